What follows belongs to an exercise in optimizing a design on an open flow for small area and a short achievable clock period; a production flow would make more cautious choices.
RTL that was checked went through simulation tests only; none was proved equivalent to the original.
Runs are listed by start time; runs that overlapped did not see each other's results, and the first one shown may already differ from the original design.
Some runs may be left out. An edit can pass the tests and still lose a function that they never use.
Function not checked in runs 1, 11 to 13 and 17: the RTL went through the layout flow alone.
Power figures rest on the tool's default switching activity, not on a simulated workload.

===== run.sh =====
#!/bin/bash
# synth_recipe.tcl (not shown) runs the flow's synth.tcl, then flattens the netlist and writes it again
# the make line also repeats each setting of config.mk as NAME=value (left out here)
make -C /OpenROAD-flow-scripts/flow DESIGN_CONFIG=/design/flow/config.mk WORK_HOME=/design/flow/orfs CLKGATE_MAP_FILE= SYNTH_SCRIPT=/design/flow/synth_recipe.tcl finish

===== config.mk =====
export PLATFORM = sky130hd
export DESIGN_NAME = bit_twiddle
export DESIGN_NICKNAME = bit_twiddle
export VERILOG_FILES = /design/flow/design.v
export SDC_FILE = /design/flow/constraint.sdc
export NUM_CORES = 4
export LEC_CHECK = 0
export ABC_AREA = 1
export CAP_MARGIN = 40
export CELL_PAD_IN_SITES_DETAIL_PLACEMENT = 2
export CELL_PAD_IN_SITES_GLOBAL_PLACEMENT = 2
export CORE_MARGIN = 2
export CORE_UTILIZATION = 30
export PLACE_DENSITY = 0.55
export SETUP_SLACK_MARGIN = 5
export SLEW_MARGIN = 40

===== constraint.sdc =====
create_clock -name core_clock -period 9.0 [get_ports {clk}]
set_input_delay 1.8000 -clock core_clock [delete_from_list [all_inputs] [get_ports {clk}]]
set_output_delay 1.8000 -clock core_clock [all_outputs]
set_load 0.01 [all_outputs]

===== design.v =====
module bt_ctl (
    input  wire [5:0]   cmd,
    input  wire         vneg,        
    input  wire [127:0] distance,
    output wire [5:0]   t,           
    output wire [5:0]   tn,          
    output wire [3:0]   w,           
    output wire [5:0]   u,           
    output wire         ka,          
    output wire         kb,          
    output wire         kc,          
    output wire         fillen,      
    output wire         k_o,         
    output wire         k_b,         
    output wire         k_r,         
    output wire         k_pop,       
    output wire         k_hib,       
    output wire         k_lob,       
    output wire [1:0]   status
);
    wire [3:0] op   = cmd[5:2];
    wire [1:0] wsel = cmd[1:0];
    wire w8  = (wsel == 2'd0);
    wire w16 = (wsel == 2'd1);
    wire w32 = (wsel == 2'd2);
    wire w64 = (wsel == 2'd3);
    assign w = {w64, w32, w16, w8};
    wire dneg = distance[127];
    wire negt = (op == 4'd0) | (op == 4'd2);
    wire [5:0] dlo = distance[5:0];
    assign t  = negt ? (~dlo + 6'd1) : dlo;
    assign tn = ~t;
    wire hz6 = ~|distance[127:6];
    wire ho6 =  &distance[127:6];
    wire hz5 = hz6 & ~distance[5], ho5 = ho6 & distance[5];
    wire hz4 = hz5 & ~distance[4], ho4 = ho5 & distance[4];
    wire hz3 = hz4 & ~distance[3], ho3 = ho4 & distance[3];
    wire hz  = w8 ? hz3 : w16 ? hz4 : w32 ? hz5 : hz6;
    wire ho  = w8 ? ho3 : w16 ? ho4 : w32 ? ho5 : ho6;
    wire [5:0] kmask = {w64, w64 | w32, w64 | w32 | w16, 3'b111};
    wire lnz = |(dlo & kmask);
    wire big = dneg ? ~(ho & lnz) : ~hz;
    wire [5:0] tk   = t & kmask;
    wire       tknz = |tk;
    assign u = tk | {~w64, w8 | w16, w8, 3'b000};
    wire is_sh = (op == 4'd2) | (op == 4'd3) | (op == 4'd4);
    wire right = (op == 4'd2) ? dneg : ~dneg;
    assign ka     = is_sh & big;
    assign kb     = is_sh & right;
    assign kc     = is_sh & ~right & tknz;
    assign fillen = (op == 4'd4) & ~dneg;
    assign k_o   = (op <= 4'd4);
    assign k_b   = (op == 4'd5);
    assign k_r   = (op == 4'd6);
    assign k_pop = (op == 4'd7);
    assign k_hib = (op == 4'd8);
    assign k_lob = (op == 4'd9);
    wire illegal = (op > 4'd9) | (op == 4'd5 && w8) | (op >= 4'd7 && !w8);
    wire domain  = (op == 4'd6 || op == 4'd7) && vneg;
    assign status = illegal ? 2'd2 : (domain ? 2'd1 : 2'd0);
endmodule
module bt_window (
    input  wire [63:0] x,
    input  wire [5:0]  t,
    input  wire [5:0]  tn,
    input  wire [3:0]  w,
    input  wire [5:0]  u,
    input  wire        ka,
    input  wire        kb,
    input  wire        kc,
    input  wire        fillen,
    input  wire        k_o,
    input  wire        k_b,
    input  wire        k_r,
    output wire [63:0] y
);
    reg [63:0] rep;
    reg [63:0] rev;      
    reg [63:0] bsw;      
    integer j;
    always @(*) begin
        for (j = 0; j < 64; j = j + 1) begin
            if (j < 8)
                rep[j] = x[j];
            else if (j < 16)
                rep[j] = (x[j % 8] & w[0]) | (x[j] & ~w[0]);
            else if (j < 32)
                rep[j] = (x[j % 8] & w[0]) | (x[j % 16] & w[1]) | (x[j] & (w[2] | w[3]));
            else
                rep[j] = (x[j % 8] & w[0]) | (x[j % 16] & w[1]) | (x[j % 32] & w[2]) | (x[j] & w[3]);
        end
        for (j = 0; j < 64; j = j + 1) begin
            rev[j] = rep[63 - j];
            bsw[j] = rep[(7 - j / 8) * 8 + j % 8];
        end
    end
    wire [63:0] r0  = ({64{t[0]}} & {rep[0],    rep[63:1]})  | ({64{tn[0]}} & rep);
    wire [63:0] r1  = ({64{t[1]}} & {r0[1:0],   r0[63:2]})   | ({64{tn[1]}} & r0);
    wire [63:0] r2  = ({64{t[2]}} & {r1[3:0],   r1[63:4]})   | ({64{tn[2]}} & r1);
    wire [63:0] r3  = ({64{t[3]}} & {r2[7:0],   r2[63:8]})   | ({64{tn[3]}} & r2);
    wire [63:0] r4  = ({64{t[4]}} & {r3[15:0],  r3[63:16]})  | ({64{tn[4]}} & r3);
    wire [63:0] rot = ({64{t[5]}} & {r4[31:0],  r4[63:32]})  | ({64{tn[5]}} & r4);
    wire [7:0] uh_eq, uh_gt, ul_gt;
    genvar k;
    generate
        for (k = 0; k < 8; k = k + 1) begin : g_dec
            assign uh_eq[k] = (u[5:3] == k);
            assign uh_gt[k] = (u[5:3] >  k);
            assign ul_gt[k] = (u[2:0] >  k);
        end
    endgenerate
    reg [63:0] g, kill;
    always @(*)
        for (j = 0; j < 64; j = j + 1) begin
            g[j]    = uh_gt[(63 - j) / 8] | (uh_eq[(63 - j) / 8] & ul_gt[(63 - j) % 8]);
            kill[j] = ka | (g[j] & kb) | (~g[j] & kc);
        end
    wire sign = (x[7] & w[0]) | (x[15] & w[1]) | (x[31] & w[2]) | (x[63] & w[3]);
    wire fill = fillen & sign;
    reg [63:0] inw;
    reg [63:0] yr;
    always @(*)
        for (j = 0; j < 64; j = j + 1) begin
            if (j < 8)       inw[j] = 1'b1;
            else if (j < 16) inw[j] = ~w[0];
            else if (j < 32) inw[j] = w[2] | w[3];
            else             inw[j] = w[3];
            yr[j] = (x[j] & ~inw[j] & (k_o | k_b | k_r)) |
                    (bsw[j] & inw[j] & k_b) |
                    (rev[j] & inw[j] & k_r) |
                    (inw[j] & k_o & ((kill[j] & fill) | (~kill[j] & rot[j])));
        end
    assign y = yr;
endmodule
module bt_pop_a (
    input  wire [126:0] value,
    output wire [56:0] p
);
    wire pa_1, pa_2, pa_3, pa_4, pa_5, pa_6, pa_7, pa_8, pa_9, pa_10, pa_11, pa_12, pa_13, pa_14, pa_15, pa_16, pa_17, pa_18, pa_19, pa_20, pa_21, pa_22, pa_23, pa_24, pa_25, pa_26, pa_27, pa_28, pa_29, pa_30, pa_31, pa_32, pa_33, pa_34, pa_35, pa_36, pa_37, pa_38, pa_39, pa_40, pa_41, pa_42, pa_43, pa_44, pa_45, pa_46, pa_47, pa_48, pa_49, pa_50, pa_51, pa_52, pa_53, pa_54, pa_55, pa_56, pa_57, pa_58, pa_59, pa_60, pa_61, pa_62, pa_63, pa_64, pa_65, pa_66, pa_67, pa_68, pa_69, pa_70, pa_71, pa_72, pa_73, pa_74, pa_75, pa_76, pa_77, pa_78, pa_79, pa_80, pa_81, pa_82, pa_83, pa_84, pa_85, pa_86, pa_87, pa_88, pa_89, pa_90, pa_91, pa_92, pa_93, pa_94, pa_95, pa_96, pa_97, pa_98, pa_99, pa_100, pa_101, pa_102, pa_103, pa_104, pa_105, pa_106, pa_107, pa_108, pa_109, pa_110, pa_111, pa_112, pa_113, pa_114, pa_115, pa_116, pa_117, pa_118, pa_119, pa_120, pa_121, pa_122, pa_123, pa_124, pa_125, pa_126, pa_127, pa_128, pa_129, pa_130, pa_131, pa_132, pa_133, pa_134, pa_135, pa_136, pa_137, pa_138, pa_139, pa_140;
    assign pa_1 = value[0] ^ value[100] ^ value[101];
    assign pa_2 = (value[0] & value[100]) | (value[101] & (value[0] ^ value[100]));
    assign pa_3 = value[102] ^ value[103] ^ value[104];
    assign pa_4 = (value[102] & value[103]) | (value[104] & (value[102] ^ value[103]));
    assign pa_5 = value[105] ^ value[106] ^ value[107];
    assign pa_6 = (value[105] & value[106]) | (value[107] & (value[105] ^ value[106]));
    assign pa_7 = value[108] ^ value[109] ^ value[10];
    assign pa_8 = (value[108] & value[109]) | (value[10] & (value[108] ^ value[109]));
    assign pa_9 = value[110] ^ value[111] ^ value[112];
    assign pa_10 = (value[110] & value[111]) | (value[112] & (value[110] ^ value[111]));
    assign pa_11 = value[113] ^ value[114] ^ value[115];
    assign pa_12 = (value[113] & value[114]) | (value[115] & (value[113] ^ value[114]));
    assign pa_13 = value[116] ^ value[117] ^ value[118];
    assign pa_14 = (value[116] & value[117]) | (value[118] & (value[116] ^ value[117]));
    assign pa_15 = value[119] ^ value[11] ^ value[120];
    assign pa_16 = (value[119] & value[11]) | (value[120] & (value[119] ^ value[11]));
    assign pa_17 = value[121] ^ value[122] ^ value[123];
    assign pa_18 = (value[121] & value[122]) | (value[123] & (value[121] ^ value[122]));
    assign pa_19 = value[124] ^ value[125] ^ value[126];
    assign pa_20 = (value[124] & value[125]) | (value[126] & (value[124] ^ value[125]));
    assign pa_21 = value[12] ^ value[13] ^ value[14];
    assign pa_22 = (value[12] & value[13]) | (value[14] & (value[12] ^ value[13]));
    assign pa_23 = value[15] ^ value[16] ^ value[17];
    assign pa_24 = (value[15] & value[16]) | (value[17] & (value[15] ^ value[16]));
    assign pa_25 = value[18] ^ value[19] ^ value[1];
    assign pa_26 = (value[18] & value[19]) | (value[1] & (value[18] ^ value[19]));
    assign pa_27 = value[20] ^ value[21] ^ value[22];
    assign pa_28 = (value[20] & value[21]) | (value[22] & (value[20] ^ value[21]));
    assign pa_29 = value[23] ^ value[24] ^ value[25];
    assign pa_30 = (value[23] & value[24]) | (value[25] & (value[23] ^ value[24]));
    assign pa_31 = value[26] ^ value[27] ^ value[28];
    assign pa_32 = (value[26] & value[27]) | (value[28] & (value[26] ^ value[27]));
    assign pa_33 = value[29] ^ value[2] ^ value[30];
    assign pa_34 = (value[29] & value[2]) | (value[30] & (value[29] ^ value[2]));
    assign pa_35 = value[31] ^ value[32] ^ value[33];
    assign pa_36 = (value[31] & value[32]) | (value[33] & (value[31] ^ value[32]));
    assign pa_37 = value[34] ^ value[35] ^ value[36];
    assign pa_38 = (value[34] & value[35]) | (value[36] & (value[34] ^ value[35]));
    assign pa_39 = value[37] ^ value[38] ^ value[39];
    assign pa_40 = (value[37] & value[38]) | (value[39] & (value[37] ^ value[38]));
    assign pa_41 = value[3] ^ value[40] ^ value[41];
    assign pa_42 = (value[3] & value[40]) | (value[41] & (value[3] ^ value[40]));
    assign pa_43 = value[42] ^ value[43] ^ value[44];
    assign pa_44 = (value[42] & value[43]) | (value[44] & (value[42] ^ value[43]));
    assign pa_45 = value[45] ^ value[46] ^ value[47];
    assign pa_46 = (value[45] & value[46]) | (value[47] & (value[45] ^ value[46]));
    assign pa_47 = value[48] ^ value[49] ^ value[4];
    assign pa_48 = (value[48] & value[49]) | (value[4] & (value[48] ^ value[49]));
    assign pa_49 = value[50] ^ value[51] ^ value[52];
    assign pa_50 = (value[50] & value[51]) | (value[52] & (value[50] ^ value[51]));
    assign pa_51 = value[53] ^ value[54] ^ value[55];
    assign pa_52 = (value[53] & value[54]) | (value[55] & (value[53] ^ value[54]));
    assign pa_53 = value[56] ^ value[57] ^ value[58];
    assign pa_54 = (value[56] & value[57]) | (value[58] & (value[56] ^ value[57]));
    assign pa_55 = value[59] ^ value[5] ^ value[60];
    assign pa_56 = (value[59] & value[5]) | (value[60] & (value[59] ^ value[5]));
    assign pa_57 = value[61] ^ value[62] ^ value[63];
    assign pa_58 = (value[61] & value[62]) | (value[63] & (value[61] ^ value[62]));
    assign pa_59 = value[64] ^ value[65] ^ value[66];
    assign pa_60 = (value[64] & value[65]) | (value[66] & (value[64] ^ value[65]));
    assign pa_61 = value[67] ^ value[68] ^ value[69];
    assign pa_62 = (value[67] & value[68]) | (value[69] & (value[67] ^ value[68]));
    assign pa_63 = value[6] ^ value[70] ^ value[71];
    assign pa_64 = (value[6] & value[70]) | (value[71] & (value[6] ^ value[70]));
    assign pa_65 = value[72] ^ value[73] ^ value[74];
    assign pa_66 = (value[72] & value[73]) | (value[74] & (value[72] ^ value[73]));
    assign pa_67 = value[75] ^ value[76] ^ value[77];
    assign pa_68 = (value[75] & value[76]) | (value[77] & (value[75] ^ value[76]));
    assign pa_69 = value[78] ^ value[79] ^ value[7];
    assign pa_70 = (value[78] & value[79]) | (value[7] & (value[78] ^ value[79]));
    assign pa_71 = value[80] ^ value[81] ^ value[82];
    assign pa_72 = (value[80] & value[81]) | (value[82] & (value[80] ^ value[81]));
    assign pa_73 = value[83] ^ value[84] ^ value[85];
    assign pa_74 = (value[83] & value[84]) | (value[85] & (value[83] ^ value[84]));
    assign pa_75 = value[86] ^ value[87] ^ value[88];
    assign pa_76 = (value[86] & value[87]) | (value[88] & (value[86] ^ value[87]));
    assign pa_77 = value[89] ^ value[8] ^ value[90];
    assign pa_78 = (value[89] & value[8]) | (value[90] & (value[89] ^ value[8]));
    assign pa_79 = value[91] ^ value[92] ^ value[93];
    assign pa_80 = (value[91] & value[92]) | (value[93] & (value[91] ^ value[92]));
    assign pa_81 = value[94] ^ value[95] ^ value[96];
    assign pa_82 = (value[94] & value[95]) | (value[96] & (value[94] ^ value[95]));
    assign pa_83 = value[97] ^ value[98] ^ value[99];
    assign pa_84 = (value[97] & value[98]) | (value[99] & (value[97] ^ value[98]));
    assign pa_85 = value[9] ^ pa_1 ^ pa_11;
    assign pa_86 = (value[9] & pa_1) | (pa_11 & (value[9] ^ pa_1));
    assign pa_87 = pa_13 ^ pa_15 ^ pa_17;
    assign pa_88 = (pa_13 & pa_15) | (pa_17 & (pa_13 ^ pa_15));
    assign pa_89 = pa_19 ^ pa_21 ^ pa_23;
    assign pa_90 = (pa_19 & pa_21) | (pa_23 & (pa_19 ^ pa_21));
    assign pa_91 = pa_25 ^ pa_27 ^ pa_29;
    assign pa_92 = (pa_25 & pa_27) | (pa_29 & (pa_25 ^ pa_27));
    assign pa_93 = pa_3 ^ pa_31 ^ pa_33;
    assign pa_94 = (pa_3 & pa_31) | (pa_33 & (pa_3 ^ pa_31));
    assign pa_95 = pa_35 ^ pa_37 ^ pa_39;
    assign pa_96 = (pa_35 & pa_37) | (pa_39 & (pa_35 ^ pa_37));
    assign pa_97 = pa_41 ^ pa_43 ^ pa_45;
    assign pa_98 = (pa_41 & pa_43) | (pa_45 & (pa_41 ^ pa_43));
    assign pa_99 = pa_47 ^ pa_49 ^ pa_5;
    assign pa_100 = (pa_47 & pa_49) | (pa_5 & (pa_47 ^ pa_49));
    assign pa_101 = pa_51 ^ pa_53 ^ pa_55;
    assign pa_102 = (pa_51 & pa_53) | (pa_55 & (pa_51 ^ pa_53));
    assign pa_103 = pa_57 ^ pa_59 ^ pa_61;
    assign pa_104 = (pa_57 & pa_59) | (pa_61 & (pa_57 ^ pa_59));
    assign pa_105 = pa_63 ^ pa_65 ^ pa_67;
    assign pa_106 = (pa_63 & pa_65) | (pa_67 & (pa_63 ^ pa_65));
    assign pa_107 = pa_69 ^ pa_7 ^ pa_71;
    assign pa_108 = (pa_69 & pa_7) | (pa_71 & (pa_69 ^ pa_7));
    assign pa_109 = pa_73 ^ pa_75 ^ pa_77;
    assign pa_110 = (pa_73 & pa_75) | (pa_77 & (pa_73 ^ pa_75));
    assign pa_111 = pa_79 ^ pa_81 ^ pa_83;
    assign pa_112 = (pa_79 & pa_81) | (pa_83 & (pa_79 ^ pa_81));
    assign pa_113 = pa_10 ^ pa_12 ^ pa_14;
    assign pa_114 = (pa_10 & pa_12) | (pa_14 & (pa_10 ^ pa_12));
    assign pa_115 = pa_16 ^ pa_18 ^ pa_2;
    assign pa_116 = (pa_16 & pa_18) | (pa_2 & (pa_16 ^ pa_18));
    assign pa_117 = pa_20 ^ pa_22 ^ pa_24;
    assign pa_118 = (pa_20 & pa_22) | (pa_24 & (pa_20 ^ pa_22));
    assign pa_119 = pa_26 ^ pa_28 ^ pa_30;
    assign pa_120 = (pa_26 & pa_28) | (pa_30 & (pa_26 ^ pa_28));
    assign pa_121 = pa_32 ^ pa_34 ^ pa_36;
    assign pa_122 = (pa_32 & pa_34) | (pa_36 & (pa_32 ^ pa_34));
    assign pa_123 = pa_38 ^ pa_4 ^ pa_40;
    assign pa_124 = (pa_38 & pa_4) | (pa_40 & (pa_38 ^ pa_4));
    assign pa_125 = pa_42 ^ pa_44 ^ pa_46;
    assign pa_126 = (pa_42 & pa_44) | (pa_46 & (pa_42 ^ pa_44));
    assign pa_127 = pa_48 ^ pa_50 ^ pa_52;
    assign pa_128 = (pa_48 & pa_50) | (pa_52 & (pa_48 ^ pa_50));
    assign pa_129 = pa_54 ^ pa_56 ^ pa_58;
    assign pa_130 = (pa_54 & pa_56) | (pa_58 & (pa_54 ^ pa_56));
    assign pa_131 = pa_6 ^ pa_60 ^ pa_62;
    assign pa_132 = (pa_6 & pa_60) | (pa_62 & (pa_6 ^ pa_60));
    assign pa_133 = pa_64 ^ pa_66 ^ pa_68;
    assign pa_134 = (pa_64 & pa_66) | (pa_68 & (pa_64 ^ pa_66));
    assign pa_135 = pa_70 ^ pa_72 ^ pa_74;
    assign pa_136 = (pa_70 & pa_72) | (pa_74 & (pa_70 ^ pa_72));
    assign pa_137 = pa_76 ^ pa_78 ^ pa_8;
    assign pa_138 = (pa_76 & pa_78) | (pa_8 & (pa_76 ^ pa_78));
    assign pa_139 = pa_80 ^ pa_82 ^ pa_84;
    assign pa_140 = (pa_80 & pa_82) | (pa_84 & (pa_80 ^ pa_82));
    assign p[0] = pa_9;
    assign p[1] = pa_101;
    assign p[2] = pa_103;
    assign p[3] = pa_105;
    assign p[4] = pa_107;
    assign p[5] = pa_109;
    assign p[6] = pa_111;
    assign p[7] = pa_85;
    assign p[8] = pa_87;
    assign p[9] = pa_89;
    assign p[10] = pa_91;
    assign p[11] = pa_93;
    assign p[12] = pa_95;
    assign p[13] = pa_97;
    assign p[14] = pa_99;
    assign p[15] = pa_100;
    assign p[16] = pa_102;
    assign p[17] = pa_104;
    assign p[18] = pa_106;
    assign p[19] = pa_108;
    assign p[20] = pa_110;
    assign p[21] = pa_112;
    assign p[22] = pa_113;
    assign p[23] = pa_115;
    assign p[24] = pa_117;
    assign p[25] = pa_119;
    assign p[26] = pa_121;
    assign p[27] = pa_123;
    assign p[28] = pa_125;
    assign p[29] = pa_127;
    assign p[30] = pa_129;
    assign p[31] = pa_131;
    assign p[32] = pa_133;
    assign p[33] = pa_135;
    assign p[34] = pa_137;
    assign p[35] = pa_139;
    assign p[36] = pa_86;
    assign p[37] = pa_88;
    assign p[38] = pa_90;
    assign p[39] = pa_92;
    assign p[40] = pa_94;
    assign p[41] = pa_96;
    assign p[42] = pa_98;
    assign p[43] = pa_114;
    assign p[44] = pa_116;
    assign p[45] = pa_118;
    assign p[46] = pa_120;
    assign p[47] = pa_122;
    assign p[48] = pa_124;
    assign p[49] = pa_126;
    assign p[50] = pa_128;
    assign p[51] = pa_130;
    assign p[52] = pa_132;
    assign p[53] = pa_134;
    assign p[54] = pa_136;
    assign p[55] = pa_138;
    assign p[56] = pa_140;
endmodule
module bt_pop_b (
    input  wire [56:0] p,
    output wire [8:0] q
);
    wire pb_1, pb_2, pb_3, pb_4, pb_5, pb_6, pb_7, pb_8, pb_9, pb_10, pb_11, pb_12, pb_13, pb_14, pb_15, pb_16, pb_17, pb_18, pb_19, pb_20, pb_21, pb_22, pb_23, pb_24, pb_25, pb_26, pb_27, pb_28, pb_29, pb_30, pb_31, pb_32, pb_33, pb_34, pb_35, pb_36, pb_37, pb_38, pb_39, pb_40, pb_41, pb_42, pb_43, pb_44, pb_45, pb_46, pb_47, pb_48, pb_49, pb_50, pb_51, pb_52, pb_53, pb_54, pb_55, pb_56, pb_57, pb_58, pb_59, pb_60, pb_61, pb_62, pb_63, pb_64, pb_65, pb_66, pb_67, pb_68, pb_69, pb_70, pb_71, pb_72, pb_73, pb_74, pb_75, pb_76, pb_77, pb_78, pb_79, pb_80, pb_81, pb_82, pb_83, pb_84, pb_85, pb_86, pb_87, pb_88, pb_89, pb_90, pb_91, pb_92, pb_93, pb_94, pb_95, pb_96;
    assign pb_1 = p[0] ^ p[10] ^ p[11];
    assign pb_2 = (p[0] & p[10]) | (p[11] & (p[0] ^ p[10]));
    assign pb_3 = p[12] ^ p[13] ^ p[14];
    assign pb_4 = (p[12] & p[13]) | (p[14] & (p[12] ^ p[13]));
    assign pb_5 = p[1] ^ p[2] ^ p[3];
    assign pb_6 = (p[1] & p[2]) | (p[3] & (p[1] ^ p[2]));
    assign pb_7 = p[4] ^ p[5] ^ p[6];
    assign pb_8 = (p[4] & p[5]) | (p[6] & (p[4] ^ p[5]));
    assign pb_9 = p[7] ^ p[8] ^ p[9];
    assign pb_10 = (p[7] & p[8]) | (p[9] & (p[7] ^ p[8]));
    assign pb_11 = pb_1 ^ pb_3 ^ pb_5;
    assign pb_12 = (pb_1 & pb_3) | (pb_5 & (pb_1 ^ pb_3));
    assign pb_13 = pb_7 ^ pb_9 ^ pb_11;
    assign pb_14 = (pb_7 & pb_9) | (pb_11 & (pb_7 ^ pb_9));
    assign pb_15 = p[15] ^ p[16] ^ p[17];
    assign pb_16 = (p[15] & p[16]) | (p[17] & (p[15] ^ p[16]));
    assign pb_17 = p[18] ^ p[19] ^ p[20];
    assign pb_18 = (p[18] & p[19]) | (p[20] & (p[18] ^ p[19]));
    assign pb_19 = p[21] ^ p[22] ^ p[23];
    assign pb_20 = (p[21] & p[22]) | (p[23] & (p[21] ^ p[22]));
    assign pb_21 = p[24] ^ p[25] ^ p[26];
    assign pb_22 = (p[24] & p[25]) | (p[26] & (p[24] ^ p[25]));
    assign pb_23 = p[27] ^ p[28] ^ p[29];
    assign pb_24 = (p[27] & p[28]) | (p[29] & (p[27] ^ p[28]));
    assign pb_25 = p[30] ^ p[31] ^ p[32];
    assign pb_26 = (p[30] & p[31]) | (p[32] & (p[30] ^ p[31]));
    assign pb_27 = p[33] ^ p[34] ^ p[35];
    assign pb_28 = (p[33] & p[34]) | (p[35] & (p[33] ^ p[34]));
    assign pb_29 = p[36] ^ p[37] ^ p[38];
    assign pb_30 = (p[36] & p[37]) | (p[38] & (p[36] ^ p[37]));
    assign pb_31 = p[39] ^ p[40] ^ p[41];
    assign pb_32 = (p[39] & p[40]) | (p[41] & (p[39] ^ p[40]));
    assign pb_33 = p[42] ^ pb_10 ^ pb_2;
    assign pb_34 = (p[42] & pb_10) | (pb_2 & (p[42] ^ pb_10));
    assign pb_35 = pb_4 ^ pb_6 ^ pb_8;
    assign pb_36 = (pb_4 & pb_6) | (pb_8 & (pb_4 ^ pb_6));
    assign pb_37 = pb_15 ^ pb_17 ^ pb_19;
    assign pb_38 = (pb_15 & pb_17) | (pb_19 & (pb_15 ^ pb_17));
    assign pb_39 = pb_21 ^ pb_23 ^ pb_25;
    assign pb_40 = (pb_21 & pb_23) | (pb_25 & (pb_21 ^ pb_23));
    assign pb_41 = pb_27 ^ pb_29 ^ pb_31;
    assign pb_42 = (pb_27 & pb_29) | (pb_31 & (pb_27 ^ pb_29));
    assign pb_43 = pb_12 ^ pb_33 ^ pb_35;
    assign pb_44 = (pb_12 & pb_33) | (pb_35 & (pb_12 ^ pb_33));
    assign pb_45 = pb_37 ^ pb_39 ^ pb_41;
    assign pb_46 = (pb_37 & pb_39) | (pb_41 & (pb_37 ^ pb_39));
    assign pb_47 = pb_14 ^ pb_43 ^ pb_45;
    assign pb_48 = (pb_14 & pb_43) | (pb_45 & (pb_14 ^ pb_43));
    assign pb_49 = p[43] ^ p[44] ^ p[45];
    assign pb_50 = (p[43] & p[44]) | (p[45] & (p[43] ^ p[44]));
    assign pb_51 = p[46] ^ p[47] ^ p[48];
    assign pb_52 = (p[46] & p[47]) | (p[48] & (p[46] ^ p[47]));
    assign pb_53 = p[49] ^ p[50] ^ p[51];
    assign pb_54 = (p[49] & p[50]) | (p[51] & (p[49] ^ p[50]));
    assign pb_55 = p[52] ^ p[53] ^ p[54];
    assign pb_56 = (p[52] & p[53]) | (p[54] & (p[52] ^ p[53]));
    assign pb_57 = p[55] ^ p[56] ^ pb_16;
    assign pb_58 = (p[55] & p[56]) | (pb_16 & (p[55] ^ p[56]));
    assign pb_59 = pb_18 ^ pb_20 ^ pb_22;
    assign pb_60 = (pb_18 & pb_20) | (pb_22 & (pb_18 ^ pb_20));
    assign pb_61 = pb_24 ^ pb_26 ^ pb_28;
    assign pb_62 = (pb_24 & pb_26) | (pb_28 & (pb_24 ^ pb_26));
    assign pb_63 = pb_30 ^ pb_32 ^ pb_49;
    assign pb_64 = (pb_30 & pb_32) | (pb_49 & (pb_30 ^ pb_32));
    assign pb_65 = pb_51 ^ pb_53 ^ pb_55;
    assign pb_66 = (pb_51 & pb_53) | (pb_55 & (pb_51 ^ pb_53));
    assign pb_67 = pb_34 ^ pb_36 ^ pb_38;
    assign pb_68 = (pb_34 & pb_36) | (pb_38 & (pb_34 ^ pb_36));
    assign pb_69 = pb_40 ^ pb_42 ^ pb_57;
    assign pb_70 = (pb_40 & pb_42) | (pb_57 & (pb_40 ^ pb_42));
    assign pb_71 = pb_59 ^ pb_61 ^ pb_63;
    assign pb_72 = (pb_59 & pb_61) | (pb_63 & (pb_59 ^ pb_61));
    assign pb_73 = pb_65 ^ pb_44 ^ pb_46;
    assign pb_74 = (pb_65 & pb_44) | (pb_46 & (pb_65 ^ pb_44));
    assign pb_75 = pb_67 ^ pb_69 ^ pb_71;
    assign pb_76 = (pb_67 & pb_69) | (pb_71 & (pb_67 ^ pb_69));
    assign pb_77 = pb_48 ^ pb_73 ^ pb_75;
    assign pb_78 = (pb_48 & pb_73) | (pb_75 & (pb_48 ^ pb_73));
    assign pb_79 = pb_50 ^ pb_52 ^ pb_54;
    assign pb_80 = (pb_50 & pb_52) | (pb_54 & (pb_50 ^ pb_52));
    assign pb_81 = pb_56 ^ pb_58 ^ pb_60;
    assign pb_82 = (pb_56 & pb_58) | (pb_60 & (pb_56 ^ pb_58));
    assign pb_83 = pb_62 ^ pb_64 ^ pb_66;
    assign pb_84 = (pb_62 & pb_64) | (pb_66 & (pb_62 ^ pb_64));
    assign pb_85 = pb_79 ^ pb_68 ^ pb_70;
    assign pb_86 = (pb_79 & pb_68) | (pb_70 & (pb_79 ^ pb_68));
    assign pb_87 = pb_81 ^ pb_72 ^ pb_83;
    assign pb_88 = (pb_81 & pb_72) | (pb_83 & (pb_81 ^ pb_72));
    assign pb_89 = pb_74 ^ pb_85 ^ pb_76;
    assign pb_90 = (pb_74 & pb_85) | (pb_76 & (pb_74 ^ pb_85));
    assign pb_91 = pb_87 ^ pb_78 ^ pb_89;
    assign pb_92 = (pb_87 & pb_78) | (pb_89 & (pb_87 ^ pb_78));
    assign pb_93 = pb_80 ^ pb_82 ^ pb_84;
    assign pb_94 = (pb_80 & pb_82) | (pb_84 & (pb_80 ^ pb_82));
    assign pb_95 = pb_86 ^ pb_88 ^ pb_93;
    assign pb_96 = (pb_86 & pb_88) | (pb_93 & (pb_86 ^ pb_88));
    assign q[0] = pb_13;
    assign q[1] = pb_47;
    assign q[2] = pb_77;
    assign q[3] = pb_91;
    assign q[4] = pb_90;
    assign q[5] = pb_95;
    assign q[6] = pb_92;
    assign q[7] = pb_94;
    assign q[8] = pb_96;
endmodule
module bt_pop_c (
    input  wire [8:0] p,
    output wire [6:0] q
);
    wire pc_1, pc_2, pc_3, pc_4;
    assign pc_1 = p[4] ^ p[5] ^ p[6];
    assign pc_2 = (p[4] & p[5]) | (p[6] & (p[4] ^ p[5]));
    assign pc_3 = p[7] ^ p[8] ^ pc_2;
    assign pc_4 = (p[7] & p[8]) | (pc_2 & (p[7] ^ p[8]));
    assign q[0] = p[0];
    assign q[1] = p[1];
    assign q[2] = p[2];
    assign q[3] = p[3];
    assign q[4] = pc_1;
    assign q[5] = pc_3;
    assign q[6] = pc_4;
endmodule
module bt_count (
    input  wire [127:0] value,
    input  wire         npow2,
    output wire [7:0]   hib,
    output wire [7:0]   lob
);
    wire [127:0] hv = {value[126:0] ^ value[127:1], 1'b0};
    wire [127:0] lv = {value[126:0], 1'b0};
    wire hb_v1_0;
    wire hb_i1_0;
    wire hb_v1_1;
    wire hb_i1_1;
    wire hb_v1_2;
    wire hb_i1_2;
    wire hb_v1_3;
    wire hb_i1_3;
    wire hb_v1_4;
    wire hb_i1_4;
    wire hb_v1_5;
    wire hb_i1_5;
    wire hb_v1_6;
    wire hb_i1_6;
    wire hb_v1_7;
    wire hb_i1_7;
    wire hb_v1_8;
    wire hb_i1_8;
    wire hb_v1_9;
    wire hb_i1_9;
    wire hb_v1_10;
    wire hb_i1_10;
    wire hb_v1_11;
    wire hb_i1_11;
    wire hb_v1_12;
    wire hb_i1_12;
    wire hb_v1_13;
    wire hb_i1_13;
    wire hb_v1_14;
    wire hb_i1_14;
    wire hb_v1_15;
    wire hb_i1_15;
    wire hb_v1_16;
    wire hb_i1_16;
    wire hb_v1_17;
    wire hb_i1_17;
    wire hb_v1_18;
    wire hb_i1_18;
    wire hb_v1_19;
    wire hb_i1_19;
    wire hb_v1_20;
    wire hb_i1_20;
    wire hb_v1_21;
    wire hb_i1_21;
    wire hb_v1_22;
    wire hb_i1_22;
    wire hb_v1_23;
    wire hb_i1_23;
    wire hb_v1_24;
    wire hb_i1_24;
    wire hb_v1_25;
    wire hb_i1_25;
    wire hb_v1_26;
    wire hb_i1_26;
    wire hb_v1_27;
    wire hb_i1_27;
    wire hb_v1_28;
    wire hb_i1_28;
    wire hb_v1_29;
    wire hb_i1_29;
    wire hb_v1_30;
    wire hb_i1_30;
    wire hb_v1_31;
    wire hb_i1_31;
    wire hb_v1_32;
    wire hb_i1_32;
    wire hb_v1_33;
    wire hb_i1_33;
    wire hb_v1_34;
    wire hb_i1_34;
    wire hb_v1_35;
    wire hb_i1_35;
    wire hb_v1_36;
    wire hb_i1_36;
    wire hb_v1_37;
    wire hb_i1_37;
    wire hb_v1_38;
    wire hb_i1_38;
    wire hb_v1_39;
    wire hb_i1_39;
    wire hb_v1_40;
    wire hb_i1_40;
    wire hb_v1_41;
    wire hb_i1_41;
    wire hb_v1_42;
    wire hb_i1_42;
    wire hb_v1_43;
    wire hb_i1_43;
    wire hb_v1_44;
    wire hb_i1_44;
    wire hb_v1_45;
    wire hb_i1_45;
    wire hb_v1_46;
    wire hb_i1_46;
    wire hb_v1_47;
    wire hb_i1_47;
    wire hb_v1_48;
    wire hb_i1_48;
    wire hb_v1_49;
    wire hb_i1_49;
    wire hb_v1_50;
    wire hb_i1_50;
    wire hb_v1_51;
    wire hb_i1_51;
    wire hb_v1_52;
    wire hb_i1_52;
    wire hb_v1_53;
    wire hb_i1_53;
    wire hb_v1_54;
    wire hb_i1_54;
    wire hb_v1_55;
    wire hb_i1_55;
    wire hb_v1_56;
    wire hb_i1_56;
    wire hb_v1_57;
    wire hb_i1_57;
    wire hb_v1_58;
    wire hb_i1_58;
    wire hb_v1_59;
    wire hb_i1_59;
    wire hb_v1_60;
    wire hb_i1_60;
    wire hb_v1_61;
    wire hb_i1_61;
    wire hb_v1_62;
    wire hb_i1_62;
    wire hb_v1_63;
    wire hb_i1_63;
    wire hb_v2_0;
    wire [1:0] hb_i2_0;
    wire hb_v2_1;
    wire [1:0] hb_i2_1;
    wire hb_v2_2;
    wire [1:0] hb_i2_2;
    wire hb_v2_3;
    wire [1:0] hb_i2_3;
    wire hb_v2_4;
    wire [1:0] hb_i2_4;
    wire hb_v2_5;
    wire [1:0] hb_i2_5;
    wire hb_v2_6;
    wire [1:0] hb_i2_6;
    wire hb_v2_7;
    wire [1:0] hb_i2_7;
    wire hb_v2_8;
    wire [1:0] hb_i2_8;
    wire hb_v2_9;
    wire [1:0] hb_i2_9;
    wire hb_v2_10;
    wire [1:0] hb_i2_10;
    wire hb_v2_11;
    wire [1:0] hb_i2_11;
    wire hb_v2_12;
    wire [1:0] hb_i2_12;
    wire hb_v2_13;
    wire [1:0] hb_i2_13;
    wire hb_v2_14;
    wire [1:0] hb_i2_14;
    wire hb_v2_15;
    wire [1:0] hb_i2_15;
    wire hb_v2_16;
    wire [1:0] hb_i2_16;
    wire hb_v2_17;
    wire [1:0] hb_i2_17;
    wire hb_v2_18;
    wire [1:0] hb_i2_18;
    wire hb_v2_19;
    wire [1:0] hb_i2_19;
    wire hb_v2_20;
    wire [1:0] hb_i2_20;
    wire hb_v2_21;
    wire [1:0] hb_i2_21;
    wire hb_v2_22;
    wire [1:0] hb_i2_22;
    wire hb_v2_23;
    wire [1:0] hb_i2_23;
    wire hb_v2_24;
    wire [1:0] hb_i2_24;
    wire hb_v2_25;
    wire [1:0] hb_i2_25;
    wire hb_v2_26;
    wire [1:0] hb_i2_26;
    wire hb_v2_27;
    wire [1:0] hb_i2_27;
    wire hb_v2_28;
    wire [1:0] hb_i2_28;
    wire hb_v2_29;
    wire [1:0] hb_i2_29;
    wire hb_v2_30;
    wire [1:0] hb_i2_30;
    wire hb_v2_31;
    wire [1:0] hb_i2_31;
    wire hb_v3_0;
    wire [2:0] hb_i3_0;
    wire hb_v3_1;
    wire [2:0] hb_i3_1;
    wire hb_v3_2;
    wire [2:0] hb_i3_2;
    wire hb_v3_3;
    wire [2:0] hb_i3_3;
    wire hb_v3_4;
    wire [2:0] hb_i3_4;
    wire hb_v3_5;
    wire [2:0] hb_i3_5;
    wire hb_v3_6;
    wire [2:0] hb_i3_6;
    wire hb_v3_7;
    wire [2:0] hb_i3_7;
    wire hb_v3_8;
    wire [2:0] hb_i3_8;
    wire hb_v3_9;
    wire [2:0] hb_i3_9;
    wire hb_v3_10;
    wire [2:0] hb_i3_10;
    wire hb_v3_11;
    wire [2:0] hb_i3_11;
    wire hb_v3_12;
    wire [2:0] hb_i3_12;
    wire hb_v3_13;
    wire [2:0] hb_i3_13;
    wire hb_v3_14;
    wire [2:0] hb_i3_14;
    wire hb_v3_15;
    wire [2:0] hb_i3_15;
    wire hb_v4_0;
    wire [3:0] hb_i4_0;
    wire hb_v4_1;
    wire [3:0] hb_i4_1;
    wire hb_v4_2;
    wire [3:0] hb_i4_2;
    wire hb_v4_3;
    wire [3:0] hb_i4_3;
    wire hb_v4_4;
    wire [3:0] hb_i4_4;
    wire hb_v4_5;
    wire [3:0] hb_i4_5;
    wire hb_v4_6;
    wire [3:0] hb_i4_6;
    wire hb_v4_7;
    wire [3:0] hb_i4_7;
    wire hb_v5_0;
    wire [4:0] hb_i5_0;
    wire hb_v5_1;
    wire [4:0] hb_i5_1;
    wire hb_v5_2;
    wire [4:0] hb_i5_2;
    wire hb_v5_3;
    wire [4:0] hb_i5_3;
    wire hb_v6_0;
    wire [5:0] hb_i6_0;
    wire hb_v6_1;
    wire [5:0] hb_i6_1;
    wire hb_v7_0;
    wire [6:0] hb_i7_0;
    assign hb_v1_0 = hv[0] | hv[1];
    assign hb_i1_0 = hv[1];
    assign hb_v1_1 = hv[2] | hv[3];
    assign hb_i1_1 = hv[3];
    assign hb_v1_2 = hv[4] | hv[5];
    assign hb_i1_2 = hv[5];
    assign hb_v1_3 = hv[6] | hv[7];
    assign hb_i1_3 = hv[7];
    assign hb_v1_4 = hv[8] | hv[9];
    assign hb_i1_4 = hv[9];
    assign hb_v1_5 = hv[10] | hv[11];
    assign hb_i1_5 = hv[11];
    assign hb_v1_6 = hv[12] | hv[13];
    assign hb_i1_6 = hv[13];
    assign hb_v1_7 = hv[14] | hv[15];
    assign hb_i1_7 = hv[15];
    assign hb_v1_8 = hv[16] | hv[17];
    assign hb_i1_8 = hv[17];
    assign hb_v1_9 = hv[18] | hv[19];
    assign hb_i1_9 = hv[19];
    assign hb_v1_10 = hv[20] | hv[21];
    assign hb_i1_10 = hv[21];
    assign hb_v1_11 = hv[22] | hv[23];
    assign hb_i1_11 = hv[23];
    assign hb_v1_12 = hv[24] | hv[25];
    assign hb_i1_12 = hv[25];
    assign hb_v1_13 = hv[26] | hv[27];
    assign hb_i1_13 = hv[27];
    assign hb_v1_14 = hv[28] | hv[29];
    assign hb_i1_14 = hv[29];
    assign hb_v1_15 = hv[30] | hv[31];
    assign hb_i1_15 = hv[31];
    assign hb_v1_16 = hv[32] | hv[33];
    assign hb_i1_16 = hv[33];
    assign hb_v1_17 = hv[34] | hv[35];
    assign hb_i1_17 = hv[35];
    assign hb_v1_18 = hv[36] | hv[37];
    assign hb_i1_18 = hv[37];
    assign hb_v1_19 = hv[38] | hv[39];
    assign hb_i1_19 = hv[39];
    assign hb_v1_20 = hv[40] | hv[41];
    assign hb_i1_20 = hv[41];
    assign hb_v1_21 = hv[42] | hv[43];
    assign hb_i1_21 = hv[43];
    assign hb_v1_22 = hv[44] | hv[45];
    assign hb_i1_22 = hv[45];
    assign hb_v1_23 = hv[46] | hv[47];
    assign hb_i1_23 = hv[47];
    assign hb_v1_24 = hv[48] | hv[49];
    assign hb_i1_24 = hv[49];
    assign hb_v1_25 = hv[50] | hv[51];
    assign hb_i1_25 = hv[51];
    assign hb_v1_26 = hv[52] | hv[53];
    assign hb_i1_26 = hv[53];
    assign hb_v1_27 = hv[54] | hv[55];
    assign hb_i1_27 = hv[55];
    assign hb_v1_28 = hv[56] | hv[57];
    assign hb_i1_28 = hv[57];
    assign hb_v1_29 = hv[58] | hv[59];
    assign hb_i1_29 = hv[59];
    assign hb_v1_30 = hv[60] | hv[61];
    assign hb_i1_30 = hv[61];
    assign hb_v1_31 = hv[62] | hv[63];
    assign hb_i1_31 = hv[63];
    assign hb_v1_32 = hv[64] | hv[65];
    assign hb_i1_32 = hv[65];
    assign hb_v1_33 = hv[66] | hv[67];
    assign hb_i1_33 = hv[67];
    assign hb_v1_34 = hv[68] | hv[69];
    assign hb_i1_34 = hv[69];
    assign hb_v1_35 = hv[70] | hv[71];
    assign hb_i1_35 = hv[71];
    assign hb_v1_36 = hv[72] | hv[73];
    assign hb_i1_36 = hv[73];
    assign hb_v1_37 = hv[74] | hv[75];
    assign hb_i1_37 = hv[75];
    assign hb_v1_38 = hv[76] | hv[77];
    assign hb_i1_38 = hv[77];
    assign hb_v1_39 = hv[78] | hv[79];
    assign hb_i1_39 = hv[79];
    assign hb_v1_40 = hv[80] | hv[81];
    assign hb_i1_40 = hv[81];
    assign hb_v1_41 = hv[82] | hv[83];
    assign hb_i1_41 = hv[83];
    assign hb_v1_42 = hv[84] | hv[85];
    assign hb_i1_42 = hv[85];
    assign hb_v1_43 = hv[86] | hv[87];
    assign hb_i1_43 = hv[87];
    assign hb_v1_44 = hv[88] | hv[89];
    assign hb_i1_44 = hv[89];
    assign hb_v1_45 = hv[90] | hv[91];
    assign hb_i1_45 = hv[91];
    assign hb_v1_46 = hv[92] | hv[93];
    assign hb_i1_46 = hv[93];
    assign hb_v1_47 = hv[94] | hv[95];
    assign hb_i1_47 = hv[95];
    assign hb_v1_48 = hv[96] | hv[97];
    assign hb_i1_48 = hv[97];
    assign hb_v1_49 = hv[98] | hv[99];
    assign hb_i1_49 = hv[99];
    assign hb_v1_50 = hv[100] | hv[101];
    assign hb_i1_50 = hv[101];
    assign hb_v1_51 = hv[102] | hv[103];
    assign hb_i1_51 = hv[103];
    assign hb_v1_52 = hv[104] | hv[105];
    assign hb_i1_52 = hv[105];
    assign hb_v1_53 = hv[106] | hv[107];
    assign hb_i1_53 = hv[107];
    assign hb_v1_54 = hv[108] | hv[109];
    assign hb_i1_54 = hv[109];
    assign hb_v1_55 = hv[110] | hv[111];
    assign hb_i1_55 = hv[111];
    assign hb_v1_56 = hv[112] | hv[113];
    assign hb_i1_56 = hv[113];
    assign hb_v1_57 = hv[114] | hv[115];
    assign hb_i1_57 = hv[115];
    assign hb_v1_58 = hv[116] | hv[117];
    assign hb_i1_58 = hv[117];
    assign hb_v1_59 = hv[118] | hv[119];
    assign hb_i1_59 = hv[119];
    assign hb_v1_60 = hv[120] | hv[121];
    assign hb_i1_60 = hv[121];
    assign hb_v1_61 = hv[122] | hv[123];
    assign hb_i1_61 = hv[123];
    assign hb_v1_62 = hv[124] | hv[125];
    assign hb_i1_62 = hv[125];
    assign hb_v1_63 = hv[126] | hv[127];
    assign hb_i1_63 = hv[127];
    assign hb_v2_0 = hb_v1_0 | hb_v1_1;
    assign hb_i2_0 = hb_v1_1 ? {1'b1, hb_i1_1} : {1'b0, hb_i1_0};
    assign hb_v2_1 = hb_v1_2 | hb_v1_3;
    assign hb_i2_1 = hb_v1_3 ? {1'b1, hb_i1_3} : {1'b0, hb_i1_2};
    assign hb_v2_2 = hb_v1_4 | hb_v1_5;
    assign hb_i2_2 = hb_v1_5 ? {1'b1, hb_i1_5} : {1'b0, hb_i1_4};
    assign hb_v2_3 = hb_v1_6 | hb_v1_7;
    assign hb_i2_3 = hb_v1_7 ? {1'b1, hb_i1_7} : {1'b0, hb_i1_6};
    assign hb_v2_4 = hb_v1_8 | hb_v1_9;
    assign hb_i2_4 = hb_v1_9 ? {1'b1, hb_i1_9} : {1'b0, hb_i1_8};
    assign hb_v2_5 = hb_v1_10 | hb_v1_11;
    assign hb_i2_5 = hb_v1_11 ? {1'b1, hb_i1_11} : {1'b0, hb_i1_10};
    assign hb_v2_6 = hb_v1_12 | hb_v1_13;
    assign hb_i2_6 = hb_v1_13 ? {1'b1, hb_i1_13} : {1'b0, hb_i1_12};
    assign hb_v2_7 = hb_v1_14 | hb_v1_15;
    assign hb_i2_7 = hb_v1_15 ? {1'b1, hb_i1_15} : {1'b0, hb_i1_14};
    assign hb_v2_8 = hb_v1_16 | hb_v1_17;
    assign hb_i2_8 = hb_v1_17 ? {1'b1, hb_i1_17} : {1'b0, hb_i1_16};
    assign hb_v2_9 = hb_v1_18 | hb_v1_19;
    assign hb_i2_9 = hb_v1_19 ? {1'b1, hb_i1_19} : {1'b0, hb_i1_18};
    assign hb_v2_10 = hb_v1_20 | hb_v1_21;
    assign hb_i2_10 = hb_v1_21 ? {1'b1, hb_i1_21} : {1'b0, hb_i1_20};
    assign hb_v2_11 = hb_v1_22 | hb_v1_23;
    assign hb_i2_11 = hb_v1_23 ? {1'b1, hb_i1_23} : {1'b0, hb_i1_22};
    assign hb_v2_12 = hb_v1_24 | hb_v1_25;
    assign hb_i2_12 = hb_v1_25 ? {1'b1, hb_i1_25} : {1'b0, hb_i1_24};
    assign hb_v2_13 = hb_v1_26 | hb_v1_27;
    assign hb_i2_13 = hb_v1_27 ? {1'b1, hb_i1_27} : {1'b0, hb_i1_26};
    assign hb_v2_14 = hb_v1_28 | hb_v1_29;
    assign hb_i2_14 = hb_v1_29 ? {1'b1, hb_i1_29} : {1'b0, hb_i1_28};
    assign hb_v2_15 = hb_v1_30 | hb_v1_31;
    assign hb_i2_15 = hb_v1_31 ? {1'b1, hb_i1_31} : {1'b0, hb_i1_30};
    assign hb_v2_16 = hb_v1_32 | hb_v1_33;
    assign hb_i2_16 = hb_v1_33 ? {1'b1, hb_i1_33} : {1'b0, hb_i1_32};
    assign hb_v2_17 = hb_v1_34 | hb_v1_35;
    assign hb_i2_17 = hb_v1_35 ? {1'b1, hb_i1_35} : {1'b0, hb_i1_34};
    assign hb_v2_18 = hb_v1_36 | hb_v1_37;
    assign hb_i2_18 = hb_v1_37 ? {1'b1, hb_i1_37} : {1'b0, hb_i1_36};
    assign hb_v2_19 = hb_v1_38 | hb_v1_39;
    assign hb_i2_19 = hb_v1_39 ? {1'b1, hb_i1_39} : {1'b0, hb_i1_38};
    assign hb_v2_20 = hb_v1_40 | hb_v1_41;
    assign hb_i2_20 = hb_v1_41 ? {1'b1, hb_i1_41} : {1'b0, hb_i1_40};
    assign hb_v2_21 = hb_v1_42 | hb_v1_43;
    assign hb_i2_21 = hb_v1_43 ? {1'b1, hb_i1_43} : {1'b0, hb_i1_42};
    assign hb_v2_22 = hb_v1_44 | hb_v1_45;
    assign hb_i2_22 = hb_v1_45 ? {1'b1, hb_i1_45} : {1'b0, hb_i1_44};
    assign hb_v2_23 = hb_v1_46 | hb_v1_47;
    assign hb_i2_23 = hb_v1_47 ? {1'b1, hb_i1_47} : {1'b0, hb_i1_46};
    assign hb_v2_24 = hb_v1_48 | hb_v1_49;
    assign hb_i2_24 = hb_v1_49 ? {1'b1, hb_i1_49} : {1'b0, hb_i1_48};
    assign hb_v2_25 = hb_v1_50 | hb_v1_51;
    assign hb_i2_25 = hb_v1_51 ? {1'b1, hb_i1_51} : {1'b0, hb_i1_50};
    assign hb_v2_26 = hb_v1_52 | hb_v1_53;
    assign hb_i2_26 = hb_v1_53 ? {1'b1, hb_i1_53} : {1'b0, hb_i1_52};
    assign hb_v2_27 = hb_v1_54 | hb_v1_55;
    assign hb_i2_27 = hb_v1_55 ? {1'b1, hb_i1_55} : {1'b0, hb_i1_54};
    assign hb_v2_28 = hb_v1_56 | hb_v1_57;
    assign hb_i2_28 = hb_v1_57 ? {1'b1, hb_i1_57} : {1'b0, hb_i1_56};
    assign hb_v2_29 = hb_v1_58 | hb_v1_59;
    assign hb_i2_29 = hb_v1_59 ? {1'b1, hb_i1_59} : {1'b0, hb_i1_58};
    assign hb_v2_30 = hb_v1_60 | hb_v1_61;
    assign hb_i2_30 = hb_v1_61 ? {1'b1, hb_i1_61} : {1'b0, hb_i1_60};
    assign hb_v2_31 = hb_v1_62 | hb_v1_63;
    assign hb_i2_31 = hb_v1_63 ? {1'b1, hb_i1_63} : {1'b0, hb_i1_62};
    assign hb_v3_0 = hb_v2_0 | hb_v2_1;
    assign hb_i3_0 = hb_v2_1 ? {1'b1, hb_i2_1} : {1'b0, hb_i2_0};
    assign hb_v3_1 = hb_v2_2 | hb_v2_3;
    assign hb_i3_1 = hb_v2_3 ? {1'b1, hb_i2_3} : {1'b0, hb_i2_2};
    assign hb_v3_2 = hb_v2_4 | hb_v2_5;
    assign hb_i3_2 = hb_v2_5 ? {1'b1, hb_i2_5} : {1'b0, hb_i2_4};
    assign hb_v3_3 = hb_v2_6 | hb_v2_7;
    assign hb_i3_3 = hb_v2_7 ? {1'b1, hb_i2_7} : {1'b0, hb_i2_6};
    assign hb_v3_4 = hb_v2_8 | hb_v2_9;
    assign hb_i3_4 = hb_v2_9 ? {1'b1, hb_i2_9} : {1'b0, hb_i2_8};
    assign hb_v3_5 = hb_v2_10 | hb_v2_11;
    assign hb_i3_5 = hb_v2_11 ? {1'b1, hb_i2_11} : {1'b0, hb_i2_10};
    assign hb_v3_6 = hb_v2_12 | hb_v2_13;
    assign hb_i3_6 = hb_v2_13 ? {1'b1, hb_i2_13} : {1'b0, hb_i2_12};
    assign hb_v3_7 = hb_v2_14 | hb_v2_15;
    assign hb_i3_7 = hb_v2_15 ? {1'b1, hb_i2_15} : {1'b0, hb_i2_14};
    assign hb_v3_8 = hb_v2_16 | hb_v2_17;
    assign hb_i3_8 = hb_v2_17 ? {1'b1, hb_i2_17} : {1'b0, hb_i2_16};
    assign hb_v3_9 = hb_v2_18 | hb_v2_19;
    assign hb_i3_9 = hb_v2_19 ? {1'b1, hb_i2_19} : {1'b0, hb_i2_18};
    assign hb_v3_10 = hb_v2_20 | hb_v2_21;
    assign hb_i3_10 = hb_v2_21 ? {1'b1, hb_i2_21} : {1'b0, hb_i2_20};
    assign hb_v3_11 = hb_v2_22 | hb_v2_23;
    assign hb_i3_11 = hb_v2_23 ? {1'b1, hb_i2_23} : {1'b0, hb_i2_22};
    assign hb_v3_12 = hb_v2_24 | hb_v2_25;
    assign hb_i3_12 = hb_v2_25 ? {1'b1, hb_i2_25} : {1'b0, hb_i2_24};
    assign hb_v3_13 = hb_v2_26 | hb_v2_27;
    assign hb_i3_13 = hb_v2_27 ? {1'b1, hb_i2_27} : {1'b0, hb_i2_26};
    assign hb_v3_14 = hb_v2_28 | hb_v2_29;
    assign hb_i3_14 = hb_v2_29 ? {1'b1, hb_i2_29} : {1'b0, hb_i2_28};
    assign hb_v3_15 = hb_v2_30 | hb_v2_31;
    assign hb_i3_15 = hb_v2_31 ? {1'b1, hb_i2_31} : {1'b0, hb_i2_30};
    assign hb_v4_0 = hb_v3_0 | hb_v3_1;
    assign hb_i4_0 = hb_v3_1 ? {1'b1, hb_i3_1} : {1'b0, hb_i3_0};
    assign hb_v4_1 = hb_v3_2 | hb_v3_3;
    assign hb_i4_1 = hb_v3_3 ? {1'b1, hb_i3_3} : {1'b0, hb_i3_2};
    assign hb_v4_2 = hb_v3_4 | hb_v3_5;
    assign hb_i4_2 = hb_v3_5 ? {1'b1, hb_i3_5} : {1'b0, hb_i3_4};
    assign hb_v4_3 = hb_v3_6 | hb_v3_7;
    assign hb_i4_3 = hb_v3_7 ? {1'b1, hb_i3_7} : {1'b0, hb_i3_6};
    assign hb_v4_4 = hb_v3_8 | hb_v3_9;
    assign hb_i4_4 = hb_v3_9 ? {1'b1, hb_i3_9} : {1'b0, hb_i3_8};
    assign hb_v4_5 = hb_v3_10 | hb_v3_11;
    assign hb_i4_5 = hb_v3_11 ? {1'b1, hb_i3_11} : {1'b0, hb_i3_10};
    assign hb_v4_6 = hb_v3_12 | hb_v3_13;
    assign hb_i4_6 = hb_v3_13 ? {1'b1, hb_i3_13} : {1'b0, hb_i3_12};
    assign hb_v4_7 = hb_v3_14 | hb_v3_15;
    assign hb_i4_7 = hb_v3_15 ? {1'b1, hb_i3_15} : {1'b0, hb_i3_14};
    assign hb_v5_0 = hb_v4_0 | hb_v4_1;
    assign hb_i5_0 = hb_v4_1 ? {1'b1, hb_i4_1} : {1'b0, hb_i4_0};
    assign hb_v5_1 = hb_v4_2 | hb_v4_3;
    assign hb_i5_1 = hb_v4_3 ? {1'b1, hb_i4_3} : {1'b0, hb_i4_2};
    assign hb_v5_2 = hb_v4_4 | hb_v4_5;
    assign hb_i5_2 = hb_v4_5 ? {1'b1, hb_i4_5} : {1'b0, hb_i4_4};
    assign hb_v5_3 = hb_v4_6 | hb_v4_7;
    assign hb_i5_3 = hb_v4_7 ? {1'b1, hb_i4_7} : {1'b0, hb_i4_6};
    assign hb_v6_0 = hb_v5_0 | hb_v5_1;
    assign hb_i6_0 = hb_v5_1 ? {1'b1, hb_i5_1} : {1'b0, hb_i5_0};
    assign hb_v6_1 = hb_v5_2 | hb_v5_3;
    assign hb_i6_1 = hb_v5_3 ? {1'b1, hb_i5_3} : {1'b0, hb_i5_2};
    assign hb_v7_0 = hb_v6_0 | hb_v6_1;
    assign hb_i7_0 = hb_v6_1 ? {1'b1, hb_i6_1} : {1'b0, hb_i6_0};
    wire lb_v1_0;
    wire lb_i1_0;
    wire lb_v1_1;
    wire lb_i1_1;
    wire lb_v1_2;
    wire lb_i1_2;
    wire lb_v1_3;
    wire lb_i1_3;
    wire lb_v1_4;
    wire lb_i1_4;
    wire lb_v1_5;
    wire lb_i1_5;
    wire lb_v1_6;
    wire lb_i1_6;
    wire lb_v1_7;
    wire lb_i1_7;
    wire lb_v1_8;
    wire lb_i1_8;
    wire lb_v1_9;
    wire lb_i1_9;
    wire lb_v1_10;
    wire lb_i1_10;
    wire lb_v1_11;
    wire lb_i1_11;
    wire lb_v1_12;
    wire lb_i1_12;
    wire lb_v1_13;
    wire lb_i1_13;
    wire lb_v1_14;
    wire lb_i1_14;
    wire lb_v1_15;
    wire lb_i1_15;
    wire lb_v1_16;
    wire lb_i1_16;
    wire lb_v1_17;
    wire lb_i1_17;
    wire lb_v1_18;
    wire lb_i1_18;
    wire lb_v1_19;
    wire lb_i1_19;
    wire lb_v1_20;
    wire lb_i1_20;
    wire lb_v1_21;
    wire lb_i1_21;
    wire lb_v1_22;
    wire lb_i1_22;
    wire lb_v1_23;
    wire lb_i1_23;
    wire lb_v1_24;
    wire lb_i1_24;
    wire lb_v1_25;
    wire lb_i1_25;
    wire lb_v1_26;
    wire lb_i1_26;
    wire lb_v1_27;
    wire lb_i1_27;
    wire lb_v1_28;
    wire lb_i1_28;
    wire lb_v1_29;
    wire lb_i1_29;
    wire lb_v1_30;
    wire lb_i1_30;
    wire lb_v1_31;
    wire lb_i1_31;
    wire lb_v1_32;
    wire lb_i1_32;
    wire lb_v1_33;
    wire lb_i1_33;
    wire lb_v1_34;
    wire lb_i1_34;
    wire lb_v1_35;
    wire lb_i1_35;
    wire lb_v1_36;
    wire lb_i1_36;
    wire lb_v1_37;
    wire lb_i1_37;
    wire lb_v1_38;
    wire lb_i1_38;
    wire lb_v1_39;
    wire lb_i1_39;
    wire lb_v1_40;
    wire lb_i1_40;
    wire lb_v1_41;
    wire lb_i1_41;
    wire lb_v1_42;
    wire lb_i1_42;
    wire lb_v1_43;
    wire lb_i1_43;
    wire lb_v1_44;
    wire lb_i1_44;
    wire lb_v1_45;
    wire lb_i1_45;
    wire lb_v1_46;
    wire lb_i1_46;
    wire lb_v1_47;
    wire lb_i1_47;
    wire lb_v1_48;
    wire lb_i1_48;
    wire lb_v1_49;
    wire lb_i1_49;
    wire lb_v1_50;
    wire lb_i1_50;
    wire lb_v1_51;
    wire lb_i1_51;
    wire lb_v1_52;
    wire lb_i1_52;
    wire lb_v1_53;
    wire lb_i1_53;
    wire lb_v1_54;
    wire lb_i1_54;
    wire lb_v1_55;
    wire lb_i1_55;
    wire lb_v1_56;
    wire lb_i1_56;
    wire lb_v1_57;
    wire lb_i1_57;
    wire lb_v1_58;
    wire lb_i1_58;
    wire lb_v1_59;
    wire lb_i1_59;
    wire lb_v1_60;
    wire lb_i1_60;
    wire lb_v1_61;
    wire lb_i1_61;
    wire lb_v1_62;
    wire lb_i1_62;
    wire lb_v1_63;
    wire lb_i1_63;
    wire lb_v2_0;
    wire [1:0] lb_i2_0;
    wire lb_v2_1;
    wire [1:0] lb_i2_1;
    wire lb_v2_2;
    wire [1:0] lb_i2_2;
    wire lb_v2_3;
    wire [1:0] lb_i2_3;
    wire lb_v2_4;
    wire [1:0] lb_i2_4;
    wire lb_v2_5;
    wire [1:0] lb_i2_5;
    wire lb_v2_6;
    wire [1:0] lb_i2_6;
    wire lb_v2_7;
    wire [1:0] lb_i2_7;
    wire lb_v2_8;
    wire [1:0] lb_i2_8;
    wire lb_v2_9;
    wire [1:0] lb_i2_9;
    wire lb_v2_10;
    wire [1:0] lb_i2_10;
    wire lb_v2_11;
    wire [1:0] lb_i2_11;
    wire lb_v2_12;
    wire [1:0] lb_i2_12;
    wire lb_v2_13;
    wire [1:0] lb_i2_13;
    wire lb_v2_14;
    wire [1:0] lb_i2_14;
    wire lb_v2_15;
    wire [1:0] lb_i2_15;
    wire lb_v2_16;
    wire [1:0] lb_i2_16;
    wire lb_v2_17;
    wire [1:0] lb_i2_17;
    wire lb_v2_18;
    wire [1:0] lb_i2_18;
    wire lb_v2_19;
    wire [1:0] lb_i2_19;
    wire lb_v2_20;
    wire [1:0] lb_i2_20;
    wire lb_v2_21;
    wire [1:0] lb_i2_21;
    wire lb_v2_22;
    wire [1:0] lb_i2_22;
    wire lb_v2_23;
    wire [1:0] lb_i2_23;
    wire lb_v2_24;
    wire [1:0] lb_i2_24;
    wire lb_v2_25;
    wire [1:0] lb_i2_25;
    wire lb_v2_26;
    wire [1:0] lb_i2_26;
    wire lb_v2_27;
    wire [1:0] lb_i2_27;
    wire lb_v2_28;
    wire [1:0] lb_i2_28;
    wire lb_v2_29;
    wire [1:0] lb_i2_29;
    wire lb_v2_30;
    wire [1:0] lb_i2_30;
    wire lb_v2_31;
    wire [1:0] lb_i2_31;
    wire lb_v3_0;
    wire [2:0] lb_i3_0;
    wire lb_v3_1;
    wire [2:0] lb_i3_1;
    wire lb_v3_2;
    wire [2:0] lb_i3_2;
    wire lb_v3_3;
    wire [2:0] lb_i3_3;
    wire lb_v3_4;
    wire [2:0] lb_i3_4;
    wire lb_v3_5;
    wire [2:0] lb_i3_5;
    wire lb_v3_6;
    wire [2:0] lb_i3_6;
    wire lb_v3_7;
    wire [2:0] lb_i3_7;
    wire lb_v3_8;
    wire [2:0] lb_i3_8;
    wire lb_v3_9;
    wire [2:0] lb_i3_9;
    wire lb_v3_10;
    wire [2:0] lb_i3_10;
    wire lb_v3_11;
    wire [2:0] lb_i3_11;
    wire lb_v3_12;
    wire [2:0] lb_i3_12;
    wire lb_v3_13;
    wire [2:0] lb_i3_13;
    wire lb_v3_14;
    wire [2:0] lb_i3_14;
    wire lb_v3_15;
    wire [2:0] lb_i3_15;
    wire lb_v4_0;
    wire [3:0] lb_i4_0;
    wire lb_v4_1;
    wire [3:0] lb_i4_1;
    wire lb_v4_2;
    wire [3:0] lb_i4_2;
    wire lb_v4_3;
    wire [3:0] lb_i4_3;
    wire lb_v4_4;
    wire [3:0] lb_i4_4;
    wire lb_v4_5;
    wire [3:0] lb_i4_5;
    wire lb_v4_6;
    wire [3:0] lb_i4_6;
    wire lb_v4_7;
    wire [3:0] lb_i4_7;
    wire lb_v5_0;
    wire [4:0] lb_i5_0;
    wire lb_v5_1;
    wire [4:0] lb_i5_1;
    wire lb_v5_2;
    wire [4:0] lb_i5_2;
    wire lb_v5_3;
    wire [4:0] lb_i5_3;
    wire lb_v6_0;
    wire [5:0] lb_i6_0;
    wire lb_v6_1;
    wire [5:0] lb_i6_1;
    wire lb_v7_0;
    wire [6:0] lb_i7_0;
    assign lb_v1_0 = lv[0] | lv[1];
    assign lb_i1_0 = ~lv[0];
    assign lb_v1_1 = lv[2] | lv[3];
    assign lb_i1_1 = ~lv[2];
    assign lb_v1_2 = lv[4] | lv[5];
    assign lb_i1_2 = ~lv[4];
    assign lb_v1_3 = lv[6] | lv[7];
    assign lb_i1_3 = ~lv[6];
    assign lb_v1_4 = lv[8] | lv[9];
    assign lb_i1_4 = ~lv[8];
    assign lb_v1_5 = lv[10] | lv[11];
    assign lb_i1_5 = ~lv[10];
    assign lb_v1_6 = lv[12] | lv[13];
    assign lb_i1_6 = ~lv[12];
    assign lb_v1_7 = lv[14] | lv[15];
    assign lb_i1_7 = ~lv[14];
    assign lb_v1_8 = lv[16] | lv[17];
    assign lb_i1_8 = ~lv[16];
    assign lb_v1_9 = lv[18] | lv[19];
    assign lb_i1_9 = ~lv[18];
    assign lb_v1_10 = lv[20] | lv[21];
    assign lb_i1_10 = ~lv[20];
    assign lb_v1_11 = lv[22] | lv[23];
    assign lb_i1_11 = ~lv[22];
    assign lb_v1_12 = lv[24] | lv[25];
    assign lb_i1_12 = ~lv[24];
    assign lb_v1_13 = lv[26] | lv[27];
    assign lb_i1_13 = ~lv[26];
    assign lb_v1_14 = lv[28] | lv[29];
    assign lb_i1_14 = ~lv[28];
    assign lb_v1_15 = lv[30] | lv[31];
    assign lb_i1_15 = ~lv[30];
    assign lb_v1_16 = lv[32] | lv[33];
    assign lb_i1_16 = ~lv[32];
    assign lb_v1_17 = lv[34] | lv[35];
    assign lb_i1_17 = ~lv[34];
    assign lb_v1_18 = lv[36] | lv[37];
    assign lb_i1_18 = ~lv[36];
    assign lb_v1_19 = lv[38] | lv[39];
    assign lb_i1_19 = ~lv[38];
    assign lb_v1_20 = lv[40] | lv[41];
    assign lb_i1_20 = ~lv[40];
    assign lb_v1_21 = lv[42] | lv[43];
    assign lb_i1_21 = ~lv[42];
    assign lb_v1_22 = lv[44] | lv[45];
    assign lb_i1_22 = ~lv[44];
    assign lb_v1_23 = lv[46] | lv[47];
    assign lb_i1_23 = ~lv[46];
    assign lb_v1_24 = lv[48] | lv[49];
    assign lb_i1_24 = ~lv[48];
    assign lb_v1_25 = lv[50] | lv[51];
    assign lb_i1_25 = ~lv[50];
    assign lb_v1_26 = lv[52] | lv[53];
    assign lb_i1_26 = ~lv[52];
    assign lb_v1_27 = lv[54] | lv[55];
    assign lb_i1_27 = ~lv[54];
    assign lb_v1_28 = lv[56] | lv[57];
    assign lb_i1_28 = ~lv[56];
    assign lb_v1_29 = lv[58] | lv[59];
    assign lb_i1_29 = ~lv[58];
    assign lb_v1_30 = lv[60] | lv[61];
    assign lb_i1_30 = ~lv[60];
    assign lb_v1_31 = lv[62] | lv[63];
    assign lb_i1_31 = ~lv[62];
    assign lb_v1_32 = lv[64] | lv[65];
    assign lb_i1_32 = ~lv[64];
    assign lb_v1_33 = lv[66] | lv[67];
    assign lb_i1_33 = ~lv[66];
    assign lb_v1_34 = lv[68] | lv[69];
    assign lb_i1_34 = ~lv[68];
    assign lb_v1_35 = lv[70] | lv[71];
    assign lb_i1_35 = ~lv[70];
    assign lb_v1_36 = lv[72] | lv[73];
    assign lb_i1_36 = ~lv[72];
    assign lb_v1_37 = lv[74] | lv[75];
    assign lb_i1_37 = ~lv[74];
    assign lb_v1_38 = lv[76] | lv[77];
    assign lb_i1_38 = ~lv[76];
    assign lb_v1_39 = lv[78] | lv[79];
    assign lb_i1_39 = ~lv[78];
    assign lb_v1_40 = lv[80] | lv[81];
    assign lb_i1_40 = ~lv[80];
    assign lb_v1_41 = lv[82] | lv[83];
    assign lb_i1_41 = ~lv[82];
    assign lb_v1_42 = lv[84] | lv[85];
    assign lb_i1_42 = ~lv[84];
    assign lb_v1_43 = lv[86] | lv[87];
    assign lb_i1_43 = ~lv[86];
    assign lb_v1_44 = lv[88] | lv[89];
    assign lb_i1_44 = ~lv[88];
    assign lb_v1_45 = lv[90] | lv[91];
    assign lb_i1_45 = ~lv[90];
    assign lb_v1_46 = lv[92] | lv[93];
    assign lb_i1_46 = ~lv[92];
    assign lb_v1_47 = lv[94] | lv[95];
    assign lb_i1_47 = ~lv[94];
    assign lb_v1_48 = lv[96] | lv[97];
    assign lb_i1_48 = ~lv[96];
    assign lb_v1_49 = lv[98] | lv[99];
    assign lb_i1_49 = ~lv[98];
    assign lb_v1_50 = lv[100] | lv[101];
    assign lb_i1_50 = ~lv[100];
    assign lb_v1_51 = lv[102] | lv[103];
    assign lb_i1_51 = ~lv[102];
    assign lb_v1_52 = lv[104] | lv[105];
    assign lb_i1_52 = ~lv[104];
    assign lb_v1_53 = lv[106] | lv[107];
    assign lb_i1_53 = ~lv[106];
    assign lb_v1_54 = lv[108] | lv[109];
    assign lb_i1_54 = ~lv[108];
    assign lb_v1_55 = lv[110] | lv[111];
    assign lb_i1_55 = ~lv[110];
    assign lb_v1_56 = lv[112] | lv[113];
    assign lb_i1_56 = ~lv[112];
    assign lb_v1_57 = lv[114] | lv[115];
    assign lb_i1_57 = ~lv[114];
    assign lb_v1_58 = lv[116] | lv[117];
    assign lb_i1_58 = ~lv[116];
    assign lb_v1_59 = lv[118] | lv[119];
    assign lb_i1_59 = ~lv[118];
    assign lb_v1_60 = lv[120] | lv[121];
    assign lb_i1_60 = ~lv[120];
    assign lb_v1_61 = lv[122] | lv[123];
    assign lb_i1_61 = ~lv[122];
    assign lb_v1_62 = lv[124] | lv[125];
    assign lb_i1_62 = ~lv[124];
    assign lb_v1_63 = lv[126] | lv[127];
    assign lb_i1_63 = ~lv[126];
    assign lb_v2_0 = lb_v1_0 | lb_v1_1;
    assign lb_i2_0 = lb_v1_0 ? {1'b0, lb_i1_0} : {1'b1, lb_i1_1};
    assign lb_v2_1 = lb_v1_2 | lb_v1_3;
    assign lb_i2_1 = lb_v1_2 ? {1'b0, lb_i1_2} : {1'b1, lb_i1_3};
    assign lb_v2_2 = lb_v1_4 | lb_v1_5;
    assign lb_i2_2 = lb_v1_4 ? {1'b0, lb_i1_4} : {1'b1, lb_i1_5};
    assign lb_v2_3 = lb_v1_6 | lb_v1_7;
    assign lb_i2_3 = lb_v1_6 ? {1'b0, lb_i1_6} : {1'b1, lb_i1_7};
    assign lb_v2_4 = lb_v1_8 | lb_v1_9;
    assign lb_i2_4 = lb_v1_8 ? {1'b0, lb_i1_8} : {1'b1, lb_i1_9};
    assign lb_v2_5 = lb_v1_10 | lb_v1_11;
    assign lb_i2_5 = lb_v1_10 ? {1'b0, lb_i1_10} : {1'b1, lb_i1_11};
    assign lb_v2_6 = lb_v1_12 | lb_v1_13;
    assign lb_i2_6 = lb_v1_12 ? {1'b0, lb_i1_12} : {1'b1, lb_i1_13};
    assign lb_v2_7 = lb_v1_14 | lb_v1_15;
    assign lb_i2_7 = lb_v1_14 ? {1'b0, lb_i1_14} : {1'b1, lb_i1_15};
    assign lb_v2_8 = lb_v1_16 | lb_v1_17;
    assign lb_i2_8 = lb_v1_16 ? {1'b0, lb_i1_16} : {1'b1, lb_i1_17};
    assign lb_v2_9 = lb_v1_18 | lb_v1_19;
    assign lb_i2_9 = lb_v1_18 ? {1'b0, lb_i1_18} : {1'b1, lb_i1_19};
    assign lb_v2_10 = lb_v1_20 | lb_v1_21;
    assign lb_i2_10 = lb_v1_20 ? {1'b0, lb_i1_20} : {1'b1, lb_i1_21};
    assign lb_v2_11 = lb_v1_22 | lb_v1_23;
    assign lb_i2_11 = lb_v1_22 ? {1'b0, lb_i1_22} : {1'b1, lb_i1_23};
    assign lb_v2_12 = lb_v1_24 | lb_v1_25;
    assign lb_i2_12 = lb_v1_24 ? {1'b0, lb_i1_24} : {1'b1, lb_i1_25};
    assign lb_v2_13 = lb_v1_26 | lb_v1_27;
    assign lb_i2_13 = lb_v1_26 ? {1'b0, lb_i1_26} : {1'b1, lb_i1_27};
    assign lb_v2_14 = lb_v1_28 | lb_v1_29;
    assign lb_i2_14 = lb_v1_28 ? {1'b0, lb_i1_28} : {1'b1, lb_i1_29};
    assign lb_v2_15 = lb_v1_30 | lb_v1_31;
    assign lb_i2_15 = lb_v1_30 ? {1'b0, lb_i1_30} : {1'b1, lb_i1_31};
    assign lb_v2_16 = lb_v1_32 | lb_v1_33;
    assign lb_i2_16 = lb_v1_32 ? {1'b0, lb_i1_32} : {1'b1, lb_i1_33};
    assign lb_v2_17 = lb_v1_34 | lb_v1_35;
    assign lb_i2_17 = lb_v1_34 ? {1'b0, lb_i1_34} : {1'b1, lb_i1_35};
    assign lb_v2_18 = lb_v1_36 | lb_v1_37;
    assign lb_i2_18 = lb_v1_36 ? {1'b0, lb_i1_36} : {1'b1, lb_i1_37};
    assign lb_v2_19 = lb_v1_38 | lb_v1_39;
    assign lb_i2_19 = lb_v1_38 ? {1'b0, lb_i1_38} : {1'b1, lb_i1_39};
    assign lb_v2_20 = lb_v1_40 | lb_v1_41;
    assign lb_i2_20 = lb_v1_40 ? {1'b0, lb_i1_40} : {1'b1, lb_i1_41};
    assign lb_v2_21 = lb_v1_42 | lb_v1_43;
    assign lb_i2_21 = lb_v1_42 ? {1'b0, lb_i1_42} : {1'b1, lb_i1_43};
    assign lb_v2_22 = lb_v1_44 | lb_v1_45;
    assign lb_i2_22 = lb_v1_44 ? {1'b0, lb_i1_44} : {1'b1, lb_i1_45};
    assign lb_v2_23 = lb_v1_46 | lb_v1_47;
    assign lb_i2_23 = lb_v1_46 ? {1'b0, lb_i1_46} : {1'b1, lb_i1_47};
    assign lb_v2_24 = lb_v1_48 | lb_v1_49;
    assign lb_i2_24 = lb_v1_48 ? {1'b0, lb_i1_48} : {1'b1, lb_i1_49};
    assign lb_v2_25 = lb_v1_50 | lb_v1_51;
    assign lb_i2_25 = lb_v1_50 ? {1'b0, lb_i1_50} : {1'b1, lb_i1_51};
    assign lb_v2_26 = lb_v1_52 | lb_v1_53;
    assign lb_i2_26 = lb_v1_52 ? {1'b0, lb_i1_52} : {1'b1, lb_i1_53};
    assign lb_v2_27 = lb_v1_54 | lb_v1_55;
    assign lb_i2_27 = lb_v1_54 ? {1'b0, lb_i1_54} : {1'b1, lb_i1_55};
    assign lb_v2_28 = lb_v1_56 | lb_v1_57;
    assign lb_i2_28 = lb_v1_56 ? {1'b0, lb_i1_56} : {1'b1, lb_i1_57};
    assign lb_v2_29 = lb_v1_58 | lb_v1_59;
    assign lb_i2_29 = lb_v1_58 ? {1'b0, lb_i1_58} : {1'b1, lb_i1_59};
    assign lb_v2_30 = lb_v1_60 | lb_v1_61;
    assign lb_i2_30 = lb_v1_60 ? {1'b0, lb_i1_60} : {1'b1, lb_i1_61};
    assign lb_v2_31 = lb_v1_62 | lb_v1_63;
    assign lb_i2_31 = lb_v1_62 ? {1'b0, lb_i1_62} : {1'b1, lb_i1_63};
    assign lb_v3_0 = lb_v2_0 | lb_v2_1;
    assign lb_i3_0 = lb_v2_0 ? {1'b0, lb_i2_0} : {1'b1, lb_i2_1};
    assign lb_v3_1 = lb_v2_2 | lb_v2_3;
    assign lb_i3_1 = lb_v2_2 ? {1'b0, lb_i2_2} : {1'b1, lb_i2_3};
    assign lb_v3_2 = lb_v2_4 | lb_v2_5;
    assign lb_i3_2 = lb_v2_4 ? {1'b0, lb_i2_4} : {1'b1, lb_i2_5};
    assign lb_v3_3 = lb_v2_6 | lb_v2_7;
    assign lb_i3_3 = lb_v2_6 ? {1'b0, lb_i2_6} : {1'b1, lb_i2_7};
    assign lb_v3_4 = lb_v2_8 | lb_v2_9;
    assign lb_i3_4 = lb_v2_8 ? {1'b0, lb_i2_8} : {1'b1, lb_i2_9};
    assign lb_v3_5 = lb_v2_10 | lb_v2_11;
    assign lb_i3_5 = lb_v2_10 ? {1'b0, lb_i2_10} : {1'b1, lb_i2_11};
    assign lb_v3_6 = lb_v2_12 | lb_v2_13;
    assign lb_i3_6 = lb_v2_12 ? {1'b0, lb_i2_12} : {1'b1, lb_i2_13};
    assign lb_v3_7 = lb_v2_14 | lb_v2_15;
    assign lb_i3_7 = lb_v2_14 ? {1'b0, lb_i2_14} : {1'b1, lb_i2_15};
    assign lb_v3_8 = lb_v2_16 | lb_v2_17;
    assign lb_i3_8 = lb_v2_16 ? {1'b0, lb_i2_16} : {1'b1, lb_i2_17};
    assign lb_v3_9 = lb_v2_18 | lb_v2_19;
    assign lb_i3_9 = lb_v2_18 ? {1'b0, lb_i2_18} : {1'b1, lb_i2_19};
    assign lb_v3_10 = lb_v2_20 | lb_v2_21;
    assign lb_i3_10 = lb_v2_20 ? {1'b0, lb_i2_20} : {1'b1, lb_i2_21};
    assign lb_v3_11 = lb_v2_22 | lb_v2_23;
    assign lb_i3_11 = lb_v2_22 ? {1'b0, lb_i2_22} : {1'b1, lb_i2_23};
    assign lb_v3_12 = lb_v2_24 | lb_v2_25;
    assign lb_i3_12 = lb_v2_24 ? {1'b0, lb_i2_24} : {1'b1, lb_i2_25};
    assign lb_v3_13 = lb_v2_26 | lb_v2_27;
    assign lb_i3_13 = lb_v2_26 ? {1'b0, lb_i2_26} : {1'b1, lb_i2_27};
    assign lb_v3_14 = lb_v2_28 | lb_v2_29;
    assign lb_i3_14 = lb_v2_28 ? {1'b0, lb_i2_28} : {1'b1, lb_i2_29};
    assign lb_v3_15 = lb_v2_30 | lb_v2_31;
    assign lb_i3_15 = lb_v2_30 ? {1'b0, lb_i2_30} : {1'b1, lb_i2_31};
    assign lb_v4_0 = lb_v3_0 | lb_v3_1;
    assign lb_i4_0 = lb_v3_0 ? {1'b0, lb_i3_0} : {1'b1, lb_i3_1};
    assign lb_v4_1 = lb_v3_2 | lb_v3_3;
    assign lb_i4_1 = lb_v3_2 ? {1'b0, lb_i3_2} : {1'b1, lb_i3_3};
    assign lb_v4_2 = lb_v3_4 | lb_v3_5;
    assign lb_i4_2 = lb_v3_4 ? {1'b0, lb_i3_4} : {1'b1, lb_i3_5};
    assign lb_v4_3 = lb_v3_6 | lb_v3_7;
    assign lb_i4_3 = lb_v3_6 ? {1'b0, lb_i3_6} : {1'b1, lb_i3_7};
    assign lb_v4_4 = lb_v3_8 | lb_v3_9;
    assign lb_i4_4 = lb_v3_8 ? {1'b0, lb_i3_8} : {1'b1, lb_i3_9};
    assign lb_v4_5 = lb_v3_10 | lb_v3_11;
    assign lb_i4_5 = lb_v3_10 ? {1'b0, lb_i3_10} : {1'b1, lb_i3_11};
    assign lb_v4_6 = lb_v3_12 | lb_v3_13;
    assign lb_i4_6 = lb_v3_12 ? {1'b0, lb_i3_12} : {1'b1, lb_i3_13};
    assign lb_v4_7 = lb_v3_14 | lb_v3_15;
    assign lb_i4_7 = lb_v3_14 ? {1'b0, lb_i3_14} : {1'b1, lb_i3_15};
    assign lb_v5_0 = lb_v4_0 | lb_v4_1;
    assign lb_i5_0 = lb_v4_0 ? {1'b0, lb_i4_0} : {1'b1, lb_i4_1};
    assign lb_v5_1 = lb_v4_2 | lb_v4_3;
    assign lb_i5_1 = lb_v4_2 ? {1'b0, lb_i4_2} : {1'b1, lb_i4_3};
    assign lb_v5_2 = lb_v4_4 | lb_v4_5;
    assign lb_i5_2 = lb_v4_4 ? {1'b0, lb_i4_4} : {1'b1, lb_i4_5};
    assign lb_v5_3 = lb_v4_6 | lb_v4_7;
    assign lb_i5_3 = lb_v4_6 ? {1'b0, lb_i4_6} : {1'b1, lb_i4_7};
    assign lb_v6_0 = lb_v5_0 | lb_v5_1;
    assign lb_i6_0 = lb_v5_0 ? {1'b0, lb_i5_0} : {1'b1, lb_i5_1};
    assign lb_v6_1 = lb_v5_2 | lb_v5_3;
    assign lb_i6_1 = lb_v5_2 ? {1'b0, lb_i5_2} : {1'b1, lb_i5_3};
    assign lb_v7_0 = lb_v6_0 | lb_v6_1;
    assign lb_i7_0 = lb_v6_0 ? {1'b0, lb_i6_0} : {1'b1, lb_i6_1};
    assign lob = {~lb_v7_0 & value[127], lb_i7_0 & {7{lb_v7_0}}};
    assign hib = npow2 ? lob : {1'b0, hb_i7_0};
endmodule
module bit_twiddle (
    input  wire         clk,
    input  wire         rst,
    input  wire         in_valid,
    input  wire [5:0]   cmd,
    input  wire [127:0] value,
    input  wire [127:0] distance,
    output reg          out_valid,
    output reg  [1:0]   status,
    output wire [127:0] result
);
    localparam NP = 57;      
    localparam NQ = 9;       
    wire [5:0] t, tn, u;
    wire [3:0] w;
    wire       ka, kb, kc, fillen, k_o, k_b, k_r, k_pop, k_hib, k_lob;
    wire [1:0] st;
    bt_ctl u_ctl (
        .cmd(cmd), .vneg(value[127]), .distance(distance),
        .t(t), .tn(tn), .w(w), .u(u), .ka(ka), .kb(kb), .kc(kc), .fillen(fillen),
        .k_o(k_o), .k_b(k_b), .k_r(k_r), .k_pop(k_pop), .k_hib(k_hib), .k_lob(k_lob),
        .status(st)
    );
    wire npow2 = value[127] & ~|(value[126:0] & ~value[127:1]);
    wire [NP-1:0] p;
    bt_pop_a u_pop_a (.value(value[126:0]), .p(p));
    reg          s1_valid;
    reg          s1_npow2;
    reg [5:0]    s1_t, s1_tn, s1_u;
    reg [3:0]    s1_w;
    reg          s1_ka, s1_kb, s1_kc, s1_fillen;
    reg          s1_k_o, s1_k_b, s1_k_r, s1_k_pop, s1_k_hib, s1_k_lob;
    reg [1:0]    s1_status;
    reg [127:0]  s1_value;
    reg [NP-1:0] s1_p;
    always @(posedge clk) begin
        if (rst) s1_valid <= 1'b0;
        else     s1_valid <= in_valid;
        s1_npow2  <= npow2;
        s1_t      <= t;
        s1_tn     <= tn;
        s1_u      <= u;
        s1_w      <= w;
        s1_ka     <= ka;
        s1_kb     <= kb;
        s1_kc     <= kc;
        s1_fillen <= fillen;
        s1_k_o    <= k_o;
        s1_k_b    <= k_b;
        s1_k_r    <= k_r;
        s1_k_pop  <= k_pop;
        s1_k_hib  <= k_hib;
        s1_k_lob  <= k_lob;
        s1_status <= st;
        s1_value  <= value;
        s1_p      <= p;
    end
    wire [63:0] y;
    bt_window u_win (
        .x(s1_value[63:0]), .t(s1_t), .tn(s1_tn), .w(s1_w), .u(s1_u),
        .ka(s1_ka), .kb(s1_kb), .kc(s1_kc), .fillen(s1_fillen),
        .k_o(s1_k_o), .k_b(s1_k_b), .k_r(s1_k_r), .y(y)
    );
    wire [NQ-1:0] q;
    bt_pop_b u_pop_b (.p(s1_p), .q(q));
    wire [7:0] hib, lob;
    bt_count u_count (.value(s1_value), .npow2(s1_npow2), .hib(hib), .lob(lob));
    wire [7:0] cnt = ({8{s1_k_hib}} & hib) | ({8{s1_k_lob}} & lob);
    wire       win = s1_k_o | s1_k_b | s1_k_r;
    reg [127:0]  s2_res;
    reg [NQ-1:0] s2_q;
    reg          s2_pop;
    always @(posedge clk) begin
        if (rst) out_valid <= 1'b0;
        else     out_valid <= s1_valid;
        status <= s1_status;
        s2_res <= {s1_value[127:64] & {64{win}}, y[63:8], y[7:0] | cnt};
        s2_q   <= q;
        s2_pop <= s1_k_pop;
    end
    wire [6:0] pop;
    bt_pop_c u_pop_c (.p(s2_q), .q(pop));
    assign result = {s2_res[127:7], s2_res[6:0] | (pop & {7{s2_pop}})};
endmodule

==> impl_metrics.yaml, run 1 <==
setup_path:
  critPathBufInv: 2
  path_class: "reg -> out"
  critPathLaunchType: "flip-flop"
  r2r_slack_ns: 5.27
  regToRegStartpoint: "s1_u[0]"
  timing.rr.end: "s2_res[57]"
  path_max_fanout: 1
  critical_path_arrival_ns: 2.06
  required_ns: 7.20
  slowest_stage: "fa_1"
  crit_chain: "fa_2 -> inv_1 -> fa_1 -> o21bai_1 -> buf_2"
  reg2reg_depth: 10
  slowest_delay_ns: 0.41
  critical-path-top-delay-family: "adder cells"
  endpoint_kind: "output port"
clocking:
  cts_max_level: 2
  cts_setup_buffers: 0
  hold_buffers: 0
  cts_inserted_buffers: 45
  cts_tree: "built"
  insertion_delay_ns: 0.65
  clockBufferDepth: 3
  clk_pin_slew_ns: 0.06
  clock-sinks: 359
  ctsRootBufferMaster: "clkbuf_16"
sta:
  finalClockSkew_ns: 0.05197
  fin_setup_tns_ns: 0
  min_period_over_period_pct: 42.86
  period_minus_slack_ns: 3.858
  max_slew_margin_pct: 40.42
  rsz0062_at_grt: "false"
  slew_violations: 0
  max_freq_ghz: 0.2592
  hold_ws_ns: 0.3269
  finalSetupViolations: 0
  worst_pin_slew_ns: 0.8711
  hold_viol: 0
yosys:
  synthDistinctLibCells: 55
  synth_enable_flop_cells: 0
  synth_area_leaders: "dfxtp_1, nand2_1, fa_1, inv_1, nor2_1"
  synth_fp_nets: 4739
  synth_top_cell_by_area: "dfxtp_1"
  ys_ff_latch: 359
  synth_ff_type: "dfxtp_1"
  syn_area_per_cell_um2: 6.312
  netlist_instances: 4289
  yosys_warnings: 2
  synth_area_mm2: 0.02707
  ys_seq_area_share_pct: 26.55
  synth_top_area_share_pct: 26.55
  async_reset_ff_share_pct: 0
placed_design:
  dp_hpwl_um: 127500
  numPortBuffers: 395
  gp_congestion: 0.9584
global_route:
  gr-usage-all-layers_pct: 32.54
  grt_first_pass_wirelength_um: 219900
  grt_pass1_vias: 30840
  antenna_found_initial: 10
  grt_max_degree: 75
  grt-ovfl-total: 0
hold_path:
  holdPathStages: 0
  hold_path.class: "reg -> reg"
  min_from: "s1_k_pop"
  hold_path_end: "s2_pop"
floorplanning:
  dieWidth_um: 304.4
  start_util_pct: 30.17
  die_h_um: 304.4
  core_mm2: 0.08974
  row_count: 110
  io_pins: 396
  dieArea_mm2: 0.09266
finish:
  drive_gt1_share_pct: 4.539
  nFillCells: 10950
  syn2layout_area_growth_pct: 20.95
  num-nets-final: 4931
routing:
  first_iter_violations: 2442
  vias: 29630
  antenna_left: 0
  drt-pass1-iter-count: 5
  routed_wl_um: 153900
  wl_per_cell_um: 27.02
  route.detailed.drc: 0
  via_per_inst: 5.202
status:
  status: "complete, no violations"
power_and_ir_drop:
  p_leak_nw: 16.00
  powerDensity_mw_per_mm2: 215.8
  vdd_ir_drop_max_mv: 0.3172
flow_run:
  max-cap-violations: 0
## stage by stage
stage	total power [W]	setup WS [ns]	cells	util [%]	area, µm²
after global routing	0.007555	5.012	5693	36.48	32730
after CTS	0.007099	4.870	5691	36.45	32710
final	0.007065	5.143	5696	36.49	32740
after detailed placement	0.004968	5.009	5609	34.66	31100
after floorplan	0.003698	5.638	4289	-	27070
after global placement	0.004912	4.803	5607	34.60	31050
## report_power, final
part           switching [W]  leakage, nW  internal [W]
clock network       0.000817        0.780       0.00121
logic                0.00194         12.2       0.00111
registers           0.000164         3.00       0.00182
## per-layer routing
metal  GRT usage, %  routed length (µm)  up-vias
met5              0                  14        -
met4          6.919                3221        2
met3          6.087               10180      124
met2          50.57               66920      901
met1          46.63               73590    14910
li1               -                   -    13700
## synthesized netlist by cell type, types with 54 or more instances
cell / n
o22ai_1: 73
buf_4: 127
fa_1: 120
a21oi_1: 150
o21ai_0: 139
dfxtp_1: 359
buf_2: 81
nand2_1: 1762
inv_1: 486
nand3_1: 119
nand4_1: 54
ha_1: 65
nor2_1: 321
## logic make-up after synthesis
group	synth area share (%)
AO/OA/AOI/OAI	11.00
XOR/XNOR	1.747
adder cells (fa/ha/maj)	11.88
buffers and inverters	13.29
flip-flops	26.55
multiplexers	0.04159
AND/OR/NAND/NOR	35.49
## worst max-delay path by stage
stage	from	endpoint	slack (ns)	cells past startpoint
2_1_floorplan	s1_p[15]	s2_q[3]	5.64	10
3_3_place_gp	value[45]	s1_npow2	4.80	7
3_5_place_dp	distance[0]	s1_kc	5.01	9
4_1_cts	s2_q[4]	result[5]	4.87	5
5_1_grt	s2_q[5]	result[6]	5.01	5
6_report	s2_q[4]	result[5]	5.14	5
## layout make-up
cell class	instances	area, µm²	share of cell area, %
Antenna cell	4	10.01	0.03057
Timing Repair Buffer	421	4153	12.68
Multi-Input combinational cell	3134	16340	49.90
Sequential cell	359	7204	22.00
Clock inverter	22	366.6	1.120
Clock buffer	60	1242	3.795
Inverter	520	1956	5.973
Tap cell	1176	1471	4.494
## sequential cells by signal (all words and copies together) (netlist names), 2 cells and up
register and cells:
s1_u 6, s1_value 128, s1_p 57, s1_t 3, s2_q 9, status 2, s1_tn 6, s1_w 4
s2_res 128, s1_status 2
## what timing repair did
| item | CTS | global route |
|---|---|---|
| endpoints found under the setup margin | 3 | 2 |
| resized for setup | 3 | 5 |
| pin swaps | 0 | 1 |
| hold endpoints to repair | 0 | 0 |
## placed cells by master (no fill, tap or decap), drive strengths merged, types with 4 or more instances in the layout
cell              n
a211oi           10
a21o              7
a21oi           150
a221oi            9
a22oi             9
a31oi            40
a32o              8
and2              4
buf              26
bufinv            8
clkbuf           61
clkdlybuf4s50   392
clkinv           16
dfxtp           359
diode             4
fa              120
ha               65
inv             516
nand2          1777
nand3           121
nand3b           11
nand4            54
nor2            344
nor3             34
nor4             33
o2111ai           5
o211ai           18
o21a              4
o21ai           152
o21bai            6
o221ai            4
o22ai            73
or2               5
xnor2            31
xor2             23
==> run 2: changes to the inputs <==
--- a/design.v
+++ b/design.v
@@ -136,5 +136,5 @@
     input  wire [126:0] value,
-    output wire [56:0] p
+    output wire [26:0] p
 );
-    wire pa_1, pa_2, pa_3, pa_4, pa_5, pa_6, pa_7, pa_8, pa_9, pa_10, pa_11, pa_12, pa_13, pa_14, pa_15, pa_16, pa_17, pa_18, pa_19, pa_20, pa_21, pa_22, pa_23, pa_24, pa_25, pa_26, pa_27, pa_28, pa_29, pa_30, pa_31, pa_32, pa_33, pa_34, pa_35, pa_36, pa_37, pa_38, pa_39, pa_40, pa_41, pa_42, pa_43, pa_44, pa_45, pa_46, pa_47, pa_48, pa_49, pa_50, pa_51, pa_52, pa_53, pa_54, pa_55, pa_56, pa_57, pa_58, pa_59, pa_60, pa_61, pa_62, pa_63, pa_64, pa_65, pa_66, pa_67, pa_68, pa_69, pa_70, pa_71, pa_72, pa_73, pa_74, pa_75, pa_76, pa_77, pa_78, pa_79, pa_80, pa_81, pa_82, pa_83, pa_84, pa_85, pa_86, pa_87, pa_88, pa_89, pa_90, pa_91, pa_92, pa_93, pa_94, pa_95, pa_96, pa_97, pa_98, pa_99, pa_100, pa_101, pa_102, pa_103, pa_104, pa_105, pa_106, pa_107, pa_108, pa_109, pa_110, pa_111, pa_112, pa_113, pa_114, pa_115, pa_116, pa_117, pa_118, pa_119, pa_120, pa_121, pa_122, pa_123, pa_124, pa_125, pa_126, pa_127, pa_128, pa_129, pa_130, pa_131, pa_132, pa_133, pa_134, pa_135, pa_136, pa_137, pa_138, pa_139, pa_140;
+    wire pa_1, pa_2, pa_3, pa_4, pa_5, pa_6, pa_7, pa_8, pa_9, pa_10, pa_11, pa_12, pa_13, pa_14, pa_15, pa_16, pa_17, pa_18, pa_19, pa_20, pa_21, pa_22, pa_23, pa_24, pa_25, pa_26, pa_27, pa_28, pa_29, pa_30, pa_31, pa_32, pa_33, pa_34, pa_35, pa_36, pa_37, pa_38, pa_39, pa_40, pa_41, pa_42, pa_43, pa_44, pa_45, pa_46, pa_47, pa_48, pa_49, pa_50, pa_51, pa_52, pa_53, pa_54, pa_55, pa_56, pa_57, pa_58, pa_59, pa_60, pa_61, pa_62, pa_63, pa_64, pa_65, pa_66, pa_67, pa_68, pa_69, pa_70, pa_71, pa_72, pa_73, pa_74, pa_75, pa_76, pa_77, pa_78, pa_79, pa_80, pa_81, pa_82, pa_83, pa_84, pa_85, pa_86, pa_87, pa_88, pa_89, pa_90, pa_91, pa_92, pa_93, pa_94, pa_95, pa_96, pa_97, pa_98, pa_99, pa_100, pa_101, pa_102, pa_103, pa_104, pa_105, pa_106, pa_107, pa_108, pa_109, pa_110, pa_111, pa_112, pa_113, pa_114, pa_115, pa_116, pa_117, pa_118, pa_119, pa_120, pa_121, pa_122, pa_123, pa_124, pa_125, pa_126, pa_127, pa_128, pa_129, pa_130, pa_131, pa_132, pa_133, pa_134, pa_135, pa_136, pa_137, pa_138, pa_139, pa_140, pa_141, pa_142, pa_143, pa_144, pa_145, pa_146, pa_147, pa_148, pa_149, pa_150, pa_151, pa_152, pa_153, pa_154, pa_155, pa_156, pa_157, pa_158, pa_159, pa_160, pa_161, pa_162, pa_163, pa_164, pa_165, pa_166, pa_167, pa_168, pa_169, pa_170, pa_171, pa_172, pa_173, pa_174, pa_175, pa_176, pa_177, pa_178, pa_179, pa_180, pa_181, pa_182, pa_183, pa_184, pa_185, pa_186, pa_187, pa_188, pa_189, pa_190, pa_191, pa_192, pa_193, pa_194, pa_195, pa_196, pa_197, pa_198, pa_199, pa_200;
     assign pa_1 = value[0] ^ value[100] ^ value[101];
@@ -251,215 +251,170 @@
     assign pa_112 = (pa_79 & pa_81) | (pa_83 & (pa_79 ^ pa_81));
-    assign pa_113 = pa_10 ^ pa_12 ^ pa_14;
-    assign pa_114 = (pa_10 & pa_12) | (pa_14 & (pa_10 ^ pa_12));
-    assign pa_115 = pa_16 ^ pa_18 ^ pa_2;
-    assign pa_116 = (pa_16 & pa_18) | (pa_2 & (pa_16 ^ pa_18));
-    assign pa_117 = pa_20 ^ pa_22 ^ pa_24;
-    assign pa_118 = (pa_20 & pa_22) | (pa_24 & (pa_20 ^ pa_22));
-    assign pa_119 = pa_26 ^ pa_28 ^ pa_30;
-    assign pa_120 = (pa_26 & pa_28) | (pa_30 & (pa_26 ^ pa_28));
-    assign pa_121 = pa_32 ^ pa_34 ^ pa_36;
-    assign pa_122 = (pa_32 & pa_34) | (pa_36 & (pa_32 ^ pa_34));
-    assign pa_123 = pa_38 ^ pa_4 ^ pa_40;
-    assign pa_124 = (pa_38 & pa_4) | (pa_40 & (pa_38 ^ pa_4));
-    assign pa_125 = pa_42 ^ pa_44 ^ pa_46;
-    assign pa_126 = (pa_42 & pa_44) | (pa_46 & (pa_42 ^ pa_44));
-    assign pa_127 = pa_48 ^ pa_50 ^ pa_52;
-    assign pa_128 = (pa_48 & pa_50) | (pa_52 & (pa_48 ^ pa_50));
-    assign pa_129 = pa_54 ^ pa_56 ^ pa_58;
-    assign pa_130 = (pa_54 & pa_56) | (pa_58 & (pa_54 ^ pa_56));
-    assign pa_131 = pa_6 ^ pa_60 ^ pa_62;
-    assign pa_132 = (pa_6 & pa_60) | (pa_62 & (pa_6 ^ pa_60));
-    assign pa_133 = pa_64 ^ pa_66 ^ pa_68;
-    assign pa_134 = (pa_64 & pa_66) | (pa_68 & (pa_64 ^ pa_66));
-    assign pa_135 = pa_70 ^ pa_72 ^ pa_74;
-    assign pa_136 = (pa_70 & pa_72) | (pa_74 & (pa_70 ^ pa_72));
-    assign pa_137 = pa_76 ^ pa_78 ^ pa_8;
-    assign pa_138 = (pa_76 & pa_78) | (pa_8 & (pa_76 ^ pa_78));
-    assign pa_139 = pa_80 ^ pa_82 ^ pa_84;
-    assign pa_140 = (pa_80 & pa_82) | (pa_84 & (pa_80 ^ pa_82));
-    assign p[0] = pa_9;
-    assign p[1] = pa_101;
-    assign p[2] = pa_103;
-    assign p[3] = pa_105;
-    assign p[4] = pa_107;
-    assign p[5] = pa_109;
-    assign p[6] = pa_111;
-    assign p[7] = pa_85;
-    assign p[8] = pa_87;
-    assign p[9] = pa_89;
-    assign p[10] = pa_91;
-    assign p[11] = pa_93;
-    assign p[12] = pa_95;
-    assign p[13] = pa_97;
-    assign p[14] = pa_99;
-    assign p[15] = pa_100;
-    assign p[16] = pa_102;
-    assign p[17] = pa_104;
-    assign p[18] = pa_106;
-    assign p[19] = pa_108;
-    assign p[20] = pa_110;
-    assign p[21] = pa_112;
-    assign p[22] = pa_113;
-    assign p[23] = pa_115;
-    assign p[24] = pa_117;
-    assign p[25] = pa_119;
-    assign p[26] = pa_121;
-    assign p[27] = pa_123;
-    assign p[28] = pa_125;
-    assign p[29] = pa_127;
-    assign p[30] = pa_129;
-    assign p[31] = pa_131;
-    assign p[32] = pa_133;
-    assign p[33] = pa_135;
-    assign p[34] = pa_137;
-    assign p[35] = pa_139;
-    assign p[36] = pa_86;
-    assign p[37] = pa_88;
-    assign p[38] = pa_90;
-    assign p[39] = pa_92;
-    assign p[40] = pa_94;
-    assign p[41] = pa_96;
-    assign p[42] = pa_98;
-    assign p[43] = pa_114;
-    assign p[44] = pa_116;
-    assign p[45] = pa_118;
-    assign p[46] = pa_120;
-    assign p[47] = pa_122;
-    assign p[48] = pa_124;
-    assign p[49] = pa_126;
-    assign p[50] = pa_128;
-    assign p[51] = pa_130;
-    assign p[52] = pa_132;
-    assign p[53] = pa_134;
-    assign p[54] = pa_136;
-    assign p[55] = pa_138;
-    assign p[56] = pa_140;
+    assign pa_113 = pa_9 ^ pa_101 ^ pa_103;
+    assign pa_114 = (pa_9 & pa_101) | (pa_103 & (pa_9 ^ pa_101));
+    assign pa_115 = pa_105 ^ pa_107 ^ pa_109;
+    assign pa_116 = (pa_105 & pa_107) | (pa_109 & (pa_105 ^ pa_107));
+    assign pa_117 = pa_111 ^ pa_85 ^ pa_87;
+    assign pa_118 = (pa_111 & pa_85) | (pa_87 & (pa_111 ^ pa_85));
+    assign pa_119 = pa_89 ^ pa_91 ^ pa_93;
+    assign pa_120 = (pa_89 & pa_91) | (pa_93 & (pa_89 ^ pa_91));
+    assign pa_121 = pa_95 ^ pa_97 ^ pa_99;
+    assign pa_122 = (pa_95 & pa_97) | (pa_99 & (pa_95 ^ pa_97));
+    assign pa_123 = pa_113 ^ pa_115 ^ pa_117;
+    assign pa_124 = (pa_113 & pa_115) | (pa_117 & (pa_113 ^ pa_115));
+    assign pa_125 = pa_10 ^ pa_12 ^ pa_14;
+    assign pa_126 = (pa_10 & pa_12) | (pa_14 & (pa_10 ^ pa_12));
+    assign pa_127 = pa_16 ^ pa_18 ^ pa_2;
+    assign pa_128 = (pa_16 & pa_18) | (pa_2 & (pa_16 ^ pa_18));
+    assign pa_129 = pa_20 ^ pa_22 ^ pa_24;
+    assign pa_130 = (pa_20 & pa_22) | (pa_24 & (pa_20 ^ pa_22));
+    assign pa_131 = pa_26 ^ pa_28 ^ pa_30;
+    assign pa_132 = (pa_26 & pa_28) | (pa_30 & (pa_26 ^ pa_28));
+    assign pa_133 = pa_32 ^ pa_34 ^ pa_36;
+    assign pa_134 = (pa_32 & pa_34) | (pa_36 & (pa_32 ^ pa_34));
+    assign pa_135 = pa_38 ^ pa_4 ^ pa_40;
+    assign pa_136 = (pa_38 & pa_4) | (pa_40 & (pa_38 ^ pa_4));
+    assign pa_137 = pa_42 ^ pa_44 ^ pa_46;
+    assign pa_138 = (pa_42 & pa_44) | (pa_46 & (pa_42 ^ pa_44));
+    assign pa_139 = pa_48 ^ pa_50 ^ pa_52;
+    assign pa_140 = (pa_48 & pa_50) | (pa_52 & (pa_48 ^ pa_50));
+    assign pa_141 = pa_54 ^ pa_56 ^ pa_58;
+    assign pa_142 = (pa_54 & pa_56) | (pa_58 & (pa_54 ^ pa_56));
+    assign pa_143 = pa_6 ^ pa_60 ^ pa_62;
+    assign pa_144 = (pa_6 & pa_60) | (pa_62 & (pa_6 ^ pa_60));
+    assign pa_145 = pa_64 ^ pa_66 ^ pa_68;
+    assign pa_146 = (pa_64 & pa_66) | (pa_68 & (pa_64 ^ pa_66));
+    assign pa_147 = pa_70 ^ pa_72 ^ pa_74;
+    assign pa_148 = (pa_70 & pa_72) | (pa_74 & (pa_70 ^ pa_72));
+    assign pa_149 = pa_76 ^ pa_78 ^ pa_8;
+    assign pa_150 = (pa_76 & pa_78) | (pa_8 & (pa_76 ^ pa_78));
+    assign pa_151 = pa_80 ^ pa_82 ^ pa_84;
+    assign pa_152 = (pa_80 & pa_82) | (pa_84 & (pa_80 ^ pa_82));
+    assign pa_153 = pa_100 ^ pa_102 ^ pa_104;
+    assign pa_154 = (pa_100 & pa_102) | (pa_104 & (pa_100 ^ pa_102));
+    assign pa_155 = pa_106 ^ pa_108 ^ pa_110;
+    assign pa_156 = (pa_106 & pa_108) | (pa_110 & (pa_106 ^ pa_108));
+    assign pa_157 = pa_112 ^ pa_125 ^ pa_127;
+    assign pa_158 = (pa_112 & pa_125) | (pa_127 & (pa_112 ^ pa_125));
+    assign pa_159 = pa_129 ^ pa_131 ^ pa_133;
+    assign pa_160 = (pa_129 & pa_131) | (pa_133 & (pa_129 ^ pa_131));
+    assign pa_161 = pa_135 ^ pa_137 ^ pa_139;
+    assign pa_162 = (pa_135 & pa_137) | (pa_139 & (pa_135 ^ pa_137));
+    assign pa_163 = pa_141 ^ pa_143 ^ pa_145;
+    assign pa_164 = (pa_141 & pa_143) | (pa_145 & (pa_141 ^ pa_143));
+    assign pa_165 = pa_147 ^ pa_149 ^ pa_151;
+    assign pa_166 = (pa_147 & pa_149) | (pa_151 & (pa_147 ^ pa_149));
+    assign pa_167 = pa_86 ^ pa_88 ^ pa_90;
+    assign pa_168 = (pa_86 & pa_88) | (pa_90 & (pa_86 ^ pa_88));
+    assign pa_169 = pa_92 ^ pa_94 ^ pa_96;
+    assign pa_170 = (pa_92 & pa_94) | (pa_96 & (pa_92 ^ pa_94));
+    assign pa_171 = pa_98 ^ pa_114 ^ pa_116;
+    assign pa_172 = (pa_98 & pa_114) | (pa_116 & (pa_98 ^ pa_114));
+    assign pa_173 = pa_118 ^ pa_120 ^ pa_122;
+    assign pa_174 = (pa_118 & pa_120) | (pa_122 & (pa_118 ^ pa_120));
+    assign pa_175 = pa_153 ^ pa_155 ^ pa_157;
+    assign pa_176 = (pa_153 & pa_155) | (pa_157 & (pa_153 ^ pa_155));
+    assign pa_177 = pa_159 ^ pa_161 ^ pa_163;
+    assign pa_178 = (pa_159 & pa_161) | (pa_163 & (pa_159 ^ pa_161));
+    assign pa_179 = pa_165 ^ pa_167 ^ pa_169;
+    assign pa_180 = (pa_165 & pa_167) | (pa_169 & (pa_165 ^ pa_167));
+    assign pa_181 = pa_126 ^ pa_128 ^ pa_130;
+    assign pa_182 = (pa_126 & pa_128) | (pa_130 & (pa_126 ^ pa_128));
+    assign pa_183 = pa_132 ^ pa_134 ^ pa_136;
+    assign pa_184 = (pa_132 & pa_134) | (pa_136 & (pa_132 ^ pa_134));
+    assign pa_185 = pa_138 ^ pa_140 ^ pa_142;
+    assign pa_186 = (pa_138 & pa_140) | (pa_142 & (pa_138 ^ pa_140));
+    assign pa_187 = pa_144 ^ pa_146 ^ pa_148;
+    assign pa_188 = (pa_144 & pa_146) | (pa_148 & (pa_144 ^ pa_146));
+    assign pa_189 = pa_150 ^ pa_152 ^ pa_154;
+    assign pa_190 = (pa_150 & pa_152) | (pa_154 & (pa_150 ^ pa_152));
+    assign pa_191 = pa_156 ^ pa_158 ^ pa_160;
+    assign pa_192 = (pa_156 & pa_158) | (pa_160 & (pa_156 ^ pa_158));
+    assign pa_193 = pa_162 ^ pa_164 ^ pa_166;
+    assign pa_194 = (pa_162 & pa_164) | (pa_166 & (pa_162 ^ pa_164));
+    assign pa_195 = pa_168 ^ pa_170 ^ pa_181;
+    assign pa_196 = (pa_168 & pa_170) | (pa_181 & (pa_168 ^ pa_170));
+    assign pa_197 = pa_183 ^ pa_185 ^ pa_187;
+    assign pa_198 = (pa_183 & pa_185) | (pa_187 & (pa_183 ^ pa_185));
+    assign pa_199 = pa_182 ^ pa_184 ^ pa_186;
+    assign pa_200 = (pa_182 & pa_184) | (pa_186 & (pa_182 ^ pa_184));
+    assign p[0] = pa_119;
+    assign p[1] = pa_121;
+    assign p[2] = pa_123;
+    assign p[3] = pa_124;
+    assign p[4] = pa_171;
+    assign p[5] = pa_173;
+    assign p[6] = pa_175;
+    assign p[7] = pa_177;
+    assign p[8] = pa_179;
+    assign p[9] = pa_172;
+    assign p[10] = pa_174;
+    assign p[11] = pa_176;
+    assign p[12] = pa_178;
+    assign p[13] = pa_180;
+    assign p[14] = pa_189;
+    assign p[15] = pa_191;
+    assign p[16] = pa_193;
+    assign p[17] = pa_195;
+    assign p[18] = pa_197;
+    assign p[19] = pa_188;
+    assign p[20] = pa_190;
+    assign p[21] = pa_192;
+    assign p[22] = pa_194;
+    assign p[23] = pa_196;
+    assign p[24] = pa_198;
+    assign p[25] = pa_199;
+    assign p[26] = pa_200;
 endmodule
 module bt_pop_b (
-    input  wire [56:0] p,
-    output wire [8:0] q
-);
-    wire pb_1, pb_2, pb_3, pb_4, pb_5, pb_6, pb_7, pb_8, pb_9, pb_10, pb_11, pb_12, pb_13, pb_14, pb_15, pb_16, pb_17, pb_18, pb_19, pb_20, pb_21, pb_22, pb_23, pb_24, pb_25, pb_26, pb_27, pb_28, pb_29, pb_30, pb_31, pb_32, pb_33, pb_34, pb_35, pb_36, pb_37, pb_38, pb_39, pb_40, pb_41, pb_42, pb_43, pb_44, pb_45, pb_46, pb_47, pb_48, pb_49, pb_50, pb_51, pb_52, pb_53, pb_54, pb_55, pb_56, pb_57, pb_58, pb_59, pb_60, pb_61, pb_62, pb_63, pb_64, pb_65, pb_66, pb_67, pb_68, pb_69, pb_70, pb_71, pb_72, pb_73, pb_74, pb_75, pb_76, pb_77, pb_78, pb_79, pb_80, pb_81, pb_82, pb_83, pb_84, pb_85, pb_86, pb_87, pb_88, pb_89, pb_90, pb_91, pb_92, pb_93, pb_94, pb_95, pb_96;
-    assign pb_1 = p[0] ^ p[10] ^ p[11];
-    assign pb_2 = (p[0] & p[10]) | (p[11] & (p[0] ^ p[10]));
-    assign pb_3 = p[12] ^ p[13] ^ p[14];
-    assign pb_4 = (p[12] & p[13]) | (p[14] & (p[12] ^ p[13]));
-    assign pb_5 = p[1] ^ p[2] ^ p[3];
-    assign pb_6 = (p[1] & p[2]) | (p[3] & (p[1] ^ p[2]));
-    assign pb_7 = p[4] ^ p[5] ^ p[6];
-    assign pb_8 = (p[4] & p[5]) | (p[6] & (p[4] ^ p[5]));
-    assign pb_9 = p[7] ^ p[8] ^ p[9];
-    assign pb_10 = (p[7] & p[8]) | (p[9] & (p[7] ^ p[8]));
-    assign pb_11 = pb_1 ^ pb_3 ^ pb_5;
-    assign pb_12 = (pb_1 & pb_3) | (pb_5 & (pb_1 ^ pb_3));
-    assign pb_13 = pb_7 ^ pb_9 ^ pb_11;
-    assign pb_14 = (pb_7 & pb_9) | (pb_11 & (pb_7 ^ pb_9));
-    assign pb_15 = p[15] ^ p[16] ^ p[17];
-    assign pb_16 = (p[15] & p[16]) | (p[17] & (p[15] ^ p[16]));
-    assign pb_17 = p[18] ^ p[19] ^ p[20];
-    assign pb_18 = (p[18] & p[19]) | (p[20] & (p[18] ^ p[19]));
-    assign pb_19 = p[21] ^ p[22] ^ p[23];
-    assign pb_20 = (p[21] & p[22]) | (p[23] & (p[21] ^ p[22]));
-    assign pb_21 = p[24] ^ p[25] ^ p[26];
-    assign pb_22 = (p[24] & p[25]) | (p[26] & (p[24] ^ p[25]));
-    assign pb_23 = p[27] ^ p[28] ^ p[29];
-    assign pb_24 = (p[27] & p[28]) | (p[29] & (p[27] ^ p[28]));
-    assign pb_25 = p[30] ^ p[31] ^ p[32];
-    assign pb_26 = (p[30] & p[31]) | (p[32] & (p[30] ^ p[31]));
-    assign pb_27 = p[33] ^ p[34] ^ p[35];
-    assign pb_28 = (p[33] & p[34]) | (p[35] & (p[33] ^ p[34]));
-    assign pb_29 = p[36] ^ p[37] ^ p[38];
-    assign pb_30 = (p[36] & p[37]) | (p[38] & (p[36] ^ p[37]));
-    assign pb_31 = p[39] ^ p[40] ^ p[41];
-    assign pb_32 = (p[39] & p[40]) | (p[41] & (p[39] ^ p[40]));
-    assign pb_33 = p[42] ^ pb_10 ^ pb_2;
-    assign pb_34 = (p[42] & pb_10) | (pb_2 & (p[42] ^ pb_10));
-    assign pb_35 = pb_4 ^ pb_6 ^ pb_8;
-    assign pb_36 = (pb_4 & pb_6) | (pb_8 & (pb_4 ^ pb_6));
-    assign pb_37 = pb_15 ^ pb_17 ^ pb_19;
-    assign pb_38 = (pb_15 & pb_17) | (pb_19 & (pb_15 ^ pb_17));
-    assign pb_39 = pb_21 ^ pb_23 ^ pb_25;
-    assign pb_40 = (pb_21 & pb_23) | (pb_25 & (pb_21 ^ pb_23));
-    assign pb_41 = pb_27 ^ pb_29 ^ pb_31;
-    assign pb_42 = (pb_27 & pb_29) | (pb_31 & (pb_27 ^ pb_29));
-    assign pb_43 = pb_12 ^ pb_33 ^ pb_35;
-    assign pb_44 = (pb_12 & pb_33) | (pb_35 & (pb_12 ^ pb_33));
-    assign pb_45 = pb_37 ^ pb_39 ^ pb_41;
-    assign pb_46 = (pb_37 & pb_39) | (pb_41 & (pb_37 ^ pb_39));
-    assign pb_47 = pb_14 ^ pb_43 ^ pb_45;
-    assign pb_48 = (pb_14 & pb_43) | (pb_45 & (pb_14 ^ pb_43));
-    assign pb_49 = p[43] ^ p[44] ^ p[45];
-    assign pb_50 = (p[43] & p[44]) | (p[45] & (p[43] ^ p[44]));
-    assign pb_51 = p[46] ^ p[47] ^ p[48];
-    assign pb_52 = (p[46] & p[47]) | (p[48] & (p[46] ^ p[47]));
-    assign pb_53 = p[49] ^ p[50] ^ p[51];
-    assign pb_54 = (p[49] & p[50]) | (p[51] & (p[49] ^ p[50]));
-    assign pb_55 = p[52] ^ p[53] ^ p[54];
-    assign pb_56 = (p[52] & p[53]) | (p[54] & (p[52] ^ p[53]));
-    assign pb_57 = p[55] ^ p[56] ^ pb_16;
-    assign pb_58 = (p[55] & p[56]) | (pb_16 & (p[55] ^ p[56]));
-    assign pb_59 = pb_18 ^ pb_20 ^ pb_22;
-    assign pb_60 = (pb_18 & pb_20) | (pb_22 & (pb_18 ^ pb_20));
-    assign pb_61 = pb_24 ^ pb_26 ^ pb_28;
-    assign pb_62 = (pb_24 & pb_26) | (pb_28 & (pb_24 ^ pb_26));
-    assign pb_63 = pb_30 ^ pb_32 ^ pb_49;
-    assign pb_64 = (pb_30 & pb_32) | (pb_49 & (pb_30 ^ pb_32));
-    assign pb_65 = pb_51 ^ pb_53 ^ pb_55;
-    assign pb_66 = (pb_51 & pb_53) | (pb_55 & (pb_51 ^ pb_53));
-    assign pb_67 = pb_34 ^ pb_36 ^ pb_38;
-    assign pb_68 = (pb_34 & pb_36) | (pb_38 & (pb_34 ^ pb_36));
-    assign pb_69 = pb_40 ^ pb_42 ^ pb_57;
-    assign pb_70 = (pb_40 & pb_42) | (pb_57 & (pb_40 ^ pb_42));
-    assign pb_71 = pb_59 ^ pb_61 ^ pb_63;
-    assign pb_72 = (pb_59 & pb_61) | (pb_63 & (pb_59 ^ pb_61));
-    assign pb_73 = pb_65 ^ pb_44 ^ pb_46;
-    assign pb_74 = (pb_65 & pb_44) | (pb_46 & (pb_65 ^ pb_44));
-    assign pb_75 = pb_67 ^ pb_69 ^ pb_71;
-    assign pb_76 = (pb_67 & pb_69) | (pb_71 & (pb_67 ^ pb_69));
-    assign pb_77 = pb_48 ^ pb_73 ^ pb_75;
-    assign pb_78 = (pb_48 & pb_73) | (pb_75 & (pb_48 ^ pb_73));
-    assign pb_79 = pb_50 ^ pb_52 ^ pb_54;
-    assign pb_80 = (pb_50 & pb_52) | (pb_54 & (pb_50 ^ pb_52));
-    assign pb_81 = pb_56 ^ pb_58 ^ pb_60;
-    assign pb_82 = (pb_56 & pb_58) | (pb_60 & (pb_56 ^ pb_58));
-    assign pb_83 = pb_62 ^ pb_64 ^ pb_66;
-    assign pb_84 = (pb_62 & pb_64) | (pb_66 & (pb_62 ^ pb_64));
-    assign pb_85 = pb_79 ^ pb_68 ^ pb_70;
-    assign pb_86 = (pb_79 & pb_68) | (pb_70 & (pb_79 ^ pb_68));
-    assign pb_87 = pb_81 ^ pb_72 ^ pb_83;
-    assign pb_88 = (pb_81 & pb_72) | (pb_83 & (pb_81 ^ pb_72));
-    assign pb_89 = pb_74 ^ pb_85 ^ pb_76;
-    assign pb_90 = (pb_74 & pb_85) | (pb_76 & (pb_74 ^ pb_85));
-    assign pb_91 = pb_87 ^ pb_78 ^ pb_89;
-    assign pb_92 = (pb_87 & pb_78) | (pb_89 & (pb_87 ^ pb_78));
-    assign pb_93 = pb_80 ^ pb_82 ^ pb_84;
-    assign pb_94 = (pb_80 & pb_82) | (pb_84 & (pb_80 ^ pb_82));
-    assign pb_95 = pb_86 ^ pb_88 ^ pb_93;
-    assign pb_96 = (pb_86 & pb_88) | (pb_93 & (pb_86 ^ pb_88));
-    assign q[0] = pb_13;
-    assign q[1] = pb_47;
-    assign q[2] = pb_77;
-    assign q[3] = pb_91;
-    assign q[4] = pb_90;
-    assign q[5] = pb_95;
-    assign q[6] = pb_92;
-    assign q[7] = pb_94;
-    assign q[8] = pb_96;
-endmodule
-module bt_pop_c (
-    input  wire [8:0] p,
+    input  wire [26:0] p,
     output wire [6:0] q
 );
-    wire pc_1, pc_2, pc_3, pc_4;
-    assign pc_1 = p[4] ^ p[5] ^ p[6];
-    assign pc_2 = (p[4] & p[5]) | (p[6] & (p[4] ^ p[5]));
-    assign pc_3 = p[7] ^ p[8] ^ pc_2;
-    assign pc_4 = (p[7] & p[8]) | (pc_2 & (p[7] ^ p[8]));
-    assign q[0] = p[0];
-    assign q[1] = p[1];
-    assign q[2] = p[2];
-    assign q[3] = p[3];
-    assign q[4] = pc_1;
-    assign q[5] = pc_3;
-    assign q[6] = pc_4;
+    wire pb_1, pb_2, pb_3, pb_4, pb_5, pb_6, pb_7, pb_8, pb_9, pb_10, pb_11, pb_12, pb_13, pb_14, pb_15, pb_16, pb_17, pb_18, pb_19, pb_20, pb_21, pb_22, pb_23, pb_24, pb_25, pb_26, pb_27, pb_28, pb_29, pb_30, pb_31, pb_32, pb_33, pb_34, pb_35, pb_36, pb_37, pb_38, pb_39, pb_40;
+    assign pb_1 = p[0] ^ p[1] ^ p[2];
+    assign pb_2 = (p[0] & p[1]) | (p[2] & (p[0] ^ p[1]));
+    assign pb_3 = p[3] ^ p[4] ^ p[5];
+    assign pb_4 = (p[3] & p[4]) | (p[5] & (p[3] ^ p[4]));
+    assign pb_5 = p[6] ^ p[7] ^ p[8];
+    assign pb_6 = (p[6] & p[7]) | (p[8] & (p[6] ^ p[7]));
+    assign pb_7 = pb_2 ^ pb_3 ^ pb_5;
+    assign pb_8 = (pb_2 & pb_3) | (pb_5 & (pb_2 ^ pb_3));
+    assign pb_9 = p[10] ^ p[11] ^ p[12];
+    assign pb_10 = (p[10] & p[11]) | (p[12] & (p[10] ^ p[11]));
+    assign pb_11 = p[13] ^ p[14] ^ p[15];
+    assign pb_12 = (p[13] & p[14]) | (p[15] & (p[13] ^ p[14]));
+    assign pb_13 = p[16] ^ p[17] ^ p[18];
+    assign pb_14 = (p[16] & p[17]) | (p[18] & (p[16] ^ p[17]));
+    assign pb_15 = p[9] ^ pb_4 ^ pb_6;
+    assign pb_16 = (p[9] & pb_4) | (pb_6 & (p[9] ^ pb_4));
+    assign pb_17 = pb_11 ^ pb_13 ^ pb_9;
+    assign pb_18 = (pb_11 & pb_13) | (pb_9 & (pb_11 ^ pb_13));
+    assign pb_19 = pb_15 ^ pb_8 ^ pb_17;
+    assign pb_20 = (pb_15 & pb_8) | (pb_17 & (pb_15 ^ pb_8));
+    assign pb_21 = p[19] ^ p[20] ^ p[21];
+    assign pb_22 = (p[19] & p[20]) | (p[21] & (p[19] ^ p[20]));
+    assign pb_23 = p[22] ^ p[23] ^ p[24];
+    assign pb_24 = (p[22] & p[23]) | (p[24] & (p[22] ^ p[23]));
+    assign pb_25 = p[25] ^ pb_10 ^ pb_12;
+    assign pb_26 = (p[25] & pb_10) | (pb_12 & (p[25] ^ pb_10));
+    assign pb_27 = pb_14 ^ pb_21 ^ pb_23;
+    assign pb_28 = (pb_14 & pb_21) | (pb_23 & (pb_14 ^ pb_21));
+    assign pb_29 = pb_16 ^ pb_18 ^ pb_25;
+    assign pb_30 = (pb_16 & pb_18) | (pb_25 & (pb_16 ^ pb_18));
+    assign pb_31 = pb_27 ^ pb_20 ^ pb_29;
+    assign pb_32 = (pb_27 & pb_20) | (pb_29 & (pb_27 ^ pb_20));
+    assign pb_33 = p[26] ^ pb_22 ^ pb_24;
+    assign pb_34 = (p[26] & pb_22) | (pb_24 & (p[26] ^ pb_22));
+    assign pb_35 = pb_26 ^ pb_28 ^ pb_33;
+    assign pb_36 = (pb_26 & pb_28) | (pb_33 & (pb_26 ^ pb_28));
+    assign pb_37 = pb_30 ^ pb_35 ^ pb_32;
+    assign pb_38 = (pb_30 & pb_35) | (pb_32 & (pb_30 ^ pb_35));
+    assign pb_39 = pb_34 ^ pb_36 ^ pb_38;
+    assign pb_40 = (pb_34 & pb_36) | (pb_38 & (pb_34 ^ pb_36));
+    assign q[0] = pb_1;
+    assign q[1] = pb_7;
+    assign q[2] = pb_19;
+    assign q[3] = pb_31;
+    assign q[4] = pb_37;
+    assign q[5] = pb_39;
+    assign q[6] = pb_40;
 endmodule
@@ -1501,6 +1456,5 @@
     output reg  [1:0]   status,
-    output wire [127:0] result
+    output reg  [127:0] result
 );
-    localparam NP = 57;      
-    localparam NQ = 9;       
+    localparam NP = 27;      
     wire [5:0] t, tn, u;
@@ -1555,4 +1509,4 @@
     );
-    wire [NQ-1:0] q;
-    bt_pop_b u_pop_b (.p(s1_p), .q(q));
+    wire [6:0] pop;
+    bt_pop_b u_pop_b (.p(s1_p), .q(pop));
     wire [7:0] hib, lob;
@@ -1561,5 +1515,2 @@
     wire       win = s1_k_o | s1_k_b | s1_k_r;
-    reg [127:0]  s2_res;
-    reg [NQ-1:0] s2_q;
-    reg          s2_pop;
     always @(posedge clk) begin
@@ -1568,9 +1519,5 @@
         status <= s1_status;
-        s2_res <= {s1_value[127:64] & {64{win}}, y[63:8], y[7:0] | cnt};
-        s2_q   <= q;
-        s2_pop <= s1_k_pop;
+        result <= {s1_value[127:64] & {64{win}}, y[63:8],
+                   y[7:0] | cnt | {1'b0, pop & {7{s1_k_pop}}}};
     end
-    wire [6:0] pop;
-    bt_pop_c u_pop_c (.p(s2_q), .q(pop));
-    assign result = {s2_res[127:7], s2_res[6:0] | (pop & {7{s2_pop}})};
 endmodule
--- a/config.mk
+++ b/config.mk
@@ -7,3 +7,3 @@
 export LEC_CHECK = 0
-export ABC_AREA = 1
+export ABC_CLOCK_PERIOD_IN_PS = 3400
 export CAP_MARGIN = 40
==> impl_metrics.yaml, run 2 <==
status:
  status: "complete, no violations"
setup_path:
  endpoint_kind: "flip-flop"
  slowest_delay_ns: 0.76
  critical-path-top-delay-family: "compound AO/OA/AOI/OAI gates"
  critical_path_arrival_ns: 4.62
  crit_chain: "a22oi_2 -> nand2_1 -> a22oi_1 -> o22a_1 -> nor2_1 -> a211oi_1 -> o22ai_1 -> o221ai_1 -> nand3_1"
  timing.rr.end: "result[39]"
  required_ns: 9.40
  r2r_slack_ns: 4.79
  path_class: "reg -> reg"
  slowest_stage: "a22oi_2"
  critPathLaunchType: "flip-flop"
  path_max_fanout: 9
  reg2reg_depth: 9
  critPathBufInv: 0
  regToRegStartpoint: "s1_value[6]"
global_route:
  gr-usage-all-layers_pct: 37.01
  grt_max_degree: 69
  grt-ovfl-total: 0
  antenna_found_initial: 6
  grt_pass1_vias: 29320
  grt_first_pass_wirelength_um: 219300
flow_run:
  max-cap-violations: 0
yosys:
  synth_enable_flop_cells: 0
  syn_area_per_cell_um2: 7.917
  ys_ff_latch: 319
  synth_area_mm2: 0.02411
  synth_ff_type: "dfxtp_1"
  yosys_warnings: 2
  netlist_instances: 3045
  ys_seq_area_share_pct: 26.49
  synth_fp_nets: 3495
  synthDistinctLibCells: 82
  synth_area_leaders: "dfxtp_1, fa_1, inv_1, a21oi_1, o21ai_0"
  async_reset_ff_share_pct: 0
  synth_most_common_cell: "inv_1"
  synth_common_cells: "inv_1, dfxtp_1, nor2_1, a21oi_1, nand2_1"
  synth_top_area_share_pct: 26.49
  synth_top_cell_by_area: "dfxtp_1"
sta:
  finalSetupViolations: 0
  max_slew_margin_pct: 28.21
  period_minus_slack_ns: 4.215
  min_period_over_period_pct: 46.83
  finalClockSkew_ns: 0.05329
  hold_viol: 0
  fin_setup_tns_ns: 0
  rsz0062_at_grt: "true"
  worst_pin_slew_ns: 1.077
  slew_violations: 0
  max_freq_ghz: 0.2373
finish:
  layout.cells.non_filler: 4457
  reg_top3: "result (128), s1_value (128), s1_p (27)"
  layout_common_cells: "inv_1, dfxtp_1, clkdlybuf4s50_1"
  drive_gt1_share_pct: 7.988
  syn2layout_area_growth_pct: 27.90
  num-nets-final: 3822
  nFillCells: 8943
  layout_commonest_cell: "inv_1"
power_and_ir_drop:
  p_leak_nw: 12.75
  vdd_ir_drop_max_mv: 0.3664
  powerDensity_mw_per_mm2: 211.1
floorplanning:
  dieWidth_um: 287.5
  row_count: 103
  io_pins: 396
  die_h_um: 287.5
  start_util_pct: 30.42
  dieArea_mm2: 0.08264
  core_mm2: 0.07926
routing:
  antenna_left: 0
  routed_wl_um: 157200
  vias: 27790
  drt-pass1-iter-count: 9
  route.detailed.drc: 0
  via_per_inst: 6.236
  wl_per_cell_um: 35.27
  first_iter_violations: 2468
clocking:
  hold_buffers: 0
  cts_inserted_buffers: 42
  cts_max_level: 2
  insertion_delay_ns: 0.62
  clockBufferDepth: 3
  clock-sinks: 319
  cts_tree: "built"
  ctsRootBufferMaster: "clkbuf_16"
  clk_pin_slew_ns: 0.06
hold_path:
  min_from: "s1_status[1]"
  hold_path_end: "status[1]"
  holdPathStages: 0
  hold_path.class: "reg -> reg"
placed_design:
  dpl.cell_count: 4373
  numPortBuffers: 395
  gp_congestion: 1.005
  dp_hpwl_um: 126700
==> run 2: cell count changes after synthesis, sizes merged, moves of 52 or more <==
cell	delta
o21ai	+83
a21oi	+88
buf	-187
clkbuf	+89
nor2	-105
a22o	+52
nand2	-1548
a22oi	+136
inv	-159
nand3	-91
==> run 2: worst max path at each step <==
stage               slack [ns]    startpoint         end  depth (start not counted)
finish                    4.79   s1_value[6]  result[39]                          9
global route              4.96  s1_value[35]   result[0]                         10
CTS                       5.00   s1_value[2]  result[39]                          9
detailed placement        4.09     value[54]     s1_p[2]                          7
global placement          4.16     value[91]     s1_p[2]                          7
floorplan                 5.00     value[53]     s1_p[2]                          6
==> run 2: cell families after synthesis <==
group | count (synthesis) | share of synthesized area (%)
AO/OA/AOI/OAI | 1089 | 30.99
multiplexers | 48 | 2.149
XOR/XNOR | 68 | 2.471
flip-flops | 319 | 26.49
adder cells (fa/ha/maj) | 185 | 13.34
AND/OR/NAND/NOR | 796 | 15.70
buffers and inverters | 540 | 8.860
==> run 2: power breakdown <==
part / total [W] / leakage (nW) / switching (W) / internal (W)
Combinational: 0.00291 / 9.35 / 0.00183 / 0.00108
Sequential: 0.00174 / 2.67 / 0.000153 / 0.00158
Clock: 0.00186 / 0.733 / 0.000743 / 0.00112
==> run 2: through the flow <==
stage	instance area [µm²]	hold WS [ns]	power, W	utilization, %	setup slack, ns
floorplan	24110	0.3096	0.003121	-	4.997
global placement	28990	0.3167	0.004463	36.57	4.159
finish	30830	0.3300	0.006508	38.90	4.785
global route	30830	0.3453	0.006799	38.90	4.963
detailed placement	29190	0.3179	0.004603	36.83	4.085
CTS	30660	0.3313	0.006498	38.69	5.004
==> run 2: cell type report <==
type | count | area (µm²) | area share (%)
clock buffer | 49 | 1139 | 3.693
timing repair buffer | 461 | 4372 | 14.18
tap | 1050 | 1314 | 4.261
inverter | 362 | 1359 | 4.407
antenna | 2 | 5.005 | 0.01623
sequential | 319 | 6392 | 20.73
clock inverter | 28 | 367.9 | 1.193
multi-input combinational | 2186 | 15880 | 51.52
==> run 2: layer usage <==
layer,track usage [%],vias up,part of all wire (%),routed length (µm)
met2,61.06,1357,46,72880
met1,44.66,14280,39,61430
met3,5.777,393,6.7,10490
li1,-,11760,-,-
met5,0,-,0.0070,11
met4,24.23,2,7.9,12390
==> run 2: timing repair <==
item	4_1_cts	5_1_grt
resized for setup	107	47
setup endpoints to repair	31	13
gates cloned	0	0
setup buffers	2	2
pin swaps	6	5
==> run 3: changes to the inputs <==
--- a/design.v
+++ b/design.v
@@ -7,4 +7,4 @@
     output wire [3:0]   w,           
-    output wire [5:0]   u,           
     output wire         ka,          
+    output wire [5:0]   u,           
     output wire         kb,          
@@ -29,4 +29,5 @@
     wire negt = (op == 4'd0) | (op == 4'd2);
+    wire zt   = (op == 4'd5) | (op == 4'd6);
     wire [5:0] dlo = distance[5:0];
-    assign t  = negt ? (~dlo + 6'd1) : dlo;
+    assign t  = zt ? 6'd0 : negt ? (~dlo + 6'd1) : dlo;
     assign tn = ~t;
@@ -66,4 +67,4 @@
     input  wire [3:0]  w,
-    input  wire [5:0]  u,
     input  wire        ka,
+    input  wire [5:0]  u,
     input  wire        kb,
@@ -96,3 +97,4 @@
     end
-    wire [63:0] r0  = ({64{t[0]}} & {rep[0],    rep[63:1]})  | ({64{tn[0]}} & rep);
+    wire [63:0] rin = ({64{k_o}} & rep) | ({64{k_b}} & bsw) | ({64{k_r}} & rev);
+    wire [63:0] r0  = ({64{t[0]}} & {rin[0],    rin[63:1]})  | ({64{tn[0]}} & rin);
     wire [63:0] r1  = ({64{t[1]}} & {r0[1:0],   r0[63:2]})   | ({64{tn[1]}} & r0);
@@ -128,5 +130,3 @@
             yr[j] = (x[j] & ~inw[j] & (k_o | k_b | k_r)) |
-                    (bsw[j] & inw[j] & k_b) |
-                    (rev[j] & inw[j] & k_r) |
-                    (inw[j] & k_o & ((kill[j] & fill) | (~kill[j] & rot[j])));
+                    (inw[j] & ((kill[j] & fill) | (~kill[j] & rot[j])));
         end
==> flow/run.sh (new file) <==
#!/bin/bash
# Layout flow: the standard flow (standard.sh: the standard synthesis,
# floorplan, placement, CTS, routing), except that the ports are buffered
# with plain buffers (buf_1) instead of the delay buffers buffer_ports picks
# by default. Every input and output port still gets its own buffer.
set -euo pipefail
bash standard.sh "BUFFER_PORTS_ARGS=-buffer_cell sky130_fd_sc_hd__buf_1" finish > standard.log 2>&1
==> standard.sh (new file) <==
#!/bin/bash
# synth_recipe.tcl (not shown) runs the flow's synth.tcl, then flattens the netlist and writes it again
# the make line also repeats each setting of config.mk as NAME=value (left out here)
make -C /OpenROAD-flow-scripts/flow DESIGN_CONFIG=/design/flow/config.mk WORK_HOME=/design/flow/orfs CLKGATE_MAP_FILE= SYNTH_SCRIPT=/design/flow/synth_recipe.tcl "${@:-finish}"
removed: run.sh
==> impl_metrics.yaml, run 3 <==
yosys:
  synth-compound-area-share_pct: 32.96
  synth_xor_area_share_pct: 2.282
  synth_comb_area_leader: "compound AO/OA/AOI/OAI gates"
  synth_area_mm2: 0.02533
  yosys.area_share.simple_pct: 16.87
  synth_common_cells: "a21oi_1, inv_1, dfxtp_1, nor2_1, nand2_1"
  ys_ff_latch: 319
  synth_fa_ha_area_share_pct: 12.69
  synth_top_area_share_pct: 25.21
  synth_enable_flop_cells: 0
  muxShareOfSynthArea_pct: 1.467
  async_reset_ff_share_pct: 0
  syn_area_per_cell_um2: 7.770
  synth_area_leaders: "dfxtp_1, fa_1, a21oi_1, inv_1, nor2_1"
  yosys_warnings: 2
  synth_ff_type: "dfxtp_1"
  ys_seq_area_share_pct: 25.21
  synth_top_cell_by_area: "dfxtp_1"
  synth_fp_nets: 3710
  synth_most_common_cell: "a21oi_1"
  synthDistinctLibCells: 94
  netlist_instances: 3260
finish:
  reg_top3: "result (128), s1_value (128), s1_p (27)"
  num-nets-final: 4059
  layout_commonest_cell: "buf_1"
  post-route-util_pct: 36.54
  layout_common_cells: "buf_1, a21oi_1, inv_1"
  drive_gt1_share_pct: 9.503
  design_area_mm2: 0.03058
  syn2layout_area_growth_pct: 20.73
placed_design:
  gp_congestion: 1.042
  numPortBuffers: 395
  dpl_cell_area_mm2: 0.02817
  dp_hpwl_um: 138100
sta:
  hold_viol: 0
  finalClockSkew_ns: 0.02687
  rsz0062_at_grt: "true"
  max_slew_margin_pct: 32.39
  finalSetupViolations: 0
  period_minus_slack_ns: 4.101
  slew_violations: 0
  min_period_over_period_pct: 45.57
  max_freq_ghz: 0.2438
  worst_pin_slew_ns: 1.007
  fin_setup_tns_ns: 0
floorplanning:
  core_mm2: 0.08369
  start_util_pct: 30.27
  dieArea_mm2: 0.08677
  io_pins: 396
  row_count: 106
  die_h_um: 294.6
  dieWidth_um: 294.6
power_and_ir_drop:
  p_clk_share_pct: 29.8
  powerDensity_mw_per_mm2: 210.7
  power_frac_comb_pct: 42.7
  vdd_ir_drop_max_mv: 0.2588
  p_leak_nw: 12.05
  power.switching_w: 0.002761
  sequentialPowerShare_pct: 27.6
  p_int_w: 0.003682
  p_sw_share_pct: 42.85
setup_path:
  critical_path_arrival_ns: 4.57
  path_max_fanout: 5
  required_ns: 9.47
  endpoint_kind: "flip-flop"
  path_class: "reg -> reg"
  critPathLaunchType: "flip-flop"
clocking:
  clock-sinks: 319
  ctsRootBufferMaster: "clkbuf_16"
  cts_inserted_buffers: 42
  cts_tree: "built"
  insertion_delay_ns: 0.62
  clockBufferDepth: 3
  clk_pin_slew_ns: 0.06
  cts_max_level: 2
global_route:
  grt-ovfl-total: 0
  antenna_found_initial: 13
  grt_first_pass_wirelength_um: 239200
  gr-usage-all-layers_pct: 38.72
  grt_max_degree: 95
  grt_pass1_vias: 30870
routing:
  first_iter_violations: 3519
  antenna_left: 0
  via_per_inst: 6.350
  wl_per_cell_um: 36.04
  route.detailed.drc: 0
  vias: 30340
  routed_wl_um: 172200
  drt-pass1-iter-count: 8
hold_path:
  hold_path.class: "reg -> reg"
status:
  status: "complete, no violations"
flow_run:
  max-cap-violations: 0
-- run 3: changes by cell type in the layout (fill, tap and decap cells not counted), moves of 25 or more --
cell	delta
dlymetal6s2s_1	-28
dlygate4sd2_1	-88
buf_4	+47
a21oi_1	+139
o21ai_0	-68
clkdlybuf4s50_1	-276
o21ai_1	+25
buf_1	+392
-- run 3: worst max-delay path, stage by stage (launching register included) --
cell and delay [ns]:
dfxtp_1 0.85, inv_1 0.11, ha_1 0.35, nor4_2 0.69, and2_1 0.32, o21ai_0 0.13, a2111oi_0 0.52, buf_4 0.23
o221ai_1 0.16, a221oi_2 0.45, o31ai_1 0.14
-- run 3: power groups by stage --
stage	Clock [W]	Combinational (W)	Sequential (W)
2_1_floorplan	0	0.00142	0.00172
3_3_place_gp	0	0.00252	0.00179
3_5_place_dp	0	0.00259	0.00179
4_1_cts	0.00194	0.00265	0.00177
5_1_grt	0.00200	0.00295	0.00178
6_report	0.00192	0.00275	0.00178
-- run 3: cell families after synthesis --
kind of cell               Yosys count
muxes                               35
buffers and inverters              556
and+or+nand+nor                    872
xor gates and xnor gates            66
adders and majority gates          185
DFF                                319
AOI/OAI and AO/OA                 1227
-- run 3: cell type report --
cell class	count	area [µm²]
well taps	1134	1419
multi-input cells	2385	17530
fillers	9757	53110
clock inverters	23	382.9
clock buffers	53	1162
inverters	358	1344
diodes	3	7.507
repair buffers	503	2341
flip-flops and latches	319	6394
-- run 3: through the flow --
| step | setup WS (ns) | power, W | std cells | hold WS (ns) |
|---|---|---|---|---|
| floorplan | 4.997 | 0.003134 | 3260 | 0.3096 |
| global placement | 4.057 | 0.004310 | 4658 | 0.3213 |
| detailed placement | 4.045 | 0.004380 | 4664 | 0.3161 |
| CTS | 4.960 | 0.006353 | 4753 | 0.3302 |
| global route | 4.878 | 0.006731 | 4775 | 0.3458 |
| finish | 4.899 | 0.006443 | 4778 | 0.3297 |
-- run 3: repair_timing --
action | in CTS | in global routing
pin swaps | 11 | 18
endpoints found under the setup margin | 69 | 62
hold buffers | 0 | 0
setup buffers | 13 | 21
resized for setup | 41 | 50
-- run 3: per-layer routing --
layer / routed length [µm] / vias to the layer above / track usage (%)
met3: 15370 / 338 / 8.197
met2: 74160 / 1615 / 58.51
met5: 91 / - / 0
met1: 74680 / 15700 / 53.46
li1: - / 12680 / -
met4: 7908 / 14 / 15.43
-- run 3: final timing paths --
path | startpoint | end | slack [ns] | cells after the start
setup / recovery | s1_value[43] | result[3] | 4.90 | 10
hold / removal | s1_status[1] | status[1] | 0.33 | 0
setup reg to reg | s1_value[43] | result[3] | 4.90 | 10
hold reg to reg | s1_status[1] | status[1] | 0.33 | 0
==> run 4: changes to the inputs <==
==> flow/run.sh (replaced) <==
#!/bin/bash
set -euo pipefail
bash standard.sh "BUFFER_PORTS_ARGS=-buffer_cell sky130_fd_sc_hd__buf_1" SETUP_SLACK_MARGIN=6.0 finish > standard.log 2>&1
==> impl_metrics.yaml, run 4 <==
placed_design:
  dp_hpwl_um: 136200
  dpl_cell_area_mm2: 0.02824
  gp_congestion: 0.9997
  numPortBuffers: 395
floorplanning:
  row_count: 106
  die_h_um: 294.6
  core_mm2: 0.08369
  dieArea_mm2: 0.08677
  dieWidth_um: 294.6
  start_util_pct: 30.27
  io_pins: 396
status:
  status: "complete, no violations"
setup_path:
  reg2reg_depth: 13
  endpoint_kind: "flip-flop"
  path_class: "reg -> reg"
  timing.rr.end: "result[24]"
  r2r_slack_ns: 5.09
  required_ns: 9.39
  path_max_fanout: 5
  critPathLaunchType: "flip-flop"
  critical_path_arrival_ns: 4.30
  regToRegStartpoint: "s1_w[0]"
sta:
  finalSetupViolations: 0
  min_period_over_period_pct: 43.46
  fin_setup_tns_ns: 0
  max_slew_margin_pct: 30.13
  period_minus_slack_ns: 3.911
  hold_viol: 0
  worst_pin_slew_ns: 1.044
  slew_violations: 0
  max_freq_ghz: 0.2557
  finalClockSkew_ns: 0.04865
  rsz0062_at_grt: "true"
routing:
  wl_per_cell_um: 36.77
  via_per_inst: 6.391
  antenna_left: 0
  routed_wl_um: 183000
  route.detailed.drc: 0
  first_iter_violations: 3484
  vias: 31810
  drt-pass1-iter-count: 9
yosys:
  synth_area_leaders: "dfxtp_1, fa_1, a21oi_1, inv_1, nor2_1"
  synthDistinctLibCells: 94
  synth_top_area_share_pct: 25.21
  ys_ff_latch: 319
  netlist_instances: 3260
  synth_ff_type: "dfxtp_1"
  synth_area_mm2: 0.02533
  synth_most_common_cell: "a21oi_1"
  synth_top_cell_by_area: "dfxtp_1"
  async_reset_ff_share_pct: 0
  ys_seq_area_share_pct: 25.21
  syn_area_per_cell_um2: 7.770
  yosys_warnings: 2
  synth_common_cells: "a21oi_1, inv_1, dfxtp_1, nor2_1, nand2_1"
  synth_enable_flop_cells: 0
  synth_fp_nets: 3710
clocking:
  clock-sinks: 319
  cts_inserted_buffers: 43
  clockBufferDepth: 3
  clk_pin_slew_ns: 0.06
  cts_tree: "built"
  insertion_delay_ns: 0.60
  ctsRootBufferMaster: "clkbuf_16"
  cts_max_level: 2
global_route:
  gr-usage-all-layers_pct: 40.28
  grt_first_pass_wirelength_um: 250100
  grt_pass1_vias: 32560
  grt_max_degree: 67
  antenna_found_initial: 8
  grt-ovfl-total: 0
power_and_ir_drop:
  powerDensity_mw_per_mm2: 195.1
  p_clk_share_pct: 26.5
  p_int_w: 0.003973
  p_sw_share_pct: 43.24
  power.switching_w: 0.003026
  p_leak_nw: 14.06
  power_frac_comb_pct: 48.0
  vdd_ir_drop_max_mv: 0.2784
  sequentialPowerShare_pct: 25.5
finish:
  design_area_mm2: 0.03588
  num-nets-final: 4255
  drive_gt1_share_pct: 31.18
  layout_commonest_cell: "a21oi_1"
  syn2layout_area_growth_pct: 41.65
  reg_top3: "result (128), s1_value (128), s1_p (27)"
  layout_common_cells: "a21oi_1, dfxtp_1, inv_1"
hold_path:
  min_from: "s1_status[0]"
  hold_path.class: "reg -> reg"
  hold_path_end: "status[0]"
  holdPathStages: 0
flow_run:
  max-cap-violations: 0
run 4: cell counts after synthesis:
No cell type changed its count.
run 4: cell type report:
type	count	area [µm²]
well taps	1134	1419
multi-input cells	2386	20030
inverters	358	1383
fillers	9229	47810
clock inverters	24	284.0
repair buffers	697	5101
flip-flops and latches	319	6446
diodes	4	10.01
clock buffers	55	1212
run 4: stage by stage:
step	util [%]	hold WS, ns	instances	setup slack, ns	total power (W)
6_report	42.87	0.3370	4977	5.089	0.006999
3_3_place_gp	33.55	0.3237	4656	3.737	0.004384
3_5_place_dp	33.74	0.3164	4659	4.164	0.004459
5_1_grt	42.86	0.3478	4973	5.147	0.007303
4_1_cts	41.39	0.3406	4923	5.242	0.006786
2_1_floorplan	-	0.3096	3260	4.998	0.003200
run 4: cells by family (layout without fill, tap and decap cells):
family	count (synthesis)	in the layout	share of synthesized area (%)
mux	35	35	1.467
fa+ha+maj	185	185	12.69
flops	319	319	25.21
simple gates	872	873	16.87
buf+inv	556	1134	8.511
xor+xnor	66	66	2.282
compound gates	1227	1227	32.96
other cells	0	4	0
run 4: per-layer routing:
metal	track usage, %	vias to the layer above	wire length, µm
met5	0	-	38
met3	8.755	468	18170
met4	18.21	6	10440
li1	-	13080	-
met1	54.64	16340	75880
met2	60.89	1916	78480
run 4: worst max-delay path: stages, from the launching register on:
cell	delay, ns
dfxtp_4	0.42
buf_12	0.17
or3_4	0.43
a22o_4	0.26
buf_12	0.14
a222oi_1	0.53
buf_4	0.24
a21oi_1	0.10
nor4_2	0.23
buf_4	0.23
nor2_2	0.04
a221o_1	0.32
a22oi_2	0.30
a41oi_2	0.28
run 4: repair_timing:
item                       in CTS  in global routing
hold buffers                    0                  0
pin swaps                     269                162
setup buffers                 173                 49
cloned                         12                  0
hold endpoints to repair        0                  0
setup endpoints to repair     117                100
gates resized for setup       877                231
run 4: worst max-delay path by stage:
| stage | to | slack [ns] | from |
|---|---|---|---|
| after global placement | result[33] | 3.74 | s1_w[0] |
| after floorplan | s1_p[2] | 5.00 | value[6] |
| after detailed placement | result[24] | 4.16 | s1_w[0] |
| after global routing | result[20] | 5.15 | s1_w[0] |
| final | result[24] | 5.09 | s1_w[0] |
| after CTS | s1_p[2] | 5.24 | value[108] |
run 4: power by group through the flow:
stage | Sequential [W] | Combinational [W] | Clock (W)
floorplan | 0.00172 | 0.00148 | 0
global placement | 0.00179 | 0.00259 | 0
detailed placement | 0.00179 | 0.00267 | 0
CTS | 0.00177 | 0.00314 | 0.00187
global route | 0.00179 | 0.00358 | 0.00193
finish | 0.00179 | 0.00336 | 0.00185
==> run 5: changes to the inputs <==
--- a/config.mk
+++ b/config.mk
@@ -7,3 +7,2 @@
 export LEC_CHECK = 0
-export ABC_CLOCK_PERIOD_IN_PS = 3400
 export CAP_MARGIN = 40
@@ -12,4 +11,4 @@
 export CORE_MARGIN = 2
-export CORE_UTILIZATION = 30
-export PLACE_DENSITY = 0.55
+export CORE_UTILIZATION = 55
+export PLACE_DENSITY = 0.7
 export SETUP_SLACK_MARGIN = 5
==> impl_metrics.yaml, run 5 <==
yosys:
  ys_ff_latch: 319
  netlist_instances: 3260
  async_reset_ff_share_pct: 0
  synth_fp_nets: 3710
  syn_area_per_cell_um2: 7.770
  ys_seq_area_share_pct: 25.21
  synth_top_area_share_pct: 25.21
  synth_area_mm2: 0.02533
  synth_top_cell_by_area: "dfxtp_1"
  yosys_warnings: 2
  synthDistinctLibCells: 94
  synth_enable_flop_cells: 0
  synth_most_common_cell: "a21oi_1"
  synth_common_cells: "a21oi_1, inv_1, dfxtp_1, nor2_1, nand2_1"
  synth_area_leaders: "dfxtp_1, fa_1, a21oi_1, inv_1, nor2_1"
  synth_ff_type: "dfxtp_1"
status:
  status: "aborted with a tool error"
  failing_step: "global placement without I/O"
  tool.error: "[ERROR GPL-0301] Utilization 106.203 % exceeds 100%."
floorplanning:
  die_h_um: 218.6
  dieWidth_um: 218.6
  row_count: 78
  start_util_pct: 55.82
## run 5: cells by family after synthesis
kind of cell	count (synthesis)	synth area share (%)
multiplexers	35	1.467
adder cells (fa/ha/maj)	185	12.69
flip-flops	319	25.21
AO/OA/AOI/OAI	1227	32.96
XOR/XNOR	66	2.282
AND/OR/NAND/NOR	872	16.87
buffers and inverters	556	8.511
==> run 6: changes to the inputs <==
--- a/config.mk
+++ b/config.mk
@@ -8,7 +8,7 @@
 export CAP_MARGIN = 40
-export CELL_PAD_IN_SITES_DETAIL_PLACEMENT = 2
-export CELL_PAD_IN_SITES_GLOBAL_PLACEMENT = 2
+export CELL_PAD_IN_SITES_DETAIL_PLACEMENT = 1
+export CELL_PAD_IN_SITES_GLOBAL_PLACEMENT = 1
 export CORE_MARGIN = 2
-export CORE_UTILIZATION = 55
-export PLACE_DENSITY = 0.7
+export CORE_UTILIZATION = 40
+export PLACE_DENSITY = 0.65
 export SETUP_SLACK_MARGIN = 5
==> impl_metrics.yaml, run 6 <==
status:
  status: "complete, no violations"
power_and_ir_drop:
  vdd_ir_drop_max_mv: 0.2348
  p_leak_nw: 14.15
  powerDensity_mw_per_mm2: 192.1
  total_power_w: 0.006901
yosys:
  async_reset_ff_share_pct: 0
  synth_area_mm2: 0.02533
  synth_xor_area_share_pct: 2.282
  synth_fp_nets: 3710
  muxShareOfSynthArea_pct: 1.467
  synth_comb_area_leader: "compound AO/OA/AOI/OAI gates"
  synth_most_common_cell: "a21oi_1"
  synth_common_cells: "a21oi_1, inv_1, dfxtp_1, nor2_1, nand2_1"
  synth_fa_ha_area_share_pct: 12.69
  ys_ff_latch: 319
  synth_top_area_share_pct: 25.21
  yosys_warnings: 2
  yosys.area_share.simple_pct: 16.87
  syn_area_per_cell_um2: 7.770
  synth_area_leaders: "dfxtp_1, fa_1, a21oi_1, inv_1, nor2_1"
  synth-compound-area-share_pct: 32.96
  synth_top_cell_by_area: "dfxtp_1"
  synth_enable_flop_cells: 0
  synth_ff_type: "dfxtp_1"
  synthDistinctLibCells: 94
  netlist_instances: 3260
  ys_seq_area_share_pct: 25.21
setup_path:
  crit_chain: "buf_6 -> a22oi_1 -> nor2b_1 -> a2111oi_4 -> buf_4 -> a21oi_1 -> nor4_4 -> buf_4 -> o22ai_1 -> a221oi_4 -> nand2b_4 -> a211oi_2"
  slowest_stage: "nor2b_1"
  critical_path_arrival_ns: 4.19
  slowest_delay_ns: 1.00
  path_max_fanout: 24
  required_ns: 9.45
  critPathLaunchType: "flip-flop"
  path_class: "reg -> reg"
  critical-path-top-delay-family: "compound AO/OA/AOI/OAI gates"
  path_common_cell: "buf_4"
  endpoint_kind: "flip-flop"
  critPathBufInv: 3
floorplanning:
  core_mm2: 0.06285
  die_h_um: 255.6
  io_pins: 396
  row_count: 92
  dieArea_mm2: 0.06535
  start_util_pct: 40.30
  dieWidth_um: 255.6
finish:
  layout_commonest_cell: "a21oi_1"
  multi_input_area_mm2: 0.02031
  regArea_mm2: 0.006482
  nFillCells: 7392
  post-route-util_pct: 57.15
  reg_top3: "result (128), s1_value (128), s1_p (27)"
  layout_common_cells: "a21oi_1, inv_1, dfxtp_1"
  drive_gt1_share_pct: 31.71
  syn2layout_area_growth_pct: 41.81
  num-nets-final: 4272
sta:
  max_slew_margin_pct: 14.18
  fin_setup_tns_ns: 0
  period_minus_slack_ns: 3.743
  slew_violations: 0
  worst_pin_slew_ns: 1.285
  hold_ws_ns: 0.3375
  min_period_over_period_pct: 41.59
  rsz0062_at_grt: "true"
  hold_viol: 0
  finalClockSkew_ns: 0.02426
  layout_setup_ws_ns: 5.257
  max_freq_ghz: 0.2672
  finalSetupViolations: 0
routing:
  vias: 32800
  drt-pass1-iter-count: 9
  via_per_inst: 6.975
  wl_per_cell_um: 35.77
  route.detailed.drc: 0
  routed_wl_um: 168200
  first_iter_violations: 4880
  antenna_left: 0
clocking:
  insertion_delay_ns: 0.59
  clk_pin_slew_ns: 0.06
  cts_inserted_buffers: 38
  cts_tree: "built"
  clockBufferDepth: 3
  cts_max_level: 2
  ctsRootBufferMaster: "clkbuf_16"
  clock-sinks: 319
global_route:
  grt_first_pass_wirelength_um: 226400
  antenna_found_initial: 9
  grt_max_degree: 73
  grt-ovfl-total: 0
  gr-usage-all-layers_pct: 47.16
  grt_pass1_vias: 32010
hold_path:
  hold_path.class: "reg -> reg"
flow_run:
  max-cap-violations: 0
placed_design:
  dp_hpwl_um: 120200
  gp_congestion: 1.117
  post-place-ws_ns: 4.314
  numPortBuffers: 395
-- run 6: cell counts after synthesis --
Identical to the previous run, type by type.
-- run 6: path summary, 6_finish.rpt --
kind                startpoint          to  slack (ns)  depth (start not counted)
setup / recovery       s1_u[0]  result[19]        5.26                         12
hold / removal    s1_status[0]   status[0]        0.34                          0
setup reg to reg       s1_u[0]  result[19]        5.26                         12
hold reg to reg   s1_status[0]   status[0]        0.34                          0
-- run 6: area by class of cell --
cell class	instances	share of cell area, %
clock inverters	17	0.7454
clock buffers	51	2.950
repair buffers	719	14.92
inverters	358	3.797
flip-flops and latches	319	18.05
multi-input cells	2386	56.55
diodes	7	0.04876
well taps	846	2.947
-- run 6: through the flow --
stage | cells | area (µm²)
2_1_floorplan | 3260 | 25490
3_3_place_gp | 4363 | 27670
3_5_place_dp | 4366 | 27780
4_1_cts | 4590 | 33610
5_1_grt | 4696 | 35900
6_report | 4703 | 35920
-- run 6: per-layer routing --
metal,part of all wire [%],track usage (%),vias to the layer above
met4,8.1,28.35,8
li1,-,-,13120
met1,37,59.44,16240
met5,0.11,0,-
met2,40,67.80,2603
met3,14,18.36,831
-- run 6: power breakdown --
part	leakage [nW]	total, W	switching, W	internal [W]
Sequential	2.68	0.00180	0.000209	0.00159
Combinational	10.8	0.00340	0.00206	0.00134
Clock	0.635	0.00170	0.000714	0.000985
-- run 6: timing repair --
item                       4_1_cts  5_1_grt
setup buffers                  148      100
hold buffers                     0        0
cloned                           8        6
pin swaps                      269      230
setup endpoints to repair      102       96
hold endpoints to repair         0        0
gates resized for setup        867      333
-- run 6: cells by family (layout without fill, tap and decap cells) --
kind of cell / Yosys count / count (layout)
compound gates: 1227 / 1227
xor+xnor: 66 / 66
fa+ha+maj: 185 / 185
buf+inv: 556 / 1145
flops: 319 / 319
mux: 35 / 35
other cells: 0 / 7
simple gates: 872 / 873
==> run 7: changes to the inputs <==
--- a/design.v
+++ b/design.v
@@ -136,5 +136,5 @@
     input  wire [126:0] value,
-    output wire [26:0] p
+    output wire [56:0] p
 );
-    wire pa_1, pa_2, pa_3, pa_4, pa_5, pa_6, pa_7, pa_8, pa_9, pa_10, pa_11, pa_12, pa_13, pa_14, pa_15, pa_16, pa_17, pa_18, pa_19, pa_20, pa_21, pa_22, pa_23, pa_24, pa_25, pa_26, pa_27, pa_28, pa_29, pa_30, pa_31, pa_32, pa_33, pa_34, pa_35, pa_36, pa_37, pa_38, pa_39, pa_40, pa_41, pa_42, pa_43, pa_44, pa_45, pa_46, pa_47, pa_48, pa_49, pa_50, pa_51, pa_52, pa_53, pa_54, pa_55, pa_56, pa_57, pa_58, pa_59, pa_60, pa_61, pa_62, pa_63, pa_64, pa_65, pa_66, pa_67, pa_68, pa_69, pa_70, pa_71, pa_72, pa_73, pa_74, pa_75, pa_76, pa_77, pa_78, pa_79, pa_80, pa_81, pa_82, pa_83, pa_84, pa_85, pa_86, pa_87, pa_88, pa_89, pa_90, pa_91, pa_92, pa_93, pa_94, pa_95, pa_96, pa_97, pa_98, pa_99, pa_100, pa_101, pa_102, pa_103, pa_104, pa_105, pa_106, pa_107, pa_108, pa_109, pa_110, pa_111, pa_112, pa_113, pa_114, pa_115, pa_116, pa_117, pa_118, pa_119, pa_120, pa_121, pa_122, pa_123, pa_124, pa_125, pa_126, pa_127, pa_128, pa_129, pa_130, pa_131, pa_132, pa_133, pa_134, pa_135, pa_136, pa_137, pa_138, pa_139, pa_140, pa_141, pa_142, pa_143, pa_144, pa_145, pa_146, pa_147, pa_148, pa_149, pa_150, pa_151, pa_152, pa_153, pa_154, pa_155, pa_156, pa_157, pa_158, pa_159, pa_160, pa_161, pa_162, pa_163, pa_164, pa_165, pa_166, pa_167, pa_168, pa_169, pa_170, pa_171, pa_172, pa_173, pa_174, pa_175, pa_176, pa_177, pa_178, pa_179, pa_180, pa_181, pa_182, pa_183, pa_184, pa_185, pa_186, pa_187, pa_188, pa_189, pa_190, pa_191, pa_192, pa_193, pa_194, pa_195, pa_196, pa_197, pa_198, pa_199, pa_200;
+    wire pa_1, pa_2, pa_3, pa_4, pa_5, pa_6, pa_7, pa_8, pa_9, pa_10, pa_11, pa_12, pa_13, pa_14, pa_15, pa_16, pa_17, pa_18, pa_19, pa_20, pa_21, pa_22, pa_23, pa_24, pa_25, pa_26, pa_27, pa_28, pa_29, pa_30, pa_31, pa_32, pa_33, pa_34, pa_35, pa_36, pa_37, pa_38, pa_39, pa_40, pa_41, pa_42, pa_43, pa_44, pa_45, pa_46, pa_47, pa_48, pa_49, pa_50, pa_51, pa_52, pa_53, pa_54, pa_55, pa_56, pa_57, pa_58, pa_59, pa_60, pa_61, pa_62, pa_63, pa_64, pa_65, pa_66, pa_67, pa_68, pa_69, pa_70, pa_71, pa_72, pa_73, pa_74, pa_75, pa_76, pa_77, pa_78, pa_79, pa_80, pa_81, pa_82, pa_83, pa_84, pa_85, pa_86, pa_87, pa_88, pa_89, pa_90, pa_91, pa_92, pa_93, pa_94, pa_95, pa_96, pa_97, pa_98, pa_99, pa_100, pa_101, pa_102, pa_103, pa_104, pa_105, pa_106, pa_107, pa_108, pa_109, pa_110, pa_111, pa_112, pa_113, pa_114, pa_115, pa_116, pa_117, pa_118, pa_119, pa_120, pa_121, pa_122, pa_123, pa_124, pa_125, pa_126, pa_127, pa_128, pa_129, pa_130, pa_131, pa_132, pa_133, pa_134, pa_135, pa_136, pa_137, pa_138, pa_139, pa_140;
     assign pa_1 = value[0] ^ value[100] ^ value[101];
@@ -251,170 +251,219 @@
     assign pa_112 = (pa_79 & pa_81) | (pa_83 & (pa_79 ^ pa_81));
-    assign pa_113 = pa_9 ^ pa_101 ^ pa_103;
-    assign pa_114 = (pa_9 & pa_101) | (pa_103 & (pa_9 ^ pa_101));
-    assign pa_115 = pa_105 ^ pa_107 ^ pa_109;
-    assign pa_116 = (pa_105 & pa_107) | (pa_109 & (pa_105 ^ pa_107));
-    assign pa_117 = pa_111 ^ pa_85 ^ pa_87;
-    assign pa_118 = (pa_111 & pa_85) | (pa_87 & (pa_111 ^ pa_85));
-    assign pa_119 = pa_89 ^ pa_91 ^ pa_93;
-    assign pa_120 = (pa_89 & pa_91) | (pa_93 & (pa_89 ^ pa_91));
-    assign pa_121 = pa_95 ^ pa_97 ^ pa_99;
-    assign pa_122 = (pa_95 & pa_97) | (pa_99 & (pa_95 ^ pa_97));
-    assign pa_123 = pa_113 ^ pa_115 ^ pa_117;
-    assign pa_124 = (pa_113 & pa_115) | (pa_117 & (pa_113 ^ pa_115));
-    assign pa_125 = pa_10 ^ pa_12 ^ pa_14;
-    assign pa_126 = (pa_10 & pa_12) | (pa_14 & (pa_10 ^ pa_12));
-    assign pa_127 = pa_16 ^ pa_18 ^ pa_2;
-    assign pa_128 = (pa_16 & pa_18) | (pa_2 & (pa_16 ^ pa_18));
-    assign pa_129 = pa_20 ^ pa_22 ^ pa_24;
-    assign pa_130 = (pa_20 & pa_22) | (pa_24 & (pa_20 ^ pa_22));
-    assign pa_131 = pa_26 ^ pa_28 ^ pa_30;
-    assign pa_132 = (pa_26 & pa_28) | (pa_30 & (pa_26 ^ pa_28));
-    assign pa_133 = pa_32 ^ pa_34 ^ pa_36;
-    assign pa_134 = (pa_32 & pa_34) | (pa_36 & (pa_32 ^ pa_34));
-    assign pa_135 = pa_38 ^ pa_4 ^ pa_40;
-    assign pa_136 = (pa_38 & pa_4) | (pa_40 & (pa_38 ^ pa_4));
-    assign pa_137 = pa_42 ^ pa_44 ^ pa_46;
-    assign pa_138 = (pa_42 & pa_44) | (pa_46 & (pa_42 ^ pa_44));
-    assign pa_139 = pa_48 ^ pa_50 ^ pa_52;
-    assign pa_140 = (pa_48 & pa_50) | (pa_52 & (pa_48 ^ pa_50));
-    assign pa_141 = pa_54 ^ pa_56 ^ pa_58;
-    assign pa_142 = (pa_54 & pa_56) | (pa_58 & (pa_54 ^ pa_56));
-    assign pa_143 = pa_6 ^ pa_60 ^ pa_62;
-    assign pa_144 = (pa_6 & pa_60) | (pa_62 & (pa_6 ^ pa_60));
-    assign pa_145 = pa_64 ^ pa_66 ^ pa_68;
-    assign pa_146 = (pa_64 & pa_66) | (pa_68 & (pa_64 ^ pa_66));
-    assign pa_147 = pa_70 ^ pa_72 ^ pa_74;
-    assign pa_148 = (pa_70 & pa_72) | (pa_74 & (pa_70 ^ pa_72));
-    assign pa_149 = pa_76 ^ pa_78 ^ pa_8;
-    assign pa_150 = (pa_76 & pa_78) | (pa_8 & (pa_76 ^ pa_78));
-    assign pa_151 = pa_80 ^ pa_82 ^ pa_84;
-    assign pa_152 = (pa_80 & pa_82) | (pa_84 & (pa_80 ^ pa_82));
-    assign pa_153 = pa_100 ^ pa_102 ^ pa_104;
-    assign pa_154 = (pa_100 & pa_102) | (pa_104 & (pa_100 ^ pa_102));
-    assign pa_155 = pa_106 ^ pa_108 ^ pa_110;
-    assign pa_156 = (pa_106 & pa_108) | (pa_110 & (pa_106 ^ pa_108));
-    assign pa_157 = pa_112 ^ pa_125 ^ pa_127;
-    assign pa_158 = (pa_112 & pa_125) | (pa_127 & (pa_112 ^ pa_125));
-    assign pa_159 = pa_129 ^ pa_131 ^ pa_133;
-    assign pa_160 = (pa_129 & pa_131) | (pa_133 & (pa_129 ^ pa_131));
-    assign pa_161 = pa_135 ^ pa_137 ^ pa_139;
-    assign pa_162 = (pa_135 & pa_137) | (pa_139 & (pa_135 ^ pa_137));
-    assign pa_163 = pa_141 ^ pa_143 ^ pa_145;
-    assign pa_164 = (pa_141 & pa_143) | (pa_145 & (pa_141 ^ pa_143));
-    assign pa_165 = pa_147 ^ pa_149 ^ pa_151;
-    assign pa_166 = (pa_147 & pa_149) | (pa_151 & (pa_147 ^ pa_149));
-    assign pa_167 = pa_86 ^ pa_88 ^ pa_90;
-    assign pa_168 = (pa_86 & pa_88) | (pa_90 & (pa_86 ^ pa_88));
-    assign pa_169 = pa_92 ^ pa_94 ^ pa_96;
-    assign pa_170 = (pa_92 & pa_94) | (pa_96 & (pa_92 ^ pa_94));
-    assign pa_171 = pa_98 ^ pa_114 ^ pa_116;
-    assign pa_172 = (pa_98 & pa_114) | (pa_116 & (pa_98 ^ pa_114));
-    assign pa_173 = pa_118 ^ pa_120 ^ pa_122;
-    assign pa_174 = (pa_118 & pa_120) | (pa_122 & (pa_118 ^ pa_120));
-    assign pa_175 = pa_153 ^ pa_155 ^ pa_157;
-    assign pa_176 = (pa_153 & pa_155) | (pa_157 & (pa_153 ^ pa_155));
-    assign pa_177 = pa_159 ^ pa_161 ^ pa_163;
-    assign pa_178 = (pa_159 & pa_161) | (pa_163 & (pa_159 ^ pa_161));
-    assign pa_179 = pa_165 ^ pa_167 ^ pa_169;
-    assign pa_180 = (pa_165 & pa_167) | (pa_169 & (pa_165 ^ pa_167));
-    assign pa_181 = pa_126 ^ pa_128 ^ pa_130;
-    assign pa_182 = (pa_126 & pa_128) | (pa_130 & (pa_126 ^ pa_128));
-    assign pa_183 = pa_132 ^ pa_134 ^ pa_136;
-    assign pa_184 = (pa_132 & pa_134) | (pa_136 & (pa_132 ^ pa_134));
-    assign pa_185 = pa_138 ^ pa_140 ^ pa_142;
-    assign pa_186 = (pa_138 & pa_140) | (pa_142 & (pa_138 ^ pa_140));
-    assign pa_187 = pa_144 ^ pa_146 ^ pa_148;
-    assign pa_188 = (pa_144 & pa_146) | (pa_148 & (pa_144 ^ pa_146));
-    assign pa_189 = pa_150 ^ pa_152 ^ pa_154;
-    assign pa_190 = (pa_150 & pa_152) | (pa_154 & (pa_150 ^ pa_152));
-    assign pa_191 = pa_156 ^ pa_158 ^ pa_160;
-    assign pa_192 = (pa_156 & pa_158) | (pa_160 & (pa_156 ^ pa_158));
-    assign pa_193 = pa_162 ^ pa_164 ^ pa_166;
-    assign pa_194 = (pa_162 & pa_164) | (pa_166 & (pa_162 ^ pa_164));
-    assign pa_195 = pa_168 ^ pa_170 ^ pa_181;
-    assign pa_196 = (pa_168 & pa_170) | (pa_181 & (pa_168 ^ pa_170));
-    assign pa_197 = pa_183 ^ pa_185 ^ pa_187;
-    assign pa_198 = (pa_183 & pa_185) | (pa_187 & (pa_183 ^ pa_185));
-    assign pa_199 = pa_182 ^ pa_184 ^ pa_186;
-    assign pa_200 = (pa_182 & pa_184) | (pa_186 & (pa_182 ^ pa_184));
-    assign p[0] = pa_119;
-    assign p[1] = pa_121;
-    assign p[2] = pa_123;
-    assign p[3] = pa_124;
-    assign p[4] = pa_171;
-    assign p[5] = pa_173;
-    assign p[6] = pa_175;
-    assign p[7] = pa_177;
-    assign p[8] = pa_179;
-    assign p[9] = pa_172;
-    assign p[10] = pa_174;
-    assign p[11] = pa_176;
-    assign p[12] = pa_178;
-    assign p[13] = pa_180;
-    assign p[14] = pa_189;
-    assign p[15] = pa_191;
-    assign p[16] = pa_193;
-    assign p[17] = pa_195;
-    assign p[18] = pa_197;
-    assign p[19] = pa_188;
-    assign p[20] = pa_190;
-    assign p[21] = pa_192;
-    assign p[22] = pa_194;
-    assign p[23] = pa_196;
-    assign p[24] = pa_198;
-    assign p[25] = pa_199;
-    assign p[26] = pa_200;
+    assign pa_113 = pa_10 ^ pa_12 ^ pa_14;
+    assign pa_114 = (pa_10 & pa_12) | (pa_14 & (pa_10 ^ pa_12));
+    assign pa_115 = pa_16 ^ pa_18 ^ pa_2;
+    assign pa_116 = (pa_16 & pa_18) | (pa_2 & (pa_16 ^ pa_18));
+    assign pa_117 = pa_20 ^ pa_22 ^ pa_24;
+    assign pa_118 = (pa_20 & pa_22) | (pa_24 & (pa_20 ^ pa_22));
+    assign pa_119 = pa_26 ^ pa_28 ^ pa_30;
+    assign pa_120 = (pa_26 & pa_28) | (pa_30 & (pa_26 ^ pa_28));
+    assign pa_121 = pa_32 ^ pa_34 ^ pa_36;
+    assign pa_122 = (pa_32 & pa_34) | (pa_36 & (pa_32 ^ pa_34));
+    assign pa_123 = pa_38 ^ pa_4 ^ pa_40;
+    assign pa_124 = (pa_38 & pa_4) | (pa_40 & (pa_38 ^ pa_4));
+    assign pa_125 = pa_42 ^ pa_44 ^ pa_46;
+    assign pa_126 = (pa_42 & pa_44) | (pa_46 & (pa_42 ^ pa_44));
+    assign pa_127 = pa_48 ^ pa_50 ^ pa_52;
+    assign pa_128 = (pa_48 & pa_50) | (pa_52 & (pa_48 ^ pa_50));
+    assign pa_129 = pa_54 ^ pa_56 ^ pa_58;
+    assign pa_130 = (pa_54 & pa_56) | (pa_58 & (pa_54 ^ pa_56));
+    assign pa_131 = pa_6 ^ pa_60 ^ pa_62;
+    assign pa_132 = (pa_6 & pa_60) | (pa_62 & (pa_6 ^ pa_60));
+    assign pa_133 = pa_64 ^ pa_66 ^ pa_68;
+    assign pa_134 = (pa_64 & pa_66) | (pa_68 & (pa_64 ^ pa_66));
+    assign pa_135 = pa_70 ^ pa_72 ^ pa_74;
+    assign pa_136 = (pa_70 & pa_72) | (pa_74 & (pa_70 ^ pa_72));
+    assign pa_137 = pa_76 ^ pa_78 ^ pa_8;
+    assign pa_138 = (pa_76 & pa_78) | (pa_8 & (pa_76 ^ pa_78));
+    assign pa_139 = pa_80 ^ pa_82 ^ pa_84;
+    assign pa_140 = (pa_80 & pa_82) | (pa_84 & (pa_80 ^ pa_82));
+    assign p[0] = pa_9;
+    assign p[1] = pa_101;
+    assign p[2] = pa_103;
+    assign p[3] = pa_105;
+    assign p[4] = pa_107;
+    assign p[5] = pa_109;
+    assign p[6] = pa_111;
+    assign p[7] = pa_85;
+    assign p[8] = pa_87;
+    assign p[9] = pa_89;
+    assign p[10] = pa_91;
+    assign p[11] = pa_93;
+    assign p[12] = pa_95;
+    assign p[13] = pa_97;
+    assign p[14] = pa_99;
+    assign p[15] = pa_100;
+    assign p[16] = pa_102;
+    assign p[17] = pa_104;
+    assign p[18] = pa_106;
+    assign p[19] = pa_108;
+    assign p[20] = pa_110;
+    assign p[21] = pa_112;
+    assign p[22] = pa_113;
+    assign p[23] = pa_115;
+    assign p[24] = pa_117;
+    assign p[25] = pa_119;
+    assign p[26] = pa_121;
+    assign p[27] = pa_123;
+    assign p[28] = pa_125;
+    assign p[29] = pa_127;
+    assign p[30] = pa_129;
+    assign p[31] = pa_131;
+    assign p[32] = pa_133;
+    assign p[33] = pa_135;
+    assign p[34] = pa_137;
+    assign p[35] = pa_139;
+    assign p[36] = pa_86;
+    assign p[37] = pa_88;
+    assign p[38] = pa_90;
+    assign p[39] = pa_92;
+    assign p[40] = pa_94;
+    assign p[41] = pa_96;
+    assign p[42] = pa_98;
+    assign p[43] = pa_114;
+    assign p[44] = pa_116;
+    assign p[45] = pa_118;
+    assign p[46] = pa_120;
+    assign p[47] = pa_122;
+    assign p[48] = pa_124;
+    assign p[49] = pa_126;
+    assign p[50] = pa_128;
+    assign p[51] = pa_130;
+    assign p[52] = pa_132;
+    assign p[53] = pa_134;
+    assign p[54] = pa_136;
+    assign p[55] = pa_138;
+    assign p[56] = pa_140;
 endmodule
 module bt_pop_b (
-    input  wire [26:0] p,
+    input  wire [56:0] p,
+    output wire [12:0] q
+);
+    wire pb_1, pb_2, pb_3, pb_4, pb_5, pb_6, pb_7, pb_8, pb_9, pb_10, pb_11, pb_12, pb_13, pb_14, pb_15, pb_16, pb_17, pb_18, pb_19, pb_20, pb_21, pb_22, pb_23, pb_24, pb_25, pb_26, pb_27, pb_28, pb_29, pb_30, pb_31, pb_32, pb_33, pb_34, pb_35, pb_36, pb_37, pb_38, pb_39, pb_40, pb_41, pb_42, pb_43, pb_44, pb_45, pb_46, pb_47, pb_48, pb_49, pb_50, pb_51, pb_52, pb_53, pb_54, pb_55, pb_56, pb_57, pb_58, pb_59, pb_60, pb_61, pb_62, pb_63, pb_64, pb_65, pb_66, pb_67, pb_68, pb_69, pb_70, pb_71, pb_72, pb_73, pb_74, pb_75, pb_76, pb_77, pb_78, pb_79, pb_80, pb_81, pb_82, pb_83, pb_84, pb_85, pb_86, pb_87, pb_88;
+    assign pb_1 = p[0] ^ p[10] ^ p[11];
+    assign pb_2 = (p[0] & p[10]) | (p[11] & (p[0] ^ p[10]));
+    assign pb_3 = p[12] ^ p[13] ^ p[14];
+    assign pb_4 = (p[12] & p[13]) | (p[14] & (p[12] ^ p[13]));
+    assign pb_5 = p[1] ^ p[2] ^ p[3];
+    assign pb_6 = (p[1] & p[2]) | (p[3] & (p[1] ^ p[2]));
+    assign pb_7 = p[4] ^ p[5] ^ p[6];
+    assign pb_8 = (p[4] & p[5]) | (p[6] & (p[4] ^ p[5]));
+    assign pb_9 = p[7] ^ p[8] ^ p[9];
+    assign pb_10 = (p[7] & p[8]) | (p[9] & (p[7] ^ p[8]));
+    assign pb_11 = pb_1 ^ pb_3 ^ pb_5;
+    assign pb_12 = (pb_1 & pb_3) | (pb_5 & (pb_1 ^ pb_3));
+    assign pb_13 = pb_7 ^ pb_9 ^ pb_11;
+    assign pb_14 = (pb_7 & pb_9) | (pb_11 & (pb_7 ^ pb_9));
+    assign pb_15 = p[15] ^ p[16] ^ p[17];
+    assign pb_16 = (p[15] & p[16]) | (p[17] & (p[15] ^ p[16]));
+    assign pb_17 = p[18] ^ p[19] ^ p[20];
+    assign pb_18 = (p[18] & p[19]) | (p[20] & (p[18] ^ p[19]));
+    assign pb_19 = p[21] ^ p[22] ^ p[23];
+    assign pb_20 = (p[21] & p[22]) | (p[23] & (p[21] ^ p[22]));
+    assign pb_21 = p[24] ^ p[25] ^ p[26];
+    assign pb_22 = (p[24] & p[25]) | (p[26] & (p[24] ^ p[25]));
+    assign pb_23 = p[27] ^ p[28] ^ p[29];
+    assign pb_24 = (p[27] & p[28]) | (p[29] & (p[27] ^ p[28]));
+    assign pb_25 = p[30] ^ p[31] ^ p[32];
+    assign pb_26 = (p[30] & p[31]) | (p[32] & (p[30] ^ p[31]));
+    assign pb_27 = p[33] ^ p[34] ^ p[35];
+    assign pb_28 = (p[33] & p[34]) | (p[35] & (p[33] ^ p[34]));
+    assign pb_29 = p[36] ^ p[37] ^ p[38];
+    assign pb_30 = (p[36] & p[37]) | (p[38] & (p[36] ^ p[37]));
+    assign pb_31 = p[39] ^ p[40] ^ p[41];
+    assign pb_32 = (p[39] & p[40]) | (p[41] & (p[39] ^ p[40]));
+    assign pb_33 = p[42] ^ pb_10 ^ pb_2;
+    assign pb_34 = (p[42] & pb_10) | (pb_2 & (p[42] ^ pb_10));
+    assign pb_35 = pb_4 ^ pb_6 ^ pb_8;
+    assign pb_36 = (pb_4 & pb_6) | (pb_8 & (pb_4 ^ pb_6));
+    assign pb_37 = pb_15 ^ pb_17 ^ pb_19;
+    assign pb_38 = (pb_15 & pb_17) | (pb_19 & (pb_15 ^ pb_17));
+    assign pb_39 = pb_21 ^ pb_23 ^ pb_25;
+    assign pb_40 = (pb_21 & pb_23) | (pb_25 & (pb_21 ^ pb_23));
+    assign pb_41 = pb_27 ^ pb_29 ^ pb_31;
+    assign pb_42 = (pb_27 & pb_29) | (pb_31 & (pb_27 ^ pb_29));
+    assign pb_43 = pb_12 ^ pb_33 ^ pb_35;
+    assign pb_44 = (pb_12 & pb_33) | (pb_35 & (pb_12 ^ pb_33));
+    assign pb_45 = pb_37 ^ pb_39 ^ pb_41;
+    assign pb_46 = (pb_37 & pb_39) | (pb_41 & (pb_37 ^ pb_39));
+    assign pb_47 = pb_14 ^ pb_43 ^ pb_45;
+    assign pb_48 = (pb_14 & pb_43) | (pb_45 & (pb_14 ^ pb_43));
+    assign pb_49 = p[43] ^ p[44] ^ p[45];
+    assign pb_50 = (p[43] & p[44]) | (p[45] & (p[43] ^ p[44]));
+    assign pb_51 = p[46] ^ p[47] ^ p[48];
+    assign pb_52 = (p[46] & p[47]) | (p[48] & (p[46] ^ p[47]));
+    assign pb_53 = p[49] ^ p[50] ^ p[51];
+    assign pb_54 = (p[49] & p[50]) | (p[51] & (p[49] ^ p[50]));
+    assign pb_55 = p[52] ^ p[53] ^ p[54];
+    assign pb_56 = (p[52] & p[53]) | (p[54] & (p[52] ^ p[53]));
+    assign pb_57 = p[55] ^ p[56] ^ pb_16;
+    assign pb_58 = (p[55] & p[56]) | (pb_16 & (p[55] ^ p[56]));
+    assign pb_59 = pb_18 ^ pb_20 ^ pb_22;
+    assign pb_60 = (pb_18 & pb_20) | (pb_22 & (pb_18 ^ pb_20));
+    assign pb_61 = pb_24 ^ pb_26 ^ pb_28;
+    assign pb_62 = (pb_24 & pb_26) | (pb_28 & (pb_24 ^ pb_26));
+    assign pb_63 = pb_30 ^ pb_32 ^ pb_49;
+    assign pb_64 = (pb_30 & pb_32) | (pb_49 & (pb_30 ^ pb_32));
+    assign pb_65 = pb_51 ^ pb_53 ^ pb_55;
+    assign pb_66 = (pb_51 & pb_53) | (pb_55 & (pb_51 ^ pb_53));
+    assign pb_67 = pb_34 ^ pb_36 ^ pb_38;
+    assign pb_68 = (pb_34 & pb_36) | (pb_38 & (pb_34 ^ pb_36));
+    assign pb_69 = pb_40 ^ pb_42 ^ pb_57;
+    assign pb_70 = (pb_40 & pb_42) | (pb_57 & (pb_40 ^ pb_42));
+    assign pb_71 = pb_59 ^ pb_61 ^ pb_63;
+    assign pb_72 = (pb_59 & pb_61) | (pb_63 & (pb_59 ^ pb_61));
+    assign pb_73 = pb_65 ^ pb_44 ^ pb_46;
+    assign pb_74 = (pb_65 & pb_44) | (pb_46 & (pb_65 ^ pb_44));
+    assign pb_75 = pb_67 ^ pb_69 ^ pb_71;
+    assign pb_76 = (pb_67 & pb_69) | (pb_71 & (pb_67 ^ pb_69));
+    assign pb_77 = pb_50 ^ pb_52 ^ pb_54;
+    assign pb_78 = (pb_50 & pb_52) | (pb_54 & (pb_50 ^ pb_52));
+    assign pb_79 = pb_56 ^ pb_58 ^ pb_60;
+    assign pb_80 = (pb_56 & pb_58) | (pb_60 & (pb_56 ^ pb_58));
+    assign pb_81 = pb_62 ^ pb_64 ^ pb_66;
+    assign pb_82 = (pb_62 & pb_64) | (pb_66 & (pb_62 ^ pb_64));
+    assign pb_83 = pb_77 ^ pb_68 ^ pb_70;
+    assign pb_84 = (pb_77 & pb_68) | (pb_70 & (pb_77 ^ pb_68));
+    assign pb_85 = pb_79 ^ pb_72 ^ pb_81;
+    assign pb_86 = (pb_79 & pb_72) | (pb_81 & (pb_79 ^ pb_72));
+    assign pb_87 = pb_78 ^ pb_80 ^ pb_82;
+    assign pb_88 = (pb_78 & pb_80) | (pb_82 & (pb_78 ^ pb_80));
+    assign q[0] = pb_13;
+    assign q[1] = pb_47;
+    assign q[2] = pb_48;
+    assign q[3] = pb_73;
+    assign q[4] = pb_75;
+    assign q[5] = pb_74;
+    assign q[6] = pb_83;
+    assign q[7] = pb_76;
+    assign q[8] = pb_85;
+    assign q[9] = pb_84;
+    assign q[10] = pb_86;
+    assign q[11] = pb_87;
+    assign q[12] = pb_88;
+endmodule
+module bt_pop_c (
+    input  wire [12:0] p,
     output wire [6:0] q
 );
-    wire pb_1, pb_2, pb_3, pb_4, pb_5, pb_6, pb_7, pb_8, pb_9, pb_10, pb_11, pb_12, pb_13, pb_14, pb_15, pb_16, pb_17, pb_18, pb_19, pb_20, pb_21, pb_22, pb_23, pb_24, pb_25, pb_26, pb_27, pb_28, pb_29, pb_30, pb_31, pb_32, pb_33, pb_34, pb_35, pb_36, pb_37, pb_38, pb_39, pb_40;
-    assign pb_1 = p[0] ^ p[1] ^ p[2];
-    assign pb_2 = (p[0] & p[1]) | (p[2] & (p[0] ^ p[1]));
-    assign pb_3 = p[3] ^ p[4] ^ p[5];
-    assign pb_4 = (p[3] & p[4]) | (p[5] & (p[3] ^ p[4]));
-    assign pb_5 = p[6] ^ p[7] ^ p[8];
-    assign pb_6 = (p[6] & p[7]) | (p[8] & (p[6] ^ p[7]));
-    assign pb_7 = pb_2 ^ pb_3 ^ pb_5;
-    assign pb_8 = (pb_2 & pb_3) | (pb_5 & (pb_2 ^ pb_3));
-    assign pb_9 = p[10] ^ p[11] ^ p[12];
-    assign pb_10 = (p[10] & p[11]) | (p[12] & (p[10] ^ p[11]));
-    assign pb_11 = p[13] ^ p[14] ^ p[15];
-    assign pb_12 = (p[13] & p[14]) | (p[15] & (p[13] ^ p[14]));
-    assign pb_13 = p[16] ^ p[17] ^ p[18];
-    assign pb_14 = (p[16] & p[17]) | (p[18] & (p[16] ^ p[17]));
-    assign pb_15 = p[9] ^ pb_4 ^ pb_6;
-    assign pb_16 = (p[9] & pb_4) | (pb_6 & (p[9] ^ pb_4));
-    assign pb_17 = pb_11 ^ pb_13 ^ pb_9;
-    assign pb_18 = (pb_11 & pb_13) | (pb_9 & (pb_11 ^ pb_13));
-    assign pb_19 = pb_15 ^ pb_8 ^ pb_17;
-    assign pb_20 = (pb_15 & pb_8) | (pb_17 & (pb_15 ^ pb_8));
-    assign pb_21 = p[19] ^ p[20] ^ p[21];
-    assign pb_22 = (p[19] & p[20]) | (p[21] & (p[19] ^ p[20]));
-    assign pb_23 = p[22] ^ p[23] ^ p[24];
-    assign pb_24 = (p[22] & p[23]) | (p[24] & (p[22] ^ p[23]));
-    assign pb_25 = p[25] ^ pb_10 ^ pb_12;
-    assign pb_26 = (p[25] & pb_10) | (pb_12 & (p[25] ^ pb_10));
-    assign pb_27 = pb_14 ^ pb_21 ^ pb_23;
-    assign pb_28 = (pb_14 & pb_21) | (pb_23 & (pb_14 ^ pb_21));
-    assign pb_29 = pb_16 ^ pb_18 ^ pb_25;
-    assign pb_30 = (pb_16 & pb_18) | (pb_25 & (pb_16 ^ pb_18));
-    assign pb_31 = pb_27 ^ pb_20 ^ pb_29;
-    assign pb_32 = (pb_27 & pb_20) | (pb_29 & (pb_27 ^ pb_20));
-    assign pb_33 = p[26] ^ pb_22 ^ pb_24;
-    assign pb_34 = (p[26] & pb_22) | (pb_24 & (p[26] ^ pb_22));
-    assign pb_35 = pb_26 ^ pb_28 ^ pb_33;
-    assign pb_36 = (pb_26 & pb_28) | (pb_33 & (pb_26 ^ pb_28));
-    assign pb_37 = pb_30 ^ pb_35 ^ pb_32;
-    assign pb_38 = (pb_30 & pb_35) | (pb_32 & (pb_30 ^ pb_35));
-    assign pb_39 = pb_34 ^ pb_36 ^ pb_38;
-    assign pb_40 = (pb_34 & pb_36) | (pb_38 & (pb_34 ^ pb_36));
-    assign q[0] = pb_1;
-    assign q[1] = pb_7;
-    assign q[2] = pb_19;
-    assign q[3] = pb_31;
-    assign q[4] = pb_37;
-    assign q[5] = pb_39;
-    assign q[6] = pb_40;
+    wire pc_1, pc_2, pc_3, pc_4, pc_5, pc_6, pc_7, pc_8, pc_9, pc_10, pc_11, pc_12;
+    assign pc_1 = p[2] ^ p[3] ^ p[4];
+    assign pc_2 = (p[2] & p[3]) | (p[4] & (p[2] ^ p[3]));
+    assign pc_3 = p[5] ^ p[6] ^ p[7];
+    assign pc_4 = (p[5] & p[6]) | (p[7] & (p[5] ^ p[6]));
+    assign pc_5 = p[8] ^ pc_2 ^ pc_3;
+    assign pc_6 = (p[8] & pc_2) | (pc_3 & (p[8] ^ pc_2));
+    assign pc_7 = p[10] ^ p[11] ^ p[9];
+    assign pc_8 = (p[10] & p[11]) | (p[9] & (p[10] ^ p[11]));
+    assign pc_9 = pc_4 ^ pc_7 ^ pc_6;
+    assign pc_10 = (pc_4 & pc_7) | (pc_6 & (pc_4 ^ pc_7));
+    assign pc_11 = p[12] ^ pc_8 ^ pc_10;
+    assign pc_12 = (p[12] & pc_8) | (pc_10 & (p[12] ^ pc_8));
+    assign q[0] = p[0];
+    assign q[1] = p[1];
+    assign q[2] = pc_1;
+    assign q[3] = pc_5;
+    assign q[4] = pc_9;
+    assign q[5] = pc_11;
+    assign q[6] = pc_12;
 endmodule
@@ -1458,3 +1507,4 @@
 );
-    localparam NP = 27;      
+    localparam NP = 57;      
+    localparam NQ = 13;      
     wire [5:0] t, tn, u;
@@ -1509,4 +1559,4 @@
     );
-    wire [6:0] pop;
-    bt_pop_b u_pop_b (.p(s1_p), .q(pop));
+    wire [NQ-1:0] q;
+    bt_pop_b u_pop_b (.p(s1_p), .q(q));
     wire [7:0] hib, lob;
@@ -1515,8 +1565,22 @@
     wire       win = s1_k_o | s1_k_b | s1_k_r;
+    reg          s2_valid;
+    reg [127:0]  s2_res;
+    reg [NQ-1:0] s2_q;
+    reg          s2_pop;
+    reg [1:0]    s2_status;
+    always @(posedge clk) begin
+        if (rst) s2_valid <= 1'b0;
+        else     s2_valid <= s1_valid;
+        s2_res    <= {s1_value[127:64] & {64{win}}, y[63:8], y[7:0] | cnt};
+        s2_q      <= q;
+        s2_pop    <= s1_k_pop;
+        s2_status <= s1_status;
+    end
+    wire [6:0] pop;
+    bt_pop_c u_pop_c (.p(s2_q), .q(pop));
     always @(posedge clk) begin
         if (rst) out_valid <= 1'b0;
-        else     out_valid <= s1_valid;
-        status <= s1_status;
-        result <= {s1_value[127:64] & {64{win}}, y[63:8],
-                   y[7:0] | cnt | {1'b0, pop & {7{s1_k_pop}}}};
+        else     out_valid <= s2_valid;
+        status <= s2_status;
+        result <= {s2_res[127:7], s2_res[6:0] | (pop & {7{s2_pop}})};
     end
==> flow/run.sh (replaced) <==
#!/bin/bash
# Layout flow: the standard flow (standard.sh: the standard synthesis,
# floorplan, placement, CTS, routing), except that the ports are buffered
# with plain buffers (buf_1) instead of the delay buffers buffer_ports picks
# by default. Every input and output port still gets its own buffer.
set -euo pipefail
bash standard.sh "BUFFER_PORTS_ARGS=-buffer_cell sky130_fd_sc_hd__buf_1" finish > standard.log 2>&1
--- a/config.mk
+++ b/config.mk
@@ -7,8 +7,9 @@
 export LEC_CHECK = 0
+export ABC_CLOCK_PERIOD_IN_PS = 3400
 export CAP_MARGIN = 40
-export CELL_PAD_IN_SITES_DETAIL_PLACEMENT = 1
-export CELL_PAD_IN_SITES_GLOBAL_PLACEMENT = 1
+export CELL_PAD_IN_SITES_DETAIL_PLACEMENT = 2
+export CELL_PAD_IN_SITES_GLOBAL_PLACEMENT = 2
 export CORE_MARGIN = 2
-export CORE_UTILIZATION = 40
-export PLACE_DENSITY = 0.65
+export CORE_UTILIZATION = 30
+export PLACE_DENSITY = 0.55
 export SETUP_SLACK_MARGIN = 5
==> impl_metrics.yaml, run 7 <==
placed_design:
  post-place-ws_ns: 4.210
  gp_congestion: 1.011
  dp_hpwl_um: 152100
  numPortBuffers: 395
sta:
  layout_setup_ws_ns: 4.931
  finalSetupViolations: 0
  period_minus_slack_ns: 4.069
  hold_viol: 0
  finalClockSkew_ns: 0.03013
  hold_ws_ns: 0.3082
  rsz0062_at_grt: "true"
  max_slew_margin_pct: 36.30
  min_period_over_period_pct: 45.21
  slew_violations: 0
  fin_setup_tns_ns: 0
  worst_pin_slew_ns: 0.9542
  max_freq_ghz: 0.2458
clocking:
  insertion_delay_ns: 0.69
  clockBufferDepth: 3
  ctsRootBufferMaster: "clkbuf_16"
  clock-sinks: 494
  cts_max_level: 2
  clk_pin_slew_ns: 0.07
  cts_inserted_buffers: 57
  cts_tree: "built"
yosys:
  synth_top_cell_by_area: "dfxtp_1"
  synth_top_area_share_pct: 33.88
  synth_common_cells: "dfxtp_1, a21oi_1, inv_1, nor2_1, nand2_1"
  ys_ff_latch: 494
  yosys_warnings: 2
  synth_enable_flop_cells: 0
  synth_ff_type: "dfxtp_1"
  syn_area_per_cell_um2: 8.380
  netlist_instances: 3483
  synth_area_mm2: 0.02919
  synthDistinctLibCells: 89
  synth_fp_nets: 3933
  ys_seq_area_share_pct: 33.88
  async_reset_ff_share_pct: 0
  synth_area_leaders: "dfxtp_1, fa_1, a21oi_1, inv_1, nor2_1"
  synth_most_common_cell: "dfxtp_1"
setup_path:
  critPathLaunchType: "flip-flop"
  required_ns: 9.54
  path_common_cell: "buf_4"
  critical_path_arrival_ns: 4.61
  crit_chain: "a22oi_2 -> nand2_2 -> a222oi_1 -> buf_4 -> buf_4 -> a21oi_1 -> or4_4 -> a2bb2oi_2 -> o221ai_2 -> a2111o_1 -> a211o_1"
  path_class: "reg -> reg"
  slowest_delay_ns: 0.68
  path_max_fanout: 11
  endpoint_kind: "flip-flop"
  slowest_stage: "or4_4"
power_and_ir_drop:
  power.switching_w: 0.003101
  p_sw_share_pct: 38.63
  sequentialPowerShare_pct: 34.1
  p_leak_nw: 13.80
  p_clk_share_pct: 32.8
  power_frac_comb_pct: 33.2
  vdd_ir_drop_max_mv: 0.1580
  p_int_w: 0.004926
  powerDensity_mw_per_mm2: 227.0
finish:
  nFillCells: 10860
  layout_common_cells: "dfxtp_1, buf_1, a21oi_1"
  reg_top3: "result (128), s1_value (128), s2_res (128)"
  syn2layout_area_growth_pct: 21.17
  layout_commonest_cell: "dfxtp_1"
  post-route-util_pct: 36.62
  num-nets-final: 4307
  drive_gt1_share_pct: 10.70
global_route:
  grt_pass1_vias: 33660
  grt_first_pass_wirelength_um: 266800
  gr-usage-all-layers_pct: 37.72
  grtUsageMet3_pct: 9.006
  grt_max_degree: 68
  top_usage_layer: "met2"
  antenna_found_initial: 24
  grt-ovfl-total: 0
  met2_usage_pct: 57.01
  grt_use_met1_pct: 51.04
flow_run:
  max-cap-violations: 0
routing:
  vias: 32470
  wl_per_cell_um: 37.03
  routed_wl_um: 192200
  via_per_inst: 6.255
  antenna_left: 0
  first_iter_violations: 3645
  route.detailed.drc: 0
  drt-pass1-iter-count: 6
floorplanning:
  core_mm2: 0.09657
  die_h_um: 315.9
  dieArea_mm2: 0.09980
  start_util_pct: 30.22
  dieWidth_um: 315.9
  io_pins: 396
  row_count: 114
hold_path:
  hold_path.class: "reg -> reg"
status:
  status: "complete, no violations"
-- run 7: cell count changes after synthesis, sizes merged, moves of 16 or more --
| cell | change |
|---|---|
| a21o | +16 |
| inv | -43 |
| a21oi | -17 |
| a22oi | -30 |
| nor2 | +34 |
| nor3 | +16 |
| dfxtp | +175 |
| nand2 | +19 |
-- run 7: power by group through the flow --
stage | clock network (W) | registers, W | logic (W)
floorplan | 0 | 0.00265 | 0.00138
global placement | 0 | 0.00276 | 0.00236
detailed placement | 0 | 0.00277 | 0.00250
CTS | 0.00267 | 0.00272 | 0.00256
global route | 0.00276 | 0.00275 | 0.00288
finish | 0.00263 | 0.00273 | 0.00266
-- run 7: worst paths after layout --
| kind | startpoint | endpoint | slack (ns) | cells after the start |
|---|---|---|---|---|
| max | s1_value[0] | s2_res[4] | 4.93 | 11 |
| min | s2_res[123] | result[123] | 0.31 | 0 |
| max reg2reg | s1_value[0] | s2_res[4] | 4.93 | 11 |
| min reg2reg | s2_res[123] | result[123] | 0.31 | 0 |
-- run 7: kinds of logic (layout without fill, tap and decap cells) --
| group | after synthesis | count (layout) | share of synthesized area (%) |
|---|---|---|---|
| and+or+nand+nor | 951 | 951 | 15.77 |
| AOI/OAI and AO/OA | 1225 | 1225 | 29.01 |
| muxes | 35 | 35 | 1.273 |
| other | 0 | 8 | 0 |
| DFF | 494 | 494 | 33.88 |
| buffers and inverters | 523 | 946 | 6.949 |
| xor gates and xnor gates | 70 | 70 | 2.101 |
| adders and majority gates | 185 | 185 | 11.02 |
-- run 7: final cells by class --
cell class	count	area [µm²]	area share, %
repair buffers	520	2460	6.955
inverters	318	1194	3.375
clock buffers	73	1618	4.574
clock inverters	35	490.5	1.387
diodes	8	20.02	0.05661
flip-flops and latches	494	9907	28.01
well taps	1276	1597	4.514
multi-input cells	2466	18080	51.13
-- run 7: metal layers --
layer,share of wire (%),vias up,wire [µm]
li1,-,13540,-
met1,43,16680,81760
met2,43,1793,82580
met3,9.4,446,18080
met4,5.0,12,9691
met5,0.044,-,84
-- run 7: repair_timing --
action                     4_1_cts  5_1_grt
pin swaps                       12       15
hold buffers                     0        0
setup buffers                   21       22
setup endpoints to repair       63       58
gates resized for setup         49       40
-- run 7: worst max-delay path, delay by kind of cell (launching register included) --
| kind | cells | cell delay [ns] |
|---|---|---|
| AOI/OAI and AO/OA | 7 | 2.04 |
| DFF | 1 | 0.51 |
| and+or+nand+nor | 2 | 1.03 |
| buffers and inverters | 2 | 0.32 |
-- run 7: metrics by stage --
step | instance area, µm² | cells | total power (W)
6_report | 35370 | 5190 | 0.008027
3_5_place_dp | 32280 | 5031 | 0.005265
5_1_grt | 35350 | 5183 | 0.008388
3_3_place_gp | 32050 | 5024 | 0.005125
2_1_floorplan | 29190 | 3483 | 0.004030
4_1_cts | 34850 | 5160 | 0.007959
==> run 8: changes to the inputs <==
==> design.v: back to that of run 3 <==
==> config.mk (replaced) <==
export PLATFORM = sky130hd
export DESIGN_NAME = bit_twiddle
export DESIGN_NICKNAME = bit_twiddle
export VERILOG_FILES = /design/flow/design.v
export SDC_FILE = /design/flow/constraint.sdc
export NUM_CORES = 4
export LEC_CHECK = 0
export CAP_MARGIN = 40
export CELL_PAD_IN_SITES_DETAIL_PLACEMENT = 1
export CELL_PAD_IN_SITES_GLOBAL_PLACEMENT = 1
export CORE_MARGIN = 2
export CORE_UTILIZATION = 40
export PLACE_DENSITY = 0.65
export SETUP_SLACK_MARGIN = 4
export SLEW_MARGIN = 40
==> impl_metrics.yaml, run 8 <==
sta:
  hold_viol: 0
  max_slew_margin_pct: 34.38
  slew_violations: 0
  worst_pin_slew_ns: 0.9776
  layout_setup_ws_ns: 4.287
  finalSetupViolations: 0
  rsz0062_at_grt: "false"
  max_freq_ghz: 0.2122
  fin_setup_tns_ns: 0
  period_minus_slack_ns: 4.713
  min_period_over_period_pct: 52.36
  finalClockSkew_ns: 0.04070
setup_path:
  timing.rr.end: "result[26]"
  cp-startpoint: "s1_w[0]"
  critical_path_arrival_ns: 5.17
  critPathLaunchType: "flip-flop"
  path_max_fanout: 28
  endpoint_kind: "flip-flop"
  required_ns: 9.45
  r2r_slack_ns: 4.29
  reg2reg_depth: 10
  path_class: "reg -> reg"
  regToRegStartpoint: "s1_w[0]"
global_route:
  antenna_found_initial: 9
  gr-usage-all-layers_pct: 44.86
  grt-ovfl-total: 0
  grt_pass1_vias: 30190
  grt_max_degree: 72
  grt_first_pass_wirelength_um: 215100
placed_design:
  numPortBuffers: 395
  gp_congestion: 1.117
  dp_hpwl_um: 120000
  post-place-ws_ns: 4.412
routing:
  routed_wl_um: 152400
  route.detailed.drc: 0
  via_per_inst: 6.898
  antenna_left: 0
  vias: 30620
  wl_per_cell_um: 34.32
  drt-pass1-iter-count: 7
  first_iter_violations: 4699
power_and_ir_drop:
  p_leak_nw: 11.59
  power.switching_w: 0.002684
  p_sw_share_pct: 43.40
  vdd_ir_drop_max_mv: 0.2184
  sequentialPowerShare_pct: 29.1
  p_clk_share_pct: 28.1
  p_int_w: 0.003500
  power_frac_comb_pct: 42.8
  powerDensity_mw_per_mm2: 211.5
clocking:
  cts_inserted_buffers: 40
  insertion_delay_ns: 0.63
  cts_tree: "built"
  clock-sinks: 319
  cts_resized: 0
  clk_pin_slew_ns: 0.06
  ctsRootBufferMaster: "clkbuf_16"
  clockBufferDepth: 3
  cts_setup_buffers: 0
  cts_max_level: 2
  hold_buffers: 0
hold_path:
  holdPathStages: 0
  hold_path_end: "status[0]"
  min_from: "s1_status[0]"
  hold_path.class: "reg -> reg"
yosys:
  synth_ff_type: "dfxtp_1"
  syn_area_per_cell_um2: 7.770
  netlist_instances: 3260
  synth_area_leaders: "dfxtp_1, fa_1, a21oi_1, inv_1, nor2_1"
  synth_top_area_share_pct: 25.21
  ys_ff_latch: 319
  synth_most_common_cell: "a21oi_1"
  async_reset_ff_share_pct: 0
  synth_area_mm2: 0.02533
  synth_enable_flop_cells: 0
  synth_fp_nets: 3710
  ys_seq_area_share_pct: 25.21
  synth_common_cells: "a21oi_1, inv_1, dfxtp_1, nor2_1, nand2_1"
  yosys_warnings: 2
  synth_top_cell_by_area: "dfxtp_1"
  synthDistinctLibCells: 94
status:
  status: "complete, no violations"
floorplanning:
  core_mm2: 0.06285
  io_pins: 396
  start_util_pct: 40.30
  die_h_um: 255.6
  dieArea_mm2: 0.06535
  dieWidth_um: 255.6
  row_count: 92
finish:
  layout_common_cells: "buf_1, a21oi_1, inv_1"
  syn2layout_area_growth_pct: 15.45
  reg_top3: "result (128), s1_value (128), s1_p (27)"
  nFillCells: 7861
  layout_commonest_cell: "buf_1"
  drive_gt1_share_pct: 7.075
  num-nets-final: 4011
flow_run:
  max-cap-violations: 0
## run 8: power by group through the flow
stage	combinational [W]	sequential, W	clock [W]
floorplan	0.00142	0.00172	0
global placement	0.00241	0.00180	0
detailed placement	0.00249	0.00180	0
CTS	0.00252	0.00178	0.00174
global route	0.00278	0.00180	0.00180
finish	0.00265	0.00180	0.00174
## run 8: how the worst max path moves through the flow
| stage | to | slack [ns] | cells after the start |
|---|---|---|---|
| floorplan | s1_p[2] | 5.00 | 6 |
| global placement | result[3] | 4.31 | 9 |
| detailed placement | result[28] | 4.41 | 10 |
| CTS | result[28] | 4.41 | 10 |
| global route | result[50] | 4.34 | 10 |
| finish | result[26] | 4.29 | 10 |
## run 8: routing by layer
metal / up-vias / part of all wire (%) / track usage [%]
met5: - / 0.047 / 0.07310
met2: 2388 / 41 / 65.59
li1: 12560 / - / -
met1: 15070 / 38 / 57.46
met3: 589 / 14 / 16.47
met4: 10 / 7.0 / 23.72
## run 8: cell type report
type | instances | area, µm² | area share (%)
multi-input cells | 2385 | 17110 | 58.51
flip-flops and latches | 319 | 6392 | 21.86
repair buffers | 457 | 1937 | 6.623
inverters | 358 | 1344 | 4.595
clock buffers | 46 | 1064 | 3.637
well taps | 846 | 1059 | 3.620
clock inverters | 25 | 330.3 | 1.130
diodes | 3 | 7.507 | 0.02567
## run 8: metrics by stage
stage               std cells  power, W  area, µm²  hold slack, ns  utilization (%)
floorplan                3260  0.003134      25330          0.3096                -
global placement         4356  0.004206      27480          0.3208            43.73
detailed placement       4361  0.004297      27680          0.3263            44.04
CTS                      4432  0.006032      29070          0.2942            46.26
global route             4436  0.006376      29240          0.2993            46.52
finish                   4439  0.006184      29240          0.2987            46.53
## run 8: kinds of logic (layout without fill, tap and decap cells)
kind of cell             after synthesis  in the layout  share of synthesized area [%]
buffers and inverters                556            886                          8.511
adder cells (fa/ha/maj)              185            185                          12.69
AND/OR/NAND/NOR                      872            872                          16.87
XOR/XNOR                              66             66                          2.282
AO/OA/AOI/OAI                       1227           1227                          32.96
other                                  0              3                              0
flip-flops                           319            319                          25.21
multiplexers                          35             35                          1.467
## run 8: worst max-delay path: stages (launching register included)
cell       delay, ns
dfxtp_2         0.59
buf_4           0.45
mux2_1          0.43
a22o_1          0.27
a2111oi_2       0.60
nand2_1         0.34
a2111oi_2       0.82
o22a_1          0.24
o211a_1         0.17
a2bb2oi_1       0.46
a31oi_1         0.17
==> run 9: changes to the inputs <==
--- a/flow/run.sh
+++ b/flow/run.sh
@@ -6,2 +6,2 @@
 set -euo pipefail
-bash standard.sh "BUFFER_PORTS_ARGS=-buffer_cell sky130_fd_sc_hd__buf_1" finish > standard.log 2>&1
+bash standard.sh "BUFFER_PORTS_ARGS=-buffer_cell sky130_fd_sc_hd__buf_1" SETUP_SLACK_MARGIN=5.4 finish > standard.log 2>&1
--- a/config.mk
+++ b/config.mk
@@ -13,3 +13,3 @@
 export PLACE_DENSITY = 0.65
-export SETUP_SLACK_MARGIN = 4
+export SETUP_SLACK_MARGIN = 5
 export SLEW_MARGIN = 40
==> impl_metrics.yaml, run 9 <==
power_and_ir_drop:
  p_leak_nw: 12.44
  p_int_w: 0.003689
  powerDensity_mw_per_mm2: 206.0
  sequentialPowerShare_pct: 27.7
  p_clk_share_pct: 27.0
  p_sw_share_pct: 42.74
  power.switching_w: 0.002753
  power_frac_comb_pct: 45.3
  vdd_ir_drop_max_mv: 0.3900
finish:
  layout_commonest_cell: "a21oi_1"
  drive_gt1_share_pct: 16.97
  nFillCells: 7780
  post-route-util_pct: 49.75
  num-nets-final: 4074
  syn2layout_area_growth_pct: 23.44
  regArea_mm2: 0.006419
  design_area_mm2: 0.03127
  multi_input_area_mm2: 0.01823
  reg_top3: "result (128), s1_value (128), s1_p (27)"
  layout_common_cells: "a21oi_1, inv_1, buf_1"
yosys:
  synth_area_leaders: "dfxtp_1, fa_1, a21oi_1, inv_1, nor2_1"
  synth_common_cells: "a21oi_1, inv_1, dfxtp_1, nor2_1, nand2_1"
  netlist_instances: 3260
  yosys_warnings: 2
  syn_area_per_cell_um2: 7.770
  synth_most_common_cell: "a21oi_1"
  synth_enable_flop_cells: 0
  synth_area_mm2: 0.02533
  synth_top_cell_by_area: "dfxtp_1"
  async_reset_ff_share_pct: 0
  synth_top_area_share_pct: 25.21
  synth_ff_type: "dfxtp_1"
  ys_seq_area_share_pct: 25.21
  synthDistinctLibCells: 94
  synth_fp_nets: 3710
  ys_ff_latch: 319
setup_path:
  timing.rr.end: "result[23]"
  path_class: "in -> reg"
  critical_path_arrival_ns: 4.19
  path_max_fanout: 4
  r2r_slack_ns: 5.27
  critPathLaunchType: "primary input"
  required_ns: 9.44
  reg2reg_depth: 11
  regToRegStartpoint: "s1_w[2]"
  endpoint_kind: "flip-flop"
routing:
  antenna_left: 0
  drt-met1-wl_um: 59560
  wl_met2_um: 63380
  wl_per_cell_um: 33.88
  via_per_inst: 6.750
  routed_wl_um: 152700
  vias: 30420
  drt-pass1-iter-count: 9
  first_iter_violations: 4311
  top_layer: "met5"
  route.detailed.drc: 0
  met3_length_um: 19600
clocking:
  ctsRootBufferMaster: "clkbuf_16"
  insertion_delay_ns: 0.61
  hold_buffers: 0
  clock-sinks: 319
  cts_inserted_buffers: 39
  cts_tree: "built"
  clk_pin_slew_ns: 0.06
  cts_max_level: 2
  clockBufferDepth: 3
global_route:
  antenna_found_initial: 12
  grt_first_pass_wirelength_um: 216500
  grt_pass1_vias: 30550
  grt_max_degree: 72
  grt-ovfl-total: 0
  gr-usage-all-layers_pct: 44.84
placed_design:
  gp_congestion: 1.132
  numPortBuffers: 395
  dpl_cell_area_mm2: 0.02776
  dp_hpwl_um: 119300
hold_path:
  hold_path_end: "status[0]"
  min_from: "s1_status[0]"
  holdPathStages: 0
  hold_path.class: "reg -> reg"
sta:
  max_freq_ghz: 0.2670
  slew_violations: 0
  hold_viol: 0
  period_minus_slack_ns: 3.746
  finalClockSkew_ns: 0.04697
  max_slew_margin_pct: 37.13
  fin_setup_tns_ns: 0
  rsz0062_at_grt: "true"
  worst_pin_slew_ns: 0.9283
  min_period_over_period_pct: 41.62
  finalSetupViolations: 0
flow_run:
  max-cap-violations: 0
floorplanning:
  io_pins: 396
  start_util_pct: 40.30
  die_h_um: 255.6
  core_mm2: 0.06285
  dieArea_mm2: 0.06535
  row_count: 92
  dieWidth_um: 255.6
status:
  status: "complete, no violations"
[run 9: cell counts after synthesis]
Identical to the previous run, type by type.
[run 9: logic make-up (layout without fill, tap and decap cells)]
logic type      after synthesis  after routing  synth area share [%]
buf+inv                     556            950                 8.511
other cells                   0              6                     0
simple gates                872            872                 16.87
mux                          35             35                 1.467
fa+ha+maj                   185            185                 12.69
flops                       319            319                 25.21
compound gates             1227           1227                 32.96
xor+xnor                     66             66                 2.282
[run 9: power groups by stage]
stage	combinational (W)	clock, W	sequential [W]
floorplan	0.00143	0	0.00172
global placement	0.00243	0	0.00179
detailed placement	0.00248	0	0.00179
CTS	0.00266	0.00174	0.00176
global route	0.00313	0.00180	0.00179
finish	0.00292	0.00174	0.00179
[run 9: layout make-up]
class | instances | area share [%]
antenna | 6 | 0.04802
clock buffer | 51 | 3.521
clock inverter | 20 | 0.9123
inverter | 358 | 4.350
multi-input combinational | 2385 | 58.30
sequential | 319 | 20.53
tap | 846 | 3.385
timing repair buffer | 521 | 8.955
[run 9: how the worst max path moves through the flow]
stage	start	to	slack, ns	cells after the start
after floorplan	value[6]	s1_p[2]	5.00	6
after global placement	s1_w[0]	result[9]	4.11	10
after detailed placement	value[3]	s1_p[5]	4.26	7
after CTS	value[77]	s1_p[2]	5.29	7
after global routing	value[53]	s1_p[2]	5.25	7
final	value[56]	s1_p[2]	5.25	7
[run 9: per-stage QoR]
step,hold slack [ns],worst slack (ns),power [W],instances
after floorplan,0.3096,4.998,0.003148,3260
after global placement,0.3188,4.111,0.004216,4361
after detailed placement,0.3135,4.261,0.004272,4365
after CTS,0.3364,5.287,0.006158,4471
after global routing,0.3461,5.246,0.006721,4501
final,0.3367,5.254,0.006442,4506
[run 9: repair_timing]
action | 4_1_cts | 5_1_grt
cloned | 0 | 2
setup buffers | 35 | 25
pin swaps | 57 | 70
resized for setup | 229 | 222
endpoints found under the setup margin | 85 | 76
[run 9: per-layer routing]
metal	track usage (%)	up-vias
met1	57.68	15070
li1	-	12700
met5	0.2193	-
met4	23.28	12
met3	15.53	543
met2	66.18	2093
[run 9: worst max-delay path: stages]
cell and delay (ns):
buf_1 0.15, fa_1 0.57, inv_1 0.06, fa_1 0.51, inv_1 0.11, fa_2 0.57, fa_1 0.43
==> run 10: changes to the inputs <==
--- a/flow/run.sh
+++ b/flow/run.sh
@@ -6,2 +6,2 @@
 set -euo pipefail
-bash standard.sh "BUFFER_PORTS_ARGS=-buffer_cell sky130_fd_sc_hd__buf_1" SETUP_SLACK_MARGIN=5.4 finish > standard.log 2>&1
+bash standard.sh "BUFFER_PORTS_ARGS=-buffer_cell sky130_fd_sc_hd__buf_1" finish > standard.log 2>&1
==> impl_metrics.yaml, run 10 <==
sta:
  slew_violations: 0
  hold_ws_ns: 0.3262
  max_freq_ghz: 0.2436
  hold_viol: 0
  fin_setup_tns_ns: 0
  min_period_over_period_pct: 45.62
  finalSetupViolations: 0
  period_minus_slack_ns: 4.106
  max_slew_margin_pct: 37.28
  finalClockSkew_ns: 0.04278
  rsz0062_at_grt: "true"
  worst_pin_slew_ns: 0.9309
clocking:
  cts_inserted_buffers: 40
  clock-sinks: 319
  clk_pin_slew_ns: 0.06
  ctsRootBufferMaster: "clkbuf_16"
  hold_buffers: 0
  cts_tree: "built"
  insertion_delay_ns: 0.61
  cts_max_level: 2
  clockBufferDepth: 3
yosys:
  synthDistinctLibCells: 94
  synth_common_cells: "a21oi_1, inv_1, dfxtp_1, nor2_1, nand2_1"
  netlist_instances: 3260
  yosys_warnings: 2
  synth_most_common_cell: "a21oi_1"
  ys_ff_latch: 319
  synth_enable_flop_cells: 0
  synth_top_cell_by_area: "dfxtp_1"
  ys_seq_area_share_pct: 25.21
  synth_top_area_share_pct: 25.21
  synth_ff_type: "dfxtp_1"
  synth_fp_nets: 3710
  synth_area_mm2: 0.02533
  async_reset_ff_share_pct: 0
  syn_area_per_cell_um2: 7.770
  synth_area_leaders: "dfxtp_1, fa_1, a21oi_1, inv_1, nor2_1"
floorplanning:
  core_mm2: 0.06285
  die_h_um: 255.6
  row_count: 92
  io_pins: 396
  start_util_pct: 40.30
  dieWidth_um: 255.6
  dieArea_mm2: 0.06535
routing:
  routed_wl_um: 154600
  via_per_inst: 6.829
  drt-pass1-iter-count: 8
  first_iter_violations: 4828
  vias: 30630
  wl_per_cell_um: 34.48
  antenna_left: 0
  route.detailed.drc: 0
hold_path:
  holdPathStages: 0
  hold_path_end: "status[1]"
  min_from: "s1_status[1]"
  hold_path.class: "reg -> reg"
finish:
  reg_top3: "result (128), s1_value (128), s1_p (27)"
  layout_commonest_cell: "buf_1"
  drive_gt1_share_pct: 9.118
  num-nets-final: 4048
  layout_common_cells: "buf_1, a21oi_1, inv_1"
  syn2layout_area_growth_pct: 18.36
setup_path:
  critical-path-top-delay-family: "compound AO/OA/AOI/OAI gates"
  crit_chain: "buf_6 -> buf_6 -> o21ai_0 -> nand2_2 -> a2111oi_4 -> a21oi_1 -> or4_4 -> a221o_1 -> a22oi_1 -> a31oi_1"
  reg2reg_depth: 10
  path_class: "reg -> reg"
  path_max_fanout: 51
  slowest_stage: "or4_4"
  critical_path_arrival_ns: 4.48
  critPathLaunchType: "flip-flop"
  slowest_delay_ns: 0.65
  required_ns: 9.37
  critPathBufInv: 2
  endpoint_kind: "flip-flop"
  cp.depth: 10
  regToRegStartpoint: "s1_w[3]"
  timing.rr.end: "result[56]"
  r2r_slack_ns: 4.89
  path_common_cell: "buf_6"
  cp-startpoint: "s1_w[3]"
status:
  status: "complete, no violations"
power_and_ir_drop:
  sequentialPowerShare_pct: 27.9
  p_clk_share_pct: 28.5
  powerDensity_mw_per_mm2: 212.0
  power.switching_w: 0.002749
  p_leak_nw: 11.91
  p_sw_share_pct: 43.25
  power_frac_comb_pct: 43.6
  p_int_w: 0.003607
  vdd_ir_drop_max_mv: 0.3998
global_route:
  met2_usage_pct: 65.13
  antenna_found_initial: 8
  grt_pass1_vias: 30070
  gr-usage-all-layers_pct: 45.24
  grt_first_pass_wirelength_um: 216400
  grt-ovfl-total: 0
  grtUsageMet3_pct: 15.98
  top_usage_layer: "met2"
  grt_use_met1_pct: 58.42
  grt_max_degree: 73
flow_run:
  max-cap-violations: 0
placed_design:
  gp_congestion: 1.144
  dp_hpwl_um: 120800
  numPortBuffers: 395
run 10: cell counts after synthesis:
Identical to the previous run, type by type.
run 10: what timing repair did:
action,4_1_cts,5_1_grt
setup buffers,7,18
setup endpoints to repair,68,64
pin swaps,6,13
resized for setup,43,55
run 10: kinds of logic (layout without fill, tap and decap cells):
kind of cell    count (synthesis)  count (layout)  share of synthesized area, %
compound gates               1227            1227                         32.96
other cells                     0               9                             0
mux                            35              35                         1.467
simple gates                  872             872                         16.87
flops                         319             319                         25.21
fa+ha+maj                     185             185                         12.69
buf+inv                       556             926                         8.511
xor+xnor                       66              66                         2.282
run 10: power by group through the flow:
stage               combinational (W)  sequential [W]  clock (W)
floorplan                     0.00142         0.00172          0
global placement              0.00246         0.00178          0
CTS                           0.00261         0.00175    0.00181
detailed placement            0.00255         0.00178          0
finish                        0.00277         0.00177    0.00181
global route                  0.00295         0.00177    0.00186
run 10: layout make-up:
| cell class | instances | area, µm² |
|---|---|---|
| Inverter | 358 | 1344 |
| Clock inverter | 25 | 346.6 |
| Clock buffer | 49 | 1106 |
| Antenna cell | 9 | 22.52 |
| Multi-Input combinational cell | 2385 | 17450 |
| Tap cell | 846 | 1059 |
| Timing Repair Buffer | 494 | 2251 |
| Sequential cell | 319 | 6397 |
| Fill cell | 7796 | 32870 |
run 10: stage by stage:
step	cells	area, µm²	setup slack [ns]	power [W]	utilization [%]
after global placement	4372	27600	4.324	0.004237	43.91
after detailed placement	4374	27690	4.288	0.004329	44.05
after floorplan	3260	25330	4.997	0.003134	-
after CTS	4455	29470	5.002	0.006171	46.88
after global routing	4476	29960	4.943	0.006586	47.66
final	4485	29980	4.894	0.006355	47.70
run 10: how the worst max path moves through the flow:
| stage | end | slack (ns) |
|---|---|---|
| after global placement | result[56] | 4.32 |
| after global routing | result[2] | 4.94 |
| after floorplan | s1_p[2] | 5.00 |
| after detailed placement | s1_p[7] | 4.29 |
| final | result[56] | 4.89 |
| after CTS | result[39] | 5.00 |
run 10: per-layer routing:
layer | routed length, µm | up-vias
li1 | - | 12660
met1 | 59950 | 15180
met2 | 62960 | 2238
met3 | 20980 | 548
met4 | 10710 | 8
met5 | 35 | -
==> run 11: changes to the inputs <==
--- a/design.v
+++ b/design.v
@@ -372,4 +372,4 @@
     wire pb_1, pb_2, pb_3, pb_4, pb_5, pb_6, pb_7, pb_8, pb_9, pb_10, pb_11, pb_12, pb_13, pb_14, pb_15, pb_16, pb_17, pb_18, pb_19, pb_20, pb_21, pb_22, pb_23, pb_24, pb_25, pb_26, pb_27, pb_28, pb_29, pb_30, pb_31, pb_32, pb_33, pb_34, pb_35, pb_36, pb_37, pb_38, pb_39, pb_40;
-    assign pb_1 = p[0] ^ p[1] ^ p[2];
-    assign pb_2 = (p[0] & p[1]) | (p[2] & (p[0] ^ p[1]));
+    assign pb_1 = p[0] ^ p[1];
+    assign pb_2 = p[0] & p[1];
     assign pb_3 = p[3] ^ p[4] ^ p[5];
@@ -378,4 +378,4 @@
     assign pb_6 = (p[6] & p[7]) | (p[8] & (p[6] ^ p[7]));
-    assign pb_7 = pb_2 ^ pb_3 ^ pb_5;
-    assign pb_8 = (pb_2 & pb_3) | (pb_5 & (pb_2 ^ pb_3));
+    assign pb_7 = pb_2 ^ pb_3;
+    assign pb_8 = pb_2 & pb_3;
     assign pb_9 = p[10] ^ p[11] ^ p[12];
@@ -390,4 +390,4 @@
     assign pb_18 = (pb_11 & pb_13) | (pb_9 & (pb_11 ^ pb_13));
-    assign pb_19 = pb_15 ^ pb_8 ^ pb_17;
-    assign pb_20 = (pb_15 & pb_8) | (pb_17 & (pb_15 ^ pb_8));
+    assign pb_19 = pb_8 ^ pb_15;
+    assign pb_20 = pb_8 & pb_15;
     assign pb_21 = p[19] ^ p[20] ^ p[21];
@@ -402,4 +402,4 @@
     assign pb_30 = (pb_16 & pb_18) | (pb_25 & (pb_16 ^ pb_18));
-    assign pb_31 = pb_27 ^ pb_20 ^ pb_29;
-    assign pb_32 = (pb_27 & pb_20) | (pb_29 & (pb_27 ^ pb_20));
+    assign pb_31 = pb_27 ^ pb_20;
+    assign pb_32 = pb_27 & pb_20;
     assign pb_33 = p[26] ^ pb_22 ^ pb_24;
@@ -408,13 +408,9 @@
     assign pb_36 = (pb_26 & pb_28) | (pb_33 & (pb_26 ^ pb_28));
-    assign pb_37 = pb_30 ^ pb_35 ^ pb_32;
-    assign pb_38 = (pb_30 & pb_35) | (pb_32 & (pb_30 ^ pb_35));
-    assign pb_39 = pb_34 ^ pb_36 ^ pb_38;
-    assign pb_40 = (pb_34 & pb_36) | (pb_38 & (pb_34 ^ pb_36));
-    assign q[0] = pb_1;
-    assign q[1] = pb_7;
-    assign q[2] = pb_19;
-    assign q[3] = pb_31;
-    assign q[4] = pb_37;
-    assign q[5] = pb_39;
-    assign q[6] = pb_40;
+    assign pb_37 = pb_30 ^ pb_32;
+    assign pb_38 = pb_30 & pb_32;
+    assign pb_39 = pb_34 ^ pb_36;
+    assign pb_40 = pb_34 & pb_36;
+    wire [6:0] ra = {pb_40, pb_39, pb_35, pb_29, pb_17, pb_5, p[2]};
+    wire [6:0] rb = {1'b0, pb_38, pb_37, pb_31, pb_19, pb_7, pb_1};
+    assign q = ra + rb;
 endmodule
==> flow/run.sh (replaced) <==
#!/bin/bash
set -euo pipefail
bash standard.sh "BUFFER_PORTS_ARGS=-buffer_cell sky130_fd_sc_hd__buf_1" SETUP_SLACK_MARGIN=5.4 finish > standard.log 2>&1
==> impl_metrics.yaml, run 11 <==
finish:
  drive_gt1_share_pct: 18.53
  nFillCells: 7754
  syn2layout_area_growth_pct: 25.36
  num-nets-final: 4169
  layout_commonest_cell: "a21oi_1"
  reg_top3: "result (128), s1_value (128), s1_p (27)"
  regArea_mm2: 0.006426
  layout_common_cells: "a21oi_1, inv_1, dfxtp_1"
  multi_input_area_mm2: 0.01860
  layout.cells.non_filler: 4595
clocking:
  cts_inserted_buffers: 38
  cts_max_level: 2
  insertion_delay_ns: 0.59
  cts_tree: "built"
  ctsRootBufferMaster: "clkbuf_16"
  clockBufferDepth: 3
  clk_pin_slew_ns: 0.07
  clock-sinks: 319
  hold_buffers: 0
power_and_ir_drop:
  power_frac_comb_pct: 48.5
  p_int_w: 0.003909
  p_clk_share_pct: 25.6
  p_sw_share_pct: 43.67
  powerDensity_mw_per_mm2: 216.5
  power.switching_w: 0.003030
  p_leak_nw: 12.80
  vdd_ir_drop_max_mv: 0.4021
  sequentialPowerShare_pct: 25.9
floorplanning:
  start_util_pct: 40.53
  core_mm2: 0.06308
  dieWidth_um: 256.8
  row_count: 92
  die_h_um: 256.8
  dieArea_mm2: 0.06595
  io_pins: 396
yosys:
  yosys_warnings: 2
  syn_area_per_cell_um2: 7.735
  synthDistinctLibCells: 91
  synth_area_leaders: "dfxtp_1, fa_1, a21oi_1, inv_1, nor2_1"
  synth_most_common_cell: "a21oi_1"
  synth_xor_area_share_pct: 2.467
  synth_top_cell_by_area: "dfxtp_1"
  synth_ff_type: "dfxtp_1"
  netlist_instances: 3305
  ys_ff_latch: 319
  synth_enable_flop_cells: 0
  ys_seq_area_share_pct: 24.98
  synth_common_cells: "a21oi_1, inv_1, dfxtp_1, nor2_1, nand2_1"
  synth_area_mm2: 0.02557
  muxShareOfSynthArea_pct: 1.365
  async_reset_ff_share_pct: 0
  synth_fp_nets: 3762
  synth_comb_area_leader: "compound AO/OA/AOI/OAI gates"
  synth-compound-area-share_pct: 33.12
  synth_fa_ha_area_share_pct: 12.77
  synth_top_area_share_pct: 24.98
  yosys.area_share.simple_pct: 16.96
routing:
  drt-pass1-iter-count: 7
  via_per_inst: 7.049
  routed_wl_um: 167800
  vias: 32390
  route.detailed.drc: 0
  first_iter_violations: 4365
  antenna_left: 0
  wl_per_cell_um: 36.52
sta:
  period_minus_slack_ns: 3.787
  max_freq_ghz: 0.2641
  max_slew_margin_pct: 31.87
  worst_pin_slew_ns: 1.014
  slew_violations: 0
  rsz0062_at_grt: "true"
  hold_viol: 0
  layout_setup_ws_ns: 5.213
  fin_setup_tns_ns: 0
  finalClockSkew_ns: 0.02939
  min_period_over_period_pct: 42.07
  finalSetupViolations: 0
setup_path:
  path_class: "reg -> reg"
  critPathLaunchType: "flip-flop"
  path_max_fanout: 5
  critical_path_arrival_ns: 4.19
  endpoint_kind: "flip-flop"
  required_ns: 9.40
global_route:
  grt_pass1_vias: 32710
  grt-ovfl-total: 0
  grt_first_pass_wirelength_um: 235200
  gr-usage-all-layers_pct: 48.81
  grt_max_degree: 50
  antenna_found_initial: 19
status:
  status: "complete, no violations"
placed_design:
  dpl.cell_count: 4412
  gp_congestion: 1.101
  dp_hpwl_um: 125000
  post-place-ws_ns: 4.419
  numPortBuffers: 395
flow_run:
  max-cap-violations: 0
hold_path:
  hold_path.class: "reg -> reg"
run 11: worst max-delay path, cell delays in order (launching register included):
cell	delay, ns
dfxtp_1	0.35
inv_1	0.16
ha_1	0.28
nand4_1	0.22
nor2b_1	0.72
nor2b_1	0.45
a21oi_1	0.26
o211ai_1	0.22
a21oi_1	0.12
a2111oi_1	0.58
o211ai_1	0.26
run 11: cell type report:
cell class / count / share of cell area, %
clock buffers: 47 / 3.357
well taps: 846 / 3.303
multi-input cells: 2446 / 58.03
flip-flops and latches: 319 / 20.05
inverters: 346 / 4.103
clock inverters: 20 / 0.9409
repair buffers: 561 / 10.14
diodes: 10 / 0.07808
run 11: final timing paths:
path | end | depth (start not counted) | from | slack [ns]
worst min-delay path | status[0] | 0 | s1_status[0] | 0.33
worst max register to register | result[2] | 10 | s1_value[95] | 5.21
worst max-delay path | result[2] | 10 | s1_value[95] | 5.21
worst min register to register | status[0] | 0 | s1_status[0] | 0.33
run 11: per-layer routing:
metal / share of wire (%) / GRT usage [%]
met3: 12 / 16.95
met4: 10 / 39.62
met2: 42 / 73.58
met1: 35 / 55.96
met5: 0.089 / 0
run 11: metrics by stage:
step | power (W) | util, % | instance area (µm²) | hold slack, ns
floorplan | 0.003579 | - | 25640 | 0.3096
global placement | 0.004546 | 44.09 | 27810 | 0.3239
detailed placement | 0.004740 | 44.39 | 28000 | 0.3238
CTS | 0.006679 | 49.19 | 31030 | 0.3352
global route | 0.007229 | 50.78 | 32030 | 0.3496
finish | 0.006939 | 50.81 | 32050 | 0.3253
run 11: power groups by stage:
stage,logic (W),clock network [W],registers (W)
6_report,0.00337,0.00177,0.00180
5_1_grt,0.00362,0.00182,0.00179
4_1_cts,0.00315,0.00176,0.00177
3_5_place_dp,0.00294,0,0.00180
3_3_place_gp,0.00275,0,0.00180
2_1_floorplan,0.00186,0,0.00172
run 11: cell families (layout without fill, tap and decap cells):
| group | count (synthesis) | after routing |
|---|---|---|
| other | 0 | 10 |
| adder cells (fa/ha/maj) | 192 | 192 |
| buffers and inverters | 540 | 974 |
| XOR/XNOR | 72 | 72 |
| AND/OR/NAND/NOR | 898 | 898 |
| flip-flops | 319 | 319 |
| AO/OA/AOI/OAI | 1251 | 1251 |
| multiplexers | 33 | 33 |
run 11: repair_timing:
action	CTS	global route
setup endpoints to repair	81	70
gates resized for setup	285	192
pin swaps	84	78
setup buffers	70	33
gates cloned	0	3
==> run 12: changes to the inputs <==
--- a/config.mk
+++ b/config.mk
@@ -12,2 +12,4 @@
 export CORE_UTILIZATION = 40
+export CTS_BUF_LIST = sky130_fd_sc_hd__clkbuf_8
+export GPL_TIMING_DRIVEN = 0
 export PLACE_DENSITY = 0.65
==> impl_metrics.yaml, run 12 <==
yosys:
  synth_area_leaders: "dfxtp_1, fa_1, a21oi_1, inv_1, nor2_1"
  ys_ff_latch: 319
  synth_most_common_cell: "a21oi_1"
  synth_enable_flop_cells: 0
  synth_top_cell_by_area: "dfxtp_1"
  synth_area_mm2: 0.02557
  ys_seq_area_share_pct: 24.98
  synth_top_area_share_pct: 24.98
  yosys_warnings: 2
  netlist_instances: 3305
  synth_fp_nets: 3762
  synth_common_cells: "a21oi_1, inv_1, dfxtp_1, nor2_1, nand2_1"
  async_reset_ff_share_pct: 0
  synthDistinctLibCells: 91
  synth_ff_type: "dfxtp_1"
  syn_area_per_cell_um2: 7.735
clocking:
  ctsRootBufferMaster: "clkbuf_8"
  clock-sinks: 319
  clockBufferDepth: 3
  cts_inserted_buffers: 57
  cts_max_level: 2
floorplanning:
  io_pins: 396
  start_util_pct: 40.53
  row_count: 92
  die_h_um: 256.8
  dieWidth_um: 256.8
status:
  failing_step: "global routing"
  tool.error: "[ERROR GRT-0232] Routing congestion too high. Check the congestion heatmap in the GUI."
  status: "aborted with a tool error"
sta:
  crit_endpoint: "s1_p[2]$_DFF_P_/D"
  worstEndpointType: "register data pin"
global_route:
  grt_max_degree: 19
  gr-usage-all-layers_pct: 78.76
  antenna_found_initial: 62
  grt-ovfl-total: 17
placed_design:
  dp_hpwl_um: 135600
  gp_congestion: 1.092
  numPortBuffers: 393
==> run 12: cell counts after synthesis <==
Identical to the previous run, type by type.
==> run 12: per-layer routing <==
metal | GRT usage, % | overflow
met5 | 50.29 | 0
met4 | 75.02 | 7
met3 | 68.24 | 2
met2 | 91.15 | 7
met1 | 78.98 | 1
==> run 12: logic make-up after synthesis <==
kind of cell,synth area share [%]
compound gates,33.12
xor+xnor,2.467
fa+ha+maj,12.77
buf+inv,8.335
mux,1.365
simple gates,16.96
flops,24.98
==> run 12: repair_timing <==
action	4_1_cts
setup endpoints to repair	74
gates resized for setup	283
pin swaps	76
setup buffers	71
cloned	0
hold buffers	0
==> run 12: worst min-delay path by stage <==
stage	depth (start not counted)	end	start	slack (ns)
2_1_floorplan	0	status[0]	s1_status[0]	0.31
3_3_place_gp	0	status[1]	s1_status[1]	0.32
3_5_place_dp	0	status[1]	s1_status[1]	0.32
4_1_cts	0	status[1]	s1_status[1]	0.33
==> run 12: power groups by stage <==
stage	clock, W	sequential [W]	combinational, W
3_5_place_dp	0	0.00176	0.00318
3_3_place_gp	0	0.00174	0.00284
4_1_cts	0.00164	0.00174	0.00350
2_1_floorplan	0	0.00172	0.00186
==> run 12: per-stage QoR <==
stage / cells / hold slack, ns / worst slack, ns / instance area [µm²] / utilization [%]
3_3_place_gp: 4544 / 0.3163 / 3.720 / 28170 / 44.66
2_1_floorplan: 3305 / 0.3096 / 4.998 / 25640 / -
4_1_cts: 4731 / 0.3295 / 5.268 / 31630 / 50.14
3_5_place_dp: 4554 / 0.3164 / 4.348 / 28480 / 45.15
==> run 13: changes to the inputs <==
--- a/config.mk
+++ b/config.mk
@@ -11,6 +11,4 @@
 export CORE_MARGIN = 2
-export CORE_UTILIZATION = 40
-export CTS_BUF_LIST = sky130_fd_sc_hd__clkbuf_8
-export GPL_TIMING_DRIVEN = 0
-export PLACE_DENSITY = 0.65
+export CORE_UTILIZATION = 50
+export PLACE_DENSITY = 0.72
 export SETUP_SLACK_MARGIN = 5
==> impl_metrics.yaml, run 13 <==
status:
  status: "aborted with a tool error"
  failing_step: "global routing"
  tool.error: "[ERROR GRT-0116] Global routing finished with congestion. Check the congestion regions in the DRC Viewer."
yosys:
  synth_most_common_cell: "a21oi_1"
  synth_fp_nets: 3762
  ys_ff_latch: 319
  synth_area_leaders: "dfxtp_1, fa_1, a21oi_1, inv_1, nor2_1"
  synthDistinctLibCells: 91
  synth_area_mm2: 0.02557
  ys_seq_area_share_pct: 24.98
  yosys_warnings: 2
  synth_enable_flop_cells: 0
  syn_area_per_cell_um2: 7.735
  synth_top_area_share_pct: 24.98
  synth_top_cell_by_area: "dfxtp_1"
  netlist_instances: 3305
  synth_ff_type: "dfxtp_1"
  async_reset_ff_share_pct: 0
  synth_common_cells: "a21oi_1, inv_1, dfxtp_1, nor2_1, nand2_1"
placed_design:
  dpl_cell_area_mm2: 0.02762
  gp_congestion: 1.223
  dp_hpwl_um: 118600
  numPortBuffers: 395
floorplanning:
  dieWidth_um: 230.1
  die_h_um: 230.1
  row_count: 82
  io_pins: 396
  start_util_pct: 50.85
clocking:
  clockBufferDepth: 3
  cts_inserted_buffers: 38
  cts_max_level: 2
  ctsRootBufferMaster: "clkbuf_16"
  clock-sinks: 319
global_route:
  grt_pass1_vias: 39480
  grt_max_degree: 56
  grt_first_pass_wirelength_um: 299700
  gr-usage-all-layers_pct: 76.98
  grt-ovfl-total: 119
run 13: worst min path at each step:
| stage | from | to | slack, ns |
|---|---|---|---|
| global placement | s1_status[1] | status[1] | 0.32 |
| CTS | s1_status[0] | status[0] | 0.35 |
| floorplan | s1_status[0] | status[0] | 0.31 |
| detailed placement | s1_status[0] | status[0] | 0.32 |
run 13: metrics by stage:
| stage | total power (W) | instances | hold WS (ns) | setup WS (ns) |
|---|---|---|---|---|
| after floorplan | 0.003579 | 3305 | 0.3096 | 4.998 |
| after global placement | 0.004424 | 4224 | 0.3166 | 4.474 |
| after detailed placement | 0.004802 | 4227 | 0.3185 | 4.559 |
| after CTS | 0.006939 | 4351 | 0.3474 | 5.290 |
run 13: power by group through the flow:
stage | clock (W) | combinational (W) | sequential [W]
after floorplan | 0 | 0.00186 | 0.00172
after global placement | 0 | 0.00265 | 0.00177
after detailed placement | 0 | 0.00301 | 0.00179
after CTS | 0.00176 | 0.00341 | 0.00177
run 13: cell families after synthesis:
family / Yosys count / synth area share (%)
simple gates: 898 / 16.96
mux: 33 / 1.365
buf+inv: 540 / 8.335
flops: 319 / 24.98
fa+ha+maj: 192 / 12.77
xor+xnor: 72 / 2.467
compound gates: 1251 / 33.12
run 13: metal layers:
layer / global-route usage (%) / overflow
met1: 77.39 / 0
met2: 91.59 / 74
met3: 64.43 / 2
met4: 75.08 / 42
met5: 30.88 / 1
run 13: timing repair:
action	CTS
pin swaps	74
hold buffers	0
endpoints found under the hold margin	0
gates resized for setup	273
setup endpoints to repair	81
setup buffers	54
cloned	1
==> run 14: changes to the inputs <==
--- a/design.v
+++ b/design.v
@@ -372,4 +372,4 @@
     wire pb_1, pb_2, pb_3, pb_4, pb_5, pb_6, pb_7, pb_8, pb_9, pb_10, pb_11, pb_12, pb_13, pb_14, pb_15, pb_16, pb_17, pb_18, pb_19, pb_20, pb_21, pb_22, pb_23, pb_24, pb_25, pb_26, pb_27, pb_28, pb_29, pb_30, pb_31, pb_32, pb_33, pb_34, pb_35, pb_36, pb_37, pb_38, pb_39, pb_40;
-    assign pb_1 = p[0] ^ p[1];
-    assign pb_2 = p[0] & p[1];
+    assign pb_1 = p[0] ^ p[1] ^ p[2];
+    assign pb_2 = (p[0] & p[1]) | (p[2] & (p[0] ^ p[1]));
     assign pb_3 = p[3] ^ p[4] ^ p[5];
@@ -378,4 +378,4 @@
     assign pb_6 = (p[6] & p[7]) | (p[8] & (p[6] ^ p[7]));
-    assign pb_7 = pb_2 ^ pb_3;
-    assign pb_8 = pb_2 & pb_3;
+    assign pb_7 = pb_2 ^ pb_3 ^ pb_5;
+    assign pb_8 = (pb_2 & pb_3) | (pb_5 & (pb_2 ^ pb_3));
     assign pb_9 = p[10] ^ p[11] ^ p[12];
@@ -390,4 +390,4 @@
     assign pb_18 = (pb_11 & pb_13) | (pb_9 & (pb_11 ^ pb_13));
-    assign pb_19 = pb_8 ^ pb_15;
-    assign pb_20 = pb_8 & pb_15;
+    assign pb_19 = pb_15 ^ pb_8 ^ pb_17;
+    assign pb_20 = (pb_15 & pb_8) | (pb_17 & (pb_15 ^ pb_8));
     assign pb_21 = p[19] ^ p[20] ^ p[21];
@@ -402,4 +402,4 @@
     assign pb_30 = (pb_16 & pb_18) | (pb_25 & (pb_16 ^ pb_18));
-    assign pb_31 = pb_27 ^ pb_20;
-    assign pb_32 = pb_27 & pb_20;
+    assign pb_31 = pb_27 ^ pb_20 ^ pb_29;
+    assign pb_32 = (pb_27 & pb_20) | (pb_29 & (pb_27 ^ pb_20));
     assign pb_33 = p[26] ^ pb_22 ^ pb_24;
@@ -408,9 +408,13 @@
     assign pb_36 = (pb_26 & pb_28) | (pb_33 & (pb_26 ^ pb_28));
-    assign pb_37 = pb_30 ^ pb_32;
-    assign pb_38 = pb_30 & pb_32;
-    assign pb_39 = pb_34 ^ pb_36;
-    assign pb_40 = pb_34 & pb_36;
-    wire [6:0] ra = {pb_40, pb_39, pb_35, pb_29, pb_17, pb_5, p[2]};
-    wire [6:0] rb = {1'b0, pb_38, pb_37, pb_31, pb_19, pb_7, pb_1};
-    assign q = ra + rb;
+    assign pb_37 = pb_30 ^ pb_35 ^ pb_32;
+    assign pb_38 = (pb_30 & pb_35) | (pb_32 & (pb_30 ^ pb_35));
+    assign pb_39 = pb_34 ^ pb_36 ^ pb_38;
+    assign pb_40 = (pb_34 & pb_36) | (pb_38 & (pb_34 ^ pb_36));
+    assign q[0] = pb_1;
+    assign q[1] = pb_7;
+    assign q[2] = pb_19;
+    assign q[3] = pb_31;
+    assign q[4] = pb_37;
+    assign q[5] = pb_39;
+    assign q[6] = pb_40;
 endmodule
--- a/config.mk
+++ b/config.mk
@@ -11,4 +11,4 @@
 export CORE_MARGIN = 2
-export CORE_UTILIZATION = 50
-export PLACE_DENSITY = 0.72
+export CORE_UTILIZATION = 40
+export PLACE_DENSITY = 0.65
 export SETUP_SLACK_MARGIN = 5
==> impl_metrics.yaml, run 14 <==
placed_design:
  numPortBuffers: 395
  dp_hpwl_um: 119300
  gp_congestion: 1.132
routing:
  vias: 30420
  first_iter_violations: 4311
  drt-pass1-iter-count: 9
  antenna_left: 0
  routed_wl_um: 152700
  route.detailed.drc: 0
  via_per_inst: 6.750
  wl_per_cell_um: 33.88
yosys:
  synth_area_mm2: 0.02533
  synth_common_cells: "a21oi_1, inv_1, dfxtp_1, nor2_1, nand2_1"
  synth_top_cell_by_area: "dfxtp_1"
  netlist_instances: 3260
  synth_fp_nets: 3710
  ys_ff_latch: 319
  synth_top_area_share_pct: 25.21
  synth_enable_flop_cells: 0
  synth_most_common_cell: "a21oi_1"
  yosys_warnings: 2
  syn_area_per_cell_um2: 7.770
  ys_seq_area_share_pct: 25.21
  synth_ff_type: "dfxtp_1"
  synthDistinctLibCells: 94
  async_reset_ff_share_pct: 0
  synth_area_leaders: "dfxtp_1, fa_1, a21oi_1, inv_1, nor2_1"
clocking:
  cts_tree: "built"
  clk_pin_slew_ns: 0.06
  cts_max_level: 2
  clock-sinks: 319
  insertion_delay_ns: 0.61
  cts_inserted_buffers: 39
  clockBufferDepth: 3
  ctsRootBufferMaster: "clkbuf_16"
finish:
  num-nets-final: 4074
  syn2layout_area_growth_pct: 23.44
  layout_common_cells: "a21oi_1, inv_1, buf_1"
  layout_commonest_cell: "a21oi_1"
  reg_top3: "result (128), s1_value (128), s1_p (27)"
  drive_gt1_share_pct: 16.97
global_route:
  grt_first_pass_wirelength_um: 216500
  antenna_found_initial: 12
  gr-usage-all-layers_pct: 44.84
  grt-ovfl-total: 0
  grt_max_degree: 72
  grt_pass1_vias: 30550
power_and_ir_drop:
  p_leak_nw: 12.44
  powerDensity_mw_per_mm2: 206.0
  vdd_ir_drop_max_mv: 0.3900
setup_path:
  reg2reg_depth: 11
  critical_path_arrival_ns: 4.19
  r2r_slack_ns: 5.27
  regToRegStartpoint: "s1_w[2]"
  timing.rr.end: "result[23]"
  path_class: "in -> reg"
  endpoint_kind: "flip-flop"
  required_ns: 9.44
  path_max_fanout: 4
  critPathLaunchType: "primary input"
hold_path:
  hold_path.class: "reg -> reg"
  min_from: "s1_status[0]"
  hold_path_end: "status[0]"
  holdPathStages: 0
floorplanning:
  io_pins: 396
  row_count: 92
  die_h_um: 255.6
  core_mm2: 0.06285
  start_util_pct: 40.30
  dieArea_mm2: 0.06535
  dieWidth_um: 255.6
sta:
  max_freq_ghz: 0.2670
  worst_pin_slew_ns: 0.9283
  period_minus_slack_ns: 3.746
  hold_viol: 0
  min_period_over_period_pct: 41.62
  slew_violations: 0
  finalClockSkew_ns: 0.04697
  fin_setup_tns_ns: 0
  hold_ws_ns: 0.3367
  rsz0062_at_grt: "true"
  max_slew_margin_pct: 37.13
  finalSetupViolations: 0
status:
  status: "complete, no violations"
flow_run:
  max-cap-violations: 0
[run 14: cell count changes after synthesis, moves of 12 or more]
cell / previous run / this run
o21ai_1: 16 / 36
o21ai_0: 196 / 151
a31oi_1: 21 / 35
a21oi_1: 394 / 376
nor2_1: 305 / 255
a22oi_1: 99 / 117
a21o_1: 23 / 9
inv_1: 343 / 357
ha_1: 77 / 65
o22ai_1: 77 / 64
[run 14: worst max-delay path by stage]
stage | startpoint | to | slack, ns | cells past startpoint
finish | value[56] | s1_p[2] | 5.25 | 7
floorplan | value[6] | s1_p[2] | 5.00 | 6
global placement | s1_w[0] | result[9] | 4.11 | 10
global route | value[53] | s1_p[2] | 5.25 | 7
detailed placement | value[3] | s1_p[5] | 4.26 | 7
CTS | value[77] | s1_p[2] | 5.29 | 7
[run 14: where the power goes]
group	total, W	switching [W]	leakage, nW	internal, W
registers	0.00179	0.000193	2.67	0.00159
clock network	0.00174	0.000719	0.677	0.00102
logic	0.00292	0.00184	9.10	0.00108
total	0.00644	0.00275	12.4	0.00369
[run 14: final cells by class]
class                   count  area [µm²]
diodes                      6       15.01
clock buffers              51        1101
clock inverters            20       285.3
fillers                  7780       31580
inverters                 358        1360
multi-input cells        2385       18230
flip-flops and latches    319        6419
well taps                 846        1059
repair buffers            521        2800
[run 14: per-stage QoR]
stage                     cells  utilization, %  setup WS [ns]  power (W)  cell area (µm²)
after global placement     4361           43.90          4.111   0.004216            27590
after floorplan            3260               -          4.998   0.003148            25400
after CTS                  4471           48.20          5.287   0.006158            30290
after detailed placement   4365           44.17          4.261   0.004272            27760
after global routing       4501           49.73          5.246   0.006721            31260
final                      4506           49.75          5.254   0.006442            31270
[run 14: logic make-up after synthesis]
kind of cell,after synthesis,synth area share (%)
compound gates,1227,32.96
xor+xnor,66,2.282
fa+ha+maj,185,12.69
buf+inv,556,8.511
flops,319,25.21
mux,35,1.467
simple gates,872,16.87
[run 14: critical path, cell delays in order]
cell,delay (ns)
buf_1,0.15
fa_1,0.57
inv_1,0.06
fa_1,0.51
inv_1,0.11
fa_2,0.57
fa_1,0.43
[run 14: routing by layer]
| layer | wire [µm] | GRT usage [%] |
|---|---|---|
| met1 | 59560 | 57.68 |
| met2 | 63380 | 66.18 |
| met3 | 19600 | 15.53 |
| met4 | 10050 | 23.28 |
| met5 | 73 | 0.2193 |
[run 14: timing repair]
item	in CTS	in global routing
hold buffers	0	0
setup buffers	35	25
gates cloned	0	2
endpoints found under the setup margin	85	76
resized for setup	229	222
pin swaps	57	70
==> run 15: changes to the inputs <==
==> flow/run.sh (replaced) <==
#!/bin/bash
set -euo pipefail
bash standard.sh "BUFFER_PORTS_ARGS=-buffer_cell sky130_fd_sc_hd__buf_1" SETUP_SLACK_MARGIN=5.7 finish > standard.log 2>&1
==> impl_metrics.yaml, run 15 <==
sta:
  rsz0062_at_grt: "true"
  max_freq_ghz: 0.2656
  slew_violations: 0
  fin_setup_tns_ns: 0
  hold_viol: 0
  finalClockSkew_ns: 0.03274
  worst_pin_slew_ns: 1.048
  max_slew_margin_pct: 29.69
  period_minus_slack_ns: 3.765
  finalSetupViolations: 0
  min_period_over_period_pct: 41.84
setup_path:
  path_class: "in -> reg"
  critical_path_arrival_ns: 4.23
  path_max_fanout: 4
  r2r_slack_ns: 5.34
  endpoint_kind: "flip-flop"
  slowest_delay_ns: 0.63
  critPathLaunchType: "primary input"
  regToRegStartpoint: "s1_p[15]"
  required_ns: 9.46
  reg2reg_depth: 12
  critical-path-top-delay-family: "adder cells"
  timing.rr.end: "result[6]"
  critPathBufInv: 3
  slowest_stage: "fa_2"
  crit_chain: "buf_4 -> fa_2 -> inv_2 -> fa_2 -> fa_1 -> inv_2 -> fa_1"
routing:
  wl_per_cell_um: 35.91
  via_per_inst: 6.986
  route.detailed.drc: 0
  drt-met1-wl_um: 61630
  vias: 32370
  met3_length_um: 23970
  first_iter_violations: 5323
  routed_wl_um: 166400
  drt-pass1-iter-count: 7
  wl_met2_um: 68370
  top_layer: "met5"
  antenna_left: 0
hold_path:
  holdPathStages: 0
  hold_path.class: "reg -> reg"
  hold_path_end: "status[1]"
  min_from: "s1_status[1]"
power_and_ir_drop:
  power.switching_w: 0.003018
  p_int_w: 0.003892
  power_frac_comb_pct: 48.6
  p_sw_share_pct: 43.67
  p_clk_share_pct: 25.5
  sequentialPowerShare_pct: 25.9
  p_leak_nw: 13.56
  powerDensity_mw_per_mm2: 200.0
  vdd_ir_drop_max_mv: 0.4765
flow_run:
  max-cap-violations: 0
yosys:
  synth_common_cells: "a21oi_1, inv_1, dfxtp_1, nor2_1, nand2_1"
  synth_ff_type: "dfxtp_1"
  synth_top_cell_by_area: "dfxtp_1"
  async_reset_ff_share_pct: 0
  synth_fp_nets: 3710
  syn_area_per_cell_um2: 7.770
  synth_area_leaders: "dfxtp_1, fa_1, a21oi_1, inv_1, nor2_1"
  ys_seq_area_share_pct: 25.21
  ys_ff_latch: 319
  synth_most_common_cell: "a21oi_1"
  synth_top_area_share_pct: 25.21
  yosys_warnings: 2
  synth_enable_flop_cells: 0
  synth_area_mm2: 0.02533
  synthDistinctLibCells: 94
  netlist_instances: 3260
global_route:
  grt-ovfl-total: 0
  grt_max_degree: 64
  grt_pass1_vias: 31650
  gr-usage-all-layers_pct: 47.16
  grt_first_pass_wirelength_um: 226400
  antenna_found_initial: 10
finish:
  num-nets-final: 4204
  syn2layout_area_growth_pct: 36.41
  reg_top3: "result (128), s1_value (128), s1_p (27)"
  layout_commonest_cell: "a21oi_1"
  layout_common_cells: "a21oi_1, inv_1, buf_1"
  drive_gt1_share_pct: 28.63
  post-route-util_pct: 54.98
clocking:
  cts_inserted_buffers: 39
  insertion_delay_ns: 0.60
  cts_tree: "built"
  clock-sinks: 319
  clockBufferDepth: 3
  clk_pin_slew_ns: 0.06
  ctsRootBufferMaster: "clkbuf_16"
  hold_buffers: 0
  cts_max_level: 2
floorplanning:
  dieWidth_um: 255.6
  row_count: 92
  die_h_um: 255.6
  io_pins: 396
  start_util_pct: 40.30
  core_mm2: 0.06285
  dieArea_mm2: 0.06535
placed_design:
  numPortBuffers: 395
  dp_hpwl_um: 121900
  gp_congestion: 1.131
status:
  status: "complete, no violations"
==> run 15: routing by layer <==
metal	global-route usage [%]	vias to the layer above
met5	0.5117	-
met4	26.14	10
met2	69.24	2622
met3	18.53	739
met1	58.94	16020
li1	-	12980
==> run 15: worst max path at each step <==
stage               startpoint    endpoint  slack, ns  depth (start not counted)
floorplan             value[6]     s1_p[2]       5.00                          6
global placement       s1_w[0]  result[31]       4.43                          9
detailed placement   value[10]     s1_p[2]       4.42                          7
CTS                  value[69]     s1_p[2]       5.26                          7
global route        value[109]     s1_p[2]       5.24                          7
finish              value[109]     s1_p[2]       5.23                          7
==> run 15: through the flow <==
step,setup WS (ns),instance area (µm²),hold WS [ns],instances,power (W)
after CTS,5.258,32310,0.3380,4543,0.006507
after detailed placement,4.416,27830,0.3178,4369,0.004371
after global routing,5.241,34540,0.3497,4630,0.007109
final,5.235,34550,0.3373,4634,0.006910
after floorplan,4.998,25480,0.3096,3260,0.003157
after global placement,4.428,27680,0.3225,4365,0.004240
==> run 15: final cells by class <==
| type | instances | area [µm²] |
|---|---|---|
| Timing Repair Buffer | 650 | 4317 |
| Clock inverter | 23 | 314.1 |
| Fill cell | 7467 | 28300 |
| Multi-Input combinational cell | 2386 | 19930 |
| Clock buffer | 47 | 1066 |
| Inverter | 358 | 1371 |
| Tap cell | 846 | 1059 |
| Sequential cell | 319 | 6482 |
| Antenna cell | 5 | 12.51 |
==> run 15: kinds of logic after synthesis <==
group	share of synthesized area [%]
adder cells (fa/ha/maj)	12.69
buffers and inverters	8.511
AO/OA/AOI/OAI	32.96
flip-flops	25.21
multiplexers	1.467
AND/OR/NAND/NOR	16.87
XOR/XNOR	2.282
==> run 15: power by group through the flow <==
stage                     clock network [W]  registers (W)  logic, W
final                               0.00176        0.00179   0.00336
after global routing                0.00181        0.00179   0.00351
after CTS                           0.00174        0.00176   0.00300
after detailed placement                  0        0.00179   0.00258
after global placement                    0        0.00178   0.00246
after floorplan                           0        0.00172   0.00144
==> run 15: timing repair <==
action | CTS | global route
gates resized for setup | 607 | 353
setup buffers | 99 | 79
pin swaps | 170 | 212
setup endpoints to repair | 90 | 87
gates cloned | 5 | 6
==> run 16: changes to the inputs <==
==> flow/run.sh (replaced) <==
#!/bin/bash
set -euo pipefail
bash standard.sh "BUFFER_PORTS_ARGS=-buffer_cell sky130_fd_sc_hd__buf_1" SETUP_SLACK_MARGIN=5.2 finish > standard.log 2>&1
==> impl_metrics.yaml, run 16 <==
yosys:
  synth-compound-area-share_pct: 32.96
  synth_most_common_cell: "a21oi_1"
  ys_seq_area_share_pct: 25.21
  synth_ff_type: "dfxtp_1"
  synthDistinctLibCells: 94
  muxShareOfSynthArea_pct: 1.467
  async_reset_ff_share_pct: 0
  synth_xor_area_share_pct: 2.282
  synth_comb_area_leader: "compound AO/OA/AOI/OAI gates"
  synth_top_cell_by_area: "dfxtp_1"
  synth_common_cells: "a21oi_1, inv_1, dfxtp_1, nor2_1, nand2_1"
  syn_area_per_cell_um2: 7.770
  synth_fp_nets: 3710
  synth_enable_flop_cells: 0
  synth_top_area_share_pct: 25.21
  synth_fa_ha_area_share_pct: 12.69
  ys_ff_latch: 319
  yosys.area_share.simple_pct: 16.87
  synth_area_mm2: 0.02533
  netlist_instances: 3260
  yosys_warnings: 2
  synth_area_leaders: "dfxtp_1, fa_1, a21oi_1, inv_1, nor2_1"
routing:
  drt-pass1-iter-count: 8
  first_iter_violations: 4378
  route.detailed.drc: 0
  antenna_left: 0
  routed_wl_um: 151300
  vias: 30460
  wl_per_cell_um: 33.56
  via_per_inst: 6.754
hold_path:
  hold_path.class: "reg -> reg"
sta:
  finalSetupViolations: 0
  fin_setup_tns_ns: 0
  worst_pin_slew_ns: 0.9247
  slew_violations: 0
  finalClockSkew_ns: 0.03551
  min_period_over_period_pct: 43.07
  max_freq_ghz: 0.2580
  rsz0062_at_grt: "true"
  period_minus_slack_ns: 3.876
  max_slew_margin_pct: 37.57
  layout_setup_ws_ns: 5.124
  hold_viol: 0
setup_path:
  path_max_fanout: 65
  r2r_slack_ns: 5.12
  critPathLaunchType: "flip-flop"
  endpoint_kind: "flip-flop"
  cp-startpoint: "s1_w[3]"
  critical_path_arrival_ns: 4.26
  reg2reg_depth: 12
  crit_end: "result[51]"
  path_class: "reg -> reg"
  required_ns: 9.39
  timing.rr.end: "result[51]"
  regToRegStartpoint: "s1_w[3]"
global_route:
  grt_max_degree: 73
  antenna_found_initial: 13
  grt-ovfl-total: 0
  gr-usage-all-layers_pct: 44.47
  grt_pass1_vias: 30260
  grt_first_pass_wirelength_um: 214200
floorplanning:
  start_util_pct: 40.30
  dieArea_mm2: 0.06535
  core_mm2: 0.06285
  die_h_um: 255.6
  row_count: 92
  dieWidth_um: 255.6
  io_pins: 396
power_and_ir_drop:
  power_frac_comb_pct: 46.0
  p_sw_share_pct: 43.44
  power.switching_w: 0.002720
  sequentialPowerShare_pct: 28.4
  p_int_w: 0.003542
  powerDensity_mw_per_mm2: 204.2
  p_clk_share_pct: 25.6
  p_leak_nw: 12.26
  vdd_ir_drop_max_mv: 0.2968
status:
  status: "complete, no violations"
clocking:
  ctsRootBufferMaster: "clkbuf_16"
  cts_tree: "built"
  clockBufferDepth: 3
  cts_inserted_buffers: 39
  cts_max_level: 2
  clk_pin_slew_ns: 0.06
  clock-sinks: 319
  hold_buffers: 0
  insertion_delay_ns: 0.59
finish:
  syn2layout_area_growth_pct: 21.05
  reg_top3: "result (128), s1_value (128), s1_p (27)"
  nFillCells: 7756
  regArea_mm2: 0.006401
  layout_common_cells: "a21oi_1, inv_1, buf_1"
  drive_gt1_share_pct: 12.97
  multi_input_area_mm2: 0.01790
  layout_commonest_cell: "a21oi_1"
  layout.cells.non_filler: 4509
  post-route-util_pct: 48.79
  num-nets-final: 4078
placed_design:
  gp_congestion: 1.152
  dp_hpwl_um: 118800
  post-place-ws_ns: 4.326
  numPortBuffers: 395
  dpl.cell_count: 4367
flow_run:
  max-cap-violations: 0
-- run 16: cell count changes in the layout (fill, tap and decap cells not counted), sizes merged, moves of 4 or more --
cell / previous run / this run
bufinv: 6 / 2
clkbuf: 67 / 61
clkinvlp: 5 / 0
buf: 629 / 515
diode: 5 / 9
-- run 16: layout make-up --
cell class	instances	share of cell area (%)
Multi-Input combinational cell	2385	58.38
Inverter	358	4.387
Tap cell	846	3.452
Clock inverter	16	0.5346
Clock buffer	51	3.591
Antenna cell	9	0.07345
Sequential cell	319	20.88
Timing Repair Buffer	525	8.708
-- run 16: critical path, cell delays in order (launching register included) --
cell       delay, ns
dfxtp_2         0.32
buf_4           0.36
buf_12          0.34
nand2_1         0.38
a21oi_1         0.38
a2111oi_4       0.06
buf_4           0.20
o22ai_1         0.14
a21oi_1         0.06
nand2_1         0.41
a221o_1         0.34
a21oi_1         0.10
a211oi_1        0.50
-- run 16: logic make-up (layout without fill, tap and decap cells) --
kind of cell	Yosys count	count (layout)
other	0	9
XOR/XNOR	66	66
adder cells (fa/ha/maj)	185	185
flip-flops	319	319
AO/OA/AOI/OAI	1227	1227
buffers and inverters	556	950
multiplexers	35	35
AND/OR/NAND/NOR	872	872
-- run 16: worst min path at each step --
stage / from / to / cells after the start
3_5_place_dp: s1_status[0] / status[0] / 0
2_1_floorplan: s1_status[0] / status[0] / 0
5_1_grt: s1_status[0] / status[0] / 0
6_report: s1_status[0] / status[0] / 0
4_1_cts: s1_status[0] / status[0] / 0
3_3_place_gp: s1_status[1] / status[1] / 0
-- run 16: layer usage --
metal  track usage [%]  up-vias  routed length (µm)
li1                  -    12720                   -
met1             57.38    15010               59200
met2             65.35     2172               62310
met3             15.57      541               19510
met4             22.97       16               10190
met5                 0        -                  96
-- run 16: repair_timing --
action                     in CTS  in global routing
setup endpoints to repair      75                 69
gates cloned                    0                  0
pin swaps                      39                 36
setup buffers                  32                 34
gates resized for setup       165                 94
-- run 16: metrics by stage --
step / total power, W / area (µm²) / hold slack (ns)
final: 0.006263 / 30660 / 0.3359
after global routing: 0.006476 / 30640 / 0.3461
after CTS: 0.006035 / 29930 / 0.3355
after detailed placement: 0.004370 / 27700 / 0.3175
after global placement: 0.004257 / 27570 / 0.3212
after floorplan: 0.003136 / 25350 / 0.3096
-- run 16: power by group through the flow --
stage                     Clock, W  Sequential (W)  Combinational [W]
after CTS                  0.00160         0.00176            0.00267
after global routing       0.00166         0.00178            0.00304
final                      0.00160         0.00178            0.00288
after global placement           0         0.00179            0.00247
after floorplan                  0         0.00172            0.00142
after detailed placement         0         0.00179            0.00258
==> run 17: changes to the inputs <==
--- a/design.v
+++ b/design.v
@@ -136,5 +136,5 @@
     input  wire [126:0] value,
-    output wire [26:0] p
+    output wire [38:0] p
 );
-    wire pa_1, pa_2, pa_3, pa_4, pa_5, pa_6, pa_7, pa_8, pa_9, pa_10, pa_11, pa_12, pa_13, pa_14, pa_15, pa_16, pa_17, pa_18, pa_19, pa_20, pa_21, pa_22, pa_23, pa_24, pa_25, pa_26, pa_27, pa_28, pa_29, pa_30, pa_31, pa_32, pa_33, pa_34, pa_35, pa_36, pa_37, pa_38, pa_39, pa_40, pa_41, pa_42, pa_43, pa_44, pa_45, pa_46, pa_47, pa_48, pa_49, pa_50, pa_51, pa_52, pa_53, pa_54, pa_55, pa_56, pa_57, pa_58, pa_59, pa_60, pa_61, pa_62, pa_63, pa_64, pa_65, pa_66, pa_67, pa_68, pa_69, pa_70, pa_71, pa_72, pa_73, pa_74, pa_75, pa_76, pa_77, pa_78, pa_79, pa_80, pa_81, pa_82, pa_83, pa_84, pa_85, pa_86, pa_87, pa_88, pa_89, pa_90, pa_91, pa_92, pa_93, pa_94, pa_95, pa_96, pa_97, pa_98, pa_99, pa_100, pa_101, pa_102, pa_103, pa_104, pa_105, pa_106, pa_107, pa_108, pa_109, pa_110, pa_111, pa_112, pa_113, pa_114, pa_115, pa_116, pa_117, pa_118, pa_119, pa_120, pa_121, pa_122, pa_123, pa_124, pa_125, pa_126, pa_127, pa_128, pa_129, pa_130, pa_131, pa_132, pa_133, pa_134, pa_135, pa_136, pa_137, pa_138, pa_139, pa_140, pa_141, pa_142, pa_143, pa_144, pa_145, pa_146, pa_147, pa_148, pa_149, pa_150, pa_151, pa_152, pa_153, pa_154, pa_155, pa_156, pa_157, pa_158, pa_159, pa_160, pa_161, pa_162, pa_163, pa_164, pa_165, pa_166, pa_167, pa_168, pa_169, pa_170, pa_171, pa_172, pa_173, pa_174, pa_175, pa_176, pa_177, pa_178, pa_179, pa_180, pa_181, pa_182, pa_183, pa_184, pa_185, pa_186, pa_187, pa_188, pa_189, pa_190, pa_191, pa_192, pa_193, pa_194, pa_195, pa_196, pa_197, pa_198, pa_199, pa_200;
+    wire pa_1, pa_2, pa_3, pa_4, pa_5, pa_6, pa_7, pa_8, pa_9, pa_10, pa_11, pa_12, pa_13, pa_14, pa_15, pa_16, pa_17, pa_18, pa_19, pa_20, pa_21, pa_22, pa_23, pa_24, pa_25, pa_26, pa_27, pa_28, pa_29, pa_30, pa_31, pa_32, pa_33, pa_34, pa_35, pa_36, pa_37, pa_38, pa_39, pa_40, pa_41, pa_42, pa_43, pa_44, pa_45, pa_46, pa_47, pa_48, pa_49, pa_50, pa_51, pa_52, pa_53, pa_54, pa_55, pa_56, pa_57, pa_58, pa_59, pa_60, pa_61, pa_62, pa_63, pa_64, pa_65, pa_66, pa_67, pa_68, pa_69, pa_70, pa_71, pa_72, pa_73, pa_74, pa_75, pa_76, pa_77, pa_78, pa_79, pa_80, pa_81, pa_82, pa_83, pa_84, pa_85, pa_86, pa_87, pa_88, pa_89, pa_90, pa_91, pa_92, pa_93, pa_94, pa_95, pa_96, pa_97, pa_98, pa_99, pa_100, pa_101, pa_102, pa_103, pa_104, pa_105, pa_106, pa_107, pa_108, pa_109, pa_110, pa_111, pa_112, pa_113, pa_114, pa_115, pa_116, pa_117, pa_118, pa_119, pa_120, pa_121, pa_122, pa_123, pa_124, pa_125, pa_126, pa_127, pa_128, pa_129, pa_130, pa_131, pa_132, pa_133, pa_134, pa_135, pa_136, pa_137, pa_138, pa_139, pa_140, pa_141, pa_142, pa_143, pa_144, pa_145, pa_146, pa_147, pa_148, pa_149, pa_150, pa_151, pa_152, pa_153, pa_154, pa_155, pa_156, pa_157, pa_158, pa_159, pa_160, pa_161, pa_162, pa_163, pa_164, pa_165, pa_166, pa_167, pa_168, pa_169, pa_170, pa_171, pa_172, pa_173, pa_174, pa_175, pa_176;
     assign pa_1 = value[0] ^ value[100] ^ value[101];
@@ -261,160 +261,172 @@
     assign pa_122 = (pa_95 & pa_97) | (pa_99 & (pa_95 ^ pa_97));
-    assign pa_123 = pa_113 ^ pa_115 ^ pa_117;
-    assign pa_124 = (pa_113 & pa_115) | (pa_117 & (pa_113 ^ pa_115));
-    assign pa_125 = pa_10 ^ pa_12 ^ pa_14;
-    assign pa_126 = (pa_10 & pa_12) | (pa_14 & (pa_10 ^ pa_12));
-    assign pa_127 = pa_16 ^ pa_18 ^ pa_2;
-    assign pa_128 = (pa_16 & pa_18) | (pa_2 & (pa_16 ^ pa_18));
-    assign pa_129 = pa_20 ^ pa_22 ^ pa_24;
-    assign pa_130 = (pa_20 & pa_22) | (pa_24 & (pa_20 ^ pa_22));
-    assign pa_131 = pa_26 ^ pa_28 ^ pa_30;
-    assign pa_132 = (pa_26 & pa_28) | (pa_30 & (pa_26 ^ pa_28));
-    assign pa_133 = pa_32 ^ pa_34 ^ pa_36;
-    assign pa_134 = (pa_32 & pa_34) | (pa_36 & (pa_32 ^ pa_34));
-    assign pa_135 = pa_38 ^ pa_4 ^ pa_40;
-    assign pa_136 = (pa_38 & pa_4) | (pa_40 & (pa_38 ^ pa_4));
-    assign pa_137 = pa_42 ^ pa_44 ^ pa_46;
-    assign pa_138 = (pa_42 & pa_44) | (pa_46 & (pa_42 ^ pa_44));
-    assign pa_139 = pa_48 ^ pa_50 ^ pa_52;
-    assign pa_140 = (pa_48 & pa_50) | (pa_52 & (pa_48 ^ pa_50));
-    assign pa_141 = pa_54 ^ pa_56 ^ pa_58;
-    assign pa_142 = (pa_54 & pa_56) | (pa_58 & (pa_54 ^ pa_56));
-    assign pa_143 = pa_6 ^ pa_60 ^ pa_62;
-    assign pa_144 = (pa_6 & pa_60) | (pa_62 & (pa_6 ^ pa_60));
-    assign pa_145 = pa_64 ^ pa_66 ^ pa_68;
-    assign pa_146 = (pa_64 & pa_66) | (pa_68 & (pa_64 ^ pa_66));
-    assign pa_147 = pa_70 ^ pa_72 ^ pa_74;
-    assign pa_148 = (pa_70 & pa_72) | (pa_74 & (pa_70 ^ pa_72));
-    assign pa_149 = pa_76 ^ pa_78 ^ pa_8;
-    assign pa_150 = (pa_76 & pa_78) | (pa_8 & (pa_76 ^ pa_78));
-    assign pa_151 = pa_80 ^ pa_82 ^ pa_84;
-    assign pa_152 = (pa_80 & pa_82) | (pa_84 & (pa_80 ^ pa_82));
-    assign pa_153 = pa_100 ^ pa_102 ^ pa_104;
-    assign pa_154 = (pa_100 & pa_102) | (pa_104 & (pa_100 ^ pa_102));
-    assign pa_155 = pa_106 ^ pa_108 ^ pa_110;
-    assign pa_156 = (pa_106 & pa_108) | (pa_110 & (pa_106 ^ pa_108));
-    assign pa_157 = pa_112 ^ pa_125 ^ pa_127;
-    assign pa_158 = (pa_112 & pa_125) | (pa_127 & (pa_112 ^ pa_125));
-    assign pa_159 = pa_129 ^ pa_131 ^ pa_133;
-    assign pa_160 = (pa_129 & pa_131) | (pa_133 & (pa_129 ^ pa_131));
-    assign pa_161 = pa_135 ^ pa_137 ^ pa_139;
-    assign pa_162 = (pa_135 & pa_137) | (pa_139 & (pa_135 ^ pa_137));
-    assign pa_163 = pa_141 ^ pa_143 ^ pa_145;
-    assign pa_164 = (pa_141 & pa_143) | (pa_145 & (pa_141 ^ pa_143));
-    assign pa_165 = pa_147 ^ pa_149 ^ pa_151;
-    assign pa_166 = (pa_147 & pa_149) | (pa_151 & (pa_147 ^ pa_149));
-    assign pa_167 = pa_86 ^ pa_88 ^ pa_90;
-    assign pa_168 = (pa_86 & pa_88) | (pa_90 & (pa_86 ^ pa_88));
-    assign pa_169 = pa_92 ^ pa_94 ^ pa_96;
-    assign pa_170 = (pa_92 & pa_94) | (pa_96 & (pa_92 ^ pa_94));
-    assign pa_171 = pa_98 ^ pa_114 ^ pa_116;
-    assign pa_172 = (pa_98 & pa_114) | (pa_116 & (pa_98 ^ pa_114));
-    assign pa_173 = pa_118 ^ pa_120 ^ pa_122;
-    assign pa_174 = (pa_118 & pa_120) | (pa_122 & (pa_118 ^ pa_120));
-    assign pa_175 = pa_153 ^ pa_155 ^ pa_157;
-    assign pa_176 = (pa_153 & pa_155) | (pa_157 & (pa_153 ^ pa_155));
-    assign pa_177 = pa_159 ^ pa_161 ^ pa_163;
-    assign pa_178 = (pa_159 & pa_161) | (pa_163 & (pa_159 ^ pa_161));
-    assign pa_179 = pa_165 ^ pa_167 ^ pa_169;
-    assign pa_180 = (pa_165 & pa_167) | (pa_169 & (pa_165 ^ pa_167));
-    assign pa_181 = pa_126 ^ pa_128 ^ pa_130;
-    assign pa_182 = (pa_126 & pa_128) | (pa_130 & (pa_126 ^ pa_128));
-    assign pa_183 = pa_132 ^ pa_134 ^ pa_136;
-    assign pa_184 = (pa_132 & pa_134) | (pa_136 & (pa_132 ^ pa_134));
-    assign pa_185 = pa_138 ^ pa_140 ^ pa_142;
-    assign pa_186 = (pa_138 & pa_140) | (pa_142 & (pa_138 ^ pa_140));
-    assign pa_187 = pa_144 ^ pa_146 ^ pa_148;
-    assign pa_188 = (pa_144 & pa_146) | (pa_148 & (pa_144 ^ pa_146));
-    assign pa_189 = pa_150 ^ pa_152 ^ pa_154;
-    assign pa_190 = (pa_150 & pa_152) | (pa_154 & (pa_150 ^ pa_152));
-    assign pa_191 = pa_156 ^ pa_158 ^ pa_160;
-    assign pa_192 = (pa_156 & pa_158) | (pa_160 & (pa_156 ^ pa_158));
-    assign pa_193 = pa_162 ^ pa_164 ^ pa_166;
-    assign pa_194 = (pa_162 & pa_164) | (pa_166 & (pa_162 ^ pa_164));
-    assign pa_195 = pa_168 ^ pa_170 ^ pa_181;
-    assign pa_196 = (pa_168 & pa_170) | (pa_181 & (pa_168 ^ pa_170));
-    assign pa_197 = pa_183 ^ pa_185 ^ pa_187;
-    assign pa_198 = (pa_183 & pa_185) | (pa_187 & (pa_183 ^ pa_185));
-    assign pa_199 = pa_182 ^ pa_184 ^ pa_186;
-    assign pa_200 = (pa_182 & pa_184) | (pa_186 & (pa_182 ^ pa_184));
-    assign p[0] = pa_119;
-    assign p[1] = pa_121;
-    assign p[2] = pa_123;
-    assign p[3] = pa_124;
-    assign p[4] = pa_171;
-    assign p[5] = pa_173;
-    assign p[6] = pa_175;
-    assign p[7] = pa_177;
-    assign p[8] = pa_179;
-    assign p[9] = pa_172;
-    assign p[10] = pa_174;
-    assign p[11] = pa_176;
-    assign p[12] = pa_178;
-    assign p[13] = pa_180;
-    assign p[14] = pa_189;
-    assign p[15] = pa_191;
-    assign p[16] = pa_193;
-    assign p[17] = pa_195;
-    assign p[18] = pa_197;
-    assign p[19] = pa_188;
-    assign p[20] = pa_190;
-    assign p[21] = pa_192;
-    assign p[22] = pa_194;
-    assign p[23] = pa_196;
-    assign p[24] = pa_198;
-    assign p[25] = pa_199;
-    assign p[26] = pa_200;
+    assign pa_123 = pa_10 ^ pa_12 ^ pa_14;
+    assign pa_124 = (pa_10 & pa_12) | (pa_14 & (pa_10 ^ pa_12));
+    assign pa_125 = pa_16 ^ pa_18 ^ pa_2;
+    assign pa_126 = (pa_16 & pa_18) | (pa_2 & (pa_16 ^ pa_18));
+    assign pa_127 = pa_20 ^ pa_22 ^ pa_24;
+    assign pa_128 = (pa_20 & pa_22) | (pa_24 & (pa_20 ^ pa_22));
+    assign pa_129 = pa_26 ^ pa_28 ^ pa_30;
+    assign pa_130 = (pa_26 & pa_28) | (pa_30 & (pa_26 ^ pa_28));
+    assign pa_131 = pa_32 ^ pa_34 ^ pa_36;
+    assign pa_132 = (pa_32 & pa_34) | (pa_36 & (pa_32 ^ pa_34));
+    assign pa_133 = pa_38 ^ pa_4 ^ pa_40;
+    assign pa_134 = (pa_38 & pa_4) | (pa_40 & (pa_38 ^ pa_4));
+    assign pa_135 = pa_42 ^ pa_44 ^ pa_46;
+    assign pa_136 = (pa_42 & pa_44) | (pa_46 & (pa_42 ^ pa_44));
+    assign pa_137 = pa_48 ^ pa_50 ^ pa_52;
+    assign pa_138 = (pa_48 & pa_50) | (pa_52 & (pa_48 ^ pa_50));
+    assign pa_139 = pa_54 ^ pa_56 ^ pa_58;
+    assign pa_140 = (pa_54 & pa_56) | (pa_58 & (pa_54 ^ pa_56));
+    assign pa_141 = pa_6 ^ pa_60 ^ pa_62;
+    assign pa_142 = (pa_6 & pa_60) | (pa_62 & (pa_6 ^ pa_60));
+    assign pa_143 = pa_64 ^ pa_66 ^ pa_68;
+    assign pa_144 = (pa_64 & pa_66) | (pa_68 & (pa_64 ^ pa_66));
+    assign pa_145 = pa_70 ^ pa_72 ^ pa_74;
+    assign pa_146 = (pa_70 & pa_72) | (pa_74 & (pa_70 ^ pa_72));
+    assign pa_147 = pa_76 ^ pa_78 ^ pa_8;
+    assign pa_148 = (pa_76 & pa_78) | (pa_8 & (pa_76 ^ pa_78));
+    assign pa_149 = pa_80 ^ pa_82 ^ pa_84;
+    assign pa_150 = (pa_80 & pa_82) | (pa_84 & (pa_80 ^ pa_82));
+    assign pa_151 = pa_100 ^ pa_102 ^ pa_104;
+    assign pa_152 = (pa_100 & pa_102) | (pa_104 & (pa_100 ^ pa_102));
+    assign pa_153 = pa_106 ^ pa_108 ^ pa_110;
+    assign pa_154 = (pa_106 & pa_108) | (pa_110 & (pa_106 ^ pa_108));
+    assign pa_155 = pa_112 ^ pa_123 ^ pa_125;
+    assign pa_156 = (pa_112 & pa_123) | (pa_125 & (pa_112 ^ pa_123));
+    assign pa_157 = pa_127 ^ pa_129 ^ pa_131;
+    assign pa_158 = (pa_127 & pa_129) | (pa_131 & (pa_127 ^ pa_129));
+    assign pa_159 = pa_133 ^ pa_135 ^ pa_137;
+    assign pa_160 = (pa_133 & pa_135) | (pa_137 & (pa_133 ^ pa_135));
+    assign pa_161 = pa_139 ^ pa_141 ^ pa_143;
+    assign pa_162 = (pa_139 & pa_141) | (pa_143 & (pa_139 ^ pa_141));
+    assign pa_163 = pa_145 ^ pa_147 ^ pa_149;
+    assign pa_164 = (pa_145 & pa_147) | (pa_149 & (pa_145 ^ pa_147));
+    assign pa_165 = pa_86 ^ pa_88 ^ pa_90;
+    assign pa_166 = (pa_86 & pa_88) | (pa_90 & (pa_86 ^ pa_88));
+    assign pa_167 = pa_92 ^ pa_94 ^ pa_96;
+    assign pa_168 = (pa_92 & pa_94) | (pa_96 & (pa_92 ^ pa_94));
+    assign pa_169 = pa_124 ^ pa_126 ^ pa_128;
+    assign pa_170 = (pa_124 & pa_126) | (pa_128 & (pa_124 ^ pa_126));
+    assign pa_171 = pa_130 ^ pa_132 ^ pa_134;
+    assign pa_172 = (pa_130 & pa_132) | (pa_134 & (pa_130 ^ pa_132));
+    assign pa_173 = pa_136 ^ pa_138 ^ pa_140;
+    assign pa_174 = (pa_136 & pa_138) | (pa_140 & (pa_136 ^ pa_138));
+    assign pa_175 = pa_142 ^ pa_144 ^ pa_146;
+    assign pa_176 = (pa_142 & pa_144) | (pa_146 & (pa_142 ^ pa_144));
+    assign p[0] = pa_113;
+    assign p[1] = pa_115;
+    assign p[2] = pa_117;
+    assign p[3] = pa_119;
+    assign p[4] = pa_121;
+    assign p[5] = pa_98;
+    assign p[6] = pa_114;
+    assign p[7] = pa_116;
+    assign p[8] = pa_118;
+    assign p[9] = pa_120;
+    assign p[10] = pa_122;
+    assign p[11] = pa_151;
+    assign p[12] = pa_153;
+    assign p[13] = pa_155;
+    assign p[14] = pa_157;
+    assign p[15] = pa_159;
+    assign p[16] = pa_161;
+    assign p[17] = pa_163;
+    assign p[18] = pa_165;
+    assign p[19] = pa_167;
+    assign p[20] = pa_148;
+    assign p[21] = pa_150;
+    assign p[22] = pa_152;
+    assign p[23] = pa_154;
+    assign p[24] = pa_156;
+    assign p[25] = pa_158;
+    assign p[26] = pa_160;
+    assign p[27] = pa_162;
+    assign p[28] = pa_164;
+    assign p[29] = pa_166;
+    assign p[30] = pa_168;
+    assign p[31] = pa_169;
+    assign p[32] = pa_171;
+    assign p[33] = pa_173;
+    assign p[34] = pa_175;
+    assign p[35] = pa_170;
+    assign p[36] = pa_172;
+    assign p[37] = pa_174;
+    assign p[38] = pa_176;
 endmodule
 module bt_pop_b (
-    input  wire [26:0] p,
+    input  wire [38:0] p,
     output wire [6:0] q
 );
-    wire pb_1, pb_2, pb_3, pb_4, pb_5, pb_6, pb_7, pb_8, pb_9, pb_10, pb_11, pb_12, pb_13, pb_14, pb_15, pb_16, pb_17, pb_18, pb_19, pb_20, pb_21, pb_22, pb_23, pb_24, pb_25, pb_26, pb_27, pb_28, pb_29, pb_30, pb_31, pb_32, pb_33, pb_34, pb_35, pb_36, pb_37, pb_38, pb_39, pb_40;
+    wire pb_1, pb_2, pb_3, pb_4, pb_5, pb_6, pb_7, pb_8, pb_9, pb_10, pb_11, pb_12, pb_13, pb_14, pb_15, pb_16, pb_17, pb_18, pb_19, pb_20, pb_21, pb_22, pb_23, pb_24, pb_25, pb_26, pb_27, pb_28, pb_29, pb_30, pb_31, pb_32, pb_33, pb_34, pb_35, pb_36, pb_37, pb_38, pb_39, pb_40, pb_41, pb_42, pb_43, pb_44, pb_45, pb_46, pb_47, pb_48, pb_49, pb_50, pb_51, pb_52, pb_53, pb_54, pb_55, pb_56, pb_57, pb_58, pb_59, pb_60, pb_61, pb_62, pb_63, pb_64;
     assign pb_1 = p[0] ^ p[1] ^ p[2];
     assign pb_2 = (p[0] & p[1]) | (p[2] & (p[0] ^ p[1]));
-    assign pb_3 = p[3] ^ p[4] ^ p[5];
-    assign pb_4 = (p[3] & p[4]) | (p[5] & (p[3] ^ p[4]));
-    assign pb_5 = p[6] ^ p[7] ^ p[8];
-    assign pb_6 = (p[6] & p[7]) | (p[8] & (p[6] ^ p[7]));
-    assign pb_7 = pb_2 ^ pb_3 ^ pb_5;
-    assign pb_8 = (pb_2 & pb_3) | (pb_5 & (pb_2 ^ pb_3));
-    assign pb_9 = p[10] ^ p[11] ^ p[12];
-    assign pb_10 = (p[10] & p[11]) | (p[12] & (p[10] ^ p[11]));
-    assign pb_11 = p[13] ^ p[14] ^ p[15];
-    assign pb_12 = (p[13] & p[14]) | (p[15] & (p[13] ^ p[14]));
-    assign pb_13 = p[16] ^ p[17] ^ p[18];
-    assign pb_14 = (p[16] & p[17]) | (p[18] & (p[16] ^ p[17]));
-    assign pb_15 = p[9] ^ pb_4 ^ pb_6;
-    assign pb_16 = (p[9] & pb_4) | (pb_6 & (p[9] ^ pb_4));
-    assign pb_17 = pb_11 ^ pb_13 ^ pb_9;
-    assign pb_18 = (pb_11 & pb_13) | (pb_9 & (pb_11 ^ pb_13));
-    assign pb_19 = pb_15 ^ pb_8 ^ pb_17;
-    assign pb_20 = (pb_15 & pb_8) | (pb_17 & (pb_15 ^ pb_8));
-    assign pb_21 = p[19] ^ p[20] ^ p[21];
-    assign pb_22 = (p[19] & p[20]) | (p[21] & (p[19] ^ p[20]));
-    assign pb_23 = p[22] ^ p[23] ^ p[24];
-    assign pb_24 = (p[22] & p[23]) | (p[24] & (p[22] ^ p[23]));
-    assign pb_25 = p[25] ^ pb_10 ^ pb_12;
-    assign pb_26 = (p[25] & pb_10) | (pb_12 & (p[25] ^ pb_10));
-    assign pb_27 = pb_14 ^ pb_21 ^ pb_23;
-    assign pb_28 = (pb_14 & pb_21) | (pb_23 & (pb_14 ^ pb_21));
-    assign pb_29 = pb_16 ^ pb_18 ^ pb_25;
-    assign pb_30 = (pb_16 & pb_18) | (pb_25 & (pb_16 ^ pb_18));
-    assign pb_31 = pb_27 ^ pb_20 ^ pb_29;
-    assign pb_32 = (pb_27 & pb_20) | (pb_29 & (pb_27 ^ pb_20));
-    assign pb_33 = p[26] ^ pb_22 ^ pb_24;
-    assign pb_34 = (p[26] & pb_22) | (pb_24 & (p[26] ^ pb_22));
-    assign pb_35 = pb_26 ^ pb_28 ^ pb_33;
-    assign pb_36 = (pb_26 & pb_28) | (pb_33 & (pb_26 ^ pb_28));
-    assign pb_37 = pb_30 ^ pb_35 ^ pb_32;
-    assign pb_38 = (pb_30 & pb_35) | (pb_32 & (pb_30 ^ pb_35));
-    assign pb_39 = pb_34 ^ pb_36 ^ pb_38;
-    assign pb_40 = (pb_34 & pb_36) | (pb_38 & (pb_34 ^ pb_36));
-    assign q[0] = pb_1;
-    assign q[1] = pb_7;
-    assign q[2] = pb_19;
-    assign q[3] = pb_31;
-    assign q[4] = pb_37;
-    assign q[5] = pb_39;
-    assign q[6] = pb_40;
+    assign pb_3 = p[3] ^ p[4] ^ pb_1;
+    assign pb_4 = (p[3] & p[4]) | (pb_1 & (p[3] ^ p[4]));
+    assign pb_5 = p[10] ^ p[11] ^ p[12];
+    assign pb_6 = (p[10] & p[11]) | (p[12] & (p[10] ^ p[11]));
+    assign pb_7 = p[13] ^ p[14] ^ p[15];
+    assign pb_8 = (p[13] & p[14]) | (p[15] & (p[13] ^ p[14]));
+    assign pb_9 = p[16] ^ p[17] ^ p[18];
+    assign pb_10 = (p[16] & p[17]) | (p[18] & (p[16] ^ p[17]));
+    assign pb_11 = p[19] ^ p[5] ^ p[6];
+    assign pb_12 = (p[19] & p[5]) | (p[6] & (p[19] ^ p[5]));
+    assign pb_13 = p[7] ^ p[8] ^ p[9];
+    assign pb_14 = (p[7] & p[8]) | (p[9] & (p[7] ^ p[8]));
+    assign pb_15 = pb_2 ^ pb_11 ^ pb_13;
+    assign pb_16 = (pb_2 & pb_11) | (pb_13 & (pb_2 ^ pb_11));
+    assign pb_17 = pb_5 ^ pb_7 ^ pb_9;
+    assign pb_18 = (pb_5 & pb_7) | (pb_9 & (pb_5 ^ pb_7));
+    assign pb_19 = pb_4 ^ pb_15 ^ pb_17;
+    assign pb_20 = (pb_4 & pb_15) | (pb_17 & (pb_4 ^ pb_15));
+    assign pb_21 = p[20] ^ p[21] ^ p[22];
+    assign pb_22 = (p[20] & p[21]) | (p[22] & (p[20] ^ p[21]));
+    assign pb_23 = p[23] ^ p[24] ^ p[25];
+    assign pb_24 = (p[23] & p[24]) | (p[25] & (p[23] ^ p[24]));
+    assign pb_25 = p[26] ^ p[27] ^ p[28];
+    assign pb_26 = (p[26] & p[27]) | (p[28] & (p[26] ^ p[27]));
+    assign pb_27 = p[29] ^ p[30] ^ p[31];
+    assign pb_28 = (p[29] & p[30]) | (p[31] & (p[29] ^ p[30]));
+    assign pb_29 = p[32] ^ p[33] ^ p[34];
+    assign pb_30 = (p[32] & p[33]) | (p[34] & (p[32] ^ p[33]));
+    assign pb_31 = pb_10 ^ pb_12 ^ pb_14;
+    assign pb_32 = (pb_10 & pb_12) | (pb_14 & (pb_10 ^ pb_12));
+    assign pb_33 = pb_6 ^ pb_8 ^ pb_21;
+    assign pb_34 = (pb_6 & pb_8) | (pb_21 & (pb_6 ^ pb_8));
+    assign pb_35 = pb_23 ^ pb_25 ^ pb_27;
+    assign pb_36 = (pb_23 & pb_25) | (pb_27 & (pb_23 ^ pb_25));
+    assign pb_37 = pb_29 ^ pb_16 ^ pb_18;
+    assign pb_38 = (pb_29 & pb_16) | (pb_18 & (pb_29 ^ pb_16));
+    assign pb_39 = pb_31 ^ pb_33 ^ pb_35;
+    assign pb_40 = (pb_31 & pb_33) | (pb_35 & (pb_31 ^ pb_33));
+    assign pb_41 = pb_20 ^ pb_37 ^ pb_39;
+    assign pb_42 = (pb_20 & pb_37) | (pb_39 & (pb_20 ^ pb_37));
+    assign pb_43 = p[35] ^ p[36] ^ p[37];
+    assign pb_44 = (p[35] & p[36]) | (p[37] & (p[35] ^ p[36]));
+    assign pb_45 = p[38] ^ pb_22 ^ pb_24;
+    assign pb_46 = (p[38] & pb_22) | (pb_24 & (p[38] ^ pb_22));
+    assign pb_47 = pb_26 ^ pb_28 ^ pb_30;
+    assign pb_48 = (pb_26 & pb_28) | (pb_30 & (pb_26 ^ pb_28));
+    assign pb_49 = pb_43 ^ pb_32 ^ pb_34;
+    assign pb_50 = (pb_43 & pb_32) | (pb_34 & (pb_43 ^ pb_32));
+    assign pb_51 = pb_36 ^ pb_45 ^ pb_47;
+    assign pb_52 = (pb_36 & pb_45) | (pb_47 & (pb_36 ^ pb_45));
+    assign pb_53 = pb_38 ^ pb_40 ^ pb_49;
+    assign pb_54 = (pb_38 & pb_40) | (pb_49 & (pb_38 ^ pb_40));
+    assign pb_55 = pb_51 ^ pb_42 ^ pb_53;
+    assign pb_56 = (pb_51 & pb_42) | (pb_53 & (pb_51 ^ pb_42));
+    assign pb_57 = pb_44 ^ pb_46 ^ pb_48;
+    assign pb_58 = (pb_44 & pb_46) | (pb_48 & (pb_44 ^ pb_46));
+    assign pb_59 = pb_50 ^ pb_52 ^ pb_57;
+    assign pb_60 = (pb_50 & pb_52) | (pb_57 & (pb_50 ^ pb_52));
+    assign pb_61 = pb_54 ^ pb_59 ^ pb_56;
+    assign pb_62 = (pb_54 & pb_59) | (pb_56 & (pb_54 ^ pb_59));
+    assign pb_63 = pb_58 ^ pb_60 ^ pb_62;
+    assign pb_64 = (pb_58 & pb_60) | (pb_62 & (pb_58 ^ pb_60));
+    assign q[0] = pb_3;
+    assign q[1] = pb_19;
+    assign q[2] = pb_41;
+    assign q[3] = pb_55;
+    assign q[4] = pb_61;
+    assign q[5] = pb_63;
+    assign q[6] = pb_64;
 endmodule
@@ -1458,3 +1470,3 @@
 );
-    localparam NP = 27;      
+    localparam NP = 39;      
     wire [5:0] t, tn, u;
==> flow/run.sh (replaced) <==
#!/bin/bash
set -euo pipefail
bash standard.sh "BUFFER_PORTS_ARGS=-buffer_cell sky130_fd_sc_hd__buf_1" SETUP_SLACK_MARGIN=5.4 finish > standard.log 2>&1
==> impl_metrics.yaml, run 17 <==
clocking:
  cts_max_level: 2
  hold_buffers: 0
  clk_pin_slew_ns: 0.07
  ctsRootBufferMaster: "clkbuf_16"
  cts_tree: "built"
  cts_inserted_buffers: 41
  clockBufferDepth: 3
  insertion_delay_ns: 0.62
  clock-sinks: 331
power_and_ir_drop:
  p_sw_share_pct: 43.23
  p_leak_nw: 12.56
  total_power_w: 0.007132
  vdd_ir_drop_max_mv: 0.4779
  p_clk_share_pct: 25.9
  power.switching_w: 0.003083
  powerDensity_mw_per_mm2: 225.0
  p_int_w: 0.004049
  power_frac_comb_pct: 48.4
  sequentialPowerShare_pct: 25.7
yosys:
  syn_area_per_cell_um2: 7.750
  synth_fp_nets: 3714
  synth_area_leaders: "dfxtp_1, fa_1, a21oi_1, inv_1, nor2_1"
  netlist_instances: 3264
  ys_ff_latch: 331
  synthDistinctLibCells: 87
  synth_common_cells: "a21oi_1, inv_1, dfxtp_1, nor2_1, nand2_1"
  synth_area_mm2: 0.02530
  synth_top_cell_by_area: "dfxtp_1"
  synth_most_common_cell: "a21oi_1"
  async_reset_ff_share_pct: 0
  synth_top_area_share_pct: 26.19
  yosys_warnings: 2
  synth_enable_flop_cells: 0
  synth_ff_type: "dfxtp_1"
  ys_seq_area_share_pct: 26.19
setup_path:
  critical_path_arrival_ns: 4.64
  cp-startpoint: "s1_p[23]"
  endpoint_kind: "flip-flop"
  timing.rr.end: "result[5]"
  slowest_stage: "fa_2"
  reg2reg_depth: 15
  path_max_fanout: 1
  regToRegStartpoint: "s1_p[23]"
  crit_end: "result[5]"
  critPathLaunchType: "flip-flop"
  required_ns: 9.47
  path_class: "reg -> reg"
  crit_chain: "inv_2 -> fa_1 -> inv_2 -> fa_1 -> inv_2 -> fa_2 -> fa_2 -> inv_2 -> fa_2 -> inv_2 -> fa_2 -> fa_2 -> o22ai_2 -> o21bai_1 -> a221o_1"
  slowest_delay_ns: 0.57
  r2r_slack_ns: 4.83
sta:
  max_slew_margin_pct: 33.25
  hold_ws_ns: 0.3287
  worst_pin_slew_ns: 0.9945
  finalClockSkew_ns: 0.04470
  rsz0062_at_grt: "true"
  period_minus_slack_ns: 4.168
  min_period_over_period_pct: 46.31
  hold_viol: 0
  fin_setup_tns_ns: 0
  max_freq_ghz: 0.2399
  finalSetupViolations: 0
  slew_violations: 0
  layout_setup_ws_ns: 4.832
placed_design:
  gp_congestion: 1.088
  numPortBuffers: 395
  dp_hpwl_um: 119500
  post-place-ws_ns: 4.131
routing:
  via_per_inst: 6.831
  routed_wl_um: 155900
  met3_length_um: 21070
  first_iter_violations: 4572
  drt-met1-wl_um: 60650
  antenna_left: 0
  wl_per_cell_um: 34.21
  drt-pass1-iter-count: 9
  wl_met2_um: 64400
  vias: 31140
  top_layer: "met5"
  route.detailed.drc: 0
floorplanning:
  io_pins: 396
  row_count: 92
  start_util_pct: 40.25
  dieWidth_um: 255.5
  dieArea_mm2: 0.06527
  core_mm2: 0.06285
  die_h_um: 255.5
global_route:
  grt_pass1_vias: 30480
  gr-usage-all-layers_pct: 45.32
  grt_max_degree: 74
  grt_first_pass_wirelength_um: 217400
  grt-ovfl-total: 0
  antenna_found_initial: 9
finish:
  num-nets-final: 4127
  drive_gt1_share_pct: 14.48
  layout_common_cells: "buf_1, a21oi_1, inv_1"
  reg_top3: "result (128), s1_value (128), s1_p (39)"
  nFillCells: 7679
  syn2layout_area_growth_pct: 25.29
  layout_commonest_cell: "buf_1"
flow_run:
  max-cap-violations: 0
hold_path:
  hold_path.class: "reg -> reg"
status:
  status: "complete, no violations"
## run 17: changes by cell type in the layout (fill, tap and decap cells not counted), moves of 15 or more
cell      change
o21ai_0      +34
buf_1        +52
a221oi_2     -17
buf_2        -30
a21oi_1      -30
dfxtp_2      +15
o21ai_1      -34
o22ai_1      +31
nand2_1      -16
buf_4        +21
a22oi_1      -20
nor2b_1      -17
nor2_1       +38
## run 17: critical path, delay by kind of cell (launching register included)
kind,cells,cell delay [ns]
flops,1,0.32
compound gates,3,0.56
fa+ha+maj,7,2.96
buf+inv,5,0.23
## run 17: routing by layer
metal / vias to the layer above / global-route usage (%)
met4: 10 / 21.73
met1: 15440 / 60.28
li1: 12830 / -
met5: - / 0
met3: 531 / 14.36
met2: 2320 / 66.35
## run 17: cell families after synthesis
group,Yosys count,synth area share [%]
compound gates,1207,32.20
simple gates,899,16.97
buf+inv,544,8.319
flops,331,26.19
fa+ha+maj,185,12.71
xor+xnor,66,2.285
mux,32,1.321
## run 17: timing repair
item                                    CTS  global route
setup buffers                            34            52
resized for setup                       173           147
pin swaps                                34            69
endpoints found under the setup margin   64            63
cloned                                    3             4
## run 17: how the worst min path moves through the flow
stage / startpoint / endpoint / depth (start not counted)
2_1_floorplan: s1_status[0] / status[0] / 0
3_3_place_gp: s1_status[0] / status[0] / 0
3_5_place_dp: s1_status[1] / status[1] / 0
4_1_cts: s1_status[1] / status[1] / 0
5_1_grt: s1_status[1] / status[1] / 0
6_report: s1_status[1] / status[1] / 0
## run 17: through the flow
| step | cells | util (%) | instance area, µm² |
|---|---|---|---|
| final | 4558 | 50.43 | 31690 |
| after global routing | 4555 | 50.42 | 31690 |
| after CTS | 4499 | 48.43 | 30440 |
| after detailed placement | 4387 | 44.15 | 27750 |
| after global placement | 4385 | 43.94 | 27620 |
| after floorplan | 3264 | - | 25300 |
## run 17: final cells by class
| type | instances | area (µm²) | area share [%] |
|---|---|---|---|
| diodes | 3 | 7.507 | 0.02369 |
| clock buffers | 45 | 1072 | 3.383 |
| clock inverters | 30 | 392.9 | 1.240 |
| inverters | 354 | 1329 | 4.192 |
| multi-input cells | 2390 | 18230 | 57.51 |
| flip-flops and latches | 331 | 6671 | 21.05 |
| well taps | 846 | 1059 | 3.340 |
| repair buffers | 559 | 2937 | 9.265 |
## run 17: power by group through the flow
stage | Combinational [W] | Sequential (W) | Clock, W
after floorplan | 0.00172 | 0.00178 | 0
after global placement | 0.00286 | 0.00184 | 0
after detailed placement | 0.00297 | 0.00184 | 0
after CTS | 0.00324 | 0.00182 | 0.00185
after global routing | 0.00373 | 0.00184 | 0.00191
final | 0.00345 | 0.00183 | 0.00185
==> run 18: changes to the inputs <==
==> design.v: back to that of run 3 <==
==> flow/run.sh (replaced) <==
#!/bin/bash
set -euo pipefail
bash standard.sh "BUFFER_PORTS_ARGS=-buffer_cell sky130_fd_sc_hd__buf_1" SETUP_SLACK_MARGIN=5.5 finish > standard.log 2>&1
==> impl_metrics.yaml, run 18 <==
hold_path:
  hold_path_end: "status[1]"
  hold_path.class: "reg -> reg"
  min_from: "s1_status[1]"
  holdPathStages: 0
floorplanning:
  dieArea_mm2: 0.06535
  die_h_um: 255.6
  core_mm2: 0.06285
  dieWidth_um: 255.6
  start_util_pct: 40.30
  row_count: 92
  io_pins: 396
yosys:
  synth_enable_flop_cells: 0
  yosys.area_share.simple_pct: 16.87
  synth_xor_area_share_pct: 2.282
  netlist_instances: 3260
  synth_fa_ha_area_share_pct: 12.69
  syn_area_per_cell_um2: 7.770
  synthDistinctLibCells: 94
  synth_comb_area_leader: "compound AO/OA/AOI/OAI gates"
  synth_top_cell_by_area: "dfxtp_1"
  muxShareOfSynthArea_pct: 1.467
  synth_ff_type: "dfxtp_1"
  synth-compound-area-share_pct: 32.96
  ys_ff_latch: 319
  synth_area_mm2: 0.02533
  synth_common_cells: "a21oi_1, inv_1, dfxtp_1, nor2_1, nand2_1"
  yosys_warnings: 2
  synth_fp_nets: 3710
  async_reset_ff_share_pct: 0
  synth_most_common_cell: "a21oi_1"
  synth_top_area_share_pct: 25.21
  ys_seq_area_share_pct: 25.21
  synth_area_leaders: "dfxtp_1, fa_1, a21oi_1, inv_1, nor2_1"
power_and_ir_drop:
  p_sw_share_pct: 43.19
  vdd_ir_drop_max_mv: 0.5260
  p_clk_share_pct: 26.2
  powerDensity_mw_per_mm2: 207.8
  sequentialPowerShare_pct: 25.9
  total_power_w: 0.006819
  p_leak_nw: 12.99
  power.switching_w: 0.002945
  p_int_w: 0.003874
  power_frac_comb_pct: 47.8
clocking:
  clock-sinks: 319
  clk_pin_slew_ns: 0.06
  insertion_delay_ns: 0.62
  ctsRootBufferMaster: "clkbuf_16"
  clockBufferDepth: 3
  cts_inserted_buffers: 39
  cts_tree: "built"
  cts_max_level: 2
sta:
  min_period_over_period_pct: 41.43
  fin_setup_tns_ns: 0
  period_minus_slack_ns: 3.729
  finalClockSkew_ns: 0.04189
  slew_violations: 0
  hold_ws_ns: 0.3392
  max_slew_margin_pct: 39.94
  rsz0062_at_grt: "true"
  hold_viol: 0
  worst_pin_slew_ns: 0.8927
  finalSetupViolations: 0
  max_freq_ghz: 0.2682
global_route:
  antenna_found_initial: 12
  grt_max_degree: 72
  grt_pass1_vias: 31330
  gr-usage-all-layers_pct: 46.22
  grt_first_pass_wirelength_um: 223100
  grt-ovfl-total: 0
routing:
  antenna_left: 0
  vias: 31800
  wl_met2_um: 67000
  via_per_inst: 6.966
  first_iter_violations: 4279
  drt-met1-wl_um: 60510
  route.detailed.drc: 0
  top_layer: "met5"
  met3_length_um: 20820
  wl_per_cell_um: 35.09
  routed_wl_um: 160200
  drt-pass1-iter-count: 7
setup_path:
  path_max_fanout: 4
  critical_path_arrival_ns: 4.22
  path_class: "in -> reg"
  critical-path-top-delay-family: "adder cells"
  regToRegStartpoint: "s1_w[0]"
  timing.rr.end: "result[59]"
  endpoint_kind: "flip-flop"
  crit_chain: "buf_2 -> fa_1 -> inv_1 -> fa_2 -> inv_4 -> fa_2 -> fa_2"
  critPathLaunchType: "primary input"
  cp.depth: 7
  critPathBufInv: 3
  reg2reg_depth: 12
  required_ns: 9.50
  slowest_delay_ns: 0.57
  r2r_slack_ns: 5.27
  slowest_stage: "fa_1"
  path_common_cell: "fa_2"
finish:
  syn2layout_area_growth_pct: 29.55
  layout_common_cells: "a21oi_1, inv_1, dfxtp_1"
  nFillCells: 7553
  drive_gt1_share_pct: 22.25
  reg_top3: "result (128), s1_value (128), s1_p (27)"
  layout_commonest_cell: "a21oi_1"
  num-nets-final: 4136
placed_design:
  dp_hpwl_um: 120800
  numPortBuffers: 395
  gp_congestion: 1.097
flow_run:
  max-cap-violations: 0
status:
  status: "complete, no violations"
run 18: cell types whose count changed after synthesis, sizes merged, moves of 11 or more:
| cell | delta |
|---|---|
| dfxtp | -12 |
| o22ai | -33 |
| a22oi | +14 |
| nor2b | +16 |
| nor2 | -47 |
| o211ai | +11 |
| a21oi | +22 |
run 18: per-layer routing:
layer  vias up  track usage (%)
met3       645            14.44
met4         4            25.75
met2      2437            68.85
met5         -                0
met1     15870            59.27
li1      12840                -
run 18: cells by family (layout without fill, tap and decap cells):
logic type | after synthesis | in the layout
xor+xnor | 66 | 66
flops | 319 | 319
mux | 35 | 35
fa+ha+maj | 185 | 185
simple gates | 872 | 872
buf+inv | 556 | 1009
compound gates | 1227 | 1227
other cells | 0 | 6
run 18: timing repair:
item                                    4_1_cts  5_1_grt
hold buffers                                  0        0
cloned                                        0        6
resized for setup                           390      307
endpoints found under the setup margin       88       77
setup buffers                                57       54
pin swaps                                   105      138
run 18: worst register-to-register path, cell delays in order, from the launching register on:
cell and delay, ns:
dfxtp_4 0.39, clkbuf_16 0.17, clkbuf_4 0.19, a22oi_2 0.31, buf_4 0.19, nand2_4 0.09, a21oi_1 0.17, o22ai_1 0.18
a221o_2 0.48, a221o_1 0.43, a221oi_4 0.45, o22ai_1 0.13, a221o_1 0.39
run 18: power groups by stage:
stage / Combinational [W] / Sequential (W) / Clock (W)
after global routing: 0.00343 / 0.00177 / 0.00184
after detailed placement: 0.00258 / 0.00177 / 0
final: 0.00326 / 0.00177 / 0.00179
after floorplan: 0.00143 / 0.00172 / 0
after global placement: 0.00248 / 0.00177 / 0
after CTS: 0.00294 / 0.00175 / 0.00178
run 18: per-stage QoR:
stage	worst slack [ns]	instances	utilization, %	instance area (µm²)
floorplan	4.998	3260	-	25410
global route	5.263	4559	52.19	32800
global placement	4.283	4368	43.99	27650
CTS	5.343	4499	49.53	31130
finish	5.271	4565	52.21	32820
detailed placement	4.365	4374	44.26	27820
run 18: area by class of cell:
cell class | instances | area [µm²] | area share (%)
sequential | 319 | 6420 | 19.56
timing repair buffer | 583 | 3500 | 10.66
antenna | 6 | 15.01 | 0.04575
clock buffer | 51 | 1121 | 3.416
tap | 846 | 1059 | 3.226
inverter | 358 | 1376 | 4.194
multi-input combinational | 2385 | 19020 | 57.96
clock inverter | 17 | 306.5 | 0.9342
run 18: worst max-delay path by stage:
stage,start,endpoint,slack [ns]
6_report,value[122],s1_p[2],5.27
5_1_grt,value[121],s1_p[2],5.26
4_1_cts,s1_p[11],result[6],5.34
3_5_place_dp,s1_w[3],result[29],4.37
3_3_place_gp,s1_w[3],result[29],4.28
2_1_floorplan,value[6],s1_p[2],5.00
==> run 19: changes to the inputs <==
==> flow/run.sh (replaced) <==
#!/bin/bash
set -euo pipefail
bash standard.sh "BUFFER_PORTS_ARGS=-buffer_cell sky130_fd_sc_hd__buf_1" SETUP_SLACK_MARGIN=5.4 finish > standard.log 2>&1
--- a/config.mk
+++ b/config.mk
@@ -11,4 +11,4 @@
 export CORE_MARGIN = 2
-export CORE_UTILIZATION = 40
-export PLACE_DENSITY = 0.65
+export CORE_UTILIZATION = 45
+export PLACE_DENSITY = 0.68
 export SETUP_SLACK_MARGIN = 5
==> impl_metrics.yaml, run 19 <==
finish:
  reg_top3: "result (128), s1_value (128), s1_p (27)"
  num-nets-final: 4082
  syn2layout_area_growth_pct: 23.59
  nFillCells: 6647
  layout_commonest_cell: "a21oi_1"
  post-route-util_pct: 56.49
  design_area_mm2: 0.03131
  drive_gt1_share_pct: 18.57
  layout_common_cells: "a21oi_1, inv_1, dfxtp_1"
setup_path:
  slowest_delay_ns: 0.79
  crit_end: "result[5]"
  path_max_fanout: 18
  crit_chain: "nand2_2 -> nand2_1 -> nand3_1 -> mux2_2 -> nor2_1 -> o22ai_4 -> nor3_4 -> o211ai_1"
  timing.rr.end: "result[5]"
  slowest_stage: "dfxtp_2"
  path_class: "reg -> reg"
  critPathBufInv: 0
  endpoint_kind: "flip-flop"
  regToRegStartpoint: "s1_u[1]"
  r2r_slack_ns: 5.15
  critPathLaunchType: "flip-flop"
  reg2reg_depth: 8
  cp-startpoint: "s1_u[1]"
  required_ns: 9.42
  critical-path-top-delay-family: "simple AND/OR/NAND/NOR gates"
  critical_path_arrival_ns: 4.27
  cp.depth: 8
yosys:
  yosys_warnings: 2
  synth_enable_flop_cells: 0
  ys_ff_latch: 319
  synth_common_cells: "a21oi_1, inv_1, dfxtp_1, nor2_1, nand2_1"
  synth_ff_type: "dfxtp_1"
  syn_area_per_cell_um2: 7.770
  synthDistinctLibCells: 94
  synth_top_cell_by_area: "dfxtp_1"
  async_reset_ff_share_pct: 0
  synth_area_mm2: 0.02533
  netlist_instances: 3260
  synth_most_common_cell: "a21oi_1"
  synth_top_area_share_pct: 25.21
  synth_fp_nets: 3710
  ys_seq_area_share_pct: 25.21
  synth_area_leaders: "dfxtp_1, fa_1, a21oi_1, inv_1, nor2_1"
routing:
  first_iter_violations: 5519
  drt-pass1-iter-count: 9
  route.detailed.drc: 0
  wl_per_cell_um: 37.53
  vias: 32790
  via_per_inst: 7.413
  routed_wl_um: 166000
  antenna_left: 0
global_route:
  top_usage_layer: "met2"
  grt-ovfl-total: 0
  met2_usage_pct: 78.61
  antenna_found_initial: 17
  grtUsageMet3_pct: 25.77
  grt_pass1_vias: 32510
  gr-usage-all-layers_pct: 54.94
  grt_max_degree: 73
  grt_use_met1_pct: 64.04
  grt_first_pass_wirelength_um: 230000
sta:
  finalClockSkew_ns: 0.04930
  worst_pin_slew_ns: 0.9684
  period_minus_slack_ns: 3.849
  fin_setup_tns_ns: 0
  hold_viol: 0
  max_freq_ghz: 0.2598
  hold_ws_ns: 0.3427
  min_period_over_period_pct: 42.77
  rsz0062_at_grt: "true"
  finalSetupViolations: 0
  max_slew_margin_pct: 34.86
  slew_violations: 0
clocking:
  clk_pin_slew_ns: 0.07
  cts_inserted_buffers: 39
  hold_buffers: 0
  ctsRootBufferMaster: "clkbuf_16"
  insertion_delay_ns: 0.60
  cts_max_level: 2
  cts_tree: "built"
  clockBufferDepth: 3
  clock-sinks: 319
placed_design:
  gp_congestion: 1.162
  dpl_cell_area_mm2: 0.02759
  numPortBuffers: 395
  dp_hpwl_um: 120300
floorplanning:
  row_count: 86
  dieArea_mm2: 0.05820
  core_mm2: 0.05542
  dieWidth_um: 241.3
  die_h_um: 241.3
  start_util_pct: 45.71
  io_pins: 396
power_and_ir_drop:
  p_leak_nw: 12.50
  vdd_ir_drop_max_mv: 0.3212
  total_power_w: 0.006919
  powerDensity_mw_per_mm2: 221.0
status:
  status: "complete, no violations"
hold_path:
  hold_path.class: "reg -> reg"
  min_from: "s1_status[0]"
flow_run:
  max-cap-violations: 0
run 19: worst min-delay path by stage:
stage,depth (start not counted),to,slack (ns)
2_1_floorplan,0,status[0],0.31
3_3_place_gp,0,status[0],0.32
3_5_place_dp,0,status[0],0.33
4_1_cts,0,status[0],0.34
5_1_grt,0,status[0],0.34
6_report,0,status[0],0.34
run 19: what timing repair did:
item,CTS,global route
endpoints found under the setup margin,86,80
gates resized for setup,315,217
setup buffers,34,36
gates cloned,0,3
pin swaps,82,83
run 19: layer usage:
layer | vias to the layer above | part of all wire, %
li1 | 12730 | -
met4 | 14 | 9.5
met2 | 3171 | 40
met3 | 1053 | 16
met5 | - | 0.12
met1 | 15820 | 34
run 19: metrics by stage:
step,std cells,setup WS (ns)
after floorplan,3260,4.998
after global placement,4262,4.337
after detailed placement,4266,4.395
after CTS,4370,5.230
after global routing,4410,5.195
final,4423,5.151
run 19: report_power, final:
part | internal (W) | total, W | switching [W]
Combinational | 0.00121 | 0.00337 | 0.00216
Clock | 0.000998 | 0.00175 | 0.000749
Sequential | 0.00159 | 0.00181 | 0.000214
Total | 0.00380 | 0.00692 | 0.00312
run 19: kinds of logic (layout without fill, tap and decap cells):
kind of cell | Yosys count | count (layout) | synth area share, %
muxes | 35 | 35 | 1.467
buffers and inverters | 556 | 956 | 8.511
and+or+nand+nor | 872 | 873 | 16.87
DFF | 319 | 319 | 25.21
AOI/OAI and AO/OA | 1227 | 1227 | 32.96
adders and majority gates | 185 | 185 | 12.69
other | 0 | 14 | 0
xor gates and xnor gates | 66 | 66 | 2.282
run 19: layout make-up:
type                    instances  area [µm²]  share of cell area, %
repair buffers                528        2972                  9.492
inverters                     358        1363                  4.353
flip-flops and latches        319        6415                  20.49
diodes                         14       35.03                 0.1119
clock inverters                15       195.2                 0.6235
multi-input cells            2386       18220                  58.21
clock buffers                  55        1167                  3.729
well taps                     748       935.9                  2.990
run 19: worst reg2reg max path: stages, from the launching register on:
cell and delay (ns):
dfxtp_2 0.79, nand2_2 0.54, nand2_1 0.45, nand3_1 0.15, mux2_2 0.32, nor2_1 0.70
o22ai_4 0.18, nor3_4 0.37, o211ai_1 0.16

-- port drivers added, routing unchanged --
In the flow no input, the clock included, has a driving cell. The finished layouts below were timed again as built, in two steps.
Step 1: set_driving_cell puts a clkbuf_16 on clk and a buf_2 on each other input, an assumption about the parent block.
Step 2, shift: input delay + t, output delay - t, t = (earliest + latest rising clock arrival at the registers) / 2. This alone moves slack from input paths to output paths.
a / b / c = ideal ports / drivers / drivers and shift; a / b = the first two.
| run | t (ns) | setup WS [ns] | latest minus earliest clock arrival (ns) | slew at the worst register clock pin (ns) |
|---|---|---|---|---|
| run 1 | 0.694 | 5.143 / 5.069 / 4.964 | 0.052 / 0.052 | 0.08 / 0.08 |
| run 2 | 0.659 | 4.785 / 4.785 / 4.408 | 0.054 / 0.054 | 0.07 / 0.07 |
| run 3 | 0.674 | 4.899 / 4.899 / 4.341 | 0.027 / 0.027 | 0.08 / 0.08 |
| run 4 | 0.650 | 5.089 / 5.089 / 4.648 | 0.050 / 0.050 | 0.07 / 0.07 |
| run 6 | 0.635 | 5.257 / 5.257 / 4.673 | 0.025 / 0.024 | 0.08 / 0.08 |
| run 7 | 0.738 | 4.931 / 4.931 / 4.931 | 0.034 / 0.033 | 0.08 / 0.08 |
| run 8 | 0.669 | 4.287 / 4.287 / 4.287 | 0.044 / 0.044 | 0.07 / 0.07 |
| run 9 | 0.645 | 5.254 / 5.267 / 4.623 | 0.047 / 0.047 | 0.08 / 0.08 |
| run 10 | 0.641 | 4.894 / 4.894 / 4.462 | 0.043 / 0.044 | 0.07 / 0.07 |
| run 11 | 0.639 | 5.213 / 5.213 / 4.658 | 0.030 / 0.029 | 0.07 / 0.07 |
| run 14 | 0.645 | 5.254 / 5.267 / 4.623 | 0.047 / 0.047 | 0.08 / 0.08 |
| run 15 | 0.637 | 5.235 / 5.247 / 4.610 | 0.033 / 0.033 | 0.07 / 0.07 |
| run 16 | 0.625 | 5.124 / 5.124 / 4.538 | 0.036 / 0.035 | 0.07 / 0.07 |
| run 17 | 0.654 | 4.832 / 4.832 / 4.832 | 0.052 / 0.052 | 0.09 / 0.09 |
| run 18 | 0.664 | 5.271 / 5.274 / 4.653 | 0.049 / 0.049 | 0.07 / 0.07 |
| run 19 | 0.631 | 5.151 / 5.151 / 4.573 | 0.051 / 0.050 | 0.07 / 0.07 |
After both steps setup and hold are still met in every run listed.
